From an optimization exercise on the open Yosys and OpenROAD flow, aimed at small area and a short achievable clock period; shortcuts taken in it are not production practice. RTL that was checked went through simulation tests only; none was proved equivalent to the original. Order is by start time. A run may have started before the one above it ended, and the first run may already hold edits. Some runs may be left out. An edit can pass the tests and still lose a function that they never use. The RTL of runs 1, 3 and 4 was laid out without a check of its function. No activity file was given, so power comes from the tool's default toggle rates.

===== design/flow/design.v =====
module cao_pipe (
    input  wire        clk,
    input  wire        rst,           
    input  wire [31:0] last_pc,       
    output reg         imem_en,
    output reg  [31:0] imem_addr,
    input  wire [63:0] imem_rdata,
    output reg         dmem_en,
    output reg         dmem_we,
    output reg  [11:0] dmem_addr,
    output reg  [31:0] dmem_wdata,
    input  wire [31:0] dmem_rdata,
    output wire        halted,
    output wire        faulted,
    output wire [31:0] fault_addr,
    output wire [31:0] cycle_count,
    output wire [31:0] retired_count,
    input  wire [3:0]  dbg_sel,
    output wire [31:0] dbg_data
);
    localparam [31:0] PC_BASE   = 32'd4000;
    localparam [31:0] PC_STRIDE = 32'd4;
    localparam [3:0] OP_EMPTY = 4'd0,  OP_ADD  = 4'd1,  OP_SUB  = 4'd2,
                     OP_MUL   = 4'd3,  OP_AND  = 4'd4,  OP_OR   = 4'd5,
                     OP_XOR   = 4'd6,  OP_MOVC = 4'd7,  OP_LOAD = 4'd8,
                     OP_STORE = 4'd9,  OP_BZ   = 4'd10, OP_BNZ  = 4'd11,
                     OP_JUMP  = 4'd12, OP_HALT = 4'd13;
    localparam [1:0] ST_RUN = 2'd0, ST_TERM = 2'd1, ST_FAULT = 2'd2;
    function has_rs1(input [3:0] op);
        has_rs1 = (op >= OP_ADD && op <= OP_XOR) || op == OP_LOAD ||
                  op == OP_STORE || op == OP_JUMP;
    endfunction
    function has_rs2(input [3:0] op);
        has_rs2 = (op >= OP_ADD && op <= OP_XOR) || op == OP_STORE;
    endfunction
    function has_dest(input [3:0] op);
        has_dest = (op >= OP_ADD && op <= OP_MOVC) || op == OP_LOAD;
    endfunction
    reg [1:0]  status;
    reg [31:0] pc;
    reg        zf;
    reg        halt_req;
    reg        brpend;
    reg [31:0] clock_cnt;
    reg [31:0] completed;
    reg        f_stalled;
    reg [31:0] x    [0:15];
    reg [1:0]  pend [0:15];
    reg [31:0] d_pc;
    reg [3:0]  d_op;
    reg [3:0]  d_rd, d_rs1, d_rs2;
    reg [31:0] d_imm;
    reg        d_stalled;
    reg [31:0] e_pc;
    reg [3:0]  e_op;
    reg [3:0]  e_rd;
    reg [31:0] e_imm;
    reg [31:0] e_v1, e_v2;
    reg        e_busy;
    reg        e_res;
    reg [31:0] m_pc;
    reg [3:0]  m_op;
    reg [3:0]  m_rd;
    reg [31:0] m_v1;
    reg [31:0] m_buf;
    reg [31:0] m_addr;
    reg        m_busy;
    reg        m_res;
    reg [31:0] w_pc;
    reg [3:0]  w_op;
    reg [3:0]  w_rd;
    reg [31:0] w_buf;
    reg        w_busy;
    reg        w_res;
    reg [1:0]  n_status;
    reg [31:0] n_pc;
    reg        n_zf, n_halt_req, n_brpend, n_f_stalled;
    reg [31:0] n_clock_cnt, n_completed;
    reg [31:0] n_x    [0:15];
    reg [1:0]  n_pend [0:15];
    reg [31:0] n_d_pc, n_d_imm;
    reg [3:0]  n_d_op, n_d_rd, n_d_rs1, n_d_rs2;
    reg        n_d_stalled;
    reg [31:0] n_e_pc, n_e_imm, n_e_v1, n_e_v2;
    reg [3:0]  n_e_op, n_e_rd;
    reg        n_e_busy, n_e_res;
    reg [31:0] n_m_pc, n_m_v1, n_m_buf, n_m_addr;
    reg [3:0]  n_m_op, n_m_rd;
    reg        n_m_busy, n_m_res;
    reg [31:0] n_w_pc, n_w_buf;
    reg [3:0]  n_w_op, n_w_rd;
    reg        n_w_busy, n_w_res;
    reg        w_live, m_live, fault, data_haz, in_range;
    reg [31:0] mem_buf, ex_buf, ex_addr, ex_v1, ex_v2;
    reg        ex_busy;
    reg [3:0]  ins_op;
    integer    i;
    always @(*) begin
        n_status    = status;
        n_pc        = pc;
        n_zf        = zf;
        n_halt_req  = halt_req;
        n_brpend    = brpend;
        n_f_stalled = f_stalled;
        n_clock_cnt = clock_cnt;
        n_completed = completed;
        for (i = 0; i < 16; i = i + 1) begin
            n_x[i]    = x[i];
            n_pend[i] = pend[i];
        end
        n_d_pc = d_pc; n_d_op = d_op; n_d_rd = d_rd; n_d_rs1 = d_rs1;
        n_d_rs2 = d_rs2; n_d_imm = d_imm; n_d_stalled = d_stalled;
        n_e_pc = e_pc; n_e_op = e_op; n_e_rd = e_rd; n_e_imm = e_imm;
        n_e_v1 = e_v1; n_e_v2 = e_v2; n_e_busy = e_busy; n_e_res = e_res;
        n_m_pc = m_pc; n_m_op = m_op; n_m_rd = m_rd; n_m_v1 = m_v1;
        n_m_buf = m_buf; n_m_addr = m_addr; n_m_busy = m_busy; n_m_res = m_res;
        n_w_pc = w_pc; n_w_op = w_op; n_w_rd = w_rd; n_w_buf = w_buf;
        n_w_busy = w_busy; n_w_res = w_res;
        imem_en    = 1'b0;
        imem_addr  = pc;
        dmem_en    = 1'b0;
        dmem_we    = 1'b0;
        dmem_addr  = m_addr[11:0];
        dmem_wdata = m_v1;
        w_live   = 1'b0;
        m_live   = 1'b0;
        fault    = 1'b0;
        data_haz = 1'b0;
        in_range = (m_addr[31:12] == 20'd0);
        mem_buf  = m_buf;
        ex_buf   = 32'd0;
        ex_addr  = 32'd0;
        ex_v1    = 32'd0;
        ex_v2    = 32'd0;
        ex_busy  = 1'b0;
        ins_op   = imem_rdata[63:60];
        if (status == ST_RUN) begin
            w_live = (w_op != OP_EMPTY) && !w_busy;
            if (w_live) begin
                if (has_dest(w_op))
                    n_x[w_rd] = w_buf;
                if (w_res && n_pend[w_rd] != 2'd0)
                    n_pend[w_rd] = n_pend[w_rd] - 2'd1;
                n_completed = completed + 32'd1;
                if (w_op == OP_HALT || w_pc == last_pc)
                    n_status = ST_TERM;
            end
            m_live = (m_op != OP_EMPTY) && !m_busy;
            if (m_live) begin
                case (m_op)
                    OP_STORE: begin
                        if (in_range) begin
                            dmem_en = 1'b1;
                            dmem_we = 1'b1;
                        end else begin
                            fault = 1'b1;
                        end
                    end
                    OP_LOAD: begin
                        if (in_range) begin
                            dmem_en = 1'b1;
                            mem_buf = dmem_rdata;
                        end else begin
                            fault = 1'b1;
                        end
                    end
                    OP_BZ, OP_BNZ, OP_JUMP: begin
                        if (brpend) begin
                            if (e_res && n_pend[e_rd] != 2'd0)
                                n_pend[e_rd] = n_pend[e_rd] - 2'd1;
                            n_e_op = OP_EMPTY; n_e_pc = 32'd0; n_e_rd = 4'd0;
                            n_e_imm = 32'd0; n_e_v1 = 32'd0; n_e_v2 = 32'd0;
                            n_e_busy = 1'b0; n_e_res = 1'b0;
                            n_d_op = OP_EMPTY; n_d_pc = 32'd0; n_d_rd = 4'd0;
                            n_d_rs1 = 4'd0; n_d_rs2 = 4'd0; n_d_imm = 32'd0;
                            n_d_stalled = 1'b0;
                            n_pc = m_buf;
                            n_brpend = 1'b0;
                        end
                    end
                    default: ;
                endcase
            end
            if (fault) begin
                n_status = ST_FAULT;
            end else begin
                n_w_pc = m_pc; n_w_op = m_op; n_w_rd = m_rd; n_w_buf = mem_buf;
                n_w_busy = m_busy; n_w_res = m_res;
                ex_busy = n_e_busy;
                ex_buf  = 32'd0;
                ex_addr = 32'd0;
                if (n_e_op != OP_EMPTY) begin
                    case (n_e_op)
                        OP_ADD: begin
                            ex_buf = n_e_v1 + n_e_v2;
                            n_zf = (ex_buf == 32'd0);
                        end
                        OP_SUB: begin
                            ex_buf = n_e_v1 - n_e_v2;
                            n_zf = (ex_buf == 32'd0);
                        end
                        OP_MUL: begin
                            if (!n_e_busy) begin
                                ex_busy = 1'b1;
                            end else begin
                                ex_busy = 1'b0;
                                ex_buf = n_e_v1 * n_e_v2;
                                n_zf = (ex_buf == 32'd0);
                            end
                        end
                        OP_AND:   ex_buf = n_e_v1 & n_e_v2;
                        OP_OR:    ex_buf = n_e_v1 | n_e_v2;
                        OP_XOR:   ex_buf = n_e_v1 ^ n_e_v2;
                        OP_MOVC:  ex_buf = n_e_imm;
                        OP_LOAD:  ex_addr = n_e_v1 + n_e_imm;
                        OP_STORE: ex_addr = n_e_v2 + n_e_imm;
                        OP_BZ: begin
                            if (n_zf) begin
                                ex_buf = n_e_pc + n_e_imm;
                                n_brpend = 1'b1;
                            end else begin
                                ex_buf = n_e_pc + PC_STRIDE;
                            end
                        end
                        OP_BNZ: begin
                            if (!n_zf) begin
                                ex_buf = n_e_pc + n_e_imm;
                                n_brpend = 1'b1;
                            end else begin
                                ex_buf = n_e_pc + PC_STRIDE;
                            end
                        end
                        OP_JUMP: begin
                            ex_buf = n_e_v1 + n_e_imm;
                            n_brpend = 1'b1;
                        end
                        OP_HALT: begin
                            if (n_halt_req) begin
                                n_d_op = OP_EMPTY; n_d_pc = 32'd0; n_d_rd = 4'd0;
                                n_d_rs1 = 4'd0; n_d_rs2 = 4'd0; n_d_imm = 32'd0;
                                n_d_stalled = 1'b0;
                                n_f_stalled = 1'b1;
                            end
                        end
                        default: ;
                    endcase
                end
                n_e_busy = ex_busy;
                n_m_pc = n_e_pc; n_m_op = n_e_op; n_m_rd = n_e_rd;
                n_m_v1 = n_e_v1; n_m_buf = ex_buf; n_m_addr = ex_addr;
                n_m_busy = ex_busy; n_m_res = n_e_res;
                if (n_d_op == OP_EMPTY) begin
                    n_d_stalled = 1'b0;
                    if (!n_e_busy) begin
                        n_e_pc = n_d_pc; n_e_op = n_d_op; n_e_rd = n_d_rd;
                        n_e_imm = n_d_imm; n_e_v1 = 32'd0; n_e_v2 = 32'd0;
                        n_e_busy = 1'b0; n_e_res = 1'b0;
                    end
                end else begin
                    data_haz = (has_rs1(n_d_op) && n_pend[n_d_rs1] != 2'd0) ||
                               (has_rs2(n_d_op) && n_pend[n_d_rs2] != 2'd0);
                    if (n_e_busy || data_haz) begin
                        n_d_stalled = 1'b1;
                        if (!n_e_busy) begin
                            n_e_op = OP_EMPTY; n_e_pc = 32'd0; n_e_rd = 4'd0;
                            n_e_imm = 32'd0; n_e_v1 = 32'd0; n_e_v2 = 32'd0;
                            n_e_busy = 1'b0; n_e_res = 1'b0;
                        end
                    end else begin
                        n_d_stalled = 1'b0;
                        ex_v1 = has_rs1(n_d_op) ? n_x[n_d_rs1] : 32'd0;
                        ex_v2 = has_rs2(n_d_op) ? n_x[n_d_rs2] : 32'd0;
                        n_e_pc = n_d_pc; n_e_op = n_d_op; n_e_rd = n_d_rd;
                        n_e_imm = n_d_imm; n_e_v1 = ex_v1; n_e_v2 = ex_v2;
                        n_e_busy = 1'b0; n_e_res = 1'b0;
                        if (has_dest(n_d_op) && n_pend[n_d_rd] != 2'd3) begin
                            n_pend[n_d_rd] = n_pend[n_d_rd] + 2'd1;
                            n_e_res = 1'b1;
                        end
                        if (n_d_op == OP_HALT)
                            n_halt_req = 1'b1;
                    end
                end
                imem_addr = n_pc;
                if (n_f_stalled) begin
                    n_d_op = OP_EMPTY; n_d_pc = 32'd0; n_d_rd = 4'd0;
                    n_d_rs1 = 4'd0; n_d_rs2 = 4'd0; n_d_imm = 32'd0;
                    n_d_stalled = 1'b0;
                end else if (!n_d_stalled) begin
                    imem_en = 1'b1;
                    n_d_pc = n_pc;
                    n_d_stalled = 1'b0;
                    if (ins_op != OP_EMPTY) begin
                        n_d_op  = ins_op;
                        n_d_rd  = imem_rdata[58:55];
                        n_d_rs1 = imem_rdata[53:50];
                        n_d_rs2 = imem_rdata[48:45];
                        n_d_imm = imem_rdata[31:0];
                        n_pc = n_pc + PC_STRIDE;
                    end else begin
                        n_d_op = OP_EMPTY; n_d_rd = 4'd0; n_d_rs1 = 4'd0;
                        n_d_rs2 = 4'd0; n_d_imm = 32'd0;
                    end
                end
                n_clock_cnt = clock_cnt + 32'd1;
            end
        end
    end
    always @(posedge clk) begin
        if (rst) begin
            status    <= ST_RUN;
            pc        <= PC_BASE;
            zf        <= 1'b0;
            halt_req  <= 1'b0;
            brpend    <= 1'b0;
            f_stalled <= 1'b0;
            clock_cnt <= 32'd0;
            completed <= 32'd0;
            for (i = 0; i < 16; i = i + 1) begin
                x[i]    <= 32'd0;
                pend[i] <= 2'd0;
            end
            d_pc <= 32'd0; d_op <= OP_EMPTY; d_rd <= 4'd0; d_rs1 <= 4'd0;
            d_rs2 <= 4'd0; d_imm <= 32'd0; d_stalled <= 1'b0;
            e_pc <= 32'd0; e_op <= OP_EMPTY; e_rd <= 4'd0; e_imm <= 32'd0;
            e_v1 <= 32'd0; e_v2 <= 32'd0; e_busy <= 1'b0; e_res <= 1'b0;
            m_pc <= 32'd0; m_op <= OP_EMPTY; m_rd <= 4'd0; m_v1 <= 32'd0;
            m_buf <= 32'd0; m_addr <= 32'd0; m_busy <= 1'b0; m_res <= 1'b0;
            w_pc <= 32'd0; w_op <= OP_EMPTY; w_rd <= 4'd0; w_buf <= 32'd0;
            w_busy <= 1'b0; w_res <= 1'b0;
        end else begin
            status    <= n_status;
            pc        <= n_pc;
            zf        <= n_zf;
            halt_req  <= n_halt_req;
            brpend    <= n_brpend;
            f_stalled <= n_f_stalled;
            clock_cnt <= n_clock_cnt;
            completed <= n_completed;
            for (i = 0; i < 16; i = i + 1) begin
                x[i]    <= n_x[i];
                pend[i] <= n_pend[i];
            end
            d_pc <= n_d_pc; d_op <= n_d_op; d_rd <= n_d_rd; d_rs1 <= n_d_rs1;
            d_rs2 <= n_d_rs2; d_imm <= n_d_imm; d_stalled <= n_d_stalled;
            e_pc <= n_e_pc; e_op <= n_e_op; e_rd <= n_e_rd; e_imm <= n_e_imm;
            e_v1 <= n_e_v1; e_v2 <= n_e_v2; e_busy <= n_e_busy; e_res <= n_e_res;
            m_pc <= n_m_pc; m_op <= n_m_op; m_rd <= n_m_rd; m_v1 <= n_m_v1;
            m_buf <= n_m_buf; m_addr <= n_m_addr; m_busy <= n_m_busy; m_res <= n_m_res;
            w_pc <= n_w_pc; w_op <= n_w_op; w_rd <= n_w_rd; w_buf <= n_w_buf;
            w_busy <= n_w_busy; w_res <= n_w_res;
        end
    end
    assign halted        = (status == ST_TERM);
    assign faulted       = (status == ST_FAULT);
    assign fault_addr    = m_addr;
    assign cycle_count   = clock_cnt;
    assign retired_count = completed;
    assign dbg_data      = x[dbg_sel];
endmodule

===== design/flow/run.sh =====
#!/bin/bash
# synth_recipe.tcl (not shown) runs the flow's synth.tcl, then flattens the netlist and writes it again
# the make line also repeats each setting of config.mk as NAME=value (left out here)
make -C /OpenROAD-flow-scripts/flow DESIGN_CONFIG=/design/flow/config.mk WORK_HOME=/design/flow/orfs CLKGATE_MAP_FILE= SYNTH_SCRIPT=/design/flow/synth_recipe.tcl finish

===== design/flow/config.mk =====
export PLATFORM = sky130hd
export DESIGN_NAME = cao_pipe
export DESIGN_NICKNAME = cao_pipe
export VERILOG_FILES = /design/flow/design.v
export SDC_FILE = /design/flow/constraint.sdc
export NUM_CORES = 4
export LEC_CHECK = 0
export CAP_MARGIN = 20
export CELL_PAD_IN_SITES_DETAIL_PLACEMENT = 2
export CELL_PAD_IN_SITES_GLOBAL_PLACEMENT = 3
export CORE_MARGIN = 2
export CORE_UTILIZATION = 25
export PLACE_DENSITY = 0.4
export SLEW_MARGIN = 20

===== design/flow/constraint.sdc =====
create_clock -name core_clock -period 12.0 [get_ports {clk}]
set_input_delay 2.4000 -clock core_clock [delete_from_list [all_inputs] [get_ports {clk}]]
set_output_delay 2.4000 -clock core_clock [all_outputs]
set_load 0.01 [all_outputs]

==> impl_results.md, run 1 <==
- Max-cap violation count: 0
- I/O pin count: 343
- Warnings, synthesis: 5
- Sequential power share: 0.239
- CP Class: reg2out
- Post-synth top flop: dfxtp_1
- Unrepaired setup endpoints after global routing: no
- Crit-path max FO: 28
- Fill cell count: a little under 40000
- Drt pass-1 iters: 6
- Synth Net Count: 11700
- Share of cells above drive strength 1: 0.0723
- Vias/cell: 5.84
- Int Pwr: 8960 uW
- Clk pwr share: 0.269
- Setup bufs post-CTS: 0
- Async set or reset register ratio after synthesis: 0
- DRC: 0
- Leading cell type in the layout, fill and taps excluded: nand2_1
- Area Overhead vs Synth: 16.0%
- CP Launch Type: register
- Wire length per cell: 38.0 um
- Synth unique cells: 115
- Final net count: 11500
- Yosys reg bits: 1076
- Post-synth EDFFs: 0
- Worst hold margin: 0.444 ns
- Crit end category: primary output
- Rows: around 210
- LEAKAGE: 0.0391 uW
- Setup TNS: 0 ns
- Input/output buffers: 326
- Initial DRC Count: 6917
- Global Route Usage Sum: 0.330
- Placer congestion estimate: 0.897
- H-tree depth: 4
- Multi-input gate area: between 50000 and 60000 um^2
- Outcome: no timing/DRC/antenna violations
- Core area: around 340000 um^2
- F_max: 0.0881 GHz
- Most frequent cells in the layout: nand2_1 (1541), dfxtp_1 (1073), a21oi_1 (754), nor2_1 (723), mux2i_1 (600)
- Register area: approximately 22000 um^2
- Final wirelength: slightly below 600000 um
- Max-slew violations: 0
- CTS sink count: 1076
- Placed cells: between 15000 and 20000
- Number of antenna-violating nets in the routed design: 0
- Initial Util: 0.251
- Skew final: 0.108 ns
- Max VDD drop: 0.337 mV
- Chip height: 586 um
- Syn Area/Cell: approximately 7.8 um^2
- Initial antenna violation count: 54
- Sw Share: 0.502
- Comb power frac: 0.492
- Mapped Area: 84700 um^2
- Final min period: 11.35 ns
- Worst R2R Setup Slack: about 1.2 ns
- Vias: between 80000 and 90000
- # setup viols final: 0
- Vias in the first global route: about 94000
- Layout Cells excl Fill: 15300
- Fin crit share: 0.946
- Cells after Synth: 10800
- Largest net degree at the start of global routing: 157
- Sequential fraction of the synthesis area: 0.254
- Critical Path RT: about 9.6 ns
- Overflow after GRT: 0
- PwrDens: between 150 and 200 nW/um^2
- First-pass GRT wire length: 795000 um
- Clock transition at path regs: 0.06 ns
- DP HPWL: 402000 um
- Max Root-Sink Buffers: 4
- Psw: between 9000 and 10000 uW
- Die footprint: 343000 um^2
- Tightest Hold Check Type: reg2reg
- Clock Latency Late Sink: slightly above 0.9 ns
- Die X: 586 um
- Worst Tran Pin Value: approximately 1.3 ns
- CTS root buffer: clkbuf_16
- Hold Fails Final Rpt: 0
- Arr. time, crit path: 8.95 ns
- Number of buffers created by CTS: 155
- Max transition margin: 0.122
- CTS tree: done
synth_stat cells, types with 33 or more instances:
master | n | share of area
a22o_1 | 122 | 0.013
buf_1 | 55 | 0.0024
nand4_1 | 95 | 0.0070
fa_1 | 412 | 0.097
o22ai_1 | 516 | 0.038
a22oi_1 | 308 | 0.027
nand3_1 | 200 | 0.012
dfxtp_1 | 1076 | 0.25
a221oi_1 | 70 | 0.0072
nand2b_1 | 55 | 0.0041
or4_1 | 78 | 0.0069
nor4_1 | 57 | 0.0042
and2_1 | 91 | 0.0067
a21oi_1 | 755 | 0.045
and3_1 | 402 | 0.030
mux2i_1 | 600 | 0.071
o22a_1 | 33 | 0.0034
nand2_1 | 1565 | 0.069
or3_1 | 40 | 0.0030
xnor2_1 | 187 | 0.019
nor2b_1 | 59 | 0.0044
clkbuf_1 | 801 | 0.036
o21ai_0 | 320 | 0.019
nor2_1 | 757 | 0.034
o211ai_1 | 43 | 0.0038
inv_1 | 511 | 0.023
ha_1 | 317 | 0.047
a31oi_1 | 60 | 0.0044
xor2_1 | 165 | 0.017
nor3_1 | 225 | 0.013
a211oi_1 | 211 | 0.019
a21o_1 | 56 | 0.0050
final cells by class:
cell class              count  share of cell area
diodes                     17            0.000433
repair buffers            653              0.0594
inverters                 529              0.0202
clock buffers             219              0.0455
well taps                4515              0.0575
clock inverters            58             0.00647
multi-input cells        8266               0.591
flip-flops and latches   1076               0.219
logic make-up after synthesis:
logic type / after synthesis / synth area share
adders and majority gates: 730 / 0.144
xor gates and xnor gates: 353 / 0.0367
muxes: 621 / 0.0740
and+or+nand+nor: 3756 / 0.207
buffers and inverters: 1453 / 0.0672
DFF: 1076 / 0.254
AOI/OAI and AO/OA: 2806 / 0.216
power groups by stage:
| stage | clock network [uW] | registers [uW] | logic, uW |
|---|---|---|---|
| after CTS | 4970 | 4300 | 8710 |
| after global routing | 5090 | 4310 | 9250 |
| after global placement | 0 | 4370 | 8590 |
| final | 4840 | 4290 | 8850 |
| after detailed placement | 0 | 4370 | 8670 |
| after floorplan | 0 | 4030 | 4690 |
state kept, by name, summed over array words and instances, names as in the netlist, 32 cells and up:
register   flops
m_buf         32
completed     32
m_v1          32
e_v2          32
e_pc          32
w_pc          32
pend          32
d_pc          32
m_pc          32
pc            32
clock_cnt     32
e_v1          32
w_buf         32
d_imm         32
m_addr        32
x            512
e_imm         32
layer usage:
metal  vias to the layer above  wire (um)  track usage  part of all wire
met1                     47000     244000        0.412              0.42
li1                      38200          -            -                 -
met4                        20      32400        0.160             0.056
met5                         -        152            0           0.00026
met3                      1164      28400       0.0401             0.049
met2                      3186     278000        0.560              0.48
path summary, 6_finish.rpt:
check,startpoint,to,depth (start not counted)
max reg2reg,m_op[1],zf,29
min reg2reg,m_pc[5],w_pc[5],2
max,w_rd[1],imem_en,24
min,m_pc[5],w_pc[5],2
critical path, stage by stage (launching register included):
cell and delay, ns:
dfxtp_2 0.64, nand2b_1 0.37, o221ai_1 0.29, o21a_2 0.24, o22ai_1 0.21, ha_1 0.28, or3b_2 0.48, nor4_2 0.53
o21ai_1 0.31, a211oi_1 0.34, o211a_1 0.32, a31oi_2 0.30, inv_1 0.16, ha_1 0.25, a211o_1 0.39, a2bb2oi_1 0.19
o21ai_1 0.34, a22oi_1 0.29, o2111ai_1 0.15, nor4_1 0.38, o31ai_1 0.11, a221o_1 0.37, and2_1 0.24, nor3_4 0.22
clkdlybuf4s50_1 0.59
repair_timing:
item | CTS | global route
setup endpoints to repair | 0 | 1
resized for setup | 0 | 2
hold buffers | 0 | 0
metrics by stage:
step / setup slack (ns) / util / total power [uW] / area (um^2)
finish: 0.651 / 0.292 / 18000 / 98200
global route: 0.164 / 0.291 / 18600 / 98200
CTS: 0.251 / 0.291 / 18000 / 98200
detailed placement: 1.26 / 0.276 / 13000 / 93000
global placement: 1.31 / 0.276 / 13000 / 93000
floorplan: 2.20 / - / 8720 / 84700
==> run 2: changes to the inputs <==
==> design/flow/design.v (replaced) <==
module cao_pipe (
    input  wire        clk,
    input  wire        rst,           
    input  wire [31:0] last_pc,       
    output wire        imem_en,
    output wire [31:0] imem_addr,
    input  wire [63:0] imem_rdata,
    output wire        dmem_en,
    output wire        dmem_we,
    output wire [11:0] dmem_addr,
    output wire [31:0] dmem_wdata,
    input  wire [31:0] dmem_rdata,
    output wire        halted,
    output wire        faulted,
    output wire [31:0] fault_addr,
    output wire [31:0] cycle_count,
    output wire [31:0] retired_count,
    input  wire [3:0]  dbg_sel,
    output wire [31:0] dbg_data
);
    localparam [31:0] PC_BASE = 32'd4000;
    localparam [3:0] OP_ADD  = 4'd1,  OP_SUB  = 4'd2,  OP_MUL   = 4'd3,
                     OP_AND  = 4'd4,  OP_OR   = 4'd5,  OP_XOR   = 4'd6,
                     OP_MOVC = 4'd7,  OP_LOAD = 4'd8,  OP_STORE = 4'd9,
                     OP_BZ   = 4'd10, OP_BNZ  = 4'd11, OP_JUMP  = 4'd12,
                     OP_HALT = 4'd13;
    function use_a(input [3:0] op);    
        use_a = (op >= OP_ADD && op <= OP_XOR) || op == OP_LOAD ||
                op == OP_STORE || op == OP_JUMP;
    endfunction
    function use_b(input [3:0] op);    
        use_b = (op >= OP_ADD && op <= OP_XOR) || op == OP_STORE;
    endfunction
    function has_dest(input [3:0] op);
        has_dest = (op >= OP_ADD && op <= OP_MOVC) || op == OP_LOAD;
    endfunction
    reg        halted_r, faulted_r;
    reg [31:0] pc;
    reg        zf, zl, f_stall;
    reg [31:0] cyc, ret;
    reg [31:0] x [0:15];
    reg        d_v, d_last;
    reg [3:0]  d_op, d_rd, d_ra, d_rb;
    reg [31:0] d_imm;
    reg        e_v, e_ph, e_last;
    reg [3:0]  e_op, e_rd, e_ra, e_rb;
    reg [31:0] e_imm;
    reg        m_v, m_wr, m_ld, m_st, m_mem, m_tk, m_fault, m_term;
    reg [3:0]  m_rd;
    reg [11:0] m_a12;
    reg [31:0] m_buf;
    reg        w_v, w_wr, w_term;
    reg [3:0]  w_rd;
    reg [31:0] w_buf;
    wire run = ~halted_r & ~faulted_r;
    wire [31:0] npc     = m_tk ? m_buf : pc;            
    wire        ex_v    = e_v & ~m_tk;                  
    wire        ex_halt = ex_v & (e_op == OP_HALT);
    wire        ex_mul1 = ex_v & (e_op == OP_MUL) & ~e_ph;
    wire        ex_live = ex_v & ~ex_mul1;              
    wire        dv      = d_v & ~m_tk & ~ex_halt;        
    wire        e_pend  = e_v & has_dest(e_op);
    wire        haz_a   = use_a(d_op) & ((e_pend & (e_rd == d_ra)) |
                                         (m_wr   & (m_rd == d_ra)));
    wire        haz_b   = use_b(d_op) & ((e_pend & (e_rd == d_rb)) |
                                         (m_wr   & (m_rd == d_rb)));
    wire        stall   = dv & (ex_mul1 | haz_a | haz_b);
    wire        issue   = dv & ~ex_mul1 & ~haz_a & ~haz_b;
    wire        fetch   = ~f_stall & ~ex_halt & ~stall;
    wire [3:0]  i_op  = imem_rdata[63:60];
    wire        i_v   = (i_op != 4'd0);
    wire        i_st  = (i_op == OP_STORE);
    wire        i_br  = (i_op == OP_BZ) | (i_op == OP_BNZ);
    wire [3:0]  i_rs1 = imem_rdata[53:50];
    wire [3:0]  i_rs2 = imem_rdata[48:45];
    wire [31:0] i_imm = imem_rdata[31:0];
    wire [31:0] i_tgt = npc + i_imm;
    assign imem_en   = run & ~m_fault & fetch;
    assign imem_addr = npc;
    wire [31:0] va = x[e_ra];
    wire [31:0] vb = x[e_rb];
    wire        is_sub = (e_op == OP_SUB);
    wire [31:0] opb    = ((e_op == OP_ADD) | is_sub) ? vb : e_imm;
    wire [32:0] sum33  = {va, 1'b1} + {opb ^ {32{is_sub}}, is_sub};
    wire [31:0] sum    = sum33[32:1];
    wire        in_rng = (sum[31:12] == 20'd0);
    wire [31:0] mx = e_ph ? {va[15:0], 16'd0} : va;
    wire [15:0] my = e_ph ? vb[31:16] : vb[15:0];
    wire [31:0] mz = e_ph ? m_buf : 32'd0;
    wire pp1 = (mx[0] & my[0]);
    wire pp2 = (mx[1] & my[0]);
    wire pp3 = (mx[0] & my[1]);
    wire pp4 = (mx[2] & my[0]);
    wire pp5 = (mx[1] & my[1]);
    wire pp6 = (mx[0] & my[2]);
    wire pp7 = (mx[3] & my[0]);
    wire pp8 = (mx[2] & my[1]);
    wire pp9 = (mx[1] & my[2]);
    wire pp10 = (mx[0] & my[3]);
    wire pp11 = (mx[4] & my[0]);
    wire pp12 = (mx[3] & my[1]);
    wire pp13 = (mx[2] & my[2]);
    wire pp14 = (mx[1] & my[3]);
    wire pp15 = (mx[0] & my[4]);
    wire pp16 = (mx[5] & my[0]);
    wire pp17 = (mx[4] & my[1]);
    wire pp18 = (mx[3] & my[2]);
    wire pp19 = (mx[2] & my[3]);
    wire pp20 = (mx[1] & my[4]);
    wire pp21 = (mx[0] & my[5]);
    wire pp22 = (mx[6] & my[0]);
    wire pp23 = (mx[5] & my[1]);
    wire pp24 = (mx[4] & my[2]);
    wire pp25 = (mx[3] & my[3]);
    wire pp26 = (mx[2] & my[4]);
    wire pp27 = (mx[1] & my[5]);
    wire pp28 = (mx[0] & my[6]);
    wire pp29 = (mx[7] & my[0]);
    wire pp30 = (mx[6] & my[1]);
    wire pp31 = (mx[5] & my[2]);
    wire pp32 = (mx[4] & my[3]);
    wire pp33 = (mx[3] & my[4]);
    wire pp34 = (mx[2] & my[5]);
    wire pp35 = (mx[1] & my[6]);
    wire pp36 = (mx[0] & my[7]);
    wire pp37 = (mx[8] & my[0]);
    wire pp38 = (mx[7] & my[1]);
    wire pp39 = (mx[6] & my[2]);
    wire pp40 = (mx[5] & my[3]);
    wire pp41 = (mx[4] & my[4]);
    wire pp42 = (mx[3] & my[5]);
    wire pp43 = (mx[2] & my[6]);
    wire pp44 = (mx[1] & my[7]);
    wire pp45 = (mx[0] & my[8]);
    wire pp46 = (mx[9] & my[0]);
    wire pp47 = (mx[8] & my[1]);
    wire pp48 = (mx[7] & my[2]);
    wire pp49 = (mx[6] & my[3]);
    wire pp50 = (mx[5] & my[4]);
    wire pp51 = (mx[4] & my[5]);
    wire pp52 = (mx[3] & my[6]);
    wire pp53 = (mx[2] & my[7]);
    wire pp54 = (mx[1] & my[8]);
    wire pp55 = (mx[0] & my[9]);
    wire pp56 = (mx[10] & my[0]);
    wire pp57 = (mx[9] & my[1]);
    wire pp58 = (mx[8] & my[2]);
    wire pp59 = (mx[7] & my[3]);
    wire pp60 = (mx[6] & my[4]);
    wire pp61 = (mx[5] & my[5]);
    wire pp62 = (mx[4] & my[6]);
    wire pp63 = (mx[3] & my[7]);
    wire pp64 = (mx[2] & my[8]);
    wire pp65 = (mx[1] & my[9]);
    wire pp66 = (mx[0] & my[10]);
    wire pp67 = (mx[11] & my[0]);
    wire pp68 = (mx[10] & my[1]);
    wire pp69 = (mx[9] & my[2]);
    wire pp70 = (mx[8] & my[3]);
    wire pp71 = (mx[7] & my[4]);
    wire pp72 = (mx[6] & my[5]);
    wire pp73 = (mx[5] & my[6]);
    wire pp74 = (mx[4] & my[7]);
    wire pp75 = (mx[3] & my[8]);
    wire pp76 = (mx[2] & my[9]);
    wire pp77 = (mx[1] & my[10]);
    wire pp78 = (mx[0] & my[11]);
    wire pp79 = (mx[12] & my[0]);
    wire pp80 = (mx[11] & my[1]);
    wire pp81 = (mx[10] & my[2]);
    wire pp82 = (mx[9] & my[3]);
    wire pp83 = (mx[8] & my[4]);
    wire pp84 = (mx[7] & my[5]);
    wire pp85 = (mx[6] & my[6]);
    wire pp86 = (mx[5] & my[7]);
    wire pp87 = (mx[4] & my[8]);
    wire pp88 = (mx[3] & my[9]);
    wire pp89 = (mx[2] & my[10]);
    wire pp90 = (mx[1] & my[11]);
    wire pp91 = (mx[0] & my[12]);
    wire pp92 = (mx[13] & my[0]);
    wire pp93 = (mx[12] & my[1]);
    wire pp94 = (mx[11] & my[2]);
    wire pp95 = (mx[10] & my[3]);
    wire pp96 = (mx[9] & my[4]);
    wire pp97 = (mx[8] & my[5]);
    wire pp98 = (mx[7] & my[6]);
    wire pp99 = (mx[6] & my[7]);
    wire pp100 = (mx[5] & my[8]);
    wire pp101 = (mx[4] & my[9]);
    wire pp102 = (mx[3] & my[10]);
    wire pp103 = (mx[2] & my[11]);
    wire pp104 = (mx[1] & my[12]);
    wire pp105 = (mx[0] & my[13]);
    wire pp106 = (mx[14] & my[0]);
    wire pp107 = (mx[13] & my[1]);
    wire pp108 = (mx[12] & my[2]);
    wire pp109 = (mx[11] & my[3]);
    wire pp110 = (mx[10] & my[4]);
    wire pp111 = (mx[9] & my[5]);
    wire pp112 = (mx[8] & my[6]);
    wire pp113 = (mx[7] & my[7]);
    wire pp114 = (mx[6] & my[8]);
    wire pp115 = (mx[5] & my[9]);
    wire pp116 = (mx[4] & my[10]);
    wire pp117 = (mx[3] & my[11]);
    wire pp118 = (mx[2] & my[12]);
    wire pp119 = (mx[1] & my[13]);
    wire pp120 = (mx[0] & my[14]);
    wire pp121 = (mx[15] & my[0]);
    wire pp122 = (mx[14] & my[1]);
    wire pp123 = (mx[13] & my[2]);
    wire pp124 = (mx[12] & my[3]);
    wire pp125 = (mx[11] & my[4]);
    wire pp126 = (mx[10] & my[5]);
    wire pp127 = (mx[9] & my[6]);
    wire pp128 = (mx[8] & my[7]);
    wire pp129 = (mx[7] & my[8]);
    wire pp130 = (mx[6] & my[9]);
    wire pp131 = (mx[5] & my[10]);
    wire pp132 = (mx[4] & my[11]);
    wire pp133 = (mx[3] & my[12]);
    wire pp134 = (mx[2] & my[13]);
    wire pp135 = (mx[1] & my[14]);
    wire pp136 = (mx[0] & my[15]);
    wire pp137 = (mx[16] & my[0]);
    wire pp138 = (mx[15] & my[1]);
    wire pp139 = (mx[14] & my[2]);
    wire pp140 = (mx[13] & my[3]);
    wire pp141 = (mx[12] & my[4]);
    wire pp142 = (mx[11] & my[5]);
    wire pp143 = (mx[10] & my[6]);
    wire pp144 = (mx[9] & my[7]);
    wire pp145 = (mx[8] & my[8]);
    wire pp146 = (mx[7] & my[9]);
    wire pp147 = (mx[6] & my[10]);
    wire pp148 = (mx[5] & my[11]);
    wire pp149 = (mx[4] & my[12]);
    wire pp150 = (mx[3] & my[13]);
    wire pp151 = (mx[2] & my[14]);
    wire pp152 = (mx[1] & my[15]);
    wire pp153 = (mx[17] & my[0]);
    wire pp154 = (mx[16] & my[1]);
    wire pp155 = (mx[15] & my[2]);
    wire pp156 = (mx[14] & my[3]);
    wire pp157 = (mx[13] & my[4]);
    wire pp158 = (mx[12] & my[5]);
    wire pp159 = (mx[11] & my[6]);
    wire pp160 = (mx[10] & my[7]);
    wire pp161 = (mx[9] & my[8]);
    wire pp162 = (mx[8] & my[9]);
    wire pp163 = (mx[7] & my[10]);
    wire pp164 = (mx[6] & my[11]);
    wire pp165 = (mx[5] & my[12]);
    wire pp166 = (mx[4] & my[13]);
    wire pp167 = (mx[3] & my[14]);
    wire pp168 = (mx[2] & my[15]);
    wire pp169 = (mx[18] & my[0]);
    wire pp170 = (mx[17] & my[1]);
    wire pp171 = (mx[16] & my[2]);
    wire pp172 = (mx[15] & my[3]);
    wire pp173 = (mx[14] & my[4]);
    wire pp174 = (mx[13] & my[5]);
    wire pp175 = (mx[12] & my[6]);
    wire pp176 = (mx[11] & my[7]);
    wire pp177 = (mx[10] & my[8]);
    wire pp178 = (mx[9] & my[9]);
    wire pp179 = (mx[8] & my[10]);
    wire pp180 = (mx[7] & my[11]);
    wire pp181 = (mx[6] & my[12]);
    wire pp182 = (mx[5] & my[13]);
    wire pp183 = (mx[4] & my[14]);
    wire pp184 = (mx[3] & my[15]);
    wire pp185 = (mx[19] & my[0]);
    wire pp186 = (mx[18] & my[1]);
    wire pp187 = (mx[17] & my[2]);
    wire pp188 = (mx[16] & my[3]);
    wire pp189 = (mx[15] & my[4]);
    wire pp190 = (mx[14] & my[5]);
    wire pp191 = (mx[13] & my[6]);
    wire pp192 = (mx[12] & my[7]);
    wire pp193 = (mx[11] & my[8]);
    wire pp194 = (mx[10] & my[9]);
    wire pp195 = (mx[9] & my[10]);
    wire pp196 = (mx[8] & my[11]);
    wire pp197 = (mx[7] & my[12]);
    wire pp198 = (mx[6] & my[13]);
    wire pp199 = (mx[5] & my[14]);
    wire pp200 = (mx[4] & my[15]);
    wire pp201 = (mx[20] & my[0]);
    wire pp202 = (mx[19] & my[1]);
    wire pp203 = (mx[18] & my[2]);
    wire pp204 = (mx[17] & my[3]);
    wire pp205 = (mx[16] & my[4]);
    wire pp206 = (mx[15] & my[5]);
    wire pp207 = (mx[14] & my[6]);
    wire pp208 = (mx[13] & my[7]);
    wire pp209 = (mx[12] & my[8]);
    wire pp210 = (mx[11] & my[9]);
    wire pp211 = (mx[10] & my[10]);
    wire pp212 = (mx[9] & my[11]);
    wire pp213 = (mx[8] & my[12]);
    wire pp214 = (mx[7] & my[13]);
    wire pp215 = (mx[6] & my[14]);
    wire pp216 = (mx[5] & my[15]);
    wire pp217 = (mx[21] & my[0]);
    wire pp218 = (mx[20] & my[1]);
    wire pp219 = (mx[19] & my[2]);
    wire pp220 = (mx[18] & my[3]);
    wire pp221 = (mx[17] & my[4]);
    wire pp222 = (mx[16] & my[5]);
    wire pp223 = (mx[15] & my[6]);
    wire pp224 = (mx[14] & my[7]);
    wire pp225 = (mx[13] & my[8]);
    wire pp226 = (mx[12] & my[9]);
    wire pp227 = (mx[11] & my[10]);
    wire pp228 = (mx[10] & my[11]);
    wire pp229 = (mx[9] & my[12]);
    wire pp230 = (mx[8] & my[13]);
    wire pp231 = (mx[7] & my[14]);
    wire pp232 = (mx[6] & my[15]);
    wire pp233 = (mx[22] & my[0]);
    wire pp234 = (mx[21] & my[1]);
    wire pp235 = (mx[20] & my[2]);
    wire pp236 = (mx[19] & my[3]);
    wire pp237 = (mx[18] & my[4]);
    wire pp238 = (mx[17] & my[5]);
    wire pp239 = (mx[16] & my[6]);
    wire pp240 = (mx[15] & my[7]);
    wire pp241 = (mx[14] & my[8]);
    wire pp242 = (mx[13] & my[9]);
    wire pp243 = (mx[12] & my[10]);
    wire pp244 = (mx[11] & my[11]);
    wire pp245 = (mx[10] & my[12]);
    wire pp246 = (mx[9] & my[13]);
    wire pp247 = (mx[8] & my[14]);
    wire pp248 = (mx[7] & my[15]);
    wire pp249 = (mx[23] & my[0]);
    wire pp250 = (mx[22] & my[1]);
    wire pp251 = (mx[21] & my[2]);
    wire pp252 = (mx[20] & my[3]);
    wire pp253 = (mx[19] & my[4]);
    wire pp254 = (mx[18] & my[5]);
    wire pp255 = (mx[17] & my[6]);
    wire pp256 = (mx[16] & my[7]);
    wire pp257 = (mx[15] & my[8]);
    wire pp258 = (mx[14] & my[9]);
    wire pp259 = (mx[13] & my[10]);
    wire pp260 = (mx[12] & my[11]);
    wire pp261 = (mx[11] & my[12]);
    wire pp262 = (mx[10] & my[13]);
    wire pp263 = (mx[9] & my[14]);
    wire pp264 = (mx[8] & my[15]);
    wire pp265 = (mx[24] & my[0]);
    wire pp266 = (mx[23] & my[1]);
    wire pp267 = (mx[22] & my[2]);
    wire pp268 = (mx[21] & my[3]);
    wire pp269 = (mx[20] & my[4]);
    wire pp270 = (mx[19] & my[5]);
    wire pp271 = (mx[18] & my[6]);
    wire pp272 = (mx[17] & my[7]);
    wire pp273 = (mx[16] & my[8]);
    wire pp274 = (mx[15] & my[9]);
    wire pp275 = (mx[14] & my[10]);
    wire pp276 = (mx[13] & my[11]);
    wire pp277 = (mx[12] & my[12]);
    wire pp278 = (mx[11] & my[13]);
    wire pp279 = (mx[10] & my[14]);
    wire pp280 = (mx[9] & my[15]);
    wire pp281 = (mx[25] & my[0]);
    wire pp282 = (mx[24] & my[1]);
    wire pp283 = (mx[23] & my[2]);
    wire pp284 = (mx[22] & my[3]);
    wire pp285 = (mx[21] & my[4]);
    wire pp286 = (mx[20] & my[5]);
    wire pp287 = (mx[19] & my[6]);
    wire pp288 = (mx[18] & my[7]);
    wire pp289 = (mx[17] & my[8]);
    wire pp290 = (mx[16] & my[9]);
    wire pp291 = (mx[15] & my[10]);
    wire pp292 = (mx[14] & my[11]);
    wire pp293 = (mx[13] & my[12]);
    wire pp294 = (mx[12] & my[13]);
    wire pp295 = (mx[11] & my[14]);
    wire pp296 = (mx[10] & my[15]);
    wire pp297 = (mx[26] & my[0]);
    wire pp298 = (mx[25] & my[1]);
    wire pp299 = (mx[24] & my[2]);
    wire pp300 = (mx[23] & my[3]);
    wire pp301 = (mx[22] & my[4]);
    wire pp302 = (mx[21] & my[5]);
    wire pp303 = (mx[20] & my[6]);
    wire pp304 = (mx[19] & my[7]);
    wire pp305 = (mx[18] & my[8]);
    wire pp306 = (mx[17] & my[9]);
    wire pp307 = (mx[16] & my[10]);
    wire pp308 = (mx[15] & my[11]);
    wire pp309 = (mx[14] & my[12]);
    wire pp310 = (mx[13] & my[13]);
    wire pp311 = (mx[12] & my[14]);
    wire pp312 = (mx[11] & my[15]);
    wire pp313 = (mx[27] & my[0]);
    wire pp314 = (mx[26] & my[1]);
    wire pp315 = (mx[25] & my[2]);
    wire pp316 = (mx[24] & my[3]);
    wire pp317 = (mx[23] & my[4]);
    wire pp318 = (mx[22] & my[5]);
    wire pp319 = (mx[21] & my[6]);
    wire pp320 = (mx[20] & my[7]);
    wire pp321 = (mx[19] & my[8]);
    wire pp322 = (mx[18] & my[9]);
    wire pp323 = (mx[17] & my[10]);
    wire pp324 = (mx[16] & my[11]);
    wire pp325 = (mx[15] & my[12]);
    wire pp326 = (mx[14] & my[13]);
    wire pp327 = (mx[13] & my[14]);
    wire pp328 = (mx[12] & my[15]);
    wire pp329 = (mx[28] & my[0]);
    wire pp330 = (mx[27] & my[1]);
    wire pp331 = (mx[26] & my[2]);
    wire pp332 = (mx[25] & my[3]);
    wire pp333 = (mx[24] & my[4]);
    wire pp334 = (mx[23] & my[5]);
    wire pp335 = (mx[22] & my[6]);
    wire pp336 = (mx[21] & my[7]);
    wire pp337 = (mx[20] & my[8]);
    wire pp338 = (mx[19] & my[9]);
    wire pp339 = (mx[18] & my[10]);
    wire pp340 = (mx[17] & my[11]);
    wire pp341 = (mx[16] & my[12]);
    wire pp342 = (mx[15] & my[13]);
    wire pp343 = (mx[14] & my[14]);
    wire pp344 = (mx[13] & my[15]);
    wire pp345 = (mx[29] & my[0]);
    wire pp346 = (mx[28] & my[1]);
    wire pp347 = (mx[27] & my[2]);
    wire pp348 = (mx[26] & my[3]);
    wire pp349 = (mx[25] & my[4]);
    wire pp350 = (mx[24] & my[5]);
    wire pp351 = (mx[23] & my[6]);
    wire pp352 = (mx[22] & my[7]);
    wire pp353 = (mx[21] & my[8]);
    wire pp354 = (mx[20] & my[9]);
    wire pp355 = (mx[19] & my[10]);
    wire pp356 = (mx[18] & my[11]);
    wire pp357 = (mx[17] & my[12]);
    wire pp358 = (mx[16] & my[13]);
    wire pp359 = (mx[15] & my[14]);
    wire pp360 = (mx[14] & my[15]);
    wire pp361 = (mx[30] & my[0]);
    wire pp362 = (mx[29] & my[1]);
    wire pp363 = (mx[28] & my[2]);
    wire pp364 = (mx[27] & my[3]);
    wire pp365 = (mx[26] & my[4]);
    wire pp366 = (mx[25] & my[5]);
    wire pp367 = (mx[24] & my[6]);
    wire pp368 = (mx[23] & my[7]);
    wire pp369 = (mx[22] & my[8]);
    wire pp370 = (mx[21] & my[9]);
    wire pp371 = (mx[20] & my[10]);
    wire pp372 = (mx[19] & my[11]);
    wire pp373 = (mx[18] & my[12]);
    wire pp374 = (mx[17] & my[13]);
    wire pp375 = (mx[16] & my[14]);
    wire pp376 = (mx[15] & my[15]);
    wire pp377 = (mx[31] & my[0]);
    wire pp378 = (mx[30] & my[1]);
    wire pp379 = (mx[29] & my[2]);
    wire pp380 = (mx[28] & my[3]);
    wire pp381 = (mx[27] & my[4]);
    wire pp382 = (mx[26] & my[5]);
    wire pp383 = (mx[25] & my[6]);
    wire pp384 = (mx[24] & my[7]);
    wire pp385 = (mx[23] & my[8]);
    wire pp386 = (mx[22] & my[9]);
    wire pp387 = (mx[21] & my[10]);
    wire pp388 = (mx[20] & my[11]);
    wire pp389 = (mx[19] & my[12]);
    wire pp390 = (mx[18] & my[13]);
    wire pp391 = (mx[17] & my[14]);
    wire pp392 = (mx[16] & my[15]);
    wire hs393 = pp79 ^ pp80;
    wire hc394 = pp79 & pp80;
    wire fs395 = pp92 ^ pp93 ^ pp94;
    wire fc396 = (pp92 & pp93) | (pp92 & pp94) | (pp93 & pp94);
    wire hs397 = pp95 ^ pp96;
    wire hc398 = pp95 & pp96;
    wire fs399 = pp106 ^ pp107 ^ pp108;
    wire fc400 = (pp106 & pp107) | (pp106 & pp108) | (pp107 & pp108);
    wire fs401 = pp109 ^ pp110 ^ pp111;
    wire fc402 = (pp109 & pp110) | (pp109 & pp111) | (pp110 & pp111);
    wire hs403 = pp112 ^ pp113;
    wire hc404 = pp112 & pp113;
    wire fs405 = pp121 ^ pp122 ^ pp123;
    wire fc406 = (pp121 & pp122) | (pp121 & pp123) | (pp122 & pp123);
    wire fs407 = pp124 ^ pp125 ^ pp126;
    wire fc408 = (pp124 & pp125) | (pp124 & pp126) | (pp125 & pp126);
    wire fs409 = pp127 ^ pp128 ^ pp129;
    wire fc410 = (pp127 & pp128) | (pp127 & pp129) | (pp128 & pp129);
    wire hs411 = pp130 ^ pp131;
    wire hc412 = pp130 & pp131;
    wire fs413 = pp137 ^ pp138 ^ pp139;
    wire fc414 = (pp137 & pp138) | (pp137 & pp139) | (pp138 & pp139);
    wire fs415 = pp140 ^ pp141 ^ pp142;
    wire fc416 = (pp140 & pp141) | (pp140 & pp142) | (pp141 & pp142);
    wire fs417 = pp143 ^ pp144 ^ pp145;
    wire fc418 = (pp143 & pp144) | (pp143 & pp145) | (pp144 & pp145);
    wire fs419 = pp146 ^ pp147 ^ pp148;
    wire fc420 = (pp146 & pp147) | (pp146 & pp148) | (pp147 & pp148);
    wire fs421 = pp153 ^ pp154 ^ pp155;
    wire fc422 = (pp153 & pp154) | (pp153 & pp155) | (pp154 & pp155);
    wire fs423 = pp156 ^ pp157 ^ pp158;
    wire fc424 = (pp156 & pp157) | (pp156 & pp158) | (pp157 & pp158);
    wire fs425 = pp159 ^ pp160 ^ pp161;
    wire fc426 = (pp159 & pp160) | (pp159 & pp161) | (pp160 & pp161);
    wire fs427 = pp162 ^ pp163 ^ pp164;
    wire fc428 = (pp162 & pp163) | (pp162 & pp164) | (pp163 & pp164);
    wire fs429 = pp169 ^ pp170 ^ pp171;
    wire fc430 = (pp169 & pp170) | (pp169 & pp171) | (pp170 & pp171);
    wire fs431 = pp172 ^ pp173 ^ pp174;
    wire fc432 = (pp172 & pp173) | (pp172 & pp174) | (pp173 & pp174);
    wire fs433 = pp175 ^ pp176 ^ pp177;
    wire fc434 = (pp175 & pp176) | (pp175 & pp177) | (pp176 & pp177);
    wire fs435 = pp178 ^ pp179 ^ pp180;
    wire fc436 = (pp178 & pp179) | (pp178 & pp180) | (pp179 & pp180);
    wire fs437 = pp185 ^ pp186 ^ pp187;
    wire fc438 = (pp185 & pp186) | (pp185 & pp187) | (pp186 & pp187);
    wire fs439 = pp188 ^ pp189 ^ pp190;
    wire fc440 = (pp188 & pp189) | (pp188 & pp190) | (pp189 & pp190);
    wire fs441 = pp191 ^ pp192 ^ pp193;
    wire fc442 = (pp191 & pp192) | (pp191 & pp193) | (pp192 & pp193);
    wire fs443 = pp194 ^ pp195 ^ pp196;
    wire fc444 = (pp194 & pp195) | (pp194 & pp196) | (pp195 & pp196);
    wire fs445 = pp201 ^ pp202 ^ pp203;
    wire fc446 = (pp201 & pp202) | (pp201 & pp203) | (pp202 & pp203);
    wire fs447 = pp204 ^ pp205 ^ pp206;
    wire fc448 = (pp204 & pp205) | (pp204 & pp206) | (pp205 & pp206);
    wire fs449 = pp207 ^ pp208 ^ pp209;
    wire fc450 = (pp207 & pp208) | (pp207 & pp209) | (pp208 & pp209);
    wire fs451 = pp210 ^ pp211 ^ pp212;
    wire fc452 = (pp210 & pp211) | (pp210 & pp212) | (pp211 & pp212);
    wire fs453 = pp217 ^ pp218 ^ pp219;
    wire fc454 = (pp217 & pp218) | (pp217 & pp219) | (pp218 & pp219);
    wire fs455 = pp220 ^ pp221 ^ pp222;
    wire fc456 = (pp220 & pp221) | (pp220 & pp222) | (pp221 & pp222);
    wire fs457 = pp223 ^ pp224 ^ pp225;
    wire fc458 = (pp223 & pp224) | (pp223 & pp225) | (pp224 & pp225);
    wire fs459 = pp226 ^ pp227 ^ pp228;
    wire fc460 = (pp226 & pp227) | (pp226 & pp228) | (pp227 & pp228);
    wire fs461 = pp233 ^ pp234 ^ pp235;
    wire fc462 = (pp233 & pp234) | (pp233 & pp235) | (pp234 & pp235);
    wire fs463 = pp236 ^ pp237 ^ pp238;
    wire fc464 = (pp236 & pp237) | (pp236 & pp238) | (pp237 & pp238);
    wire fs465 = pp239 ^ pp240 ^ pp241;
    wire fc466 = (pp239 & pp240) | (pp239 & pp241) | (pp240 & pp241);
    wire fs467 = pp242 ^ pp243 ^ pp244;
    wire fc468 = (pp242 & pp243) | (pp242 & pp244) | (pp243 & pp244);
    wire fs469 = pp249 ^ pp250 ^ pp251;
    wire fc470 = (pp249 & pp250) | (pp249 & pp251) | (pp250 & pp251);
    wire fs471 = pp252 ^ pp253 ^ pp254;
    wire fc472 = (pp252 & pp253) | (pp252 & pp254) | (pp253 & pp254);
    wire fs473 = pp255 ^ pp256 ^ pp257;
    wire fc474 = (pp255 & pp256) | (pp255 & pp257) | (pp256 & pp257);
    wire fs475 = pp258 ^ pp259 ^ pp260;
    wire fc476 = (pp258 & pp259) | (pp258 & pp260) | (pp259 & pp260);
    wire fs477 = pp265 ^ pp266 ^ pp267;
    wire fc478 = (pp265 & pp266) | (pp265 & pp267) | (pp266 & pp267);
    wire fs479 = pp268 ^ pp269 ^ pp270;
    wire fc480 = (pp268 & pp269) | (pp268 & pp270) | (pp269 & pp270);
    wire fs481 = pp271 ^ pp272 ^ pp273;
    wire fc482 = (pp271 & pp272) | (pp271 & pp273) | (pp272 & pp273);
    wire fs483 = pp274 ^ pp275 ^ pp276;
    wire fc484 = (pp274 & pp275) | (pp274 & pp276) | (pp275 & pp276);
    wire fs485 = pp281 ^ pp282 ^ pp283;
    wire fc486 = (pp281 & pp282) | (pp281 & pp283) | (pp282 & pp283);
    wire fs487 = pp284 ^ pp285 ^ pp286;
    wire fc488 = (pp284 & pp285) | (pp284 & pp286) | (pp285 & pp286);
    wire fs489 = pp287 ^ pp288 ^ pp289;
    wire fc490 = (pp287 & pp288) | (pp287 & pp289) | (pp288 & pp289);
    wire fs491 = pp290 ^ pp291 ^ pp292;
    wire fc492 = (pp290 & pp291) | (pp290 & pp292) | (pp291 & pp292);
    wire fs493 = pp297 ^ pp298 ^ pp299;
    wire fc494 = (pp297 & pp298) | (pp297 & pp299) | (pp298 & pp299);
    wire fs495 = pp300 ^ pp301 ^ pp302;
    wire fc496 = (pp300 & pp301) | (pp300 & pp302) | (pp301 & pp302);
    wire fs497 = pp303 ^ pp304 ^ pp305;
    wire fc498 = (pp303 & pp304) | (pp303 & pp305) | (pp304 & pp305);
    wire fs499 = pp306 ^ pp307 ^ pp308;
    wire fc500 = (pp306 & pp307) | (pp306 & pp308) | (pp307 & pp308);
    wire fs501 = pp313 ^ pp314 ^ pp315;
    wire fc502 = (pp313 & pp314) | (pp313 & pp315) | (pp314 & pp315);
    wire fs503 = pp316 ^ pp317 ^ pp318;
    wire fc504 = (pp316 & pp317) | (pp316 & pp318) | (pp317 & pp318);
    wire fs505 = pp319 ^ pp320 ^ pp321;
    wire fc506 = (pp319 & pp320) | (pp319 & pp321) | (pp320 & pp321);
    wire fs507 = pp322 ^ pp323 ^ pp324;
    wire fc508 = (pp322 & pp323) | (pp322 & pp324) | (pp323 & pp324);
    wire fs509 = pp329 ^ pp330 ^ pp331;
    wire fc510 = (pp329 & pp330) | (pp329 & pp331) | (pp330 & pp331);
    wire fs511 = pp332 ^ pp333 ^ pp334;
    wire fc512 = (pp332 & pp333) | (pp332 & pp334) | (pp333 & pp334);
    wire fs513 = pp335 ^ pp336 ^ pp337;
    wire fc514 = (pp335 & pp336) | (pp335 & pp337) | (pp336 & pp337);
    wire fs515 = pp338 ^ pp339 ^ pp340;
    wire fc516 = (pp338 & pp339) | (pp338 & pp340) | (pp339 & pp340);
    wire fs517 = pp345 ^ pp346 ^ pp347;
    wire fc518 = (pp345 & pp346) | (pp345 & pp347) | (pp346 & pp347);
    wire fs519 = pp348 ^ pp349 ^ pp350;
    wire fc520 = (pp348 & pp349) | (pp348 & pp350) | (pp349 & pp350);
    wire fs521 = pp351 ^ pp352 ^ pp353;
    wire fc522 = (pp351 & pp352) | (pp351 & pp353) | (pp352 & pp353);
    wire fs523 = pp354 ^ pp355 ^ pp356;
    wire fc524 = (pp354 & pp355) | (pp354 & pp356) | (pp355 & pp356);
    wire fs525 = pp361 ^ pp362 ^ pp363;
    wire fc526 = (pp361 & pp362) | (pp361 & pp363) | (pp362 & pp363);
    wire fs527 = pp364 ^ pp365 ^ pp366;
    wire fc528 = (pp364 & pp365) | (pp364 & pp366) | (pp365 & pp366);
    wire fs529 = pp367 ^ pp368 ^ pp369;
    wire fc530 = (pp367 & pp368) | (pp367 & pp369) | (pp368 & pp369);
    wire fs531 = pp370 ^ pp371 ^ pp372;
    wire fc532 = (pp370 & pp371) | (pp370 & pp372) | (pp371 & pp372);
    wire fs533 = pp377 ^ pp378 ^ pp379;
    wire fs535 = pp380 ^ pp381 ^ pp382;
    wire fs537 = pp383 ^ pp384 ^ pp385;
    wire fs539 = pp386 ^ pp387 ^ pp388;
    wire hs541 = pp37 ^ pp38;
    wire hc542 = pp37 & pp38;
    wire fs543 = pp46 ^ pp47 ^ pp48;
    wire fc544 = (pp46 & pp47) | (pp46 & pp48) | (pp47 & pp48);
    wire hs545 = pp49 ^ pp50;
    wire hc546 = pp49 & pp50;
    wire fs547 = pp56 ^ pp57 ^ pp58;
    wire fc548 = (pp56 & pp57) | (pp56 & pp58) | (pp57 & pp58);
    wire fs549 = pp59 ^ pp60 ^ pp61;
    wire fc550 = (pp59 & pp60) | (pp59 & pp61) | (pp60 & pp61);
    wire hs551 = pp62 ^ pp63;
    wire hc552 = pp62 & pp63;
    wire fs553 = pp67 ^ pp68 ^ pp69;
    wire fc554 = (pp67 & pp68) | (pp67 & pp69) | (pp68 & pp69);
    wire fs555 = pp70 ^ pp71 ^ pp72;
    wire fc556 = (pp70 & pp71) | (pp70 & pp72) | (pp71 & pp72);
    wire fs557 = pp73 ^ pp74 ^ pp75;
    wire fc558 = (pp73 & pp74) | (pp73 & pp75) | (pp74 & pp75);
    wire hs559 = pp76 ^ pp77;
    wire hc560 = pp76 & pp77;
    wire fs561 = pp81 ^ pp82 ^ pp83;
    wire fc562 = (pp81 & pp82) | (pp81 & pp83) | (pp82 & pp83);
    wire fs563 = pp84 ^ pp85 ^ pp86;
    wire fc564 = (pp84 & pp85) | (pp84 & pp86) | (pp85 & pp86);
    wire fs565 = pp87 ^ pp88 ^ pp89;
    wire fc566 = (pp87 & pp88) | (pp87 & pp89) | (pp88 & pp89);
    wire fs567 = pp90 ^ pp91 ^ mz[12];
    wire fc568 = (pp90 & pp91) | (pp90 & mz[12]) | (pp91 & mz[12]);
    wire fs569 = pp97 ^ pp98 ^ pp99;
    wire fc570 = (pp97 & pp98) | (pp97 & pp99) | (pp98 & pp99);
    wire fs571 = pp100 ^ pp101 ^ pp102;
    wire fc572 = (pp100 & pp101) | (pp100 & pp102) | (pp101 & pp102);
    wire fs573 = pp103 ^ pp104 ^ pp105;
    wire fc574 = (pp103 & pp104) | (pp103 & pp105) | (pp104 & pp105);
    wire fs575 = mz[13] ^ fs395 ^ hs397;
    wire fc576 = (mz[13] & fs395) | (mz[13] & hs397) | (fs395 & hs397);
    wire fs577 = pp114 ^ pp115 ^ pp116;
    wire fc578 = (pp114 & pp115) | (pp114 & pp116) | (pp115 & pp116);
    wire fs579 = pp117 ^ pp118 ^ pp119;
    wire fc580 = (pp117 & pp118) | (pp117 & pp119) | (pp118 & pp119);
    wire fs581 = pp120 ^ mz[14] ^ fs399;
    wire fc582 = (pp120 & mz[14]) | (pp120 & fs399) | (mz[14] & fs399);
    wire fs583 = fs401 ^ hs403 ^ fc396;
    wire fc584 = (fs401 & hs403) | (fs401 & fc396) | (hs403 & fc396);
    wire fs585 = pp132 ^ pp133 ^ pp134;
    wire fc586 = (pp132 & pp133) | (pp132 & pp134) | (pp133 & pp134);
    wire fs587 = pp135 ^ pp136 ^ mz[15];
    wire fc588 = (pp135 & pp136) | (pp135 & mz[15]) | (pp136 & mz[15]);
    wire fs589 = fs405 ^ fs407 ^ fs409;
    wire fc590 = (fs405 & fs407) | (fs405 & fs409) | (fs407 & fs409);
    wire fs591 = hs411 ^ fc400 ^ fc402;
    wire fc592 = (hs411 & fc400) | (hs411 & fc402) | (fc400 & fc402);
    wire fs593 = pp149 ^ pp150 ^ pp151;
    wire fc594 = (pp149 & pp150) | (pp149 & pp151) | (pp150 & pp151);
    wire fs595 = pp152 ^ mz[16] ^ fs413;
    wire fc596 = (pp152 & mz[16]) | (pp152 & fs413) | (mz[16] & fs413);
    wire fs597 = fs415 ^ fs417 ^ fs419;
    wire fc598 = (fs415 & fs417) | (fs415 & fs419) | (fs417 & fs419);
    wire fs599 = fc406 ^ fc408 ^ fc410;
    wire fc600 = (fc406 & fc408) | (fc406 & fc410) | (fc408 & fc410);
    wire fs601 = pp165 ^ pp166 ^ pp167;
    wire fc602 = (pp165 & pp166) | (pp165 & pp167) | (pp166 & pp167);
    wire fs603 = pp168 ^ mz[17] ^ fs421;
    wire fc604 = (pp168 & mz[17]) | (pp168 & fs421) | (mz[17] & fs421);
    wire fs605 = fs423 ^ fs425 ^ fs427;
    wire fc606 = (fs423 & fs425) | (fs423 & fs427) | (fs425 & fs427);
    wire fs607 = fc414 ^ fc416 ^ fc418;
    wire fc608 = (fc414 & fc416) | (fc414 & fc418) | (fc416 & fc418);
    wire fs609 = pp181 ^ pp182 ^ pp183;
    wire fc610 = (pp181 & pp182) | (pp181 & pp183) | (pp182 & pp183);
    wire fs611 = pp184 ^ mz[18] ^ fs429;
    wire fc612 = (pp184 & mz[18]) | (pp184 & fs429) | (mz[18] & fs429);
    wire fs613 = fs431 ^ fs433 ^ fs435;
    wire fc614 = (fs431 & fs433) | (fs431 & fs435) | (fs433 & fs435);
    wire fs615 = fc422 ^ fc424 ^ fc426;
    wire fc616 = (fc422 & fc424) | (fc422 & fc426) | (fc424 & fc426);
    wire fs617 = pp197 ^ pp198 ^ pp199;
    wire fc618 = (pp197 & pp198) | (pp197 & pp199) | (pp198 & pp199);
    wire fs619 = pp200 ^ mz[19] ^ fs437;
    wire fc620 = (pp200 & mz[19]) | (pp200 & fs437) | (mz[19] & fs437);
    wire fs621 = fs439 ^ fs441 ^ fs443;
    wire fc622 = (fs439 & fs441) | (fs439 & fs443) | (fs441 & fs443);
    wire fs623 = fc430 ^ fc432 ^ fc434;
    wire fc624 = (fc430 & fc432) | (fc430 & fc434) | (fc432 & fc434);
    wire fs625 = pp213 ^ pp214 ^ pp215;
    wire fc626 = (pp213 & pp214) | (pp213 & pp215) | (pp214 & pp215);
    wire fs627 = pp216 ^ mz[20] ^ fs445;
    wire fc628 = (pp216 & mz[20]) | (pp216 & fs445) | (mz[20] & fs445);
    wire fs629 = fs447 ^ fs449 ^ fs451;
    wire fc630 = (fs447 & fs449) | (fs447 & fs451) | (fs449 & fs451);
    wire fs631 = fc438 ^ fc440 ^ fc442;
    wire fc632 = (fc438 & fc440) | (fc438 & fc442) | (fc440 & fc442);
    wire fs633 = pp229 ^ pp230 ^ pp231;
    wire fc634 = (pp229 & pp230) | (pp229 & pp231) | (pp230 & pp231);
    wire fs635 = pp232 ^ mz[21] ^ fs453;
    wire fc636 = (pp232 & mz[21]) | (pp232 & fs453) | (mz[21] & fs453);
    wire fs637 = fs455 ^ fs457 ^ fs459;
    wire fc638 = (fs455 & fs457) | (fs455 & fs459) | (fs457 & fs459);
    wire fs639 = fc446 ^ fc448 ^ fc450;
    wire fc640 = (fc446 & fc448) | (fc446 & fc450) | (fc448 & fc450);
    wire fs641 = pp245 ^ pp246 ^ pp247;
    wire fc642 = (pp245 & pp246) | (pp245 & pp247) | (pp246 & pp247);
    wire fs643 = pp248 ^ mz[22] ^ fs461;
    wire fc644 = (pp248 & mz[22]) | (pp248 & fs461) | (mz[22] & fs461);
    wire fs645 = fs463 ^ fs465 ^ fs467;
    wire fc646 = (fs463 & fs465) | (fs463 & fs467) | (fs465 & fs467);
    wire fs647 = fc454 ^ fc456 ^ fc458;
    wire fc648 = (fc454 & fc456) | (fc454 & fc458) | (fc456 & fc458);
    wire fs649 = pp261 ^ pp262 ^ pp263;
    wire fc650 = (pp261 & pp262) | (pp261 & pp263) | (pp262 & pp263);
    wire fs651 = pp264 ^ mz[23] ^ fs469;
    wire fc652 = (pp264 & mz[23]) | (pp264 & fs469) | (mz[23] & fs469);
    wire fs653 = fs471 ^ fs473 ^ fs475;
    wire fc654 = (fs471 & fs473) | (fs471 & fs475) | (fs473 & fs475);
    wire fs655 = fc462 ^ fc464 ^ fc466;
    wire fc656 = (fc462 & fc464) | (fc462 & fc466) | (fc464 & fc466);
    wire fs657 = pp277 ^ pp278 ^ pp279;
    wire fc658 = (pp277 & pp278) | (pp277 & pp279) | (pp278 & pp279);
    wire fs659 = pp280 ^ mz[24] ^ fs477;
    wire fc660 = (pp280 & mz[24]) | (pp280 & fs477) | (mz[24] & fs477);
    wire fs661 = fs479 ^ fs481 ^ fs483;
    wire fc662 = (fs479 & fs481) | (fs479 & fs483) | (fs481 & fs483);
    wire fs663 = fc470 ^ fc472 ^ fc474;
    wire fc664 = (fc470 & fc472) | (fc470 & fc474) | (fc472 & fc474);
    wire fs665 = pp293 ^ pp294 ^ pp295;
    wire fc666 = (pp293 & pp294) | (pp293 & pp295) | (pp294 & pp295);
    wire fs667 = pp296 ^ mz[25] ^ fs485;
    wire fc668 = (pp296 & mz[25]) | (pp296 & fs485) | (mz[25] & fs485);
    wire fs669 = fs487 ^ fs489 ^ fs491;
    wire fc670 = (fs487 & fs489) | (fs487 & fs491) | (fs489 & fs491);
    wire fs671 = fc478 ^ fc480 ^ fc482;
    wire fc672 = (fc478 & fc480) | (fc478 & fc482) | (fc480 & fc482);
    wire fs673 = pp309 ^ pp310 ^ pp311;
    wire fc674 = (pp309 & pp310) | (pp309 & pp311) | (pp310 & pp311);
    wire fs675 = pp312 ^ mz[26] ^ fs493;
    wire fc676 = (pp312 & mz[26]) | (pp312 & fs493) | (mz[26] & fs493);
    wire fs677 = fs495 ^ fs497 ^ fs499;
    wire fc678 = (fs495 & fs497) | (fs495 & fs499) | (fs497 & fs499);
    wire fs679 = fc486 ^ fc488 ^ fc490;
    wire fc680 = (fc486 & fc488) | (fc486 & fc490) | (fc488 & fc490);
    wire fs681 = pp325 ^ pp326 ^ pp327;
    wire fc682 = (pp325 & pp326) | (pp325 & pp327) | (pp326 & pp327);
    wire fs683 = pp328 ^ mz[27] ^ fs501;
    wire fc684 = (pp328 & mz[27]) | (pp328 & fs501) | (mz[27] & fs501);
    wire fs685 = fs503 ^ fs505 ^ fs507;
    wire fc686 = (fs503 & fs505) | (fs503 & fs507) | (fs505 & fs507);
    wire fs687 = fc494 ^ fc496 ^ fc498;
    wire fc688 = (fc494 & fc496) | (fc494 & fc498) | (fc496 & fc498);
    wire fs689 = pp341 ^ pp342 ^ pp343;
    wire fc690 = (pp341 & pp342) | (pp341 & pp343) | (pp342 & pp343);
    wire fs691 = pp344 ^ mz[28] ^ fs509;
    wire fc692 = (pp344 & mz[28]) | (pp344 & fs509) | (mz[28] & fs509);
    wire fs693 = fs511 ^ fs513 ^ fs515;
    wire fc694 = (fs511 & fs513) | (fs511 & fs515) | (fs513 & fs515);
    wire fs695 = fc502 ^ fc504 ^ fc506;
    wire fc696 = (fc502 & fc504) | (fc502 & fc506) | (fc504 & fc506);
    wire fs697 = pp357 ^ pp358 ^ pp359;
    wire fc698 = (pp357 & pp358) | (pp357 & pp359) | (pp358 & pp359);
    wire fs699 = pp360 ^ mz[29] ^ fs517;
    wire fc700 = (pp360 & mz[29]) | (pp360 & fs517) | (mz[29] & fs517);
    wire fs701 = fs519 ^ fs521 ^ fs523;
    wire fc702 = (fs519 & fs521) | (fs519 & fs523) | (fs521 & fs523);
    wire fs703 = fc510 ^ fc512 ^ fc514;
    wire fc704 = (fc510 & fc512) | (fc510 & fc514) | (fc512 & fc514);
    wire fs705 = pp373 ^ pp374 ^ pp375;
    wire fc706 = (pp373 & pp374) | (pp373 & pp375) | (pp374 & pp375);
    wire fs707 = pp376 ^ mz[30] ^ fs525;
    wire fc708 = (pp376 & mz[30]) | (pp376 & fs525) | (mz[30] & fs525);
    wire fs709 = fs527 ^ fs529 ^ fs531;
    wire fc710 = (fs527 & fs529) | (fs527 & fs531) | (fs529 & fs531);
    wire fs711 = fc518 ^ fc520 ^ fc522;
    wire fc712 = (fc518 & fc520) | (fc518 & fc522) | (fc520 & fc522);
    wire fs713 = pp389 ^ pp390 ^ pp391;
    wire fs715 = pp392 ^ mz[31] ^ fs533;
    wire fs717 = fs535 ^ fs537 ^ fs539;
    wire fs719 = fc526 ^ fc528 ^ fc530;
    wire hs721 = pp16 ^ pp17;
    wire hc722 = pp16 & pp17;
    wire fs723 = pp22 ^ pp23 ^ pp24;
    wire fc724 = (pp22 & pp23) | (pp22 & pp24) | (pp23 & pp24);
    wire hs725 = pp25 ^ pp26;
    wire hc726 = pp25 & pp26;
    wire fs727 = pp29 ^ pp30 ^ pp31;
    wire fc728 = (pp29 & pp30) | (pp29 & pp31) | (pp30 & pp31);
    wire fs729 = pp32 ^ pp33 ^ pp34;
    wire fc730 = (pp32 & pp33) | (pp32 & pp34) | (pp33 & pp34);
    wire hs731 = pp35 ^ pp36;
    wire hc732 = pp35 & pp36;
    wire fs733 = pp39 ^ pp40 ^ pp41;
    wire fc734 = (pp39 & pp40) | (pp39 & pp41) | (pp40 & pp41);
    wire fs735 = pp42 ^ pp43 ^ pp44;
    wire fc736 = (pp42 & pp43) | (pp42 & pp44) | (pp43 & pp44);
    wire fs737 = pp45 ^ mz[8] ^ hs541;
    wire fc738 = (pp45 & mz[8]) | (pp45 & hs541) | (mz[8] & hs541);
    wire fs739 = pp51 ^ pp52 ^ pp53;
    wire fc740 = (pp51 & pp52) | (pp51 & pp53) | (pp52 & pp53);
    wire fs741 = pp54 ^ pp55 ^ mz[9];
    wire fc742 = (pp54 & pp55) | (pp54 & mz[9]) | (pp55 & mz[9]);
    wire fs743 = fs543 ^ hs545 ^ hc542;
    wire fc744 = (fs543 & hs545) | (fs543 & hc542) | (hs545 & hc542);
    wire fs745 = pp64 ^ pp65 ^ pp66;
    wire fc746 = (pp64 & pp65) | (pp64 & pp66) | (pp65 & pp66);
    wire fs747 = mz[10] ^ fs547 ^ fs549;
    wire fc748 = (mz[10] & fs547) | (mz[10] & fs549) | (fs547 & fs549);
    wire fs749 = hs551 ^ fc544 ^ hc546;
    wire fc750 = (hs551 & fc544) | (hs551 & hc546) | (fc544 & hc546);
    wire fs751 = pp78 ^ mz[11] ^ fs553;
    wire fc752 = (pp78 & mz[11]) | (pp78 & fs553) | (mz[11] & fs553);
    wire fs753 = fs555 ^ fs557 ^ hs559;
    wire fc754 = (fs555 & fs557) | (fs555 & hs559) | (fs557 & hs559);
    wire fs755 = fc548 ^ fc550 ^ hc552;
    wire fc756 = (fc548 & fc550) | (fc548 & hc552) | (fc550 & hc552);
    wire fs757 = hs393 ^ fs561 ^ fs563;
    wire fc758 = (hs393 & fs561) | (hs393 & fs563) | (fs561 & fs563);
    wire fs759 = fs565 ^ fs567 ^ fc554;
    wire fc760 = (fs565 & fs567) | (fs565 & fc554) | (fs567 & fc554);
    wire fs761 = fc556 ^ fc558 ^ hc560;
    wire fc762 = (fc556 & fc558) | (fc556 & hc560) | (fc558 & hc560);
    wire fs763 = hc394 ^ fs569 ^ fs571;
    wire fc764 = (hc394 & fs569) | (hc394 & fs571) | (fs569 & fs571);
    wire fs765 = fs573 ^ fs575 ^ fc562;
    wire fc766 = (fs573 & fs575) | (fs573 & fc562) | (fs575 & fc562);
    wire fs767 = fc564 ^ fc566 ^ fc568;
    wire fc768 = (fc564 & fc566) | (fc564 & fc568) | (fc566 & fc568);
    wire fs769 = hc398 ^ fs577 ^ fs579;
    wire fc770 = (hc398 & fs577) | (hc398 & fs579) | (fs577 & fs579);
    wire fs771 = fs581 ^ fs583 ^ fc570;
    wire fc772 = (fs581 & fs583) | (fs581 & fc570) | (fs583 & fc570);
    wire fs773 = fc572 ^ fc574 ^ fc576;
    wire fc774 = (fc572 & fc574) | (fc572 & fc576) | (fc574 & fc576);
    wire fs775 = hc404 ^ fs585 ^ fs587;
    wire fc776 = (hc404 & fs585) | (hc404 & fs587) | (fs585 & fs587);
    wire fs777 = fs589 ^ fs591 ^ fc578;
    wire fc778 = (fs589 & fs591) | (fs589 & fc578) | (fs591 & fc578);
    wire fs779 = fc580 ^ fc582 ^ fc584;
    wire fc780 = (fc580 & fc582) | (fc580 & fc584) | (fc582 & fc584);
    wire fs781 = hc412 ^ fs593 ^ fs595;
    wire fc782 = (hc412 & fs593) | (hc412 & fs595) | (fs593 & fs595);
    wire fs783 = fs597 ^ fs599 ^ fc586;
    wire fc784 = (fs597 & fs599) | (fs597 & fc586) | (fs599 & fc586);
    wire fs785 = fc588 ^ fc590 ^ fc592;
    wire fc786 = (fc588 & fc590) | (fc588 & fc592) | (fc590 & fc592);
    wire fs787 = fc420 ^ fs601 ^ fs603;
    wire fc788 = (fc420 & fs601) | (fc420 & fs603) | (fs601 & fs603);
    wire fs789 = fs605 ^ fs607 ^ fc594;
    wire fc790 = (fs605 & fs607) | (fs605 & fc594) | (fs607 & fc594);
    wire fs791 = fc596 ^ fc598 ^ fc600;
    wire fc792 = (fc596 & fc598) | (fc596 & fc600) | (fc598 & fc600);
    wire fs793 = fc428 ^ fs609 ^ fs611;
    wire fc794 = (fc428 & fs609) | (fc428 & fs611) | (fs609 & fs611);
    wire fs795 = fs613 ^ fs615 ^ fc602;
    wire fc796 = (fs613 & fs615) | (fs613 & fc602) | (fs615 & fc602);
    wire fs797 = fc604 ^ fc606 ^ fc608;
    wire fc798 = (fc604 & fc606) | (fc604 & fc608) | (fc606 & fc608);
    wire fs799 = fc436 ^ fs617 ^ fs619;
    wire fc800 = (fc436 & fs617) | (fc436 & fs619) | (fs617 & fs619);
    wire fs801 = fs621 ^ fs623 ^ fc610;
    wire fc802 = (fs621 & fs623) | (fs621 & fc610) | (fs623 & fc610);
    wire fs803 = fc612 ^ fc614 ^ fc616;
    wire fc804 = (fc612 & fc614) | (fc612 & fc616) | (fc614 & fc616);
    wire fs805 = fc444 ^ fs625 ^ fs627;
    wire fc806 = (fc444 & fs625) | (fc444 & fs627) | (fs625 & fs627);
    wire fs807 = fs629 ^ fs631 ^ fc618;
    wire fc808 = (fs629 & fs631) | (fs629 & fc618) | (fs631 & fc618);
    wire fs809 = fc620 ^ fc622 ^ fc624;
    wire fc810 = (fc620 & fc622) | (fc620 & fc624) | (fc622 & fc624);
    wire fs811 = fc452 ^ fs633 ^ fs635;
    wire fc812 = (fc452 & fs633) | (fc452 & fs635) | (fs633 & fs635);
    wire fs813 = fs637 ^ fs639 ^ fc626;
    wire fc814 = (fs637 & fs639) | (fs637 & fc626) | (fs639 & fc626);
    wire fs815 = fc628 ^ fc630 ^ fc632;
    wire fc816 = (fc628 & fc630) | (fc628 & fc632) | (fc630 & fc632);
    wire fs817 = fc460 ^ fs641 ^ fs643;
    wire fc818 = (fc460 & fs641) | (fc460 & fs643) | (fs641 & fs643);
    wire fs819 = fs645 ^ fs647 ^ fc634;
    wire fc820 = (fs645 & fs647) | (fs645 & fc634) | (fs647 & fc634);
    wire fs821 = fc636 ^ fc638 ^ fc640;
    wire fc822 = (fc636 & fc638) | (fc636 & fc640) | (fc638 & fc640);
    wire fs823 = fc468 ^ fs649 ^ fs651;
    wire fc824 = (fc468 & fs649) | (fc468 & fs651) | (fs649 & fs651);
    wire fs825 = fs653 ^ fs655 ^ fc642;
    wire fc826 = (fs653 & fs655) | (fs653 & fc642) | (fs655 & fc642);
    wire fs827 = fc644 ^ fc646 ^ fc648;
    wire fc828 = (fc644 & fc646) | (fc644 & fc648) | (fc646 & fc648);
    wire fs829 = fc476 ^ fs657 ^ fs659;
    wire fc830 = (fc476 & fs657) | (fc476 & fs659) | (fs657 & fs659);
    wire fs831 = fs661 ^ fs663 ^ fc650;
    wire fc832 = (fs661 & fs663) | (fs661 & fc650) | (fs663 & fc650);
    wire fs833 = fc652 ^ fc654 ^ fc656;
    wire fc834 = (fc652 & fc654) | (fc652 & fc656) | (fc654 & fc656);
    wire fs835 = fc484 ^ fs665 ^ fs667;
    wire fc836 = (fc484 & fs665) | (fc484 & fs667) | (fs665 & fs667);
    wire fs837 = fs669 ^ fs671 ^ fc658;
    wire fc838 = (fs669 & fs671) | (fs669 & fc658) | (fs671 & fc658);
    wire fs839 = fc660 ^ fc662 ^ fc664;
    wire fc840 = (fc660 & fc662) | (fc660 & fc664) | (fc662 & fc664);
    wire fs841 = fc492 ^ fs673 ^ fs675;
    wire fc842 = (fc492 & fs673) | (fc492 & fs675) | (fs673 & fs675);
    wire fs843 = fs677 ^ fs679 ^ fc666;
    wire fc844 = (fs677 & fs679) | (fs677 & fc666) | (fs679 & fc666);
    wire fs845 = fc668 ^ fc670 ^ fc672;
    wire fc846 = (fc668 & fc670) | (fc668 & fc672) | (fc670 & fc672);
    wire fs847 = fc500 ^ fs681 ^ fs683;
    wire fc848 = (fc500 & fs681) | (fc500 & fs683) | (fs681 & fs683);
    wire fs849 = fs685 ^ fs687 ^ fc674;
    wire fc850 = (fs685 & fs687) | (fs685 & fc674) | (fs687 & fc674);
    wire fs851 = fc676 ^ fc678 ^ fc680;
    wire fc852 = (fc676 & fc678) | (fc676 & fc680) | (fc678 & fc680);
    wire fs853 = fc508 ^ fs689 ^ fs691;
    wire fc854 = (fc508 & fs689) | (fc508 & fs691) | (fs689 & fs691);
    wire fs855 = fs693 ^ fs695 ^ fc682;
    wire fc856 = (fs693 & fs695) | (fs693 & fc682) | (fs695 & fc682);
    wire fs857 = fc684 ^ fc686 ^ fc688;
    wire fc858 = (fc684 & fc686) | (fc684 & fc688) | (fc686 & fc688);
    wire fs859 = fc516 ^ fs697 ^ fs699;
    wire fc860 = (fc516 & fs697) | (fc516 & fs699) | (fs697 & fs699);
    wire fs861 = fs701 ^ fs703 ^ fc690;
    wire fc862 = (fs701 & fs703) | (fs701 & fc690) | (fs703 & fc690);
    wire fs863 = fc692 ^ fc694 ^ fc696;
    wire fc864 = (fc692 & fc694) | (fc692 & fc696) | (fc694 & fc696);
    wire fs865 = fc524 ^ fs705 ^ fs707;
    wire fc866 = (fc524 & fs705) | (fc524 & fs707) | (fs705 & fs707);
    wire fs867 = fs709 ^ fs711 ^ fc698;
    wire fc868 = (fs709 & fs711) | (fs709 & fc698) | (fs711 & fc698);
    wire fs869 = fc700 ^ fc702 ^ fc704;
    wire fc870 = (fc700 & fc702) | (fc700 & fc704) | (fc702 & fc704);
    wire fs871 = fc532 ^ fs713 ^ fs715;
    wire fs873 = fs717 ^ fs719 ^ fc706;
    wire fs875 = fc708 ^ fc710 ^ fc712;
    wire hs877 = pp7 ^ pp8;
    wire hc878 = pp7 & pp8;
    wire fs879 = pp11 ^ pp12 ^ pp13;
    wire fc880 = (pp11 & pp12) | (pp11 & pp13) | (pp12 & pp13);
    wire hs881 = pp14 ^ pp15;
    wire hc882 = pp14 & pp15;
    wire fs883 = pp18 ^ pp19 ^ pp20;
    wire fc884 = (pp18 & pp19) | (pp18 & pp20) | (pp19 & pp20);
    wire fs885 = pp21 ^ mz[5] ^ hs721;
    wire fc886 = (pp21 & mz[5]) | (pp21 & hs721) | (mz[5] & hs721);
    wire fs887 = pp27 ^ pp28 ^ mz[6];
    wire fc888 = (pp27 & pp28) | (pp27 & mz[6]) | (pp28 & mz[6]);
    wire fs889 = fs723 ^ hs725 ^ hc722;
    wire fc890 = (fs723 & hs725) | (fs723 & hc722) | (hs725 & hc722);
    wire fs891 = mz[7] ^ fs727 ^ fs729;
    wire fc892 = (mz[7] & fs727) | (mz[7] & fs729) | (fs727 & fs729);
    wire fs893 = hs731 ^ fc724 ^ hc726;
    wire fc894 = (hs731 & fc724) | (hs731 & hc726) | (fc724 & hc726);
    wire fs895 = fs733 ^ fs735 ^ fs737;
    wire fc896 = (fs733 & fs735) | (fs733 & fs737) | (fs735 & fs737);
    wire fs897 = fc728 ^ fc730 ^ hc732;
    wire fc898 = (fc728 & fc730) | (fc728 & hc732) | (fc730 & hc732);
    wire fs899 = fs739 ^ fs741 ^ fs743;
    wire fc900 = (fs739 & fs741) | (fs739 & fs743) | (fs741 & fs743);
    wire fs901 = fc734 ^ fc736 ^ fc738;
    wire fc902 = (fc734 & fc736) | (fc734 & fc738) | (fc736 & fc738);
    wire fs903 = fs745 ^ fs747 ^ fs749;
    wire fc904 = (fs745 & fs747) | (fs745 & fs749) | (fs747 & fs749);
    wire fs905 = fc740 ^ fc742 ^ fc744;
    wire fc906 = (fc740 & fc742) | (fc740 & fc744) | (fc742 & fc744);
    wire fs907 = fs751 ^ fs753 ^ fs755;
    wire fc908 = (fs751 & fs753) | (fs751 & fs755) | (fs753 & fs755);
    wire fs909 = fc746 ^ fc748 ^ fc750;
    wire fc910 = (fc746 & fc748) | (fc746 & fc750) | (fc748 & fc750);
    wire fs911 = fs757 ^ fs759 ^ fs761;
    wire fc912 = (fs757 & fs759) | (fs757 & fs761) | (fs759 & fs761);
    wire fs913 = fc752 ^ fc754 ^ fc756;
    wire fc914 = (fc752 & fc754) | (fc752 & fc756) | (fc754 & fc756);
    wire fs915 = fs763 ^ fs765 ^ fs767;
    wire fc916 = (fs763 & fs765) | (fs763 & fs767) | (fs765 & fs767);
    wire fs917 = fc758 ^ fc760 ^ fc762;
    wire fc918 = (fc758 & fc760) | (fc758 & fc762) | (fc760 & fc762);
    wire fs919 = fs769 ^ fs771 ^ fs773;
    wire fc920 = (fs769 & fs771) | (fs769 & fs773) | (fs771 & fs773);
    wire fs921 = fc764 ^ fc766 ^ fc768;
    wire fc922 = (fc764 & fc766) | (fc764 & fc768) | (fc766 & fc768);
    wire fs923 = fs775 ^ fs777 ^ fs779;
    wire fc924 = (fs775 & fs777) | (fs775 & fs779) | (fs777 & fs779);
    wire fs925 = fc770 ^ fc772 ^ fc774;
    wire fc926 = (fc770 & fc772) | (fc770 & fc774) | (fc772 & fc774);
    wire fs927 = fs781 ^ fs783 ^ fs785;
    wire fc928 = (fs781 & fs783) | (fs781 & fs785) | (fs783 & fs785);
    wire fs929 = fc776 ^ fc778 ^ fc780;
    wire fc930 = (fc776 & fc778) | (fc776 & fc780) | (fc778 & fc780);
    wire fs931 = fs787 ^ fs789 ^ fs791;
    wire fc932 = (fs787 & fs789) | (fs787 & fs791) | (fs789 & fs791);
    wire fs933 = fc782 ^ fc784 ^ fc786;
    wire fc934 = (fc782 & fc784) | (fc782 & fc786) | (fc784 & fc786);
    wire fs935 = fs793 ^ fs795 ^ fs797;
    wire fc936 = (fs793 & fs795) | (fs793 & fs797) | (fs795 & fs797);
    wire fs937 = fc788 ^ fc790 ^ fc792;
    wire fc938 = (fc788 & fc790) | (fc788 & fc792) | (fc790 & fc792);
    wire fs939 = fs799 ^ fs801 ^ fs803;
    wire fc940 = (fs799 & fs801) | (fs799 & fs803) | (fs801 & fs803);
    wire fs941 = fc794 ^ fc796 ^ fc798;
    wire fc942 = (fc794 & fc796) | (fc794 & fc798) | (fc796 & fc798);
    wire fs943 = fs805 ^ fs807 ^ fs809;
    wire fc944 = (fs805 & fs807) | (fs805 & fs809) | (fs807 & fs809);
    wire fs945 = fc800 ^ fc802 ^ fc804;
    wire fc946 = (fc800 & fc802) | (fc800 & fc804) | (fc802 & fc804);
    wire fs947 = fs811 ^ fs813 ^ fs815;
    wire fc948 = (fs811 & fs813) | (fs811 & fs815) | (fs813 & fs815);
    wire fs949 = fc806 ^ fc808 ^ fc810;
    wire fc950 = (fc806 & fc808) | (fc806 & fc810) | (fc808 & fc810);
    wire fs951 = fs817 ^ fs819 ^ fs821;
    wire fc952 = (fs817 & fs819) | (fs817 & fs821) | (fs819 & fs821);
    wire fs953 = fc812 ^ fc814 ^ fc816;
    wire fc954 = (fc812 & fc814) | (fc812 & fc816) | (fc814 & fc816);
    wire fs955 = fs823 ^ fs825 ^ fs827;
    wire fc956 = (fs823 & fs825) | (fs823 & fs827) | (fs825 & fs827);
    wire fs957 = fc818 ^ fc820 ^ fc822;
    wire fc958 = (fc818 & fc820) | (fc818 & fc822) | (fc820 & fc822);
    wire fs959 = fs829 ^ fs831 ^ fs833;
    wire fc960 = (fs829 & fs831) | (fs829 & fs833) | (fs831 & fs833);
    wire fs961 = fc824 ^ fc826 ^ fc828;
    wire fc962 = (fc824 & fc826) | (fc824 & fc828) | (fc826 & fc828);
    wire fs963 = fs835 ^ fs837 ^ fs839;
    wire fc964 = (fs835 & fs837) | (fs835 & fs839) | (fs837 & fs839);
    wire fs965 = fc830 ^ fc832 ^ fc834;
    wire fc966 = (fc830 & fc832) | (fc830 & fc834) | (fc832 & fc834);
    wire fs967 = fs841 ^ fs843 ^ fs845;
    wire fc968 = (fs841 & fs843) | (fs841 & fs845) | (fs843 & fs845);
    wire fs969 = fc836 ^ fc838 ^ fc840;
    wire fc970 = (fc836 & fc838) | (fc836 & fc840) | (fc838 & fc840);
    wire fs971 = fs847 ^ fs849 ^ fs851;
    wire fc972 = (fs847 & fs849) | (fs847 & fs851) | (fs849 & fs851);
    wire fs973 = fc842 ^ fc844 ^ fc846;
    wire fc974 = (fc842 & fc844) | (fc842 & fc846) | (fc844 & fc846);
    wire fs975 = fs853 ^ fs855 ^ fs857;
    wire fc976 = (fs853 & fs855) | (fs853 & fs857) | (fs855 & fs857);
    wire fs977 = fc848 ^ fc850 ^ fc852;
    wire fc978 = (fc848 & fc850) | (fc848 & fc852) | (fc850 & fc852);
    wire fs979 = fs859 ^ fs861 ^ fs863;
    wire fc980 = (fs859 & fs861) | (fs859 & fs863) | (fs861 & fs863);
    wire fs981 = fc854 ^ fc856 ^ fc858;
    wire fc982 = (fc854 & fc856) | (fc854 & fc858) | (fc856 & fc858);
    wire fs983 = fs865 ^ fs867 ^ fs869;
    wire fc984 = (fs865 & fs867) | (fs865 & fs869) | (fs867 & fs869);
    wire fs985 = fc860 ^ fc862 ^ fc864;
    wire fc986 = (fc860 & fc862) | (fc860 & fc864) | (fc862 & fc864);
    wire fs987 = fs871 ^ fs873 ^ fs875;
    wire fs989 = fc866 ^ fc868 ^ fc870;
    wire hs991 = pp4 ^ pp5;
    wire hc992 = pp4 & pp5;
    wire fs993 = pp9 ^ pp10 ^ mz[3];
    wire fc994 = (pp9 & pp10) | (pp9 & mz[3]) | (pp10 & mz[3]);
    wire fs995 = mz[4] ^ fs879 ^ hs881;
    wire fc996 = (mz[4] & fs879) | (mz[4] & hs881) | (fs879 & hs881);
    wire fs997 = fs883 ^ fs885 ^ fc880;
    wire fc998 = (fs883 & fs885) | (fs883 & fc880) | (fs885 & fc880);
    wire fs999 = fs887 ^ fs889 ^ fc884;
    wire fc1000 = (fs887 & fs889) | (fs887 & fc884) | (fs889 & fc884);
    wire fs1001 = fs891 ^ fs893 ^ fc888;
    wire fc1002 = (fs891 & fs893) | (fs891 & fc888) | (fs893 & fc888);
    wire fs1003 = fs895 ^ fs897 ^ fc892;
    wire fc1004 = (fs895 & fs897) | (fs895 & fc892) | (fs897 & fc892);
    wire fs1005 = fs899 ^ fs901 ^ fc896;
    wire fc1006 = (fs899 & fs901) | (fs899 & fc896) | (fs901 & fc896);
    wire fs1007 = fs903 ^ fs905 ^ fc900;
    wire fc1008 = (fs903 & fs905) | (fs903 & fc900) | (fs905 & fc900);
    wire fs1009 = fs907 ^ fs909 ^ fc904;
    wire fc1010 = (fs907 & fs909) | (fs907 & fc904) | (fs909 & fc904);
    wire fs1011 = fs911 ^ fs913 ^ fc908;
    wire fc1012 = (fs911 & fs913) | (fs911 & fc908) | (fs913 & fc908);
    wire fs1013 = fs915 ^ fs917 ^ fc912;
    wire fc1014 = (fs915 & fs917) | (fs915 & fc912) | (fs917 & fc912);
    wire fs1015 = fs919 ^ fs921 ^ fc916;
    wire fc1016 = (fs919 & fs921) | (fs919 & fc916) | (fs921 & fc916);
    wire fs1017 = fs923 ^ fs925 ^ fc920;
    wire fc1018 = (fs923 & fs925) | (fs923 & fc920) | (fs925 & fc920);
    wire fs1019 = fs927 ^ fs929 ^ fc924;
    wire fc1020 = (fs927 & fs929) | (fs927 & fc924) | (fs929 & fc924);
    wire fs1021 = fs931 ^ fs933 ^ fc928;
    wire fc1022 = (fs931 & fs933) | (fs931 & fc928) | (fs933 & fc928);
    wire fs1023 = fs935 ^ fs937 ^ fc932;
    wire fc1024 = (fs935 & fs937) | (fs935 & fc932) | (fs937 & fc932);
    wire fs1025 = fs939 ^ fs941 ^ fc936;
    wire fc1026 = (fs939 & fs941) | (fs939 & fc936) | (fs941 & fc936);
    wire fs1027 = fs943 ^ fs945 ^ fc940;
    wire fc1028 = (fs943 & fs945) | (fs943 & fc940) | (fs945 & fc940);
    wire fs1029 = fs947 ^ fs949 ^ fc944;
    wire fc1030 = (fs947 & fs949) | (fs947 & fc944) | (fs949 & fc944);
    wire fs1031 = fs951 ^ fs953 ^ fc948;
    wire fc1032 = (fs951 & fs953) | (fs951 & fc948) | (fs953 & fc948);
    wire fs1033 = fs955 ^ fs957 ^ fc952;
    wire fc1034 = (fs955 & fs957) | (fs955 & fc952) | (fs957 & fc952);
    wire fs1035 = fs959 ^ fs961 ^ fc956;
    wire fc1036 = (fs959 & fs961) | (fs959 & fc956) | (fs961 & fc956);
    wire fs1037 = fs963 ^ fs965 ^ fc960;
    wire fc1038 = (fs963 & fs965) | (fs963 & fc960) | (fs965 & fc960);
    wire fs1039 = fs967 ^ fs969 ^ fc964;
    wire fc1040 = (fs967 & fs969) | (fs967 & fc964) | (fs969 & fc964);
    wire fs1041 = fs971 ^ fs973 ^ fc968;
    wire fc1042 = (fs971 & fs973) | (fs971 & fc968) | (fs973 & fc968);
    wire fs1043 = fs975 ^ fs977 ^ fc972;
    wire fc1044 = (fs975 & fs977) | (fs975 & fc972) | (fs977 & fc972);
    wire fs1045 = fs979 ^ fs981 ^ fc976;
    wire fc1046 = (fs979 & fs981) | (fs979 & fc976) | (fs981 & fc976);
    wire fs1047 = fs983 ^ fs985 ^ fc980;
    wire fc1048 = (fs983 & fs985) | (fs983 & fc980) | (fs985 & fc980);
    wire fs1049 = fs987 ^ fs989 ^ fc984;
    wire hs1051 = pp2 ^ pp3;
    wire hc1052 = pp2 & pp3;
    wire fs1053 = pp6 ^ mz[2] ^ hs991;
    wire fc1054 = (pp6 & mz[2]) | (pp6 & hs991) | (mz[2] & hs991);
    wire fs1055 = hs877 ^ fs993 ^ hc992;
    wire fc1056 = (hs877 & fs993) | (hs877 & hc992) | (fs993 & hc992);
    wire fs1057 = hc878 ^ fs995 ^ fc994;
    wire fc1058 = (hc878 & fs995) | (hc878 & fc994) | (fs995 & fc994);
    wire fs1059 = hc882 ^ fs997 ^ fc996;
    wire fc1060 = (hc882 & fs997) | (hc882 & fc996) | (fs997 & fc996);
    wire fs1061 = fc886 ^ fs999 ^ fc998;
    wire fc1062 = (fc886 & fs999) | (fc886 & fc998) | (fs999 & fc998);
    wire fs1063 = fc890 ^ fs1001 ^ fc1000;
    wire fc1064 = (fc890 & fs1001) | (fc890 & fc1000) | (fs1001 & fc1000);
    wire fs1065 = fc894 ^ fs1003 ^ fc1002;
    wire fc1066 = (fc894 & fs1003) | (fc894 & fc1002) | (fs1003 & fc1002);
    wire fs1067 = fc898 ^ fs1005 ^ fc1004;
    wire fc1068 = (fc898 & fs1005) | (fc898 & fc1004) | (fs1005 & fc1004);
    wire fs1069 = fc902 ^ fs1007 ^ fc1006;
    wire fc1070 = (fc902 & fs1007) | (fc902 & fc1006) | (fs1007 & fc1006);
    wire fs1071 = fc906 ^ fs1009 ^ fc1008;
    wire fc1072 = (fc906 & fs1009) | (fc906 & fc1008) | (fs1009 & fc1008);
    wire fs1073 = fc910 ^ fs1011 ^ fc1010;
    wire fc1074 = (fc910 & fs1011) | (fc910 & fc1010) | (fs1011 & fc1010);
    wire fs1075 = fc914 ^ fs1013 ^ fc1012;
    wire fc1076 = (fc914 & fs1013) | (fc914 & fc1012) | (fs1013 & fc1012);
    wire fs1077 = fc918 ^ fs1015 ^ fc1014;
    wire fc1078 = (fc918 & fs1015) | (fc918 & fc1014) | (fs1015 & fc1014);
    wire fs1079 = fc922 ^ fs1017 ^ fc1016;
    wire fc1080 = (fc922 & fs1017) | (fc922 & fc1016) | (fs1017 & fc1016);
    wire fs1081 = fc926 ^ fs1019 ^ fc1018;
    wire fc1082 = (fc926 & fs1019) | (fc926 & fc1018) | (fs1019 & fc1018);
    wire fs1083 = fc930 ^ fs1021 ^ fc1020;
    wire fc1084 = (fc930 & fs1021) | (fc930 & fc1020) | (fs1021 & fc1020);
    wire fs1085 = fc934 ^ fs1023 ^ fc1022;
    wire fc1086 = (fc934 & fs1023) | (fc934 & fc1022) | (fs1023 & fc1022);
    wire fs1087 = fc938 ^ fs1025 ^ fc1024;
    wire fc1088 = (fc938 & fs1025) | (fc938 & fc1024) | (fs1025 & fc1024);
    wire fs1089 = fc942 ^ fs1027 ^ fc1026;
    wire fc1090 = (fc942 & fs1027) | (fc942 & fc1026) | (fs1027 & fc1026);
    wire fs1091 = fc946 ^ fs1029 ^ fc1028;
    wire fc1092 = (fc946 & fs1029) | (fc946 & fc1028) | (fs1029 & fc1028);
    wire fs1093 = fc950 ^ fs1031 ^ fc1030;
    wire fc1094 = (fc950 & fs1031) | (fc950 & fc1030) | (fs1031 & fc1030);
    wire fs1095 = fc954 ^ fs1033 ^ fc1032;
    wire fc1096 = (fc954 & fs1033) | (fc954 & fc1032) | (fs1033 & fc1032);
    wire fs1097 = fc958 ^ fs1035 ^ fc1034;
    wire fc1098 = (fc958 & fs1035) | (fc958 & fc1034) | (fs1035 & fc1034);
    wire fs1099 = fc962 ^ fs1037 ^ fc1036;
    wire fc1100 = (fc962 & fs1037) | (fc962 & fc1036) | (fs1037 & fc1036);
    wire fs1101 = fc966 ^ fs1039 ^ fc1038;
    wire fc1102 = (fc966 & fs1039) | (fc966 & fc1038) | (fs1039 & fc1038);
    wire fs1103 = fc970 ^ fs1041 ^ fc1040;
    wire fc1104 = (fc970 & fs1041) | (fc970 & fc1040) | (fs1041 & fc1040);
    wire fs1105 = fc974 ^ fs1043 ^ fc1042;
    wire fc1106 = (fc974 & fs1043) | (fc974 & fc1042) | (fs1043 & fc1042);
    wire fs1107 = fc978 ^ fs1045 ^ fc1044;
    wire fc1108 = (fc978 & fs1045) | (fc978 & fc1044) | (fs1045 & fc1044);
    wire fs1109 = fc982 ^ fs1047 ^ fc1046;
    wire fc1110 = (fc982 & fs1047) | (fc982 & fc1046) | (fs1047 & fc1046);
    wire fs1111 = fc986 ^ fs1049 ^ fc1048;
    wire [31:0] mra = {fs1111, fs1109, fs1107, fs1105, fs1103, fs1101, fs1099, fs1097, fs1095, fs1093, fs1091, fs1089, fs1087, fs1085, fs1083, fs1081, fs1079, fs1077, fs1075, fs1073, fs1071, fs1069, fs1067, fs1065, fs1063, fs1061, fs1059, fs1057, fs1055, fs1053, mz[1], pp1};
    wire [31:0] mrb = {fc1110, fc1108, fc1106, fc1104, fc1102, fc1100, fc1098, fc1096, fc1094, fc1092, fc1090, fc1088, fc1086, fc1084, fc1082, fc1080, fc1078, fc1076, fc1074, fc1072, fc1070, fc1068, fc1066, fc1064, fc1062, fc1060, fc1058, fc1056, fc1054, hc1052, hs1051, mz[0]};
    wire [31:0] mres = mra + mrb;
    reg [31:0] exr;
    always @(*) begin
        case (e_op)
            OP_ADD, OP_SUB, OP_LOAD, OP_JUMP: exr = sum;
            OP_STORE: exr = in_rng ? vb : sum;
            OP_AND:   exr = va & vb;
            OP_OR:    exr = va | vb;
            OP_XOR:   exr = va ^ vb;
            OP_MUL:   exr = mres;
            default:  exr = e_imm;
        endcase
    end
    wire zf_cur = zl ? (m_buf == 32'd0) : zf;
    wire taken  = (e_op == OP_JUMP) | ((e_op == OP_BZ) & zf_cur) |
                  ((e_op == OP_BNZ) & ~zf_cur);
    wire is_ls  = (e_op == OP_LOAD) | (e_op == OP_STORE);
    assign dmem_en    = run & m_mem;
    assign dmem_we    = m_st;
    assign dmem_addr  = m_a12;
    assign dmem_wdata = m_buf;
    assign halted        = halted_r;
    assign faulted       = faulted_r;
    assign fault_addr    = m_buf;
    assign cycle_count   = cyc;
    assign retired_count = ret;
    assign dbg_data      = x[dbg_sel];
    wire        wen   = run & w_wr;
    wire [31:0] wdata = rst ? 32'd0 : w_buf;
    integer i;
    always @(posedge clk) begin
        for (i = 0; i < 16; i = i + 1)
            if (rst | (wen & (w_rd == i)))
                x[i] <= wdata;
    end
    always @(posedge clk) begin
        if (!stall) begin
            d_op   <= i_op;
            d_rd   <= imem_rdata[58:55];
            d_ra   <= i_st ? i_rs2 : i_rs1;
            d_rb   <= i_st ? i_rs1 : i_rs2;
            d_imm  <= i_br ? i_tgt : i_imm;
            d_last <= (npc == last_pc);
        end
        if (!ex_mul1) begin
            e_op   <= d_op;
            e_rd   <= d_rd;
            e_ra   <= d_ra;
            e_rb   <= d_rb;
            e_imm  <= d_imm;
            e_last <= d_last;
        end
        e_ph   <= ex_mul1;
        m_rd   <= e_rd;
        m_a12  <= sum[11:0];
        m_ld   <= (e_op == OP_LOAD);
        m_st   <= (e_op == OP_STORE);
        m_term <= (e_op == OP_HALT) | e_last;
        if (!(faulted_r | m_fault))
            m_buf <= exr;
        w_rd   <= m_rd;
        w_buf  <= m_ld ? dmem_rdata : m_buf;
    end
    always @(posedge clk) begin
        if (rst) begin
            halted_r  <= 1'b0;
            faulted_r <= 1'b0;
            pc        <= PC_BASE;
            zf        <= 1'b0;
            zl        <= 1'b0;
            f_stall   <= 1'b0;
            cyc       <= 32'd0;
            ret       <= 32'd0;
            d_v       <= 1'b0;
            e_v       <= 1'b0;
            m_v       <= 1'b0;
            m_wr      <= 1'b0;
            m_mem     <= 1'b0;
            m_tk      <= 1'b0;
            m_fault   <= 1'b0;
            w_v       <= 1'b0;
            w_wr      <= 1'b0;
            w_term    <= 1'b0;
        end else begin
            if (run) begin
                if (m_fault)
                    faulted_r <= 1'b1;
                else if (w_term)
                    halted_r <= 1'b1;
                if (!m_fault)
                    cyc <= cyc + 32'd1;
                if (w_v)
                    ret <= ret + 32'd1;
            end
            pc      <= (fetch & i_v) ? npc + 32'd4 : npc;
            zf      <= zf_cur;
            zl      <= ex_live & ((e_op == OP_ADD) | is_sub | (e_op == OP_MUL));
            if (ex_halt)
                f_stall <= 1'b1;
            if (!stall)
                d_v <= fetch & i_v;
            if (!ex_mul1)
                e_v <= issue;
            m_v     <= ex_live;
            m_wr    <= ex_live & has_dest(e_op);
            m_mem   <= ex_live & is_ls & in_rng;
            m_fault <= ex_live & is_ls & ~in_rng;
            m_tk    <= ex_live & taken;
            w_v     <= m_v;
            w_wr    <= m_wr;
            w_term  <= m_v & m_term;
        end
    end
endmodule
==> impl_results.md, run 2 <==
- Outcome: no timing/DRC/antenna violations
- Final wirelength: 384000 um (-34%)
- Vias in the first global route: 55800 (-41%)
- Area Overhead vs Synth: 21.7%
- Placed cells: 8985 (-40%)
- GR Util met1: 0.459 (+0.0466)
- Slowest-stage cell, CP: edfxtp_1
- Mapped Area: 57900 um^2 (-32%)
- Max Root-Sink Buffers: 3 (-1)
- CTS root buffer: clkbuf_16
- Crit Reg-Reg Startpoint: e_rb[1]
- LEAKAGE: 0.0272 uW (-31%)
- Syn Area/Cell: 10.2 um^2 (+31%)
- First-pass GRT wire length: 513000 um (-35%)
- Initial antenna violation count: 53 (-1.9%)
- Post-route cell area: 70400 um^2 (-28%)
- Initial Util: 0.251 (about the same)
- Crit-path max FO: 22 (-21%)
- Critical Path RT: 12.56 ns (+2.96 ns)
- Die X: 485 um (-17%)
- Fill cell count: 25000 (-35%)
- Fin crit share: 0.918 (-0.0280)
- Max transition margin: 0.159 (+0.0370)
- Rows: 176 (-17%)
- Max-slew violations: 0 (unchanged)
- Top cells by count, synth: edfxtp_1 (642), nor2_1 (456), a22oi_1 (445)
- Global Route Usage Sum: 0.318 (-0.0118)
- Area contributors post-synth: edfxtp_1 (33%), fa_1 (11%), dfxtp_1 (5.8%)
- Die footprint: 235000 um^2 (-31%)
- Vias: 53700 (-40%)
- Setup bufs post-CTS: 0 (unchanged)
- Register area: 22600 um^2 (+5.0%)
- Reg with most FFs: x
- Max VDD drop: 0.680 mV (+100%)
- Top-area cell type share of the netlist area: 0.333 (+0.0787)
- Post-synth EDFFs: 642 (+642)
- Number of buffers created by CTS: 105 (-32%)
- Skew final: 0.122 ns (+0.0141 ns)
- CTS sink count: 809 (-25%)
- H-tree depth: 3 (-1)
- Warnings, synthesis: 2 (-3)
- Setup TNS: 0 ns (unchanged)
- Final net count: 6707 (-42%)
- Yosys reg bits: 809 (-25%)
- CP Launch Type: register
- Core area: 230000 um^2 (-32%)
- Input/output buffers: 326 (unchanged)
- DRC: 0 (unchanged)
- CP Class: reg2reg
- Worst Tran Pin Value: 1.26 ns (-0.0417 ns)
- Routing usage on met2: 0.477 (-0.0835)
- Met3 GRT Util: 0.0580 (+0.0180)
- Overflow after GRT: 0 (unchanged)
- CTS hold repair buffers: 0 (unchanged)
- CTS tree: done
- Top-count cell post-synth: edfxtp_1
- Number of antenna-violating nets in the routed design: 0 (unchanged)
- PwrDens: 336 nW/um^2 (+84%)
- Max-cap violation count: 0 (unchanged)
- Initial DRC Count: 6804 (-1.6%)
- Clock Latency Late Sink: 0.84 ns (-0.09 ns)
- F_max: 0.0908 GHz (+3.0%)
- Multi-input gate area: 32500 um^2 (-44%)
- Post-synth top flop: edfxtp_1
- Clock transition at path regs: 0.06 ns (about the same)
- Cells after Synth: 5649 (-48%)
- # setup viols final: 0 (unchanged)
- Unrepaired setup endpoints after global routing: no
- Chip height: 485 um (-17%)
- Wire length per cell: 41.8 um (+10%)
- Vias/cell: 5.84 (about the same)
- Tightest Hold Check Type: reg2reg
- Most used cell, CP: fa_1
- Arr. time, crit path: 11.58 ns (+2.63 ns)
- Max reg flops: 512 (unchanged)
- Synth Net Count: 6290 (-46%)
- Drt pass-1 iters: 7 (+1)
- Largest net degree at the start of global routing: 69 (-56%)
- Async set or reset register ratio after synthesis: 0 (unchanged)
- Synth unique cells: 109 (-5.2%)
- Leading cell type in the layout, fill and taps excluded: edfxtp_1
- Post-CTS resize count: 0 (unchanged)
- Placer congestion estimate: 0.899 (+0.25%)
- Sequential fraction of the synthesis area: 0.391 (+0.137)
- Most frequent cells in the layout: edfxtp_1 (642), a22oi_1 (445), nor2_1 (444), inv_1 (428), nand2_1 (364)
- DP HPWL: 275000 um (-31%)
- Layout Cells excl Fill: 9191 (-40%)
- HP Start: m_rd[0]
- Hold Fails Final Rpt: 0 (unchanged)
- Area leader, netlist: edfxtp_1
- Share of cells above drive strength 1: 0.131 (+0.0589)
- Critical Path Source: e_rb[1]
- Crit end category: register
- Final core utilization: 0.306 (+0.0143)
- I/O pin count: 343 (unchanged)
- GRT Max-Usage Layer: met2
- Final min period: 11.01 ns (-0.336 ns)
- DP Area: 66700 um^2 (-28%)
- Worst stage delay on the critical path: 0.99 ns (+0.35 ns)
run 2: layout make-up:
type / instances / area share
flip-flops and latches: 809 / 0.321
clock buffers: 120 / 0.0383
repair buffers: 687 / 0.0881
diodes: 8 / 0.000284
well taps: 3026 / 0.0538
inverters: 438 / 0.0234
clock inverters: 78 / 0.0130
multi-input cells: 4025 / 0.462
run 2: worst paths after layout:
| kind | end | slack (ns) | cells after the start |
|---|---|---|---|
| max | m_buf[31] | 0.99 | 31 |
| min reg2reg | w_rd[0] | 0.40 | 0 |
| max reg2reg | m_buf[31] | 0.99 | 31 |
| min | w_rd[0] | 0.40 | 0 |
run 2: cell families (layout without fill, tap and decap cells):
family	Yosys count	in the layout	synth area share
xor gates and xnor gates	257	257	0.0402
DFF	809	809	0.391
AOI/OAI and AO/OA	1468	1468	0.184
muxes	152	152	0.0292
adders and majority gates	507	507	0.152
other	0	8	0
and+or+nand+nor	1641	1641	0.146
buffers and inverters	815	1323	0.0587
run 2: worst max-delay path, delay by kind of cell, from the launching register on:
kind	cells	cell delay, ns
flip-flops	1	0.99
adder cells (fa/ha/maj)	7	3.48
XOR/XNOR	1	0.18
buffers and inverters	8	1.56
AND/OR/NAND/NOR	6	2.42
AO/OA/AOI/OAI	9	2.05
run 2: per-layer routing:
layer,part of all wire,routed length [um]
met5,0.00042,163
met4,0.038,14500
met3,0.079,30200
met2,0.43,164000
met1,0.46,175000
run 2: through the flow:
step           total power [uW]  setup slack (ns)  hold slack [ns]
2_1_floorplan             12600              3.28            0.373
6_report                  23700             0.987            0.396
3_3_place_gp              20300              1.32            0.386
5_1_grt                   25300             0.749            0.419
4_1_cts                   23900              1.12            0.399
3_5_place_dp              20400              1.30            0.392
run 2: power breakdown:
group,internal (uW),switching (uW),leakage (uW)
sequential,3630,548,0.00799
combinational,6080,10000,0.0174
clock,1910,1470,0.00174
==> run 3: changes to the inputs <==
==> design/flow/design.v (replaced) <==
module cao_pipe (
    input  wire        clk,
    input  wire        rst,           
    input  wire [31:0] last_pc,       
    output wire        imem_en,
    output wire [31:0] imem_addr,
    input  wire [63:0] imem_rdata,
    output wire        dmem_en,
    output wire        dmem_we,
    output wire [11:0] dmem_addr,
    output wire [31:0] dmem_wdata,
    input  wire [31:0] dmem_rdata,
    output wire        halted,
    output wire        faulted,
    output wire [31:0] fault_addr,
    output wire [31:0] cycle_count,
    output wire [31:0] retired_count,
    input  wire [3:0]  dbg_sel,
    output wire [31:0] dbg_data
);
    localparam [31:0] PC_BASE = 32'd4000;
    localparam [3:0] OP_ADD  = 4'd1,  OP_SUB  = 4'd2,  OP_MUL   = 4'd3,
                     OP_AND  = 4'd4,  OP_OR   = 4'd5,  OP_XOR   = 4'd6,
                     OP_MOVC = 4'd7,  OP_LOAD = 4'd8,  OP_STORE = 4'd9,
                     OP_BZ   = 4'd10, OP_BNZ  = 4'd11, OP_JUMP  = 4'd12,
                     OP_HALT = 4'd13;
    function use_a(input [3:0] op);    
        use_a = (op >= OP_ADD && op <= OP_XOR) || op == OP_LOAD ||
                op == OP_STORE || op == OP_JUMP;
    endfunction
    function use_b(input [3:0] op);    
        use_b = (op >= OP_ADD && op <= OP_XOR) || op == OP_STORE;
    endfunction
    function has_dest(input [3:0] op);
        has_dest = (op >= OP_ADD && op <= OP_MOVC) || op == OP_LOAD;
    endfunction
    reg        halted_r, faulted_r;
    reg [31:0] pc;
    reg        zf, zl, f_stall;
    reg [31:0] cyc, ret;
    reg [31:0] x [0:15];
    reg        d_v, d_last;
    reg [3:0]  d_op, d_rd, d_ra, d_rb;
    reg [31:0] d_imm;
    reg        e_v, e_ph, e_last;
    reg [3:0]  e_op, e_rd, e_ra, e_rb;
    reg [31:0] e_imm;
    reg        m_v, m_wr, m_ld, m_st, m_mem, m_tk, m_fault, m_term;
    reg [3:0]  m_rd;
    reg [11:0] m_a12;
    reg [31:0] m_buf, m_cs;
    reg        w_v, w_wr, w_term;
    reg [3:0]  w_rd;
    reg [31:0] w_buf;
    wire run = ~halted_r & ~faulted_r;
    wire [31:0] npc     = m_tk ? m_buf : pc;            
    wire        ex_v    = e_v & ~m_tk;                  
    wire        ex_halt = ex_v & (e_op == OP_HALT);
    wire        ex_mul1 = ex_v & (e_op == OP_MUL) & ~e_ph;
    wire        ex_live = ex_v & ~ex_mul1;              
    wire        dv      = d_v & ~m_tk & ~ex_halt;        
    wire        e_pend  = e_v & has_dest(e_op);
    wire        haz_a   = use_a(d_op) & ((e_pend & (e_rd == d_ra)) |
                                         (m_wr   & (m_rd == d_ra)));
    wire        haz_b   = use_b(d_op) & ((e_pend & (e_rd == d_rb)) |
                                         (m_wr   & (m_rd == d_rb)));
    wire        stall   = dv & (ex_mul1 | haz_a | haz_b);
    wire        issue   = dv & ~ex_mul1 & ~haz_a & ~haz_b;
    wire        fetch   = ~f_stall & ~ex_halt & ~stall;
    wire [3:0]  i_op  = imem_rdata[63:60];
    wire        i_v   = (i_op != 4'd0);
    wire        i_st  = (i_op == OP_STORE);
    wire        i_br  = (i_op == OP_BZ) | (i_op == OP_BNZ);
    wire [3:0]  i_rs1 = imem_rdata[53:50];
    wire [3:0]  i_rs2 = imem_rdata[48:45];
    wire [31:0] i_imm = imem_rdata[31:0];
    wire [31:0] i_tgt = npc + i_imm;
    assign imem_en   = run & ~m_fault & fetch;
    assign imem_addr = npc;
    wire [31:0] va = x[e_ra];
    wire [31:0] vb = x[e_rb];
    wire        is_sub = (e_op == OP_SUB);
    wire [31:0] opb    = ((e_op == OP_ADD) | is_sub) ? vb : e_imm;
    wire [32:0] sum33  = {va, 1'b1} + {opb ^ {32{is_sub}}, is_sub};
    wire [31:0] sum    = sum33[32:1];
    wire        in_rng = (sum[31:12] == 20'd0);
    wire [31:0] mx = e_ph ? {va[15:0], 16'd0} : va;
    wire [15:0] my = e_ph ? vb[31:16] : vb[15:0];
    wire [31:0] mz  = e_ph ? m_buf : 32'd0;
    wire [31:0] mz2 = e_ph ? m_cs  : 32'd0;
    wire bo0 = my[0] ^ 1'b0;
    wire bt0 = (my[1] & ~my[0] & ~1'b0) | (~my[1] & my[0] & 1'b0);
    wire bn0 = my[1] & ~(my[0] & 1'b0);
    wire pp1 = ((mx[0] & bo0) | (1'b0 & bt0)) ^ bn0;
    wire pp2 = ((mx[1] & bo0) | (mx[0] & bt0)) ^ bn0;
    wire pp3 = ((mx[2] & bo0) | (mx[1] & bt0)) ^ bn0;
    wire pp4 = ((mx[3] & bo0) | (mx[2] & bt0)) ^ bn0;
    wire pp5 = ((mx[4] & bo0) | (mx[3] & bt0)) ^ bn0;
    wire pp6 = ((mx[5] & bo0) | (mx[4] & bt0)) ^ bn0;
    wire pp7 = ((mx[6] & bo0) | (mx[5] & bt0)) ^ bn0;
    wire pp8 = ((mx[7] & bo0) | (mx[6] & bt0)) ^ bn0;
    wire pp9 = ((mx[8] & bo0) | (mx[7] & bt0)) ^ bn0;
    wire pp10 = ((mx[9] & bo0) | (mx[8] & bt0)) ^ bn0;
    wire pp11 = ((mx[10] & bo0) | (mx[9] & bt0)) ^ bn0;
    wire pp12 = ((mx[11] & bo0) | (mx[10] & bt0)) ^ bn0;
    wire pp13 = ((mx[12] & bo0) | (mx[11] & bt0)) ^ bn0;
    wire pp14 = ((mx[13] & bo0) | (mx[12] & bt0)) ^ bn0;
    wire pp15 = ((mx[14] & bo0) | (mx[13] & bt0)) ^ bn0;
    wire pp16 = ((mx[15] & bo0) | (mx[14] & bt0)) ^ bn0;
    wire pp17 = ((mx[16] & bo0) | (mx[15] & bt0)) ^ bn0;
    wire pp18 = ((mx[17] & bo0) | (mx[16] & bt0)) ^ bn0;
    wire pp19 = ((mx[18] & bo0) | (mx[17] & bt0)) ^ bn0;
    wire pp20 = ((mx[19] & bo0) | (mx[18] & bt0)) ^ bn0;
    wire pp21 = ((mx[20] & bo0) | (mx[19] & bt0)) ^ bn0;
    wire pp22 = ((mx[21] & bo0) | (mx[20] & bt0)) ^ bn0;
    wire pp23 = ((mx[22] & bo0) | (mx[21] & bt0)) ^ bn0;
    wire pp24 = ((mx[23] & bo0) | (mx[22] & bt0)) ^ bn0;
    wire pp25 = ((mx[24] & bo0) | (mx[23] & bt0)) ^ bn0;
    wire pp26 = ((mx[25] & bo0) | (mx[24] & bt0)) ^ bn0;
    wire pp27 = ((mx[26] & bo0) | (mx[25] & bt0)) ^ bn0;
    wire pp28 = ((mx[27] & bo0) | (mx[26] & bt0)) ^ bn0;
    wire pp29 = ((mx[28] & bo0) | (mx[27] & bt0)) ^ bn0;
    wire pp30 = ((mx[29] & bo0) | (mx[28] & bt0)) ^ bn0;
    wire pp31 = ((mx[30] & bo0) | (mx[29] & bt0)) ^ bn0;
    wire pp32 = ((mx[31] & bo0) | (mx[30] & bt0)) ^ bn0;
    wire bo1 = my[2] ^ my[1];
    wire bt1 = (my[3] & ~my[2] & ~my[1]) | (~my[3] & my[2] & my[1]);
    wire bn1 = my[3] & ~(my[2] & my[1]);
    wire pp33 = ((mx[0] & bo1) | (1'b0 & bt1)) ^ bn1;
    wire pp34 = ((mx[1] & bo1) | (mx[0] & bt1)) ^ bn1;
    wire pp35 = ((mx[2] & bo1) | (mx[1] & bt1)) ^ bn1;
    wire pp36 = ((mx[3] & bo1) | (mx[2] & bt1)) ^ bn1;
    wire pp37 = ((mx[4] & bo1) | (mx[3] & bt1)) ^ bn1;
    wire pp38 = ((mx[5] & bo1) | (mx[4] & bt1)) ^ bn1;
    wire pp39 = ((mx[6] & bo1) | (mx[5] & bt1)) ^ bn1;
    wire pp40 = ((mx[7] & bo1) | (mx[6] & bt1)) ^ bn1;
    wire pp41 = ((mx[8] & bo1) | (mx[7] & bt1)) ^ bn1;
    wire pp42 = ((mx[9] & bo1) | (mx[8] & bt1)) ^ bn1;
    wire pp43 = ((mx[10] & bo1) | (mx[9] & bt1)) ^ bn1;
    wire pp44 = ((mx[11] & bo1) | (mx[10] & bt1)) ^ bn1;
    wire pp45 = ((mx[12] & bo1) | (mx[11] & bt1)) ^ bn1;
    wire pp46 = ((mx[13] & bo1) | (mx[12] & bt1)) ^ bn1;
    wire pp47 = ((mx[14] & bo1) | (mx[13] & bt1)) ^ bn1;
    wire pp48 = ((mx[15] & bo1) | (mx[14] & bt1)) ^ bn1;
    wire pp49 = ((mx[16] & bo1) | (mx[15] & bt1)) ^ bn1;
    wire pp50 = ((mx[17] & bo1) | (mx[16] & bt1)) ^ bn1;
    wire pp51 = ((mx[18] & bo1) | (mx[17] & bt1)) ^ bn1;
    wire pp52 = ((mx[19] & bo1) | (mx[18] & bt1)) ^ bn1;
    wire pp53 = ((mx[20] & bo1) | (mx[19] & bt1)) ^ bn1;
    wire pp54 = ((mx[21] & bo1) | (mx[20] & bt1)) ^ bn1;
    wire pp55 = ((mx[22] & bo1) | (mx[21] & bt1)) ^ bn1;
    wire pp56 = ((mx[23] & bo1) | (mx[22] & bt1)) ^ bn1;
    wire pp57 = ((mx[24] & bo1) | (mx[23] & bt1)) ^ bn1;
    wire pp58 = ((mx[25] & bo1) | (mx[24] & bt1)) ^ bn1;
    wire pp59 = ((mx[26] & bo1) | (mx[25] & bt1)) ^ bn1;
    wire pp60 = ((mx[27] & bo1) | (mx[26] & bt1)) ^ bn1;
    wire pp61 = ((mx[28] & bo1) | (mx[27] & bt1)) ^ bn1;
    wire pp62 = ((mx[29] & bo1) | (mx[28] & bt1)) ^ bn1;
    wire bo2 = my[4] ^ my[3];
    wire bt2 = (my[5] & ~my[4] & ~my[3]) | (~my[5] & my[4] & my[3]);
    wire bn2 = my[5] & ~(my[4] & my[3]);
    wire pp63 = ((mx[0] & bo2) | (1'b0 & bt2)) ^ bn2;
    wire pp64 = ((mx[1] & bo2) | (mx[0] & bt2)) ^ bn2;
    wire pp65 = ((mx[2] & bo2) | (mx[1] & bt2)) ^ bn2;
    wire pp66 = ((mx[3] & bo2) | (mx[2] & bt2)) ^ bn2;
    wire pp67 = ((mx[4] & bo2) | (mx[3] & bt2)) ^ bn2;
    wire pp68 = ((mx[5] & bo2) | (mx[4] & bt2)) ^ bn2;
    wire pp69 = ((mx[6] & bo2) | (mx[5] & bt2)) ^ bn2;
    wire pp70 = ((mx[7] & bo2) | (mx[6] & bt2)) ^ bn2;
    wire pp71 = ((mx[8] & bo2) | (mx[7] & bt2)) ^ bn2;
    wire pp72 = ((mx[9] & bo2) | (mx[8] & bt2)) ^ bn2;
    wire pp73 = ((mx[10] & bo2) | (mx[9] & bt2)) ^ bn2;
    wire pp74 = ((mx[11] & bo2) | (mx[10] & bt2)) ^ bn2;
    wire pp75 = ((mx[12] & bo2) | (mx[11] & bt2)) ^ bn2;
    wire pp76 = ((mx[13] & bo2) | (mx[12] & bt2)) ^ bn2;
    wire pp77 = ((mx[14] & bo2) | (mx[13] & bt2)) ^ bn2;
    wire pp78 = ((mx[15] & bo2) | (mx[14] & bt2)) ^ bn2;
    wire pp79 = ((mx[16] & bo2) | (mx[15] & bt2)) ^ bn2;
    wire pp80 = ((mx[17] & bo2) | (mx[16] & bt2)) ^ bn2;
    wire pp81 = ((mx[18] & bo2) | (mx[17] & bt2)) ^ bn2;
    wire pp82 = ((mx[19] & bo2) | (mx[18] & bt2)) ^ bn2;
    wire pp83 = ((mx[20] & bo2) | (mx[19] & bt2)) ^ bn2;
    wire pp84 = ((mx[21] & bo2) | (mx[20] & bt2)) ^ bn2;
    wire pp85 = ((mx[22] & bo2) | (mx[21] & bt2)) ^ bn2;
    wire pp86 = ((mx[23] & bo2) | (mx[22] & bt2)) ^ bn2;
    wire pp87 = ((mx[24] & bo2) | (mx[23] & bt2)) ^ bn2;
    wire pp88 = ((mx[25] & bo2) | (mx[24] & bt2)) ^ bn2;
    wire pp89 = ((mx[26] & bo2) | (mx[25] & bt2)) ^ bn2;
    wire pp90 = ((mx[27] & bo2) | (mx[26] & bt2)) ^ bn2;
    wire bo3 = my[6] ^ my[5];
    wire bt3 = (my[7] & ~my[6] & ~my[5]) | (~my[7] & my[6] & my[5]);
    wire bn3 = my[7] & ~(my[6] & my[5]);
    wire pp91 = ((mx[0] & bo3) | (1'b0 & bt3)) ^ bn3;
    wire pp92 = ((mx[1] & bo3) | (mx[0] & bt3)) ^ bn3;
    wire pp93 = ((mx[2] & bo3) | (mx[1] & bt3)) ^ bn3;
    wire pp94 = ((mx[3] & bo3) | (mx[2] & bt3)) ^ bn3;
    wire pp95 = ((mx[4] & bo3) | (mx[3] & bt3)) ^ bn3;
    wire pp96 = ((mx[5] & bo3) | (mx[4] & bt3)) ^ bn3;
    wire pp97 = ((mx[6] & bo3) | (mx[5] & bt3)) ^ bn3;
    wire pp98 = ((mx[7] & bo3) | (mx[6] & bt3)) ^ bn3;
    wire pp99 = ((mx[8] & bo3) | (mx[7] & bt3)) ^ bn3;
    wire pp100 = ((mx[9] & bo3) | (mx[8] & bt3)) ^ bn3;
    wire pp101 = ((mx[10] & bo3) | (mx[9] & bt3)) ^ bn3;
    wire pp102 = ((mx[11] & bo3) | (mx[10] & bt3)) ^ bn3;
    wire pp103 = ((mx[12] & bo3) | (mx[11] & bt3)) ^ bn3;
    wire pp104 = ((mx[13] & bo3) | (mx[12] & bt3)) ^ bn3;
    wire pp105 = ((mx[14] & bo3) | (mx[13] & bt3)) ^ bn3;
    wire pp106 = ((mx[15] & bo3) | (mx[14] & bt3)) ^ bn3;
    wire pp107 = ((mx[16] & bo3) | (mx[15] & bt3)) ^ bn3;
    wire pp108 = ((mx[17] & bo3) | (mx[16] & bt3)) ^ bn3;
    wire pp109 = ((mx[18] & bo3) | (mx[17] & bt3)) ^ bn3;
    wire pp110 = ((mx[19] & bo3) | (mx[18] & bt3)) ^ bn3;
    wire pp111 = ((mx[20] & bo3) | (mx[19] & bt3)) ^ bn3;
    wire pp112 = ((mx[21] & bo3) | (mx[20] & bt3)) ^ bn3;
    wire pp113 = ((mx[22] & bo3) | (mx[21] & bt3)) ^ bn3;
    wire pp114 = ((mx[23] & bo3) | (mx[22] & bt3)) ^ bn3;
    wire pp115 = ((mx[24] & bo3) | (mx[23] & bt3)) ^ bn3;
    wire pp116 = ((mx[25] & bo3) | (mx[24] & bt3)) ^ bn3;
    wire bo4 = my[8] ^ my[7];
    wire bt4 = (my[9] & ~my[8] & ~my[7]) | (~my[9] & my[8] & my[7]);
    wire bn4 = my[9] & ~(my[8] & my[7]);
    wire pp117 = ((mx[0] & bo4) | (1'b0 & bt4)) ^ bn4;
    wire pp118 = ((mx[1] & bo4) | (mx[0] & bt4)) ^ bn4;
    wire pp119 = ((mx[2] & bo4) | (mx[1] & bt4)) ^ bn4;
    wire pp120 = ((mx[3] & bo4) | (mx[2] & bt4)) ^ bn4;
    wire pp121 = ((mx[4] & bo4) | (mx[3] & bt4)) ^ bn4;
    wire pp122 = ((mx[5] & bo4) | (mx[4] & bt4)) ^ bn4;
    wire pp123 = ((mx[6] & bo4) | (mx[5] & bt4)) ^ bn4;
    wire pp124 = ((mx[7] & bo4) | (mx[6] & bt4)) ^ bn4;
    wire pp125 = ((mx[8] & bo4) | (mx[7] & bt4)) ^ bn4;
    wire pp126 = ((mx[9] & bo4) | (mx[8] & bt4)) ^ bn4;
    wire pp127 = ((mx[10] & bo4) | (mx[9] & bt4)) ^ bn4;
    wire pp128 = ((mx[11] & bo4) | (mx[10] & bt4)) ^ bn4;
    wire pp129 = ((mx[12] & bo4) | (mx[11] & bt4)) ^ bn4;
    wire pp130 = ((mx[13] & bo4) | (mx[12] & bt4)) ^ bn4;
    wire pp131 = ((mx[14] & bo4) | (mx[13] & bt4)) ^ bn4;
    wire pp132 = ((mx[15] & bo4) | (mx[14] & bt4)) ^ bn4;
    wire pp133 = ((mx[16] & bo4) | (mx[15] & bt4)) ^ bn4;
    wire pp134 = ((mx[17] & bo4) | (mx[16] & bt4)) ^ bn4;
    wire pp135 = ((mx[18] & bo4) | (mx[17] & bt4)) ^ bn4;
    wire pp136 = ((mx[19] & bo4) | (mx[18] & bt4)) ^ bn4;
    wire pp137 = ((mx[20] & bo4) | (mx[19] & bt4)) ^ bn4;
    wire pp138 = ((mx[21] & bo4) | (mx[20] & bt4)) ^ bn4;
    wire pp139 = ((mx[22] & bo4) | (mx[21] & bt4)) ^ bn4;
    wire pp140 = ((mx[23] & bo4) | (mx[22] & bt4)) ^ bn4;
    wire bo5 = my[10] ^ my[9];
    wire bt5 = (my[11] & ~my[10] & ~my[9]) | (~my[11] & my[10] & my[9]);
    wire bn5 = my[11] & ~(my[10] & my[9]);
    wire pp141 = ((mx[0] & bo5) | (1'b0 & bt5)) ^ bn5;
    wire pp142 = ((mx[1] & bo5) | (mx[0] & bt5)) ^ bn5;
    wire pp143 = ((mx[2] & bo5) | (mx[1] & bt5)) ^ bn5;
    wire pp144 = ((mx[3] & bo5) | (mx[2] & bt5)) ^ bn5;
    wire pp145 = ((mx[4] & bo5) | (mx[3] & bt5)) ^ bn5;
    wire pp146 = ((mx[5] & bo5) | (mx[4] & bt5)) ^ bn5;
    wire pp147 = ((mx[6] & bo5) | (mx[5] & bt5)) ^ bn5;
    wire pp148 = ((mx[7] & bo5) | (mx[6] & bt5)) ^ bn5;
    wire pp149 = ((mx[8] & bo5) | (mx[7] & bt5)) ^ bn5;
    wire pp150 = ((mx[9] & bo5) | (mx[8] & bt5)) ^ bn5;
    wire pp151 = ((mx[10] & bo5) | (mx[9] & bt5)) ^ bn5;
    wire pp152 = ((mx[11] & bo5) | (mx[10] & bt5)) ^ bn5;
    wire pp153 = ((mx[12] & bo5) | (mx[11] & bt5)) ^ bn5;
    wire pp154 = ((mx[13] & bo5) | (mx[12] & bt5)) ^ bn5;
    wire pp155 = ((mx[14] & bo5) | (mx[13] & bt5)) ^ bn5;
    wire pp156 = ((mx[15] & bo5) | (mx[14] & bt5)) ^ bn5;
    wire pp157 = ((mx[16] & bo5) | (mx[15] & bt5)) ^ bn5;
    wire pp158 = ((mx[17] & bo5) | (mx[16] & bt5)) ^ bn5;
    wire pp159 = ((mx[18] & bo5) | (mx[17] & bt5)) ^ bn5;
    wire pp160 = ((mx[19] & bo5) | (mx[18] & bt5)) ^ bn5;
    wire pp161 = ((mx[20] & bo5) | (mx[19] & bt5)) ^ bn5;
    wire pp162 = ((mx[21] & bo5) | (mx[20] & bt5)) ^ bn5;
    wire bo6 = my[12] ^ my[11];
    wire bt6 = (my[13] & ~my[12] & ~my[11]) | (~my[13] & my[12] & my[11]);
    wire bn6 = my[13] & ~(my[12] & my[11]);
    wire pp163 = ((mx[0] & bo6) | (1'b0 & bt6)) ^ bn6;
    wire pp164 = ((mx[1] & bo6) | (mx[0] & bt6)) ^ bn6;
    wire pp165 = ((mx[2] & bo6) | (mx[1] & bt6)) ^ bn6;
    wire pp166 = ((mx[3] & bo6) | (mx[2] & bt6)) ^ bn6;
    wire pp167 = ((mx[4] & bo6) | (mx[3] & bt6)) ^ bn6;
    wire pp168 = ((mx[5] & bo6) | (mx[4] & bt6)) ^ bn6;
    wire pp169 = ((mx[6] & bo6) | (mx[5] & bt6)) ^ bn6;
    wire pp170 = ((mx[7] & bo6) | (mx[6] & bt6)) ^ bn6;
    wire pp171 = ((mx[8] & bo6) | (mx[7] & bt6)) ^ bn6;
    wire pp172 = ((mx[9] & bo6) | (mx[8] & bt6)) ^ bn6;
    wire pp173 = ((mx[10] & bo6) | (mx[9] & bt6)) ^ bn6;
    wire pp174 = ((mx[11] & bo6) | (mx[10] & bt6)) ^ bn6;
    wire pp175 = ((mx[12] & bo6) | (mx[11] & bt6)) ^ bn6;
    wire pp176 = ((mx[13] & bo6) | (mx[12] & bt6)) ^ bn6;
    wire pp177 = ((mx[14] & bo6) | (mx[13] & bt6)) ^ bn6;
    wire pp178 = ((mx[15] & bo6) | (mx[14] & bt6)) ^ bn6;
    wire pp179 = ((mx[16] & bo6) | (mx[15] & bt6)) ^ bn6;
    wire pp180 = ((mx[17] & bo6) | (mx[16] & bt6)) ^ bn6;
    wire pp181 = ((mx[18] & bo6) | (mx[17] & bt6)) ^ bn6;
    wire pp182 = ((mx[19] & bo6) | (mx[18] & bt6)) ^ bn6;
    wire bo7 = my[14] ^ my[13];
    wire bt7 = (my[15] & ~my[14] & ~my[13]) | (~my[15] & my[14] & my[13]);
    wire bn7 = my[15] & ~(my[14] & my[13]);
    wire pp183 = ((mx[0] & bo7) | (1'b0 & bt7)) ^ bn7;
    wire pp184 = ((mx[1] & bo7) | (mx[0] & bt7)) ^ bn7;
    wire pp185 = ((mx[2] & bo7) | (mx[1] & bt7)) ^ bn7;
    wire pp186 = ((mx[3] & bo7) | (mx[2] & bt7)) ^ bn7;
    wire pp187 = ((mx[4] & bo7) | (mx[3] & bt7)) ^ bn7;
    wire pp188 = ((mx[5] & bo7) | (mx[4] & bt7)) ^ bn7;
    wire pp189 = ((mx[6] & bo7) | (mx[5] & bt7)) ^ bn7;
    wire pp190 = ((mx[7] & bo7) | (mx[6] & bt7)) ^ bn7;
    wire pp191 = ((mx[8] & bo7) | (mx[7] & bt7)) ^ bn7;
    wire pp192 = ((mx[9] & bo7) | (mx[8] & bt7)) ^ bn7;
    wire pp193 = ((mx[10] & bo7) | (mx[9] & bt7)) ^ bn7;
    wire pp194 = ((mx[11] & bo7) | (mx[10] & bt7)) ^ bn7;
    wire pp195 = ((mx[12] & bo7) | (mx[11] & bt7)) ^ bn7;
    wire pp196 = ((mx[13] & bo7) | (mx[12] & bt7)) ^ bn7;
    wire pp197 = ((mx[14] & bo7) | (mx[13] & bt7)) ^ bn7;
    wire pp198 = ((mx[15] & bo7) | (mx[14] & bt7)) ^ bn7;
    wire pp199 = ((mx[16] & bo7) | (mx[15] & bt7)) ^ bn7;
    wire pp200 = ((mx[17] & bo7) | (mx[16] & bt7)) ^ bn7;
    wire pp201 = mx[0] & my[15];
    wire pp202 = mx[1] & my[15];
    wire pp203 = mx[2] & my[15];
    wire pp204 = mx[3] & my[15];
    wire pp205 = mx[4] & my[15];
    wire pp206 = mx[5] & my[15];
    wire pp207 = mx[6] & my[15];
    wire pp208 = mx[7] & my[15];
    wire pp209 = mx[8] & my[15];
    wire pp210 = mx[9] & my[15];
    wire pp211 = mx[10] & my[15];
    wire pp212 = mx[11] & my[15];
    wire pp213 = mx[12] & my[15];
    wire pp214 = mx[13] & my[15];
    wire pp215 = mx[14] & my[15];
    wire pp216 = mx[15] & my[15];
    wire hs217 = pp13 ^ pp43;
    wire hc218 = pp13 & pp43;
    wire hs219 = pp14 ^ pp44;
    wire hc220 = pp14 & pp44;
    wire fs221 = pp15 ^ pp45 ^ pp73;
    wire fc222 = (pp15 & pp45) | (pp15 & pp73) | (pp45 & pp73);
    wire hs223 = pp99 ^ pp123;
    wire hc224 = pp99 & pp123;
    wire fs225 = pp16 ^ pp46 ^ pp74;
    wire fc226 = (pp16 & pp46) | (pp16 & pp74) | (pp46 & pp74);
    wire hs227 = pp100 ^ pp124;
    wire hc228 = pp100 & pp124;
    wire fs229 = pp17 ^ pp47 ^ pp75;
    wire fc230 = (pp17 & pp47) | (pp17 & pp75) | (pp47 & pp75);
    wire fs231 = pp101 ^ pp125 ^ pp147;
    wire fc232 = (pp101 & pp125) | (pp101 & pp147) | (pp125 & pp147);
    wire fs233 = pp18 ^ pp48 ^ pp76;
    wire fc234 = (pp18 & pp48) | (pp18 & pp76) | (pp48 & pp76);
    wire fs235 = pp102 ^ pp126 ^ pp148;
    wire fc236 = (pp102 & pp126) | (pp102 & pp148) | (pp126 & pp148);
    wire fs237 = pp19 ^ pp49 ^ pp77;
    wire fc238 = (pp19 & pp49) | (pp19 & pp77) | (pp49 & pp77);
    wire fs239 = pp103 ^ pp127 ^ pp149;
    wire fc240 = (pp103 & pp127) | (pp103 & pp149) | (pp127 & pp149);
    wire fs241 = pp20 ^ pp50 ^ pp78;
    wire fc242 = (pp20 & pp50) | (pp20 & pp78) | (pp50 & pp78);
    wire fs243 = pp104 ^ pp128 ^ pp150;
    wire fc244 = (pp104 & pp128) | (pp104 & pp150) | (pp128 & pp150);
    wire fs245 = pp21 ^ pp51 ^ pp79;
    wire fc246 = (pp21 & pp51) | (pp21 & pp79) | (pp51 & pp79);
    wire fs247 = pp105 ^ pp129 ^ pp151;
    wire fc248 = (pp105 & pp129) | (pp105 & pp151) | (pp129 & pp151);
    wire fs249 = pp22 ^ pp52 ^ pp80;
    wire fc250 = (pp22 & pp52) | (pp22 & pp80) | (pp52 & pp80);
    wire fs251 = pp106 ^ pp130 ^ pp152;
    wire fc252 = (pp106 & pp130) | (pp106 & pp152) | (pp130 & pp152);
    wire fs253 = pp23 ^ pp53 ^ pp81;
    wire fc254 = (pp23 & pp53) | (pp23 & pp81) | (pp53 & pp81);
    wire fs255 = pp107 ^ pp131 ^ pp153;
    wire fc256 = (pp107 & pp131) | (pp107 & pp153) | (pp131 & pp153);
    wire fs257 = pp24 ^ pp54 ^ pp82;
    wire fc258 = (pp24 & pp54) | (pp24 & pp82) | (pp54 & pp82);
    wire fs259 = pp108 ^ pp132 ^ pp154;
    wire fc260 = (pp108 & pp132) | (pp108 & pp154) | (pp132 & pp154);
    wire fs261 = pp25 ^ pp55 ^ pp83;
    wire fc262 = (pp25 & pp55) | (pp25 & pp83) | (pp55 & pp83);
    wire fs263 = pp109 ^ pp133 ^ pp155;
    wire fc264 = (pp109 & pp133) | (pp109 & pp155) | (pp133 & pp155);
    wire fs265 = pp26 ^ pp56 ^ pp84;
    wire fc266 = (pp26 & pp56) | (pp26 & pp84) | (pp56 & pp84);
    wire fs267 = pp110 ^ pp134 ^ pp156;
    wire fc268 = (pp110 & pp134) | (pp110 & pp156) | (pp134 & pp156);
    wire fs269 = pp27 ^ pp57 ^ pp85;
    wire fc270 = (pp27 & pp57) | (pp27 & pp85) | (pp57 & pp85);
    wire fs271 = pp111 ^ pp135 ^ pp157;
    wire fc272 = (pp111 & pp135) | (pp111 & pp157) | (pp135 & pp157);
    wire fs273 = pp28 ^ pp58 ^ pp86;
    wire fc274 = (pp28 & pp58) | (pp28 & pp86) | (pp58 & pp86);
    wire fs275 = pp112 ^ pp136 ^ pp158;
    wire fc276 = (pp112 & pp136) | (pp112 & pp158) | (pp136 & pp158);
    wire fs277 = pp29 ^ pp59 ^ pp87;
    wire fc278 = (pp29 & pp59) | (pp29 & pp87) | (pp59 & pp87);
    wire fs279 = pp113 ^ pp137 ^ pp159;
    wire fc280 = (pp113 & pp137) | (pp113 & pp159) | (pp137 & pp159);
    wire fs281 = pp30 ^ pp60 ^ pp88;
    wire fc282 = (pp30 & pp60) | (pp30 & pp88) | (pp60 & pp88);
    wire fs283 = pp114 ^ pp138 ^ pp160;
    wire fc284 = (pp114 & pp138) | (pp114 & pp160) | (pp138 & pp160);
    wire fs285 = pp31 ^ pp61 ^ pp89;
    wire fc286 = (pp31 & pp61) | (pp31 & pp89) | (pp61 & pp89);
    wire fs287 = pp115 ^ pp139 ^ pp161;
    wire fc288 = (pp115 & pp139) | (pp115 & pp161) | (pp139 & pp161);
    wire fs289 = pp32 ^ pp62 ^ pp90;
    wire fs291 = pp116 ^ pp140 ^ pp162;
    wire hs293 = pp7 ^ pp37;
    wire hc294 = pp7 & pp37;
    wire hs295 = pp8 ^ pp38;
    wire hc296 = pp8 & pp38;
    wire fs297 = pp9 ^ pp39 ^ pp67;
    wire fc298 = (pp9 & pp39) | (pp9 & pp67) | (pp39 & pp67);
    wire hs299 = pp93 ^ pp117;
    wire hc300 = pp93 & pp117;
    wire fs301 = pp10 ^ pp40 ^ pp68;
    wire fc302 = (pp10 & pp40) | (pp10 & pp68) | (pp40 & pp68);
    wire hs303 = pp94 ^ pp118;
    wire hc304 = pp94 & pp118;
    wire fs305 = pp11 ^ pp41 ^ pp69;
    wire fc306 = (pp11 & pp41) | (pp11 & pp69) | (pp41 & pp69);
    wire fs307 = pp95 ^ pp119 ^ pp141;
    wire fc308 = (pp95 & pp119) | (pp95 & pp141) | (pp119 & pp141);
    wire hs309 = bn5 ^ mz[10];
    wire hc310 = bn5 & mz[10];
    wire fs311 = pp12 ^ pp42 ^ pp70;
    wire fc312 = (pp12 & pp42) | (pp12 & pp70) | (pp42 & pp70);
    wire fs313 = pp96 ^ pp120 ^ pp142;
    wire fc314 = (pp96 & pp120) | (pp96 & pp142) | (pp120 & pp142);
    wire hs315 = mz[11] ^ mz2[11];
    wire hc316 = mz[11] & mz2[11];
    wire fs317 = pp71 ^ pp97 ^ pp121;
    wire fc318 = (pp71 & pp97) | (pp71 & pp121) | (pp97 & pp121);
    wire fs319 = pp143 ^ pp163 ^ bn6;
    wire fc320 = (pp143 & pp163) | (pp143 & bn6) | (pp163 & bn6);
    wire fs321 = mz[12] ^ mz2[12] ^ hs217;
    wire fc322 = (mz[12] & mz2[12]) | (mz[12] & hs217) | (mz2[12] & hs217);
    wire fs323 = pp72 ^ pp98 ^ pp122;
    wire fc324 = (pp72 & pp98) | (pp72 & pp122) | (pp98 & pp122);
    wire fs325 = pp144 ^ pp164 ^ mz[13];
    wire fc326 = (pp144 & pp164) | (pp144 & mz[13]) | (pp164 & mz[13]);
    wire fs327 = mz2[13] ^ hs219 ^ hc218;
    wire fc328 = (mz2[13] & hs219) | (mz2[13] & hc218) | (hs219 & hc218);
    wire fs329 = pp145 ^ pp165 ^ pp183;
    wire fc330 = (pp145 & pp165) | (pp145 & pp183) | (pp165 & pp183);
    wire fs331 = bn7 ^ mz[14] ^ mz2[14];
    wire fc332 = (bn7 & mz[14]) | (bn7 & mz2[14]) | (mz[14] & mz2[14]);
    wire fs333 = fs221 ^ hs223 ^ hc220;
    wire fc334 = (fs221 & hs223) | (fs221 & hc220) | (hs223 & hc220);
    wire fs335 = pp146 ^ pp166 ^ pp184;
    wire fc336 = (pp146 & pp166) | (pp146 & pp184) | (pp166 & pp184);
    wire fs337 = mz[15] ^ mz2[15] ^ fs225;
    wire fc338 = (mz[15] & mz2[15]) | (mz[15] & fs225) | (mz2[15] & fs225);
    wire fs339 = hs227 ^ fc222 ^ hc224;
    wire fc340 = (hs227 & fc222) | (hs227 & hc224) | (fc222 & hc224);
    wire fs341 = pp167 ^ pp185 ^ pp201;
    wire fc342 = (pp167 & pp185) | (pp167 & pp201) | (pp185 & pp201);
    wire fs343 = mz[16] ^ mz2[16] ^ fs229;
    wire fc344 = (mz[16] & mz2[16]) | (mz[16] & fs229) | (mz2[16] & fs229);
    wire fs345 = fs231 ^ fc226 ^ hc228;
    wire fc346 = (fs231 & fc226) | (fs231 & hc228) | (fc226 & hc228);
    wire fs347 = pp168 ^ pp186 ^ pp202;
    wire fc348 = (pp168 & pp186) | (pp168 & pp202) | (pp186 & pp202);
    wire fs349 = mz[17] ^ mz2[17] ^ fs233;
    wire fc350 = (mz[17] & mz2[17]) | (mz[17] & fs233) | (mz2[17] & fs233);
    wire fs351 = fs235 ^ fc230 ^ fc232;
    wire fc352 = (fs235 & fc230) | (fs235 & fc232) | (fc230 & fc232);
    wire fs353 = pp169 ^ pp187 ^ pp203;
    wire fc354 = (pp169 & pp187) | (pp169 & pp203) | (pp187 & pp203);
    wire fs355 = mz[18] ^ mz2[18] ^ fs237;
    wire fc356 = (mz[18] & mz2[18]) | (mz[18] & fs237) | (mz2[18] & fs237);
    wire fs357 = fs239 ^ fc234 ^ fc236;
    wire fc358 = (fs239 & fc234) | (fs239 & fc236) | (fc234 & fc236);
    wire fs359 = pp170 ^ pp188 ^ pp204;
    wire fc360 = (pp170 & pp188) | (pp170 & pp204) | (pp188 & pp204);
    wire fs361 = mz[19] ^ mz2[19] ^ fs241;
    wire fc362 = (mz[19] & mz2[19]) | (mz[19] & fs241) | (mz2[19] & fs241);
    wire fs363 = fs243 ^ fc238 ^ fc240;
    wire fc364 = (fs243 & fc238) | (fs243 & fc240) | (fc238 & fc240);
    wire fs365 = pp171 ^ pp189 ^ pp205;
    wire fc366 = (pp171 & pp189) | (pp171 & pp205) | (pp189 & pp205);
    wire fs367 = mz[20] ^ mz2[20] ^ fs245;
    wire fc368 = (mz[20] & mz2[20]) | (mz[20] & fs245) | (mz2[20] & fs245);
    wire fs369 = fs247 ^ fc242 ^ fc244;
    wire fc370 = (fs247 & fc242) | (fs247 & fc244) | (fc242 & fc244);
    wire fs371 = pp172 ^ pp190 ^ pp206;
    wire fc372 = (pp172 & pp190) | (pp172 & pp206) | (pp190 & pp206);
    wire fs373 = mz[21] ^ mz2[21] ^ fs249;
    wire fc374 = (mz[21] & mz2[21]) | (mz[21] & fs249) | (mz2[21] & fs249);
    wire fs375 = fs251 ^ fc246 ^ fc248;
    wire fc376 = (fs251 & fc246) | (fs251 & fc248) | (fc246 & fc248);
    wire fs377 = pp173 ^ pp191 ^ pp207;
    wire fc378 = (pp173 & pp191) | (pp173 & pp207) | (pp191 & pp207);
    wire fs379 = mz[22] ^ mz2[22] ^ fs253;
    wire fc380 = (mz[22] & mz2[22]) | (mz[22] & fs253) | (mz2[22] & fs253);
    wire fs381 = fs255 ^ fc250 ^ fc252;
    wire fc382 = (fs255 & fc250) | (fs255 & fc252) | (fc250 & fc252);
    wire fs383 = pp174 ^ pp192 ^ pp208;
    wire fc384 = (pp174 & pp192) | (pp174 & pp208) | (pp192 & pp208);
    wire fs385 = mz[23] ^ mz2[23] ^ fs257;
    wire fc386 = (mz[23] & mz2[23]) | (mz[23] & fs257) | (mz2[23] & fs257);
    wire fs387 = fs259 ^ fc254 ^ fc256;
    wire fc388 = (fs259 & fc254) | (fs259 & fc256) | (fc254 & fc256);
    wire fs389 = pp175 ^ pp193 ^ pp209;
    wire fc390 = (pp175 & pp193) | (pp175 & pp209) | (pp193 & pp209);
    wire fs391 = mz[24] ^ mz2[24] ^ fs261;
    wire fc392 = (mz[24] & mz2[24]) | (mz[24] & fs261) | (mz2[24] & fs261);
    wire fs393 = fs263 ^ fc258 ^ fc260;
    wire fc394 = (fs263 & fc258) | (fs263 & fc260) | (fc258 & fc260);
    wire fs395 = pp176 ^ pp194 ^ pp210;
    wire fc396 = (pp176 & pp194) | (pp176 & pp210) | (pp194 & pp210);
    wire fs397 = mz[25] ^ mz2[25] ^ fs265;
    wire fc398 = (mz[25] & mz2[25]) | (mz[25] & fs265) | (mz2[25] & fs265);
    wire fs399 = fs267 ^ fc262 ^ fc264;
    wire fc400 = (fs267 & fc262) | (fs267 & fc264) | (fc262 & fc264);
    wire fs401 = pp177 ^ pp195 ^ pp211;
    wire fc402 = (pp177 & pp195) | (pp177 & pp211) | (pp195 & pp211);
    wire fs403 = mz[26] ^ mz2[26] ^ fs269;
    wire fc404 = (mz[26] & mz2[26]) | (mz[26] & fs269) | (mz2[26] & fs269);
    wire fs405 = fs271 ^ fc266 ^ fc268;
    wire fc406 = (fs271 & fc266) | (fs271 & fc268) | (fc266 & fc268);
    wire fs407 = pp178 ^ pp196 ^ pp212;
    wire fc408 = (pp178 & pp196) | (pp178 & pp212) | (pp196 & pp212);
    wire fs409 = mz[27] ^ mz2[27] ^ fs273;
    wire fc410 = (mz[27] & mz2[27]) | (mz[27] & fs273) | (mz2[27] & fs273);
    wire fs411 = fs275 ^ fc270 ^ fc272;
    wire fc412 = (fs275 & fc270) | (fs275 & fc272) | (fc270 & fc272);
    wire fs413 = pp179 ^ pp197 ^ pp213;
    wire fc414 = (pp179 & pp197) | (pp179 & pp213) | (pp197 & pp213);
    wire fs415 = mz[28] ^ mz2[28] ^ fs277;
    wire fc416 = (mz[28] & mz2[28]) | (mz[28] & fs277) | (mz2[28] & fs277);
    wire fs417 = fs279 ^ fc274 ^ fc276;
    wire fc418 = (fs279 & fc274) | (fs279 & fc276) | (fc274 & fc276);
    wire fs419 = pp180 ^ pp198 ^ pp214;
    wire fc420 = (pp180 & pp198) | (pp180 & pp214) | (pp198 & pp214);
    wire fs421 = mz[29] ^ mz2[29] ^ fs281;
    wire fc422 = (mz[29] & mz2[29]) | (mz[29] & fs281) | (mz2[29] & fs281);
    wire fs423 = fs283 ^ fc278 ^ fc280;
    wire fc424 = (fs283 & fc278) | (fs283 & fc280) | (fc278 & fc280);
    wire fs425 = pp181 ^ pp199 ^ pp215;
    wire fc426 = (pp181 & pp199) | (pp181 & pp215) | (pp199 & pp215);
    wire fs427 = mz[30] ^ mz2[30] ^ fs285;
    wire fc428 = (mz[30] & mz2[30]) | (mz[30] & fs285) | (mz2[30] & fs285);
    wire fs429 = fs287 ^ fc282 ^ fc284;
    wire fc430 = (fs287 & fc282) | (fs287 & fc284) | (fc282 & fc284);
    wire fs431 = pp182 ^ pp200 ^ pp216;
    wire fs433 = mz[31] ^ mz2[31] ^ fs289;
    wire fs435 = fs291 ^ fc286 ^ fc288;
    wire hs437 = pp3 ^ pp33;
    wire hc438 = pp3 & pp33;
    wire hs439 = pp4 ^ pp34;
    wire hc440 = pp4 & pp34;
    wire fs441 = pp5 ^ pp35 ^ pp63;
    wire fc442 = (pp5 & pp35) | (pp5 & pp63) | (pp35 & pp63);
    wire hs443 = bn2 ^ mz[4];
    wire hc444 = bn2 & mz[4];
    wire fs445 = pp6 ^ pp36 ^ pp64;
    wire fc446 = (pp6 & pp36) | (pp6 & pp64) | (pp36 & pp64);
    wire hs447 = mz[5] ^ mz2[5];
    wire hc448 = mz[5] & mz2[5];
    wire fs449 = pp65 ^ pp91 ^ bn3;
    wire fc450 = (pp65 & pp91) | (pp65 & bn3) | (pp91 & bn3);
    wire fs451 = mz[6] ^ mz2[6] ^ hs293;
    wire fc452 = (mz[6] & mz2[6]) | (mz[6] & hs293) | (mz2[6] & hs293);
    wire fs453 = pp66 ^ pp92 ^ mz[7];
    wire fc454 = (pp66 & pp92) | (pp66 & mz[7]) | (pp92 & mz[7]);
    wire fs455 = mz2[7] ^ hs295 ^ hc294;
    wire fc456 = (mz2[7] & hs295) | (mz2[7] & hc294) | (hs295 & hc294);
    wire fs457 = bn4 ^ mz[8] ^ mz2[8];
    wire fc458 = (bn4 & mz[8]) | (bn4 & mz2[8]) | (mz[8] & mz2[8]);
    wire fs459 = fs297 ^ hs299 ^ hc296;
    wire fc460 = (fs297 & hs299) | (fs297 & hc296) | (hs299 & hc296);
    wire fs461 = mz[9] ^ mz2[9] ^ fs301;
    wire fc462 = (mz[9] & mz2[9]) | (mz[9] & fs301) | (mz2[9] & fs301);
    wire fs463 = hs303 ^ fc298 ^ hc300;
    wire fc464 = (hs303 & fc298) | (hs303 & hc300) | (fc298 & hc300);
    wire fs465 = mz2[10] ^ fs305 ^ fs307;
    wire fc466 = (mz2[10] & fs305) | (mz2[10] & fs307) | (fs305 & fs307);
    wire fs467 = hs309 ^ fc302 ^ hc304;
    wire fc468 = (hs309 & fc302) | (hs309 & hc304) | (fc302 & hc304);
    wire fs469 = fs311 ^ fs313 ^ hs315;
    wire fc470 = (fs311 & fs313) | (fs311 & hs315) | (fs313 & hs315);
    wire fs471 = fc306 ^ fc308 ^ hc310;
    wire fc472 = (fc306 & fc308) | (fc306 & hc310) | (fc308 & hc310);
    wire fs473 = fs317 ^ fs319 ^ fs321;
    wire fc474 = (fs317 & fs319) | (fs317 & fs321) | (fs319 & fs321);
    wire fs475 = fc312 ^ fc314 ^ hc316;
    wire fc476 = (fc312 & fc314) | (fc312 & hc316) | (fc314 & hc316);
    wire fs477 = fs323 ^ fs325 ^ fs327;
    wire fc478 = (fs323 & fs325) | (fs323 & fs327) | (fs325 & fs327);
    wire fs479 = fc318 ^ fc320 ^ fc322;
    wire fc480 = (fc318 & fc320) | (fc318 & fc322) | (fc320 & fc322);
    wire fs481 = fs329 ^ fs331 ^ fs333;
    wire fc482 = (fs329 & fs331) | (fs329 & fs333) | (fs331 & fs333);
    wire fs483 = fc324 ^ fc326 ^ fc328;
    wire fc484 = (fc324 & fc326) | (fc324 & fc328) | (fc326 & fc328);
    wire fs485 = fs335 ^ fs337 ^ fs339;
    wire fc486 = (fs335 & fs337) | (fs335 & fs339) | (fs337 & fs339);
    wire fs487 = fc330 ^ fc332 ^ fc334;
    wire fc488 = (fc330 & fc332) | (fc330 & fc334) | (fc332 & fc334);
    wire fs489 = fs341 ^ fs343 ^ fs345;
    wire fc490 = (fs341 & fs343) | (fs341 & fs345) | (fs343 & fs345);
    wire fs491 = fc336 ^ fc338 ^ fc340;
    wire fc492 = (fc336 & fc338) | (fc336 & fc340) | (fc338 & fc340);
    wire fs493 = fs347 ^ fs349 ^ fs351;
    wire fc494 = (fs347 & fs349) | (fs347 & fs351) | (fs349 & fs351);
    wire fs495 = fc342 ^ fc344 ^ fc346;
    wire fc496 = (fc342 & fc344) | (fc342 & fc346) | (fc344 & fc346);
    wire fs497 = fs353 ^ fs355 ^ fs357;
    wire fc498 = (fs353 & fs355) | (fs353 & fs357) | (fs355 & fs357);
    wire fs499 = fc348 ^ fc350 ^ fc352;
    wire fc500 = (fc348 & fc350) | (fc348 & fc352) | (fc350 & fc352);
    wire fs501 = fs359 ^ fs361 ^ fs363;
    wire fc502 = (fs359 & fs361) | (fs359 & fs363) | (fs361 & fs363);
    wire fs503 = fc354 ^ fc356 ^ fc358;
    wire fc504 = (fc354 & fc356) | (fc354 & fc358) | (fc356 & fc358);
    wire fs505 = fs365 ^ fs367 ^ fs369;
    wire fc506 = (fs365 & fs367) | (fs365 & fs369) | (fs367 & fs369);
    wire fs507 = fc360 ^ fc362 ^ fc364;
    wire fc508 = (fc360 & fc362) | (fc360 & fc364) | (fc362 & fc364);
    wire fs509 = fs371 ^ fs373 ^ fs375;
    wire fc510 = (fs371 & fs373) | (fs371 & fs375) | (fs373 & fs375);
    wire fs511 = fc366 ^ fc368 ^ fc370;
    wire fc512 = (fc366 & fc368) | (fc366 & fc370) | (fc368 & fc370);
    wire fs513 = fs377 ^ fs379 ^ fs381;
    wire fc514 = (fs377 & fs379) | (fs377 & fs381) | (fs379 & fs381);
    wire fs515 = fc372 ^ fc374 ^ fc376;
    wire fc516 = (fc372 & fc374) | (fc372 & fc376) | (fc374 & fc376);
    wire fs517 = fs383 ^ fs385 ^ fs387;
    wire fc518 = (fs383 & fs385) | (fs383 & fs387) | (fs385 & fs387);
    wire fs519 = fc378 ^ fc380 ^ fc382;
    wire fc520 = (fc378 & fc380) | (fc378 & fc382) | (fc380 & fc382);
    wire fs521 = fs389 ^ fs391 ^ fs393;
    wire fc522 = (fs389 & fs391) | (fs389 & fs393) | (fs391 & fs393);
    wire fs523 = fc384 ^ fc386 ^ fc388;
    wire fc524 = (fc384 & fc386) | (fc384 & fc388) | (fc386 & fc388);
    wire fs525 = fs395 ^ fs397 ^ fs399;
    wire fc526 = (fs395 & fs397) | (fs395 & fs399) | (fs397 & fs399);
    wire fs527 = fc390 ^ fc392 ^ fc394;
    wire fc528 = (fc390 & fc392) | (fc390 & fc394) | (fc392 & fc394);
    wire fs529 = fs401 ^ fs403 ^ fs405;
    wire fc530 = (fs401 & fs403) | (fs401 & fs405) | (fs403 & fs405);
    wire fs531 = fc396 ^ fc398 ^ fc400;
    wire fc532 = (fc396 & fc398) | (fc396 & fc400) | (fc398 & fc400);
    wire fs533 = fs407 ^ fs409 ^ fs411;
    wire fc534 = (fs407 & fs409) | (fs407 & fs411) | (fs409 & fs411);
    wire fs535 = fc402 ^ fc404 ^ fc406;
    wire fc536 = (fc402 & fc404) | (fc402 & fc406) | (fc404 & fc406);
    wire fs537 = fs413 ^ fs415 ^ fs417;
    wire fc538 = (fs413 & fs415) | (fs413 & fs417) | (fs415 & fs417);
    wire fs539 = fc408 ^ fc410 ^ fc412;
    wire fc540 = (fc408 & fc410) | (fc408 & fc412) | (fc410 & fc412);
    wire fs541 = fs419 ^ fs421 ^ fs423;
    wire fc542 = (fs419 & fs421) | (fs419 & fs423) | (fs421 & fs423);
    wire fs543 = fc414 ^ fc416 ^ fc418;
    wire fc544 = (fc414 & fc416) | (fc414 & fc418) | (fc416 & fc418);
    wire fs545 = fs425 ^ fs427 ^ fs429;
    wire fc546 = (fs425 & fs427) | (fs425 & fs429) | (fs427 & fs429);
    wire fs547 = fc420 ^ fc422 ^ fc424;
    wire fc548 = (fc420 & fc422) | (fc420 & fc424) | (fc422 & fc424);
    wire fs549 = fs431 ^ fs433 ^ fs435;
    wire fs551 = fc426 ^ fc428 ^ fc430;
    wire hs553 = pp1 ^ bn0;
    wire hc554 = pp1 & bn0;
    wire hs555 = pp2 ^ mz[1];
    wire hc556 = pp2 & mz[1];
    wire fs557 = bn1 ^ mz[2] ^ mz2[2];
    wire fc558 = (bn1 & mz[2]) | (bn1 & mz2[2]) | (mz[2] & mz2[2]);
    wire fs559 = mz[3] ^ mz2[3] ^ hs439;
    wire fc560 = (mz[3] & mz2[3]) | (mz[3] & hs439) | (mz2[3] & hs439);
    wire fs561 = mz2[4] ^ fs441 ^ hs443;
    wire fc562 = (mz2[4] & fs441) | (mz2[4] & hs443) | (fs441 & hs443);
    wire fs563 = fs445 ^ hs447 ^ fc442;
    wire fc564 = (fs445 & hs447) | (fs445 & fc442) | (hs447 & fc442);
    wire fs565 = fs449 ^ fs451 ^ fc446;
    wire fc566 = (fs449 & fs451) | (fs449 & fc446) | (fs451 & fc446);
    wire fs567 = fs453 ^ fs455 ^ fc450;
    wire fc568 = (fs453 & fs455) | (fs453 & fc450) | (fs455 & fc450);
    wire fs569 = fs457 ^ fs459 ^ fc454;
    wire fc570 = (fs457 & fs459) | (fs457 & fc454) | (fs459 & fc454);
    wire fs571 = fs461 ^ fs463 ^ fc458;
    wire fc572 = (fs461 & fs463) | (fs461 & fc458) | (fs463 & fc458);
    wire fs573 = fs465 ^ fs467 ^ fc462;
    wire fc574 = (fs465 & fs467) | (fs465 & fc462) | (fs467 & fc462);
    wire fs575 = fs469 ^ fs471 ^ fc466;
    wire fc576 = (fs469 & fs471) | (fs469 & fc466) | (fs471 & fc466);
    wire fs577 = fs473 ^ fs475 ^ fc470;
    wire fc578 = (fs473 & fs475) | (fs473 & fc470) | (fs475 & fc470);
    wire fs579 = fs477 ^ fs479 ^ fc474;
    wire fc580 = (fs477 & fs479) | (fs477 & fc474) | (fs479 & fc474);
    wire fs581 = fs481 ^ fs483 ^ fc478;
    wire fc582 = (fs481 & fs483) | (fs481 & fc478) | (fs483 & fc478);
    wire fs583 = fs485 ^ fs487 ^ fc482;
    wire fc584 = (fs485 & fs487) | (fs485 & fc482) | (fs487 & fc482);
    wire fs585 = fs489 ^ fs491 ^ fc486;
    wire fc586 = (fs489 & fs491) | (fs489 & fc486) | (fs491 & fc486);
    wire fs587 = fs493 ^ fs495 ^ fc490;
    wire fc588 = (fs493 & fs495) | (fs493 & fc490) | (fs495 & fc490);
    wire fs589 = fs497 ^ fs499 ^ fc494;
    wire fc590 = (fs497 & fs499) | (fs497 & fc494) | (fs499 & fc494);
    wire fs591 = fs501 ^ fs503 ^ fc498;
    wire fc592 = (fs501 & fs503) | (fs501 & fc498) | (fs503 & fc498);
    wire fs593 = fs505 ^ fs507 ^ fc502;
    wire fc594 = (fs505 & fs507) | (fs505 & fc502) | (fs507 & fc502);
    wire fs595 = fs509 ^ fs511 ^ fc506;
    wire fc596 = (fs509 & fs511) | (fs509 & fc506) | (fs511 & fc506);
    wire fs597 = fs513 ^ fs515 ^ fc510;
    wire fc598 = (fs513 & fs515) | (fs513 & fc510) | (fs515 & fc510);
    wire fs599 = fs517 ^ fs519 ^ fc514;
    wire fc600 = (fs517 & fs519) | (fs517 & fc514) | (fs519 & fc514);
    wire fs601 = fs521 ^ fs523 ^ fc518;
    wire fc602 = (fs521 & fs523) | (fs521 & fc518) | (fs523 & fc518);
    wire fs603 = fs525 ^ fs527 ^ fc522;
    wire fc604 = (fs525 & fs527) | (fs525 & fc522) | (fs527 & fc522);
    wire fs605 = fs529 ^ fs531 ^ fc526;
    wire fc606 = (fs529 & fs531) | (fs529 & fc526) | (fs531 & fc526);
    wire fs607 = fs533 ^ fs535 ^ fc530;
    wire fc608 = (fs533 & fs535) | (fs533 & fc530) | (fs535 & fc530);
    wire fs609 = fs537 ^ fs539 ^ fc534;
    wire fc610 = (fs537 & fs539) | (fs537 & fc534) | (fs539 & fc534);
    wire fs611 = fs541 ^ fs543 ^ fc538;
    wire fc612 = (fs541 & fs543) | (fs541 & fc538) | (fs543 & fc538);
    wire fs613 = fs545 ^ fs547 ^ fc542;
    wire fc614 = (fs545 & fs547) | (fs545 & fc542) | (fs547 & fc542);
    wire fs615 = fs549 ^ fs551 ^ fc546;
    wire hs617 = mz[0] ^ mz2[0];
    wire hc618 = mz[0] & mz2[0];
    wire fs619 = mz2[1] ^ hs555 ^ hc554;
    wire fc620 = (mz2[1] & hs555) | (mz2[1] & hc554) | (hs555 & hc554);
    wire fs621 = hs437 ^ fs557 ^ hc556;
    wire fc622 = (hs437 & fs557) | (hs437 & hc556) | (fs557 & hc556);
    wire fs623 = hc438 ^ fs559 ^ fc558;
    wire fc624 = (hc438 & fs559) | (hc438 & fc558) | (fs559 & fc558);
    wire fs625 = hc440 ^ fs561 ^ fc560;
    wire fc626 = (hc440 & fs561) | (hc440 & fc560) | (fs561 & fc560);
    wire fs627 = hc444 ^ fs563 ^ fc562;
    wire fc628 = (hc444 & fs563) | (hc444 & fc562) | (fs563 & fc562);
    wire fs629 = hc448 ^ fs565 ^ fc564;
    wire fc630 = (hc448 & fs565) | (hc448 & fc564) | (fs565 & fc564);
    wire fs631 = fc452 ^ fs567 ^ fc566;
    wire fc632 = (fc452 & fs567) | (fc452 & fc566) | (fs567 & fc566);
    wire fs633 = fc456 ^ fs569 ^ fc568;
    wire fc634 = (fc456 & fs569) | (fc456 & fc568) | (fs569 & fc568);
    wire fs635 = fc460 ^ fs571 ^ fc570;
    wire fc636 = (fc460 & fs571) | (fc460 & fc570) | (fs571 & fc570);
    wire fs637 = fc464 ^ fs573 ^ fc572;
    wire fc638 = (fc464 & fs573) | (fc464 & fc572) | (fs573 & fc572);
    wire fs639 = fc468 ^ fs575 ^ fc574;
    wire fc640 = (fc468 & fs575) | (fc468 & fc574) | (fs575 & fc574);
    wire fs641 = fc472 ^ fs577 ^ fc576;
    wire fc642 = (fc472 & fs577) | (fc472 & fc576) | (fs577 & fc576);
    wire fs643 = fc476 ^ fs579 ^ fc578;
    wire fc644 = (fc476 & fs579) | (fc476 & fc578) | (fs579 & fc578);
    wire fs645 = fc480 ^ fs581 ^ fc580;
    wire fc646 = (fc480 & fs581) | (fc480 & fc580) | (fs581 & fc580);
    wire fs647 = fc484 ^ fs583 ^ fc582;
    wire fc648 = (fc484 & fs583) | (fc484 & fc582) | (fs583 & fc582);
    wire fs649 = fc488 ^ fs585 ^ fc584;
    wire fc650 = (fc488 & fs585) | (fc488 & fc584) | (fs585 & fc584);
    wire fs651 = fc492 ^ fs587 ^ fc586;
    wire fc652 = (fc492 & fs587) | (fc492 & fc586) | (fs587 & fc586);
    wire fs653 = fc496 ^ fs589 ^ fc588;
    wire fc654 = (fc496 & fs589) | (fc496 & fc588) | (fs589 & fc588);
    wire fs655 = fc500 ^ fs591 ^ fc590;
    wire fc656 = (fc500 & fs591) | (fc500 & fc590) | (fs591 & fc590);
    wire fs657 = fc504 ^ fs593 ^ fc592;
    wire fc658 = (fc504 & fs593) | (fc504 & fc592) | (fs593 & fc592);
    wire fs659 = fc508 ^ fs595 ^ fc594;
    wire fc660 = (fc508 & fs595) | (fc508 & fc594) | (fs595 & fc594);
    wire fs661 = fc512 ^ fs597 ^ fc596;
    wire fc662 = (fc512 & fs597) | (fc512 & fc596) | (fs597 & fc596);
    wire fs663 = fc516 ^ fs599 ^ fc598;
    wire fc664 = (fc516 & fs599) | (fc516 & fc598) | (fs599 & fc598);
    wire fs665 = fc520 ^ fs601 ^ fc600;
    wire fc666 = (fc520 & fs601) | (fc520 & fc600) | (fs601 & fc600);
    wire fs667 = fc524 ^ fs603 ^ fc602;
    wire fc668 = (fc524 & fs603) | (fc524 & fc602) | (fs603 & fc602);
    wire fs669 = fc528 ^ fs605 ^ fc604;
    wire fc670 = (fc528 & fs605) | (fc528 & fc604) | (fs605 & fc604);
    wire fs671 = fc532 ^ fs607 ^ fc606;
    wire fc672 = (fc532 & fs607) | (fc532 & fc606) | (fs607 & fc606);
    wire fs673 = fc536 ^ fs609 ^ fc608;
    wire fc674 = (fc536 & fs609) | (fc536 & fc608) | (fs609 & fc608);
    wire fs675 = fc540 ^ fs611 ^ fc610;
    wire fc676 = (fc540 & fs611) | (fc540 & fc610) | (fs611 & fc610);
    wire fs677 = fc544 ^ fs613 ^ fc612;
    wire fc678 = (fc544 & fs613) | (fc544 & fc612) | (fs613 & fc612);
    wire fs679 = fc548 ^ fs615 ^ fc614;
    wire [31:0] mra = {fs679, fs677, fs675, fs673, fs671, fs669, fs667, fs665, fs663, fs661, fs659, fs657, fs655, fs653, fs651, fs649, fs647, fs645, fs643, fs641, fs639, fs637, fs635, fs633, fs631, fs629, fs627, fs625, fs623, fs621, fs619, hs553};
    wire [31:0] mrb = {fc678, fc676, fc674, fc672, fc670, fc668, fc666, fc664, fc662, fc660, fc658, fc656, fc654, fc652, fc650, fc648, fc646, fc644, fc642, fc640, fc638, fc636, fc634, fc632, fc630, fc628, fc626, fc624, fc622, fc620, hc618, hs617};
    reg [31:0] exr;
    always @(*) begin
        case (e_op)
            OP_ADD, OP_SUB, OP_LOAD, OP_JUMP: exr = sum;
            OP_STORE: exr = in_rng ? vb : sum;
            OP_AND:   exr = va & vb;
            OP_OR:    exr = va | vb;
            OP_XOR:   exr = va ^ vb;
            OP_MUL:   exr = mra;
            default:  exr = e_imm;
        endcase
    end
    wire [31:0] m_val  = m_buf + m_cs;                
    wire        zf_cur = zl ? (m_val == 32'd0) : zf;
    wire taken  = (e_op == OP_JUMP) | ((e_op == OP_BZ) & zf_cur) |
                  ((e_op == OP_BNZ) & ~zf_cur);
    wire is_ls  = (e_op == OP_LOAD) | (e_op == OP_STORE);
    assign dmem_en    = run & m_mem;
    assign dmem_we    = m_st;
    assign dmem_addr  = m_a12;
    assign dmem_wdata = m_buf;
    assign halted        = halted_r;
    assign faulted       = faulted_r;
    assign fault_addr    = m_buf;
    assign cycle_count   = cyc;
    assign retired_count = ret;
    assign dbg_data      = x[dbg_sel];
    wire        wen   = run & w_wr;
    wire [31:0] wdata = rst ? 32'd0 : w_buf;
    integer i;
    always @(posedge clk) begin
        for (i = 0; i < 16; i = i + 1)
            if (rst | (wen & (w_rd == i)))
                x[i] <= wdata;
    end
    always @(posedge clk) begin
        if (!stall) begin
            d_op   <= i_op;
            d_rd   <= imem_rdata[58:55];
            d_ra   <= i_st ? i_rs2 : i_rs1;
            d_rb   <= i_st ? i_rs1 : i_rs2;
            d_imm  <= i_br ? i_tgt : i_imm;
            d_last <= (npc == last_pc);
        end
        if (!ex_mul1) begin
            e_op   <= d_op;
            e_rd   <= d_rd;
            e_ra   <= d_ra;
            e_rb   <= d_rb;
            e_imm  <= d_imm;
            e_last <= d_last;
        end
        e_ph   <= ex_mul1;
        m_rd   <= e_rd;
        m_a12  <= sum[11:0];
        m_ld   <= (e_op == OP_LOAD);
        m_st   <= (e_op == OP_STORE);
        m_term <= (e_op == OP_HALT) | e_last;
        if (!(faulted_r | m_fault))
            m_buf <= exr;
        m_cs   <= (e_op == OP_MUL) ? mrb : 32'd0;
        w_rd   <= m_rd;
        w_buf  <= m_ld ? dmem_rdata : m_val;
    end
    always @(posedge clk) begin
        if (rst) begin
            halted_r  <= 1'b0;
            faulted_r <= 1'b0;
            pc        <= PC_BASE;
            zf        <= 1'b0;
            zl        <= 1'b0;
            f_stall   <= 1'b0;
            cyc       <= 32'd0;
            ret       <= 32'd0;
            d_v       <= 1'b0;
            e_v       <= 1'b0;
            m_v       <= 1'b0;
            m_wr      <= 1'b0;
            m_mem     <= 1'b0;
            m_tk      <= 1'b0;
            m_fault   <= 1'b0;
            w_v       <= 1'b0;
            w_wr      <= 1'b0;
            w_term    <= 1'b0;
        end else begin
            if (run) begin
                if (m_fault)
                    faulted_r <= 1'b1;
                else if (w_term)
                    halted_r <= 1'b1;
                if (!m_fault)
                    cyc <= cyc + 32'd1;
                if (w_v)
                    ret <= ret + 32'd1;
            end
            pc      <= (fetch & i_v) ? npc + 32'd4 : npc;
            zf      <= zf_cur;
            zl      <= ex_live & ((e_op == OP_ADD) | is_sub | (e_op == OP_MUL));
            if (ex_halt)
                f_stall <= 1'b1;
            if (!stall)
                d_v <= fetch & i_v;
            if (!ex_mul1)
                e_v <= issue;
            m_v     <= ex_live;
            m_wr    <= ex_live & has_dest(e_op);
            m_mem   <= ex_live & is_ls & in_rng;
            m_fault <= ex_live & is_ls & ~in_rng;
            m_tk    <= ex_live & taken;
            w_v     <= m_v;
            w_wr    <= m_wr;
            w_term  <= m_v & m_term;
        end
    end
endmodule
==> design/flow/config.mk (replaced) <==
export PLATFORM = sky130hd
export DESIGN_NAME = cao_pipe
export DESIGN_NICKNAME = cao_pipe
export VERILOG_FILES = /design/flow/design.v
export SDC_FILE = /design/flow/constraint.sdc
export NUM_CORES = 4
export LEC_CHECK = 0
export CAP_MARGIN = 20
export CELL_PAD_IN_SITES_DETAIL_PLACEMENT = 1
export CELL_PAD_IN_SITES_GLOBAL_PLACEMENT = 2
export CORE_MARGIN = 2
export CORE_UTILIZATION = 40
export PLACE_DENSITY = 0.55
export SETUP_SLACK_MARGIN = 5
export SLEW_MARGIN = 20
==> impl_results.md, run 3 <==
- Outcome: no timing/DRC/antenna violations
- Initial DRC Count: 8044 (+18%)
- Post-synth top flop: edfxtp_1
- CTS sink count: 841 (+4.0%)
- Cells after Synth: 5462 (-3.3%)
- Vias in the first global route: 52600 (-5.7%)
- DRC: 0 (unchanged)
- Largest net degree at the start of global routing: 77 (+12%)
- Area contributors post-synth: edfxtp_1 (34%), a22oi_1 (7.6%), fa_1 (7.3%)
- Sequential fraction of the synthesis area: 0.414 (+0.0228)
- DP Worst Slack: 2.53 ns (+1.23 ns)
- Top cells by count, synth: edfxtp_1 (642), a22oi_1 (572), inv_1 (344)
- Crit-path max FO: 38 (+73%)
- Async set or reset register ratio after synthesis: 0 (unchanged)
- Vias: 53800 (+0.23%)
- H-tree depth: 3 (unchanged)
- Max-slew violations: 0 (unchanged)
- Reg with most FFs: x
- Skew final: 0.0769 ns (-0.0449 ns)
- Mapped Area: 56200 um^2 (-2.8%)
- Area Overhead vs Synth: 26.7%
- Vias/cell: 6.81 (+17%)
- Max Root-Sink Buffers: 3 (unchanged)
- Warnings, synthesis: 2 (unchanged)
- Top-count cell post-synth: edfxtp_1
- Clock transition at path regs: 0.06 ns (about the same)
- Initial antenna violation count: 29 (-45%)
- PwrDens: 315 nW/um^2 (-6.2%)
- CP Class: reg2reg
- Rows: 137 (-22%)
- Yosys reg bits: 841 (+4.0%)
- Unrepaired setup endpoints after global routing: yes
- Crit end category: register
- Die X: 379 um (-22%)
- Worst Tran Pin Value: 1.17 ns (-0.0915 ns)
- Hold Fails Final Rpt: 0 (unchanged)
- Fill cell count: 14900 (-41%)
- Leading cell type in the layout, fill and taps excluded: edfxtp_1
- Post-synth EDFFs: 642 (unchanged)
- Tightest Hold Check Type: reg2reg
- Die footprint: 144000 um^2 (-39%)
- Max reg flops: 512 (unchanged)
- Number of buffers created by CTS: 99 (-5.7%)
- Synth Net Count: 5986 (-4.8%)
- Max VDD drop: 0.596 mV (-12%)
- # setup viols final: 0 (unchanged)
- Drt pass-1 iters: 9 (+2)
- CTS tree: done
- I/O pin count: 343 (unchanged)
- CTS root buffer: clkbuf_16
- Wire length per cell: 39.1 um (-6.3%)
- Core area: 140000 um^2 (-39%)
- Placer congestion estimate: 0.937 (+4.2%)
- Top-area cell type share of the netlist area: 0.343 (+0.00969)
- Max transition margin: 0.219 (+0.0594)
- Syn Area/Cell: 10.3 um^2 (+0.50%)
- Chip height: 379 um (-22%)
- Global Route Usage Sum: 0.419 (+0.101)
- Overflow after GRT: 0 (unchanged)
- LEAKAGE: 0.0269 uW (-0.86%)
- Share of cells above drive strength 1: 0.175 (+0.0439)
- Input/output buffers: 326 (unchanged)
- Max-cap violation count: 0 (unchanged)
- Clock Latency Late Sink: 0.78 ns (-0.06 ns)
- Most frequent cells in the layout: edfxtp_1 (642), a22oi_1 (558), inv_1 (323), clkdlybuf4s50_1 (316), nand2_1 (311)
- Setup TNS: 0 ns (unchanged)
- Critical Path RT: 12.47 ns (-0.09 ns)
- Fin crit share: 0.621 (-0.296)
- Final wirelength: 309000 um (-19%)
- Synth unique cells: 95 (-13%)
- DP HPWL: 193000 um (-30%)
- Number of antenna-violating nets in the routed design: 0 (unchanged)
- Initial Util: 0.403 (+0.152)
- Final net count: 6456 (-3.7%)
- Final Worst Setup Slack: 4.55 ns (+3.56 ns)
- Area leader, netlist: edfxtp_1
- CP Launch Type: register
- First-pass GRT wire length: 421000 um (-18%)
- Final min period: 7.45 ns (-3.56 ns)
- Arr. time, crit path: 7.92 ns (-3.66 ns)
- F_max: 0.134 GHz (+48%)
-- run 3: cell types whose count changed after synthesis, moves of 32 or more --
| cell | previous run | this run |
|---|---|---|
| nor2_1 | 456 | 300 |
| a22oi_1 | 445 | 572 |
| fa_1 | 323 | 206 |
| xnor2_1 | 160 | 253 |
| inv_1 | 429 | 344 |
| xor2_1 | 91 | 173 |
| clkbuf_1 | 225 | 297 |
| mux2_2 | 90 | 41 |
| mux2i_1 | 55 | 99 |
| nand2_1 | 364 | 322 |
| a22o_1 | 55 | 95 |
| and3_1 | 70 | 35 |
| dfxtp_1 | 167 | 199 |
-- run 3: per-stage QoR --
step	instance area [um^2]	power (uW)	std cells	util	hold WS, ns
after floorplan	56300	11500	5462	-	0.373
after global placement	62200	17500	7438	0.446	0.383
after detailed placement	62200	17600	7439	0.446	0.383
after CTS	69800	21700	7835	0.501	0.397
after global routing	71200	23600	7893	0.511	0.409
final	71300	22500	7900	0.511	0.399
-- run 3: area by class of cell --
cell class / instances / area [um^2] / share of cell area
Antenna cell: 7 / 17.5 / 0.000246
Clock buffer: 136 / 2780 / 0.0390
Clock inverter: 50 / 577 / 0.00809
Inverter: 348 / 1320 / 0.0185
Multi-Input combinational cell: 3870 / 32400 / 0.455
Sequential cell: 841 / 23300 / 0.327
Tap cell: 1876 / 2350 / 0.0329
Timing Repair Buffer: 772 / 8550 / 0.120
-- run 3: timing repair --
item	4_1_cts	5_1_grt
hold buffers	0	0
setup buffers	184	52
endpoints found under the hold margin	0	0
gates cloned	26	6
resized for setup	471	176
setup endpoints to repair	93	63
pin swaps	108	85
-- run 3: kinds of logic after synthesis --
kind of cell,after synthesis,synth area share
AO/OA/AOI/OAI,1593,0.204
AND/OR/NAND/NOR,1307,0.118
adder cells (fa/ha/maj),390,0.114
flip-flops,841,0.414
buffers and inverters,754,0.0541
multiplexers,146,0.0277
XOR/XNOR,431,0.0684
-- run 3: power breakdown --
| part | switching, uW | leakage [uW] | internal [uW] | total [uW] |
|---|---|---|---|---|
| registers | 697 | 0.00826 | 3800 | 4500 |
| logic | 8820 | 0.0170 | 5990 | 14800 |
| clock network | 1370 | 0.00163 | 1790 | 3160 |
-- run 3: critical path, cell delays in order (launching register included) --
cell      delay [ns]
edfxtp_1        0.36
buf_8           0.32
nor4bb_4        0.44
buf_6           0.50
a22o_1          0.25
a221oi_1        0.05
nand3_1         0.11
o22a_1          0.41
mux2i_2         0.19
inv_1           0.27
a22oi_1         0.18
xnor2_2         0.19
fa_1            0.57
fa_1            0.44
fa_1            0.50
fa_2            0.35
xor2_1          0.15
xnor2_1         0.19
xnor2_1         0.10
xnor2_1         0.25
xnor2_1         0.16
xnor3_1         0.26
xnor2_1         0.18
xnor3_1         0.25
xnor3_1         0.22
nand2_1         0.11
nand4_1         0.10
-- run 3: worst paths after layout --
check               start   endpoint  slack [ns]  cells after the start
hold / removal    m_rd[2]    w_rd[2]        0.40                      0
setup / recovery  e_ra[0]  m_buf[31]        4.55                     26
hold reg to reg   m_rd[2]    w_rd[2]        0.40                      0
setup reg to reg  e_ra[0]  m_buf[31]        4.55                     26
-- run 3: routing by layer --
layer  GRT usage  vias to the layer above  part of all wire
met3       0.144                      980              0.14
met5     0.00137                        -           0.00026
met4       0.205                       12             0.060
met1       0.583                    27200              0.40
li1            -                    21400                 -
met2       0.575                     4188              0.40
==> run 4: changes to the inputs <==
--- a/design/flow/design.v
+++ b/design/flow/design.v
@@ -43,7 +43,8 @@
     reg [3:0]  d_op, d_rd, d_ra, d_rb;
     reg [31:0] d_imm;
     reg        e_v, e_ph, e_last;
-    reg [3:0]  e_op, e_rd, e_ra, e_rb;
+    reg [3:0]  e_op, e_rd, e_ra;
+    reg [15:0] e_rbh;                  
     reg [31:0] e_imm;
     reg        m_v, m_wr, m_ld, m_st, m_mem, m_tk, m_fault, m_term;
     reg [3:0]  m_rd;
@@ -78,7 +79,13 @@
     assign imem_en   = run & ~m_fault & fetch;
     assign imem_addr = npc;
     wire [31:0] va = x[e_ra];
-    wire [31:0] vb = x[e_rb];
+    reg  [31:0] vb;
+    integer j;
+    always @(*) begin
+        vb = 32'd0;
+        for (j = 0; j < 16; j = j + 1)
+            vb = vb | (x[j] & {32{e_rbh[j]}});
+    end
     wire        is_sub = (e_op == OP_SUB);
     wire [31:0] opb    = ((e_op == OP_ADD) | is_sub) ? vb : e_imm;
     wire [32:0] sum33  = {va, 1'b1} + {opb ^ {32{is_sub}}, is_sub};
@@ -833,7 +840,7 @@
             e_op   <= d_op;
             e_rd   <= d_rd;
             e_ra   <= d_ra;
-            e_rb   <= d_rb;
+            e_rbh  <= 16'd1 << d_rb;
             e_imm  <= d_imm;
             e_last <= d_last;
         end
==> impl_results.md, run 4 <==
- Outcome: no timing/DRC/antenna violations
- CTS sink count: 853 (+1.4%)
- Yosys reg bits: 853 (+1.4%)
- Die footprint: 143000 um^2 (-0.13%)
- CTS tree: done
- I/O pin count: 343 (unchanged)
- Final net count: 6296 (-2.5%)
- Psw: 11800 uW (+8.2%)
- Vias/cell: 6.68 (-1.9%)
- Mapped Area: 56200 um^2 (-0.13%)
- Syn Area/Cell: 10.4 um^2 (+0.71%)
- Global Route Usage Sum: 0.385 (-0.0341)
- Max Root-Sink Buffers: 3 (unchanged)
- Int Pwr: 11900 uW (+3.0%)
- Area contributors post-synth: edfxtp_1 (35%), a22oi_1 (8.2%), fa_1 (7.3%)
- F_max: 0.142 GHz (+5.8%)
- Sw Share: 0.497 (+0.0122)
- CP Launch Type: register
- Max-cap violation count: 0 (unchanged)
- Delay-heaviest family, CP: compound AO/OA/AOI/OAI gates
- Rows: 137 (unchanged)
- Vias: 52000 (-3.4%)
- Vias in the first global route: 50800 (-3.6%)
- Most frequent cells in the layout: edfxtp_1 (654), a22oi_1 (601), inv_1 (346), clkdlybuf4s50_1 (317), nand2_1 (295)
- Slowest-stage cell, CP: or4_1
- Max reg flops: 512 (unchanged)
- Top-area cell type share of the netlist area: 0.350 (+0.00688)
- Wire length per cell: 37.2 um (-5.0%)
- Leading cell type in the layout, fill and taps excluded: edfxtp_1
- Number of buffers created by CTS: 99 (unchanged)
- H-tree depth: 3 (unchanged)
- Drt pass-1 iters: 9 (unchanged)
- CTS root buffer: clkbuf_16
- # setup viols final: 0 (unchanged)
- Post-route cell area: 69000 um^2 (-3.2%)
- Post-synth EDFFs: 654 (+1.9%)
- Fin crit share: 0.587 (-0.0338)
- Final wirelength: 289000 um (-6.5%)
- Sequential fraction of the synthesis area: 0.421 (+0.00697)
- First-pass GRT wire length: 391000 um (-7.1%)
- CP bufs+invs: 6 (+3)
- PwrDens: 344 nW/um^2 (+9.0%)
- Clock transition at path regs: 0.06 ns (about the same)
- Sequential power share: 0.193 (-0.007)
- Max VDD drop: 1.18 mV (+98%)
- Initial Util: 0.403 (about the same)
- DRC: 0 (unchanged)
- Input/output buffers: 326 (unchanged)
- Worst Tran Pin Value: 1.27 ns (+0.102 ns)
- Tightest Hold Check Type: reg2reg
- Fill cell count: 14900 (+0.26%)
- Share of cells above drive strength 1: 0.131 (-0.0441)
- LEAKAGE: 0.0261 uW (-3.1%)
- Number of antenna-violating nets in the routed design: 0 (unchanged)
- DP HPWL: 184000 um (-4.7%)
- Top cells by count, synth: edfxtp_1 (654), a22oi_1 (613), inv_1 (353)
- Arr. time, crit path: 7.51 ns (-0.41 ns)
- Clock Latency Late Sink: 0.76 ns (-0.02 ns)
- Synth Net Count: 5940 (-0.77%)
- Area leader, netlist: edfxtp_1
- Warnings, synthesis: 2 (unchanged)
- Cells after Synth: 5416 (-0.84%)
- Placer congestion estimate: 0.941 (+0.43%)
- Largest net degree at the start of global routing: 65 (-16%)
- Comb power frac: 0.669 (+0.010)
- Area Overhead vs Synth: 22.8%
- Skew final: 0.0498 ns (-0.0271 ns)
- Unrepaired setup endpoints after global routing: yes
- Post-synth top flop: edfxtp_1
- Critical Path RT: 12.46 ns (about the same)
- Chip height: 379 um (about the same)
- Die X: 379 um (about the same)
- Crit-path max FO: 32 (-16%)
- Overflow after GRT: 0 (unchanged)
- Max-slew violations: 0 (unchanged)
- Crit path cell chain: buf_4 -> buf_12 -> a22oi_1 -> nand2_1 -> or4_1 -> buf_6 -> inv_4 -> o21a_1 -> o21ai_0 -> ha_1 -> a32o_1 -> o21a_1 -> a31o_2 -> o31ai_4 -> xnor2_1 -> nand3_1 -> or4_4 -> a2111oi_4 -> buf_4 -> nand4_1 -> buf_4 -> o221ai_1
- Synth unique cells: 89 (-6.3%)
- DP Area: 62100 um^2 (-0.22%)
- Core area: 139000 um^2 (-0.12%)
- Async set or reset register ratio after synthesis: 0 (unchanged)
- Most used cell, CP: buf_4
- Top-count cell post-synth: edfxtp_1
- Crit end category: register
- Initial antenna violation count: 34 (+17%)
- Initial DRC Count: 8235 (+2.4%)
- Final min period: 7.05 ns (-0.406 ns)
- Worst stage delay on the critical path: 0.57 ns (about the same)
- Clk pwr share: 0.138 (-0.003)
- Reg with most FFs: x
- Hold Fails Final Rpt: 0 (unchanged)
- CP Class: reg2reg
- Max transition margin: 0.143 (-0.0755)
- Setup TNS: 0 ns (unchanged)
[run 4: cells by family (layout without fill, tap and decap cells)]
logic type	count (synthesis)	count (layout)	share of synthesized area
multiplexers	107	109	0.0203
other	0	43	0
AO/OA/AOI/OAI	1642	1642	0.214
AND/OR/NAND/NOR	1260	1260	0.113
buffers and inverters	749	1189	0.0529
XOR/XNOR	414	414	0.0651
flip-flops	853	853	0.421
adder cells (fa/ha/maj)	391	391	0.115
[run 4: final cells by class]
cell class,instances,area (um^2),area share
Antenna cell,43,108,0.00156
Inverter,358,1380,0.0199
Clock inverter,62,802,0.0116
Clock buffer,125,2700,0.0391
Timing Repair Buffer,644,7090,0.103
Tap cell,1876,2350,0.0340
Sequential cell,853,23600,0.343
Multi-Input combinational cell,3816,30900,0.448
[run 4: what timing repair did]
action	4_1_cts	5_1_grt
gates resized for setup	287	171
gates cloned	8	17
hold buffers	0	0
pin swaps	26	61
endpoints found under the setup margin	82	59
setup buffers	34	76
hold endpoints to repair	0	0
[run 4: worst paths after layout]
| path | slack [ns] | startpoint | end | depth (start not counted) |
|---|---|---|---|---|
| worst min register to register | 0.39 | m_rd[1] | w_rd[1] | 0 |
| worst min-delay path | 0.39 | m_rd[1] | w_rd[1] | 0 |
| worst max register to register | 4.95 | e_rbh[9] | m_buf[20] | 22 |
| worst max-delay path | 4.95 | e_rbh[9] | m_buf[20] | 22 |
[run 4: through the flow]
stage	power, uW	hold slack (ns)	setup WS [ns]	util	std cells
final	23700	0.390	4.95	0.495	7777
after global routing	25000	0.413	4.80	0.495	7770
after CTS	23300	0.392	4.94	0.481	7640
after detailed placement	19400	0.382	3.63	0.445	7411
after global placement	19300	0.378	3.68	0.445	7411
after floorplan	12600	0.373	5.02	-	5416
[run 4: power by group through the flow]
stage | logic (uW) | clock network [uW] | registers, uW
after global placement | 14700 | 0 | 4590
after CTS | 15500 | 3300 | 4540
after detailed placement | 14800 | 0 | 4590
final | 15900 | 3270 | 4590
after floorplan | 8430 | 0 | 4170
after global routing | 17000 | 3400 | 4590
[run 4: metal layers]
metal | vias up | global-route usage | share of wire
met2 | 3791 | 0.543 | 0.41
met4 | 29 | 0.204 | 0.064
li1 | 21100 | - | -
met5 | - | 0 | 0.0014
met3 | 837 | 0.110 | 0.13
met1 | 26200 | 0.532 | 0.40
==> run 5: changes to the inputs <==
==> design/flow/design.v (replaced) <==
module cao_pipe (
    input  wire        clk,
    input  wire        rst,           
    input  wire [31:0] last_pc,       
    output wire        imem_en,
    output wire [31:0] imem_addr,
    input  wire [63:0] imem_rdata,
    output wire        dmem_en,
    output wire        dmem_we,
    output wire [11:0] dmem_addr,
    output wire [31:0] dmem_wdata,
    input  wire [31:0] dmem_rdata,
    output wire        halted,
    output wire        faulted,
    output wire [31:0] fault_addr,
    output wire [31:0] cycle_count,
    output wire [31:0] retired_count,
    input  wire [3:0]  dbg_sel,
    output wire [31:0] dbg_data
);
    localparam [31:0] PC_BASE = 32'd4000;
    localparam [3:0] OP_ADD  = 4'd1,  OP_SUB  = 4'd2,  OP_MUL   = 4'd3,
                     OP_AND  = 4'd4,  OP_OR   = 4'd5,  OP_XOR   = 4'd6,
                     OP_MOVC = 4'd7,  OP_LOAD = 4'd8,  OP_STORE = 4'd9,
                     OP_BZ   = 4'd10, OP_BNZ  = 4'd11, OP_JUMP  = 4'd12,
                     OP_HALT = 4'd13;
    function use_a(input [3:0] op);    
        use_a = (op >= OP_ADD && op <= OP_XOR) || op == OP_LOAD ||
                op == OP_STORE || op == OP_JUMP;
    endfunction
    function use_b(input [3:0] op);    
        use_b = (op >= OP_ADD && op <= OP_XOR) || op == OP_STORE;
    endfunction
    function has_dest(input [3:0] op);
        has_dest = (op >= OP_ADD && op <= OP_MOVC) || op == OP_LOAD;
    endfunction
    reg        halted_r, faulted_r;
    reg [31:0] pc;
    reg        zf, zl, f_stall;
    reg [31:0] cyc, ret;
    reg [31:0] x [0:15];
    reg        d_v, d_last;
    reg [3:0]  d_op, d_rd, d_ra, d_rb;
    reg [31:0] d_imm;
    reg        e_v, e_ph, e_last;
    reg [3:0]  e_op, e_rd;
    reg [15:0] e_rah, e_rbh;           
    reg [31:0] e_imm;
    reg        m_v, m_wr, m_ld, m_st, m_mem, m_tk, m_fault, m_term;
    reg [3:0]  m_rd;
    reg [31:0] m_buf, m_cs;
    reg [8-1:0] m_top;              
    reg        w_v, w_wr, w_term;
    reg [3:0]  w_rd;
    reg [31:0] w_buf;
    wire run = ~halted_r & ~faulted_r;
    wire [31:0] npc     = m_tk ? m_buf : pc;            
    wire        ex_v    = e_v & ~m_tk;                  
    wire        ex_halt = ex_v & (e_op == OP_HALT);
    wire        ex_mul1 = ex_v & (e_op == OP_MUL) & ~e_ph;
    wire        ex_live = ex_v & ~ex_mul1;              
    wire        dv      = d_v & ~m_tk & ~ex_halt;        
    wire        e_pend  = e_v & has_dest(e_op);
    wire        haz_a   = use_a(d_op) & ((e_pend & (e_rd == d_ra)) |
                                         (m_wr   & (m_rd == d_ra)));
    wire        haz_b   = use_b(d_op) & ((e_pend & (e_rd == d_rb)) |
                                         (m_wr   & (m_rd == d_rb)));
    wire        stall   = dv & (ex_mul1 | haz_a | haz_b);
    wire        issue   = dv & ~ex_mul1 & ~haz_a & ~haz_b;
    wire        fetch   = ~f_stall & ~ex_halt & ~stall;
    wire [3:0]  i_op  = imem_rdata[63:60];
    wire        i_v   = (i_op != 4'd0);
    wire        i_st  = (i_op == OP_STORE);
    wire        i_br  = (i_op == OP_BZ) | (i_op == OP_BNZ);
    wire [3:0]  i_rs1 = imem_rdata[53:50];
    wire [3:0]  i_rs2 = imem_rdata[48:45];
    wire [31:0] i_imm = imem_rdata[31:0];
    wire [31:0] i_tgt = npc + i_imm;
    assign imem_en   = run & ~m_fault & fetch;
    assign imem_addr = npc;
    reg  [31:0] va, vb;
    integer j;
    always @(*) begin
        va = 32'd0;
        vb = 32'd0;
        for (j = 0; j < 16; j = j + 1) begin
            va = va | (x[j] & {32{e_rah[j]}});
            vb = vb | (x[j] & {32{e_rbh[j]}});
        end
    end
    wire        is_sub = (e_op == OP_SUB);
    wire [31:0] opb    = ((e_op == OP_ADD) | is_sub) ? vb : e_imm;
    wire [32:0] sum33  = {va, 1'b1} + {opb ^ {32{is_sub}}, is_sub};
    wire [31:0] sum    = sum33[32:1];
    wire        in_rng = (sum[31:12] == 20'd0);
    wire [31:0] mx = e_ph ? {va[15:0], 16'd0} : va;
    wire [15:0] my = e_ph ? vb[31:16] : vb[15:0];
    wire [31:0] m_val = (m_buf + m_cs) ^ {^m_top, 31'd0};    
    wire [31:0] mz    = e_ph ? m_val : 32'd0;
    wire bo0 = my[0] ^ 1'b0;
    wire bt0 = (my[1] & ~my[0] & ~1'b0) | (~my[1] & my[0] & 1'b0);
    wire bn0 = my[1] & ~(my[0] & 1'b0);
    wire pp1 = ((mx[0] & bo0) | (1'b0 & bt0)) ^ bn0;
    wire pp2 = ((mx[1] & bo0) | (mx[0] & bt0)) ^ bn0;
    wire pp3 = ((mx[2] & bo0) | (mx[1] & bt0)) ^ bn0;
    wire pp4 = ((mx[3] & bo0) | (mx[2] & bt0)) ^ bn0;
    wire pp5 = ((mx[4] & bo0) | (mx[3] & bt0)) ^ bn0;
    wire pp6 = ((mx[5] & bo0) | (mx[4] & bt0)) ^ bn0;
    wire pp7 = ((mx[6] & bo0) | (mx[5] & bt0)) ^ bn0;
    wire pp8 = ((mx[7] & bo0) | (mx[6] & bt0)) ^ bn0;
    wire pp9 = ((mx[8] & bo0) | (mx[7] & bt0)) ^ bn0;
    wire pp10 = ((mx[9] & bo0) | (mx[8] & bt0)) ^ bn0;
    wire pp11 = ((mx[10] & bo0) | (mx[9] & bt0)) ^ bn0;
    wire pp12 = ((mx[11] & bo0) | (mx[10] & bt0)) ^ bn0;
    wire pp13 = ((mx[12] & bo0) | (mx[11] & bt0)) ^ bn0;
    wire pp14 = ((mx[13] & bo0) | (mx[12] & bt0)) ^ bn0;
    wire pp15 = ((mx[14] & bo0) | (mx[13] & bt0)) ^ bn0;
    wire pp16 = ((mx[15] & bo0) | (mx[14] & bt0)) ^ bn0;
    wire pp17 = ((mx[16] & bo0) | (mx[15] & bt0)) ^ bn0;
    wire pp18 = ((mx[17] & bo0) | (mx[16] & bt0)) ^ bn0;
    wire pp19 = ((mx[18] & bo0) | (mx[17] & bt0)) ^ bn0;
    wire pp20 = ((mx[19] & bo0) | (mx[18] & bt0)) ^ bn0;
    wire pp21 = ((mx[20] & bo0) | (mx[19] & bt0)) ^ bn0;
    wire pp22 = ((mx[21] & bo0) | (mx[20] & bt0)) ^ bn0;
    wire pp23 = ((mx[22] & bo0) | (mx[21] & bt0)) ^ bn0;
    wire pp24 = ((mx[23] & bo0) | (mx[22] & bt0)) ^ bn0;
    wire pp25 = ((mx[24] & bo0) | (mx[23] & bt0)) ^ bn0;
    wire pp26 = ((mx[25] & bo0) | (mx[24] & bt0)) ^ bn0;
    wire pp27 = ((mx[26] & bo0) | (mx[25] & bt0)) ^ bn0;
    wire pp28 = ((mx[27] & bo0) | (mx[26] & bt0)) ^ bn0;
    wire pp29 = ((mx[28] & bo0) | (mx[27] & bt0)) ^ bn0;
    wire pp30 = ((mx[29] & bo0) | (mx[28] & bt0)) ^ bn0;
    wire pp31 = ((mx[30] & bo0) | (mx[29] & bt0)) ^ bn0;
    wire pp32 = ((mx[31] & bo0) | (mx[30] & bt0)) ^ bn0;
    wire bo1 = my[2] ^ my[1];
    wire bt1 = (my[3] & ~my[2] & ~my[1]) | (~my[3] & my[2] & my[1]);
    wire bn1 = my[3] & ~(my[2] & my[1]);
    wire pp33 = ((mx[0] & bo1) | (1'b0 & bt1)) ^ bn1;
    wire pp34 = ((mx[1] & bo1) | (mx[0] & bt1)) ^ bn1;
    wire pp35 = ((mx[2] & bo1) | (mx[1] & bt1)) ^ bn1;
    wire pp36 = ((mx[3] & bo1) | (mx[2] & bt1)) ^ bn1;
    wire pp37 = ((mx[4] & bo1) | (mx[3] & bt1)) ^ bn1;
    wire pp38 = ((mx[5] & bo1) | (mx[4] & bt1)) ^ bn1;
    wire pp39 = ((mx[6] & bo1) | (mx[5] & bt1)) ^ bn1;
    wire pp40 = ((mx[7] & bo1) | (mx[6] & bt1)) ^ bn1;
    wire pp41 = ((mx[8] & bo1) | (mx[7] & bt1)) ^ bn1;
    wire pp42 = ((mx[9] & bo1) | (mx[8] & bt1)) ^ bn1;
    wire pp43 = ((mx[10] & bo1) | (mx[9] & bt1)) ^ bn1;
    wire pp44 = ((mx[11] & bo1) | (mx[10] & bt1)) ^ bn1;
    wire pp45 = ((mx[12] & bo1) | (mx[11] & bt1)) ^ bn1;
    wire pp46 = ((mx[13] & bo1) | (mx[12] & bt1)) ^ bn1;
    wire pp47 = ((mx[14] & bo1) | (mx[13] & bt1)) ^ bn1;
    wire pp48 = ((mx[15] & bo1) | (mx[14] & bt1)) ^ bn1;
    wire pp49 = ((mx[16] & bo1) | (mx[15] & bt1)) ^ bn1;
    wire pp50 = ((mx[17] & bo1) | (mx[16] & bt1)) ^ bn1;
    wire pp51 = ((mx[18] & bo1) | (mx[17] & bt1)) ^ bn1;
    wire pp52 = ((mx[19] & bo1) | (mx[18] & bt1)) ^ bn1;
    wire pp53 = ((mx[20] & bo1) | (mx[19] & bt1)) ^ bn1;
    wire pp54 = ((mx[21] & bo1) | (mx[20] & bt1)) ^ bn1;
    wire pp55 = ((mx[22] & bo1) | (mx[21] & bt1)) ^ bn1;
    wire pp56 = ((mx[23] & bo1) | (mx[22] & bt1)) ^ bn1;
    wire pp57 = ((mx[24] & bo1) | (mx[23] & bt1)) ^ bn1;
    wire pp58 = ((mx[25] & bo1) | (mx[24] & bt1)) ^ bn1;
    wire pp59 = ((mx[26] & bo1) | (mx[25] & bt1)) ^ bn1;
    wire pp60 = ((mx[27] & bo1) | (mx[26] & bt1)) ^ bn1;
    wire pp61 = ((mx[28] & bo1) | (mx[27] & bt1)) ^ bn1;
    wire pp62 = ((mx[29] & bo1) | (mx[28] & bt1)) ^ bn1;
    wire bo2 = my[4] ^ my[3];
    wire bt2 = (my[5] & ~my[4] & ~my[3]) | (~my[5] & my[4] & my[3]);
    wire bn2 = my[5] & ~(my[4] & my[3]);
    wire pp63 = ((mx[0] & bo2) | (1'b0 & bt2)) ^ bn2;
    wire pp64 = ((mx[1] & bo2) | (mx[0] & bt2)) ^ bn2;
    wire pp65 = ((mx[2] & bo2) | (mx[1] & bt2)) ^ bn2;
    wire pp66 = ((mx[3] & bo2) | (mx[2] & bt2)) ^ bn2;
    wire pp67 = ((mx[4] & bo2) | (mx[3] & bt2)) ^ bn2;
    wire pp68 = ((mx[5] & bo2) | (mx[4] & bt2)) ^ bn2;
    wire pp69 = ((mx[6] & bo2) | (mx[5] & bt2)) ^ bn2;
    wire pp70 = ((mx[7] & bo2) | (mx[6] & bt2)) ^ bn2;
    wire pp71 = ((mx[8] & bo2) | (mx[7] & bt2)) ^ bn2;
    wire pp72 = ((mx[9] & bo2) | (mx[8] & bt2)) ^ bn2;
    wire pp73 = ((mx[10] & bo2) | (mx[9] & bt2)) ^ bn2;
    wire pp74 = ((mx[11] & bo2) | (mx[10] & bt2)) ^ bn2;
    wire pp75 = ((mx[12] & bo2) | (mx[11] & bt2)) ^ bn2;
    wire pp76 = ((mx[13] & bo2) | (mx[12] & bt2)) ^ bn2;
    wire pp77 = ((mx[14] & bo2) | (mx[13] & bt2)) ^ bn2;
    wire pp78 = ((mx[15] & bo2) | (mx[14] & bt2)) ^ bn2;
    wire pp79 = ((mx[16] & bo2) | (mx[15] & bt2)) ^ bn2;
    wire pp80 = ((mx[17] & bo2) | (mx[16] & bt2)) ^ bn2;
    wire pp81 = ((mx[18] & bo2) | (mx[17] & bt2)) ^ bn2;
    wire pp82 = ((mx[19] & bo2) | (mx[18] & bt2)) ^ bn2;
    wire pp83 = ((mx[20] & bo2) | (mx[19] & bt2)) ^ bn2;
    wire pp84 = ((mx[21] & bo2) | (mx[20] & bt2)) ^ bn2;
    wire pp85 = ((mx[22] & bo2) | (mx[21] & bt2)) ^ bn2;
    wire pp86 = ((mx[23] & bo2) | (mx[22] & bt2)) ^ bn2;
    wire pp87 = ((mx[24] & bo2) | (mx[23] & bt2)) ^ bn2;
    wire pp88 = ((mx[25] & bo2) | (mx[24] & bt2)) ^ bn2;
    wire pp89 = ((mx[26] & bo2) | (mx[25] & bt2)) ^ bn2;
    wire pp90 = ((mx[27] & bo2) | (mx[26] & bt2)) ^ bn2;
    wire bo3 = my[6] ^ my[5];
    wire bt3 = (my[7] & ~my[6] & ~my[5]) | (~my[7] & my[6] & my[5]);
    wire bn3 = my[7] & ~(my[6] & my[5]);
    wire pp91 = ((mx[0] & bo3) | (1'b0 & bt3)) ^ bn3;
    wire pp92 = ((mx[1] & bo3) | (mx[0] & bt3)) ^ bn3;
    wire pp93 = ((mx[2] & bo3) | (mx[1] & bt3)) ^ bn3;
    wire pp94 = ((mx[3] & bo3) | (mx[2] & bt3)) ^ bn3;
    wire pp95 = ((mx[4] & bo3) | (mx[3] & bt3)) ^ bn3;
    wire pp96 = ((mx[5] & bo3) | (mx[4] & bt3)) ^ bn3;
    wire pp97 = ((mx[6] & bo3) | (mx[5] & bt3)) ^ bn3;
    wire pp98 = ((mx[7] & bo3) | (mx[6] & bt3)) ^ bn3;
    wire pp99 = ((mx[8] & bo3) | (mx[7] & bt3)) ^ bn3;
    wire pp100 = ((mx[9] & bo3) | (mx[8] & bt3)) ^ bn3;
    wire pp101 = ((mx[10] & bo3) | (mx[9] & bt3)) ^ bn3;
    wire pp102 = ((mx[11] & bo3) | (mx[10] & bt3)) ^ bn3;
    wire pp103 = ((mx[12] & bo3) | (mx[11] & bt3)) ^ bn3;
    wire pp104 = ((mx[13] & bo3) | (mx[12] & bt3)) ^ bn3;
    wire pp105 = ((mx[14] & bo3) | (mx[13] & bt3)) ^ bn3;
    wire pp106 = ((mx[15] & bo3) | (mx[14] & bt3)) ^ bn3;
    wire pp107 = ((mx[16] & bo3) | (mx[15] & bt3)) ^ bn3;
    wire pp108 = ((mx[17] & bo3) | (mx[16] & bt3)) ^ bn3;
    wire pp109 = ((mx[18] & bo3) | (mx[17] & bt3)) ^ bn3;
    wire pp110 = ((mx[19] & bo3) | (mx[18] & bt3)) ^ bn3;
    wire pp111 = ((mx[20] & bo3) | (mx[19] & bt3)) ^ bn3;
    wire pp112 = ((mx[21] & bo3) | (mx[20] & bt3)) ^ bn3;
    wire pp113 = ((mx[22] & bo3) | (mx[21] & bt3)) ^ bn3;
    wire pp114 = ((mx[23] & bo3) | (mx[22] & bt3)) ^ bn3;
    wire pp115 = ((mx[24] & bo3) | (mx[23] & bt3)) ^ bn3;
    wire pp116 = ((mx[25] & bo3) | (mx[24] & bt3)) ^ bn3;
    wire bo4 = my[8] ^ my[7];
    wire bt4 = (my[9] & ~my[8] & ~my[7]) | (~my[9] & my[8] & my[7]);
    wire bn4 = my[9] & ~(my[8] & my[7]);
    wire pp117 = ((mx[0] & bo4) | (1'b0 & bt4)) ^ bn4;
    wire pp118 = ((mx[1] & bo4) | (mx[0] & bt4)) ^ bn4;
    wire pp119 = ((mx[2] & bo4) | (mx[1] & bt4)) ^ bn4;
    wire pp120 = ((mx[3] & bo4) | (mx[2] & bt4)) ^ bn4;
    wire pp121 = ((mx[4] & bo4) | (mx[3] & bt4)) ^ bn4;
    wire pp122 = ((mx[5] & bo4) | (mx[4] & bt4)) ^ bn4;
    wire pp123 = ((mx[6] & bo4) | (mx[5] & bt4)) ^ bn4;
    wire pp124 = ((mx[7] & bo4) | (mx[6] & bt4)) ^ bn4;
    wire pp125 = ((mx[8] & bo4) | (mx[7] & bt4)) ^ bn4;
    wire pp126 = ((mx[9] & bo4) | (mx[8] & bt4)) ^ bn4;
    wire pp127 = ((mx[10] & bo4) | (mx[9] & bt4)) ^ bn4;
    wire pp128 = ((mx[11] & bo4) | (mx[10] & bt4)) ^ bn4;
    wire pp129 = ((mx[12] & bo4) | (mx[11] & bt4)) ^ bn4;
    wire pp130 = ((mx[13] & bo4) | (mx[12] & bt4)) ^ bn4;
    wire pp131 = ((mx[14] & bo4) | (mx[13] & bt4)) ^ bn4;
    wire pp132 = ((mx[15] & bo4) | (mx[14] & bt4)) ^ bn4;
    wire pp133 = ((mx[16] & bo4) | (mx[15] & bt4)) ^ bn4;
    wire pp134 = ((mx[17] & bo4) | (mx[16] & bt4)) ^ bn4;
    wire pp135 = ((mx[18] & bo4) | (mx[17] & bt4)) ^ bn4;
    wire pp136 = ((mx[19] & bo4) | (mx[18] & bt4)) ^ bn4;
    wire pp137 = ((mx[20] & bo4) | (mx[19] & bt4)) ^ bn4;
    wire pp138 = ((mx[21] & bo4) | (mx[20] & bt4)) ^ bn4;
    wire pp139 = ((mx[22] & bo4) | (mx[21] & bt4)) ^ bn4;
    wire pp140 = ((mx[23] & bo4) | (mx[22] & bt4)) ^ bn4;
    wire bo5 = my[10] ^ my[9];
    wire bt5 = (my[11] & ~my[10] & ~my[9]) | (~my[11] & my[10] & my[9]);
    wire bn5 = my[11] & ~(my[10] & my[9]);
    wire pp141 = ((mx[0] & bo5) | (1'b0 & bt5)) ^ bn5;
    wire pp142 = ((mx[1] & bo5) | (mx[0] & bt5)) ^ bn5;
    wire pp143 = ((mx[2] & bo5) | (mx[1] & bt5)) ^ bn5;
    wire pp144 = ((mx[3] & bo5) | (mx[2] & bt5)) ^ bn5;
    wire pp145 = ((mx[4] & bo5) | (mx[3] & bt5)) ^ bn5;
    wire pp146 = ((mx[5] & bo5) | (mx[4] & bt5)) ^ bn5;
    wire pp147 = ((mx[6] & bo5) | (mx[5] & bt5)) ^ bn5;
    wire pp148 = ((mx[7] & bo5) | (mx[6] & bt5)) ^ bn5;
    wire pp149 = ((mx[8] & bo5) | (mx[7] & bt5)) ^ bn5;
    wire pp150 = ((mx[9] & bo5) | (mx[8] & bt5)) ^ bn5;
    wire pp151 = ((mx[10] & bo5) | (mx[9] & bt5)) ^ bn5;
    wire pp152 = ((mx[11] & bo5) | (mx[10] & bt5)) ^ bn5;
    wire pp153 = ((mx[12] & bo5) | (mx[11] & bt5)) ^ bn5;
    wire pp154 = ((mx[13] & bo5) | (mx[12] & bt5)) ^ bn5;
    wire pp155 = ((mx[14] & bo5) | (mx[13] & bt5)) ^ bn5;
    wire pp156 = ((mx[15] & bo5) | (mx[14] & bt5)) ^ bn5;
    wire pp157 = ((mx[16] & bo5) | (mx[15] & bt5)) ^ bn5;
    wire pp158 = ((mx[17] & bo5) | (mx[16] & bt5)) ^ bn5;
    wire pp159 = ((mx[18] & bo5) | (mx[17] & bt5)) ^ bn5;
    wire pp160 = ((mx[19] & bo5) | (mx[18] & bt5)) ^ bn5;
    wire pp161 = ((mx[20] & bo5) | (mx[19] & bt5)) ^ bn5;
    wire pp162 = ((mx[21] & bo5) | (mx[20] & bt5)) ^ bn5;
    wire bo6 = my[12] ^ my[11];
    wire bt6 = (my[13] & ~my[12] & ~my[11]) | (~my[13] & my[12] & my[11]);
    wire bn6 = my[13] & ~(my[12] & my[11]);
    wire pp163 = ((mx[0] & bo6) | (1'b0 & bt6)) ^ bn6;
    wire pp164 = ((mx[1] & bo6) | (mx[0] & bt6)) ^ bn6;
    wire pp165 = ((mx[2] & bo6) | (mx[1] & bt6)) ^ bn6;
    wire pp166 = ((mx[3] & bo6) | (mx[2] & bt6)) ^ bn6;
    wire pp167 = ((mx[4] & bo6) | (mx[3] & bt6)) ^ bn6;
    wire pp168 = ((mx[5] & bo6) | (mx[4] & bt6)) ^ bn6;
    wire pp169 = ((mx[6] & bo6) | (mx[5] & bt6)) ^ bn6;
    wire pp170 = ((mx[7] & bo6) | (mx[6] & bt6)) ^ bn6;
    wire pp171 = ((mx[8] & bo6) | (mx[7] & bt6)) ^ bn6;
    wire pp172 = ((mx[9] & bo6) | (mx[8] & bt6)) ^ bn6;
    wire pp173 = ((mx[10] & bo6) | (mx[9] & bt6)) ^ bn6;
    wire pp174 = ((mx[11] & bo6) | (mx[10] & bt6)) ^ bn6;
    wire pp175 = ((mx[12] & bo6) | (mx[11] & bt6)) ^ bn6;
    wire pp176 = ((mx[13] & bo6) | (mx[12] & bt6)) ^ bn6;
    wire pp177 = ((mx[14] & bo6) | (mx[13] & bt6)) ^ bn6;
    wire pp178 = ((mx[15] & bo6) | (mx[14] & bt6)) ^ bn6;
    wire pp179 = ((mx[16] & bo6) | (mx[15] & bt6)) ^ bn6;
    wire pp180 = ((mx[17] & bo6) | (mx[16] & bt6)) ^ bn6;
    wire pp181 = ((mx[18] & bo6) | (mx[17] & bt6)) ^ bn6;
    wire pp182 = ((mx[19] & bo6) | (mx[18] & bt6)) ^ bn6;
    wire bo7 = my[14] ^ my[13];
    wire bt7 = (my[15] & ~my[14] & ~my[13]) | (~my[15] & my[14] & my[13]);
    wire bn7 = my[15] & ~(my[14] & my[13]);
    wire pp183 = ((mx[0] & bo7) | (1'b0 & bt7)) ^ bn7;
    wire pp184 = ((mx[1] & bo7) | (mx[0] & bt7)) ^ bn7;
    wire pp185 = ((mx[2] & bo7) | (mx[1] & bt7)) ^ bn7;
    wire pp186 = ((mx[3] & bo7) | (mx[2] & bt7)) ^ bn7;
    wire pp187 = ((mx[4] & bo7) | (mx[3] & bt7)) ^ bn7;
    wire pp188 = ((mx[5] & bo7) | (mx[4] & bt7)) ^ bn7;
    wire pp189 = ((mx[6] & bo7) | (mx[5] & bt7)) ^ bn7;
    wire pp190 = ((mx[7] & bo7) | (mx[6] & bt7)) ^ bn7;
    wire pp191 = ((mx[8] & bo7) | (mx[7] & bt7)) ^ bn7;
    wire pp192 = ((mx[9] & bo7) | (mx[8] & bt7)) ^ bn7;
    wire pp193 = ((mx[10] & bo7) | (mx[9] & bt7)) ^ bn7;
    wire pp194 = ((mx[11] & bo7) | (mx[10] & bt7)) ^ bn7;
    wire pp195 = ((mx[12] & bo7) | (mx[11] & bt7)) ^ bn7;
    wire pp196 = ((mx[13] & bo7) | (mx[12] & bt7)) ^ bn7;
    wire pp197 = ((mx[14] & bo7) | (mx[13] & bt7)) ^ bn7;
    wire pp198 = ((mx[15] & bo7) | (mx[14] & bt7)) ^ bn7;
    wire pp199 = ((mx[16] & bo7) | (mx[15] & bt7)) ^ bn7;
    wire pp200 = ((mx[17] & bo7) | (mx[16] & bt7)) ^ bn7;
    wire pp201 = mx[0] & my[15];
    wire pp202 = mx[1] & my[15];
    wire pp203 = mx[2] & my[15];
    wire pp204 = mx[3] & my[15];
    wire pp205 = mx[4] & my[15];
    wire pp206 = mx[5] & my[15];
    wire pp207 = mx[6] & my[15];
    wire pp208 = mx[7] & my[15];
    wire pp209 = mx[8] & my[15];
    wire pp210 = mx[9] & my[15];
    wire pp211 = mx[10] & my[15];
    wire pp212 = mx[11] & my[15];
    wire pp213 = mx[12] & my[15];
    wire pp214 = mx[13] & my[15];
    wire pp215 = mx[14] & my[15];
    wire pp216 = mx[15] & my[15];
    wire hs217 = pp15 ^ pp45;
    wire hc218 = pp15 & pp45;
    wire hs219 = pp16 ^ pp46;
    wire hc220 = pp16 & pp46;
    wire fs221 = pp17 ^ pp47 ^ pp75;
    wire fc222 = (pp17 & pp47) | (pp17 & pp75) | (pp47 & pp75);
    wire fs223 = pp18 ^ pp48 ^ pp76;
    wire fc224 = (pp18 & pp48) | (pp18 & pp76) | (pp48 & pp76);
    wire fs225 = pp19 ^ pp49 ^ pp77;
    wire fc226 = (pp19 & pp49) | (pp19 & pp77) | (pp49 & pp77);
    wire fs227 = pp20 ^ pp50 ^ pp78;
    wire fc228 = (pp20 & pp50) | (pp20 & pp78) | (pp50 & pp78);
    wire fs229 = pp21 ^ pp51 ^ pp79;
    wire fc230 = (pp21 & pp51) | (pp21 & pp79) | (pp51 & pp79);
    wire fs231 = pp22 ^ pp52 ^ pp80;
    wire fc232 = (pp22 & pp52) | (pp22 & pp80) | (pp52 & pp80);
    wire fs233 = pp23 ^ pp53 ^ pp81;
    wire fc234 = (pp23 & pp53) | (pp23 & pp81) | (pp53 & pp81);
    wire fs235 = pp24 ^ pp54 ^ pp82;
    wire fc236 = (pp24 & pp54) | (pp24 & pp82) | (pp54 & pp82);
    wire fs237 = pp25 ^ pp55 ^ pp83;
    wire fc238 = (pp25 & pp55) | (pp25 & pp83) | (pp55 & pp83);
    wire fs239 = pp26 ^ pp56 ^ pp84;
    wire fc240 = (pp26 & pp56) | (pp26 & pp84) | (pp56 & pp84);
    wire fs241 = pp27 ^ pp57 ^ pp85;
    wire fc242 = (pp27 & pp57) | (pp27 & pp85) | (pp57 & pp85);
    wire fs243 = pp28 ^ pp58 ^ pp86;
    wire fc244 = (pp28 & pp58) | (pp28 & pp86) | (pp58 & pp86);
    wire fs245 = pp29 ^ pp59 ^ pp87;
    wire fc246 = (pp29 & pp59) | (pp29 & pp87) | (pp59 & pp87);
    wire fs247 = pp30 ^ pp60 ^ pp88;
    wire fc248 = (pp30 & pp60) | (pp30 & pp88) | (pp60 & pp88);
    wire fs249 = pp31 ^ pp61 ^ pp89;
    wire fc250 = (pp31 & pp61) | (pp31 & pp89) | (pp61 & pp89);
    wire hs251 = pp9 ^ pp39;
    wire hc252 = pp9 & pp39;
    wire hs253 = pp10 ^ pp40;
    wire hc254 = pp10 & pp40;
    wire fs255 = pp11 ^ pp41 ^ pp69;
    wire fc256 = (pp11 & pp41) | (pp11 & pp69) | (pp41 & pp69);
    wire hs257 = pp95 ^ pp119;
    wire hc258 = pp95 & pp119;
    wire fs259 = pp12 ^ pp42 ^ pp70;
    wire fc260 = (pp12 & pp42) | (pp12 & pp70) | (pp42 & pp70);
    wire hs261 = pp96 ^ pp120;
    wire hc262 = pp96 & pp120;
    wire fs263 = pp13 ^ pp43 ^ pp71;
    wire fc264 = (pp13 & pp43) | (pp13 & pp71) | (pp43 & pp71);
    wire fs265 = pp97 ^ pp121 ^ pp143;
    wire fc266 = (pp97 & pp121) | (pp97 & pp143) | (pp121 & pp143);
    wire hs267 = pp163 ^ bn6;
    wire hc268 = pp163 & bn6;
    wire fs269 = pp14 ^ pp44 ^ pp72;
    wire fc270 = (pp14 & pp44) | (pp14 & pp72) | (pp44 & pp72);
    wire fs271 = pp98 ^ pp122 ^ pp144;
    wire fc272 = (pp98 & pp122) | (pp98 & pp144) | (pp122 & pp144);
    wire hs273 = pp164 ^ mz[13];
    wire hc274 = pp164 & mz[13];
    wire fs275 = pp73 ^ pp99 ^ pp123;
    wire fc276 = (pp73 & pp99) | (pp73 & pp123) | (pp99 & pp123);
    wire fs277 = pp145 ^ pp165 ^ pp183;
    wire fc278 = (pp145 & pp165) | (pp145 & pp183) | (pp165 & pp183);
    wire fs279 = bn7 ^ mz[14] ^ hs217;
    wire fc280 = (bn7 & mz[14]) | (bn7 & hs217) | (mz[14] & hs217);
    wire fs281 = pp74 ^ pp100 ^ pp124;
    wire fc282 = (pp74 & pp100) | (pp74 & pp124) | (pp100 & pp124);
    wire fs283 = pp146 ^ pp166 ^ pp184;
    wire fc284 = (pp146 & pp166) | (pp146 & pp184) | (pp166 & pp184);
    wire fs285 = mz[15] ^ hs219 ^ hc218;
    wire fc286 = (mz[15] & hs219) | (mz[15] & hc218) | (hs219 & hc218);
    wire fs287 = pp101 ^ pp125 ^ pp147;
    wire fc288 = (pp101 & pp125) | (pp101 & pp147) | (pp125 & pp147);
    wire fs289 = pp167 ^ pp185 ^ pp201;
    wire fc290 = (pp167 & pp185) | (pp167 & pp201) | (pp185 & pp201);
    wire fs291 = mz[16] ^ fs221 ^ hc220;
    wire fc292 = (mz[16] & fs221) | (mz[16] & hc220) | (fs221 & hc220);
    wire fs293 = pp102 ^ pp126 ^ pp148;
    wire fc294 = (pp102 & pp126) | (pp102 & pp148) | (pp126 & pp148);
    wire fs295 = pp168 ^ pp186 ^ pp202;
    wire fc296 = (pp168 & pp186) | (pp168 & pp202) | (pp186 & pp202);
    wire fs297 = mz[17] ^ fs223 ^ fc222;
    wire fc298 = (mz[17] & fs223) | (mz[17] & fc222) | (fs223 & fc222);
    wire fs299 = pp103 ^ pp127 ^ pp149;
    wire fc300 = (pp103 & pp127) | (pp103 & pp149) | (pp127 & pp149);
    wire fs301 = pp169 ^ pp187 ^ pp203;
    wire fc302 = (pp169 & pp187) | (pp169 & pp203) | (pp187 & pp203);
    wire fs303 = mz[18] ^ fs225 ^ fc224;
    wire fc304 = (mz[18] & fs225) | (mz[18] & fc224) | (fs225 & fc224);
    wire fs305 = pp104 ^ pp128 ^ pp150;
    wire fc306 = (pp104 & pp128) | (pp104 & pp150) | (pp128 & pp150);
    wire fs307 = pp170 ^ pp188 ^ pp204;
    wire fc308 = (pp170 & pp188) | (pp170 & pp204) | (pp188 & pp204);
    wire fs309 = mz[19] ^ fs227 ^ fc226;
    wire fc310 = (mz[19] & fs227) | (mz[19] & fc226) | (fs227 & fc226);
    wire fs311 = pp105 ^ pp129 ^ pp151;
    wire fc312 = (pp105 & pp129) | (pp105 & pp151) | (pp129 & pp151);
    wire fs313 = pp171 ^ pp189 ^ pp205;
    wire fc314 = (pp171 & pp189) | (pp171 & pp205) | (pp189 & pp205);
    wire fs315 = mz[20] ^ fs229 ^ fc228;
    wire fc316 = (mz[20] & fs229) | (mz[20] & fc228) | (fs229 & fc228);
    wire fs317 = pp106 ^ pp130 ^ pp152;
    wire fc318 = (pp106 & pp130) | (pp106 & pp152) | (pp130 & pp152);
    wire fs319 = pp172 ^ pp190 ^ pp206;
    wire fc320 = (pp172 & pp190) | (pp172 & pp206) | (pp190 & pp206);
    wire fs321 = mz[21] ^ fs231 ^ fc230;
    wire fc322 = (mz[21] & fs231) | (mz[21] & fc230) | (fs231 & fc230);
    wire fs323 = pp107 ^ pp131 ^ pp153;
    wire fc324 = (pp107 & pp131) | (pp107 & pp153) | (pp131 & pp153);
    wire fs325 = pp173 ^ pp191 ^ pp207;
    wire fc326 = (pp173 & pp191) | (pp173 & pp207) | (pp191 & pp207);
    wire fs327 = mz[22] ^ fs233 ^ fc232;
    wire fc328 = (mz[22] & fs233) | (mz[22] & fc232) | (fs233 & fc232);
    wire fs329 = pp108 ^ pp132 ^ pp154;
    wire fc330 = (pp108 & pp132) | (pp108 & pp154) | (pp132 & pp154);
    wire fs331 = pp174 ^ pp192 ^ pp208;
    wire fc332 = (pp174 & pp192) | (pp174 & pp208) | (pp192 & pp208);
    wire fs333 = mz[23] ^ fs235 ^ fc234;
    wire fc334 = (mz[23] & fs235) | (mz[23] & fc234) | (fs235 & fc234);
    wire fs335 = pp109 ^ pp133 ^ pp155;
    wire fc336 = (pp109 & pp133) | (pp109 & pp155) | (pp133 & pp155);
    wire fs337 = pp175 ^ pp193 ^ pp209;
    wire fc338 = (pp175 & pp193) | (pp175 & pp209) | (pp193 & pp209);
    wire fs339 = mz[24] ^ fs237 ^ fc236;
    wire fc340 = (mz[24] & fs237) | (mz[24] & fc236) | (fs237 & fc236);
    wire fs341 = pp110 ^ pp134 ^ pp156;
    wire fc342 = (pp110 & pp134) | (pp110 & pp156) | (pp134 & pp156);
    wire fs343 = pp176 ^ pp194 ^ pp210;
    wire fc344 = (pp176 & pp194) | (pp176 & pp210) | (pp194 & pp210);
    wire fs345 = mz[25] ^ fs239 ^ fc238;
    wire fc346 = (mz[25] & fs239) | (mz[25] & fc238) | (fs239 & fc238);
    wire fs347 = pp111 ^ pp135 ^ pp157;
    wire fc348 = (pp111 & pp135) | (pp111 & pp157) | (pp135 & pp157);
    wire fs349 = pp177 ^ pp195 ^ pp211;
    wire fc350 = (pp177 & pp195) | (pp177 & pp211) | (pp195 & pp211);
    wire fs351 = mz[26] ^ fs241 ^ fc240;
    wire fc352 = (mz[26] & fs241) | (mz[26] & fc240) | (fs241 & fc240);
    wire fs353 = pp112 ^ pp136 ^ pp158;
    wire fc354 = (pp112 & pp136) | (pp112 & pp158) | (pp136 & pp158);
    wire fs355 = pp178 ^ pp196 ^ pp212;
    wire fc356 = (pp178 & pp196) | (pp178 & pp212) | (pp196 & pp212);
    wire fs357 = mz[27] ^ fs243 ^ fc242;
    wire fc358 = (mz[27] & fs243) | (mz[27] & fc242) | (fs243 & fc242);
    wire fs359 = pp113 ^ pp137 ^ pp159;
    wire fc360 = (pp113 & pp137) | (pp113 & pp159) | (pp137 & pp159);
    wire fs361 = pp179 ^ pp197 ^ pp213;
    wire fc362 = (pp179 & pp197) | (pp179 & pp213) | (pp197 & pp213);
    wire fs363 = mz[28] ^ fs245 ^ fc244;
    wire fc364 = (mz[28] & fs245) | (mz[28] & fc244) | (fs245 & fc244);
    wire fs365 = pp114 ^ pp138 ^ pp160;
    wire fc366 = (pp114 & pp138) | (pp114 & pp160) | (pp138 & pp160);
    wire fs367 = pp180 ^ pp198 ^ pp214;
    wire fc368 = (pp180 & pp198) | (pp180 & pp214) | (pp198 & pp214);
    wire fs369 = mz[29] ^ fs247 ^ fc246;
    wire fc370 = (mz[29] & fs247) | (mz[29] & fc246) | (fs247 & fc246);
    wire fs371 = pp115 ^ pp139 ^ pp161;
    wire fc372 = (pp115 & pp139) | (pp115 & pp161) | (pp139 & pp161);
    wire fs373 = pp181 ^ pp199 ^ pp215;
    wire fc374 = (pp181 & pp199) | (pp181 & pp215) | (pp199 & pp215);
    wire fs375 = mz[30] ^ fs249 ^ fc248;
    wire fc376 = (mz[30] & fs249) | (mz[30] & fc248) | (fs249 & fc248);
    wire hs377 = pp5 ^ pp35;
    wire hc378 = pp5 & pp35;
    wire hs379 = pp6 ^ pp36;
    wire hc380 = pp6 & pp36;
    wire fs381 = pp7 ^ pp37 ^ pp65;
    wire fc382 = (pp7 & pp37) | (pp7 & pp65) | (pp37 & pp65);
    wire hs383 = pp91 ^ bn3;
    wire hc384 = pp91 & bn3;
    wire fs385 = pp8 ^ pp38 ^ pp66;
    wire fc386 = (pp8 & pp38) | (pp8 & pp66) | (pp38 & pp66);
    wire hs387 = pp92 ^ mz[7];
    wire hc388 = pp92 & mz[7];
    wire fs389 = pp67 ^ pp93 ^ pp117;
    wire fc390 = (pp67 & pp93) | (pp67 & pp117) | (pp93 & pp117);
    wire fs391 = bn4 ^ mz[8] ^ hs251;
    wire fc392 = (bn4 & mz[8]) | (bn4 & hs251) | (mz[8] & hs251);
    wire fs393 = pp68 ^ pp94 ^ pp118;
    wire fc394 = (pp68 & pp94) | (pp68 & pp118) | (pp94 & pp118);
    wire fs395 = mz[9] ^ hs253 ^ hc252;
    wire fc396 = (mz[9] & hs253) | (mz[9] & hc252) | (hs253 & hc252);
    wire fs397 = pp141 ^ bn5 ^ mz[10];
    wire fc398 = (pp141 & bn5) | (pp141 & mz[10]) | (bn5 & mz[10]);
    wire fs399 = fs255 ^ hs257 ^ hc254;
    wire fc400 = (fs255 & hs257) | (fs255 & hc254) | (hs257 & hc254);
    wire fs401 = pp142 ^ mz[11] ^ fs259;
    wire fc402 = (pp142 & mz[11]) | (pp142 & fs259) | (mz[11] & fs259);
    wire fs403 = hs261 ^ fc256 ^ hc258;
    wire fc404 = (hs261 & fc256) | (hs261 & hc258) | (fc256 & hc258);
    wire fs405 = mz[12] ^ fs263 ^ fs265;
    wire fc406 = (mz[12] & fs263) | (mz[12] & fs265) | (fs263 & fs265);
    wire fs407 = hs267 ^ fc260 ^ hc262;
    wire fc408 = (hs267 & fc260) | (hs267 & hc262) | (fc260 & hc262);
    wire fs409 = fs269 ^ fs271 ^ hs273;
    wire fc410 = (fs269 & fs271) | (fs269 & hs273) | (fs271 & hs273);
    wire fs411 = fc264 ^ fc266 ^ hc268;
    wire fc412 = (fc264 & fc266) | (fc264 & hc268) | (fc266 & hc268);
    wire fs413 = fs275 ^ fs277 ^ fs279;
    wire fc414 = (fs275 & fs277) | (fs275 & fs279) | (fs277 & fs279);
    wire fs415 = fc270 ^ fc272 ^ hc274;
    wire fc416 = (fc270 & fc272) | (fc270 & hc274) | (fc272 & hc274);
    wire fs417 = fs281 ^ fs283 ^ fs285;
    wire fc418 = (fs281 & fs283) | (fs281 & fs285) | (fs283 & fs285);
    wire fs419 = fc276 ^ fc278 ^ fc280;
    wire fc420 = (fc276 & fc278) | (fc276 & fc280) | (fc278 & fc280);
    wire fs421 = fs287 ^ fs289 ^ fs291;
    wire fc422 = (fs287 & fs289) | (fs287 & fs291) | (fs289 & fs291);
    wire fs423 = fc282 ^ fc284 ^ fc286;
    wire fc424 = (fc282 & fc284) | (fc282 & fc286) | (fc284 & fc286);
    wire fs425 = fs293 ^ fs295 ^ fs297;
    wire fc426 = (fs293 & fs295) | (fs293 & fs297) | (fs295 & fs297);
    wire fs427 = fc288 ^ fc290 ^ fc292;
    wire fc428 = (fc288 & fc290) | (fc288 & fc292) | (fc290 & fc292);
    wire fs429 = fs299 ^ fs301 ^ fs303;
    wire fc430 = (fs299 & fs301) | (fs299 & fs303) | (fs301 & fs303);
    wire fs431 = fc294 ^ fc296 ^ fc298;
    wire fc432 = (fc294 & fc296) | (fc294 & fc298) | (fc296 & fc298);
    wire fs433 = fs305 ^ fs307 ^ fs309;
    wire fc434 = (fs305 & fs307) | (fs305 & fs309) | (fs307 & fs309);
    wire fs435 = fc300 ^ fc302 ^ fc304;
    wire fc436 = (fc300 & fc302) | (fc300 & fc304) | (fc302 & fc304);
    wire fs437 = fs311 ^ fs313 ^ fs315;
    wire fc438 = (fs311 & fs313) | (fs311 & fs315) | (fs313 & fs315);
    wire fs439 = fc306 ^ fc308 ^ fc310;
    wire fc440 = (fc306 & fc308) | (fc306 & fc310) | (fc308 & fc310);
    wire fs441 = fs317 ^ fs319 ^ fs321;
    wire fc442 = (fs317 & fs319) | (fs317 & fs321) | (fs319 & fs321);
    wire fs443 = fc312 ^ fc314 ^ fc316;
    wire fc444 = (fc312 & fc314) | (fc312 & fc316) | (fc314 & fc316);
    wire fs445 = fs323 ^ fs325 ^ fs327;
    wire fc446 = (fs323 & fs325) | (fs323 & fs327) | (fs325 & fs327);
    wire fs447 = fc318 ^ fc320 ^ fc322;
    wire fc448 = (fc318 & fc320) | (fc318 & fc322) | (fc320 & fc322);
    wire fs449 = fs329 ^ fs331 ^ fs333;
    wire fc450 = (fs329 & fs331) | (fs329 & fs333) | (fs331 & fs333);
    wire fs451 = fc324 ^ fc326 ^ fc328;
    wire fc452 = (fc324 & fc326) | (fc324 & fc328) | (fc326 & fc328);
    wire fs453 = fs335 ^ fs337 ^ fs339;
    wire fc454 = (fs335 & fs337) | (fs335 & fs339) | (fs337 & fs339);
    wire fs455 = fc330 ^ fc332 ^ fc334;
    wire fc456 = (fc330 & fc332) | (fc330 & fc334) | (fc332 & fc334);
    wire fs457 = fs341 ^ fs343 ^ fs345;
    wire fc458 = (fs341 & fs343) | (fs341 & fs345) | (fs343 & fs345);
    wire fs459 = fc336 ^ fc338 ^ fc340;
    wire fc460 = (fc336 & fc338) | (fc336 & fc340) | (fc338 & fc340);
    wire fs461 = fs347 ^ fs349 ^ fs351;
    wire fc462 = (fs347 & fs349) | (fs347 & fs351) | (fs349 & fs351);
    wire fs463 = fc342 ^ fc344 ^ fc346;
    wire fc464 = (fc342 & fc344) | (fc342 & fc346) | (fc344 & fc346);
    wire fs465 = fs353 ^ fs355 ^ fs357;
    wire fc466 = (fs353 & fs355) | (fs353 & fs357) | (fs355 & fs357);
    wire fs467 = fc348 ^ fc350 ^ fc352;
    wire fc468 = (fc348 & fc350) | (fc348 & fc352) | (fc350 & fc352);
    wire fs469 = fs359 ^ fs361 ^ fs363;
    wire fc470 = (fs359 & fs361) | (fs359 & fs363) | (fs361 & fs363);
    wire fs471 = fc354 ^ fc356 ^ fc358;
    wire fc472 = (fc354 & fc356) | (fc354 & fc358) | (fc356 & fc358);
    wire fs473 = fs365 ^ fs367 ^ fs369;
    wire fc474 = (fs365 & fs367) | (fs365 & fs369) | (fs367 & fs369);
    wire fs475 = fc360 ^ fc362 ^ fc364;
    wire fc476 = (fc360 & fc362) | (fc360 & fc364) | (fc362 & fc364);
    wire fs477 = fs371 ^ fs373 ^ fs375;
    wire fc478 = (fs371 & fs373) | (fs371 & fs375) | (fs373 & fs375);
    wire fs479 = fc366 ^ fc368 ^ fc370;
    wire fc480 = (fc366 & fc368) | (fc366 & fc370) | (fc368 & fc370);
    wire hs481 = pp3 ^ pp33;
    wire hc482 = pp3 & pp33;
    wire hs483 = pp4 ^ pp34;
    wire hc484 = pp4 & pp34;
    wire fs485 = pp63 ^ bn2 ^ mz[4];
    wire fc486 = (pp63 & bn2) | (pp63 & mz[4]) | (bn2 & mz[4]);
    wire fs487 = pp64 ^ mz[5] ^ hs379;
    wire fc488 = (pp64 & mz[5]) | (pp64 & hs379) | (mz[5] & hs379);
    wire fs489 = mz[6] ^ fs381 ^ hs383;
    wire fc490 = (mz[6] & fs381) | (mz[6] & hs383) | (fs381 & hs383);
    wire fs491 = fs385 ^ hs387 ^ fc382;
    wire fc492 = (fs385 & hs387) | (fs385 & fc382) | (hs387 & fc382);
    wire fs493 = fs389 ^ fs391 ^ fc386;
    wire fc494 = (fs389 & fs391) | (fs389 & fc386) | (fs391 & fc386);
    wire fs495 = fs393 ^ fs395 ^ fc390;
    wire fc496 = (fs393 & fs395) | (fs393 & fc390) | (fs395 & fc390);
    wire fs497 = fs397 ^ fs399 ^ fc394;
    wire fc498 = (fs397 & fs399) | (fs397 & fc394) | (fs399 & fc394);
    wire fs499 = fs401 ^ fs403 ^ fc398;
    wire fc500 = (fs401 & fs403) | (fs401 & fc398) | (fs403 & fc398);
    wire fs501 = fs405 ^ fs407 ^ fc402;
    wire fc502 = (fs405 & fs407) | (fs405 & fc402) | (fs407 & fc402);
    wire fs503 = fs409 ^ fs411 ^ fc406;
    wire fc504 = (fs409 & fs411) | (fs409 & fc406) | (fs411 & fc406);
    wire fs505 = fs413 ^ fs415 ^ fc410;
    wire fc506 = (fs413 & fs415) | (fs413 & fc410) | (fs415 & fc410);
    wire fs507 = fs417 ^ fs419 ^ fc414;
    wire fc508 = (fs417 & fs419) | (fs417 & fc414) | (fs419 & fc414);
    wire fs509 = fs421 ^ fs423 ^ fc418;
    wire fc510 = (fs421 & fs423) | (fs421 & fc418) | (fs423 & fc418);
    wire fs511 = fs425 ^ fs427 ^ fc422;
    wire fc512 = (fs425 & fs427) | (fs425 & fc422) | (fs427 & fc422);
    wire fs513 = fs429 ^ fs431 ^ fc426;
    wire fc514 = (fs429 & fs431) | (fs429 & fc426) | (fs431 & fc426);
    wire fs515 = fs433 ^ fs435 ^ fc430;
    wire fc516 = (fs433 & fs435) | (fs433 & fc430) | (fs435 & fc430);
    wire fs517 = fs437 ^ fs439 ^ fc434;
    wire fc518 = (fs437 & fs439) | (fs437 & fc434) | (fs439 & fc434);
    wire fs519 = fs441 ^ fs443 ^ fc438;
    wire fc520 = (fs441 & fs443) | (fs441 & fc438) | (fs443 & fc438);
    wire fs521 = fs445 ^ fs447 ^ fc442;
    wire fc522 = (fs445 & fs447) | (fs445 & fc442) | (fs447 & fc442);
    wire fs523 = fs449 ^ fs451 ^ fc446;
    wire fc524 = (fs449 & fs451) | (fs449 & fc446) | (fs451 & fc446);
    wire fs525 = fs453 ^ fs455 ^ fc450;
    wire fc526 = (fs453 & fs455) | (fs453 & fc450) | (fs455 & fc450);
    wire fs527 = fs457 ^ fs459 ^ fc454;
    wire fc528 = (fs457 & fs459) | (fs457 & fc454) | (fs459 & fc454);
    wire fs529 = fs461 ^ fs463 ^ fc458;
    wire fc530 = (fs461 & fs463) | (fs461 & fc458) | (fs463 & fc458);
    wire fs531 = fs465 ^ fs467 ^ fc462;
    wire fc532 = (fs465 & fs467) | (fs465 & fc462) | (fs467 & fc462);
    wire fs533 = fs469 ^ fs471 ^ fc466;
    wire fc534 = (fs469 & fs471) | (fs469 & fc466) | (fs471 & fc466);
    wire fs535 = fs473 ^ fs475 ^ fc470;
    wire fc536 = (fs473 & fs475) | (fs473 & fc470) | (fs475 & fc470);
    wire fs537 = fs477 ^ fs479 ^ fc474;
    wire fc538 = (fs477 & fs479) | (fs477 & fc474) | (fs479 & fc474);
    wire hs539 = pp1 ^ bn0;
    wire hc540 = pp1 & bn0;
    wire hs541 = pp2 ^ mz[1];
    wire hc542 = pp2 & mz[1];
    wire fs543 = bn1 ^ mz[2] ^ hs481;
    wire fc544 = (bn1 & mz[2]) | (bn1 & hs481) | (mz[2] & hs481);
    wire fs545 = mz[3] ^ hs483 ^ hc482;
    wire fc546 = (mz[3] & hs483) | (mz[3] & hc482) | (hs483 & hc482);
    wire fs547 = hs377 ^ fs485 ^ hc484;
    wire fc548 = (hs377 & fs485) | (hs377 & hc484) | (fs485 & hc484);
    wire fs549 = hc378 ^ fs487 ^ fc486;
    wire fc550 = (hc378 & fs487) | (hc378 & fc486) | (fs487 & fc486);
    wire fs551 = hc380 ^ fs489 ^ fc488;
    wire fc552 = (hc380 & fs489) | (hc380 & fc488) | (fs489 & fc488);
    wire fs553 = hc384 ^ fs491 ^ fc490;
    wire fc554 = (hc384 & fs491) | (hc384 & fc490) | (fs491 & fc490);
    wire fs555 = hc388 ^ fs493 ^ fc492;
    wire fc556 = (hc388 & fs493) | (hc388 & fc492) | (fs493 & fc492);
    wire fs557 = fc392 ^ fs495 ^ fc494;
    wire fc558 = (fc392 & fs495) | (fc392 & fc494) | (fs495 & fc494);
    wire fs559 = fc396 ^ fs497 ^ fc496;
    wire fc560 = (fc396 & fs497) | (fc396 & fc496) | (fs497 & fc496);
    wire fs561 = fc400 ^ fs499 ^ fc498;
    wire fc562 = (fc400 & fs499) | (fc400 & fc498) | (fs499 & fc498);
    wire fs563 = fc404 ^ fs501 ^ fc500;
    wire fc564 = (fc404 & fs501) | (fc404 & fc500) | (fs501 & fc500);
    wire fs565 = fc408 ^ fs503 ^ fc502;
    wire fc566 = (fc408 & fs503) | (fc408 & fc502) | (fs503 & fc502);
    wire fs567 = fc412 ^ fs505 ^ fc504;
    wire fc568 = (fc412 & fs505) | (fc412 & fc504) | (fs505 & fc504);
    wire fs569 = fc416 ^ fs507 ^ fc506;
    wire fc570 = (fc416 & fs507) | (fc416 & fc506) | (fs507 & fc506);
    wire fs571 = fc420 ^ fs509 ^ fc508;
    wire fc572 = (fc420 & fs509) | (fc420 & fc508) | (fs509 & fc508);
    wire fs573 = fc424 ^ fs511 ^ fc510;
    wire fc574 = (fc424 & fs511) | (fc424 & fc510) | (fs511 & fc510);
    wire fs575 = fc428 ^ fs513 ^ fc512;
    wire fc576 = (fc428 & fs513) | (fc428 & fc512) | (fs513 & fc512);
    wire fs577 = fc432 ^ fs515 ^ fc514;
    wire fc578 = (fc432 & fs515) | (fc432 & fc514) | (fs515 & fc514);
    wire fs579 = fc436 ^ fs517 ^ fc516;
    wire fc580 = (fc436 & fs517) | (fc436 & fc516) | (fs517 & fc516);
    wire fs581 = fc440 ^ fs519 ^ fc518;
    wire fc582 = (fc440 & fs519) | (fc440 & fc518) | (fs519 & fc518);
    wire fs583 = fc444 ^ fs521 ^ fc520;
    wire fc584 = (fc444 & fs521) | (fc444 & fc520) | (fs521 & fc520);
    wire fs585 = fc448 ^ fs523 ^ fc522;
    wire fc586 = (fc448 & fs523) | (fc448 & fc522) | (fs523 & fc522);
    wire fs587 = fc452 ^ fs525 ^ fc524;
    wire fc588 = (fc452 & fs525) | (fc452 & fc524) | (fs525 & fc524);
    wire fs589 = fc456 ^ fs527 ^ fc526;
    wire fc590 = (fc456 & fs527) | (fc456 & fc526) | (fs527 & fc526);
    wire fs591 = fc460 ^ fs529 ^ fc528;
    wire fc592 = (fc460 & fs529) | (fc460 & fc528) | (fs529 & fc528);
    wire fs593 = fc464 ^ fs531 ^ fc530;
    wire fc594 = (fc464 & fs531) | (fc464 & fc530) | (fs531 & fc530);
    wire fs595 = fc468 ^ fs533 ^ fc532;
    wire fc596 = (fc468 & fs533) | (fc468 & fc532) | (fs533 & fc532);
    wire fs597 = fc472 ^ fs535 ^ fc534;
    wire fc598 = (fc472 & fs535) | (fc472 & fc534) | (fs535 & fc534);
    wire fs599 = fc476 ^ fs537 ^ fc536;
    wire fc600 = (fc476 & fs537) | (fc476 & fc536) | (fs537 & fc536);
    wire top31 = pp32 ^ pp62 ^ pp90 ^ pp116 ^ pp140 ^ pp162 ^ pp182 ^ pp200 ^ pp216 ^ mz[31];
    localparam MTOPW = 8;
    wire [7:0] mtop = {fc250, fc372, fc374, fc376, fc478, fc480, fc538, fc600};
    wire [31:0] mra = {top31, fs599, fs597, fs595, fs593, fs591, fs589, fs587, fs585, fs583, fs581, fs579, fs577, fs575, fs573, fs571, fs569, fs567, fs565, fs563, fs561, fs559, fs557, fs555, fs553, fs551, fs549, fs547, fs545, fs543, hs541, mz[0]};
    wire [31:0] mrb = {1'b0, fc598, fc596, fc594, fc592, fc590, fc588, fc586, fc584, fc582, fc580, fc578, fc576, fc574, fc572, fc570, fc568, fc566, fc564, fc562, fc560, fc558, fc556, fc554, fc552, fc550, fc548, fc546, fc544, hc542, hc540, hs539};
    reg [31:0] exr;
    always @(*) begin
        case (e_op)
            OP_ADD, OP_SUB, OP_JUMP: exr = sum;
            OP_LOAD, OP_STORE: exr = vb;
            OP_AND:   exr = va & vb;
            OP_OR:    exr = va | vb;
            OP_XOR:   exr = va ^ vb;
            OP_MUL:   exr = mra;
            default:  exr = e_imm;
        endcase
    end
    wire        zf_cur = zl ? (m_val == 32'd0) : zf;
    wire taken  = (e_op == OP_JUMP) | ((e_op == OP_BZ) & zf_cur) |
                  ((e_op == OP_BNZ) & ~zf_cur);
    wire is_ls  = (e_op == OP_LOAD) | (e_op == OP_STORE);
    assign dmem_en    = run & m_mem;
    assign dmem_we    = m_st;
    assign dmem_addr  = m_cs[11:0];
    assign dmem_wdata = m_buf;
    assign halted        = halted_r;
    assign faulted       = faulted_r;
    assign fault_addr    = m_cs;
    assign cycle_count   = cyc;
    assign retired_count = ret;
    assign dbg_data      = x[dbg_sel];
    wire        wen   = run & w_wr;
    wire [31:0] wdata = rst ? 32'd0 : w_buf;
    integer i;
    always @(posedge clk) begin
        for (i = 0; i < 16; i = i + 1)
            if (rst | (wen & (w_rd == i)))
                x[i] <= wdata;
    end
    always @(posedge clk) begin
        if (!stall) begin
            d_op   <= i_op;
            d_rd   <= imem_rdata[58:55];
            d_ra   <= i_st ? i_rs2 : i_rs1;
            d_rb   <= i_st ? i_rs1 : i_rs2;
            d_imm  <= i_br ? i_tgt : i_imm;
            d_last <= (npc == last_pc);
        end
        if (!ex_mul1) begin
            e_op   <= d_op;
            e_rd   <= d_rd;
            e_rah  <= 16'd1 << d_ra;
            e_rbh  <= 16'd1 << d_rb;
            e_imm  <= d_imm;
            e_last <= d_last;
        end
        e_ph   <= ex_mul1;
        m_rd   <= e_rd;
        m_ld   <= (e_op == OP_LOAD);
        m_st   <= (e_op == OP_STORE);
        m_term <= (e_op == OP_HALT) | e_last;
        m_buf  <= exr;
        if (!(faulted_r | m_fault))
            m_cs <= (e_op == OP_MUL) ? mrb : (is_ls ? sum : 32'd0);
        m_top  <= (e_op == OP_MUL) ? mtop : {8{1'b0}};
        w_rd   <= m_rd;
        w_buf  <= m_ld ? dmem_rdata : m_val;
    end
    always @(posedge clk) begin
        if (rst) begin
            halted_r  <= 1'b0;
            faulted_r <= 1'b0;
            pc        <= PC_BASE;
            zf        <= 1'b0;
            zl        <= 1'b0;
            f_stall   <= 1'b0;
            cyc       <= 32'd0;
            ret       <= 32'd0;
            d_v       <= 1'b0;
            e_v       <= 1'b0;
            m_v       <= 1'b0;
            m_wr      <= 1'b0;
            m_mem     <= 1'b0;
            m_tk      <= 1'b0;
            m_fault   <= 1'b0;
            w_v       <= 1'b0;
            w_wr      <= 1'b0;
            w_term    <= 1'b0;
        end else begin
            if (run) begin
                if (m_fault)
                    faulted_r <= 1'b1;
                else if (w_term)
                    halted_r <= 1'b1;
                if (!m_fault)
                    cyc <= cyc + 32'd1;
                if (w_v)
                    ret <= ret + 32'd1;
            end
            pc      <= (fetch & i_v) ? npc + 32'd4 : npc;
            zf      <= zf_cur;
            zl      <= ex_live & ((e_op == OP_ADD) | is_sub | (e_op == OP_MUL));
            if (ex_halt)
                f_stall <= 1'b1;
            if (!stall)
                d_v <= fetch & i_v;
            if (!ex_mul1)
                e_v <= issue;
            m_v     <= ex_live;
            m_wr    <= ex_live & has_dest(e_op);
            m_mem   <= ex_live & is_ls & in_rng;
            m_fault <= ex_live & is_ls & ~in_rng;
            m_tk    <= ex_live & taken;
            w_v     <= m_v;
            w_wr    <= m_wr;
            w_term  <= m_v & m_term;
        end
    end
endmodule
==> impl_results.md, run 5 <==
- DP HPWL: 173000 um (-6.3%)
- Initial Util: 0.402 (-0.00131)
- CTS tree: done
- Critical Path RT: 9.60 ns (-2.86 ns)
- Wire length per cell: 37.8 um (+1.8%)
- HP Start: m_rd[1]
- Syn Area/Cell: 10.6 um^2 (+2.5%)
- CP bufs+invs: 4 (-2)
- Worst Tran Pin Value: 1.25 ns (-0.0184 ns)
- H-tree depth: 3 (unchanged)
- Initial antenna violation count: 14 (-59%)
- Reg with most FFs: x
- Clock Latency Late Sink: 0.75 ns (about the same)
- FF-to-FF End: m_buf[12]
- Top-area cell type share of the netlist area: 0.369 (+0.0188)
- Tightest Hold Check Type: reg2reg
- Top-count cell post-synth: edfxtp_1
- Die X: 372 um (-1.7%)
- Synth unique cells: 96 (+7.9%)
- Initial DRC Count: 7392 (-10%)
- Cells after Synth: 5109 (-5.7%)
- Crit-path max FO: 27 (-16%)
- Max VDD drop: 0.989 mV (-16%)
- DRC: 0 (unchanged)
- LEAKAGE: 0.0242 uW (-7.3%)
- Max transition margin: 0.164 (+0.0213)
- Post-synth top flop: edfxtp_1
- First-pass GRT wire length: 376000 um (-3.9%)
- Slowest-stage cell, CP: clkdlybuf4s50_1
- Warnings, synthesis: 2 (unchanged)
- Final min period: 7.01 ns (-0.0391 ns)
- Async set or reset register ratio after synthesis: 0 (unchanged)
- Post-route cell area: 64400 um^2 (-6.6%)
- Global Route Usage Sum: 0.385 (about the same)
- Chip height: 372 um (-1.7%)
- Die footprint: 139000 um^2 (-3.3%)
- Final wirelength: 275000 um (-5.0%)
- Area leader, netlist: edfxtp_1
- Crit Reg-Reg Startpoint: e_rbh[14]
- Most used cell, CP: buf_4
- Total power: 24200 uW (+2.1%)
- Sequential fraction of the synthesis area: 0.440 (+0.0198)
- Fin crit share: 0.584 (-0.00326)
- Input/output buffers: 326 (unchanged)
- CP Class: in2out
- Worst stage delay on the critical path: 0.60 ns (+0.03 ns)
- CTS hold repair buffers: 0 (unchanged)
- Max reg flops: 512 (unchanged)
- Setup TNS: 0 ns (unchanged)
- Drt pass-1 iters: 6 (-3)
- Arr. time, crit path: 4.61 ns (-2.90 ns)
- Max Root-Sink Buffers: 3 (unchanged)
- Hold path cells: 0 (unchanged)
- Number of buffers created by CTS: 100 (+1.0%)
- Most frequent cells in the layout: edfxtp_1 (666), a22oi_1 (632), clkdlybuf4s50_1 (320), nand2_1 (310), inv_1 (296)
- Worst hold margin: 0.400 ns (+0.0104 ns)
- Overflow after GRT: 0 (unchanged)
- Fill cell count: 14500 (-2.5%)
- WHS Endpoint: w_rd[1]
- Mapped Area: 54300 um^2 (-3.4%)
- Vias in the first global route: 47900 (-5.6%)
- Leading cell type in the layout, fill and taps excluded: edfxtp_1
- I/O pin count: 343 (unchanged)
- CTS sink count: 861 (+0.94%)
- CP Launch Type: primary input
- Vias: 49100 (-5.5%)
- Crit path cell chain: buf_4 -> nand2b_4 -> buf_4 -> nor2_4 -> buf_12 -> a22oi_1 -> nand4_1 -> o22a_1 -> clkdlybuf4s50_1
- Yosys reg bits: 861 (+0.94%)
- Multi-input gate area: 28500 um^2 (-7.8%)
- CTS root buffer: clkbuf_16
- Worst R2R Setup Slack: 5.06 ns (+0.11 ns)
- Register area: 23900 um^2 (+1.2%)
- Area contributors post-synth: edfxtp_1 (37%), a22oi_1 (8.7%), dfxtp_1 (7.2%)
- Unrepaired setup endpoints after global routing: yes
- F_max: 0.143 GHz (+0.56%)
- Crit end category: primary output
- Rows: 135 (-1.5%)
- Reg2Reg Depth: 20 (-9.1%)
- Final net count: 5862 (-6.9%)
- Number of antenna-violating nets in the routed design: 0 (unchanged)
- # setup viols final: 0 (unchanged)
- Area Overhead vs Synth: 18.8%
- Outcome: no timing/DRC/antenna violations
- Clock transition at path regs: 0.06 ns (about the same)
- DP Area: 59800 um^2 (-3.6%)
- Skew final: 0.0517 ns (+0.00198 ns)
- Hold Fails Final Rpt: 0 (unchanged)
- Placer congestion estimate: 0.937 (-0.43%)
- Core area: 135000 um^2 (-3.0%)
- Top cells by count, synth: edfxtp_1 (666), a22oi_1 (632), nand2_1 (313)
- Max-slew violations: 0 (unchanged)
- PwrDens: 376 nW/um^2 (+9.3%)
- Share of cells above drive strength 1: 0.113 (-0.0183)
- Synth Net Count: 5591 (-5.9%)
- Vias/cell: 6.77 (+1.3%)
- Delay-heaviest family, CP: buffers and inverters
- Post-synth EDFFs: 666 (+1.8%)
- Max-cap violation count: 0 (unchanged)
- Largest net degree at the start of global routing: 77 (+18%)
## run 5: changes by cell type after synthesis, moves of 20 or more
cell / previous run / this run
a22o_1: 131 / 151
nor2_1: 289 / 266
fa_1: 206 / 176
and2_1: 76 / 31
xor2_1: 179 / 151
inv_1: 353 / 296
o211ai_1: 29 / 9
clkbuf_1: 285 / 238
a21oi_1: 189 / 161
xnor2_1: 233 / 266
## run 5: repair_timing
item | 4_1_cts | 5_1_grt
gates cloned | 6 | 4
gates resized for setup | 129 | 66
pin swaps | 9 | 12
endpoints found under the setup margin | 78 | 37
setup buffers | 15 | 23
## run 5: cells by family after synthesis
logic type                 share of synthesized area
AOI/OAI and AO/OA                              0.210
adders and majority gates                      0.105
xor gates and xnor gates                      0.0680
muxes                                         0.0219
buffers and inverters                         0.0496
DFF                                            0.440
and+or+nand+nor                                0.105
## run 5: area by class of cell
type	count	share of cell area
repair buffers	533	0.0807
inverters	299	0.0175
diodes	7	0.000272
well taps	1781	0.0346
clock inverters	62	0.0118
flip-flops and latches	861	0.371
clock buffers	128	0.0417
multi-input cells	3585	0.443
## run 5: per-stage QoR
stage,instances,util,setup slack [ns]
2_1_floorplan,5109,-,5.55
3_3_place_gp,7010,0.443,3.66
3_5_place_dp,7010,0.443,3.65
4_1_cts,7221,0.473,4.92
5_1_grt,7249,0.477,4.95
6_report,7256,0.477,4.99
## run 5: worst max-delay path by stage
stage	start	depth (start not counted)	slack (ns)	end
2_1_floorplan	dbg_sel[0]	8	5.55	dbg_data[14]
3_3_place_gp	dbg_sel[0]	8	3.66	dbg_data[30]
3_5_place_dp	dbg_sel[0]	8	3.65	dbg_data[30]
4_1_cts	e_rbh[4]	20	4.92	m_buf[12]
5_1_grt	m_cs[0]	22	4.95	m_buf[30]
6_report	dbg_sel[1]	9	4.99	dbg_data[24]
## run 5: layer usage
metal  vias to the layer above  global-route usage  part of all wire
met1                     24800               0.550              0.41
met3                       683               0.124              0.14
met4                        16               0.179             0.054
met2                      3765               0.522              0.40
met5                         -                   0           0.00038
li1                      19800                   -                 -
## run 5: report_power, final
part           leakage (uW)  switching, uW  internal (uW)  total, uW
Sequential          0.00856            585           3890       4480
Combinational        0.0140          10600           5920      16500
Clock               0.00165           1380           1860       3240
Total                0.0242          12500          11700      24200
==> run 6: changes to the inputs <==
==> design/flow/flow/run.sh (new file) <==
#!/bin/bash
# The standard layout, with two changes to how ORFS optimises it:
#  - the ports are buffered with buf_2 cells instead of ORFS's default pick
#    (a slow delay cell), still one buffer on every input and output port;
#  - repair_timing aims for a setup slack of 5.5 ns instead of 0.
# Synthesis, floorplan, power grid, tap cells, CTS and routing are the standard flow's own
# (standard.sh); the clock and constraints are unchanged.
set -euo pipefail
cat >> config.mk << 'X'
export SETUP_SLACK_MARGIN = 5.5
export BUFFER_PORTS_ARGS = -buffer_cell sky130_fd_sc_hd__buf_2
X
bash standard.sh > standard_make.log 2>&1
==> design/flow/standard.sh (new file) <==
#!/bin/bash
# synth_recipe.tcl (not shown) runs the flow's synth.tcl, then flattens the netlist and writes it again
# the make line also repeats each setting of config.mk as NAME=value (left out here)
make -C /OpenROAD-flow-scripts/flow DESIGN_CONFIG=/design/flow/config.mk WORK_HOME=/design/flow/orfs CLKGATE_MAP_FILE= SYNTH_SCRIPT=/design/flow/synth_recipe.tcl "${@:-finish}"
--- a/design/flow/config.mk
+++ b/design/flow/config.mk
@@ -11,5 +11,6 @@
 export CORE_MARGIN = 2
 export CORE_UTILIZATION = 40
 export PLACE_DENSITY = 0.55
-export SETUP_SLACK_MARGIN = 5
 export SLEW_MARGIN = 20
+export SETUP_SLACK_MARGIN = 5.5
+export BUFFER_PORTS_ARGS = -buffer_cell sky130_fd_sc_hd__buf_2
removed: design/flow/run.sh
==> impl_results.md, run 6 <==
- Routing usage on met2: 0.535 (+0.0124)
- Critical Path RT: 9.60 ns (about the same)
- Met3 GRT Util: 0.122 (-0.00259)
- First-pass GRT wire length: 377000 um (+0.21%)
- Max reg flops: 512 (unchanged)
- F_max: 0.152 GHz (+6.7%)
- Post-route cell area: 64800 um^2 (+0.56%)
- DP Area: 58200 um^2 (-2.7%)
- Post-synth top flop: edfxtp_1
- Sw Share: 0.516 (-0.00238)
- Hold Fails Final Rpt: 0 (unchanged)
- Syn Area/Cell: 10.6 um^2 (unchanged)
- Max VDD drop: 1.65 mV (+67%)
- Worst hold margin: 0.391 ns (-0.00939 ns)
- Share of cells above drive strength 1: 0.197 (+0.0837)
- Vias: 49400 (+0.63%)
- Top-count cell post-synth: edfxtp_1
- CTS tree: done
- Slowest-stage cell, CP: bufbuf_16
- Setup TNS: 0 ns (unchanged)
- Placed cells: 7012 (+0.029%)
- Sequential fraction of the synthesis area: 0.440 (unchanged)
- CTS root buffer: clkbuf_16
- Yosys reg bits: 861 (unchanged)
- Placer congestion estimate: 0.928 (-0.94%)
- Mapped Area: 54300 um^2 (unchanged)
- Async set or reset register ratio after synthesis: 0 (unchanged)
- Die X: 372 um (unchanged)
- Clock transition at path regs: 0.06 ns (about the same)
- Chip height: 372 um (unchanged)
- GR Util met1: 0.555 (+0.00473)
- Most frequent cells in the layout: edfxtp_1 (666), a22oi_1 (628), buf_2 (320), nand2_1 (309), inv_1 (296)
- DP Worst Slack: 3.96 ns (+0.307 ns)
- Crit-path max FO: 12 (-56%)
- Warnings, synthesis: 2 (unchanged)
- Wire length per cell: 37.8 um (-0.23%)
- Top cells by count, synth: edfxtp_1 (666), a22oi_1 (632), nand2_1 (313)
- Global Route Usage Sum: 0.388 (+0.00243)
- Tightest Hold Check Type: reg2reg
- Crit Reg-Reg Startpoint: e_rah[4]
- Rows: 135 (unchanged)
- H-tree depth: 3 (unchanged)
- Die footprint: 139000 um^2 (unchanged)
- CTS sink count: 861 (unchanged)
- # setup viols final: 0 (unchanged)
- Outcome: no timing/DRC/antenna violations
- Largest net degree at the start of global routing: 76 (-1.3%)
- Synth Net Count: 5591 (unchanged)
- Sequential power share: 0.181 (-0.004)
- Top-area cell type share of the netlist area: 0.369 (unchanged)
- CP bufs+invs: 4 (unchanged)
- Unrepaired setup endpoints after global routing: yes
- Critical Path Source: dbg_sel[3]
- DP HPWL: 173000 um (about the same)
- Vias in the first global route: 47800 (-0.37%)
- Final net count: 5954 (+1.6%)
- PwrDens: 379 nW/um^2 (+0.94%)
- Delay-heaviest family, CP: buffers and inverters
- Area leader, netlist: edfxtp_1
- Final Worst Setup Slack: 5.43 ns (+0.441 ns)
- GRT Max-Usage Layer: met1
- Input/output buffers: 326 (unchanged)
- Fin crit share: 0.547 (-0.0368)
- CTS hold repair buffers: 0 (unchanged)
- Core area: 135000 um^2 (unchanged)
- Vias/cell: 6.73 (-0.63%)
- Post-synth EDFFs: 666 (unchanged)
- CP Class: in2out
- Crit path cell chain: buf_12 -> nand2b_4 -> nor3_2 -> buf_8 -> bufbuf_16 -> a22oi_1 -> nand4_1 -> o22a_1 -> buf_2
- Clock Latency Late Sink: 0.77 ns (+0.02 ns)
- Clk pwr share: 0.132 (-0.002)
- Overflow after GRT: 0 (unchanged)
- Number of buffers created by CTS: 101 (+1.0%)
- Reg with most FFs: x
- Cells after Synth: 5109 (unchanged)
- HP Start: m_rd[1]
- Comb power frac: 0.687 (+0.006)
- Initial DRC Count: 7833 (+6.0%)
- Max-cap violation count: 0 (unchanged)
- Number of antenna-violating nets in the routed design: 0 (unchanged)
- Arr. time, crit path: 4.17 ns (-0.44 ns)
- Layout Cells excl Fill: 7348 (+1.3%)
- Final wirelength: 277000 um (+1.0%)
- Fill cell count: 14400 (-0.94%)
- Skew final: 0.0892 ns (+0.0375 ns)
- Area Overhead vs Synth: 19.4%
- Max Root-Sink Buffers: 3 (unchanged)
- Max-slew violations: 0 (unchanged)
- Int Pwr: 11900 uW (+2.0%)
- Synth unique cells: 96 (unchanged)
- Worst stage delay on the critical path: 0.38 ns (-0.22 ns)
- Max transition margin: 0.179 (+0.0152)
- Crit end category: primary output
- Initial antenna violation count: 19 (+5)
- Area contributors post-synth: edfxtp_1 (37%), a22oi_1 (8.7%), dfxtp_1 (7.2%)
- Worst Tran Pin Value: 1.22 ns (-0.0316 ns)
- Leading cell type in the layout, fill and taps excluded: edfxtp_1
- Initial Util: 0.402 (unchanged)
- LEAKAGE: 0.0253 uW (+4.6%)
- CP Launch Type: primary input
- Final min period: 6.57 ns (-0.441 ns)
- Drt pass-1 iters: 6 (unchanged)
- DRC: 0 (unchanged)
- Psw: 12700 uW (+1.0%)
- I/O pin count: 343 (unchanged)
-- run 6: kinds of logic after synthesis --
kind of cell,count (synthesis),synth area share
mux,108,0.0219
fa+ha+maj,348,0.105
buf+inv,669,0.0496
xor+xnor,419,0.0680
flops,861,0.440
compound gates,1551,0.210
simple gates,1153,0.105
-- run 6: final cells by class --
class / count / area, um^2 / area share
clock inverter: 54 / 746 / 0.0115
antenna: 6 / 15.0 / 0.000232
tap: 1781 / 2230 / 0.0344
timing repair inverter: 1 / 8.76 / 0.000135
multi-input combinational: 3584 / 29000 / 0.448
inverter: 299 / 1130 / 0.0175
timing repair buffer: 624 / 4980 / 0.0769
sequential: 861 / 23900 / 0.369
clock buffer: 138 / 2770 / 0.0427
-- run 6: path summary, 6_finish.rpt --
check                                    end  slack [ns]  cells past startpoint
worst max register to register     m_buf[30]        5.51                     20
worst min-delay path                 w_rd[1]        0.39                      0
worst min register to register       w_rd[1]        0.39                      0
worst max-delay path            dbg_data[17]        5.43                      9
-- run 6: per-stage QoR --
stage	power (uW)	utilization
floorplan	11900	-
global placement	19500	0.431
detailed placement	19600	0.431
CTS	23500	0.468
global route	25900	0.479
finish	24600	0.480
-- run 6: repair_timing --
item,in CTS,in global routing
setup endpoints to repair,85,52
setup buffers,44,72
cloned,11,11
resized for setup,208,144
hold endpoints to repair,0,0
pin swaps,26,56
-- run 6: metal layers --
layer	up-vias	wire length, um
met5	-	95
met4	14	14400
met3	701	37200
met2	3674	111000
met1	25000	115000
li1	20100	-
-- run 6: worst reg2reg max path: stages, from the launching register on --
cell	delay [ns]
edfxtp_1	0.36
buf_4	0.34
buf_4	0.51
a22o_1	0.21
a221oi_1	0.06
and4_1	0.37
mux2i_2	0.63
nand2_1	0.18
nand3_1	0.12
o21ai_0	0.12
fa_1	0.51
inv_1	0.05
fa_1	0.50
inv_1	0.06
fa_1	0.50
fa_1	0.50
inv_1	0.07
fa_2	0.72
o21ai_1	0.15
a211oi_2	0.22
o221ai_1	0.14
-- run 6: power by group through the flow --
stage          combinational (uW)  sequential (uW)  clock [uW]
5_1_grt                     18000             4480        3380
3_3_place_gp                15000             4490           0
3_5_place_dp                15100             4480           0
6_report                    16900             4450        3240
4_1_cts                     15800             4420        3280
2_1_floorplan                7680             4220           0
==> run 7: changes to the inputs <==
--- a/design/flow/design.v
+++ b/design/flow/design.v
@@ -774,9 +774,9 @@
             e_rd   <= d_rd;
             e_rah  <= 16'd1 << d_ra;
             e_rbh  <= 16'd1 << d_rb;
-            e_imm  <= d_imm;
             e_last <= d_last;
         end
+        e_imm  <= d_imm;                  
         e_ph   <= ex_mul1;
         m_rd   <= e_rd;
         m_ld   <= (e_op == OP_LOAD);
@@ -815,11 +815,9 @@
                     faulted_r <= 1'b1;
                 else if (w_term)
                     halted_r <= 1'b1;
-                if (!m_fault)
-                    cyc <= cyc + 32'd1;
-                if (w_v)
-                    ret <= ret + 32'd1;
             end
+            cyc     <= cyc + {31'd0, run & ~m_fault};
+            ret     <= ret + {31'd0, run & w_v};
             pc      <= (fetch & i_v) ? npc + 32'd4 : npc;
             zf      <= zf_cur;
             zl      <= ex_live & ((e_op == OP_ADD) | is_sub | (e_op == OP_MUL));
==> design/flow/flow/run.sh (replaced) <==
#!/bin/bash
# The standard layout, with two changes to how ORFS optimises it:
#  - the ports are buffered with buf_1 cells instead of ORFS's default pick
#    (a slow delay cell), still one buffer on every input and output port;
#  - repair_timing aims for a setup slack of 5.5 ns instead of 0.
# Synthesis, floorplan, power grid, tap cells, CTS and routing are the standard flow's own
# (standard.sh); the clock and constraints are unchanged.
set -euo pipefail
cat >> config.mk << 'X'
export SETUP_SLACK_MARGIN = 5.5
export BUFFER_PORTS_ARGS = -buffer_cell sky130_fd_sc_hd__buf_1
X
bash standard.sh > standard_make.log 2>&1
==> design/flow/config.mk (replaced) <==
export PLATFORM = sky130hd
export DESIGN_NAME = cao_pipe
export DESIGN_NICKNAME = cao_pipe
export VERILOG_FILES = /design/flow/design.v
export SDC_FILE = /design/flow/constraint.sdc
export NUM_CORES = 4
export LEC_CHECK = 0
export CAP_MARGIN = 10
export CELL_PAD_IN_SITES_DETAIL_PLACEMENT = 1
export CELL_PAD_IN_SITES_GLOBAL_PLACEMENT = 2
export CORE_MARGIN = 2
export CORE_UTILIZATION = 40
export CTS_BUF_LIST = sky130_fd_sc_hd__clkbuf_8
export CTS_CLUSTER_SIZE = 24
export PLACE_DENSITY = 0.55
export SLEW_MARGIN = 10
export SETUP_SLACK_MARGIN = 5.5
export BUFFER_PORTS_ARGS = -buffer_cell sky130_fd_sc_hd__buf_1
==> impl_results.md, run 7 <==
- Outcome: no timing/DRC/antenna violations
- Share of cells above drive strength 1: 0.149 (-0.0478)
- Mapped Area: 54300 um^2 (+0.13%)
- CTS tree: done
- Final wirelength: 278000 um (+0.34%)
- Clock transition at path regs: 0.06 ns (about the same)
- Simple-gate share of the synthesized area: 0.107 (+0.00145)
- DP HPWL: 174000 um (+0.93%)
- Post-synth EDFFs: 634 (-4.8%)
- CP Class: in2out
- Total power: 24200 uW (-1.6%)
- Post-synth top flop: edfxtp_1
- Wire length per cell: 37.0 um (-2.1%)
- CTS root buffer: clkbuf_8
- CP Launch Type: primary input
- Arr. time, crit path: 4.22 ns (+0.05 ns)
- LEAKAGE: 0.0245 uW (-3.2%)
- Placer congestion estimate: 0.931 (+0.29%)
- Synth unique cells: 94 (-2.1%)
- Drt pass-1 iters: 7 (+1)
- Top-area cell type share of the netlist area: 0.350 (-0.0182)
- Syn Area/Cell: 10.5 um^2 (-1.5%)
- Post-synthesis compound-gate area fraction: 0.217 (+0.00661)
- Initial Util: 0.402 (+0.000528)
- DRC: 0 (unchanged)
- CTS hold repair buffers: 0 (unchanged)
- Core area: 135000 um^2 (unchanged)
- Mux cell area share after synthesis: 0.0191 (-0.00288)
- Top cells by count, synth: edfxtp_1 (634), a22oi_1 (617), inv_1 (316)
- # setup viols final: 0 (unchanged)
- Critical Path RT: 9.60 ns (about the same)
- Fin crit share: 0.552 (+0.00464)
- Crit-path max FO: 8 (-4)
- Fill cell count: 14700 (+2.2%)
- Clock Latency Late Sink: 0.92 ns (+0.15 ns)
- Most frequent cells in the layout: edfxtp_1 (634), a22oi_1 (603), inv_1 (332), buf_1 (318), nand2_1 (301)
- Initial antenna violation count: 16 (-3)
- Final min period: 6.62 ns (+0.0556 ns)
- Adder and majority gate portion of the synthesized area: 0.105 (+0.000323)
- Register area: 23600 um^2 (-1.4%)
- Yosys reg bits: 861 (unchanged)
- Max transition margin: 0.164 (-0.0156)
- Input/output buffers: 326 (unchanged)
- Die X: 373 um (about the same)
- F_max: 0.151 GHz (-0.84%)
- Async set or reset register ratio after synthesis: 0 (unchanged)
- Top-count cell post-synth: edfxtp_1
- Multi-input gate area: 29300 um^2 (+0.98%)
- Chip height: 373 um (about the same)
- Xor/xnor cell area share of the yosys netlist: 0.0679 (-0.000135)
- Area contributors post-synth: edfxtp_1 (35%), a22oi_1 (8.5%), dfxtp_1 (8.4%)
- Rows: 135 (unchanged)
- H-tree depth: 4 (+1)
- Vias: 50300 (+1.8%)
- Vias in the first global route: 49300 (+3.2%)
- Hold Fails Final Rpt: 0 (unchanged)
- Global Route Usage Sum: 0.388 (about the same)
- Skew final: 0.0407 ns (-0.0485 ns)
- Synth Net Count: 5678 (+1.6%)
- Overflow after GRT: 0 (unchanged)
- Max Root-Sink Buffers: 3 (unchanged)
- Sequential fraction of the synthesis area: 0.434 (-0.00647)
- Number of buffers created by CTS: 155 (+53%)
- Warnings, synthesis: 2 (unchanged)
- First-pass GRT wire length: 380000 um (+0.74%)
- Number of antenna-violating nets in the routed design: 0 (unchanged)
- I/O pin count: 343 (unchanged)
- Main combinational cell family by area after synthesis: compound AO/OA/AOI/OAI gates
- Unrepaired setup endpoints after global routing: yes
- Area leader, netlist: edfxtp_1
- CTS sink count: 861 (unchanged)
- Leading cell type in the layout, fill and taps excluded: edfxtp_1
- Crit end category: primary output
- Max-cap violation count: 0 (unchanged)
- Setup TNS: 0 ns (unchanged)
- Tightest Hold Check Type: reg2reg
- Max reg flops: 512 (unchanged)
- Max-slew violations: 0 (unchanged)
- Vias/cell: 6.68 (-0.71%)
- Worst Tran Pin Value: 1.25 ns (+0.0275 ns)
- Max VDD drop: 1.19 mV (-28%)
- Cells after Synth: 5194 (+1.7%)
- Die footprint: 139000 um^2 (+0.13%)
- Reg with most FFs: x
- Final net count: 6096 (+2.4%)
- Largest net degree at the start of global routing: 104 (+37%)
- Initial DRC Count: 7997 (+2.1%)
- Area Overhead vs Synth: 18.4%
- PwrDens: 376 nW/um^2 (-0.83%)
-- run 7: worst paths after layout --
check                   from           end  slack (ns)  cells after the start
hold / removal     d_imm[14]     e_imm[14]        0.33                      0
hold reg to reg    d_imm[14]     e_imm[14]        0.33                      0
setup / recovery  dbg_sel[2]  dbg_data[21]        5.38                     10
setup reg to reg    e_rbh[7]     m_buf[25]        5.46                     22
-- run 7: cells by family (layout without fill, tap and decap cells) --
logic type / after synthesis / after routing
compound gates: 1603 / 1603
xor+xnor: 418 / 418
fa+ha+maj: 350 / 350
buf+inv: 689 / 1236
flops: 861 / 861
mux: 99 / 99
other cells: 0 / 7
simple gates: 1174 / 1175
-- run 7: stage by stage --
step	setup WS [ns]	hold slack, ns	cell area (um^2)	util	std cells
global route	5.27	0.344	64300	0.476	7525
floorplan	5.51	0.323	54300	-	5194
CTS	5.41	0.337	62800	0.464	7447
finish	5.38	0.334	64300	0.476	7530
detailed placement	3.50	0.329	58000	0.429	7109
global placement	3.57	0.325	58000	0.429	7109
-- run 7: metal layers --
| layer | vias up | share of wire | track usage |
|---|---|---|---|
| li1 | 20500 | - | - |
| met2 | 3758 | 0.40 | 0.523 |
| met1 | 25200 | 0.41 | 0.552 |
| met3 | 782 | 0.13 | 0.121 |
| met5 | - | 0.00020 | 0 |
| met4 | 8 | 0.056 | 0.197 |
-- run 7: cell type report --
| cell class | instances | share of cell area |
|---|---|---|
| Multi-Input combinational cell | 3645 | 0.455 |
| Clock buffer | 171 | 0.0366 |
| Antenna cell | 7 | 0.000272 |
| Inverter | 319 | 0.0190 |
| Sequential cell | 861 | 0.367 |
| Timing Repair inverter | 1 | 0.000117 |
| Clock inverter | 116 | 0.0142 |
| Tap cell | 1781 | 0.0346 |
| Timing Repair Buffer | 629 | 0.0730 |
-- run 7: where the power goes --
| part | total [uW] | internal (uW) | leakage, uW | switching (uW) |
|---|---|---|---|---|
| combinational | 16800 | 6270 | 0.0142 | 10500 |
| sequential | 4440 | 3870 | 0.00849 | 567 |
| clock | 2980 | 1580 | 0.00178 | 1410 |
| total | 24200 | 11700 | 0.0245 | 12500 |
-- run 7: worst max-delay path: stages --
cell and delay (ns):
buf_12 0.12, nand2b_4 0.19, nor3_4 0.15, buf_4 0.15, clkbuf_16 0.20, buf_6 0.21, a22oi_1 0.11, nand4_1 0.13
o22a_1 0.31, buf_1 0.23
-- run 7: timing repair --
action	CTS	global route
endpoints found under the setup margin	90	54
resized for setup	237	188
setup buffers	44	64
pin swaps	37	93
gates cloned	7	12
==> run 8: changes to the inputs <==
==> design/flow/design.v (replaced) <==
module cao_pipe (
    input  wire        clk,
    input  wire        rst,           
    input  wire [31:0] last_pc,       
    output wire        imem_en,
    output wire [31:0] imem_addr,
    input  wire [63:0] imem_rdata,
    output wire        dmem_en,
    output wire        dmem_we,
    output wire [11:0] dmem_addr,
    output wire [31:0] dmem_wdata,
    input  wire [31:0] dmem_rdata,
    output wire        halted,
    output wire        faulted,
    output wire [31:0] fault_addr,
    output wire [31:0] cycle_count,
    output wire [31:0] retired_count,
    input  wire [3:0]  dbg_sel,
    output wire [31:0] dbg_data
);
    localparam [31:0] PC_BASE = 32'd4000;
    localparam [3:0] OP_ADD  = 4'd1,  OP_SUB  = 4'd2,  OP_MUL   = 4'd3,
                     OP_AND  = 4'd4,  OP_OR   = 4'd5,  OP_XOR   = 4'd6,
                     OP_MOVC = 4'd7,  OP_LOAD = 4'd8,  OP_STORE = 4'd9,
                     OP_BZ   = 4'd10, OP_BNZ  = 4'd11, OP_JUMP  = 4'd12,
                     OP_HALT = 4'd13;
    function use_a(input [3:0] op);    
        use_a = (op >= OP_ADD && op <= OP_XOR) || op == OP_LOAD ||
                op == OP_STORE || op == OP_JUMP;
    endfunction
    function use_b(input [3:0] op);    
        use_b = (op >= OP_ADD && op <= OP_XOR) || op == OP_STORE;
    endfunction
    function has_dest(input [3:0] op);
        has_dest = (op >= OP_ADD && op <= OP_MOVC) || op == OP_LOAD;
    endfunction
    reg        halted_r, faulted_r;
    reg [31:0] pc;
    reg        zf, zl, f_stall;
    reg [31:0] cyc, ret;
    reg [31:0] x [0:15];
    reg        d_v, d_last;
    reg [3:0]  d_op, d_rd, d_ra, d_rb;
    reg [31:0] d_imm;
    reg        e_v, e_ph, e_last;
    reg [3:0]  e_op, e_rd;
    reg [15:0] e_rah, e_rbh;           
    reg [31:0] e_imm;
    reg        m_v, m_wr, m_ld, m_st, m_mem, m_tk, m_fault, m_term;
    reg [3:0]  m_rd;
    reg [31:0] m_buf, m_cs;
    reg [7-1:0] m_top;              
    reg        w_v, w_wr, w_term;
    reg [3:0]  w_rd;
    reg [31:0] w_buf;
    wire run = ~halted_r & ~faulted_r;
    wire [31:0] npc     = m_tk ? m_buf : pc;            
    wire        ex_v    = e_v & ~m_tk;                  
    wire        ex_halt = ex_v & (e_op == OP_HALT);
    wire        ex_mul1 = ex_v & (e_op == OP_MUL) & ~e_ph;
    wire        ex_live = ex_v & ~ex_mul1;              
    wire        dv      = d_v & ~m_tk & ~ex_halt;        
    wire        e_pend  = e_v & has_dest(e_op);
    wire        haz_a   = use_a(d_op) & ((e_pend & (e_rd == d_ra)) |
                                         (m_wr   & (m_rd == d_ra)));
    wire        haz_b   = use_b(d_op) & ((e_pend & (e_rd == d_rb)) |
                                         (m_wr   & (m_rd == d_rb)));
    wire        stall   = dv & (ex_mul1 | haz_a | haz_b);
    wire        issue   = dv & ~ex_mul1 & ~haz_a & ~haz_b;
    wire        fetch   = ~f_stall & ~ex_halt & ~stall;
    wire        d_br    = (d_op == OP_BZ) | (d_op == OP_BNZ);
    wire [31:0] pc_m4   = {pc[31:2] - 30'd1, pc[1:0]};
    wire [31:0] d_tgt   = pc_m4 + d_imm;               
    wire [3:0]  i_op  = imem_rdata[63:60];
    wire        i_v   = (i_op != 4'd0);
    wire        i_st  = (i_op == OP_STORE);
    wire [3:0]  i_rs1 = imem_rdata[53:50];
    wire [3:0]  i_rs2 = imem_rdata[48:45];
    wire [31:0] i_imm = imem_rdata[31:0];
    assign imem_en   = run & ~m_fault & fetch;
    assign imem_addr = npc;
    reg  [31:0] va, vb;
    integer j;
    always @(*) begin
        va = 32'd0;
        vb = 32'd0;
        for (j = 0; j < 16; j = j + 1) begin
            va = va | (x[j] & {32{e_rah[j]}});
            vb = vb | (x[j] & {32{e_rbh[j]}});
        end
    end
    wire        is_sub = (e_op == OP_SUB);
    wire [31:0] opb    = ((e_op == OP_ADD) | is_sub) ? vb : e_imm;
    wire [32:0] sum33  = {va, 1'b1} + {opb ^ {32{is_sub}}, is_sub};
    wire [31:0] sum    = sum33[32:1];
    wire        in_rng = (sum[31:12] == 20'd0);
    wire [31:0] mx = e_ph ? {va[15:0], 16'd0} : va;
    wire [16:0] my = e_ph ? vb[31:15] : {vb[15:0], 1'b0};
    wire        n27 = vb[31] & ~(vb[30] & vb[29]);   
    wire        mzx13 = ~e_ph & n27;
    wire [31:0] m_val = (m_buf + m_cs) ^ {^m_top, 31'd0};    
    wire [31:0] mz    = e_ph ? m_val : {17'd0, bn7, n27, 13'd0};
    wire bo0 = my[1] ^ my[0];
    wire bt0 = (my[2] & ~my[1] & ~my[0]) | (~my[2] & my[1] & my[0]);
    wire bn0 = my[2] & ~(my[1] & my[0]);
    wire pp1 = ((mx[0] & bo0) | (1'b0 & bt0)) ^ bn0;
    wire pp2 = ((mx[1] & bo0) | (mx[0] & bt0)) ^ bn0;
    wire pp3 = ((mx[2] & bo0) | (mx[1] & bt0)) ^ bn0;
    wire pp4 = ((mx[3] & bo0) | (mx[2] & bt0)) ^ bn0;
    wire pp5 = ((mx[4] & bo0) | (mx[3] & bt0)) ^ bn0;
    wire pp6 = ((mx[5] & bo0) | (mx[4] & bt0)) ^ bn0;
    wire pp7 = ((mx[6] & bo0) | (mx[5] & bt0)) ^ bn0;
    wire pp8 = ((mx[7] & bo0) | (mx[6] & bt0)) ^ bn0;
    wire pp9 = ((mx[8] & bo0) | (mx[7] & bt0)) ^ bn0;
    wire pp10 = ((mx[9] & bo0) | (mx[8] & bt0)) ^ bn0;
    wire pp11 = ((mx[10] & bo0) | (mx[9] & bt0)) ^ bn0;
    wire pp12 = ((mx[11] & bo0) | (mx[10] & bt0)) ^ bn0;
    wire pp13 = ((mx[12] & bo0) | (mx[11] & bt0)) ^ bn0;
    wire pp14 = ((mx[13] & bo0) | (mx[12] & bt0)) ^ bn0;
    wire pp15 = ((mx[14] & bo0) | (mx[13] & bt0)) ^ bn0;
    wire pp16 = ((mx[15] & bo0) | (mx[14] & bt0)) ^ bn0;
    wire pp17 = ((mx[16] & bo0) | (mx[15] & bt0)) ^ bn0;
    wire pp18 = ((mx[17] & bo0) | (mx[16] & bt0)) ^ bn0;
    wire pp19 = ((mx[18] & bo0) | (mx[17] & bt0)) ^ bn0;
    wire pp20 = ((mx[19] & bo0) | (mx[18] & bt0)) ^ bn0;
    wire pp21 = ((mx[20] & bo0) | (mx[19] & bt0)) ^ bn0;
    wire pp22 = ((mx[21] & bo0) | (mx[20] & bt0)) ^ bn0;
    wire pp23 = ((mx[22] & bo0) | (mx[21] & bt0)) ^ bn0;
    wire pp24 = ((mx[23] & bo0) | (mx[22] & bt0)) ^ bn0;
    wire pp25 = ((mx[24] & bo0) | (mx[23] & bt0)) ^ bn0;
    wire pp26 = ((mx[25] & bo0) | (mx[24] & bt0)) ^ bn0;
    wire pp27 = ((mx[26] & bo0) | (mx[25] & bt0)) ^ bn0;
    wire pp28 = ((mx[27] & bo0) | (mx[26] & bt0)) ^ bn0;
    wire pp29 = ((mx[28] & bo0) | (mx[27] & bt0)) ^ bn0;
    wire pp30 = ((mx[29] & bo0) | (mx[28] & bt0)) ^ bn0;
    wire pp31 = ((mx[30] & bo0) | (mx[29] & bt0)) ^ bn0;
    wire pp32 = ((mx[31] & bo0) | (mx[30] & bt0)) ^ bn0;
    wire bo1 = my[3] ^ my[2];
    wire bt1 = (my[4] & ~my[3] & ~my[2]) | (~my[4] & my[3] & my[2]);
    wire bn1 = my[4] & ~(my[3] & my[2]);
    wire pp33 = ((mx[0] & bo1) | (1'b0 & bt1)) ^ bn1;
    wire pp34 = ((mx[1] & bo1) | (mx[0] & bt1)) ^ bn1;
    wire pp35 = ((mx[2] & bo1) | (mx[1] & bt1)) ^ bn1;
    wire pp36 = ((mx[3] & bo1) | (mx[2] & bt1)) ^ bn1;
    wire pp37 = ((mx[4] & bo1) | (mx[3] & bt1)) ^ bn1;
    wire pp38 = ((mx[5] & bo1) | (mx[4] & bt1)) ^ bn1;
    wire pp39 = ((mx[6] & bo1) | (mx[5] & bt1)) ^ bn1;
    wire pp40 = ((mx[7] & bo1) | (mx[6] & bt1)) ^ bn1;
    wire pp41 = ((mx[8] & bo1) | (mx[7] & bt1)) ^ bn1;
    wire pp42 = ((mx[9] & bo1) | (mx[8] & bt1)) ^ bn1;
    wire pp43 = ((mx[10] & bo1) | (mx[9] & bt1)) ^ bn1;
    wire pp44 = ((mx[11] & bo1) | (mx[10] & bt1)) ^ bn1;
    wire pp45 = ((mx[12] & bo1) | (mx[11] & bt1)) ^ bn1;
    wire pp46 = ((mx[13] & bo1) | (mx[12] & bt1)) ^ bn1;
    wire pp47 = ((mx[14] & bo1) | (mx[13] & bt1)) ^ bn1;
    wire pp48 = ((mx[15] & bo1) | (mx[14] & bt1)) ^ bn1;
    wire pp49 = ((mx[16] & bo1) | (mx[15] & bt1)) ^ bn1;
    wire pp50 = ((mx[17] & bo1) | (mx[16] & bt1)) ^ bn1;
    wire pp51 = ((mx[18] & bo1) | (mx[17] & bt1)) ^ bn1;
    wire pp52 = ((mx[19] & bo1) | (mx[18] & bt1)) ^ bn1;
    wire pp53 = ((mx[20] & bo1) | (mx[19] & bt1)) ^ bn1;
    wire pp54 = ((mx[21] & bo1) | (mx[20] & bt1)) ^ bn1;
    wire pp55 = ((mx[22] & bo1) | (mx[21] & bt1)) ^ bn1;
    wire pp56 = ((mx[23] & bo1) | (mx[22] & bt1)) ^ bn1;
    wire pp57 = ((mx[24] & bo1) | (mx[23] & bt1)) ^ bn1;
    wire pp58 = ((mx[25] & bo1) | (mx[24] & bt1)) ^ bn1;
    wire pp59 = ((mx[26] & bo1) | (mx[25] & bt1)) ^ bn1;
    wire pp60 = ((mx[27] & bo1) | (mx[26] & bt1)) ^ bn1;
    wire pp61 = ((mx[28] & bo1) | (mx[27] & bt1)) ^ bn1;
    wire pp62 = ((mx[29] & bo1) | (mx[28] & bt1)) ^ bn1;
    wire bo2 = my[5] ^ my[4];
    wire bt2 = (my[6] & ~my[5] & ~my[4]) | (~my[6] & my[5] & my[4]);
    wire bn2 = my[6] & ~(my[5] & my[4]);
    wire pp63 = ((mx[0] & bo2) | (1'b0 & bt2)) ^ bn2;
    wire pp64 = ((mx[1] & bo2) | (mx[0] & bt2)) ^ bn2;
    wire pp65 = ((mx[2] & bo2) | (mx[1] & bt2)) ^ bn2;
    wire pp66 = ((mx[3] & bo2) | (mx[2] & bt2)) ^ bn2;
    wire pp67 = ((mx[4] & bo2) | (mx[3] & bt2)) ^ bn2;
    wire pp68 = ((mx[5] & bo2) | (mx[4] & bt2)) ^ bn2;
    wire pp69 = ((mx[6] & bo2) | (mx[5] & bt2)) ^ bn2;
    wire pp70 = ((mx[7] & bo2) | (mx[6] & bt2)) ^ bn2;
    wire pp71 = ((mx[8] & bo2) | (mx[7] & bt2)) ^ bn2;
    wire pp72 = ((mx[9] & bo2) | (mx[8] & bt2)) ^ bn2;
    wire pp73 = ((mx[10] & bo2) | (mx[9] & bt2)) ^ bn2;
    wire pp74 = ((mx[11] & bo2) | (mx[10] & bt2)) ^ bn2;
    wire pp75 = ((mx[12] & bo2) | (mx[11] & bt2)) ^ bn2;
    wire pp76 = ((mx[13] & bo2) | (mx[12] & bt2)) ^ bn2;
    wire pp77 = ((mx[14] & bo2) | (mx[13] & bt2)) ^ bn2;
    wire pp78 = ((mx[15] & bo2) | (mx[14] & bt2)) ^ bn2;
    wire pp79 = ((mx[16] & bo2) | (mx[15] & bt2)) ^ bn2;
    wire pp80 = ((mx[17] & bo2) | (mx[16] & bt2)) ^ bn2;
    wire pp81 = ((mx[18] & bo2) | (mx[17] & bt2)) ^ bn2;
    wire pp82 = ((mx[19] & bo2) | (mx[18] & bt2)) ^ bn2;
    wire pp83 = ((mx[20] & bo2) | (mx[19] & bt2)) ^ bn2;
    wire pp84 = ((mx[21] & bo2) | (mx[20] & bt2)) ^ bn2;
    wire pp85 = ((mx[22] & bo2) | (mx[21] & bt2)) ^ bn2;
    wire pp86 = ((mx[23] & bo2) | (mx[22] & bt2)) ^ bn2;
    wire pp87 = ((mx[24] & bo2) | (mx[23] & bt2)) ^ bn2;
    wire pp88 = ((mx[25] & bo2) | (mx[24] & bt2)) ^ bn2;
    wire pp89 = ((mx[26] & bo2) | (mx[25] & bt2)) ^ bn2;
    wire pp90 = ((mx[27] & bo2) | (mx[26] & bt2)) ^ bn2;
    wire bo3 = my[7] ^ my[6];
    wire bt3 = (my[8] & ~my[7] & ~my[6]) | (~my[8] & my[7] & my[6]);
    wire bn3 = my[8] & ~(my[7] & my[6]);
    wire pp91 = ((mx[0] & bo3) | (1'b0 & bt3)) ^ bn3;
    wire pp92 = ((mx[1] & bo3) | (mx[0] & bt3)) ^ bn3;
    wire pp93 = ((mx[2] & bo3) | (mx[1] & bt3)) ^ bn3;
    wire pp94 = ((mx[3] & bo3) | (mx[2] & bt3)) ^ bn3;
    wire pp95 = ((mx[4] & bo3) | (mx[3] & bt3)) ^ bn3;
    wire pp96 = ((mx[5] & bo3) | (mx[4] & bt3)) ^ bn3;
    wire pp97 = ((mx[6] & bo3) | (mx[5] & bt3)) ^ bn3;
    wire pp98 = ((mx[7] & bo3) | (mx[6] & bt3)) ^ bn3;
    wire pp99 = ((mx[8] & bo3) | (mx[7] & bt3)) ^ bn3;
    wire pp100 = ((mx[9] & bo3) | (mx[8] & bt3)) ^ bn3;
    wire pp101 = ((mx[10] & bo3) | (mx[9] & bt3)) ^ bn3;
    wire pp102 = ((mx[11] & bo3) | (mx[10] & bt3)) ^ bn3;
    wire pp103 = ((mx[12] & bo3) | (mx[11] & bt3)) ^ bn3;
    wire pp104 = ((mx[13] & bo3) | (mx[12] & bt3)) ^ bn3;
    wire pp105 = ((mx[14] & bo3) | (mx[13] & bt3)) ^ bn3;
    wire pp106 = ((mx[15] & bo3) | (mx[14] & bt3)) ^ bn3;
    wire pp107 = ((mx[16] & bo3) | (mx[15] & bt3)) ^ bn3;
    wire pp108 = ((mx[17] & bo3) | (mx[16] & bt3)) ^ bn3;
    wire pp109 = ((mx[18] & bo3) | (mx[17] & bt3)) ^ bn3;
    wire pp110 = ((mx[19] & bo3) | (mx[18] & bt3)) ^ bn3;
    wire pp111 = ((mx[20] & bo3) | (mx[19] & bt3)) ^ bn3;
    wire pp112 = ((mx[21] & bo3) | (mx[20] & bt3)) ^ bn3;
    wire pp113 = ((mx[22] & bo3) | (mx[21] & bt3)) ^ bn3;
    wire pp114 = ((mx[23] & bo3) | (mx[22] & bt3)) ^ bn3;
    wire pp115 = ((mx[24] & bo3) | (mx[23] & bt3)) ^ bn3;
    wire pp116 = ((mx[25] & bo3) | (mx[24] & bt3)) ^ bn3;
    wire bo4 = my[9] ^ my[8];
    wire bt4 = (my[10] & ~my[9] & ~my[8]) | (~my[10] & my[9] & my[8]);
    wire bn4 = my[10] & ~(my[9] & my[8]);
    wire pp117 = ((mx[0] & bo4) | (1'b0 & bt4)) ^ bn4;
    wire pp118 = ((mx[1] & bo4) | (mx[0] & bt4)) ^ bn4;
    wire pp119 = ((mx[2] & bo4) | (mx[1] & bt4)) ^ bn4;
    wire pp120 = ((mx[3] & bo4) | (mx[2] & bt4)) ^ bn4;
    wire pp121 = ((mx[4] & bo4) | (mx[3] & bt4)) ^ bn4;
    wire pp122 = ((mx[5] & bo4) | (mx[4] & bt4)) ^ bn4;
    wire pp123 = ((mx[6] & bo4) | (mx[5] & bt4)) ^ bn4;
    wire pp124 = ((mx[7] & bo4) | (mx[6] & bt4)) ^ bn4;
    wire pp125 = ((mx[8] & bo4) | (mx[7] & bt4)) ^ bn4;
    wire pp126 = ((mx[9] & bo4) | (mx[8] & bt4)) ^ bn4;
    wire pp127 = ((mx[10] & bo4) | (mx[9] & bt4)) ^ bn4;
    wire pp128 = ((mx[11] & bo4) | (mx[10] & bt4)) ^ bn4;
    wire pp129 = ((mx[12] & bo4) | (mx[11] & bt4)) ^ bn4;
    wire pp130 = ((mx[13] & bo4) | (mx[12] & bt4)) ^ bn4;
    wire pp131 = ((mx[14] & bo4) | (mx[13] & bt4)) ^ bn4;
    wire pp132 = ((mx[15] & bo4) | (mx[14] & bt4)) ^ bn4;
    wire pp133 = ((mx[16] & bo4) | (mx[15] & bt4)) ^ bn4;
    wire pp134 = ((mx[17] & bo4) | (mx[16] & bt4)) ^ bn4;
    wire pp135 = ((mx[18] & bo4) | (mx[17] & bt4)) ^ bn4;
    wire pp136 = ((mx[19] & bo4) | (mx[18] & bt4)) ^ bn4;
    wire pp137 = ((mx[20] & bo4) | (mx[19] & bt4)) ^ bn4;
    wire pp138 = ((mx[21] & bo4) | (mx[20] & bt4)) ^ bn4;
    wire pp139 = ((mx[22] & bo4) | (mx[21] & bt4)) ^ bn4;
    wire pp140 = ((mx[23] & bo4) | (mx[22] & bt4)) ^ bn4;
    wire bo5 = my[11] ^ my[10];
    wire bt5 = (my[12] & ~my[11] & ~my[10]) | (~my[12] & my[11] & my[10]);
    wire bn5 = my[12] & ~(my[11] & my[10]);
    wire pp141 = ((mx[0] & bo5) | (1'b0 & bt5)) ^ bn5;
    wire pp142 = ((mx[1] & bo5) | (mx[0] & bt5)) ^ bn5;
    wire pp143 = ((mx[2] & bo5) | (mx[1] & bt5)) ^ bn5;
    wire pp144 = ((mx[3] & bo5) | (mx[2] & bt5)) ^ bn5;
    wire pp145 = ((mx[4] & bo5) | (mx[3] & bt5)) ^ bn5;
    wire pp146 = ((mx[5] & bo5) | (mx[4] & bt5)) ^ bn5;
    wire pp147 = ((mx[6] & bo5) | (mx[5] & bt5)) ^ bn5;
    wire pp148 = ((mx[7] & bo5) | (mx[6] & bt5)) ^ bn5;
    wire pp149 = ((mx[8] & bo5) | (mx[7] & bt5)) ^ bn5;
    wire pp150 = ((mx[9] & bo5) | (mx[8] & bt5)) ^ bn5;
    wire pp151 = ((mx[10] & bo5) | (mx[9] & bt5)) ^ bn5;
    wire pp152 = ((mx[11] & bo5) | (mx[10] & bt5)) ^ bn5;
    wire pp153 = ((mx[12] & bo5) | (mx[11] & bt5)) ^ bn5;
    wire pp154 = ((mx[13] & bo5) | (mx[12] & bt5)) ^ bn5;
    wire pp155 = ((mx[14] & bo5) | (mx[13] & bt5)) ^ bn5;
    wire pp156 = ((mx[15] & bo5) | (mx[14] & bt5)) ^ bn5;
    wire pp157 = ((mx[16] & bo5) | (mx[15] & bt5)) ^ bn5;
    wire pp158 = ((mx[17] & bo5) | (mx[16] & bt5)) ^ bn5;
    wire pp159 = ((mx[18] & bo5) | (mx[17] & bt5)) ^ bn5;
    wire pp160 = ((mx[19] & bo5) | (mx[18] & bt5)) ^ bn5;
    wire pp161 = ((mx[20] & bo5) | (mx[19] & bt5)) ^ bn5;
    wire pp162 = ((mx[21] & bo5) | (mx[20] & bt5)) ^ bn5;
    wire bo6 = my[13] ^ my[12];
    wire bt6 = (my[14] & ~my[13] & ~my[12]) | (~my[14] & my[13] & my[12]);
    wire bn6 = my[14] & ~(my[13] & my[12]);
    wire pp163 = ((mx[0] & bo6) | (1'b0 & bt6)) ^ bn6;
    wire pp164 = ((mx[1] & bo6) | (mx[0] & bt6)) ^ bn6;
    wire pp165 = ((mx[2] & bo6) | (mx[1] & bt6)) ^ bn6;
    wire pp166 = ((mx[3] & bo6) | (mx[2] & bt6)) ^ bn6;
    wire pp167 = ((mx[4] & bo6) | (mx[3] & bt6)) ^ bn6;
    wire pp168 = ((mx[5] & bo6) | (mx[4] & bt6)) ^ bn6;
    wire pp169 = ((mx[6] & bo6) | (mx[5] & bt6)) ^ bn6;
    wire pp170 = ((mx[7] & bo6) | (mx[6] & bt6)) ^ bn6;
    wire pp171 = ((mx[8] & bo6) | (mx[7] & bt6)) ^ bn6;
    wire pp172 = ((mx[9] & bo6) | (mx[8] & bt6)) ^ bn6;
    wire pp173 = ((mx[10] & bo6) | (mx[9] & bt6)) ^ bn6;
    wire pp174 = ((mx[11] & bo6) | (mx[10] & bt6)) ^ bn6;
    wire pp175 = ((mx[12] & bo6) | (mx[11] & bt6)) ^ bn6;
    wire pp176 = ((mx[13] & bo6) | (mx[12] & bt6)) ^ bn6;
    wire pp177 = ((mx[14] & bo6) | (mx[13] & bt6)) ^ bn6;
    wire pp178 = ((mx[15] & bo6) | (mx[14] & bt6)) ^ bn6;
    wire pp179 = ((mx[16] & bo6) | (mx[15] & bt6)) ^ bn6;
    wire pp180 = ((mx[17] & bo6) | (mx[16] & bt6)) ^ bn6;
    wire pp181 = ((mx[18] & bo6) | (mx[17] & bt6)) ^ bn6;
    wire pp182 = ((mx[19] & bo6) | (mx[18] & bt6)) ^ bn6;
    wire bo7 = my[15] ^ my[14];
    wire bt7 = (my[16] & ~my[15] & ~my[14]) | (~my[16] & my[15] & my[14]);
    wire bn7 = my[16] & ~(my[15] & my[14]);
    wire pp183 = ((mx[0] & bo7) | (1'b0 & bt7)) ^ bn7;
    wire pp184 = ((mx[1] & bo7) | (mx[0] & bt7)) ^ bn7;
    wire pp185 = ((mx[2] & bo7) | (mx[1] & bt7)) ^ bn7;
    wire pp186 = ((mx[3] & bo7) | (mx[2] & bt7)) ^ bn7;
    wire pp187 = ((mx[4] & bo7) | (mx[3] & bt7)) ^ bn7;
    wire pp188 = ((mx[5] & bo7) | (mx[4] & bt7)) ^ bn7;
    wire pp189 = ((mx[6] & bo7) | (mx[5] & bt7)) ^ bn7;
    wire pp190 = ((mx[7] & bo7) | (mx[6] & bt7)) ^ bn7;
    wire pp191 = ((mx[8] & bo7) | (mx[7] & bt7)) ^ bn7;
    wire pp192 = ((mx[9] & bo7) | (mx[8] & bt7)) ^ bn7;
    wire pp193 = ((mx[10] & bo7) | (mx[9] & bt7)) ^ bn7;
    wire pp194 = ((mx[11] & bo7) | (mx[10] & bt7)) ^ bn7;
    wire pp195 = ((mx[12] & bo7) | (mx[11] & bt7)) ^ bn7;
    wire pp196 = ((mx[13] & bo7) | (mx[12] & bt7)) ^ bn7;
    wire pp197 = ((mx[14] & bo7) | (mx[13] & bt7)) ^ bn7;
    wire pp198 = ((mx[15] & bo7) | (mx[14] & bt7)) ^ bn7;
    wire pp199 = ((mx[16] & bo7) | (mx[15] & bt7)) ^ bn7;
    wire pp200 = ((mx[17] & bo7) | (mx[16] & bt7)) ^ bn7;
    wire hs201 = pp9 ^ pp39;
    wire hc202 = pp9 & pp39;
    wire hs203 = pp10 ^ pp40;
    wire hc204 = pp10 & pp40;
    wire fs205 = pp11 ^ pp41 ^ pp69;
    wire fc206 = (pp11 & pp41) | (pp11 & pp69) | (pp41 & pp69);
    wire hs207 = pp95 ^ pp119;
    wire hc208 = pp95 & pp119;
    wire fs209 = pp12 ^ pp42 ^ pp70;
    wire fc210 = (pp12 & pp42) | (pp12 & pp70) | (pp42 & pp70);
    wire hs211 = pp96 ^ pp120;
    wire hc212 = pp96 & pp120;
    wire fs213 = pp13 ^ pp43 ^ pp71;
    wire fc214 = (pp13 & pp43) | (pp13 & pp71) | (pp43 & pp71);
    wire fs215 = pp97 ^ pp121 ^ pp143;
    wire fc216 = (pp97 & pp121) | (pp97 & pp143) | (pp121 & pp143);
    wire hs217 = pp163 ^ bn6;
    wire hc218 = pp163 & bn6;
    wire fs219 = pp14 ^ pp44 ^ pp72;
    wire fc220 = (pp14 & pp44) | (pp14 & pp72) | (pp44 & pp72);
    wire fs221 = pp98 ^ pp122 ^ pp144;
    wire fc222 = (pp98 & pp122) | (pp98 & pp144) | (pp122 & pp144);
    wire fs223 = pp164 ^ mzx13 ^ mz[13];
    wire fc224 = (pp164 & mzx13) | (pp164 & mz[13]) | (mzx13 & mz[13]);
    wire fs225 = pp15 ^ pp45 ^ pp73;
    wire fc226 = (pp15 & pp45) | (pp15 & pp73) | (pp45 & pp73);
    wire fs227 = pp99 ^ pp123 ^ pp145;
    wire fc228 = (pp99 & pp123) | (pp99 & pp145) | (pp123 & pp145);
    wire fs229 = pp165 ^ pp183 ^ mz[14];
    wire fc230 = (pp165 & pp183) | (pp165 & mz[14]) | (pp183 & mz[14]);
    wire fs231 = pp16 ^ pp46 ^ pp74;
    wire fc232 = (pp16 & pp46) | (pp16 & pp74) | (pp46 & pp74);
    wire fs233 = pp100 ^ pp124 ^ pp146;
    wire fc234 = (pp100 & pp124) | (pp100 & pp146) | (pp124 & pp146);
    wire fs235 = pp166 ^ pp184 ^ mz[15];
    wire fc236 = (pp166 & pp184) | (pp166 & mz[15]) | (pp184 & mz[15]);
    wire fs237 = pp17 ^ pp47 ^ pp75;
    wire fc238 = (pp17 & pp47) | (pp17 & pp75) | (pp47 & pp75);
    wire fs239 = pp101 ^ pp125 ^ pp147;
    wire fc240 = (pp101 & pp125) | (pp101 & pp147) | (pp125 & pp147);
    wire fs241 = pp167 ^ pp185 ^ mz[16];
    wire fc242 = (pp167 & pp185) | (pp167 & mz[16]) | (pp185 & mz[16]);
    wire fs243 = pp18 ^ pp48 ^ pp76;
    wire fc244 = (pp18 & pp48) | (pp18 & pp76) | (pp48 & pp76);
    wire fs245 = pp102 ^ pp126 ^ pp148;
    wire fc246 = (pp102 & pp126) | (pp102 & pp148) | (pp126 & pp148);
    wire fs247 = pp168 ^ pp186 ^ mz[17];
    wire fc248 = (pp168 & pp186) | (pp168 & mz[17]) | (pp186 & mz[17]);
    wire fs249 = pp19 ^ pp49 ^ pp77;
    wire fc250 = (pp19 & pp49) | (pp19 & pp77) | (pp49 & pp77);
    wire fs251 = pp103 ^ pp127 ^ pp149;
    wire fc252 = (pp103 & pp127) | (pp103 & pp149) | (pp127 & pp149);
    wire fs253 = pp169 ^ pp187 ^ mz[18];
    wire fc254 = (pp169 & pp187) | (pp169 & mz[18]) | (pp187 & mz[18]);
    wire fs255 = pp20 ^ pp50 ^ pp78;
    wire fc256 = (pp20 & pp50) | (pp20 & pp78) | (pp50 & pp78);
    wire fs257 = pp104 ^ pp128 ^ pp150;
    wire fc258 = (pp104 & pp128) | (pp104 & pp150) | (pp128 & pp150);
    wire fs259 = pp170 ^ pp188 ^ mz[19];
    wire fc260 = (pp170 & pp188) | (pp170 & mz[19]) | (pp188 & mz[19]);
    wire fs261 = pp21 ^ pp51 ^ pp79;
    wire fc262 = (pp21 & pp51) | (pp21 & pp79) | (pp51 & pp79);
    wire fs263 = pp105 ^ pp129 ^ pp151;
    wire fc264 = (pp105 & pp129) | (pp105 & pp151) | (pp129 & pp151);
    wire fs265 = pp171 ^ pp189 ^ mz[20];
    wire fc266 = (pp171 & pp189) | (pp171 & mz[20]) | (pp189 & mz[20]);
    wire fs267 = pp22 ^ pp52 ^ pp80;
    wire fc268 = (pp22 & pp52) | (pp22 & pp80) | (pp52 & pp80);
    wire fs269 = pp106 ^ pp130 ^ pp152;
    wire fc270 = (pp106 & pp130) | (pp106 & pp152) | (pp130 & pp152);
    wire fs271 = pp172 ^ pp190 ^ mz[21];
    wire fc272 = (pp172 & pp190) | (pp172 & mz[21]) | (pp190 & mz[21]);
    wire fs273 = pp23 ^ pp53 ^ pp81;
    wire fc274 = (pp23 & pp53) | (pp23 & pp81) | (pp53 & pp81);
    wire fs275 = pp107 ^ pp131 ^ pp153;
    wire fc276 = (pp107 & pp131) | (pp107 & pp153) | (pp131 & pp153);
    wire fs277 = pp173 ^ pp191 ^ mz[22];
    wire fc278 = (pp173 & pp191) | (pp173 & mz[22]) | (pp191 & mz[22]);
    wire fs279 = pp24 ^ pp54 ^ pp82;
    wire fc280 = (pp24 & pp54) | (pp24 & pp82) | (pp54 & pp82);
    wire fs281 = pp108 ^ pp132 ^ pp154;
    wire fc282 = (pp108 & pp132) | (pp108 & pp154) | (pp132 & pp154);
    wire fs283 = pp174 ^ pp192 ^ mz[23];
    wire fc284 = (pp174 & pp192) | (pp174 & mz[23]) | (pp192 & mz[23]);
    wire fs285 = pp25 ^ pp55 ^ pp83;
    wire fc286 = (pp25 & pp55) | (pp25 & pp83) | (pp55 & pp83);
    wire fs287 = pp109 ^ pp133 ^ pp155;
    wire fc288 = (pp109 & pp133) | (pp109 & pp155) | (pp133 & pp155);
    wire fs289 = pp175 ^ pp193 ^ mz[24];
    wire fc290 = (pp175 & pp193) | (pp175 & mz[24]) | (pp193 & mz[24]);
    wire fs291 = pp26 ^ pp56 ^ pp84;
    wire fc292 = (pp26 & pp56) | (pp26 & pp84) | (pp56 & pp84);
    wire fs293 = pp110 ^ pp134 ^ pp156;
    wire fc294 = (pp110 & pp134) | (pp110 & pp156) | (pp134 & pp156);
    wire fs295 = pp176 ^ pp194 ^ mz[25];
    wire fc296 = (pp176 & pp194) | (pp176 & mz[25]) | (pp194 & mz[25]);
    wire fs297 = pp27 ^ pp57 ^ pp85;
    wire fc298 = (pp27 & pp57) | (pp27 & pp85) | (pp57 & pp85);
    wire fs299 = pp111 ^ pp135 ^ pp157;
    wire fc300 = (pp111 & pp135) | (pp111 & pp157) | (pp135 & pp157);
    wire fs301 = pp177 ^ pp195 ^ mz[26];
    wire fc302 = (pp177 & pp195) | (pp177 & mz[26]) | (pp195 & mz[26]);
    wire fs303 = pp28 ^ pp58 ^ pp86;
    wire fc304 = (pp28 & pp58) | (pp28 & pp86) | (pp58 & pp86);
    wire fs305 = pp112 ^ pp136 ^ pp158;
    wire fc306 = (pp112 & pp136) | (pp112 & pp158) | (pp136 & pp158);
    wire fs307 = pp178 ^ pp196 ^ mz[27];
    wire fc308 = (pp178 & pp196) | (pp178 & mz[27]) | (pp196 & mz[27]);
    wire fs309 = pp29 ^ pp59 ^ pp87;
    wire fc310 = (pp29 & pp59) | (pp29 & pp87) | (pp59 & pp87);
    wire fs311 = pp113 ^ pp137 ^ pp159;
    wire fc312 = (pp113 & pp137) | (pp113 & pp159) | (pp137 & pp159);
    wire fs313 = pp179 ^ pp197 ^ mz[28];
    wire fc314 = (pp179 & pp197) | (pp179 & mz[28]) | (pp197 & mz[28]);
    wire fs315 = pp30 ^ pp60 ^ pp88;
    wire fc316 = (pp30 & pp60) | (pp30 & pp88) | (pp60 & pp88);
    wire fs317 = pp114 ^ pp138 ^ pp160;
    wire fc318 = (pp114 & pp138) | (pp114 & pp160) | (pp138 & pp160);
    wire fs319 = pp180 ^ pp198 ^ mz[29];
    wire fc320 = (pp180 & pp198) | (pp180 & mz[29]) | (pp198 & mz[29]);
    wire fs321 = pp31 ^ pp61 ^ pp89;
    wire fc322 = (pp31 & pp61) | (pp31 & pp89) | (pp61 & pp89);
    wire fs323 = pp115 ^ pp139 ^ pp161;
    wire fc324 = (pp115 & pp139) | (pp115 & pp161) | (pp139 & pp161);
    wire fs325 = pp181 ^ pp199 ^ mz[30];
    wire fc326 = (pp181 & pp199) | (pp181 & mz[30]) | (pp199 & mz[30]);
    wire hs327 = pp5 ^ pp35;
    wire hc328 = pp5 & pp35;
    wire hs329 = pp6 ^ pp36;
    wire hc330 = pp6 & pp36;
    wire fs331 = pp7 ^ pp37 ^ pp65;
    wire fc332 = (pp7 & pp37) | (pp7 & pp65) | (pp37 & pp65);
    wire hs333 = pp91 ^ bn3;
    wire hc334 = pp91 & bn3;
    wire fs335 = pp8 ^ pp38 ^ pp66;
    wire fc336 = (pp8 & pp38) | (pp8 & pp66) | (pp38 & pp66);
    wire hs337 = pp92 ^ mz[7];
    wire hc338 = pp92 & mz[7];
    wire fs339 = pp67 ^ pp93 ^ pp117;
    wire fc340 = (pp67 & pp93) | (pp67 & pp117) | (pp93 & pp117);
    wire fs341 = bn4 ^ mz[8] ^ hs201;
    wire fc342 = (bn4 & mz[8]) | (bn4 & hs201) | (mz[8] & hs201);
    wire fs343 = pp68 ^ pp94 ^ pp118;
    wire fc344 = (pp68 & pp94) | (pp68 & pp118) | (pp94 & pp118);
    wire fs345 = mz[9] ^ hs203 ^ hc202;
    wire fc346 = (mz[9] & hs203) | (mz[9] & hc202) | (hs203 & hc202);
    wire fs347 = pp141 ^ bn5 ^ mz[10];
    wire fc348 = (pp141 & bn5) | (pp141 & mz[10]) | (bn5 & mz[10]);
    wire fs349 = fs205 ^ hs207 ^ hc204;
    wire fc350 = (fs205 & hs207) | (fs205 & hc204) | (hs207 & hc204);
    wire fs351 = pp142 ^ mz[11] ^ fs209;
    wire fc352 = (pp142 & mz[11]) | (pp142 & fs209) | (mz[11] & fs209);
    wire fs353 = hs211 ^ fc206 ^ hc208;
    wire fc354 = (hs211 & fc206) | (hs211 & hc208) | (fc206 & hc208);
    wire fs355 = mz[12] ^ fs213 ^ fs215;
    wire fc356 = (mz[12] & fs213) | (mz[12] & fs215) | (fs213 & fs215);
    wire fs357 = hs217 ^ fc210 ^ hc212;
    wire fc358 = (hs217 & fc210) | (hs217 & hc212) | (fc210 & hc212);
    wire fs359 = fs219 ^ fs221 ^ fs223;
    wire fc360 = (fs219 & fs221) | (fs219 & fs223) | (fs221 & fs223);
    wire fs361 = fc214 ^ fc216 ^ hc218;
    wire fc362 = (fc214 & fc216) | (fc214 & hc218) | (fc216 & hc218);
    wire fs363 = fs225 ^ fs227 ^ fs229;
    wire fc364 = (fs225 & fs227) | (fs225 & fs229) | (fs227 & fs229);
    wire fs365 = fc220 ^ fc222 ^ fc224;
    wire fc366 = (fc220 & fc222) | (fc220 & fc224) | (fc222 & fc224);
    wire fs367 = fs231 ^ fs233 ^ fs235;
    wire fc368 = (fs231 & fs233) | (fs231 & fs235) | (fs233 & fs235);
    wire fs369 = fc226 ^ fc228 ^ fc230;
    wire fc370 = (fc226 & fc228) | (fc226 & fc230) | (fc228 & fc230);
    wire fs371 = fs237 ^ fs239 ^ fs241;
    wire fc372 = (fs237 & fs239) | (fs237 & fs241) | (fs239 & fs241);
    wire fs373 = fc232 ^ fc234 ^ fc236;
    wire fc374 = (fc232 & fc234) | (fc232 & fc236) | (fc234 & fc236);
    wire fs375 = fs243 ^ fs245 ^ fs247;
    wire fc376 = (fs243 & fs245) | (fs243 & fs247) | (fs245 & fs247);
    wire fs377 = fc238 ^ fc240 ^ fc242;
    wire fc378 = (fc238 & fc240) | (fc238 & fc242) | (fc240 & fc242);
    wire fs379 = fs249 ^ fs251 ^ fs253;
    wire fc380 = (fs249 & fs251) | (fs249 & fs253) | (fs251 & fs253);
    wire fs381 = fc244 ^ fc246 ^ fc248;
    wire fc382 = (fc244 & fc246) | (fc244 & fc248) | (fc246 & fc248);
    wire fs383 = fs255 ^ fs257 ^ fs259;
    wire fc384 = (fs255 & fs257) | (fs255 & fs259) | (fs257 & fs259);
    wire fs385 = fc250 ^ fc252 ^ fc254;
    wire fc386 = (fc250 & fc252) | (fc250 & fc254) | (fc252 & fc254);
    wire fs387 = fs261 ^ fs263 ^ fs265;
    wire fc388 = (fs261 & fs263) | (fs261 & fs265) | (fs263 & fs265);
    wire fs389 = fc256 ^ fc258 ^ fc260;
    wire fc390 = (fc256 & fc258) | (fc256 & fc260) | (fc258 & fc260);
    wire fs391 = fs267 ^ fs269 ^ fs271;
    wire fc392 = (fs267 & fs269) | (fs267 & fs271) | (fs269 & fs271);
    wire fs393 = fc262 ^ fc264 ^ fc266;
    wire fc394 = (fc262 & fc264) | (fc262 & fc266) | (fc264 & fc266);
    wire fs395 = fs273 ^ fs275 ^ fs277;
    wire fc396 = (fs273 & fs275) | (fs273 & fs277) | (fs275 & fs277);
    wire fs397 = fc268 ^ fc270 ^ fc272;
    wire fc398 = (fc268 & fc270) | (fc268 & fc272) | (fc270 & fc272);
    wire fs399 = fs279 ^ fs281 ^ fs283;
    wire fc400 = (fs279 & fs281) | (fs279 & fs283) | (fs281 & fs283);
    wire fs401 = fc274 ^ fc276 ^ fc278;
    wire fc402 = (fc274 & fc276) | (fc274 & fc278) | (fc276 & fc278);
    wire fs403 = fs285 ^ fs287 ^ fs289;
    wire fc404 = (fs285 & fs287) | (fs285 & fs289) | (fs287 & fs289);
    wire fs405 = fc280 ^ fc282 ^ fc284;
    wire fc406 = (fc280 & fc282) | (fc280 & fc284) | (fc282 & fc284);
    wire fs407 = fs291 ^ fs293 ^ fs295;
    wire fc408 = (fs291 & fs293) | (fs291 & fs295) | (fs293 & fs295);
    wire fs409 = fc286 ^ fc288 ^ fc290;
    wire fc410 = (fc286 & fc288) | (fc286 & fc290) | (fc288 & fc290);
    wire fs411 = fs297 ^ fs299 ^ fs301;
    wire fc412 = (fs297 & fs299) | (fs297 & fs301) | (fs299 & fs301);
    wire fs413 = fc292 ^ fc294 ^ fc296;
    wire fc414 = (fc292 & fc294) | (fc292 & fc296) | (fc294 & fc296);
    wire fs415 = fs303 ^ fs305 ^ fs307;
    wire fc416 = (fs303 & fs305) | (fs303 & fs307) | (fs305 & fs307);
    wire fs417 = fc298 ^ fc300 ^ fc302;
    wire fc418 = (fc298 & fc300) | (fc298 & fc302) | (fc300 & fc302);
    wire fs419 = fs309 ^ fs311 ^ fs313;
    wire fc420 = (fs309 & fs311) | (fs309 & fs313) | (fs311 & fs313);
    wire fs421 = fc304 ^ fc306 ^ fc308;
    wire fc422 = (fc304 & fc306) | (fc304 & fc308) | (fc306 & fc308);
    wire fs423 = fs315 ^ fs317 ^ fs319;
    wire fc424 = (fs315 & fs317) | (fs315 & fs319) | (fs317 & fs319);
    wire fs425 = fc310 ^ fc312 ^ fc314;
    wire fc426 = (fc310 & fc312) | (fc310 & fc314) | (fc312 & fc314);
    wire fs427 = fs321 ^ fs323 ^ fs325;
    wire fc428 = (fs321 & fs323) | (fs321 & fs325) | (fs323 & fs325);
    wire fs429 = fc316 ^ fc318 ^ fc320;
    wire fc430 = (fc316 & fc318) | (fc316 & fc320) | (fc318 & fc320);
    wire hs431 = pp3 ^ pp33;
    wire hc432 = pp3 & pp33;
    wire hs433 = pp4 ^ pp34;
    wire hc434 = pp4 & pp34;
    wire fs435 = pp63 ^ bn2 ^ mz[4];
    wire fc436 = (pp63 & bn2) | (pp63 & mz[4]) | (bn2 & mz[4]);
    wire fs437 = pp64 ^ mz[5] ^ hs329;
    wire fc438 = (pp64 & mz[5]) | (pp64 & hs329) | (mz[5] & hs329);
    wire fs439 = mz[6] ^ fs331 ^ hs333;
    wire fc440 = (mz[6] & fs331) | (mz[6] & hs333) | (fs331 & hs333);
    wire fs441 = fs335 ^ hs337 ^ fc332;
    wire fc442 = (fs335 & hs337) | (fs335 & fc332) | (hs337 & fc332);
    wire fs443 = fs339 ^ fs341 ^ fc336;
    wire fc444 = (fs339 & fs341) | (fs339 & fc336) | (fs341 & fc336);
    wire fs445 = fs343 ^ fs345 ^ fc340;
    wire fc446 = (fs343 & fs345) | (fs343 & fc340) | (fs345 & fc340);
    wire fs447 = fs347 ^ fs349 ^ fc344;
    wire fc448 = (fs347 & fs349) | (fs347 & fc344) | (fs349 & fc344);
    wire fs449 = fs351 ^ fs353 ^ fc348;
    wire fc450 = (fs351 & fs353) | (fs351 & fc348) | (fs353 & fc348);
    wire fs451 = fs355 ^ fs357 ^ fc352;
    wire fc452 = (fs355 & fs357) | (fs355 & fc352) | (fs357 & fc352);
    wire fs453 = fs359 ^ fs361 ^ fc356;
    wire fc454 = (fs359 & fs361) | (fs359 & fc356) | (fs361 & fc356);
    wire fs455 = fs363 ^ fs365 ^ fc360;
    wire fc456 = (fs363 & fs365) | (fs363 & fc360) | (fs365 & fc360);
    wire fs457 = fs367 ^ fs369 ^ fc364;
    wire fc458 = (fs367 & fs369) | (fs367 & fc364) | (fs369 & fc364);
    wire fs459 = fs371 ^ fs373 ^ fc368;
    wire fc460 = (fs371 & fs373) | (fs371 & fc368) | (fs373 & fc368);
    wire fs461 = fs375 ^ fs377 ^ fc372;
    wire fc462 = (fs375 & fs377) | (fs375 & fc372) | (fs377 & fc372);
    wire fs463 = fs379 ^ fs381 ^ fc376;
    wire fc464 = (fs379 & fs381) | (fs379 & fc376) | (fs381 & fc376);
    wire fs465 = fs383 ^ fs385 ^ fc380;
    wire fc466 = (fs383 & fs385) | (fs383 & fc380) | (fs385 & fc380);
    wire fs467 = fs387 ^ fs389 ^ fc384;
    wire fc468 = (fs387 & fs389) | (fs387 & fc384) | (fs389 & fc384);
    wire fs469 = fs391 ^ fs393 ^ fc388;
    wire fc470 = (fs391 & fs393) | (fs391 & fc388) | (fs393 & fc388);
    wire fs471 = fs395 ^ fs397 ^ fc392;
    wire fc472 = (fs395 & fs397) | (fs395 & fc392) | (fs397 & fc392);
    wire fs473 = fs399 ^ fs401 ^ fc396;
    wire fc474 = (fs399 & fs401) | (fs399 & fc396) | (fs401 & fc396);
    wire fs475 = fs403 ^ fs405 ^ fc400;
    wire fc476 = (fs403 & fs405) | (fs403 & fc400) | (fs405 & fc400);
    wire fs477 = fs407 ^ fs409 ^ fc404;
    wire fc478 = (fs407 & fs409) | (fs407 & fc404) | (fs409 & fc404);
    wire fs479 = fs411 ^ fs413 ^ fc408;
    wire fc480 = (fs411 & fs413) | (fs411 & fc408) | (fs413 & fc408);
    wire fs481 = fs415 ^ fs417 ^ fc412;
    wire fc482 = (fs415 & fs417) | (fs415 & fc412) | (fs417 & fc412);
    wire fs483 = fs419 ^ fs421 ^ fc416;
    wire fc484 = (fs419 & fs421) | (fs419 & fc416) | (fs421 & fc416);
    wire fs485 = fs423 ^ fs425 ^ fc420;
    wire fc486 = (fs423 & fs425) | (fs423 & fc420) | (fs425 & fc420);
    wire fs487 = fs427 ^ fs429 ^ fc424;
    wire fc488 = (fs427 & fs429) | (fs427 & fc424) | (fs429 & fc424);
    wire hs489 = pp1 ^ bn0;
    wire hc490 = pp1 & bn0;
    wire hs491 = pp2 ^ mz[1];
    wire hc492 = pp2 & mz[1];
    wire fs493 = bn1 ^ mz[2] ^ hs431;
    wire fc494 = (bn1 & mz[2]) | (bn1 & hs431) | (mz[2] & hs431);
    wire fs495 = mz[3] ^ hs433 ^ hc432;
    wire fc496 = (mz[3] & hs433) | (mz[3] & hc432) | (hs433 & hc432);
    wire fs497 = hs327 ^ fs435 ^ hc434;
    wire fc498 = (hs327 & fs435) | (hs327 & hc434) | (fs435 & hc434);
    wire fs499 = hc328 ^ fs437 ^ fc436;
    wire fc500 = (hc328 & fs437) | (hc328 & fc436) | (fs437 & fc436);
    wire fs501 = hc330 ^ fs439 ^ fc438;
    wire fc502 = (hc330 & fs439) | (hc330 & fc438) | (fs439 & fc438);
    wire fs503 = hc334 ^ fs441 ^ fc440;
    wire fc504 = (hc334 & fs441) | (hc334 & fc440) | (fs441 & fc440);
    wire fs505 = hc338 ^ fs443 ^ fc442;
    wire fc506 = (hc338 & fs443) | (hc338 & fc442) | (fs443 & fc442);
    wire fs507 = fc342 ^ fs445 ^ fc444;
    wire fc508 = (fc342 & fs445) | (fc342 & fc444) | (fs445 & fc444);
    wire fs509 = fc346 ^ fs447 ^ fc446;
    wire fc510 = (fc346 & fs447) | (fc346 & fc446) | (fs447 & fc446);
    wire fs511 = fc350 ^ fs449 ^ fc448;
    wire fc512 = (fc350 & fs449) | (fc350 & fc448) | (fs449 & fc448);
    wire fs513 = fc354 ^ fs451 ^ fc450;
    wire fc514 = (fc354 & fs451) | (fc354 & fc450) | (fs451 & fc450);
    wire fs515 = fc358 ^ fs453 ^ fc452;
    wire fc516 = (fc358 & fs453) | (fc358 & fc452) | (fs453 & fc452);
    wire fs517 = fc362 ^ fs455 ^ fc454;
    wire fc518 = (fc362 & fs455) | (fc362 & fc454) | (fs455 & fc454);
    wire fs519 = fc366 ^ fs457 ^ fc456;
    wire fc520 = (fc366 & fs457) | (fc366 & fc456) | (fs457 & fc456);
    wire fs521 = fc370 ^ fs459 ^ fc458;
    wire fc522 = (fc370 & fs459) | (fc370 & fc458) | (fs459 & fc458);
    wire fs523 = fc374 ^ fs461 ^ fc460;
    wire fc524 = (fc374 & fs461) | (fc374 & fc460) | (fs461 & fc460);
    wire fs525 = fc378 ^ fs463 ^ fc462;
    wire fc526 = (fc378 & fs463) | (fc378 & fc462) | (fs463 & fc462);
    wire fs527 = fc382 ^ fs465 ^ fc464;
    wire fc528 = (fc382 & fs465) | (fc382 & fc464) | (fs465 & fc464);
    wire fs529 = fc386 ^ fs467 ^ fc466;
    wire fc530 = (fc386 & fs467) | (fc386 & fc466) | (fs467 & fc466);
    wire fs531 = fc390 ^ fs469 ^ fc468;
    wire fc532 = (fc390 & fs469) | (fc390 & fc468) | (fs469 & fc468);
    wire fs533 = fc394 ^ fs471 ^ fc470;
    wire fc534 = (fc394 & fs471) | (fc394 & fc470) | (fs471 & fc470);
    wire fs535 = fc398 ^ fs473 ^ fc472;
    wire fc536 = (fc398 & fs473) | (fc398 & fc472) | (fs473 & fc472);
    wire fs537 = fc402 ^ fs475 ^ fc474;
    wire fc538 = (fc402 & fs475) | (fc402 & fc474) | (fs475 & fc474);
    wire fs539 = fc406 ^ fs477 ^ fc476;
    wire fc540 = (fc406 & fs477) | (fc406 & fc476) | (fs477 & fc476);
    wire fs541 = fc410 ^ fs479 ^ fc478;
    wire fc542 = (fc410 & fs479) | (fc410 & fc478) | (fs479 & fc478);
    wire fs543 = fc414 ^ fs481 ^ fc480;
    wire fc544 = (fc414 & fs481) | (fc414 & fc480) | (fs481 & fc480);
    wire fs545 = fc418 ^ fs483 ^ fc482;
    wire fc546 = (fc418 & fs483) | (fc418 & fc482) | (fs483 & fc482);
    wire fs547 = fc422 ^ fs485 ^ fc484;
    wire fc548 = (fc422 & fs485) | (fc422 & fc484) | (fs485 & fc484);
    wire fs549 = fc426 ^ fs487 ^ fc486;
    wire fc550 = (fc426 & fs487) | (fc426 & fc486) | (fs487 & fc486);
    wire top31 = pp32 ^ pp62 ^ pp90 ^ pp116 ^ pp140 ^ pp162 ^ pp182 ^ pp200 ^ mz[31];
    localparam MTOPW = 7;
    wire [6:0] mtop = {fc322, fc324, fc326, fc428, fc430, fc488, fc550};
    wire [31:0] mra = {top31, fs549, fs547, fs545, fs543, fs541, fs539, fs537, fs535, fs533, fs531, fs529, fs527, fs525, fs523, fs521, fs519, fs517, fs515, fs513, fs511, fs509, fs507, fs505, fs503, fs501, fs499, fs497, fs495, fs493, hs491, mz[0]};
    wire [31:0] mrb = {1'b0, fc548, fc546, fc544, fc542, fc540, fc538, fc536, fc534, fc532, fc530, fc528, fc526, fc524, fc522, fc520, fc518, fc516, fc514, fc512, fc510, fc508, fc506, fc504, fc502, fc500, fc498, fc496, fc494, hc492, hc490, hs489};
    reg [31:0] exr;
    always @(*) begin
        case (e_op)
            OP_ADD, OP_SUB, OP_JUMP: exr = sum;
            OP_LOAD, OP_STORE: exr = vb;
            OP_AND:   exr = va & vb;
            OP_OR:    exr = va | vb;
            OP_XOR:   exr = va ^ vb;
            OP_MUL:   exr = mra;
            default:  exr = e_imm;
        endcase
    end
    wire        zf_cur = zl ? (m_val == 32'd0) : zf;
    wire taken  = (e_op == OP_JUMP) | ((e_op == OP_BZ) & zf_cur) |
                  ((e_op == OP_BNZ) & ~zf_cur);
    wire is_ls  = (e_op == OP_LOAD) | (e_op == OP_STORE);
    assign dmem_en    = run & m_mem;
    assign dmem_we    = m_st;
    assign dmem_addr  = m_cs[11:0];
    assign dmem_wdata = m_buf;
    assign halted        = halted_r;
    assign faulted       = faulted_r;
    assign fault_addr    = m_cs;
    assign cycle_count   = cyc;
    assign retired_count = ret;
    assign dbg_data      = x[dbg_sel];
    wire        wen   = run & w_wr;
    wire [31:0] wdata = rst ? 32'd0 : w_buf;
    integer i;
    always @(posedge clk) begin
        for (i = 0; i < 16; i = i + 1)
            if (rst | (wen & (w_rd == i)))
                x[i] <= wdata;
    end
    always @(posedge clk) begin
        if (!stall) begin
            d_op   <= i_op;
            d_rd   <= imem_rdata[58:55];
            d_ra   <= i_st ? i_rs2 : i_rs1;
            d_rb   <= i_st ? i_rs1 : i_rs2;
            d_imm  <= i_imm;
            d_last <= (npc == last_pc);
        end
        if (!ex_mul1) begin
            e_op   <= d_op;
            e_rd   <= d_rd;
            e_rah  <= 16'd1 << d_ra;
            e_rbh  <= 16'd1 << d_rb;
            e_last <= d_last;
        end
        e_imm  <= d_br ? d_tgt : d_imm;   
        e_ph   <= ex_mul1;
        m_rd   <= e_rd;
        m_ld   <= (e_op == OP_LOAD);
        m_st   <= (e_op == OP_STORE);
        m_term <= (e_op == OP_HALT) | e_last;
        m_buf  <= exr;
        if (!(faulted_r | m_fault))
            m_cs <= (e_op == OP_MUL) ? mrb : (is_ls ? sum : 32'd0);
        m_top  <= (e_op == OP_MUL) ? mtop : {7{1'b0}};
        w_rd   <= m_rd;
        w_buf  <= m_ld ? dmem_rdata : m_val;
    end
    always @(posedge clk) begin
        if (rst) begin
            halted_r  <= 1'b0;
            faulted_r <= 1'b0;
            pc        <= PC_BASE;
            zf        <= 1'b0;
            zl        <= 1'b0;
            f_stall   <= 1'b0;
            cyc       <= 32'd0;
            ret       <= 32'd0;
            d_v       <= 1'b0;
            e_v       <= 1'b0;
            m_v       <= 1'b0;
            m_wr      <= 1'b0;
            m_mem     <= 1'b0;
            m_tk      <= 1'b0;
            m_fault   <= 1'b0;
            w_v       <= 1'b0;
            w_wr      <= 1'b0;
            w_term    <= 1'b0;
        end else begin
            if (run) begin
                if (m_fault)
                    faulted_r <= 1'b1;
                else if (w_term)
                    halted_r <= 1'b1;
            end
            cyc     <= cyc + {31'd0, run & ~m_fault};
            ret     <= ret + {31'd0, run & w_v};
            pc      <= (fetch & i_v) ? npc + 32'd4 : npc;
            zf      <= zf_cur;
            zl      <= ex_live & ((e_op == OP_ADD) | is_sub | (e_op == OP_MUL));
            if (ex_halt)
                f_stall <= 1'b1;
            if (!stall)
                d_v <= fetch & i_v;
            if (!ex_mul1)
                e_v <= issue;
            m_v     <= ex_live;
            m_wr    <= ex_live & has_dest(e_op);
            m_mem   <= ex_live & is_ls & in_rng;
            m_fault <= ex_live & is_ls & ~in_rng;
            m_tk    <= ex_live & taken;
            w_v     <= m_v;
            w_wr    <= m_wr;
            w_term  <= m_v & m_term;
        end
    end
endmodule
--- a/design/flow/config.mk
+++ b/design/flow/config.mk
@@ -9,10 +9,10 @@
 export CELL_PAD_IN_SITES_DETAIL_PLACEMENT = 1
 export CELL_PAD_IN_SITES_GLOBAL_PLACEMENT = 2
 export CORE_MARGIN = 2
-export CORE_UTILIZATION = 40
+export CORE_UTILIZATION = 50
 export CTS_BUF_LIST = sky130_fd_sc_hd__clkbuf_8
 export CTS_CLUSTER_SIZE = 24
-export PLACE_DENSITY = 0.55
+export PLACE_DENSITY = 0.65
 export SLEW_MARGIN = 10
 export SETUP_SLACK_MARGIN = 5.5
 export BUFFER_PORTS_ARGS = -buffer_cell sky130_fd_sc_hd__buf_1
==> impl_results.md, run 8 <==
- Outcome: no timing/DRC/antenna violations
- Async set or reset register ratio after synthesis: 0 (unchanged)
- Placed cells: 6527 (-8.2%)
- CP Class: in2out
- DP HPWL: 153000 um (-12%)
- Most frequent cells in the layout: edfxtp_1 (634), a22oi_1 (595), buf_1 (314), xnor2_1 (301), inv_1 (279)
- FF-to-FF End: m_buf[21]
- Global Route Usage Sum: 0.441 (+0.0537)
- F_max: 0.153 GHz (+1.3%)
- DRC: 0 (unchanged)
- Crit-path max FO: 13 (+5)
- Tightest Hold Check Type: reg2reg
- CP Launch Type: primary input
- Area Overhead vs Synth: 13.5%
- Critical Path RT: 9.60 ns (about the same)
- Rows: 119 (-12%)
- Critical Path Source: dbg_sel[1]
- Area leader, netlist: edfxtp_1
- Final wirelength: 247000 um (-11%)
- Post-synth EDFFs: 634 (unchanged)
- CP bufs+invs: 4 (-1)
- DP Worst Slack: 4.71 ns (+1.21 ns)
- Mux cell area share after synthesis: 0.0162 (-0.00282)
- Syn Area/Cell: 10.6 um^2 (+1.6%)
- CP Depth: 10 (unchanged)
- Adder and majority gate portion of the synthesized area: 0.101 (-0.00408)
- Main combinational cell family by area after synthesis: compound AO/OA/AOI/OAI gates
- Number of buffers created by CTS: 152 (-1.9%)
- Slowest-stage cell, CP: o22a_1
- Cells after Synth: 5025 (-3.3%)
- Overflow after GRT: 0 (unchanged)
- CTS hold repair buffers: 0 (unchanged)
- Die footprint: 110000 um^2 (-21%)
- First-pass GRT wire length: 348000 um (-8.4%)
- Fin crit share: 0.545 (-0.00718)
- Hold Fails Final Rpt: 0 (unchanged)
- Crit Reg-Reg Startpoint: e_rbh[14]
- Clock transition at path regs: 0.06 ns (about the same)
- PwrDens: 323 nW/um^2 (-14%)
- Setup TNS: 0 ns (unchanged)
- Core area: 106000 um^2 (-22%)
- Wire length per cell: 36.1 um (-2.5%)
- Crit path cell chain: buf_6 -> nand2b_4 -> nor3_4 -> buf_12 -> clkbuf_16 -> a22o_1 -> a221oi_2 -> nand3_1 -> o22a_1 -> clkbuf_2
- Number of antenna-violating nets in the routed design: 0 (unchanged)
- Largest net degree at the start of global routing: 66 (-37%)
- I/O pin count: 343 (unchanged)
- Placer congestion estimate: 0.938 (+0.74%)
- Max reg flops: 512 (unchanged)
- Clock Latency Late Sink: 0.88 ns (-0.04 ns)
- Input/output buffers: 326 (unchanged)
- Synth unique cells: 97 (+3.2%)
- LEAKAGE: 0.0231 uW (-5.9%)
- Skew final: 0.0688 ns (+0.0281 ns)
- Arr. time, crit path: 4.14 ns (-0.08 ns)
- Top cells by count, synth: edfxtp_1 (634), a22oi_1 (595), xnor2_1 (304)
- Fill cell count: 11400 (-22%)
- Die X: 331 um (-11%)
- Xor/xnor cell area share of the yosys netlist: 0.0780 (+0.0101)
- Yosys reg bits: 860 (-0.12%)
- Delay-heaviest family, CP: compound AO/OA/AOI/OAI gates
- Initial DRC Count: 8703 (+8.8%)
- Crit end category: primary output
- Share of cells above drive strength 1: 0.112 (-0.0367)
- Post-synthesis compound-gate area fraction: 0.217 (+0.000634)
- Reg with most FFs: x
- Initial Util: 0.506 (+0.103)
- Max-cap violation count: 0 (unchanged)
- Unrepaired setup endpoints after global routing: yes
- Area contributors post-synth: edfxtp_1 (36%), dfxtp_1 (8.5%), a22oi_1 (8.4%)
- Warnings, synthesis: 2 (unchanged)
- Final core utilization: 0.574 (+0.0978)
- Chip height: 331 um (-11%)
- Reg2Reg Depth: 20 (-9.1%)
- Synth Net Count: 5493 (-3.3%)
- CP endpoint: dbg_data[9]
- Layout Cells excl Fill: 6863 (-8.9%)
- CTS tree: done
- Initial antenna violation count: 16 (unchanged)
- Max transition margin: 0.138 (-0.0263)
- Leading cell type in the layout, fill and taps excluded: edfxtp_1
- Post-synth top flop: edfxtp_1
- Final net count: 5813 (-4.6%)
- Top-area cell type share of the netlist area: 0.356 (+0.00591)
- Worst stage delay on the critical path: 0.28 ns (-0.03 ns)
- Vias: 49600 (-1.5%)
- Drt pass-1 iters: 10 (+3)
- Vias/cell: 7.22 (+8.1%)
- Worst Tran Pin Value: 1.29 ns (+0.0414 ns)
- Max Root-Sink Buffers: 3 (unchanged)
- Max VDD drop: 0.670 mV (-44%)
- Worst R2R Setup Slack: 5.53 ns (+0.07 ns)
- Vias in the first global route: 48800 (-0.99%)
- Final min period: 6.54 ns (-0.0861 ns)
- H-tree depth: 4 (unchanged)
- Mapped Area: 53400 um^2 (-1.7%)
- Final Worst Setup Slack: 5.46 ns (+0.0861 ns)
- Max-slew violations: 0 (unchanged)
- Top-count cell post-synth: edfxtp_1
- CTS root buffer: clkbuf_8
- Simple-gate share of the synthesized area: 0.103 (-0.00410)
- # setup viols final: 0 (unchanged)
- Sequential fraction of the synthesis area: 0.441 (+0.00694)
- CTS sink count: 860 (-0.12%)
## run 8: cell count changes after synthesis, sizes merged, moves of 13 or more
cell	delta
inv	-74
xnor2	+69
nand2	-45
a221oi	+29
a22oi	-22
a22o	+21
o21ai	-21
mux2i	-19
fa	-15
nor3	-14
nand4	-13
## run 8: per-stage QoR
step	area (um^2)	hold WS [ns]	total power [uW]
after detailed placement	56400	0.384	16400
after global routing	60600	0.404	20900
final	60700	0.397	19600
after CTS	59900	0.395	19300
after global placement	56400	0.381	16300
after floorplan	53400	0.373	11400
## run 8: logic make-up after synthesis
kind of cell	count (synthesis)
xor+xnor	476
flops	860
simple gates	1107
fa+ha+maj	334
mux	82
compound gates	1564
buf+inv	602
## run 8: layer usage
layer  global-route usage  routed length, um  up-vias
li1                     -                  -    19800
met2                0.601              98800     4441
met3                0.166              38900      986
met5                    0                 76        -
met1                0.602              93300    24300
met4                0.243              16400       12
## run 8: where the power goes
group,internal [uW],switching [uW]
Sequential,3860,583
Clock,1440,1340
Combinational,4840,7520
## run 8: timing repair
action | in CTS | in global routing
cloned | 4 | 3
pin swaps | 8 | 22
setup buffers | 12 | 36
endpoints found under the hold margin | 0 | 0
setup endpoints to repair | 64 | 49
gates resized for setup | 87 | 83
## run 8: worst min-delay path by stage
stage,slack (ns),end,cells past startpoint,start
2_1_floorplan,0.37,w_rd[3],0,m_rd[3]
3_3_place_gp,0.38,w_rd[3],0,m_rd[3]
3_5_place_dp,0.38,w_rd[1],0,m_rd[1]
4_1_cts,0.39,w_rd[1],0,m_rd[1]
5_1_grt,0.40,w_rd[1],0,m_rd[1]
6_report,0.40,w_rd[3],0,m_rd[3]
## run 8: layout make-up
| cell class | count | area, um^2 | share of cell area |
|---|---|---|---|
| multi-input cells | 3564 | 28200 | 0.466 |
| flip-flops and latches | 860 | 23600 | 0.388 |
| repair buffers | 521 | 3150 | 0.0519 |
| clock buffers | 174 | 2390 | 0.0395 |
| well taps | 1391 | 1740 | 0.0287 |
| inverters | 246 | 928 | 0.0153 |
| clock inverters | 100 | 622 | 0.0103 |
| diodes | 7 | 17.5 | 0.000289 |
==> run 9: changes to the inputs <==
--- a/design/flow/config.mk
+++ b/design/flow/config.mk
@@ -5,7 +5,7 @@
 export SDC_FILE = /design/flow/constraint.sdc
 export NUM_CORES = 4
 export LEC_CHECK = 0
-export CAP_MARGIN = 10
+export CAP_MARGIN = 20
 export CELL_PAD_IN_SITES_DETAIL_PLACEMENT = 1
 export CELL_PAD_IN_SITES_GLOBAL_PLACEMENT = 2
 export CORE_MARGIN = 2
@@ -13,6 +13,6 @@
 export CTS_BUF_LIST = sky130_fd_sc_hd__clkbuf_8
 export CTS_CLUSTER_SIZE = 24
 export PLACE_DENSITY = 0.65
-export SLEW_MARGIN = 10
+export SLEW_MARGIN = 20
 export SETUP_SLACK_MARGIN = 5.5
 export BUFFER_PORTS_ARGS = -buffer_cell sky130_fd_sc_hd__buf_1
==> impl_results.md, run 9 <==
- Outcome: no timing/DRC/antenna violations
- Crit Reg-Reg Startpoint: e_rbh[9]
- F_max: 0.152 GHz (-0.51%)
- DP HPWL: 153000 um (about the same)
- Skew final: 0.0482 ns (-0.0206 ns)
- Max transition margin: 0.187 (+0.0497)
- Largest net degree at the start of global routing: 66 (unchanged)
- Final core utilization: 0.573 (-0.00116)
- Final wirelength: 247000 um (-0.16%)
- Final net count: 5808 (-0.086%)
- CTS root buffer: clkbuf_8
- Synth Net Count: 5493 (unchanged)
- Max reg flops: 512 (unchanged)
- Synth unique cells: 97 (unchanged)
- I/O pin count: 343 (unchanged)
- Yosys reg bits: 860 (unchanged)
- CTS hold repair buffers: 0 (unchanged)
- Warnings, synthesis: 2 (unchanged)
- DP Worst Slack: 4.70 ns (-0.00693 ns)
- Total power: 19500 uW (-0.71%)
- Vias in the first global route: 49000 (+0.26%)
- Die X: 331 um (unchanged)
- Syn Area/Cell: 10.6 um^2 (unchanged)
- Global Route Usage Sum: 0.443 (+0.00178)
- LEAKAGE: 0.0230 uW (about the same)
- Comb power frac: 0.635 (+0.004)
- FF-to-FF End: m_buf[21]
- Worst R2R Setup Slack: 5.55 ns (+0.02 ns)
- Sequential power share: 0.229 (+0.002)
- Setup TNS: 0 ns (unchanged)
- CTS tree: done
- Post-synth EDFFs: 634 (unchanged)
- CP Class: in2out
- Max VDD drop: 0.660 mV (-1.5%)
- Top-count cell post-synth: edfxtp_1
- Drt pass-1 iters: 9 (-1)
- CTS sink count: 860 (unchanged)
- Async set or reset register ratio after synthesis: 0 (unchanged)
- Max-slew violations: 0 (unchanged)
- Clk pwr share: 0.137 (-0.005)
- Max-cap violation count: 0 (unchanged)
- Post-synth top flop: edfxtp_1
- Initial antenna violation count: 11 (-5)
- Placer congestion estimate: 0.938 (unchanged)
- Int Pwr: 10000 uW (-1.1%)
- Wire length per cell: 36.1 um (about the same)
- Input/output buffers: 326 (unchanged)
- Die footprint: 110000 um^2 (unchanged)
- Hold Fails Final Rpt: 0 (unchanged)
- Most frequent cells in the layout: edfxtp_1 (634), a22oi_1 (595), buf_1 (318), xnor2_1 (300), inv_1 (288)
- H-tree depth: 4 (unchanged)
- Final Worst Setup Slack: 5.43 ns (-0.0335 ns)
- First-pass GRT wire length: 349000 um (+0.31%)
- CP endpoint: dbg_data[25]
- Reg with most FFs: x
- Crit-path max FO: 16 (+3)
- Sw Share: 0.484 (+0.00187)
- Fin crit share: 0.548 (+0.00279)
- Rows: 119 (unchanged)
- Vias: 49500 (-0.036%)
- Clock transition at path regs: 0.06 ns (about the same)
- Overflow after GRT: 0 (unchanged)
- Leading cell type in the layout, fill and taps excluded: edfxtp_1
- Sequential fraction of the synthesis area: 0.441 (unchanged)
- Psw: 9410 uW (-0.33%)
- Max Root-Sink Buffers: 3 (unchanged)
- Unrepaired setup endpoints after global routing: yes
- Cells after Synth: 5025 (unchanged)
- Crit end category: primary output
- Area contributors post-synth: edfxtp_1 (36%), dfxtp_1 (8.5%), a22oi_1 (8.4%)
- Chip height: 331 um (unchanged)
- Tightest Hold Check Type: reg2reg
- Area Overhead vs Synth: 13.3%
- Critical Path Source: dbg_sel[0]
- Mapped Area: 53400 um^2 (unchanged)
- Top cells by count, synth: edfxtp_1 (634), a22oi_1 (595), xnor2_1 (304)
- Initial Util: 0.506 (unchanged)
- # setup viols final: 0 (unchanged)
- CP Launch Type: primary input
- Final min period: 6.57 ns (+0.0335 ns)
- Vias/cell: 7.23 (about the same)
- Number of antenna-violating nets in the routed design: 0 (unchanged)
- Core area: 106000 um^2 (unchanged)
- Share of cells above drive strength 1: 0.110 (-0.00242)
- Area leader, netlist: edfxtp_1
- Arr. time, crit path: 4.17 ns (+0.03 ns)
- Number of buffers created by CTS: 150 (-1.3%)
- Worst Tran Pin Value: 1.20 ns (-0.0956 ns)
- Critical Path RT: 9.60 ns (about the same)
- Top-area cell type share of the netlist area: 0.356 (unchanged)
- Clock Latency Late Sink: 0.88 ns (about the same)
- Initial DRC Count: 8828 (+1.4%)
- Reg2Reg Depth: 20 (unchanged)
- PwrDens: 321 nW/um^2 (-0.51%)
- DRC: 0 (unchanged)
==> run 9: cell counts after synthesis <==
Identical to the previous run, type by type.
==> run 9: what timing repair did <==
item | CTS | global route
pin swaps | 13 | 12
setup buffers | 20 | 23
endpoints found under the setup margin | 67 | 53
gates resized for setup | 94 | 64
gates cloned | 7 | 1
==> run 9: kinds of logic (layout without fill, tap and decap cells) <==
kind of cell             Yosys count  count (layout)  synth area share
buffers and inverters            602            1034            0.0440
other                              0               5                 0
flip-flops                       860             860             0.441
AND/OR/NAND/NOR                 1107            1108             0.103
adder cells (fa/ha/maj)          334             334             0.101
multiplexers                      82              82            0.0162
XOR/XNOR                         476             476            0.0780
AO/OA/AOI/OAI                   1564            1564             0.217
==> run 9: critical path: stages <==
cell and delay, ns:
buf_8 0.13, nand2_4 0.15, nor3_4 0.07, buf_4 0.15, buf_12 0.16, a22o_1 0.25
a221oi_1 0.24, nand3_1 0.15, o22a_2 0.28, buf_1 0.15
==> run 9: worst min-delay path by stage <==
stage                         end     from  cells past startpoint
after CTS                 w_rd[1]  m_rd[1]                      0
after detailed placement  w_rd[1]  m_rd[1]                      0
after floorplan           w_rd[3]  m_rd[3]                      0
after global placement    w_rd[3]  m_rd[3]                      0
final                     w_rd[1]  m_rd[1]                      0
after global routing      w_rd[3]  m_rd[3]                      0
==> run 9: routing by layer <==
layer,up-vias,global-route usage,wire length (um)
met1,24500,0.610,94400
li1,19800,-,-
met2,4341,0.598,98000
met5,-,0.00261,34
met4,6,0.243,16700
met3,966,0.166,38000
==> run 9: final cells by class <==
class | instances | area, um^2
diodes | 5 | 12.5
clock buffers | 169 | 2330
clock inverters | 101 | 543
fillers | 11400 | 45200
inverters | 246 | 928
multi-input cells | 3564 | 28300
flip-flops and latches | 860 | 23600
well taps | 1391 | 1740
repair buffers | 518 | 3170
==> run 9: power groups by stage <==
stage	sequential [uW]	clock, uW	combinational, uW
after detailed placement	4440	0	11900
after floorplan	4190	0	7240
after global placement	4430	0	11900
after global routing	4460	2790	13600
final	4450	2660	12300
after CTS	4390	2670	12100
==> run 9: metrics by stage <==
stage | hold slack, ns | cells | area (um^2)
after floorplan | 0.373 | 5025 | 53400
after global placement | 0.381 | 6527 | 56400
after detailed placement | 0.384 | 6527 | 56400
after CTS | 0.394 | 6824 | 60000
after global routing | 0.404 | 6852 | 60500
final | 0.395 | 6854 | 60500
==> run 10: changes to the inputs <==
--- a/design/flow/design.v
+++ b/design/flow/design.v
@@ -43,8 +43,8 @@
     reg [3:0]  d_op, d_rd, d_ra, d_rb;
     reg [31:0] d_imm;
     reg        e_v, e_ph, e_last;
-    reg [3:0]  e_op, e_rd;
-    reg [15:0] e_rah, e_rbh;           
+    reg [3:0]  e_op, e_rd, e_ra;
+    reg [15:0] e_rbh;                  
     reg [31:0] e_imm;
     reg        m_v, m_wr, m_ld, m_st, m_mem, m_tk, m_fault, m_term;
     reg [3:0]  m_rd;
@@ -79,15 +79,13 @@
     wire [31:0] i_imm = imem_rdata[31:0];
     assign imem_en   = run & ~m_fault & fetch;
     assign imem_addr = npc;
-    reg  [31:0] va, vb;
+    wire [31:0] va = x[e_ra];
+    reg  [31:0] vb;
     integer j;
     always @(*) begin
-        va = 32'd0;
         vb = 32'd0;
-        for (j = 0; j < 16; j = j + 1) begin
-            va = va | (x[j] & {32{e_rah[j]}});
+        for (j = 0; j < 16; j = j + 1)
             vb = vb | (x[j] & {32{e_rbh[j]}});
-        end
     end
     wire        is_sub = (e_op == OP_SUB);
     wire [31:0] opb    = ((e_op == OP_ADD) | is_sub) ? vb : e_imm;
@@ -725,7 +723,7 @@
         if (!ex_mul1) begin
             e_op   <= d_op;
             e_rd   <= d_rd;
-            e_rah  <= 16'd1 << d_ra;
+            e_ra   <= d_ra;
             e_rbh  <= 16'd1 << d_rb;
             e_last <= d_last;
         end
==> design/flow/flow/run.sh (replaced) <==
#!/bin/bash
# The standard layout, with two changes to how ORFS optimises it:
#  - the ports are buffered with buf_2 cells instead of ORFS's default pick
#    (a slow delay cell), still one buffer on every input and output port;
#  - repair_timing aims for a setup slack of 5.5 ns instead of 0.
# Synthesis, floorplan, power grid, tap cells, CTS and routing are the standard flow's own
# (standard.sh); the clock and constraints are unchanged.
set -euo pipefail
cat >> config.mk << 'X'
export SETUP_SLACK_MARGIN = 5.5
export BUFFER_PORTS_ARGS = -buffer_cell sky130_fd_sc_hd__buf_2
X
bash standard.sh > standard_make.log 2>&1
--- a/design/flow/config.mk
+++ b/design/flow/config.mk
@@ -15,4 +15,4 @@
 export PLACE_DENSITY = 0.65
 export SLEW_MARGIN = 20
 export SETUP_SLACK_MARGIN = 5.5
-export BUFFER_PORTS_ARGS = -buffer_cell sky130_fd_sc_hd__buf_1
+export BUFFER_PORTS_ARGS = -buffer_cell sky130_fd_sc_hd__buf_2
==> impl_results.md, run 10 <==
- Overflow after GRT: 0 (unchanged)
- Synth Net Count: 5673 (+3.3%)
- Clock transition at path regs: 0.06 ns (about the same)
- Initial antenna violation count: 21 (+10)
- Final net count: 5989 (+3.1%)
- CTS sink count: 848 (-1.4%)
- Total power: 21200 uW (+8.8%)
- Reg with most FFs: x
- Final Worst Setup Slack: 5.39 ns (-0.0350 ns)
- Top-count cell post-synth: edfxtp_1
- Max transition margin: 0.0773 (-0.110)
- Unrepaired setup endpoints after global routing: yes
- Global Route Usage Sum: 0.462 (+0.0187)
- Warnings, synthesis: 2 (unchanged)
- Clock Latency Late Sink: 0.89 ns (about the same)
- Sequential fraction of the synthesis area: 0.422 (-0.0184)
- Number of antenna-violating nets in the routed design: 0 (unchanged)
- CP Launch Type: primary input
- Die footprint: 113000 um^2 (+2.7%)
- PwrDens: 337 nW/um^2 (+4.8%)
- H-tree depth: 4 (unchanged)
- DP Worst Slack: 4.22 ns (-0.480 ns)
- Input/output buffers: 326 (unchanged)
- Vias in the first global route: 50100 (+2.4%)
- Worst Tran Pin Value: 1.38 ns (+0.186 ns)
- Skew final: 0.0523 ns (+0.00408 ns)
- Synth unique cells: 110 (+13%)
- Mapped Area: 54900 um^2 (+2.8%)
- Core area: 109000 um^2 (+3.0%)
- Top cells by count, synth: edfxtp_1 (622), a22oi_1 (557), xnor2_1 (319)
- Hold path cells: 0 (unchanged)
- Delay-heaviest family, CP: compound AO/OA/AOI/OAI gates
- DRC: 0 (unchanged)
- Tightest Hold Check Type: reg2reg
- Crit path cell chain: buf_6 -> nand2b_4 -> nor3_2 -> buf_12 -> a22o_1 -> a221oi_1 -> nand3_1 -> o22a_1 -> buf_2
- Async set or reset register ratio after synthesis: 0 (unchanged)
- Worst stage delay on the critical path: 0.29 ns (about the same)
- FF-to-FF End: m_buf[30]
- Top-area cell type share of the netlist area: 0.340 (-0.0162)
- HP Start: m_rd[3]
- Outcome: no timing/DRC/antenna violations
- Final min period: 6.61 ns (+0.0350 ns)
- Area Overhead vs Synth: 14.4%
- Most frequent cells in the layout: edfxtp_1 (622), a22oi_1 (555), buf_2 (320), xnor2_1 (317), inv_1 (296)
- F_max: 0.151 GHz (-0.53%)
- WHS Endpoint: w_rd[3]
- Crit end category: primary output
- Final wirelength: 270000 um (+9.2%)
- Fin crit share: 0.551 (+0.00291)
- Area leader, netlist: edfxtp_1
- Share of cells above drive strength 1: 0.182 (+0.0722)
- CTS tree: done
- Fill cell count: 11700 (+2.7%)
- Critical Path RT: 9.60 ns (about the same)
- I/O pin count: 343 (unchanged)
- Reg2Reg Depth: 18 (-10%)
- Max-cap violation count: 0 (unchanged)
- Hold Fails Final Rpt: 0 (unchanged)
- DP HPWL: 172000 um (+12%)
- Crit Reg-Reg Startpoint: e_ra[3]
- LEAKAGE: 0.0245 uW (+6.5%)
- Rows: 121 (+1.7%)
- Placer congestion estimate: 0.987 (+5.2%)
- Initial Util: 0.505 (-0.000981)
- Chip height: 335 um (+1.4%)
- Vias: 52000 (+5.0%)
- First-pass GRT wire length: 371000 um (+6.2%)
- Number of buffers created by CTS: 147 (-2.0%)
- Cells after Synth: 5196 (+3.4%)
- Drt pass-1 iters: 8 (-1)
- CTS hold repair buffers: 0 (unchanged)
- # setup viols final: 0 (unchanged)
- Setup TNS: 0 ns (unchanged)
- Crit-path max FO: 31 (+15)
- CTS root buffer: clkbuf_8
- Max-slew violations: 0 (unchanged)
- Post-synth top flop: edfxtp_1
- Max reg flops: 512 (unchanged)
- Post-synth EDFFs: 622 (-1.9%)
- Max VDD drop: 0.599 mV (-9.2%)
- Initial DRC Count: 9759 (+11%)
- Largest net degree at the start of global routing: 84 (+27%)
- Wire length per cell: 38.3 um (+6.1%)
- Die X: 335 um (+1.4%)
- Max Root-Sink Buffers: 3 (unchanged)
- Arr. time, crit path: 4.21 ns (+0.04 ns)
- Vias/cell: 7.37 (+2.0%)
- Slowest-stage cell, CP: a22o_1
- Yosys reg bits: 848 (-1.4%)
- Worst R2R Setup Slack: 5.42 ns (-0.13 ns)
- CP Class: in2out
- Syn Area/Cell: 10.6 um^2 (-0.61%)
- Area contributors post-synth: edfxtp_1 (34%), dfxtp_1 (8.2%), a22oi_1 (7.6%)
- Leading cell type in the layout, fill and taps excluded: edfxtp_1
- CP bufs+invs: 3 (-1)
-- run 10: changes by cell type after synthesis, moves of 21 or more --
cell      before  now
buf_2         29   65
a22o_1       179  153
o21ai_0      153  174
buf_1         49   26
nand2_1      259  291
clkbuf_1     264  233
a221oi_1     190  142
xor2_1       172  141
a22oi_1      595  557
buf_6          0   35
-- run 10: kinds of logic after synthesis --
kind of cell	after synthesis	synth area share
mux	110	0.0222
flops	848	0.422
xor+xnor	461	0.0738
fa+ha+maj	343	0.100
compound gates	1618	0.219
buf+inv	643	0.0522
simple gates	1173	0.110
-- run 10: stage by stage --
| step | hold slack [ns] | instance area (um^2) | util | cells |
|---|---|---|---|---|
| 2_1_floorplan | 0.375 | 54900 | - | 5196 |
| 5_1_grt | 0.417 | 62800 | 0.577 | 7046 |
| 4_1_cts | 0.408 | 61800 | 0.568 | 7004 |
| 3_5_place_dp | 0.405 | 58000 | 0.533 | 6717 |
| 3_3_place_gp | 0.398 | 58000 | 0.533 | 6717 |
| 6_report | 0.408 | 62800 | 0.577 | 7056 |
-- run 10: how the worst max path moves through the flow --
stage / from / end / slack, ns / cells after the start
after floorplan: dbg_sel[0] / dbg_data[24] / 5.56 / 8
after global placement: e_ra[3] / m_buf[26] / 4.35 / 21
after detailed placement: e_ra[2] / m_buf[26] / 4.22 / 21
after CTS: e_ra[2] / m_buf[26] / 5.48 / 24
after global routing: e_rbh[6] / m_buf[18] / 5.40 / 20
final: dbg_sel[0] / dbg_data[11] / 5.39 / 9
-- run 10: what timing repair did --
item | 4_1_cts | 5_1_grt
endpoints found under the setup margin | 81 | 41
pin swaps | 12 | 18
resized for setup | 156 | 110
gates cloned | 2 | 8
setup buffers | 19 | 30
-- run 10: final cells by class --
cell class,instances,area (um^2),area share
multi-input cells,3706,29900,0.475
flip-flops and latches,848,23200,0.369
repair buffers,548,4100,0.0653
clock buffers,155,2130,0.0339
well taps,1414,1770,0.0282
inverters,261,985,0.0157
clock inverters,111,758,0.0121
diodes,13,32.5,0.000518
-- run 10: layer usage --
metal,vias to the layer above,wire (um),GRT usage
li1,20500,-,-
met1,25500,100000,0.619
met2,4820,107000,0.626
met3,1178,44400,0.188
met4,12,18700,0.262
met5,-,106,0.00130
-- run 10: where the power goes --
part           switching, uW  internal [uW]  leakage, uW
clock                   1350           1370      0.00163
combinational           8950           5040       0.0146
sequential               643           3810      0.00833
==> run 11: changes to the inputs <==
--- a/design/flow/design.v
+++ b/design/flow/design.v
@@ -43,8 +43,8 @@
     reg [3:0]  d_op, d_rd, d_ra, d_rb;
     reg [31:0] d_imm;
     reg        e_v, e_ph, e_last;
-    reg [3:0]  e_op, e_rd, e_ra;
-    reg [15:0] e_rbh;                  
+    reg [3:0]  e_op, e_rd;
+    reg [15:0] e_rah, e_rbh;           
     reg [31:0] e_imm;
     reg        m_v, m_wr, m_ld, m_st, m_mem, m_tk, m_fault, m_term;
     reg [3:0]  m_rd;
@@ -79,13 +79,15 @@
     wire [31:0] i_imm = imem_rdata[31:0];
     assign imem_en   = run & ~m_fault & fetch;
     assign imem_addr = npc;
-    wire [31:0] va = x[e_ra];
-    reg  [31:0] vb;
+    reg  [31:0] va, vb;
     integer j;
     always @(*) begin
+        va = 32'd0;
         vb = 32'd0;
-        for (j = 0; j < 16; j = j + 1)
+        for (j = 0; j < 16; j = j + 1) begin
+            va = va | (x[j] & {32{e_rah[j]}});
             vb = vb | (x[j] & {32{e_rbh[j]}});
+        end
     end
     wire        is_sub = (e_op == OP_SUB);
     wire [31:0] opb    = ((e_op == OP_ADD) | is_sub) ? vb : e_imm;
@@ -723,7 +725,7 @@
         if (!ex_mul1) begin
             e_op   <= d_op;
             e_rd   <= d_rd;
-            e_ra   <= d_ra;
+            e_rah  <= 16'd1 << d_ra;
             e_rbh  <= 16'd1 << d_rb;
             e_last <= d_last;
         end
--- a/design/flow/config.mk
+++ b/design/flow/config.mk
@@ -9,10 +9,10 @@
 export CELL_PAD_IN_SITES_DETAIL_PLACEMENT = 1
 export CELL_PAD_IN_SITES_GLOBAL_PLACEMENT = 2
 export CORE_MARGIN = 2
-export CORE_UTILIZATION = 50
+export CORE_UTILIZATION = 60
 export CTS_BUF_LIST = sky130_fd_sc_hd__clkbuf_8
 export CTS_CLUSTER_SIZE = 24
-export PLACE_DENSITY = 0.65
+export PLACE_DENSITY = 0.72
 export SLEW_MARGIN = 20
 export SETUP_SLACK_MARGIN = 5.5
 export BUFFER_PORTS_ARGS = -buffer_cell sky130_fd_sc_hd__buf_2
==> impl_results.md, run 11 <==
- Top-area cell type share of the netlist area: 0.356 (+0.0162)
- Error: [ERROR GPL-0301] Utilization 100.131 % exceeds 100%.
- Cells after Synth: 5025 (-3.3%)
- Synth Net Count: 5493 (-3.2%)
- Chip height: 302 um (-9.8%)
- Failed at: 3_1_place_gp_skip_io
- Yosys reg bits: 860 (+1.4%)
- Top cells by count, synth: edfxtp_1 (634), a22oi_1 (595), xnor2_1 (304)
- Post-synth EDFFs: 634 (+1.9%)
- Async set or reset register ratio after synthesis: 0 (unchanged)
- Die X: 302 um (-9.8%)
- Syn Area/Cell: 10.6 um^2 (+0.62%)
- Area leader, netlist: edfxtp_1
- Rows: 109 (-9.9%)
- Initial Util: 0.605 (+0.100)
- Sequential fraction of the synthesis area: 0.441 (+0.0184)
- Synth unique cells: 97 (-12%)
- Outcome: did not finish
- Mapped Area: 53400 um^2 (-2.7%)
- Top-count cell post-synth: edfxtp_1
- Post-synth top flop: edfxtp_1
- Warnings, synthesis: 2 (unchanged)
- Area contributors post-synth: edfxtp_1 (36%), dfxtp_1 (8.5%), a22oi_1 (8.4%)
## run 11: cell types whose count changed after synthesis, sizes merged, moves of 19 or more
| cell | previous run | this run |
|---|---|---|
| a22oi | 561 | 595 |
| xor2 | 141 | 172 |
| a22o | 153 | 179 |
| o22ai | 36 | 15 |
| nand2 | 291 | 259 |
| buf | 148 | 92 |
| clkbuf | 234 | 264 |
| o21ai | 187 | 166 |
| a222oi | 19 | 0 |
| a221oi | 148 | 190 |
| nor2 | 255 | 276 |
## run 11: logic make-up after synthesis
logic type	Yosys count	synth area share
and+or+nand+nor	1107	0.103
adders and majority gates	334	0.101
AOI/OAI and AO/OA	1564	0.217
DFF	860	0.441
muxes	82	0.0162
buffers and inverters	602	0.0440
xor gates and xnor gates	476	0.0780
==> run 12: changes to the inputs <==
--- a/design/flow/config.mk
+++ b/design/flow/config.mk
@@ -9,10 +9,9 @@
 export CELL_PAD_IN_SITES_DETAIL_PLACEMENT = 1
 export CELL_PAD_IN_SITES_GLOBAL_PLACEMENT = 2
 export CORE_MARGIN = 2
-export CORE_UTILIZATION = 60
-export CTS_BUF_LIST = sky130_fd_sc_hd__clkbuf_8
-export CTS_CLUSTER_SIZE = 24
-export PLACE_DENSITY = 0.72
+export CORE_UTILIZATION = 50
+export CTS_BUF_LIST = sky130_fd_sc_hd__clkbuf_4
+export PLACE_DENSITY = 0.65
 export SLEW_MARGIN = 20
 export SETUP_SLACK_MARGIN = 5.5
 export BUFFER_PORTS_ARGS = -buffer_cell sky130_fd_sc_hd__buf_2
==> impl_results.md, run 12 <==
- Max reg flops: 512
- Worst stage delay on the critical path: 0.49 ns
- CTS root buffer: clkbuf_4
- Final min period: 6.53 ns
- Top cells by count, synth: edfxtp_1 (634), a22oi_1 (595), xnor2_1 (304)
- Die X: 331 um (+9.4%)
- Chip height: 331 um (+9.4%)
- Max transition margin: 0.161
- Area Overhead vs Synth: 14.1%
- PwrDens: 323 nW/um^2
- Async set or reset register ratio after synthesis: 0 (unchanged)
- Unrepaired setup endpoints after global routing: yes
- CP Launch Type: primary input
- Warnings, synthesis: 2 (unchanged)
- Area contributors post-synth: edfxtp_1 (36%), dfxtp_1 (8.5%), a22oi_1 (8.4%)
- Crit-path max FO: 32
- Share of cells above drive strength 1: 0.193
- Comb power frac: 0.640
- Setup TNS: 0 ns
- Initial antenna violation count: 12
- Largest net degree at the start of global routing: 86
- Number of buffers created by CTS: ~220
- Rows: 119 (+9.2%)
- Max VDD drop: approximately 0.46 mV
- Top-count cell post-synth: edfxtp_1
- Fill cell count: 11500
- Initial DRC Count: about 8700
- Global Route Usage Sum: 0.445
- Die footprint: 110000 um^2
- Crit end category: primary output
- CP Class: in2out
- Leading cell type in the layout, fill and taps excluded: edfxtp_1
- First-pass GRT wire length: 350000 um
- Skew final: 0.0715 ns
- Post-synth EDFFs: 634 (unchanged)
- Arr. time, crit path: 4.13 ns
- Wire length per cell: roughly 36 um
- Slowest-stage cell, CP: buf_6
- Worst hold margin: 0.398 ns
- Area leader, netlist: edfxtp_1
- Clock transition at path regs: 0.06 ns
- Most frequent cells in the layout: edfxtp_1 (634), a22oi_1 (595), clkbuf_4 (322), buf_2 (321), xnor2_1 (302)
- Synth unique cells: 97 (unchanged)
- Vias: 49700
- Final net count: 5890
- Sw Share: 0.488
- Crit path cell chain: buf_4 -> nor4_2 -> buf_6 -> a21oi_1 -> nand4_1 -> o22a_1 -> buf_2
- Sequential power share: 0.225
- Worst Tran Pin Value: roughly 1.3 ns
- Clk pwr share: 0.135
- CTS tree: done
- I/O pin count: 343
- Mapped Area: 53400 um^2 (unchanged)
- Multi-input gate area: about 28000 um^2
- Initial Util: 0.506 (-0.0992)
- Outcome: no timing/DRC/antenna violations
- Synth Net Count: 5493 (unchanged)
- DRC: 0
- Final wirelength: 249000 um
- Psw: 9610 uW
- Sequential fraction of the synthesis area: 0.441 (unchanged)
- Syn Area/Cell: 10.6 um^2 (unchanged)
- Clock Latency Late Sink: 1.21 ns
- Cells after Synth: 5025 (unchanged)
- # setup viols final: 0
- Number of antenna-violating nets in the routed design: 0
- Max-slew violations: 0
- H-tree depth: 4
- Max Root-Sink Buffers: 3
- Tightest Hold Check Type: reg2reg
- Placer congestion estimate: 0.932
- Post-synth top flop: edfxtp_1
- F_max: around 0.15 GHz
- Core area: 106000 um^2
- LEAKAGE: between 0.02 and 0.025 uW
- Yosys reg bits: 860 (unchanged)
- Drt pass-1 iters: 7
- Reg with most FFs: x
- Input/output buffers: between 300 and 400
- Overflow after GRT: 0
- Vias in the first global route: 49200
- Max-cap violation count: 0
- Vias/cell: 7.09
- Hold Fails Final Rpt: 0
- Critical Path RT: between 9 and 10 ns
- CTS sink count: 860
- Int Pwr: 10100 uW
- Top-area cell type share of the netlist area: 0.356 (unchanged)
- Fin crit share: 0.544
- Register area: around 24000 um^2
- DP HPWL: 155000 um
==> run 12: timing repair <==
item	CTS	global route
cloned	2	4
setup endpoints to repair	80	52
resized for setup	78	78
pin swaps	9	10
endpoints found under the hold margin	0	0
setup buffers	23	29
hold buffers	0	0
==> run 12: cell families after synthesis <==
family,after synthesis,synth area share
AO/OA/AOI/OAI,1564,0.217
AND/OR/NAND/NOR,1107,0.103
adder cells (fa/ha/maj),334,0.101
multiplexers,82,0.0162
XOR/XNOR,476,0.0780
buffers and inverters,602,0.0440
flip-flops,860,0.441
==> run 12: cell type report <==
type                            instances  share of cell area
Timing Repair Buffer                  526              0.0576
Multi-Input combinational cell       3565               0.464
Sequential cell                       860               0.387
Clock inverter                         80             0.00815
Tap cell                             1391              0.0286
Antenna cell                           11            0.000452
Clock buffer                          322              0.0397
Inverter                              246              0.0152
==> run 12: worst max-delay path, delay by kind of cell <==
| kind | cells | cell delay, ns |
|---|---|---|
| buf+inv | 3 | 0.85 |
| simple gates | 2 | 0.41 |
| compound gates | 2 | 0.41 |
==> run 12: final timing paths <==
| path | end | slack (ns) | cells past startpoint | from |
|---|---|---|---|---|
| max | dbg_data[18] | 5.47 | 7 | dbg_sel[3] |
| min | w_rd[0] | 0.40 | 0 | m_rd[0] |
| max reg2reg | m_fault | 5.53 | 17 | e_rah[2] |
| min reg2reg | w_rd[0] | 0.40 | 0 | m_rd[0] |
==> run 12: layer usage <==
layer  wire (um)  GRT usage  share of wire
met1       95000      0.609           0.38
met2       99100      0.606           0.40
met3       38200      0.166           0.15
met4       16400      0.244          0.066
met5          66    0.00130        0.00027
==> run 12: power by group through the flow <==
stage / Combinational [uW] / Sequential (uW) / Clock [uW]
3_3_place_gp: 11900 / 4430 / 0
6_report: 12600 / 4430 / 2650
5_1_grt: 13900 / 4440 / 2810
4_1_cts: 12300 / 4380 / 2670
2_1_floorplan: 7240 / 4190 / 0
3_5_place_dp: 12000 / 4440 / 0
==> run 12: stage by stage <==
| step | util | setup WS (ns) | instance area (um^2) | instances | total power [uW] |
|---|---|---|---|---|---|
| 2_1_floorplan | - | 5.76 | 53400 | 5025 | 11400 |
| 3_3_place_gp | 0.537 | 4.76 | 56800 | 6529 | 16400 |
| 3_5_place_dp | 0.537 | 4.65 | 56800 | 6529 | 16500 |
| 4_1_cts | 0.570 | 5.48 | 60300 | 6956 | 19300 |
| 5_1_grt | 0.576 | 5.45 | 60900 | 6995 | 21100 |
| 6_report | 0.577 | 5.47 | 61000 | 7001 | 19700 |
==> run 13: changes to the inputs <==
==> design/flow/flow/run.sh (replaced) <==
#!/bin/bash
# The standard layout, with two changes to how ORFS optimises it:
#  - the ports are buffered with buf_1 cells instead of ORFS's default pick
#    (a slow delay cell), still one buffer on every input and output port;
#  - repair_timing aims for a setup slack of 5.5 ns instead of 0.
# Synthesis, floorplan, power grid, tap cells, CTS and routing are the standard flow's own
# (standard.sh); the clock and constraints are unchanged.
set -euo pipefail
cat >> config.mk << 'X'
export SETUP_SLACK_MARGIN = 5.5
export BUFFER_PORTS_ARGS = -buffer_cell sky130_fd_sc_hd__buf_1
X
bash standard.sh > standard_make.log 2>&1
--- a/design/flow/config.mk
+++ b/design/flow/config.mk
@@ -10,8 +10,10 @@
 export CELL_PAD_IN_SITES_GLOBAL_PLACEMENT = 2
 export CORE_MARGIN = 2
 export CORE_UTILIZATION = 50
-export CTS_BUF_LIST = sky130_fd_sc_hd__clkbuf_4
+export CTS_BUF_LIST = sky130_fd_sc_hd__clkbuf_8
+export CTS_CLUSTER_SIZE = 24
 export PLACE_DENSITY = 0.65
 export SLEW_MARGIN = 20
+export TNS_END_PERCENT = 20
 export SETUP_SLACK_MARGIN = 5.5
-export BUFFER_PORTS_ARGS = -buffer_cell sky130_fd_sc_hd__buf_2
+export BUFFER_PORTS_ARGS = -buffer_cell sky130_fd_sc_hd__buf_1
==> impl_results.md, run 13 <==
- Outcome: no timing/DRC/antenna violations
- Final Worst Setup Slack: 5.42 ns (-0.0486 ns)
- Worst R2R Setup Slack: 5.55 ns (+0.02 ns)
- Share of cells above drive strength 1: 0.107 (-0.0857)
- WHS Endpoint: w_rd[1]
- Area leader, netlist: edfxtp_1
- Reg2Reg Depth: 20 (+3)
- FF-to-FF End: m_buf[21]
- Warnings, synthesis: 2 (unchanged)
- Async set or reset register ratio after synthesis: 0 (unchanged)
- CTS root buffer: clkbuf_8
- Arr. time, crit path: 4.18 ns (+0.05 ns)
- Die footprint: 110000 um^2 (unchanged)
- Synth unique cells: 97 (unchanged)
- Crit-path max FO: 30 (-6.3%)
- Drt pass-1 iters: 9 (+2)
- CTS hold repair buffers: 0 (unchanged)
- Hold Fails Final Rpt: 0 (unchanged)
- Worst Tran Pin Value: 1.24 ns (-0.0153 ns)
- CTS sink count: 860 (unchanged)
- Xor/xnor cell area share of the yosys netlist: 0.0780 (unchanged)
- Final min period: 6.58 ns (+0.0486 ns)
- Skew final: 0.0467 ns (-0.0248 ns)
- Vias in the first global route: 48800 (-0.73%)
- Tightest Hold Check Type: reg2reg
- Leading cell type in the layout, fill and taps excluded: edfxtp_1
- Critical Path RT: 9.60 ns (about the same)
- Vias: 49500 (-0.32%)
- Area contributors post-synth: edfxtp_1 (36%), dfxtp_1 (8.5%), a22oi_1 (8.4%)
- H-tree depth: 4 (unchanged)
- Placer congestion estimate: 0.938 (+0.60%)
- Mapped Area: 53400 um^2 (unchanged)
- Reg with most FFs: x
- Post-synth top flop: edfxtp_1
- PwrDens: 322 nW/um^2 (-0.25%)
- Max-cap violation count: 0 (unchanged)
- Input/output buffers: 326 (unchanged)
- Core area: 106000 um^2 (unchanged)
- Final wirelength: 247000 um (-0.65%)
- Mux cell area share after synthesis: 0.0162 (unchanged)
- DP HPWL: 153000 um (-1.1%)
- F_max: 0.152 GHz (-0.74%)
- Top cells by count, synth: edfxtp_1 (634), a22oi_1 (595), xnor2_1 (304)
- Max reg flops: 512 (unchanged)
- Hold path cells: 0 (unchanged)
- Post-synthesis compound-gate area fraction: 0.217 (unchanged)
- Max Root-Sink Buffers: 3 (unchanged)
- Die X: 331 um (unchanged)
- Top-count cell post-synth: edfxtp_1
- Max transition margin: 0.157 (-0.00445)
- Post-route cell area: 60400 um^2 (-0.86%)
- Number of buffers created by CTS: 150 (-33%)
- Adder and majority gate portion of the synthesized area: 0.101 (unchanged)
- Overflow after GRT: 0 (unchanged)
- Most frequent cells in the layout: edfxtp_1 (634), a22oi_1 (595), buf_1 (321), xnor2_1 (300), inv_1 (288)
- DP Worst Slack: 4.70 ns (+0.0513 ns)
- Max-slew violations: 0 (unchanged)
- Top-area cell type share of the netlist area: 0.356 (unchanged)
- LEAKAGE: 0.0230 uW (-5.0%)
- Global Route Usage Sum: 0.443 (-0.00223)
- Setup TNS: 0 ns (unchanged)
- Number of antenna-violating nets in the routed design: 0 (unchanged)
- Simple-gate share of the synthesized area: 0.103 (unchanged)
- Max VDD drop: 0.666 mV (+45%)
- Initial DRC Count: 9016 (+3.5%)
- Clock transition at path regs: 0.06 ns (about the same)
- Layout Cells excl Fill: 6849 (-2.2%)
- I/O pin count: 343 (unchanged)
- Fill cell count: 11400 (-1.2%)
- Post-synth EDFFs: 634 (unchanged)
- DP Area: 56400 um^2 (-0.75%)
- Main combinational cell family by area after synthesis: compound AO/OA/AOI/OAI gates
- Crit Reg-Reg Startpoint: e_rbh[10]
- Area Overhead vs Synth: 13.1%
- Crit end category: primary output
- Fin crit share: 0.548 (+0.00405)
- Placed cells: 6527 (-0.031%)
- Initial Util: 0.506 (unchanged)
- Synth Net Count: 5493 (unchanged)
- Clock Latency Late Sink: 0.88 ns (-0.33 ns)
- Final net count: 5805 (-1.4%)
- DRC: 0 (unchanged)
- Rows: 119 (unchanged)
- Wire length per cell: 36.1 um (+1.6%)
- Chip height: 331 um (unchanged)
- Register area: 23600 um^2 (unchanged)
- CP Class: in2out
- Total power: 19500 uW (-1.1%)
- First-pass GRT wire length: 349000 um (-0.40%)
- Unrepaired setup endpoints after global routing: yes
- Largest net degree at the start of global routing: 66 (-23%)
- Sequential fraction of the synthesis area: 0.441 (unchanged)
- CP Launch Type: primary input
- HP Start: m_rd[1]
- Syn Area/Cell: 10.6 um^2 (unchanged)
- # setup viols final: 0 (unchanged)
- Initial antenna violation count: 7 (-5)
- Multi-input gate area: 28200 um^2 (-0.15%)
- Cells after Synth: 5025 (unchanged)
- CTS tree: done
- Vias/cell: 7.23 (+1.9%)
- Yosys reg bits: 860 (unchanged)
==> run 13: cell counts after synthesis <==
Identical to the previous run, type by type.
==> run 13: report_power, final <==
group,switching [uW],internal (uW)
Combinational,7530,4840
Sequential,579,3860
Clock,1320,1340
Total,9420,10000
==> run 13: final cells by class <==
type	count	share of cell area
inverter	246	0.0154
timing repair buffer	515	0.0511
tap	1391	0.0288
multi-input combinational	3564	0.467
clock buffer	169	0.0385
sequential	860	0.390
clock inverter	101	0.00899
antenna	3	0.000124
==> run 13: cells by family after synthesis <==
group,after synthesis
AO/OA/AOI/OAI,1564
XOR/XNOR,476
adder cells (fa/ha/maj),334
buffers and inverters,602
flip-flops,860
multiplexers,82
AND/OR/NAND/NOR,1107
==> run 13: worst max path at each step <==
stage	from	endpoint	slack [ns]	cells after the start
finish	dbg_sel[2]	dbg_data[23]	5.42	8
global route	e_rbh[11]	m_buf[21]	5.42	20
CTS	e_rbh[12]	m_buf[21]	5.43	18
detailed placement	dbg_sel[3]	dbg_data[29]	4.70	9
global placement	dbg_sel[3]	dbg_data[29]	4.74	9
floorplan	dbg_sel[1]	dbg_data[20]	5.76	7
==> run 13: stage by stage <==
stage                     hold WS (ns)  utilization
after CTS                        0.394        0.567
after global routing             0.404        0.572
final                            0.395        0.572
after global placement           0.381        0.533
after detailed placement         0.384        0.533
after floorplan                  0.373            -
==> run 13: repair_timing <==
action | 4_1_cts | 5_1_grt
hold endpoints to repair | 0 | 0
resized for setup | 87 | 55
pin swaps | 12 | 9
endpoints found under the setup margin | 67 | 56
gates cloned | 7 | 0
setup buffers | 19 | 22
==> run 13: worst max-delay path, stage by stage <==
cell and delay [ns]:
buf_6 0.13, nand2b_4 0.20, nor2_4 0.20, buf_8 0.39, a22oi_1 0.19, nand4_1 0.14
o22a_1 0.28, buf_1 0.18
==> run 13: layer usage <==
metal  share of wire  global-route usage
met1            0.38               0.611
met2            0.40               0.597
met3            0.16               0.165
met4           0.065               0.245
met5        0.000036             0.00174
==> run 14: changes to the inputs <==
==> design/flow/config.mk (replaced) <==
export PLATFORM = sky130hd
export DESIGN_NAME = cao_pipe
export DESIGN_NICKNAME = cao_pipe
export VERILOG_FILES = /design/flow/design.v
export SDC_FILE = /design/flow/constraint.sdc
export NUM_CORES = 4
export LEC_CHECK = 0
export CAP_MARGIN = 20
export CELL_PAD_IN_SITES_DETAIL_PLACEMENT = 0
export CELL_PAD_IN_SITES_GLOBAL_PLACEMENT = 1
export CORE_MARGIN = 2
export CORE_UTILIZATION = 55
export CTS_BUF_LIST = sky130_fd_sc_hd__clkbuf_8
export CTS_CLUSTER_SIZE = 24
export PLACE_DENSITY = 0.7
export SLEW_MARGIN = 20
export SETUP_SLACK_MARGIN = 5.5
export BUFFER_PORTS_ARGS = -buffer_cell sky130_fd_sc_hd__buf_1
==> impl_results.md, run 14 <==
- Yosys reg bits: 860 (unchanged)
- Chip height: 316 um (-4.6%)
- HP Start: m_rd[1]
- Area leader, netlist: edfxtp_1
- Initial DRC Count: 10000 (+11%)
- CTS tree: done
- Wire length per cell: 34.7 um (-3.8%)
- Clock transition at path regs: 0.06 ns (about the same)
- CTS root buffer: clkbuf_8
- Max Root-Sink Buffers: 3 (unchanged)
- Mapped Area: 53400 um^2 (unchanged)
- Final wirelength: 233000 um (-5.8%)
- H-tree depth: 4 (unchanged)
- Die footprint: 99700 um^2 (-9.0%)
- Placed cells: 6404 (-1.9%)
- Rows: 114 (-4.2%)
- Top-count cell post-synth: edfxtp_1
- Warnings, synthesis: 2 (unchanged)
- Vias/cell: 7.25 (+0.27%)
- CTS hold repair buffers: 0 (unchanged)
- Skew final: 0.0621 ns (+0.0153 ns)
- Sequential power share: 0.206 (-0.022)
- Worst Tran Pin Value: 1.30 ns (+0.0602 ns)
- Sw Share: 0.505 (+0.0206)
- Area contributors post-synth: edfxtp_1 (36%), dfxtp_1 (8.5%), a22oi_1 (8.4%)
- Synth unique cells: 97 (unchanged)
- Setup TNS: 0 ns (unchanged)
- Clk pwr share: 0.130 (-0.007)
- Total power: 21300 uW (+9.4%)
- DP Area: 56200 um^2 (-0.34%)
- Area Overhead vs Synth: 12.7%
- # setup viols final: 0 (unchanged)
- Vias in the first global route: 45400 (-7.0%)
- F_max: 0.152 GHz (+0.20%)
- DRC: 0 (unchanged)
- Overflow after GRT: 0 (unchanged)
- Max transition margin: 0.130 (-0.0267)
- Most frequent cells in the layout: edfxtp_1 (634), a22oi_1 (595), buf_1 (319), xnor2_1 (300), inv_1 (282)
- Number of antenna-violating nets in the routed design: 0 (unchanged)
- Worst R2R Setup Slack: 5.57 ns (+0.02 ns)
- Number of buffers created by CTS: 146 (-2.7%)
- CTS sink count: 860 (unchanged)
- Async set or reset register ratio after synthesis: 0 (unchanged)
- Layout Cells excl Fill: 6706 (-2.1%)
- Top-area cell type share of the netlist area: 0.356 (unchanged)
- Global Route Usage Sum: 0.454 (+0.0112)
- Initial antenna violation count: 12 (+5)
- Outcome: no timing/DRC/antenna violations
- Critical Path Source: dbg_sel[0]
- Post-route cell area: 60200 um^2 (-0.35%)
- Synth Net Count: 5493 (unchanged)
- Unrepaired setup endpoints after global routing: yes
- Core area: 96400 um^2 (-8.8%)
- Cells after Synth: 5025 (unchanged)
- Final net count: 5770 (-0.60%)
- Psw: 10700 uW (+14%)
- Hold Fails Final Rpt: 0 (unchanged)
- Int Pwr: 10600 uW (+5.0%)
- Top cells by count, synth: edfxtp_1 (634), a22oi_1 (595), xnor2_1 (304)
- Critical Path RT: 9.60 ns (about the same)
- Post-synth EDFFs: 634 (unchanged)
- Fin crit share: 0.547 (-0.00107)
- Die X: 316 um (-4.6%)
- CP Launch Type: primary input
- Final min period: 6.56 ns (-0.0128 ns)
- PwrDens: 354 nW/um^2 (+9.7%)
- Max-cap violation count: 0 (unchanged)
- Max VDD drop: 0.673 mV (+1.2%)
- Final core utilization: 0.625 (+0.0529)
- Clock Latency Late Sink: 0.89 ns (about the same)
- Max-slew violations: 0 (unchanged)
- Syn Area/Cell: 10.6 um^2 (unchanged)
- Crit Reg-Reg Startpoint: e_rbh[11]
- Comb power frac: 0.664 (+0.029)
- Share of cells above drive strength 1: 0.106 (-0.00142)
- Leading cell type in the layout, fill and taps excluded: edfxtp_1
- Crit-path max FO: 32 (+6.7%)
- Sequential fraction of the synthesis area: 0.441 (unchanged)
- Tightest Hold Check Type: reg2reg
- Largest net degree at the start of global routing: 83 (+26%)
- First-pass GRT wire length: 324000 um (-7.2%)
- Initial Util: 0.554 (+0.0487)
- CP Class: in2out
- Max reg flops: 512 (unchanged)
- Crit end category: primary output
- Placer congestion estimate: 0.972 (+3.6%)
- I/O pin count: 343 (unchanged)
- LEAKAGE: 0.0228 uW (-0.68%)
- Arr. time, crit path: 4.16 ns (-0.02 ns)
- Vias: 48600 (-1.8%)
- Reg with most FFs: x
- Post-synth top flop: edfxtp_1
- Drt pass-1 iters: 8 (-1)
- DP HPWL: 139000 um (-9.3%)
- Input/output buffers: 326 (unchanged)
## run 14: what timing repair did
item                       4_1_cts  5_1_grt
setup endpoints to repair       65       57
gates cloned                     2        3
pin swaps                        7       15
setup buffers                   14        7
resized for setup               75       87
## run 14: path summary, 6_finish.rpt
check	to	cells past startpoint
min reg2reg	w_rd[1]	0
min	w_rd[1]	0
max reg2reg	m_buf[13]	18
max	dbg_data[25]	9
## run 14: routing by layer
metal / GRT usage / vias up / routed length (um)
met2: 0.592 / 4641 / 89200
met4: 0.270 / 16 / 16500
met5: 0 / - / 93
li1: - / 19700 / -
met1: 0.626 / 23200 / 86100
met3: 0.186 / 1060 / 40900
## run 14: cells by family after synthesis
logic type                 after synthesis  synth area share
AOI/OAI and AO/OA                     1564             0.217
and+or+nand+nor                       1107             0.103
DFF                                    860             0.441
buffers and inverters                  602            0.0440
xor gates and xnor gates               476            0.0780
adders and majority gates              334             0.101
muxes                                   82            0.0162
## run 14: power by group through the flow
stage	sequential [uW]	clock, uW	combinational, uW
5_1_grt	4400	2910	15000
6_report	4390	2770	14100
3_3_place_gp	4400	0	13100
4_1_cts	4340	2790	13300
2_1_floorplan	4190	0	7240
3_5_place_dp	4390	0	13100
## run 14: layout make-up
class                   count  area [um^2]
well taps                1276         1600
diodes                      6         15.0
fillers                  8014        36200
clock inverters           104          741
flip-flops and latches    860        23600
clock buffers             166         2280
multi-input cells        3564        28300
repair buffers            484         2810
inverters                 246          928
## run 14: critical path: stages
cell and delay, ns:
buf_4 0.16, nand2_4 0.14, nor3_2 0.07, clkbuf_16 0.26, a22o_1 0.28, a221oi_1 0.26, nand3_1 0.12, o22a_2 0.28
buf_1 0.15
## run 14: metrics by stage
stage / setup slack [ns] / hold WS, ns
final: 5.44 / 0.392
after global routing: 5.42 / 0.398
after CTS: 5.43 / 0.393
after detailed placement: 4.71 / 0.385
after global placement: 4.74 / 0.383
after floorplan: 5.76 / 0.373
==> run 15: changes to the inputs <==
--- a/design/flow/config.mk
+++ b/design/flow/config.mk
@@ -9,10 +9,11 @@
 export CELL_PAD_IN_SITES_DETAIL_PLACEMENT = 0
 export CELL_PAD_IN_SITES_GLOBAL_PLACEMENT = 1
 export CORE_MARGIN = 2
-export CORE_UTILIZATION = 55
+export CORE_UTILIZATION = 58
 export CTS_BUF_LIST = sky130_fd_sc_hd__clkbuf_8
 export CTS_CLUSTER_SIZE = 24
-export PLACE_DENSITY = 0.7
+export PLACE_DENSITY = 0.72
 export SLEW_MARGIN = 20
+export TNS_END_PERCENT = 20
 export SETUP_SLACK_MARGIN = 5.5
 export BUFFER_PORTS_ARGS = -buffer_cell sky130_fd_sc_hd__buf_1
==> impl_results.md, run 15 <==
- Yosys reg bits: 860 (unchanged)
- Worst R2R Setup Slack: 5.49 ns (-0.08 ns)
- Tightest Hold Check Type: reg2reg
- Initial antenna violation count: 8 (-4)
- Max Root-Sink Buffers: 3 (unchanged)
- Max transition margin: 0.147 (+0.0172)
- Fin crit share: 0.553 (+0.00646)
- Fill cell count: 7381 (-7.9%)
- Drt pass-1 iters: 12 (+4)
- Syn Area/Cell: 10.6 um^2 (unchanged)
- Initial Util: 0.584 (+0.0297)
- DP HPWL: 136000 um (-1.9%)
- Arr. time, crit path: 4.24 ns (+0.08 ns)
- Max-slew violations: 0 (unchanged)
- Crit end category: primary output
- Sequential fraction of the synthesis area: 0.441 (unchanged)
- Initial DRC Count: 10500 (+4.3%)
- Slowest-stage cell, CP: buf_6
- PwrDens: 355 nW/um^2 (+0.44%)
- Input/output buffers: 326 (unchanged)
- Worst Tran Pin Value: 1.27 ns (-0.0305 ns)
- Number of buffers created by CTS: 146 (unchanged)
- Share of cells above drive strength 1: 0.101 (-0.00446)
- Max-cap violation count: 0 (unchanged)
- Wire length per cell: 34.1 um (-1.8%)
- Setup TNS: 0 ns (unchanged)
- Clock transition at path regs: 0.06 ns (about the same)
- Number of antenna-violating nets in the routed design: 0 (unchanged)
- Largest net degree at the start of global routing: 69 (-17%)
- CP Launch Type: primary input
- Chip height: 308 um (-2.6%)
- Max reg flops: 512 (unchanged)
- Crit-path max FO: 32 (unchanged)
- Area Overhead vs Synth: 11.8%
- Total power: 21200 uW (-0.31%)
- Synth unique cells: 97 (unchanged)
- Clock Latency Late Sink: 0.89 ns (about the same)
- Skew final: 0.0502 ns (-0.0119 ns)
- CTS sink count: 860 (unchanged)
- Outcome: no timing/DRC/antenna violations
- Top cells by count, synth: edfxtp_1 (634), a22oi_1 (595), xnor2_1 (304)
- Async set or reset register ratio after synthesis: 0 (unchanged)
- Most frequent cells in the layout: edfxtp_1 (634), a22oi_1 (595), buf_1 (321), xnor2_1 (302), inv_1 (282)
- First-pass GRT wire length: 319000 um (-1.4%)
- Unrepaired setup endpoints after global routing: yes
- DRC: 0 (unchanged)
- Overflow after GRT: 0 (unchanged)
- Warnings, synthesis: 2 (unchanged)
- Placer congestion estimate: 1.01 (+3.7%)
- Hold Fails Final Rpt: 0 (unchanged)
- Final net count: 5772 (+0.035%)
- Rows: 111 (-2.6%)
- Leading cell type in the layout, fill and taps excluded: edfxtp_1
- H-tree depth: 4 (unchanged)
- Post-synth EDFFs: 634 (unchanged)
- Global Route Usage Sum: 0.467 (+0.0133)
- Area contributors post-synth: edfxtp_1 (36%), dfxtp_1 (8.5%), a22oi_1 (8.4%)
- LEAKAGE: 0.0227 uW (-0.44%)
- Area leader, netlist: edfxtp_1
- Final min period: 6.64 ns (+0.0775 ns)
- Vias in the first global route: 45500 (+0.39%)
- F_max: 0.151 GHz (-1.2%)
- Mapped Area: 53400 um^2 (unchanged)
- Final wirelength: 226000 um (-3.1%)
- Cells after Synth: 5025 (unchanged)
- Synth Net Count: 5493 (unchanged)
- Die footprint: 94600 um^2 (-5.1%)
- Max VDD drop: 0.650 mV (-3.4%)
- # setup viols final: 0 (unchanged)
- Vias: 48500 (-0.22%)
- Top-count cell post-synth: edfxtp_1
- CP Class: in2out
- CTS tree: done
- Post-synth top flop: edfxtp_1
- Vias/cell: 7.33 (+1.1%)
- Core area: 91500 um^2 (-5.1%)
- Die X: 308 um (-2.6%)
- Reg with most FFs: x
- Critical Path RT: 9.60 ns (about the same)
- Top-area cell type share of the netlist area: 0.356 (unchanged)
- Crit path cell chain: buf_4 -> nand2b_4 -> nor3_2 -> buf_6 -> a22oi_1 -> nand4_1 -> o22a_1 -> buf_1
- Worst stage delay on the critical path: 0.48 ns (+0.20 ns)
- I/O pin count: 343 (unchanged)
- CTS root buffer: clkbuf_8
[run 15: cell counts after synthesis]
No cell type changed its count.
[run 15: worst paths after layout]
kind,start,end,cells after the start
max,dbg_sel[0],dbg_data[27],8
min reg2reg,m_rd[1],w_rd[1],0
min,m_rd[1],w_rd[1],0
max reg2reg,m_cs[0],m_buf[30],19
[run 15: through the flow]
step	utilization	cell area, um^2	instances	hold slack (ns)	worst slack [ns]
floorplan	-	53400	5025	0.373	5.76
global placement	0.613	56100	6316	0.381	4.83
detailed placement	0.613	56100	6316	0.386	4.82
CTS	0.648	59300	6591	0.392	5.23
global route	0.653	59800	6614	0.407	5.37
finish	0.653	59800	6619	0.392	5.36
[run 15: power by group]
part | total (uW) | internal, uW | leakage, uW | switching, uW
clock | 2720 | 1400 | 0.00167 | 1320
sequential | 4400 | 3860 | 0.00848 | 533
combinational | 14100 | 5230 | 0.0126 | 8880
total | 21200 | 10500 | 0.0227 | 10700
[run 15: critical path, delay by kind of cell]
| kind | cells | cell delay [ns] |
|---|---|---|
| buffers and inverters | 3 | 0.86 |
| AO/OA/AOI/OAI | 2 | 0.45 |
| AND/OR/NAND/NOR | 3 | 0.49 |
[run 15: area by class of cell]
type                       instances  area, um^2  share of cell area
tap                             1186        1480              0.0248
antenna                            7        17.5            0.000293
multi-input combinational       3563       28200               0.471
inverter                         246         928              0.0155
sequential                       860       23600               0.394
clock inverter                   111         768              0.0129
timing repair buffer             487        2660              0.0445
clock buffer                     159        2190              0.0366
[run 15: repair_timing]
action / CTS / global route
gates resized for setup: 65 / 56
hold buffers: 0 / 0
endpoints found under the hold margin: 0 / 0
endpoints found under the setup margin: 68 / 57
cloned: 0 / 0
setup buffers: 5 / 21
pin swaps: 4 / 5
[run 15: cells by family after synthesis]
| kind of cell | after synthesis | share of synthesized area |
|---|---|---|
| flip-flops | 860 | 0.441 |
| adder cells (fa/ha/maj) | 334 | 0.101 |
| buffers and inverters | 602 | 0.0440 |
| AND/OR/NAND/NOR | 1107 | 0.103 |
| multiplexers | 82 | 0.0162 |
| AO/OA/AOI/OAI | 1564 | 0.217 |
| XOR/XNOR | 476 | 0.0780 |
[run 15: layer usage]
layer	global-route usage	vias up	share of wire
li1	-	19700	-
met1	0.645	23000	0.37
met2	0.608	4722	0.38
met3	0.195	1124	0.18
met4	0.274	12	0.075
met5	0.00465	-	0.00046
==> run 16: changes to the inputs <==
==> design/flow/flow/run.sh (replaced) <==
#!/bin/bash
# The standard layout, with two changes to how ORFS optimises it:
#  - the ports are buffered with buf_1 cells instead of ORFS's default pick
#    (a slow delay cell), still one buffer on every input and output port;
#  - repair_timing aims for a setup slack of 5.6 ns instead of 0.
# Synthesis, floorplan, power grid, tap cells, CTS and routing are the standard flow's own
# (standard.sh); the clock and constraints are unchanged.
set -euo pipefail
cat >> config.mk << 'X'
export SETUP_SLACK_MARGIN = 5.6
export BUFFER_PORTS_ARGS = -buffer_cell sky130_fd_sc_hd__buf_1
X
bash standard.sh > standard_make.log 2>&1
--- a/design/flow/config.mk
+++ b/design/flow/config.mk
@@ -9,11 +9,11 @@
 export CELL_PAD_IN_SITES_DETAIL_PLACEMENT = 0
 export CELL_PAD_IN_SITES_GLOBAL_PLACEMENT = 1
 export CORE_MARGIN = 2
-export CORE_UTILIZATION = 58
+export CORE_UTILIZATION = 55
 export CTS_BUF_LIST = sky130_fd_sc_hd__clkbuf_8
 export CTS_CLUSTER_SIZE = 24
-export PLACE_DENSITY = 0.72
+export PLACE_DENSITY = 0.7
 export SLEW_MARGIN = 20
 export TNS_END_PERCENT = 20
-export SETUP_SLACK_MARGIN = 5.5
+export SETUP_SLACK_MARGIN = 5.6
 export BUFFER_PORTS_ARGS = -buffer_cell sky130_fd_sc_hd__buf_1
==> impl_results.md, run 16 <==
- Outcome: no timing/DRC/antenna violations
- Number of antenna-violating nets in the routed design: 0 (unchanged)
- F_max: 0.154 GHz (+2.1%)
- H-tree depth: 4 (unchanged)
- Top cells by count, synth: edfxtp_1 (634), a22oi_1 (595), xnor2_1 (304)
- Warnings, synthesis: 2 (unchanged)
- Hold Fails Final Rpt: 0 (unchanged)
- Tightest Hold Check Type: reg2reg
- Rows: 114 (+2.7%)
- Final wirelength: 233000 um (+3.4%)
- Vias: 48800 (+0.59%)
- Final min period: 6.50 ns (-0.136 ns)
- Leading cell type in the layout, fill and taps excluded: edfxtp_1
- Die footprint: 99700 um^2 (+5.4%)
- Post-synth EDFFs: 634 (unchanged)
- Initial DRC Count: 10200 (-2.8%)
- CP Class: in2out
- CTS root buffer: clkbuf_8
- Mapped Area: 53400 um^2 (unchanged)
- Clock Latency Late Sink: 0.91 ns (+0.02 ns)
- Arr. time, crit path: 4.10 ns (-0.14 ns)
- Critical Path RT: 9.60 ns (about the same)
- Area leader, netlist: edfxtp_1
- Max Root-Sink Buffers: 3 (unchanged)
- CTS sink count: 860 (unchanged)
- Vias in the first global route: 45300 (-0.55%)
- Max-cap violation count: 0 (unchanged)
- Final core utilization: 0.627 (-0.0265)
- Reg with most FFs: x
- DRC: 0 (unchanged)
- Chip height: 316 um (+2.7%)
- Clock transition at path regs: 0.06 ns (about the same)
- Setup TNS: 0 ns (unchanged)
- Final Worst Setup Slack: 5.50 ns (+0.136 ns)
- Final net count: 5780 (+0.14%)
- Sequential fraction of the synthesis area: 0.441 (unchanged)
- Overflow after GRT: 0 (unchanged)
- Largest net degree at the start of global routing: 83 (+20%)
- Crit-path max FO: 32 (unchanged)
- Worst Tran Pin Value: 1.26 ns (-0.00564 ns)
- Wire length per cell: 34.7 um (+1.9%)
- Unrepaired setup endpoints after global routing: yes
- Vias/cell: 7.26 (-0.88%)
- Syn Area/Cell: 10.6 um^2 (unchanged)
- Fill cell count: 7996 (+8.3%)
- CP Launch Type: primary input
- Skew final: 0.0812 ns (+0.0310 ns)
- Number of buffers created by CTS: 146 (unchanged)
- DP HPWL: 139000 um (+1.9%)
- Synth Net Count: 5493 (unchanged)
- Multi-input gate area: 28300 um^2 (+0.68%)
- Area contributors post-synth: edfxtp_1 (36%), dfxtp_1 (8.5%), a22oi_1 (8.4%)
- Max-slew violations: 0 (unchanged)
- Post-route cell area: 60400 um^2 (+1.1%)
- Max reg flops: 512 (unchanged)
- Placer congestion estimate: 0.972 (-3.6%)
- Initial Util: 0.554 (-0.0297)
- Core area: 96400 um^2 (+5.4%)
- LEAKAGE: 0.0229 uW (+0.81%)
- Crit end category: primary output
- Area Overhead vs Synth: 13.0%
- Synth unique cells: 97 (unchanged)
- DP Worst Slack: 4.71 ns (-0.111 ns)
- Yosys reg bits: 860 (unchanged)
- Most frequent cells in the layout: edfxtp_1 (634), a22oi_1 (595), buf_1 (319), xnor2_1 (300), inv_1 (282)
- PwrDens: 355 nW/um^2 (about the same)
- Top-count cell post-synth: edfxtp_1
- Async set or reset register ratio after synthesis: 0 (unchanged)
- Global Route Usage Sum: 0.454 (-0.0134)
- Register area: 23600 um^2 (about the same)
- Fin crit share: 0.542 (-0.0113)
- Initial antenna violation count: 10 (+2)
- Total power: 21500 uW (+1.1%)
- DP Area: 56200 um^2 (+0.21%)
- Drt pass-1 iters: 9 (-3)
- Share of cells above drive strength 1: 0.109 (+0.00795)
- Max VDD drop: 0.686 mV (+5.5%)
- # setup viols final: 0 (unchanged)
- I/O pin count: 343 (unchanged)
- CTS hold repair buffers: 0 (unchanged)
- Cells after Synth: 5025 (unchanged)
- Top-area cell type share of the netlist area: 0.356 (unchanged)
- CTS tree: done
- First-pass GRT wire length: 323000 um (+1.4%)
- Max transition margin: 0.154 (+0.00698)
- Post-synth top flop: edfxtp_1
- Input/output buffers: 326 (unchanged)
- Die X: 316 um (+2.7%)
-- run 16: cell counts after synthesis --
No cell type changed its count.
-- run 16: what timing repair did --
| action | CTS | global route |
|---|---|---|
| pin swaps | 7 | 19 |
| setup buffers | 11 | 20 |
| gates resized for setup | 90 | 94 |
| cloned | 3 | 2 |
| setup endpoints to repair | 71 | 66 |
-- run 16: final timing paths --
kind	startpoint	endpoint	slack (ns)	cells after the start
worst min-delay path	m_rd[1]	w_rd[1]	0.39	0
worst max-delay path	dbg_sel[3]	dbg_data[23]	5.50	7
worst max register to register	e_rbh[12]	m_buf[18]	5.68	17
worst min register to register	m_rd[1]	w_rd[1]	0.39	0
-- run 16: per-layer routing --
metal / part of all wire / global-route usage
met1: 0.37 / 0.631
met2: 0.38 / 0.594
met3: 0.17 / 0.178
met4: 0.072 / 0.264
met5: 0.00071 / 0.00710
-- run 16: power by group --
group	total (uW)	switching, uW	internal, uW
combinational	14300	8930	5360
sequential	4390	524	3860
clock	2770	1320	1460
-- run 16: worst max-delay path, cell delays in order --
cell     delay [ns]
buf_4          0.16
nor4_2         0.32
buf_6          0.52
a21oi_1        0.08
nand4_1        0.10
o22a_1         0.29
buf_1          0.20
-- run 16: kinds of logic (layout without fill, tap and decap cells) --
family | count (synthesis) | in the layout | share of synthesized area
flops | 860 | 860 | 0.441
simple gates | 1107 | 1107 | 0.103
other cells | 0 | 7 | 0
fa+ha+maj | 334 | 334 | 0.101
xor+xnor | 476 | 476 | 0.0780
buf+inv | 602 | 1010 | 0.0440
mux | 82 | 82 | 0.0162
compound gates | 1564 | 1565 | 0.217
-- run 16: cell type report --
| cell class | instances | share of cell area |
|---|---|---|
| multi-input combinational | 3564 | 0.469 |
| sequential | 860 | 0.390 |
| timing repair buffer | 494 | 0.0484 |
| clock buffer | 166 | 0.0378 |
| tap | 1276 | 0.0264 |
| inverter | 246 | 0.0154 |
| clock inverter | 104 | 0.0123 |
| antenna | 7 | 0.000290 |
-- run 16: per-stage QoR --
step	cells	hold WS, ns
final	6717	0.392
after global routing	6712	0.398
after CTS	6688	0.393
after detailed placement	6404	0.385
after global placement	6404	0.383
after floorplan	5025	0.373

afterwards: timing with drivers on the ports:
In the flow no input, the clock included, has a driving cell. The finished layouts below were timed again as built, in two steps. Step 1 sets driving cells, clkbuf_16 on the clock port and buf_2 on the other inputs (assumed; they add their load-dependent delay and slew). Step 2 times the ports against the registers' clock, not the clock port: input delays grow and output delays shrink by t, the midpoint of the rising clock arrivals with the driver on. Slacks: ideal ports / drivers / drivers and shift; pairs: ideal ports / drivers.
run | t, ns | setup WS [ns] | latest minus earliest clock arrival (ns) | pins driven straight from the clock port
run 1 | 0.982 | 0.651 / 0.542 / 1.220 | 0.114 / 0.114 | 1
run 2 | 0.881 | 0.987 / 0.987 / 0.987 | 0.123 / 0.123 | 1
run 3 | 0.822 | 4.545 / 4.545 / 4.545 | 0.077 / 0.077 | 1
run 4 | 0.818 | 4.951 / 4.939 / 4.939 | 0.050 / 0.050 | 1
run 5 | 0.810 | 4.990 / 4.968 / 4.968 | 0.057 / 0.057 | 1
run 6 | 0.804 | 5.431 / 5.359 / 5.359 | 0.089 / 0.089 | 1
run 7 | 0.978 | 5.375 / 5.328 / 5.328 | 0.043 / 0.042 | 1
run 8 | 0.923 | 5.462 / 5.422 / 5.422 | 0.069 / 0.069 | 1
run 9 | 0.935 | 5.428 / 5.384 / 5.384 | 0.049 / 0.049 | 1
run 10 | 0.948 | 5.393 / 5.338 / 5.338 | 0.054 / 0.053 | 1
run 12 | 1.249 | 5.473 / 5.446 / 5.446 | 0.075 / 0.075 | 1
run 13 | 0.941 | 5.424 / 5.386 / 5.386 | 0.048 / 0.048 | 1
run 14 | 0.936 | 5.437 / 5.417 / 5.417 | 0.062 / 0.062 | 1
run 15 | 0.946 | 5.360 / 5.339 / 5.339 | 0.052 / 0.051 | 1
run 16 | 0.945 | 5.495 / 5.472 / 5.472 | 0.081 / 0.081 | 1
After both steps setup and hold are still met in every run listed. The setup slack of run 6, which loses most, moves by -0.072 ns with the drivers and by -0.072 ns with both steps.
